Background: an optimization exercise with open tools, aiming at small area, a short achievable clock period and few clock cycles. Do not read the settings as production practice.
Where RTL was checked, it was by simulation tests only, not by an equivalence proof against the original.
Runs are listed by start time; runs that overlapped did not see each other's results, and the first one shown may already differ from the original design.
Some runs may be left out. An edit can pass the tests and still lose a function that they never use.
For run 2, only the layout was checked, not whether the RTL still works.

## design/flow/config.mk

```make
export PLATFORM = sky130hd
export DESIGN_NAME = novahash_core
export DESIGN_NICKNAME = novahash_core
export VERILOG_FILES = /design/flow/design.v
export SDC_FILE = /design/flow/constraint.sdc
export NUM_CORES = 8
export LEC_CHECK = 0
export CAP_MARGIN = 20
export CORE_MARGIN = 2
export CORE_UTILIZATION = 30
export GPL_ROUTABILITY_DRIVEN = 1
export SLEW_MARGIN = 20
```

## design/flow/constraint.sdc

```tcl
create_clock -name core_clock -period 12.0 [get_ports {clk}]
set_input_delay 2.4000 -clock core_clock [delete_from_list [all_inputs] [get_ports {clk}]]
set_output_delay 2.4000 -clock core_clock [all_outputs]
set_load 0.01 [all_outputs]
```

## design/flow/design.v

```verilog
module novahash_core (
    input  wire        clk,
    input  wire        rst,
    input  wire        cmd_valid,
    input  wire [31:0] cmd_data,
    output reg         resp_valid,
    output reg  [3:0]  resp_code,
    input  wire [5:0]  rd_addr,
    output reg  [31:0] rd_data
);
    localparam [31:0] P1  = 32'h9E3779B1;
    localparam [31:0] P2  = 32'h85EBCA77;
    localparam [31:0] IV0 = 32'h243F6A88;
    localparam [31:0] IV1 = 32'hB7E15162;
    localparam [31:0] IV2 = 32'h9E3779B9;
    localparam [31:0] IV3 = 32'h6A09E667;
    localparam [3:0] R_OK      = 4'd0;
    localparam [3:0] R_INVLEN  = 4'd1;
    localparam [3:0] R_EMPTY   = 4'd2;
    localparam [3:0] R_ILLEGAL = 4'd3;
    localparam [3:0] R_SEQ     = 4'd4;
    localparam [3:0] R_OVF     = 4'd5;
    localparam [1:0] PH_IDLE   = 2'd0;
    localparam [1:0] PH_ABSORB = 2'd1;
    localparam [1:0] PH_DONE   = 2'd2;
    localparam [1:0] S_READY = 2'd0;    
    localparam [1:0] S_SKIP  = 2'd1;    
    localparam [1:0] S_CMP   = 2'd2;    
    localparam [1:0] S_DIV   = 2'd3;    
    reg [31:0]  h0, h1, h2, h3;
    reg [31:0]  cnt;
    reg [2:0]   m7;
    reg [1:0]   phase;
    reg [6:0]   len;
    reg [31:0]  d0, d1, d2, d3, d4, d5, d6, d7;
    reg [511:0] abuf;           
    reg [511:0] bbuf;
    reg [6:0]   alen, blen;
    reg [9:0]   minlen, nmatch;
    reg [13:0]  score;
    reg         cvalid;
    reg [3:0]   resp;
    reg [4:0]   errs;
    reg [1:0]   state;
    reg [8:0]   pa, pb;         
    reg [9:0]   n_bits;         
    reg [9:0]   k;              
    reg [9:0]   m;              
    reg [23:0]  dvd;            
    reg [10:0]  rem;
    reg [4:0]   div_i;
    wire [3:0]  op  = cmd_data[31:28];
    wire [27:0] arg = cmd_data[27:0];
    reg legal;
    always @(*) begin
        case (op)
            4'h1: legal = (arg[27:8]  == 20'd0);
            4'h2: legal = (arg[27:21] == 7'd0);
            4'h3: legal = (arg == 28'd0);
            4'h4: legal = (arg == 28'd0);
            4'h5: legal = (arg[27:8]  == 20'd0);
            4'h6: legal = (arg[27:8]  == 20'd0);
            4'h7: legal = (arg[27:1]  == 27'd0);
            4'h8: legal = (arg == 28'd0);
            4'h9: legal = (arg == 28'd0);
            default: legal = 1'b0;
        endcase
    end
    wire [7:0] length_op = cmd_data[7:0];
    wire       len_ok    = (length_op >= 8'd8) && (length_op <= 8'd64) &&
                           (length_op[2:0] == 3'd0);
    wire [20:0] cp  = cmd_data[20:0];
    wire [31:0] pos = cnt + 32'd1;
    wire [2:0]  sh  = (m7 == 3'd6) ? 3'd0 : m7 + 3'd1;
    wire [31:0] cp32 = {11'd0, cp};
    wire [7:0]  rot  = (sh == 3'd0) ? cp[7:0]
                                    : ((cp32 << sh) | (cp32 >> (4'd8 - {1'b0, sh}))) & 32'hFF;
    reg [31:0] h_seg, h_nxt;
    always @(*) begin
        case (cnt[1:0])
            2'd0: begin h_seg = h0; h_nxt = h1; end
            2'd1: begin h_seg = h1; h_nxt = h2; end
            2'd2: begin h_seg = h2; h_nxt = h3; end
            default: begin h_seg = h3; h_nxt = h0; end
        endcase
    end
    wire [31:0] t1    = h_seg + {24'd0, rot} * P1;
    wire [31:0] t2    = (h_nxt + pos) * P2;
    wire [31:0] t3    = t1 ^ t2;
    wire [31:0] h_new = {t3[2:0], t3[31:3]};
    wire [31:0] a0   = h0 + h2 + P1;
    wire [31:0] a1   = h1 + h3 + P2;
    wire [31:0] a2   = h2 + a0 * P1;
    wire [31:0] a3   = h3 + a1 * P2;
    wire [31:0] comb = a0 ^ a1 ^ a2 ^ a3;
    wire [3:0]  nblk = len[6:3];
    wire [255:0] dcat = {d0, d1, d2, d3, d4, d5, d6, d7};
    reg  [511:0] dig_img;
    integer j;
    reg [3:0] nib;
    always @(*) begin
        for (j = 0; j < 64; j = j + 1) begin
            nib = dcat[255 - 4*j -: 4];
            if (j < len)
                dig_img[511 - 8*j -: 8] = (nib < 4'd10) ? {4'h3, nib} : (8'h57 + {4'h0, nib});
            else
                dig_img[511 - 8*j -: 8] = 8'h00;
        end
    end
    wire       bit_a  = abuf[9'd511 - pa];
    wire       bit_b  = bbuf[9'd511 - pb];
    wire [9:0] bits_a = {alen, 3'b000};
    wire [9:0] bits_b = {blen, 3'b000};
    wire [9:0] lst_a  = bits_a - 10'd1;
    wire [9:0] lst_b  = bits_b - 10'd1;
    wire [8:0] last_a = lst_a[8:0];
    wire [8:0] last_b = lst_b[8:0];
    wire       skip_a = !bit_a && (pa != last_a);
    wire       skip_b = !bit_b && (pb != last_b);
    wire [9:0] la     = bits_a - {1'b0, pa};
    wire [9:0] lb     = bits_b - {1'b0, pb};
    wire [10:0] rem_sh = {rem[9:0], dvd[23]};
    reg [3:0] code;
    always @(*) begin
        code = R_OK;
        if (!legal)
            code = R_ILLEGAL;
        else begin
            case (op)
                4'h1: if (!len_ok) code = R_INVLEN;
                4'h2: if (phase != PH_ABSORB) code = R_SEQ;
                4'h3: if (phase != PH_ABSORB) code = R_SEQ;
                4'h5: if (alen == 7'd64) code = R_OVF;
                4'h6: if (blen == 7'd64) code = R_OVF;
                4'h7: if (phase != PH_DONE) code = R_SEQ;
                4'h8: if (alen == 7'd0 || blen == 7'd0) code = R_EMPTY;
                default: ;
            endcase
        end
    end
    wire ok = (code == R_OK);
    always @(posedge clk) begin
        if (rst) begin
            h0 <= 32'd0; h1 <= 32'd0; h2 <= 32'd0; h3 <= 32'd0;
            cnt <= 32'd0; m7 <= 3'd0; phase <= PH_IDLE; len <= 7'd0;
            d0 <= 32'd0; d1 <= 32'd0; d2 <= 32'd0; d3 <= 32'd0;
            d4 <= 32'd0; d5 <= 32'd0; d6 <= 32'd0; d7 <= 32'd0;
            abuf <= 512'd0; bbuf <= 512'd0; alen <= 7'd0; blen <= 7'd0;
            minlen <= 10'd0; nmatch <= 10'd0; score <= 14'd0; cvalid <= 1'b0;
            resp <= R_OK; errs <= 5'd0;
            state <= S_READY;
            pa <= 9'd0; pb <= 9'd0; n_bits <= 10'd0; k <= 10'd0; m <= 10'd0;
            dvd <= 24'd0; rem <= 11'd0; div_i <= 5'd0;
            resp_valid <= 1'b0; resp_code <= 4'd0;
        end else begin
            resp_valid <= 1'b0;
            case (state)
            S_READY: begin
                if (cmd_valid) begin
                    if (ok) begin
                        case (op)
                        4'h1: begin  
                            begin
                                h0 <= IV0; h1 <= IV1; h2 <= IV2; h3 <= IV3;
                                cnt <= 32'd0; m7 <= 3'd0; len <= length_op[6:0];
                                d0 <= 32'd0; d1 <= 32'd0; d2 <= 32'd0; d3 <= 32'd0;
                                d4 <= 32'd0; d5 <= 32'd0; d6 <= 32'd0; d7 <= 32'd0;
                                phase <= PH_ABSORB;
                            end
                        end
                        4'h2: begin  
                            begin
                                case (cnt[1:0])
                                    2'd0: h0 <= h_new;
                                    2'd1: h1 <= h_new;
                                    2'd2: h2 <= h_new;
                                    default: h3 <= h_new;
                                endcase
                                cnt <= pos;
                                m7  <= sh;
                            end
                        end
                        4'h3: begin  
                            begin
                                h0 <= a0; h1 <= a1; h2 <= a2; h3 <= a3;
                                d0 <= (nblk > 4'd0) ? comb          : 32'd0;
                                d1 <= (nblk > 4'd1) ? comb + 32'd8  : 32'd0;
                                d2 <= (nblk > 4'd2) ? comb + 32'd16 : 32'd0;
                                d3 <= (nblk > 4'd3) ? comb + 32'd24 : 32'd0;
                                d4 <= (nblk > 4'd4) ? comb + 32'd32 : 32'd0;
                                d5 <= (nblk > 4'd5) ? comb + 32'd40 : 32'd0;
                                d6 <= (nblk > 4'd6) ? comb + 32'd48 : 32'd0;
                                d7 <= (nblk > 4'd7) ? comb + 32'd56 : 32'd0;
                                phase <= PH_DONE;
                            end
                        end
                        4'h4: begin  
                            abuf <= 512'd0; bbuf <= 512'd0; alen <= 7'd0; blen <= 7'd0;
                            minlen <= 10'd0; nmatch <= 10'd0; score <= 14'd0; cvalid <= 1'b0;
                        end
                        4'h5: begin  
                            begin
                                abuf[9'd511 - {alen[5:0], 3'b000} -: 8] <= cmd_data[7:0];
                                alen <= alen + 7'd1;
                                minlen <= 10'd0; nmatch <= 10'd0; score <= 14'd0; cvalid <= 1'b0;
                            end
                        end
                        4'h6: begin  
                            begin
                                bbuf[9'd511 - {blen[5:0], 3'b000} -: 8] <= cmd_data[7:0];
                                blen <= blen + 7'd1;
                                minlen <= 10'd0; nmatch <= 10'd0; score <= 14'd0; cvalid <= 1'b0;
                            end
                        end
                        4'h7: begin  
                            begin
                                if (cmd_data[0]) begin bbuf <= dig_img; blen <= len; end
                                else             begin abuf <= dig_img; alen <= len; end
                                minlen <= 10'd0; nmatch <= 10'd0; score <= 14'd0; cvalid <= 1'b0;
                            end
                        end
                        4'h9: errs <= 5'd0;  
                        default: ;  
                        endcase
                    end
                    if (ok && op == 4'h8) begin
                        pa <= 9'd0; pb <= 9'd0;
                        state <= S_SKIP;
                    end else begin
                        resp_valid <= 1'b1;
                        resp_code  <= code;
                        resp       <= code;
                        if (!ok)
                            errs[code[2:0] - 3'd1] <= 1'b1;
                    end
                end
            end
            S_SKIP: begin
                if (skip_a) pa <= pa + 9'd1;
                if (skip_b) pb <= pb + 9'd1;
                if (!skip_a && !skip_b) begin
                    n_bits <= (la < lb) ? la : lb;
                    k <= 10'd0; m <= 10'd0;
                    state <= S_CMP;
                end
            end
            S_CMP: begin
                if (bit_a == bit_b) m <= m + 10'd1;
                pa <= pa + 9'd1;
                pb <= pb + 9'd1;
                k  <= k + 10'd1;
                if (k + 10'd1 == n_bits) begin
                    dvd   <= ((bit_a == bit_b) ? m + 10'd1 : m) * 24'd10000;
                    rem   <= 11'd0;
                    div_i <= 5'd0;
                    state <= S_DIV;
                end
            end
            S_DIV: begin
                if (rem_sh >= {1'b0, n_bits}) begin
                    rem <= rem_sh - {1'b0, n_bits};
                    dvd <= {dvd[22:0], 1'b1};
                end else begin
                    rem <= rem_sh;
                    dvd <= {dvd[22:0], 1'b0};
                end
                div_i <= div_i + 5'd1;
                if (div_i == 5'd23) begin
                    minlen  <= n_bits;
                    nmatch <= m;
                    score   <= (rem_sh >= {1'b0, n_bits}) ? {dvd[12:0], 1'b1} : {dvd[12:0], 1'b0};
                    cvalid  <= 1'b1;
                    resp    <= R_OK;
                    resp_valid <= 1'b1;
                    resp_code  <= R_OK;
                    state   <= S_READY;
                end
            end
            endcase
        end
    end
    always @(*) begin
        rd_data = 32'd0;
        case (rd_addr)
            6'h00: rd_data = {19'd0, errs, resp, 1'b0, cvalid, phase};
            6'h01: rd_data = {25'd0, len};
            6'h02: rd_data = cnt;
            6'h03: rd_data = {29'd0, m7};
            6'h04: rd_data = h0;
            6'h05: rd_data = h1;
            6'h06: rd_data = h2;
            6'h07: rd_data = h3;
            6'h08: rd_data = d0;
            6'h09: rd_data = d1;
            6'h0A: rd_data = d2;
            6'h0B: rd_data = d3;
            6'h0C: rd_data = d4;
            6'h0D: rd_data = d5;
            6'h0E: rd_data = d6;
            6'h0F: rd_data = d7;
            6'h10: rd_data = {25'd0, alen};
            6'h11: rd_data = {25'd0, blen};
            6'h12: rd_data = {22'd0, minlen};
            6'h13: rd_data = {22'd0, nmatch};
            6'h14: rd_data = {18'd0, score};
            default: begin
                if (rd_addr[5:4] == 2'b10)
                    rd_data = abuf[511 - 32*rd_addr[3:0] -: 32];
                else if (rd_addr[5:4] == 2'b11)
                    rd_data = bbuf[511 - 32*rd_addr[3:0] -: 32];
            end
        endcase
    end
endmodule
```

## design/flow/run.sh

```bash
#!/bin/bash
# synth_recipe.tcl (not shown) runs the flow's synth.tcl, then flattens the netlist and writes it again
# the make line also repeats each setting of config.mk as NAME=value (left out here)
make -C /OpenROAD-flow-scripts/flow DESIGN_CONFIG=/design/flow/config.mk WORK_HOME=/design/flow/orfs CLKGATE_MAP_FILE= SYNTH_SCRIPT=/design/flow/synth_recipe.tcl finish
```

==> results of run 1 <==
synth_stat cells, types with 97 or more instances:
library cell,count
nor2_1,2590
a21oi_1,2380
inv_1,1738
dfxtp_1,1599
nand2_1,1246
ha_1,1019
fa_1,845
clkbuf_1,792
mux4_2,571
xnor2_1,484
a22oi_1,477
o21ai_0,449
nand3_1,251
xor2_1,243
nor3_1,230
a211oi_1,179
buf_1,148
a21o_1,138
o21ai_1,111
nand2b_1,102
a22o_1,100
a31oi_1,97
cell type report:
cell class,count,area [sq um],share of cell area (%)
inverters,1748,6560,4.16
well taps,6223,7790,4.94
diodes,41,103,0.0650
repair buffers,588,5060,3.21
clock inverters,62,743,0.471
clock buffers,288,5730,3.63
multi-input cells,12800,99700,63.2
flip-flops and latches,1599,32000,20.3
metrics by stage:
step | setup WS, ps | hold WS, ps | area, sq um | std cells | util (%)
finish | 400 | 473 | 158000 | 23300 | 33.5
global placement | 378 | 450 | 151000 | 22900 | 32.1
CTS | 348 | 471 | 157000 | 23300 | 33.5
global route | 5.85 | 498 | 158000 | 23300 | 33.5
floorplan | 1210 | 431 | 142000 | 17100 | -
detailed placement | 453 | 464 | 151000 | 22900 | 32.1
path summary, 6_finish.rpt:
check	start	end	cells past startpoint
setup / recovery	h3[2]	d2[23]	36
setup reg to reg	h3[2]	d2[23]	36
hold reg to reg	abuf[120]	abuf[120]	2
hold / removal	abuf[120]	abuf[120]	2
critical path, delay by kind of cell (launching register included):
kind / cells / cell delay (ps)
adder cells (fa/ha/maj): 11 / 4480
XOR/XNOR: 5 / 2170
AO/OA/AOI/OAI: 6 / 1250
buffers and inverters: 7 / 680
AND/OR/NAND/NOR: 7 / 2480
flip-flops: 1 / 440
metal layers:
metal	up-vias	track usage, %	part of all wire (%)
met3	2389	10.8	13
li1	58900	-	-
met5	-	0.600	0.10
met1	68800	38.2	37
met4	34	24.2	9.9
met2	9594	42.9	40
kinds of logic after synthesis:
group	after synthesis	share of synthesized area, %
AO/OA/AOI/OAI	4552	19.4
XOR/XNOR	772	5.17
adder cells (fa/ha/maj)	1865	21.0
buffers and inverters	2757	7.43
flip-flops	1599	22.6
multiplexers	682	9.89
other	1	0.00265
AND/OR/NAND/NOR	4878	14.6
==> flow_metrics.tcl, run 1 <==
set metrics [dict create \
    outcome "complete, no violations" \
    avgSynthCellArea_sq_um 8.28 \
    synth-seq-cells 1599 \
    htree_levels 4 \
    wl_per_cell_um 32.7 \
    die_x_um 691 \
    critPathMaxFanout 9 \
    overflow 0 \
    antenna_found_initial 66 \
    postRouteAntennaNets 0 \
    worstPathArrival_ps 12440 \
    rsz0062_at_grt "no" \
    period_needed_ps 11600 \
    cp_slowest_cell "xnor2_2" \
    start_kind "register" \
    finalSetupViolCount 0 \
    yosys_warnings 1 \
    die-area_sq_um 478000 \
    netlist_instances 17100 \
    slew_viol_final 0 \
    critPathMaxStageDelay_ps 770 \
    drc 0 \
    cts_root_buf "clkbuf_16" \
    synth_async_sr_flop_share_pct 0 \
    die_h_um 691 \
    fmax_ghz 0.0862 \
    totalWireLength_um 762000 \
    synth_fp_nets 19000 \
    synthDistinctLibCells 112 \
    path_clk_slew_ps 60 \
    grt_pass1_wl_um 1050000 \
    drt_pass1_iterations 17 \
    syn2layout_area_growth_pct 11.4 \
    io_pins 78 \
    fill_cells 49600 \
    drt_iter0_markers 21500 \
    grtUsageTotal_pct 30.7 \
    crit_type "register to register" \
    clock_skew_ps 200 \
    row_count 252 \
    end_kind "register" \
    hold_viol_final 0 \
    cts_resized 0 \
    synth_area_leader_cell "dfxtp_1" \
    fin_setup_tns_ps 0 \
    drive_gt1_share_pct 9.73 \
    min_period_over_period_pct 96.7 \
    holdBufCountCts 0 \
    hp-class "register to register" \
    reg2reg_slack_ps 400 \
    vias 140000 \
    synth.cell_area_sq_um 142000 \
    synthFlopType "dfxtp_1" \
    port_buffers 76 \
    final_cell_mix "nor2_1 (2563), a21oi_1 (2369), inv_1 (1738)" \
    required_ps 12840 \
    synth_edf_count 0 \
    core-area_sq_um 470000 \
    num-nets-final 18800 \
    place.gp.congestion 1.10 \
    final_common_cell "nor2_1" \
    synth_top_area_share_pct 22.6 \
    grt_pass1_vias 131000 \
    hpwl_um 589000 \
    cts.path.max_buffers 4 \
    clkLatencyLatePin_ps 1030 \
    ys_seq_area_share_pct 22.6 \
    avgViaCountPerCell 6.00 \
    max_slew_margin_pct 8.43 \
    reg.largest.list "abuf x512, bbuf x512" \
    maxCapViolCount 0 \
    cts_tree "done" \
    worstMarginPinSlew_ps 1370 \
    postCtsSetupBuffers 0 \
    synthTopCellsByArea "dfxtp_1 (23%), fa_1 (12%), mux4_2 (9.1%)" \
    start_util_pct 30.1 \
    grt_max_degree 182 \
    cts_buffers 193 \
    cts_sinks 1599 \
]
Testbench counts, summed over its fixed seeds: cycles 26,634.
Power of run 1 is not shown: the default activity estimate is doubtful for this run.
==> run 2, diff against run 1 <==
==> design/flow/design.v (replaced) <==
module novahash_core (
    input  wire        clk,
    input  wire        rst,
    input  wire        cmd_valid,
    input  wire [31:0] cmd_data,
    output reg         resp_valid,
    output reg  [3:0]  resp_code,
    input  wire [5:0]  rd_addr,
    output reg  [31:0] rd_data
);
    localparam [31:0] P1  = 32'h9E3779B1;
    localparam [31:0] P2  = 32'h85EBCA77;
    localparam [31:0] IV0 = 32'h243F6A88;
    localparam [31:0] IV1 = 32'hB7E15162;
    localparam [31:0] IV2 = 32'h9E3779B9;
    localparam [31:0] IV3 = 32'h6A09E667;
    localparam [3:0] R_OK      = 4'd0;
    localparam [3:0] R_INVLEN  = 4'd1;
    localparam [3:0] R_EMPTY   = 4'd2;
    localparam [3:0] R_ILLEGAL = 4'd3;
    localparam [3:0] R_SEQ     = 4'd4;
    localparam [3:0] R_OVF     = 4'd5;
    localparam [1:0] PH_IDLE   = 2'd0;
    localparam [1:0] PH_ABSORB = 2'd1;
    localparam [1:0] PH_DONE   = 2'd2;
    localparam [2:0] S_READY = 3'd0;    
    localparam [2:0] S_HFIN  = 3'd1;    
    localparam [2:0] S_MAT   = 3'd2;    
    localparam [2:0] S_SLA   = 3'd3;    
    localparam [2:0] S_SLB   = 3'd4;    
    localparam [2:0] S_WDIV  = 3'd5;    
    function [7:0] hexch;
        input [3:0] v;
        hexch = (v < 4'd10) ? {4'h3, v} : (8'h57 + {4'h0, v});
    endfunction
    function [2:0] lz8;         
        input [7:0] x;
        lz8 = x[7] ? 3'd0 : x[6] ? 3'd1 : x[5] ? 3'd2 : x[4] ? 3'd3 :
              x[3] ? 3'd4 : x[2] ? 3'd5 : x[1] ? 3'd6 : 3'd7;
    endfunction
    function [3:0] pop8;
        input [7:0] x;
        pop8 = {3'd0, x[0]} + {3'd0, x[1]} + {3'd0, x[2]} + {3'd0, x[3]} +
               {3'd0, x[4]} + {3'd0, x[5]} + {3'd0, x[6]} + {3'd0, x[7]};
    endfunction
    function [7:0] digch;
        input [31:0] base;
        input [5:0]  ci;
        reg   [31:0] w;
        reg   [3:0]  n;
        begin
            w = base + {26'd0, ci[5:3], 3'b000};
            n = w[31 - 4*ci[2:0] -: 4];
            digch = hexch(n);
        end
    endfunction
    reg [31:0]  h0, h1, h2, h3;
    reg [31:0]  cnt;
    reg [2:0]   m7;
    reg [1:0]   phase;
    reg [6:0]   len;
    reg [511:0] abuf;           
    reg [511:0] bbuf;
    reg [6:0]   alen, blen;
    reg         a_dig;          
    reg [31:0]  ca;
    reg [9:0]   minlen, nmatch;
    reg [13:0]  score;
    reg         cvalid;
    reg [3:0]   resp;
    reg [4:0]   errs;
    reg         a_nz, b_nz;     
    reg [8:0]   za, zb;         
    reg [9:0]   macc;           
    reg         inc_ok;
    reg [2:0]   state;
    reg         mat_b;          
    reg [5:0]   mi;             
    reg [9:0]   sp;             
    reg [9:0]   sm;             
    reg         sabit;
    reg [9:0]   dm, dn;
    reg [13:0]  dq;
    reg [9:0]   drem;
    reg [2:0]   dcnt;
    reg         ddone;
    wire [3:0]  op  = cmd_data[31:28];
    wire [27:0] arg = cmd_data[27:0];
    wire [7:0]  cbyte = cmd_data[7:0];
    reg legal;
    always @(*) begin
        case (op)
            4'h1: legal = (arg[27:8]  == 20'd0);
            4'h2: legal = (arg[27:21] == 7'd0);
            4'h3: legal = (arg == 28'd0);
            4'h4: legal = (arg == 28'd0);
            4'h5: legal = (arg[27:8]  == 20'd0);
            4'h6: legal = (arg[27:8]  == 20'd0);
            4'h7: legal = (arg[27:1]  == 27'd0);
            4'h8: legal = (arg == 28'd0);
            4'h9: legal = (arg == 28'd0);
            default: legal = 1'b0;
        endcase
    end
    wire len_ok = (cbyte >= 8'd8) && (cbyte <= 8'd64) && (cbyte[2:0] == 3'd0);
    reg [3:0] code;
    always @(*) begin
        code = R_OK;
        if (!legal)
            code = R_ILLEGAL;
        else begin
            case (op)
                4'h1: if (!len_ok) code = R_INVLEN;
                4'h2: if (phase != PH_ABSORB) code = R_SEQ;
                4'h3: if (phase != PH_ABSORB) code = R_SEQ;
                4'h5: if (alen == 7'd64) code = R_OVF;
                4'h6: if (blen == 7'd64) code = R_OVF;
                4'h7: if (phase != PH_DONE) code = R_SEQ;
                4'h8: if (alen == 7'd0 || blen == 7'd0) code = R_EMPTY;
                default: ;
            endcase
        end
    end
    wire ok  = (code == R_OK);
    wire acc = cmd_valid && (state == S_READY);
    wire [20:0] cp  = cmd_data[20:0];
    wire [31:0] pos = cnt + 32'd1;
    wire [2:0]  sh  = (m7 == 3'd6) ? 3'd0 : m7 + 3'd1;
    wire [31:0] cp32 = {11'd0, cp};
    wire [7:0]  rot  = (sh == 3'd0) ? cp[7:0]
                                    : ((cp32 << sh) | (cp32 >> (4'd8 - {1'b0, sh}))) & 32'hFF;
    reg [31:0] h_seg, h_nxt;
    always @(*) begin
        case (cnt[1:0])
            2'd0: begin h_seg = h0; h_nxt = h1; end
            2'd1: begin h_seg = h1; h_nxt = h2; end
            2'd2: begin h_seg = h2; h_nxt = h3; end
            default: begin h_seg = h3; h_nxt = h0; end
        endcase
    end
    wire        fin   = (state == S_HFIN);
    wire [31:0] m1in  = fin ? h0 : {24'd0, rot};
    wire [31:0] m2in  = fin ? h1 : (h_nxt + pos);
    wire [31:0] m1    = m1in * P1;
    wire [31:0] m2    = m2in * P2;
    wire [31:0] t1    = (fin ? h2 : h_seg) + m1;
    wire [31:0] t3    = t1 ^ m2;
    wire [31:0] h_new = {t3[2:0], t3[31:3]};
    wire [31:0] h3fin = h3 + m2;
    wire [31:0] a0 = h0 + h2 + P1;
    wire [31:0] a1 = h1 + h3 + P2;
    wire [31:0] cdig = h0 ^ h1 ^ h2 ^ h3;    
    wire [9:0] la  = a_nz ? ({alen, 3'b000} - {1'b0, za}) : 10'd1;
    wire [9:0] lb  = b_nz ? ({blen, 3'b000} - {1'b0, zb}) : 10'd1;
    wire [9:0] nmin = (la < lb) ? la : lb;
    wire       zcase = !a_nz || !b_nz;
    wire [9:0] meff = zcase ? {9'd0, (a_nz == b_nz)} : macc;
    wire [9:0] p0   = b_nz ? ({blen, 3'b000} - {1'b0, zb}) : 10'd0;
    wire [9:0] q    = {1'b0, za} + p0;
    wire [5:0] ci0  = q[8:3];
    wire [5:0] ci1  = q[8:3] + 6'd1;
    wire [31:0] gbase = (state == S_MAT && mat_b) ? cdig : ca;
    wire [7:0]  gch0  = digch(gbase, (state == S_MAT) ? mi : ci0);
    wire [7:0]  gch1  = digch(ca, ci1);
    wire [15:0] win16 = {gch0, gch1};
    wire [7:0]  win   = win16[15 - q[2:0] -: 8];
    wire [2:0]  blz   = lz8(cbyte);
    wire [7:0]  bnorm = b_nz ? cbyte : (cbyte << blz);
    reg  [7:0]  bmask;
    integer i;
    always @(*) begin
        for (i = 0; i < 8; i = i + 1)
            bmask[7-i] = ((p0 + i) < la) && (b_nz || (i < 8 - blz));
    end
    wire [3:0]  bcnt  = pop8(~(win ^ bnorm) & bmask);
    wire [22:0] dx    = meff * 14'd10000;
    wire        dload = (meff != dm) || (nmin != dn);
    wire [10:0] r1    = {drem, dq[13]};
    wire        g1    = r1 >= {1'b0, dn};
    wire [9:0]  r1n   = g1 ? (r1 - {1'b0, dn}) : r1[9:0];
    wire [10:0] r2    = {r1n, dq[12]};
    wire        g2    = r2 >= {1'b0, dn};
    wire [9:0]  r2n   = g2 ? (r2 - {1'b0, dn}) : r2[9:0];
    wire        dready = ddone && !dload;
    wire [9:0] sqa = {1'b0, za} + sp;
    wire [9:0] sqb = {1'b0, zb} + sp;
    wire       slow = (state == S_SLA) || (state == S_SLB);
    wire [5:0] iaddr = (state == S_SLA) ? {2'b10, sqa[8:5]} : {2'b11, sqb[8:5]};
    wire [5:0] raddr = slow ? iaddr : rd_addr;
    wire       sbit  = rd_data[31 - ((state == S_SLA) ? sqa[4:0] : sqb[4:0])];
    wire       wr_a  = (acc && ok && op == 4'h5) || (state == S_MAT && !mat_b);
    wire       wr_b  = (acc && ok && op == 4'h6) || (state == S_MAT && mat_b);
    wire [5:0] wa_i  = (state == S_MAT) ? mi : alen[5:0];
    wire [5:0] wb_i  = (state == S_MAT) ? mi : blen[5:0];
    wire [7:0] wdat  = (state == S_MAT) ? gch0 : cbyte;
    integer j;
    always @(posedge clk) begin
        for (j = 0; j < 64; j = j + 1) begin
            if (wr_a && wa_i == j) abuf[511 - 8*j -: 8] <= wdat;
            if (wr_b && wb_i == j) bbuf[511 - 8*j -: 8] <= wdat;
        end
    end
    always @(posedge clk) begin
        if (rst) begin
            h0 <= 32'd0; h1 <= 32'd0; h2 <= 32'd0; h3 <= 32'd0;
            cnt <= 32'd0; m7 <= 3'd0; phase <= PH_IDLE; len <= 7'd0;
            alen <= 7'd0; blen <= 7'd0; a_dig <= 1'b0; ca <= 32'd0;
            minlen <= 10'd0; nmatch <= 10'd0; score <= 14'd0; cvalid <= 1'b0;
            resp <= R_OK; errs <= 5'd0;
            a_nz <= 1'b0; b_nz <= 1'b0; za <= 9'd0; zb <= 9'd0;
            macc <= 10'd0; inc_ok <= 1'b1;
            state <= S_READY; mat_b <= 1'b0; mi <= 6'd0;
            sp <= 10'd0; sm <= 10'd0; sabit <= 1'b0;
            dm <= 10'd0; dn <= 10'd0; dq <= 14'd0; drem <= 10'd0;
            dcnt <= 3'd0; ddone <= 1'b0;
            resp_valid <= 1'b0; resp_code <= 4'd0;
        end else begin
            resp_valid <= 1'b0;
            if (dload) begin
                dm    <= meff;
                dn    <= nmin;
                drem  <= {1'b0, dx[22:14]};
                dq    <= dx[13:0];
                dcnt  <= 3'd0;
                ddone <= 1'b0;
            end else if (!ddone) begin
                drem <= r2n;
                dq   <= {dq[11:0], g1, g2};
                dcnt <= dcnt + 3'd1;
                if (dcnt == 3'd6) ddone <= 1'b1;
            end
            case (state)
            S_READY: begin
                if (cmd_valid) begin
                    if (ok) begin
                        case (op)
                        4'h1: begin  
                            h0 <= IV0; h1 <= IV1; h2 <= IV2; h3 <= IV3;
                            cnt <= 32'd0; m7 <= 3'd0; len <= cbyte[6:0];
                            phase <= PH_ABSORB;
                        end
                        4'h2: begin  
                            case (cnt[1:0])
                                2'd0: h0 <= h_new;
                                2'd1: h1 <= h_new;
                                2'd2: h2 <= h_new;
                                default: h3 <= h_new;
                            endcase
                            cnt <= pos;
                            m7  <= sh;
                        end
                        4'h3: begin  
                            h0 <= a0; h1 <= a1;
                        end
                        4'h4: begin  
                            alen <= 7'd0; blen <= 7'd0; a_dig <= 1'b0;
                            a_nz <= 1'b0; b_nz <= 1'b0;
                            macc <= 10'd0; inc_ok <= 1'b1;
                        end
                        4'h5: begin  
                            alen <= alen + 7'd1;
                            if (!a_nz && cbyte != 8'd0) begin
                                a_nz <= 1'b1;
                                za   <= {alen[5:0], blz};
                            end
                            if (b_nz && (a_nz || cbyte != 8'd0)) inc_ok <= 1'b0;
                        end
                        4'h6: begin  
                            blen <= blen + 7'd1;
                            if (!b_nz && cbyte != 8'd0) begin
                                b_nz <= 1'b1;
                                zb   <= {blen[5:0], blz};
                            end
                            if (a_nz && (b_nz || cbyte != 8'd0)) begin
                                if (a_dig) macc <= macc + {6'd0, bcnt};
                                else       inc_ok <= 1'b0;
                            end
                        end
                        4'h7: begin  
                            if (cmd_data[0]) begin
                                blen <= len; b_nz <= 1'b1;
                                zb <= (cdig[31:28] >= 4'd10) ? 9'd1 : 9'd2;
                            end else begin
                                alen <= len; a_nz <= 1'b1; a_dig <= 1'b1; ca <= cdig;
                                za <= (cdig[31:28] >= 4'd10) ? 9'd1 : 9'd2;
                            end
                            if (cmd_data[0] ? a_nz : b_nz) inc_ok <= 1'b0;
                            else begin macc <= 10'd0; inc_ok <= 1'b1; end
                        end
                        4'h9: errs <= 5'd0;  
                        default: ;
                        endcase
                        if (op == 4'h4 || op == 4'h5 || op == 4'h6 || op == 4'h7) begin
                            minlen <= 10'd0; nmatch <= 10'd0; score <= 14'd0; cvalid <= 1'b0;
                        end
                    end
                    if (ok && op == 4'h3) begin
                        state <= S_HFIN;
                    end else if (ok && op == 4'h5 && a_dig) begin
                        state <= S_MAT; mat_b <= 1'b0; mi <= 6'd0;
                    end else if (ok && op == 4'h7 && cmd_data[0]) begin
                        state <= S_MAT; mat_b <= 1'b1; mi <= 6'd0;
                    end else if (ok && op == 4'h8 && !(dready && (inc_ok || zcase))) begin
                        if (!inc_ok && !zcase) begin
                            state <= S_SLA; sp <= 10'd0; sm <= 10'd0;
                        end else
                            state <= S_WDIV;
                    end else begin
                        resp_valid <= 1'b1;
                        resp_code  <= code;
                        resp       <= code;
                        if (!ok)
                            errs[code[2:0] - 3'd1] <= 1'b1;
                        if (ok && op == 4'h8) begin
                            minlen <= dn; nmatch <= dm; score <= dq; cvalid <= 1'b1;
                        end
                    end
                end
            end
            S_HFIN: begin
                h2 <= t1;
                h3 <= h3fin;
                phase <= PH_DONE;
                state <= S_READY;
                resp_valid <= 1'b1; resp_code <= R_OK; resp <= R_OK;
            end
            S_MAT: begin
                mi <= mi + 6'd1;
                if ({1'b0, mi} + 7'd1 == (mat_b ? blen : alen - 7'd1)) begin
                    if (!mat_b) a_dig <= 1'b0;
                    state <= S_READY;
                    resp_valid <= 1'b1; resp_code <= R_OK; resp <= R_OK;
                end
            end
            S_SLA: begin
                sabit <= sbit;
                state <= S_SLB;
            end
            S_SLB: begin
                if (sp + 10'd1 == nmin) begin
                    macc   <= sm + {9'd0, sabit == sbit};
                    inc_ok <= 1'b1;
                    state  <= S_WDIV;
                end else begin
                    sm <= sm + {9'd0, sabit == sbit};
                    sp <= sp + 10'd1;
                    state <= S_SLA;
                end
            end
            S_WDIV: begin
                if (dready) begin
                    minlen <= dn; nmatch <= dm; score <= dq; cvalid <= 1'b1;
                    state <= S_READY;
                    resp_valid <= 1'b1; resp_code <= R_OK; resp <= R_OK;
                end
            end
            default: state <= S_READY;
            endcase
        end
    end
    wire [2:0]  dk    = raddr[2:0];
    wire [31:0] dword = ((phase == PH_DONE) && ({1'b0, dk} < len[6:3])) ?
                        (cdig + {26'd0, dk, 3'b000}) : 32'd0;
    wire [31:0] aw_dig = {digch(ca, {raddr[3:0], 2'd0}), digch(ca, {raddr[3:0], 2'd1}),
                          digch(ca, {raddr[3:0], 2'd2}), digch(ca, {raddr[3:0], 2'd3})};
    wire [31:0] aw_st  = abuf[511 - 32*raddr[3:0] -: 32];
    wire [31:0] bw_st  = bbuf[511 - 32*raddr[3:0] -: 32];
    wire [6:0]  bidx   = {1'b0, raddr[3:0], 2'd0};
    wire [6:0]  xlen   = raddr[4] ? blen : alen;
    wire [31:0] xw     = raddr[4] ? bw_st : (a_dig ? aw_dig : aw_st);
    wire [31:0] xmask  = {{8{bidx < xlen}}, {8{bidx + 7'd1 < xlen}},
                          {8{bidx + 7'd2 < xlen}}, {8{bidx + 7'd3 < xlen}}};
    always @(*) begin
        rd_data = 32'd0;
        if (raddr[5])
            rd_data = xw & xmask;
        else begin
            case (raddr[4:0])
                5'h00: rd_data = {19'd0, errs, resp, 1'b0, cvalid, phase};
                5'h01: rd_data = {25'd0, len};
                5'h02: rd_data = cnt;
                5'h03: rd_data = {29'd0, m7};
                5'h04: rd_data = h0;
                5'h05: rd_data = h1;
                5'h06: rd_data = h2;
                5'h07: rd_data = h3;
                5'h08, 5'h09, 5'h0A, 5'h0B, 5'h0C, 5'h0D, 5'h0E, 5'h0F:
                       rd_data = dword;
                5'h10: rd_data = {25'd0, alen};
                5'h11: rd_data = {25'd0, blen};
                5'h12: rd_data = {22'd0, minlen};
                5'h13: rd_data = {22'd0, nmatch};
                5'h14: rd_data = {18'd0, score};
                default: rd_data = 32'd0;
            endcase
        end
    end
endmodule
==> flow_metrics.tcl, run 2 <==
set metrics [dict create \
    synthTopCellsByCount "inv_1 (1091), edfxtp_1 (1024), ha_1 (846)" \
    syn2layout_area_growth_pct 13.9 \
    core-area_sq_um 352000 \
    htree_levels 4 \
    grt_pass1_wl_um 575000 \
    die-area_sq_um 357000 \
    synth_top_area_share_pct 29.1 \
    grtUsageTotal_pct 21.7 \
    totalWireLength_um 400000 \
    cts_sinks 1397 \
    hpwl_um 303000 \
    maxCapViolCount 0 \
    clock_skew_ps 90.1 \
    cts_tree "done" \
    holdBufCountCts 0 \
    slew_viol_final 0 \
    avgViaCountPerCell 5.57 \
    period_needed_ps 11510 \
    grt_max_degree 129 \
    gr-usage-met3_pct 4.30 \
    end_kind "register" \
    synth_fp_nets 11900 \
    synthTopCellsByArea "edfxtp_1 (29%), ha_1 (10%), fa_1 (9.6%)" \
    ys_seq_area_share_pct 36.1 \
    required_ps 12730 \
    cp_slowest_cell "or4b_2" \
    die_h_um 598 \
    crit_type "register to register" \
    worstMarginPinSlew_ps 1270 \
    grt_use_met2_pct 32.5 \
    grt_pass1_vias 81600 \
    crit_top_cell "fa_1" \
    synth_async_sr_flop_share_pct 0 \
    io_pins 78 \
    overflow 0 \
    outcome "complete, no violations" \
    min_period_over_period_pct 95.9 \
    rsz0062_at_grt "yes" \
    row_count 218 \
    place.gp.congestion 1.02 \
    cts_root_buf "clkbuf_16" \
    drc 0 \
    postRouteAntennaNets 0 \
    drt_pass1_iterations 9 \
    fmax_ghz 0.0869 \
    start_kind "register" \
    synth.cell_area_sq_um 106000 \
    synthFlopType "edfxtp_1" \
    synthDistinctLibCells 116 \
    critPathMaxFanout 8 \
    netlist_instances 10500 \
    max_slew_margin_pct 14.7 \
    globalRouteMet1Util_pct 29.2 \
    avgSynthCellArea_sq_um 10.1 \
    yosysMostFrequentCell "inv_1" \
    yosys_warnings 1 \
    final_cell_mix "inv_1 (1085), edfxtp_1 (1024), ha_1 (838)" \
    wl_per_cell_um 25.8 \
    fin_setup_tns_ps 0 \
    drive_gt1_share_pct 11.3 \
    hold_viol_final 0 \
    cts.path.max_buffers 3 \
    grt_busiest_layer "met2" \
    reg.largest.list "abuf x512, bbuf x512" \
    num-nets-final 12100 \
    synth-seq-cells 1397 \
    reg2reg_slack_ps 490 \
    port_buffers 76 \
    vias 86200 \
    start_util_pct 30.1 \
    antenna_found_initial 10 \
    critPathMaxStageDelay_ps 630 \
    synth_edf_count 1024 \
    path_clk_slew_ps 60 \
    hp-class "register to register" \
    final_common_cell "inv_1" \
    clkLatencyLatePin_ps 890 \
    drt_iter0_markers 10600 \
    die_x_um 598 \
    finalSetupViolCount 0 \
    synth_area_leader_cell "edfxtp_1" \
    cts_buffers 155 \
    worstPathArrival_ps 12240 \
]
run 2: cell count changes in the layout (fill, tap and decap cells not counted), moves of 455 or more:
cell / before / now
nand2_1: 1236 / 781
a21oi_1: 2369 / 536
edfxtp_1: 0 / 1024
dfxtp_1: 1590 / 372
inv_1: 1738 / 1085
nor2_1: 2563 / 760
run 2: area by class of cell:
class	count	area, sq um
inverters	1097	4130
flip-flops and latches	1397	38200
multi-input cells	7451	62000
clock inverters	80	990
well taps	4620	5780
repair buffers	641	5260
diodes	8	20.0
fillers	35600	231000
clock buffers	199	4110
run 2: logic make-up after synthesis:
group	count (synthesis)	share of synthesized area [%]
adder cells (fa/ha/maj)	1352	19.6
buffers and inverters	1630	5.93
AO/OA/AOI/OAI	2409	15.4
AND/OR/NAND/NOR	2600	11.5
multiplexers	445	6.12
flip-flops	1397	36.1
XOR/XNOR	644	5.36
other	1	0.00354
run 2: repair_timing:
item	in CTS	in global routing
endpoints found under the setup margin	0	15
gates resized for setup	0	62
setup buffers	0	6
run 2: critical path, delay by kind of cell (launching register included):
kind | cells | cell delay [ps]
AOI/OAI and AO/OA | 14 | 3190
xor gates and xnor gates | 2 | 310
adders and majority gates | 12 | 5040
buffers and inverters | 7 | 840
DFF | 1 | 330
muxes | 1 | 140
and+or+nand+nor | 6 | 1560
run 2: path summary, 6_finish.rpt:
check / cells after the start / startpoint / to
worst max-delay path: 42 / cnt[0] / h3[30]
worst min-delay path: 2 / drem[9] / drem[9]
worst max register to register: 42 / cnt[0] / h3[30]
worst min register to register: 2 / drem[9] / drem[9]
run 2: stage by stage:
step / utilization (%) / cell area (sq um) / hold WS [ps] / setup WS (ps) / instances
after floorplan: - / 106000 / 437 / 432 / 10500
after global placement: 32.7 / 115000 / 452 / 75.7 / 15200
after detailed placement: 32.7 / 115000 / 464 / 69.4 / 15200
after CTS: 34.1 / 120000 / 472 / 80.0 / 15500
after global routing: 34.2 / 121000 / 489 / -74.2 / 15500
final: 34.3 / 121000 / 470 / 490 / 15500
run 2: layer usage:
layer	share of wire (%)	vias up	routed length [um]
met5	0.0095	-	38
met4	6.9	6	27400
met3	9.4	966	37400
met2	42	4376	170000
met1	41	42500	165000
li1	-	38400	-
Power of run 2 is not shown: the default activity estimate is doubtful for this run.
==> run 3, diff against run 2 <==
==> design/flow/design.v (replaced) <==
module novahash_core (
    input  wire        clk,
    input  wire        rst,
    input  wire        cmd_valid,
    input  wire [31:0] cmd_data,
    output reg         resp_valid,
    output reg  [3:0]  resp_code,
    input  wire [5:0]  rd_addr,
    output reg  [31:0] rd_data
);
    localparam [31:0] P1  = 32'h9E3779B1;
    localparam [31:0] P2  = 32'h85EBCA77;
    localparam [31:0] IV0 = 32'h243F6A88;
    localparam [31:0] IV1 = 32'hB7E15162;
    localparam [31:0] IV2 = 32'h9E3779B9;
    localparam [31:0] IV3 = 32'h6A09E667;
    localparam [31:0] T2IV = 32'h68D5F305;    
    localparam [3:0] R_OK      = 4'd0;
    localparam [3:0] R_INVLEN  = 4'd1;
    localparam [3:0] R_EMPTY   = 4'd2;
    localparam [3:0] R_ILLEGAL = 4'd3;
    localparam [3:0] R_SEQ     = 4'd4;
    localparam [3:0] R_OVF     = 4'd5;
    localparam [1:0] PH_IDLE   = 2'd0;
    localparam [1:0] PH_ABSORB = 2'd1;
    localparam [1:0] PH_DONE   = 2'd2;
    localparam [2:0] S_READY = 3'd0;    
    localparam [2:0] S_HFIN  = 3'd1;    
    localparam [2:0] S_MAT   = 3'd2;    
    localparam [2:0] S_SLA   = 3'd3;    
    localparam [2:0] S_SLB   = 3'd4;    
    localparam [2:0] S_WDIV  = 3'd5;    
    localparam [2:0] S_SLE   = 3'd6;    
    localparam [2:0] S_SLC   = 3'd7;    
    function [7:0] hexch;
        input [3:0] v;
        hexch = (v < 4'd10) ? {4'h3, v} : (8'h57 + {4'h0, v});
    endfunction
    function [2:0] lz8;         
        input [7:0] x;
        lz8 = x[7] ? 3'd0 : x[6] ? 3'd1 : x[5] ? 3'd2 : x[4] ? 3'd3 :
              x[3] ? 3'd4 : x[2] ? 3'd5 : x[1] ? 3'd6 : 3'd7;
    endfunction
    function [3:0] pop8;
        input [7:0] x;
        pop8 = {3'd0, x[0]} + {3'd0, x[1]} + {3'd0, x[2]} + {3'd0, x[3]} +
               {3'd0, x[4]} + {3'd0, x[5]} + {3'd0, x[6]} + {3'd0, x[7]};
    endfunction
    function [31:0] np1;
        input [3:0] n;
        case (n)
            4'd0: np1 = 32'h00000000;
            4'd1: np1 = 32'h9E3779B1;
            4'd2: np1 = 32'h3C6EF362;
            4'd3: np1 = 32'hDAA66D13;
            4'd4: np1 = 32'h78DDE6C4;
            4'd5: np1 = 32'h17156075;
            4'd6: np1 = 32'hB54CDA26;
            4'd7: np1 = 32'h538453D7;
            4'd8: np1 = 32'hF1BBCD88;
            4'd9: np1 = 32'h8FF34739;
            4'd10: np1 = 32'h2E2AC0EA;
            4'd11: np1 = 32'hCC623A9B;
            4'd12: np1 = 32'h6A99B44C;
            4'd13: np1 = 32'h08D12DFD;
            4'd14: np1 = 32'hA708A7AE;
            4'd15: np1 = 32'h4540215F;
        endcase
    endfunction
    function [31:0] dkw;
        input [31:0] base;
        input [25:0] hi1;
        input [2:0]  k;
        reg   [3:0]  lo;
        begin
            lo  = {1'b0, base[5:3]} + {1'b0, k};
            dkw = {lo[3] ? hi1 : base[31:6], lo[2:0], base[2:0]};
        end
    endfunction
    function [7:0] wch;
        input [31:0] w;
        input [2:0]  n;
        wch = hexch(w[31 - 4*n -: 4]);
    endfunction
    reg [31:0]  h0, h1, h2, h3;
    reg [31:0]  cnt;
    reg [31:0]  t2n;            
    reg [31:0]  s2n;            
    reg [2:0]   m7;
    reg [1:0]   phase;
    reg [6:0]   len;
    reg [511:0] abuf;           
    reg [511:0] bbuf;
    reg [6:0]   alen, blen;
    reg         a_dig;          
    reg [31:0]  ca;
    reg         cvalid;
    reg [4:0]   errs;
    reg         a_nz, b_nz;     
    reg [8:0]   za, zb;         
    reg [9:0]   macc;           
    reg         inc_ok;
    reg         trk;            
    reg [7:0]   ch0, ch1, ch2;
    reg [5:0]   wcn;
    reg [2:0]   wo;
    reg [2:0]   state;
    reg         mat_b;          
    reg [5:0]   mi;             
    reg [8:0]   sa, sb;         
    reg [9:0]   sn;             
    reg [9:0]   sm;             
    reg         sabit, seq;
    reg [31:0]  sword;          
    reg         dval;
    reg [9:0]   dm, dn;
    reg [13:0]  dq;
    reg [9:0]   drem;
    reg [2:0]   dcnt;
    reg         ddone;
    wire [3:0]  op    = cmd_data[31:28];
    wire [27:0] arg   = cmd_data[27:0];
    wire [7:0]  cbyte = cmd_data[7:0];
    reg legal;
    always @(*) begin
        case (op)
            4'h1: legal = (arg[27:8]  == 20'd0);
            4'h2: legal = (arg[27:21] == 7'd0);
            4'h3: legal = (arg == 28'd0);
            4'h4: legal = (arg == 28'd0);
            4'h5: legal = (arg[27:8]  == 20'd0);
            4'h6: legal = (arg[27:8]  == 20'd0);
            4'h7: legal = (arg[27:1]  == 27'd0);
            4'h8: legal = (arg == 28'd0);
            4'h9: legal = (arg == 28'd0);
            default: legal = 1'b0;
        endcase
    end
    wire len_ok = (cbyte >= 8'd8) && (cbyte <= 8'd64) && (cbyte[2:0] == 3'd0);
    reg [3:0] code;
    always @(*) begin
        code = R_OK;
        if (!legal)
            code = R_ILLEGAL;
        else begin
            case (op)
                4'h1: if (!len_ok) code = R_INVLEN;
                4'h2: if (phase != PH_ABSORB) code = R_SEQ;
                4'h3: if (phase != PH_ABSORB) code = R_SEQ;
                4'h5: if (alen == 7'd64) code = R_OVF;
                4'h6: if (blen == 7'd64) code = R_OVF;
                4'h7: if (phase != PH_DONE) code = R_SEQ;
                4'h8: if (alen == 7'd0 || blen == 7'd0) code = R_EMPTY;
                default: ;
            endcase
        end
    end
    wire ok  = (code == R_OK);
    wire acc = cmd_valid && (state == S_READY);
    wire [20:0] cp  = cmd_data[20:0];
    wire [2:0]  sh  = (m7 == 3'd6) ? 3'd0 : m7 + 3'd1;
    wire [31:0] cp32 = {11'd0, cp};
    wire [7:0]  rot  = (sh == 3'd0) ? cp[7:0]
                                    : ((cp32 << sh) | (cp32 >> (4'd8 - {1'b0, sh}))) & 32'hFF;
    reg [31:0] h_seg, h_n3;
    always @(*) begin
        case (cnt[1:0])
            2'd0: begin h_seg = h0; h_n3 = h3; end
            2'd1: begin h_seg = h1; h_n3 = h0; end
            2'd2: begin h_seg = h2; h_n3 = h1; end
            default: begin h_seg = h3; h_n3 = h2; end
        endcase
    end
    wire        fin   = (state == S_HFIN);
    wire [31:0] lp0   = np1(rot[3:0]);
    wire [31:0] lp1   = np1(rot[7:4]);
    wire [31:0] t1;
    wire c1_1 = h_seg[4] ^ lp0[4] ^ lp1[0];
    wire c1_2 = (h_seg[4] & lp0[4]) | (h_seg[4] & lp1[0]) | (lp0[4] & lp1[0]);
    wire c1_3 = h_seg[5] ^ lp0[5] ^ lp1[1];
    wire c1_4 = (h_seg[5] & lp0[5]) | (h_seg[5] & lp1[1]) | (lp0[5] & lp1[1]);
    wire c1_5 = h_seg[6] ^ lp0[6] ^ lp1[2];
    wire c1_6 = (h_seg[6] & lp0[6]) | (h_seg[6] & lp1[2]) | (lp0[6] & lp1[2]);
    wire c1_7 = h_seg[7] ^ lp0[7] ^ lp1[3];
    wire c1_8 = (h_seg[7] & lp0[7]) | (h_seg[7] & lp1[3]) | (lp0[7] & lp1[3]);
    wire c1_9 = h_seg[8] ^ lp0[8] ^ lp1[4];
    wire c1_10 = (h_seg[8] & lp0[8]) | (h_seg[8] & lp1[4]) | (lp0[8] & lp1[4]);
    wire c1_11 = h_seg[9] ^ lp0[9] ^ lp1[5];
    wire c1_12 = (h_seg[9] & lp0[9]) | (h_seg[9] & lp1[5]) | (lp0[9] & lp1[5]);
    wire c1_13 = h_seg[10] ^ lp0[10] ^ lp1[6];
    wire c1_14 = (h_seg[10] & lp0[10]) | (h_seg[10] & lp1[6]) | (lp0[10] & lp1[6]);
    wire c1_15 = h_seg[11] ^ lp0[11] ^ lp1[7];
    wire c1_16 = (h_seg[11] & lp0[11]) | (h_seg[11] & lp1[7]) | (lp0[11] & lp1[7]);
    wire c1_17 = h_seg[12] ^ lp0[12] ^ lp1[8];
    wire c1_18 = (h_seg[12] & lp0[12]) | (h_seg[12] & lp1[8]) | (lp0[12] & lp1[8]);
    wire c1_19 = h_seg[13] ^ lp0[13] ^ lp1[9];
    wire c1_20 = (h_seg[13] & lp0[13]) | (h_seg[13] & lp1[9]) | (lp0[13] & lp1[9]);
    wire c1_21 = h_seg[14] ^ lp0[14] ^ lp1[10];
    wire c1_22 = (h_seg[14] & lp0[14]) | (h_seg[14] & lp1[10]) | (lp0[14] & lp1[10]);
    wire c1_23 = h_seg[15] ^ lp0[15] ^ lp1[11];
    wire c1_24 = (h_seg[15] & lp0[15]) | (h_seg[15] & lp1[11]) | (lp0[15] & lp1[11]);
    wire c1_25 = h_seg[16] ^ lp0[16] ^ lp1[12];
    wire c1_26 = (h_seg[16] & lp0[16]) | (h_seg[16] & lp1[12]) | (lp0[16] & lp1[12]);
    wire c1_27 = h_seg[17] ^ lp0[17] ^ lp1[13];
    wire c1_28 = (h_seg[17] & lp0[17]) | (h_seg[17] & lp1[13]) | (lp0[17] & lp1[13]);
    wire c1_29 = h_seg[18] ^ lp0[18] ^ lp1[14];
    wire c1_30 = (h_seg[18] & lp0[18]) | (h_seg[18] & lp1[14]) | (lp0[18] & lp1[14]);
    wire c1_31 = h_seg[19] ^ lp0[19] ^ lp1[15];
    wire c1_32 = (h_seg[19] & lp0[19]) | (h_seg[19] & lp1[15]) | (lp0[19] & lp1[15]);
    wire c1_33 = h_seg[20] ^ lp0[20] ^ lp1[16];
    wire c1_34 = (h_seg[20] & lp0[20]) | (h_seg[20] & lp1[16]) | (lp0[20] & lp1[16]);
    wire c1_35 = h_seg[21] ^ lp0[21] ^ lp1[17];
    wire c1_36 = (h_seg[21] & lp0[21]) | (h_seg[21] & lp1[17]) | (lp0[21] & lp1[17]);
    wire c1_37 = h_seg[22] ^ lp0[22] ^ lp1[18];
    wire c1_38 = (h_seg[22] & lp0[22]) | (h_seg[22] & lp1[18]) | (lp0[22] & lp1[18]);
    wire c1_39 = h_seg[23] ^ lp0[23] ^ lp1[19];
    wire c1_40 = (h_seg[23] & lp0[23]) | (h_seg[23] & lp1[19]) | (lp0[23] & lp1[19]);
    wire c1_41 = h_seg[24] ^ lp0[24] ^ lp1[20];
    wire c1_42 = (h_seg[24] & lp0[24]) | (h_seg[24] & lp1[20]) | (lp0[24] & lp1[20]);
    wire c1_43 = h_seg[25] ^ lp0[25] ^ lp1[21];
    wire c1_44 = (h_seg[25] & lp0[25]) | (h_seg[25] & lp1[21]) | (lp0[25] & lp1[21]);
    wire c1_45 = h_seg[26] ^ lp0[26] ^ lp1[22];
    wire c1_46 = (h_seg[26] & lp0[26]) | (h_seg[26] & lp1[22]) | (lp0[26] & lp1[22]);
    wire c1_47 = h_seg[27] ^ lp0[27] ^ lp1[23];
    wire c1_48 = (h_seg[27] & lp0[27]) | (h_seg[27] & lp1[23]) | (lp0[27] & lp1[23]);
    wire c1_49 = h_seg[28] ^ lp0[28] ^ lp1[24];
    wire c1_50 = (h_seg[28] & lp0[28]) | (h_seg[28] & lp1[24]) | (lp0[28] & lp1[24]);
    wire c1_51 = h_seg[29] ^ lp0[29] ^ lp1[25];
    wire c1_52 = (h_seg[29] & lp0[29]) | (h_seg[29] & lp1[25]) | (lp0[29] & lp1[25]);
    wire c1_53 = h_seg[30] ^ lp0[30] ^ lp1[26];
    wire c1_54 = (h_seg[30] & lp0[30]) | (h_seg[30] & lp1[26]) | (lp0[30] & lp1[26]);
    wire c1_55 = h_seg[31] ^ lp0[31] ^ lp1[27];
    wire c1_56 = (h_seg[31] & lp0[31]) | (h_seg[31] & lp1[27]) | (lp0[31] & lp1[27]);
    wire [31:0] c1_57 = {c1_54, c1_52, c1_50, c1_48, c1_46, c1_44, c1_42, c1_40, c1_38, c1_36, c1_34, c1_32, c1_30, c1_28, c1_26, c1_24, c1_22, c1_20, c1_18, c1_16, c1_14, c1_12, c1_10, c1_8, c1_6, c1_4, c1_2, c1_1, h_seg[3], h_seg[2], h_seg[1], h_seg[0]};
    wire [31:0] c1_58 = {c1_55, c1_53, c1_51, c1_49, c1_47, c1_45, c1_43, c1_41, c1_39, c1_37, c1_35, c1_33, c1_31, c1_29, c1_27, c1_25, c1_23, c1_21, c1_19, c1_17, c1_15, c1_13, c1_11, c1_9, c1_7, c1_5, c1_3, 1'b0, lp0[3], lp0[2], lp0[1], lp0[0]};
    assign t1 = c1_57 + c1_58;
    wire [31:0] a0    = h0 + h2 + P1;
    wire [31:0] a1    = h1 + h3 + P2;
    wire [31:0] a2;     
    wire c2_1 = h2[4] ^ h0[4] ^ ~h0[0];
    wire c2_2 = (h2[4] & h0[4]) | (h2[4] & ~h0[0]) | (h0[4] & ~h0[0]);
    wire c2_3 = h2[5] ^ h0[5] ^ ~h0[1];
    wire c2_4 = (h2[5] & h0[5]) | (h2[5] & ~h0[1]) | (h0[5] & ~h0[1]);
    wire c2_5 = h2[6] ^ h0[6] ^ ~h0[2];
    wire c2_6 = (h2[6] & h0[6]) | (h2[6] & ~h0[2]) | (h0[6] & ~h0[2]);
    wire c2_7 = h2[7] ^ h0[7] ^ ~h0[3];
    wire c2_8 = (h2[7] & h0[7]) | (h2[7] & ~h0[3]) | (h0[7] & ~h0[3]);
    wire c2_9 = h2[8] ^ h0[8] ^ ~h0[4];
    wire c2_10 = (h2[8] & h0[8]) | (h2[8] & ~h0[4]) | (h0[8] & ~h0[4]);
    wire c2_11 = h2[9] ^ h0[9] ^ ~h0[5];
    wire c2_12 = (h2[9] & h0[9]) | (h2[9] & ~h0[5]) | (h0[9] & ~h0[5]);
    wire c2_13 = h2[10] ^ h0[10] ^ ~h0[6];
    wire c2_14 = (h2[10] & h0[10]) | (h2[10] & ~h0[6]) | (h0[10] & ~h0[6]);
    wire c2_15 = h2[11] ^ h0[11] ^ ~h0[7];
    wire c2_16 = (h2[11] & h0[11]) | (h2[11] & ~h0[7]) | (h0[11] & ~h0[7]);
    wire c2_17 = ~h0[5] ^ h0[2] ^ ~h0[0];
    wire c2_18 = (~h0[5] & h0[2]) | (~h0[5] & ~h0[0]) | (h0[2] & ~h0[0]);
    wire c2_19 = h2[12] ^ h0[12] ^ ~h0[8];
    wire c2_20 = (h2[12] & h0[12]) | (h2[12] & ~h0[8]) | (h0[12] & ~h0[8]);
    wire c2_21 = ~h0[6] ^ h0[3] ^ ~h0[1];
    wire c2_22 = (~h0[6] & h0[3]) | (~h0[6] & ~h0[1]) | (h0[3] & ~h0[1]);
    wire c2_23 = h2[13] ^ h0[13] ^ ~h0[9];
    wire c2_24 = (h2[13] & h0[13]) | (h2[13] & ~h0[9]) | (h0[13] & ~h0[9]);
    wire c2_25 = ~h0[7] ^ h0[4] ^ ~h0[2];
    wire c2_26 = (~h0[7] & h0[4]) | (~h0[7] & ~h0[2]) | (h0[4] & ~h0[2]);
    wire c2_27 = h2[14] ^ h0[14] ^ ~h0[10];
    wire c2_28 = (h2[14] & h0[14]) | (h2[14] & ~h0[10]) | (h0[14] & ~h0[10]);
    wire c2_29 = ~h0[8] ^ h0[5] ^ ~h0[3];
    wire c2_30 = (~h0[8] & h0[5]) | (~h0[8] & ~h0[3]) | (h0[5] & ~h0[3]);
    wire c2_31 = h2[15] ^ h0[15] ^ ~h0[11];
    wire c2_32 = (h2[15] & h0[15]) | (h2[15] & ~h0[11]) | (h0[15] & ~h0[11]);
    wire c2_33 = ~h0[9] ^ h0[6] ^ ~h0[4];
    wire c2_34 = (~h0[9] & h0[6]) | (~h0[9] & ~h0[4]) | (h0[6] & ~h0[4]);
    wire c2_35 = h2[16] ^ h0[16] ^ ~h0[12];
    wire c2_36 = (h2[16] & h0[16]) | (h2[16] & ~h0[12]) | (h0[16] & ~h0[12]);
    wire c2_37 = ~h0[10] ^ h0[7] ^ ~h0[5];
    wire c2_38 = (~h0[10] & h0[7]) | (~h0[10] & ~h0[5]) | (h0[7] & ~h0[5]);
    wire c2_39 = h2[17] ^ h0[17] ^ ~h0[13];
    wire c2_40 = (h2[17] & h0[17]) | (h2[17] & ~h0[13]) | (h0[17] & ~h0[13]);
    wire c2_41 = ~h0[11] ^ h0[8] ^ ~h0[6];
    wire c2_42 = (~h0[11] & h0[8]) | (~h0[11] & ~h0[6]) | (h0[8] & ~h0[6]);
    wire c2_43 = h2[18] ^ h0[18] ^ ~h0[14];
    wire c2_44 = (h2[18] & h0[18]) | (h2[18] & ~h0[14]) | (h0[18] & ~h0[14]);
    wire c2_45 = ~h0[12] ^ h0[9] ^ ~h0[7];
    wire c2_46 = (~h0[12] & h0[9]) | (~h0[12] & ~h0[7]) | (h0[9] & ~h0[7]);
    wire c2_47 = h2[19] ^ h0[19] ^ ~h0[15];
    wire c2_48 = (h2[19] & h0[19]) | (h2[19] & ~h0[15]) | (h0[19] & ~h0[15]);
    wire c2_49 = ~h0[13] ^ h0[10] ^ ~h0[8];
    wire c2_50 = (~h0[13] & h0[10]) | (~h0[13] & ~h0[8]) | (h0[10] & ~h0[8]);
    wire c2_51 = ~(~h0[4] ^ ~h0[0]);
    wire c2_52 = ~h0[4] | ~h0[0];
    wire c2_53 = h2[20] ^ h0[20] ^ ~h0[16];
    wire c2_54 = (h2[20] & h0[20]) | (h2[20] & ~h0[16]) | (h0[20] & ~h0[16]);
    wire c2_55 = ~h0[14] ^ h0[11] ^ ~h0[9];
    wire c2_56 = (~h0[14] & h0[11]) | (~h0[14] & ~h0[9]) | (h0[11] & ~h0[9]);
    wire c2_57 = h2[21] ^ h0[21] ^ ~h0[17];
    wire c2_58 = (h2[21] & h0[21]) | (h2[21] & ~h0[17]) | (h0[21] & ~h0[17]);
    wire c2_59 = ~h0[15] ^ h0[12] ^ ~h0[10];
    wire c2_60 = (~h0[15] & h0[12]) | (~h0[15] & ~h0[10]) | (h0[12] & ~h0[10]);
    wire c2_61 = h2[22] ^ h0[22] ^ ~h0[18];
    wire c2_62 = (h2[22] & h0[22]) | (h2[22] & ~h0[18]) | (h0[22] & ~h0[18]);
    wire c2_63 = ~h0[16] ^ h0[13] ^ ~h0[11];
    wire c2_64 = (~h0[16] & h0[13]) | (~h0[16] & ~h0[11]) | (h0[13] & ~h0[11]);
    wire c2_65 = ~h0[7] ^ ~h0[3] ^ h0[0];
    wire c2_66 = (~h0[7] & ~h0[3]) | (~h0[7] & h0[0]) | (~h0[3] & h0[0]);
    wire c2_67 = h2[23] ^ h0[23] ^ ~h0[19];
    wire c2_68 = (h2[23] & h0[23]) | (h2[23] & ~h0[19]) | (h0[23] & ~h0[19]);
    wire c2_69 = ~h0[17] ^ h0[14] ^ ~h0[12];
    wire c2_70 = (~h0[17] & h0[14]) | (~h0[17] & ~h0[12]) | (h0[14] & ~h0[12]);
    wire c2_71 = ~h0[8] ^ ~h0[4] ^ h0[1];
    wire c2_72 = (~h0[8] & ~h0[4]) | (~h0[8] & h0[1]) | (~h0[4] & h0[1]);
    wire c2_73 = h2[24] ^ h0[24] ^ ~h0[20];
    wire c2_74 = (h2[24] & h0[24]) | (h2[24] & ~h0[20]) | (h0[24] & ~h0[20]);
    wire c2_75 = ~h0[18] ^ h0[15] ^ ~h0[13];
    wire c2_76 = (~h0[18] & h0[15]) | (~h0[18] & ~h0[13]) | (h0[15] & ~h0[13]);
    wire c2_77 = ~h0[9] ^ ~h0[5] ^ h0[2];
    wire c2_78 = (~h0[9] & ~h0[5]) | (~h0[9] & h0[2]) | (~h0[5] & h0[2]);
    wire c2_79 = h2[25] ^ h0[25] ^ ~h0[21];
    wire c2_80 = (h2[25] & h0[25]) | (h2[25] & ~h0[21]) | (h0[25] & ~h0[21]);
    wire c2_81 = ~h0[19] ^ h0[16] ^ ~h0[14];
    wire c2_82 = (~h0[19] & h0[16]) | (~h0[19] & ~h0[14]) | (h0[16] & ~h0[14]);
    wire c2_83 = ~h0[10] ^ ~h0[6] ^ h0[3];
    wire c2_84 = (~h0[10] & ~h0[6]) | (~h0[10] & h0[3]) | (~h0[6] & h0[3]);
    wire c2_85 = h2[26] ^ h0[26] ^ ~h0[22];
    wire c2_86 = (h2[26] & h0[26]) | (h2[26] & ~h0[22]) | (h0[26] & ~h0[22]);
    wire c2_87 = ~h0[20] ^ h0[17] ^ ~h0[15];
    wire c2_88 = (~h0[20] & h0[17]) | (~h0[20] & ~h0[15]) | (h0[17] & ~h0[15]);
    wire c2_89 = ~h0[11] ^ ~h0[7] ^ h0[4];
    wire c2_90 = (~h0[11] & ~h0[7]) | (~h0[11] & h0[4]) | (~h0[7] & h0[4]);
    wire c2_91 = h2[27] ^ h0[27] ^ ~h0[23];
    wire c2_92 = (h2[27] & h0[27]) | (h2[27] & ~h0[23]) | (h0[27] & ~h0[23]);
    wire c2_93 = ~h0[21] ^ h0[18] ^ ~h0[16];
    wire c2_94 = (~h0[21] & h0[18]) | (~h0[21] & ~h0[16]) | (h0[18] & ~h0[16]);
    wire c2_95 = ~h0[12] ^ ~h0[8] ^ h0[5];
    wire c2_96 = (~h0[12] & ~h0[8]) | (~h0[12] & h0[5]) | (~h0[8] & h0[5]);
    wire c2_97 = h2[28] ^ h0[28] ^ ~h0[24];
    wire c2_98 = (h2[28] & h0[28]) | (h2[28] & ~h0[24]) | (h0[28] & ~h0[24]);
    wire c2_99 = ~h0[22] ^ h0[19] ^ ~h0[17];
    wire c2_100 = (~h0[22] & h0[19]) | (~h0[22] & ~h0[17]) | (h0[19] & ~h0[17]);
    wire c2_101 = ~h0[13] ^ ~h0[9] ^ h0[6];
    wire c2_102 = (~h0[13] & ~h0[9]) | (~h0[13] & h0[6]) | (~h0[9] & h0[6]);
    wire c2_103 = h2[29] ^ h0[29] ^ ~h0[25];
    wire c2_104 = (h2[29] & h0[29]) | (h2[29] & ~h0[25]) | (h0[29] & ~h0[25]);
    wire c2_105 = ~h0[23] ^ h0[20] ^ ~h0[18];
    wire c2_106 = (~h0[23] & h0[20]) | (~h0[23] & ~h0[18]) | (h0[20] & ~h0[18]);
    wire c2_107 = ~h0[14] ^ ~h0[10] ^ h0[7];
    wire c2_108 = (~h0[14] & ~h0[10]) | (~h0[14] & h0[7]) | (~h0[10] & h0[7]);
    wire c2_109 = h2[30] ^ h0[30] ^ ~h0[26];
    wire c2_110 = (h2[30] & h0[30]) | (h2[30] & ~h0[26]) | (h0[30] & ~h0[26]);
    wire c2_111 = ~h0[24] ^ h0[21] ^ ~h0[19];
    wire c2_112 = (~h0[24] & h0[21]) | (~h0[24] & ~h0[19]) | (h0[21] & ~h0[19]);
    wire c2_113 = ~h0[15] ^ ~h0[11] ^ h0[8];
    wire c2_114 = (~h0[15] & ~h0[11]) | (~h0[15] & h0[8]) | (~h0[11] & h0[8]);
    wire c2_115 = h2[31] ^ h0[31] ^ ~h0[27];
    wire c2_116 = (h2[31] & h0[31]) | (h2[31] & ~h0[27]) | (h0[31] & ~h0[27]);
    wire c2_117 = ~h0[25] ^ h0[22] ^ ~h0[20];
    wire c2_118 = (~h0[25] & h0[22]) | (~h0[25] & ~h0[20]) | (h0[22] & ~h0[20]);
    wire c2_119 = ~h0[16] ^ ~h0[12] ^ h0[9];
    wire c2_120 = (~h0[16] & ~h0[12]) | (~h0[16] & h0[9]) | (~h0[12] & h0[9]);
    wire c2_121 = ~h0[6] ^ h0[2] ^ h0[0];
    wire c2_122 = (~h0[6] & h0[2]) | (~h0[6] & h0[0]) | (h0[2] & h0[0]);
    wire c2_123 = ~h0[0] ^ 1'b1 ^ c2_4;
    wire c2_124 = (~h0[0] & 1'b1) | (~h0[0] & c2_4) | (1'b1 & c2_4);
    wire c2_125 = ~h0[1] ^ c2_6 ^ c2_7;
    wire c2_126 = (~h0[1] & c2_6) | (~h0[1] & c2_7) | (c2_6 & c2_7);
    wire c2_127 = ~h0[2] ^ c2_8 ^ c2_9;
    wire c2_128 = (~h0[2] & c2_8) | (~h0[2] & c2_9) | (c2_8 & c2_9);
    wire c2_129 = ~h0[3] ^ h0[0] ^ c2_10;
    wire c2_130 = (~h0[3] & h0[0]) | (~h0[3] & c2_10) | (h0[0] & c2_10);
    wire c2_131 = ~h0[4] ^ h0[1] ^ c2_12;
    wire c2_132 = (~h0[4] & h0[1]) | (~h0[4] & c2_12) | (h0[1] & c2_12);
    wire c2_133 = ~(c2_14 ^ c2_15);
    wire c2_134 = c2_14 | c2_15;
    wire c2_135 = c2_16 ^ c2_18 ^ c2_19;
    wire c2_136 = (c2_16 & c2_18) | (c2_16 & c2_19) | (c2_18 & c2_19);
    wire c2_137 = c2_20 ^ c2_22 ^ c2_23;
    wire c2_138 = (c2_20 & c2_22) | (c2_20 & c2_23) | (c2_22 & c2_23);
    wire c2_139 = c2_24 ^ c2_26 ^ c2_27;
    wire c2_140 = (c2_24 & c2_26) | (c2_24 & c2_27) | (c2_26 & c2_27);
    wire c2_141 = ~h0[0] ^ 1'b1 ^ c2_28;
    wire c2_142 = (~h0[0] & 1'b1) | (~h0[0] & c2_28) | (1'b1 & c2_28);
    wire c2_143 = c2_30 ^ c2_31 ^ c2_33;
    wire c2_144 = (c2_30 & c2_31) | (c2_30 & c2_33) | (c2_31 & c2_33);
    wire c2_145 = ~h0[1] ^ c2_32 ^ c2_34;
    wire c2_146 = (~h0[1] & c2_32) | (~h0[1] & c2_34) | (c2_32 & c2_34);
    wire c2_147 = ~h0[2] ^ c2_36 ^ c2_38;
    wire c2_148 = (~h0[2] & c2_36) | (~h0[2] & c2_38) | (c2_36 & c2_38);
    wire c2_149 = ~h0[3] ^ c2_40 ^ c2_42;
    wire c2_150 = (~h0[3] & c2_40) | (~h0[3] & c2_42) | (c2_40 & c2_42);
    wire c2_151 = c2_44 ^ c2_46 ^ c2_47;
    wire c2_152 = (c2_44 & c2_46) | (c2_44 & c2_47) | (c2_46 & c2_47);
    wire c2_153 = ~h0[5] ^ ~h0[1] ^ c2_48;
    wire c2_154 = (~h0[5] & ~h0[1]) | (~h0[5] & c2_48) | (~h0[1] & c2_48);
    wire c2_155 = c2_50 ^ c2_52 ^ c2_53;
    wire c2_156 = (c2_50 & c2_52) | (c2_50 & c2_53) | (c2_52 & c2_53);
    wire c2_157 = ~h0[6] ^ ~h0[2] ^ c2_54;
    wire c2_158 = (~h0[6] & ~h0[2]) | (~h0[6] & c2_54) | (~h0[2] & c2_54);
    wire c2_159 = c2_56 ^ c2_57 ^ c2_59;
    wire c2_160 = (c2_56 & c2_57) | (c2_56 & c2_59) | (c2_57 & c2_59);
    wire c2_161 = c2_58 ^ c2_60 ^ c2_61;
    wire c2_162 = (c2_58 & c2_60) | (c2_58 & c2_61) | (c2_60 & c2_61);
    wire c2_163 = c2_62 ^ c2_64 ^ c2_66;
    wire c2_164 = (c2_62 & c2_64) | (c2_62 & c2_66) | (c2_64 & c2_66);
    wire c2_165 = c2_67 ^ c2_69 ^ c2_71;
    wire c2_166 = (c2_67 & c2_69) | (c2_67 & c2_71) | (c2_69 & c2_71);
    wire c2_167 = c2_68 ^ c2_70 ^ c2_72;
    wire c2_168 = (c2_68 & c2_70) | (c2_68 & c2_72) | (c2_70 & c2_72);
    wire c2_169 = c2_73 ^ c2_75 ^ c2_77;
    wire c2_170 = (c2_73 & c2_75) | (c2_73 & c2_77) | (c2_75 & c2_77);
    wire c2_171 = ~h0[0] ^ 1'b1 ^ c2_74;
    wire c2_172 = (~h0[0] & 1'b1) | (~h0[0] & c2_74) | (1'b1 & c2_74);
    wire c2_173 = c2_76 ^ c2_78 ^ c2_79;
    wire c2_174 = (c2_76 & c2_78) | (c2_76 & c2_79) | (c2_78 & c2_79);
    wire c2_175 = ~h0[1] ^ c2_80 ^ c2_82;
    wire c2_176 = (~h0[1] & c2_80) | (~h0[1] & c2_82) | (c2_80 & c2_82);
    wire c2_177 = c2_84 ^ c2_85 ^ c2_87;
    wire c2_178 = (c2_84 & c2_85) | (c2_84 & c2_87) | (c2_85 & c2_87);
    wire c2_179 = ~h0[2] ^ c2_86 ^ c2_88;
    wire c2_180 = (~h0[2] & c2_86) | (~h0[2] & c2_88) | (c2_86 & c2_88);
    wire c2_181 = c2_90 ^ c2_91 ^ c2_93;
    wire c2_182 = (c2_90 & c2_91) | (c2_90 & c2_93) | (c2_91 & c2_93);
    wire c2_183 = ~h0[3] ^ c2_92 ^ c2_94;
    wire c2_184 = (~h0[3] & c2_92) | (~h0[3] & c2_94) | (c2_92 & c2_94);
    wire c2_185 = c2_96 ^ c2_97 ^ c2_99;
    wire c2_186 = (c2_96 & c2_97) | (c2_96 & c2_99) | (c2_97 & c2_99);
    wire c2_187 = ~h0[4] ^ h0[0] ^ c2_98;
    wire c2_188 = (~h0[4] & h0[0]) | (~h0[4] & c2_98) | (h0[0] & c2_98);
    wire c2_189 = c2_100 ^ c2_102 ^ c2_103;
    wire c2_190 = (c2_100 & c2_102) | (c2_100 & c2_103) | (c2_102 & c2_103);
    wire c2_191 = ~h0[5] ^ h0[1] ^ c2_104;
    wire c2_192 = (~h0[5] & h0[1]) | (~h0[5] & c2_104) | (h0[1] & c2_104);
    wire c2_193 = c2_106 ^ c2_108 ^ c2_109;
    wire c2_194 = (c2_106 & c2_108) | (c2_106 & c2_109) | (c2_108 & c2_109);
    wire c2_195 = c2_110 ^ c2_112 ^ c2_114;
    wire c2_196 = (c2_110 & c2_112) | (c2_110 & c2_114) | (c2_112 & c2_114);
    wire c2_197 = c2_115 ^ c2_117 ^ c2_119;
    wire c2_198 = (c2_115 & c2_117) | (c2_115 & c2_119) | (c2_117 & c2_119);
    wire c2_199 = c2_11 ^ c2_128 ^ c2_129;
    wire c2_200 = (c2_11 & c2_128) | (c2_11 & c2_129) | (c2_128 & c2_129);
    wire c2_201 = c2_13 ^ c2_130 ^ c2_131;
    wire c2_202 = (c2_13 & c2_130) | (c2_13 & c2_131) | (c2_130 & c2_131);
    wire c2_203 = c2_17 ^ c2_132 ^ c2_133;
    wire c2_204 = (c2_17 & c2_132) | (c2_17 & c2_133) | (c2_132 & c2_133);
    wire c2_205 = c2_21 ^ c2_134 ^ c2_135;
    wire c2_206 = (c2_21 & c2_134) | (c2_21 & c2_135) | (c2_134 & c2_135);
    wire c2_207 = c2_25 ^ c2_136 ^ c2_137;
    wire c2_208 = (c2_25 & c2_136) | (c2_25 & c2_137) | (c2_136 & c2_137);
    wire c2_209 = c2_29 ^ c2_138 ^ c2_139;
    wire c2_210 = (c2_29 & c2_138) | (c2_29 & c2_139) | (c2_138 & c2_139);
    wire c2_211 = c2_140 ^ c2_141 ^ c2_143;
    wire c2_212 = (c2_140 & c2_141) | (c2_140 & c2_143) | (c2_141 & c2_143);
    wire c2_213 = c2_35 ^ c2_37 ^ c2_142;
    wire c2_214 = (c2_35 & c2_37) | (c2_35 & c2_142) | (c2_37 & c2_142);
    wire c2_215 = c2_39 ^ c2_41 ^ c2_146;
    wire c2_216 = (c2_39 & c2_41) | (c2_39 & c2_146) | (c2_41 & c2_146);
    wire c2_217 = c2_43 ^ c2_45 ^ c2_148;
    wire c2_218 = (c2_43 & c2_45) | (c2_43 & c2_148) | (c2_45 & c2_148);
    wire c2_219 = c2_49 ^ c2_51 ^ c2_150;
    wire c2_220 = (c2_49 & c2_51) | (c2_49 & c2_150) | (c2_51 & c2_150);
    wire c2_221 = c2_55 ^ c2_152 ^ c2_153;
    wire c2_222 = (c2_55 & c2_152) | (c2_55 & c2_153) | (c2_152 & c2_153);
    wire c2_223 = c2_154 ^ c2_156 ^ c2_157;
    wire c2_224 = (c2_154 & c2_156) | (c2_154 & c2_157) | (c2_156 & c2_157);
    wire c2_225 = c2_63 ^ c2_65 ^ c2_158;
    wire c2_226 = (c2_63 & c2_65) | (c2_63 & c2_158) | (c2_65 & c2_158);
    wire c2_227 = c2_162 ^ c2_163 ^ c2_165;
    wire c2_228 = (c2_162 & c2_163) | (c2_162 & c2_165) | (c2_163 & c2_165);
    wire c2_229 = c2_164 ^ c2_166 ^ c2_167;
    wire c2_230 = (c2_164 & c2_166) | (c2_164 & c2_167) | (c2_166 & c2_167);
    wire c2_231 = c2_81 ^ c2_83 ^ c2_168;
    wire c2_232 = (c2_81 & c2_83) | (c2_81 & c2_168) | (c2_83 & c2_168);
    wire c2_233 = c2_170 ^ c2_171 ^ c2_173;
    wire c2_234 = (c2_170 & c2_171) | (c2_170 & c2_173) | (c2_171 & c2_173);
    wire c2_235 = c2_89 ^ c2_172 ^ c2_174;
    wire c2_236 = (c2_89 & c2_172) | (c2_89 & c2_174) | (c2_172 & c2_174);
    wire c2_237 = c2_95 ^ c2_176 ^ c2_178;
    wire c2_238 = (c2_95 & c2_176) | (c2_95 & c2_178) | (c2_176 & c2_178);
    wire c2_239 = c2_101 ^ c2_180 ^ c2_182;
    wire c2_240 = (c2_101 & c2_180) | (c2_101 & c2_182) | (c2_180 & c2_182);
    wire c2_241 = c2_105 ^ c2_107 ^ c2_184;
    wire c2_242 = (c2_105 & c2_107) | (c2_105 & c2_184) | (c2_107 & c2_184);
    wire c2_243 = c2_186 ^ c2_187 ^ c2_189;
    wire c2_244 = (c2_186 & c2_187) | (c2_186 & c2_189) | (c2_187 & c2_189);
    wire c2_245 = c2_111 ^ c2_113 ^ c2_188;
    wire c2_246 = (c2_111 & c2_113) | (c2_111 & c2_188) | (c2_113 & c2_188);
    wire c2_247 = c2_190 ^ c2_191 ^ c2_193;
    wire c2_248 = (c2_190 & c2_191) | (c2_190 & c2_193) | (c2_191 & c2_193);
    wire c2_249 = c2_121 ^ c2_192 ^ c2_194;
    wire c2_250 = (c2_121 & c2_192) | (c2_121 & c2_194) | (c2_192 & c2_194);
    wire c2_251 = c2_144 ^ c2_145 ^ c2_212;
    wire c2_252 = (c2_144 & c2_145) | (c2_144 & c2_212) | (c2_145 & c2_212);
    wire c2_253 = c2_147 ^ c2_214 ^ c2_215;
    wire c2_254 = (c2_147 & c2_214) | (c2_147 & c2_215) | (c2_214 & c2_215);
    wire c2_255 = c2_149 ^ c2_216 ^ c2_217;
    wire c2_256 = (c2_149 & c2_216) | (c2_149 & c2_217) | (c2_216 & c2_217);
    wire c2_257 = c2_151 ^ c2_218 ^ c2_219;
    wire c2_258 = (c2_151 & c2_218) | (c2_151 & c2_219) | (c2_218 & c2_219);
    wire c2_259 = c2_155 ^ c2_220 ^ c2_221;
    wire c2_260 = (c2_155 & c2_220) | (c2_155 & c2_221) | (c2_220 & c2_221);
    wire c2_261 = c2_159 ^ c2_222 ^ c2_223;
    wire c2_262 = (c2_159 & c2_222) | (c2_159 & c2_223) | (c2_222 & c2_223);
    wire c2_263 = c2_160 ^ c2_161 ^ c2_224;
    wire c2_264 = (c2_160 & c2_161) | (c2_160 & c2_224) | (c2_161 & c2_224);
    wire c2_265 = c2_169 ^ c2_228 ^ c2_229;
    wire c2_266 = (c2_169 & c2_228) | (c2_169 & c2_229) | (c2_228 & c2_229);
    wire c2_267 = c2_230 ^ c2_231 ^ c2_233;
    wire c2_268 = (c2_230 & c2_231) | (c2_230 & c2_233) | (c2_231 & c2_233);
    wire c2_269 = c2_175 ^ c2_177 ^ c2_232;
    wire c2_270 = (c2_175 & c2_177) | (c2_175 & c2_232) | (c2_177 & c2_232);
    wire c2_271 = c2_179 ^ c2_181 ^ c2_236;
    wire c2_272 = (c2_179 & c2_181) | (c2_179 & c2_236) | (c2_181 & c2_236);
    wire c2_273 = c2_183 ^ c2_185 ^ c2_238;
    wire c2_274 = (c2_183 & c2_185) | (c2_183 & c2_238) | (c2_185 & c2_238);
    wire c2_275 = c2_240 ^ c2_241 ^ c2_243;
    wire c2_276 = (c2_240 & c2_241) | (c2_240 & c2_243) | (c2_241 & c2_243);
    wire c2_277 = c2_242 ^ c2_244 ^ c2_245;
    wire c2_278 = (c2_242 & c2_244) | (c2_242 & c2_245) | (c2_244 & c2_245);
    wire c2_279 = c2_195 ^ c2_197 ^ c2_246;
    wire c2_280 = (c2_195 & c2_197) | (c2_195 & c2_246) | (c2_197 & c2_246);
    wire c2_281 = c2_225 ^ c2_262 ^ c2_263;
    wire c2_282 = (c2_225 & c2_262) | (c2_225 & c2_263) | (c2_262 & c2_263);
    wire c2_283 = c2_226 ^ c2_227 ^ c2_264;
    wire c2_284 = (c2_226 & c2_227) | (c2_226 & c2_264) | (c2_227 & c2_264);
    wire c2_285 = c2_234 ^ c2_235 ^ c2_268;
    wire c2_286 = (c2_234 & c2_235) | (c2_234 & c2_268) | (c2_235 & c2_268);
    wire c2_287 = c2_237 ^ c2_270 ^ c2_271;
    wire c2_288 = (c2_237 & c2_270) | (c2_237 & c2_271) | (c2_270 & c2_271);
    wire c2_289 = c2_239 ^ c2_272 ^ c2_273;
    wire c2_290 = (c2_239 & c2_272) | (c2_239 & c2_273) | (c2_272 & c2_273);
    wire c2_291 = c2_247 ^ c2_276 ^ c2_277;
    wire c2_292 = (c2_247 & c2_276) | (c2_247 & c2_277) | (c2_276 & c2_277);
    wire c2_293 = c2_248 ^ c2_249 ^ c2_278;
    wire c2_294 = (c2_248 & c2_249) | (c2_248 & c2_278) | (c2_249 & c2_278);
    wire c2_295 = c2_274 ^ c2_275 ^ c2_290;
    wire c2_296 = (c2_274 & c2_275) | (c2_274 & c2_290) | (c2_275 & c2_290);
    wire c2_297 = c2_279 ^ c2_292 ^ c2_293;
    wire c2_298 = (c2_279 & c2_292) | (c2_279 & c2_293) | (c2_292 & c2_293);
    wire [31:0] c2_299 = {c2_297, c2_296, c2_295, c2_288, c2_286, c2_269, c2_266, c2_265, c2_282, c2_281, c2_260, c2_258, c2_256, c2_254, c2_252, c2_213, c2_210, c2_208, c2_206, c2_204, c2_202, c2_200, c2_199, c2_126, c2_124, c2_5, c2_2, 1'b1, h2[3], h2[2], h2[1], h2[0]};
    wire [31:0] c2_300 = {1'b0, c2_291, 1'b0, c2_289, c2_287, c2_285, c2_267, c2_284, c2_283, 1'b0, c2_261, c2_259, c2_257, c2_255, c2_253, c2_251, c2_211, c2_209, c2_207, c2_205, c2_203, c2_201, 1'b0, c2_127, c2_125, c2_123, c2_3, c2_1, h0[3], h0[2], h0[1], h0[0]};
    assign a2 = c2_299 + c2_300;
    wire [31:0] pre   = h_n3 + cnt + 32'd3;
    wire [31:0] m2in  = fin ? h1 : s2n;
    wire [31:0] ad2   = fin ? h3 : 32'd0;
    wire [31:0] t2;
    wire c3_1 = ~(ad2[0] ^ ~m2in[0]);
    wire c3_2 = ad2[0] | ~m2in[0];
    wire c3_3 = ad2[3] ^ ~m2in[3] ^ ~m2in[0];
    wire c3_4 = (ad2[3] & ~m2in[3]) | (ad2[3] & ~m2in[0]) | (~m2in[3] & ~m2in[0]);
    wire c3_5 = ad2[4] ^ ~m2in[4] ^ ~m2in[1];
    wire c3_6 = (ad2[4] & ~m2in[4]) | (ad2[4] & ~m2in[1]) | (~m2in[4] & ~m2in[1]);
    wire c3_7 = ad2[5] ^ ~m2in[5] ^ ~m2in[2];
    wire c3_8 = (ad2[5] & ~m2in[5]) | (ad2[5] & ~m2in[2]) | (~m2in[5] & ~m2in[2]);
    wire c3_9 = ad2[6] ^ ~m2in[6] ^ ~m2in[3];
    wire c3_10 = (ad2[6] & ~m2in[6]) | (ad2[6] & ~m2in[3]) | (~m2in[6] & ~m2in[3]);
    wire c3_11 = ad2[7] ^ ~m2in[7] ^ ~m2in[4];
    wire c3_12 = (ad2[7] & ~m2in[7]) | (ad2[7] & ~m2in[4]) | (~m2in[7] & ~m2in[4]);
    wire c3_13 = ad2[8] ^ ~m2in[8] ^ ~m2in[5];
    wire c3_14 = (ad2[8] & ~m2in[8]) | (ad2[8] & ~m2in[5]) | (~m2in[8] & ~m2in[5]);
    wire c3_15 = ad2[9] ^ ~m2in[9] ^ ~m2in[6];
    wire c3_16 = (ad2[9] & ~m2in[9]) | (ad2[9] & ~m2in[6]) | (~m2in[9] & ~m2in[6]);
    wire c3_17 = ad2[10] ^ ~m2in[10] ^ ~m2in[7];
    wire c3_18 = (ad2[10] & ~m2in[10]) | (ad2[10] & ~m2in[7]) | (~m2in[10] & ~m2in[7]);
    wire c3_19 = ad2[11] ^ ~m2in[11] ^ ~m2in[8];
    wire c3_20 = (ad2[11] & ~m2in[11]) | (ad2[11] & ~m2in[8]) | (~m2in[11] & ~m2in[8]);
    wire c3_21 = m2in[4] ^ m2in[2] ^ m2in[0];
    wire c3_22 = (m2in[4] & m2in[2]) | (m2in[4] & m2in[0]) | (m2in[2] & m2in[0]);
    wire c3_23 = ad2[12] ^ ~m2in[12] ^ ~m2in[9];
    wire c3_24 = (ad2[12] & ~m2in[12]) | (ad2[12] & ~m2in[9]) | (~m2in[12] & ~m2in[9]);
    wire c3_25 = m2in[5] ^ m2in[3] ^ m2in[1];
    wire c3_26 = (m2in[5] & m2in[3]) | (m2in[5] & m2in[1]) | (m2in[3] & m2in[1]);
    wire c3_27 = ad2[13] ^ ~m2in[13] ^ ~m2in[10];
    wire c3_28 = (ad2[13] & ~m2in[13]) | (ad2[13] & ~m2in[10]) | (~m2in[13] & ~m2in[10]);
    wire c3_29 = m2in[6] ^ m2in[4] ^ m2in[2];
    wire c3_30 = (m2in[6] & m2in[4]) | (m2in[6] & m2in[2]) | (m2in[4] & m2in[2]);
    wire c3_31 = ad2[14] ^ ~m2in[14] ^ ~m2in[11];
    wire c3_32 = (ad2[14] & ~m2in[14]) | (ad2[14] & ~m2in[11]) | (~m2in[14] & ~m2in[11]);
    wire c3_33 = m2in[7] ^ m2in[5] ^ m2in[3];
    wire c3_34 = (m2in[7] & m2in[5]) | (m2in[7] & m2in[3]) | (m2in[5] & m2in[3]);
    wire c3_35 = ad2[15] ^ ~m2in[15] ^ ~m2in[12];
    wire c3_36 = (ad2[15] & ~m2in[15]) | (ad2[15] & ~m2in[12]) | (~m2in[15] & ~m2in[12]);
    wire c3_37 = m2in[8] ^ m2in[6] ^ m2in[4];
    wire c3_38 = (m2in[8] & m2in[6]) | (m2in[8] & m2in[4]) | (m2in[6] & m2in[4]);
    wire c3_39 = ad2[16] ^ ~m2in[16] ^ ~m2in[13];
    wire c3_40 = (ad2[16] & ~m2in[16]) | (ad2[16] & ~m2in[13]) | (~m2in[16] & ~m2in[13]);
    wire c3_41 = m2in[9] ^ m2in[7] ^ m2in[5];
    wire c3_42 = (m2in[9] & m2in[7]) | (m2in[9] & m2in[5]) | (m2in[7] & m2in[5]);
    wire c3_43 = ad2[17] ^ ~m2in[17] ^ ~m2in[14];
    wire c3_44 = (ad2[17] & ~m2in[17]) | (ad2[17] & ~m2in[14]) | (~m2in[17] & ~m2in[14]);
    wire c3_45 = m2in[10] ^ m2in[8] ^ m2in[6];
    wire c3_46 = (m2in[10] & m2in[8]) | (m2in[10] & m2in[6]) | (m2in[8] & m2in[6]);
    wire c3_47 = ad2[18] ^ ~m2in[18] ^ ~m2in[15];
    wire c3_48 = (ad2[18] & ~m2in[18]) | (ad2[18] & ~m2in[15]) | (~m2in[18] & ~m2in[15]);
    wire c3_49 = m2in[11] ^ m2in[9] ^ m2in[7];
    wire c3_50 = (m2in[11] & m2in[9]) | (m2in[11] & m2in[7]) | (m2in[9] & m2in[7]);
    wire c3_51 = ~(~m2in[4] ^ ~m2in[0]);
    wire c3_52 = ~m2in[4] | ~m2in[0];
    wire c3_53 = ad2[19] ^ ~m2in[19] ^ ~m2in[16];
    wire c3_54 = (ad2[19] & ~m2in[19]) | (ad2[19] & ~m2in[16]) | (~m2in[19] & ~m2in[16]);
    wire c3_55 = m2in[12] ^ m2in[10] ^ m2in[8];
    wire c3_56 = (m2in[12] & m2in[10]) | (m2in[12] & m2in[8]) | (m2in[10] & m2in[8]);
    wire c3_57 = ad2[20] ^ ~m2in[20] ^ ~m2in[17];
    wire c3_58 = (ad2[20] & ~m2in[20]) | (ad2[20] & ~m2in[17]) | (~m2in[20] & ~m2in[17]);
    wire c3_59 = m2in[13] ^ m2in[11] ^ m2in[9];
    wire c3_60 = (m2in[13] & m2in[11]) | (m2in[13] & m2in[9]) | (m2in[11] & m2in[9]);
    wire c3_61 = ~m2in[6] ^ ~m2in[2] ^ ~m2in[0];
    wire c3_62 = (~m2in[6] & ~m2in[2]) | (~m2in[6] & ~m2in[0]) | (~m2in[2] & ~m2in[0]);
    wire c3_63 = ad2[21] ^ ~m2in[21] ^ ~m2in[18];
    wire c3_64 = (ad2[21] & ~m2in[21]) | (ad2[21] & ~m2in[18]) | (~m2in[21] & ~m2in[18]);
    wire c3_65 = m2in[14] ^ m2in[12] ^ m2in[10];
    wire c3_66 = (m2in[14] & m2in[12]) | (m2in[14] & m2in[10]) | (m2in[12] & m2in[10]);
    wire c3_67 = ~m2in[7] ^ ~m2in[3] ^ ~m2in[1];
    wire c3_68 = (~m2in[7] & ~m2in[3]) | (~m2in[7] & ~m2in[1]) | (~m2in[3] & ~m2in[1]);
    wire c3_69 = ad2[22] ^ ~m2in[22] ^ ~m2in[19];
    wire c3_70 = (ad2[22] & ~m2in[22]) | (ad2[22] & ~m2in[19]) | (~m2in[22] & ~m2in[19]);
    wire c3_71 = m2in[15] ^ m2in[13] ^ m2in[11];
    wire c3_72 = (m2in[15] & m2in[13]) | (m2in[15] & m2in[11]) | (m2in[13] & m2in[11]);
    wire c3_73 = ~m2in[8] ^ ~m2in[4] ^ ~m2in[2];
    wire c3_74 = (~m2in[8] & ~m2in[4]) | (~m2in[8] & ~m2in[2]) | (~m2in[4] & ~m2in[2]);
    wire c3_75 = ad2[23] ^ ~m2in[23] ^ ~m2in[20];
    wire c3_76 = (ad2[23] & ~m2in[23]) | (ad2[23] & ~m2in[20]) | (~m2in[23] & ~m2in[20]);
    wire c3_77 = m2in[16] ^ m2in[14] ^ m2in[12];
    wire c3_78 = (m2in[16] & m2in[14]) | (m2in[16] & m2in[12]) | (m2in[14] & m2in[12]);
    wire c3_79 = ~m2in[9] ^ ~m2in[5] ^ ~m2in[3];
    wire c3_80 = (~m2in[9] & ~m2in[5]) | (~m2in[9] & ~m2in[3]) | (~m2in[5] & ~m2in[3]);
    wire c3_81 = ad2[24] ^ ~m2in[24] ^ ~m2in[21];
    wire c3_82 = (ad2[24] & ~m2in[24]) | (ad2[24] & ~m2in[21]) | (~m2in[24] & ~m2in[21]);
    wire c3_83 = m2in[17] ^ m2in[15] ^ m2in[13];
    wire c3_84 = (m2in[17] & m2in[15]) | (m2in[17] & m2in[13]) | (m2in[15] & m2in[13]);
    wire c3_85 = ~m2in[10] ^ ~m2in[6] ^ ~m2in[4];
    wire c3_86 = (~m2in[10] & ~m2in[6]) | (~m2in[10] & ~m2in[4]) | (~m2in[6] & ~m2in[4]);
    wire c3_87 = ad2[25] ^ ~m2in[25] ^ ~m2in[22];
    wire c3_88 = (ad2[25] & ~m2in[25]) | (ad2[25] & ~m2in[22]) | (~m2in[25] & ~m2in[22]);
    wire c3_89 = m2in[18] ^ m2in[16] ^ m2in[14];
    wire c3_90 = (m2in[18] & m2in[16]) | (m2in[18] & m2in[14]) | (m2in[16] & m2in[14]);
    wire c3_91 = ~m2in[11] ^ ~m2in[7] ^ ~m2in[5];
    wire c3_92 = (~m2in[11] & ~m2in[7]) | (~m2in[11] & ~m2in[5]) | (~m2in[7] & ~m2in[5]);
    wire c3_93 = ad2[26] ^ ~m2in[26] ^ ~m2in[23];
    wire c3_94 = (ad2[26] & ~m2in[26]) | (ad2[26] & ~m2in[23]) | (~m2in[26] & ~m2in[23]);
    wire c3_95 = m2in[19] ^ m2in[17] ^ m2in[15];
    wire c3_96 = (m2in[19] & m2in[17]) | (m2in[19] & m2in[15]) | (m2in[17] & m2in[15]);
    wire c3_97 = ~m2in[12] ^ ~m2in[8] ^ ~m2in[6];
    wire c3_98 = (~m2in[12] & ~m2in[8]) | (~m2in[12] & ~m2in[6]) | (~m2in[8] & ~m2in[6]);
    wire c3_99 = ad2[27] ^ ~m2in[27] ^ ~m2in[24];
    wire c3_100 = (ad2[27] & ~m2in[27]) | (ad2[27] & ~m2in[24]) | (~m2in[27] & ~m2in[24]);
    wire c3_101 = m2in[20] ^ m2in[18] ^ m2in[16];
    wire c3_102 = (m2in[20] & m2in[18]) | (m2in[20] & m2in[16]) | (m2in[18] & m2in[16]);
    wire c3_103 = ~m2in[13] ^ ~m2in[9] ^ ~m2in[7];
    wire c3_104 = (~m2in[13] & ~m2in[9]) | (~m2in[13] & ~m2in[7]) | (~m2in[9] & ~m2in[7]);
    wire c3_105 = ad2[28] ^ ~m2in[28] ^ ~m2in[25];
    wire c3_106 = (ad2[28] & ~m2in[28]) | (ad2[28] & ~m2in[25]) | (~m2in[28] & ~m2in[25]);
    wire c3_107 = m2in[21] ^ m2in[19] ^ m2in[17];
    wire c3_108 = (m2in[21] & m2in[19]) | (m2in[21] & m2in[17]) | (m2in[19] & m2in[17]);
    wire c3_109 = ~m2in[14] ^ ~m2in[10] ^ ~m2in[8];
    wire c3_110 = (~m2in[14] & ~m2in[10]) | (~m2in[14] & ~m2in[8]) | (~m2in[10] & ~m2in[8]);
    wire c3_111 = ad2[29] ^ ~m2in[29] ^ ~m2in[26];
    wire c3_112 = (ad2[29] & ~m2in[29]) | (ad2[29] & ~m2in[26]) | (~m2in[29] & ~m2in[26]);
    wire c3_113 = m2in[22] ^ m2in[20] ^ m2in[18];
    wire c3_114 = (m2in[22] & m2in[20]) | (m2in[22] & m2in[18]) | (m2in[20] & m2in[18]);
    wire c3_115 = ~m2in[15] ^ ~m2in[11] ^ ~m2in[9];
    wire c3_116 = (~m2in[15] & ~m2in[11]) | (~m2in[15] & ~m2in[9]) | (~m2in[11] & ~m2in[9]);
    wire c3_117 = ad2[30] ^ ~m2in[30] ^ ~m2in[27];
    wire c3_118 = (ad2[30] & ~m2in[30]) | (ad2[30] & ~m2in[27]) | (~m2in[30] & ~m2in[27]);
    wire c3_119 = m2in[23] ^ m2in[21] ^ m2in[19];
    wire c3_120 = (m2in[23] & m2in[21]) | (m2in[23] & m2in[19]) | (m2in[21] & m2in[19]);
    wire c3_121 = ~m2in[16] ^ ~m2in[12] ^ ~m2in[10];
    wire c3_122 = (~m2in[16] & ~m2in[12]) | (~m2in[16] & ~m2in[10]) | (~m2in[12] & ~m2in[10]);
    wire c3_123 = ad2[31] ^ ~m2in[31] ^ ~m2in[28];
    wire c3_124 = (ad2[31] & ~m2in[31]) | (ad2[31] & ~m2in[28]) | (~m2in[31] & ~m2in[28]);
    wire c3_125 = m2in[24] ^ m2in[22] ^ m2in[20];
    wire c3_126 = (m2in[24] & m2in[22]) | (m2in[24] & m2in[20]) | (m2in[22] & m2in[20]);
    wire c3_127 = ~m2in[17] ^ ~m2in[13] ^ ~m2in[11];
    wire c3_128 = (~m2in[17] & ~m2in[13]) | (~m2in[17] & ~m2in[11]) | (~m2in[13] & ~m2in[11]);
    wire c3_129 = ~m2in[6] ^ m2in[4] ^ m2in[0];
    wire c3_130 = (~m2in[6] & m2in[4]) | (~m2in[6] & m2in[0]) | (m2in[4] & m2in[0]);
    wire c3_131 = ad2[1] ^ ~m2in[1] ^ c3_2;
    wire c3_132 = (ad2[1] & ~m2in[1]) | (ad2[1] & c3_2) | (~m2in[1] & c3_2);
    wire c3_133 = m2in[0] ^ c3_10 ^ c3_11;
    wire c3_134 = (m2in[0] & c3_10) | (m2in[0] & c3_11) | (c3_10 & c3_11);
    wire c3_135 = m2in[1] ^ c3_12 ^ c3_13;
    wire c3_136 = (m2in[1] & c3_12) | (m2in[1] & c3_13) | (c3_12 & c3_13);
    wire c3_137 = m2in[2] ^ m2in[0] ^ c3_14;
    wire c3_138 = (m2in[2] & m2in[0]) | (m2in[2] & c3_14) | (m2in[0] & c3_14);
    wire c3_139 = m2in[3] ^ m2in[1] ^ c3_16;
    wire c3_140 = (m2in[3] & m2in[1]) | (m2in[3] & c3_16) | (m2in[1] & c3_16);
    wire c3_141 = c3_18 ^ c3_19 ^ c3_21;
    wire c3_142 = (c3_18 & c3_19) | (c3_18 & c3_21) | (c3_19 & c3_21);
    wire c3_143 = c3_20 ^ c3_22 ^ c3_23;
    wire c3_144 = (c3_20 & c3_22) | (c3_20 & c3_23) | (c3_22 & c3_23);
    wire c3_145 = c3_24 ^ c3_26 ^ c3_27;
    wire c3_146 = (c3_24 & c3_26) | (c3_24 & c3_27) | (c3_26 & c3_27);
    wire c3_147 = ~m2in[0] ^ 1'b1 ^ c3_28;
    wire c3_148 = (~m2in[0] & 1'b1) | (~m2in[0] & c3_28) | (1'b1 & c3_28);
    wire c3_149 = c3_30 ^ c3_31 ^ c3_33;
    wire c3_150 = (c3_30 & c3_31) | (c3_30 & c3_33) | (c3_31 & c3_33);
    wire c3_151 = ~m2in[1] ^ c3_32 ^ c3_34;
    wire c3_152 = (~m2in[1] & c3_32) | (~m2in[1] & c3_34) | (c3_32 & c3_34);
    wire c3_153 = ~m2in[2] ^ c3_36 ^ c3_38;
    wire c3_154 = (~m2in[2] & c3_36) | (~m2in[2] & c3_38) | (c3_36 & c3_38);
    wire c3_155 = ~m2in[3] ^ c3_40 ^ c3_42;
    wire c3_156 = (~m2in[3] & c3_40) | (~m2in[3] & c3_42) | (c3_40 & c3_42);
    wire c3_157 = c3_44 ^ c3_46 ^ c3_47;
    wire c3_158 = (c3_44 & c3_46) | (c3_44 & c3_47) | (c3_46 & c3_47);
    wire c3_159 = ~m2in[5] ^ ~m2in[1] ^ c3_48;
    wire c3_160 = (~m2in[5] & ~m2in[1]) | (~m2in[5] & c3_48) | (~m2in[1] & c3_48);
    wire c3_161 = c3_50 ^ c3_52 ^ c3_53;
    wire c3_162 = (c3_50 & c3_52) | (c3_50 & c3_53) | (c3_52 & c3_53);
    wire c3_163 = ~(c3_54 ^ c3_56);
    wire c3_164 = c3_54 | c3_56;
    wire c3_165 = c3_57 ^ c3_59 ^ c3_61;
    wire c3_166 = (c3_57 & c3_59) | (c3_57 & c3_61) | (c3_59 & c3_61);
    wire c3_167 = c3_58 ^ c3_60 ^ c3_62;
    wire c3_168 = (c3_58 & c3_60) | (c3_58 & c3_62) | (c3_60 & c3_62);
    wire c3_169 = c3_63 ^ c3_65 ^ c3_67;
    wire c3_170 = (c3_63 & c3_65) | (c3_63 & c3_67) | (c3_65 & c3_67);
    wire c3_171 = c3_64 ^ c3_66 ^ c3_68;
    wire c3_172 = (c3_64 & c3_66) | (c3_64 & c3_68) | (c3_66 & c3_68);
    wire c3_173 = c3_69 ^ c3_71 ^ c3_73;
    wire c3_174 = (c3_69 & c3_71) | (c3_69 & c3_73) | (c3_71 & c3_73);
    wire c3_175 = c3_70 ^ c3_72 ^ c3_74;
    wire c3_176 = (c3_70 & c3_72) | (c3_70 & c3_74) | (c3_72 & c3_74);
    wire c3_177 = c3_75 ^ c3_77 ^ c3_79;
    wire c3_178 = (c3_75 & c3_77) | (c3_75 & c3_79) | (c3_77 & c3_79);
    wire c3_179 = c3_76 ^ c3_78 ^ c3_80;
    wire c3_180 = (c3_76 & c3_78) | (c3_76 & c3_80) | (c3_78 & c3_80);
    wire c3_181 = c3_81 ^ c3_83 ^ c3_85;
    wire c3_182 = (c3_81 & c3_83) | (c3_81 & c3_85) | (c3_83 & c3_85);
    wire c3_183 = ~m2in[0] ^ 1'b1 ^ c3_82;
    wire c3_184 = (~m2in[0] & 1'b1) | (~m2in[0] & c3_82) | (1'b1 & c3_82);
    wire c3_185 = c3_84 ^ c3_86 ^ c3_87;
    wire c3_186 = (c3_84 & c3_86) | (c3_84 & c3_87) | (c3_86 & c3_87);
    wire c3_187 = ~m2in[1] ^ c3_88 ^ c3_90;
    wire c3_188 = (~m2in[1] & c3_88) | (~m2in[1] & c3_90) | (c3_88 & c3_90);
    wire c3_189 = c3_92 ^ c3_93 ^ c3_95;
    wire c3_190 = (c3_92 & c3_93) | (c3_92 & c3_95) | (c3_93 & c3_95);
    wire c3_191 = ~m2in[2] ^ m2in[0] ^ c3_94;
    wire c3_192 = (~m2in[2] & m2in[0]) | (~m2in[2] & c3_94) | (m2in[0] & c3_94);
    wire c3_193 = c3_96 ^ c3_98 ^ c3_99;
    wire c3_194 = (c3_96 & c3_98) | (c3_96 & c3_99) | (c3_98 & c3_99);
    wire c3_195 = ~m2in[3] ^ m2in[1] ^ c3_100;
    wire c3_196 = (~m2in[3] & m2in[1]) | (~m2in[3] & c3_100) | (m2in[1] & c3_100);
    wire c3_197 = c3_102 ^ c3_104 ^ c3_105;
    wire c3_198 = (c3_102 & c3_104) | (c3_102 & c3_105) | (c3_104 & c3_105);
    wire c3_199 = ~m2in[4] ^ m2in[2] ^ c3_106;
    wire c3_200 = (~m2in[4] & m2in[2]) | (~m2in[4] & c3_106) | (m2in[2] & c3_106);
    wire c3_201 = c3_108 ^ c3_110 ^ c3_111;
    wire c3_202 = (c3_108 & c3_110) | (c3_108 & c3_111) | (c3_110 & c3_111);
    wire c3_203 = ~m2in[5] ^ m2in[3] ^ c3_112;
    wire c3_204 = (~m2in[5] & m2in[3]) | (~m2in[5] & c3_112) | (m2in[3] & c3_112);
    wire c3_205 = c3_114 ^ c3_116 ^ c3_117;
    wire c3_206 = (c3_114 & c3_116) | (c3_114 & c3_117) | (c3_116 & c3_117);
    wire c3_207 = c3_118 ^ c3_120 ^ c3_122;
    wire c3_208 = (c3_118 & c3_120) | (c3_118 & c3_122) | (c3_120 & c3_122);
    wire c3_209 = c3_123 ^ c3_125 ^ c3_127;
    wire c3_210 = (c3_123 & c3_125) | (c3_123 & c3_127) | (c3_125 & c3_127);
    wire c3_211 = ad2[2] ^ ~m2in[2] ^ c3_132;
    wire c3_212 = (ad2[2] & ~m2in[2]) | (ad2[2] & c3_132) | (~m2in[2] & c3_132);
    wire c3_213 = c3_15 ^ c3_136 ^ c3_137;
    wire c3_214 = (c3_15 & c3_136) | (c3_15 & c3_137) | (c3_136 & c3_137);
    wire c3_215 = c3_17 ^ c3_138 ^ c3_139;
    wire c3_216 = (c3_17 & c3_138) | (c3_17 & c3_139) | (c3_138 & c3_139);
    wire c3_217 = c3_25 ^ c3_142 ^ c3_143;
    wire c3_218 = (c3_25 & c3_142) | (c3_25 & c3_143) | (c3_142 & c3_143);
    wire c3_219 = c3_29 ^ c3_144 ^ c3_145;
    wire c3_220 = (c3_29 & c3_144) | (c3_29 & c3_145) | (c3_144 & c3_145);
    wire c3_221 = c3_146 ^ c3_147 ^ c3_149;
    wire c3_222 = (c3_146 & c3_147) | (c3_146 & c3_149) | (c3_147 & c3_149);
    wire c3_223 = c3_35 ^ c3_37 ^ c3_148;
    wire c3_224 = (c3_35 & c3_37) | (c3_35 & c3_148) | (c3_37 & c3_148);
    wire c3_225 = c3_39 ^ c3_41 ^ c3_152;
    wire c3_226 = (c3_39 & c3_41) | (c3_39 & c3_152) | (c3_41 & c3_152);
    wire c3_227 = c3_43 ^ c3_45 ^ c3_154;
    wire c3_228 = (c3_43 & c3_45) | (c3_43 & c3_154) | (c3_45 & c3_154);
    wire c3_229 = c3_49 ^ c3_51 ^ c3_156;
    wire c3_230 = (c3_49 & c3_51) | (c3_49 & c3_156) | (c3_51 & c3_156);
    wire c3_231 = c3_55 ^ c3_158 ^ c3_159;
    wire c3_232 = (c3_55 & c3_158) | (c3_55 & c3_159) | (c3_158 & c3_159);
    wire c3_233 = c3_160 ^ c3_162 ^ c3_163;
    wire c3_234 = (c3_160 & c3_162) | (c3_160 & c3_163) | (c3_162 & c3_163);
    wire c3_235 = c3_164 ^ c3_166 ^ c3_167;
    wire c3_236 = (c3_164 & c3_166) | (c3_164 & c3_167) | (c3_166 & c3_167);
    wire c3_237 = c3_168 ^ c3_170 ^ c3_171;
    wire c3_238 = (c3_168 & c3_170) | (c3_168 & c3_171) | (c3_170 & c3_171);
    wire c3_239 = c3_172 ^ c3_174 ^ c3_175;
    wire c3_240 = (c3_172 & c3_174) | (c3_172 & c3_175) | (c3_174 & c3_175);
    wire c3_241 = c3_176 ^ c3_178 ^ c3_179;
    wire c3_242 = (c3_176 & c3_178) | (c3_176 & c3_179) | (c3_178 & c3_179);
    wire c3_243 = c3_89 ^ c3_91 ^ c3_180;
    wire c3_244 = (c3_89 & c3_91) | (c3_89 & c3_180) | (c3_91 & c3_180);
    wire c3_245 = c3_182 ^ c3_183 ^ c3_185;
    wire c3_246 = (c3_182 & c3_183) | (c3_182 & c3_185) | (c3_183 & c3_185);
    wire c3_247 = c3_97 ^ c3_184 ^ c3_186;
    wire c3_248 = (c3_97 & c3_184) | (c3_97 & c3_186) | (c3_184 & c3_186);
    wire c3_249 = c3_101 ^ c3_103 ^ c3_188;
    wire c3_250 = (c3_101 & c3_103) | (c3_101 & c3_188) | (c3_103 & c3_188);
    wire c3_251 = c3_190 ^ c3_191 ^ c3_193;
    wire c3_252 = (c3_190 & c3_191) | (c3_190 & c3_193) | (c3_191 & c3_193);
    wire c3_253 = c3_107 ^ c3_109 ^ c3_192;
    wire c3_254 = (c3_107 & c3_109) | (c3_107 & c3_192) | (c3_109 & c3_192);
    wire c3_255 = c3_194 ^ c3_195 ^ c3_197;
    wire c3_256 = (c3_194 & c3_195) | (c3_194 & c3_197) | (c3_195 & c3_197);
    wire c3_257 = c3_113 ^ c3_115 ^ c3_196;
    wire c3_258 = (c3_113 & c3_115) | (c3_113 & c3_196) | (c3_115 & c3_196);
    wire c3_259 = c3_198 ^ c3_199 ^ c3_201;
    wire c3_260 = (c3_198 & c3_199) | (c3_198 & c3_201) | (c3_199 & c3_201);
    wire c3_261 = c3_119 ^ c3_121 ^ c3_200;
    wire c3_262 = (c3_119 & c3_121) | (c3_119 & c3_200) | (c3_121 & c3_200);
    wire c3_263 = c3_202 ^ c3_203 ^ c3_205;
    wire c3_264 = (c3_202 & c3_203) | (c3_202 & c3_205) | (c3_203 & c3_205);
    wire c3_265 = c3_129 ^ c3_204 ^ c3_206;
    wire c3_266 = (c3_129 & c3_204) | (c3_129 & c3_206) | (c3_204 & c3_206);
    wire c3_267 = ~(c3_3 ^ c3_212);
    wire c3_268 = c3_3 | c3_212;
    wire c3_269 = c3_140 ^ c3_141 ^ c3_216;
    wire c3_270 = (c3_140 & c3_141) | (c3_140 & c3_216) | (c3_141 & c3_216);
    wire c3_271 = c3_150 ^ c3_151 ^ c3_222;
    wire c3_272 = (c3_150 & c3_151) | (c3_150 & c3_222) | (c3_151 & c3_222);
    wire c3_273 = c3_153 ^ c3_224 ^ c3_225;
    wire c3_274 = (c3_153 & c3_224) | (c3_153 & c3_225) | (c3_224 & c3_225);
    wire c3_275 = c3_155 ^ c3_226 ^ c3_227;
    wire c3_276 = (c3_155 & c3_226) | (c3_155 & c3_227) | (c3_226 & c3_227);
    wire c3_277 = c3_157 ^ c3_228 ^ c3_229;
    wire c3_278 = (c3_157 & c3_228) | (c3_157 & c3_229) | (c3_228 & c3_229);
    wire c3_279 = c3_161 ^ c3_230 ^ c3_231;
    wire c3_280 = (c3_161 & c3_230) | (c3_161 & c3_231) | (c3_230 & c3_231);
    wire c3_281 = c3_165 ^ c3_232 ^ c3_233;
    wire c3_282 = (c3_165 & c3_232) | (c3_165 & c3_233) | (c3_232 & c3_233);
    wire c3_283 = c3_169 ^ c3_234 ^ c3_235;
    wire c3_284 = (c3_169 & c3_234) | (c3_169 & c3_235) | (c3_234 & c3_235);
    wire c3_285 = c3_173 ^ c3_236 ^ c3_237;
    wire c3_286 = (c3_173 & c3_236) | (c3_173 & c3_237) | (c3_236 & c3_237);
    wire c3_287 = c3_177 ^ c3_238 ^ c3_239;
    wire c3_288 = (c3_177 & c3_238) | (c3_177 & c3_239) | (c3_238 & c3_239);
    wire c3_289 = c3_181 ^ c3_240 ^ c3_241;
    wire c3_290 = (c3_181 & c3_240) | (c3_181 & c3_241) | (c3_240 & c3_241);
    wire c3_291 = c3_242 ^ c3_243 ^ c3_245;
    wire c3_292 = (c3_242 & c3_243) | (c3_242 & c3_245) | (c3_243 & c3_245);
    wire c3_293 = c3_187 ^ c3_189 ^ c3_244;
    wire c3_294 = (c3_187 & c3_189) | (c3_187 & c3_244) | (c3_189 & c3_244);
    wire c3_295 = c3_248 ^ c3_249 ^ c3_251;
    wire c3_296 = (c3_248 & c3_249) | (c3_248 & c3_251) | (c3_249 & c3_251);
    wire c3_297 = c3_250 ^ c3_252 ^ c3_253;
    wire c3_298 = (c3_250 & c3_252) | (c3_250 & c3_253) | (c3_252 & c3_253);
    wire c3_299 = c3_254 ^ c3_256 ^ c3_257;
    wire c3_300 = (c3_254 & c3_256) | (c3_254 & c3_257) | (c3_256 & c3_257);
    wire c3_301 = c3_258 ^ c3_260 ^ c3_261;
    wire c3_302 = (c3_258 & c3_260) | (c3_258 & c3_261) | (c3_260 & c3_261);
    wire c3_303 = c3_207 ^ c3_209 ^ c3_262;
    wire c3_304 = (c3_207 & c3_209) | (c3_207 & c3_262) | (c3_209 & c3_262);
    wire c3_305 = c3_4 ^ c3_5 ^ c3_268;
    wire c3_306 = (c3_4 & c3_5) | (c3_4 & c3_268) | (c3_5 & c3_268);
    wire c3_307 = c3_246 ^ c3_247 ^ c3_292;
    wire c3_308 = (c3_246 & c3_247) | (c3_246 & c3_292) | (c3_247 & c3_292);
    wire c3_309 = c3_255 ^ c3_296 ^ c3_297;
    wire c3_310 = (c3_255 & c3_296) | (c3_255 & c3_297) | (c3_296 & c3_297);
    wire c3_311 = c3_259 ^ c3_298 ^ c3_299;
    wire c3_312 = (c3_259 & c3_298) | (c3_259 & c3_299) | (c3_298 & c3_299);
    wire c3_313 = c3_263 ^ c3_300 ^ c3_301;
    wire c3_314 = (c3_263 & c3_300) | (c3_263 & c3_301) | (c3_300 & c3_301);
    wire c3_315 = c3_264 ^ c3_265 ^ c3_302;
    wire c3_316 = (c3_264 & c3_265) | (c3_264 & c3_302) | (c3_265 & c3_302);
    wire c3_317 = c3_6 ^ c3_7 ^ c3_306;
    wire c3_318 = (c3_6 & c3_7) | (c3_6 & c3_306) | (c3_7 & c3_306);
    wire c3_319 = c3_294 ^ c3_295 ^ c3_308;
    wire c3_320 = (c3_294 & c3_295) | (c3_294 & c3_308) | (c3_295 & c3_308);
    wire c3_321 = c3_303 ^ c3_314 ^ c3_315;
    wire c3_322 = (c3_303 & c3_314) | (c3_303 & c3_315) | (c3_314 & c3_315);
    wire c3_323 = c3_8 ^ c3_9 ^ c3_318;
    wire c3_324 = (c3_8 & c3_9) | (c3_8 & c3_318) | (c3_9 & c3_318);
    wire [31:0] c3_325 = {c3_321, c3_312, c3_310, c3_309, c3_319, c3_293, c3_290, c3_288, c3_286, c3_284, c3_282, c3_280, c3_278, c3_276, c3_274, c3_272, c3_223, c3_220, c3_218, c3_217, c3_269, c3_214, c3_213, c3_134, c3_324, c3_323, c3_317, c3_305, c3_267, c3_211, c3_131, c3_1};
    wire [31:0] c3_326 = {1'b0, c3_313, c3_311, c3_320, 1'b0, c3_307, c3_291, c3_289, c3_287, c3_285, c3_283, c3_281, c3_279, c3_277, c3_275, c3_273, c3_271, c3_221, c3_219, c3_270, 1'b0, c3_215, 1'b0, c3_135, c3_133, 1'b0, 1'b0, 1'b0, 1'b0, 1'b0, 1'b0, 1'b0};
    assign t2 = c3_325 + c3_326;
    wire [31:0] t3    = t1 ^ t2n;
    wire [31:0] h_new = {t3[2:0], t3[31:3]};
    wire [31:0] cdig  = h0 ^ h1 ^ h2 ^ h3;    
    wire [9:0]  la    = a_nz ? ({alen, 3'b000} - {1'b0, za}) : 10'd1;
    wire [9:0]  lb    = b_nz ? ({blen, 3'b000} - {1'b0, zb}) : 10'd1;
    wire [10:0] dab   = {1'b0, la} - {1'b0, lb};
    wire [9:0]  nmin  = dab[10] ? la : lb;
    wire        zcase = !a_nz || !b_nz;
    wire [9:0]  meff  = zcase ? {9'd0, (a_nz == b_nz)} : macc;
    wire [10:0] arem  = b_nz ? dab : {1'b0, la};     
    wire [15:0] win16 = {ch0, ch1};
    wire [7:0]  win   = win16[15 - wo -: 8];
    wire [25:0] ca_hi1   = ca[31:6] + 26'd1;
    wire [25:0] cdig_hi1 = cdig[31:6] + 26'd1;
    wire        gdig  = (state == S_MAT) && mat_b;
    wire [31:0] gbase = gdig ? cdig : ca;
    wire [25:0] ghi1  = gdig ? cdig_hi1 : ca_hi1;
    wire [5:0]  gci   = (state == S_MAT) ? mi : (wcn + 6'd3);
    wire [31:0] gword = dkw(gbase, ghi1, gci[5:3]);
    wire [7:0]  gch   = wch(gword, gci[2:0]);
    wire [2:0]  blz   = lz8(cbyte);
    wire [7:0]  bnorm = b_nz ? cbyte : (cbyte << blz);
    reg  [7:0]  bmask;
    integer i;
    always @(*) begin
        for (i = 0; i < 8; i = i + 1)
            bmask[7-i] = !arem[10] && (arem[9:0] > i) && (b_nz || (i < 8 - blz));
    end
    wire [3:0]  bcnt  = pop8(~(win ^ bnorm) & bmask);
    wire [3:0]  woff  = {1'b0, wo} + 4'd8 - {1'b0, blz};    
    wire [22:0] dx    = meff * 14'd10000;
    wire        dload = !dval || (meff != dm) || (nmin != dn);
    wire [10:0] r1    = {drem, dq[13]};
    wire [11:0] s1    = {1'b0, r1} - {2'b0, dn};
    wire [9:0]  r1n   = s1[11] ? r1[9:0] : s1[9:0];
    wire [10:0] r2    = {r1n, dq[12]};
    wire [11:0] s2    = {1'b0, r2} - {2'b0, dn};
    wire [9:0]  r2n   = s2[11] ? r2[9:0] : s2[9:0];
    wire        dready = ddone && !dload;
    wire       slow  = (state == S_SLA) || (state == S_SLB) || (state == S_SLC);
    wire [5:0] iaddr = (state == S_SLA) ? {2'b10, sa[8:5]} : {2'b11, sb[8:5]};
    wire [5:0] raddr = slow ? iaddr : rd_addr;
    wire       wr_a  = (acc && ok && op == 4'h5) || (state == S_MAT && !mat_b);
    wire       wr_b  = (acc && ok && op == 4'h6) || (state == S_MAT && mat_b);
    wire [5:0] wa_i  = (state == S_MAT) ? mi : alen[5:0];
    wire [5:0] wb_i  = (state == S_MAT) ? mi : blen[5:0];
    wire [7:0] wdat  = (state == S_MAT) ? gch : cbyte;
    integer j;
    always @(posedge clk) begin
        for (j = 0; j < 64; j = j + 1) begin
            if (wr_a && wa_i == j) abuf[511 - 8*j -: 8] <= wdat;
            if (wr_b && wb_i == j) bbuf[511 - 8*j -: 8] <= wdat;
        end
    end
    always @(posedge clk) begin
        if (dload) begin
            dm    <= meff;
            dn    <= nmin;
            drem  <= {1'b0, dx[22:14]};
            dq    <= dx[13:0];
            dcnt  <= 3'd0;
        end else if (!ddone) begin
            drem <= r2n;
            dq   <= {dq[11:0], !s1[11], !s2[11]};
            dcnt <= dcnt + 3'd1;
        end
        if (state == S_MAT) mi <= mi + 6'd1;
        else                mi <= 6'd0;
        sword <= rd_data;
        if (state == S_SLB) sabit <= sword[31 - sa[4:0]];
        if (state == S_SLC) seq <= (sabit == sword[31 - sb[4:0]]);
        else                seq <= 1'b0;
        if (state == S_SLA || state == S_SLB || state == S_SLC || state == S_SLE)
            sm <= sm + {9'd0, seq};
        else
            sm <= 10'd0;
        if (state == S_SLC) begin
            sa <= sa + 9'd1;
            sb <= sb + 9'd1;
            sn <= sn - 10'd1;
        end else if (!slow && state != S_SLE) begin
            sa <= za;
            sb <= zb;
            sn <= nmin;
        end
    end
    always @(posedge clk) begin
        if (rst) begin
            h0 <= 32'd0; h1 <= 32'd0; h2 <= 32'd0; h3 <= 32'd0;
            cnt <= 32'd0; m7 <= 3'd0; phase <= PH_IDLE; len <= 7'd0;
            alen <= 7'd0; blen <= 7'd0; a_dig <= 1'b0; ca <= 32'd0;
            cvalid <= 1'b0; errs <= 5'd0;
            a_nz <= 1'b0; b_nz <= 1'b0; za <= 9'd0; zb <= 9'd0;
            macc <= 10'd0; inc_ok <= 1'b1; trk <= 1'b0;
            state <= S_READY; mat_b <= 1'b0;
            dval <= 1'b0; ddone <= 1'b0;
            resp_valid <= 1'b0; resp_code <= 4'd0;
        end else begin
            resp_valid <= 1'b0;
            dval <= 1'b1;
            if (dload)
                ddone <= 1'b0;
            else if (dcnt == 3'd6)
                ddone <= 1'b1;
            case (state)
            S_READY: begin
                if (cmd_valid) begin
                    if (ok) begin
                        case (op)
                        4'h1: begin  
                            h0 <= IV0; h1 <= IV1; h2 <= IV2; h3 <= IV3;
                            cnt <= 32'd0; m7 <= 3'd0; len <= cbyte[6:0];
                            t2n <= T2IV;
                            s2n <= IV2 + 32'd2;
                            phase <= PH_ABSORB;
                        end
                        4'h2: begin  
                            case (cnt[1:0])
                                2'd0: h0 <= h_new;
                                2'd1: h1 <= h_new;
                                2'd2: h2 <= h_new;
                                default: h3 <= h_new;
                            endcase
                            cnt <= cnt + 32'd1;
                            m7  <= sh;
                            t2n <= t2;
                            s2n <= pre;
                        end
                        4'h3: begin  
                            h0 <= a0; h1 <= a1;
                        end
                        4'h4: begin  
                            alen <= 7'd0; blen <= 7'd0; a_dig <= 1'b0;
                            a_nz <= 1'b0; b_nz <= 1'b0;
                            macc <= 10'd0; inc_ok <= 1'b1; trk <= 1'b0;
                        end
                        4'h5: begin  
                            alen <= alen + 7'd1;
                            if (!a_nz && cbyte != 8'd0) begin
                                a_nz <= 1'b1;
                                za   <= {alen[5:0], blz};
                            end
                            if (b_nz && (a_nz || cbyte != 8'd0)) inc_ok <= 1'b0;
                            trk <= 1'b0;
                        end
                        4'h6: begin  
                            blen <= blen + 7'd1;
                            if (!b_nz && cbyte != 8'd0) begin
                                b_nz <= 1'b1;
                                zb   <= {blen[5:0], blz};
                            end
                            if (a_nz && (b_nz || cbyte != 8'd0)) begin
                                if (trk) begin
                                    macc <= macc + {6'd0, bcnt};
                                    if (b_nz || woff[3]) begin
                                        ch0 <= ch1; ch1 <= ch2; ch2 <= gch;
                                        wcn <= wcn + 6'd1;
                                    end
                                    if (!b_nz) wo <= woff[2:0];
                                end else
                                    inc_ok <= 1'b0;
                            end
                        end
                        4'h7: begin  
                            if (cmd_data[0]) begin
                                blen <= len; b_nz <= 1'b1;
                                zb <= (cdig[31:28] >= 4'd10) ? 9'd1 : 9'd2;
                            end else begin
                                alen <= len; a_nz <= 1'b1; a_dig <= 1'b1; ca <= cdig;
                                za <= (cdig[31:28] >= 4'd10) ? 9'd1 : 9'd2;
                                wo <= (cdig[31:28] >= 4'd10) ? 3'd1 : 3'd2;
                                ch0 <= hexch(cdig[31:28]); ch1 <= hexch(cdig[27:24]);
                                ch2 <= hexch(cdig[23:20]); wcn <= 6'd0;
                            end
                            trk <= !cmd_data[0] && !b_nz;
                            if (cmd_data[0] ? a_nz : b_nz) inc_ok <= 1'b0;
                            else begin macc <= 10'd0; inc_ok <= 1'b1; end
                        end
                        4'h9: errs <= 5'd0;  
                        default: ;
                        endcase
                        if (op == 4'h4 || op == 4'h5 || op == 4'h6 || op == 4'h7)
                            cvalid <= 1'b0;
                    end
                    if (ok && op == 4'h3) begin
                        state <= S_HFIN;
                    end else if (ok && op == 4'h5 && a_dig) begin
                        state <= S_MAT; mat_b <= 1'b0;
                    end else if (ok && op == 4'h7 && cmd_data[0]) begin
                        state <= S_MAT; mat_b <= 1'b1;
                    end else if (ok && op == 4'h8 && !(dready && (inc_ok || zcase))) begin
                        state <= (!inc_ok && !zcase) ? S_SLA : S_WDIV;
                    end else begin
                        resp_valid <= 1'b1;
                        resp_code  <= code;
                        if (!ok)
                            errs[code[2:0] - 3'd1] <= 1'b1;
                        if (ok && op == 4'h8)
                            cvalid <= 1'b1;
                    end
                end
            end
            S_HFIN: begin
                h2 <= a2; h3 <= t2;
                phase <= PH_DONE;
                state <= S_READY;
                resp_valid <= 1'b1; resp_code <= R_OK;
            end
            S_MAT: begin
                if ({1'b0, mi} + 7'd1 == (mat_b ? blen : alen - 7'd1)) begin
                    if (!mat_b) a_dig <= 1'b0;
                    state <= S_READY;
                    resp_valid <= 1'b1; resp_code <= R_OK;
                end
            end
            S_SLA: state <= S_SLB;
            S_SLB: state <= S_SLC;
            S_SLC: state <= (sn == 10'd1) ? S_SLE : S_SLA;
            S_SLE: begin
                macc   <= sm + {9'd0, seq};
                inc_ok <= 1'b1;
                state  <= S_WDIV;
            end
            S_WDIV: begin
                if (dready) begin
                    cvalid <= 1'b1;
                    state <= S_READY;
                    resp_valid <= 1'b1; resp_code <= R_OK;
                end
            end
            default: state <= S_READY;
            endcase
        end
    end
    reg [7:0]  ds, dv, as;
    reg [2:0]  dlo [0:7];
    reg [2:0]  alo [0:7];
    reg [15:0] afull, bfull, apart, bpart;
    integer k;
    always @(*) begin
        for (k = 0; k < 8; k = k + 1) begin
            {ds[k], dlo[k]} = {1'b0, cdig[5:3]} + k;
            {as[k], alo[k]} = {1'b0, ca[5:3]} + k;
            dv[k] = (phase == PH_DONE) && (k < len[6:3]);
        end
        for (k = 0; k < 16; k = k + 1) begin
            afull[k] = (k < alen[6:2]);
            bfull[k] = (k < blen[6:2]);
            apart[k] = (k == alen[6:2]);
            bpart[k] = (k == blen[6:2]);
        end
    end
    wire [2:0]  dk    = raddr[2:0];
    wire [2:0]  dlok  = dlo[dk];
    wire [31:0] dword = dv[dk] ? {ds[dk] ? cdig_hi1 : cdig[31:6], dlok, cdig[2:0]} : 32'd0;
    wire [2:0]  ak    = raddr[3:1];
    wire        aks   = as[ak];
    wire [2:0]  alok  = alo[ak];
    wire [31:0] awu0  = {hexch(ca[31:28]), hexch(ca[27:24]), hexch(ca[23:20]), hexch(ca[19:16])};
    wire [31:0] awu1  = {hexch(ca_hi1[25:22]), hexch(ca_hi1[21:18]), hexch(ca_hi1[17:14]), hexch(ca_hi1[13:10])};
    wire [15:0] awl0  = {hexch(ca[15:12]), hexch(ca[11:8])};
    wire [15:0] awl1  = {hexch(ca_hi1[9:6]), hexch(ca_hi1[5:2])};
    wire [1:0]  ahl   = aks ? ca_hi1[1:0] : ca[7:6];
    wire [31:0] aw_dig = raddr[0] ? {aks ? awl1 : awl0, hexch({ahl, alok[2:1]}), hexch({alok[0], ca[2:0]})}
                                  : (aks ? awu1 : awu0);
    reg  [31:0] aw_st, bw_st;
    always @(*) begin
        case (raddr[3:0])
            4'd0: begin aw_st = abuf[511:480]; bw_st = bbuf[511:480]; end
            4'd1: begin aw_st = abuf[479:448]; bw_st = bbuf[479:448]; end
            4'd2: begin aw_st = abuf[447:416]; bw_st = bbuf[447:416]; end
            4'd3: begin aw_st = abuf[415:384]; bw_st = bbuf[415:384]; end
            4'd4: begin aw_st = abuf[383:352]; bw_st = bbuf[383:352]; end
            4'd5: begin aw_st = abuf[351:320]; bw_st = bbuf[351:320]; end
            4'd6: begin aw_st = abuf[319:288]; bw_st = bbuf[319:288]; end
            4'd7: begin aw_st = abuf[287:256]; bw_st = bbuf[287:256]; end
            4'd8: begin aw_st = abuf[255:224]; bw_st = bbuf[255:224]; end
            4'd9: begin aw_st = abuf[223:192]; bw_st = bbuf[223:192]; end
            4'd10: begin aw_st = abuf[191:160]; bw_st = bbuf[191:160]; end
            4'd11: begin aw_st = abuf[159:128]; bw_st = bbuf[159:128]; end
            4'd12: begin aw_st = abuf[127:96]; bw_st = bbuf[127:96]; end
            4'd13: begin aw_st = abuf[95:64]; bw_st = bbuf[95:64]; end
            4'd14: begin aw_st = abuf[63:32]; bw_st = bbuf[63:32]; end
            4'd15: begin aw_st = abuf[31:0]; bw_st = bbuf[31:0]; end
            default: begin aw_st = 32'd0; bw_st = 32'd0; end
        endcase
    end
    wire [3:0]  wi     = raddr[3:0];
    wire        wfull  = raddr[4] ? bfull[wi] : afull[wi];
    wire        wpart  = raddr[4] ? bpart[wi] : apart[wi];
    wire [1:0]  xl     = raddr[4] ? blen[1:0] : alen[1:0];
    wire [31:0] xw     = raddr[4] ? bw_st : (a_dig ? aw_dig : aw_st);
    wire [31:0] xmask  = {{8{wfull || (wpart && xl != 2'd0)}}, {8{wfull || (wpart && xl[1])}},
                          {8{wfull || (wpart && xl == 2'd3)}}, {8{wfull}}};
    always @(*) begin
        rd_data = 32'd0;
        if (raddr[5])
            rd_data = xw & xmask;
        else begin
            case (raddr[4:0])
                5'h00: rd_data = {19'd0, errs, resp_code, 1'b0, cvalid, phase};
                5'h01: rd_data = {25'd0, len};
                5'h02: rd_data = cnt;
                5'h03: rd_data = {29'd0, m7};
                5'h04: rd_data = h0;
                5'h05: rd_data = h1;
                5'h06: rd_data = h2;
                5'h07: rd_data = h3;
                5'h08, 5'h09, 5'h0A, 5'h0B, 5'h0C, 5'h0D, 5'h0E, 5'h0F:
                       rd_data = dword;
                5'h10: rd_data = {25'd0, alen};
                5'h11: rd_data = {25'd0, blen};
                5'h12: rd_data = cvalid ? {22'd0, dn} : 32'd0;
                5'h13: rd_data = cvalid ? {22'd0, dm} : 32'd0;
                5'h14: rd_data = cvalid ? {18'd0, dq} : 32'd0;
                default: rd_data = 32'd0;
            endcase
        end
    end
endmodule
--- a/design/flow/config.mk
+++ b/design/flow/config.mk
@@ -5,8 +5,10 @@
 export SDC_FILE = /design/flow/constraint.sdc
 export NUM_CORES = 8
 export LEC_CHECK = 0
+export ABC_AREA = 1
 export CAP_MARGIN = 20
 export CORE_MARGIN = 2
 export CORE_UTILIZATION = 30
 export GPL_ROUTABILITY_DRIVEN = 1
+export SETUP_SLACK_MARGIN = 5
 export SLEW_MARGIN = 20
==> flow_metrics.tcl, run 3 <==
set metrics [dict create \
    start_kind "input port" \
    vias 90600 \
    reg2reg_slack_ps 4860 \
    die_x_um 577 \
    final_cell_mix "nand2_1 (2318), inv_1 (1557), edfxtp_1 (1186)" \
    worstMarginPinSlew_ps 1320 \
    crit_top_cell "buf_4" \
    netlist_instances 11500 \
    core-area_sq_um 327000 \
    syn2layout_area_growth_pct 21.9 \
    clock_skew_ps 87.8 \
    crit_type "input port to register" \
    dp_worst_setup_slack_ps 2240 \
    grtUsageTotal_pct 26.0 \
    hp-start "drem[9]" \
    min_period_over_period_pct 61.1 \
    cts_buffers 174 \
    synthDistinctLibCells 81 \
    synthFlopType "edfxtp_1" \
    drt_iter0_markers 12000 \
    yosys_warnings 3 \
    drt_pass1_iterations 7 \
    timing.hold.ws_ps 457 \
    synthTopCellsByArea "edfxtp_1 (36%), nand2_1 (9.3%), fa_1 (7.0%)" \
    slew_viol_final 0 \
    grt_pass1_wl_um 627000 \
    outcome "complete, no violations" \
    die-area_sq_um 332000 \
    r2r_end "sword[28]" \
    holdPathStages 2 \
    period_needed_ps 7330 \
    fin_setup_tns_ps 0 \
    avgSynthCellArea_sq_um 8.54 \
    cts_tree "done" \
    finalSetupViolCount 0 \
    worstRegToRegCells 51 \
    synth.cell_area_sq_um 98300 \
    synth-seq-cells 1510 \
    synth_edf_count 1186 \
    cts_root_buf "clkbuf_16" \
    required_ps 12740 \
    avgViaCountPerCell 5.52 \
    yosysMostFrequentCell "nand2_1" \
    io_pins 78 \
    drc 0 \
    critPathMaxStageDelay_ps 300 \
    end_kind "register" \
    final_common_cell "nand2_1" \
    synth_area_leader_cell "edfxtp_1" \
    maxCapViolCount 0 \
    place.gp.congestion 1.05 \
    critPathMaxFanout 8 \
    num-nets-final 12800 \
    clkLatencyLatePin_ps 900 \
    grt_pass1_vias 84000 \
    synth_top_area_share_pct 36.2 \
    fill_cells 32800 \
    port_buffers 76 \
    row_count 210 \
    worst_slack_ps 4670 \
    reg.largest.list "abuf x512, bbuf x512" \
    totalWireLength_um 451000 \
    fmax_ghz 0.136 \
    worstPathArrival_ps 8080 \
    holdPathEnd "drem[9]" \
    cp_slowest_cell "o21ai_2" \
    ys_seq_area_share_pct 42.8 \
    hold_viol_final 0 \
    synth_fp_nets 12400 \
    max_slew_margin_pct 11.7 \
    cts_sinks 1510 \
    path_clk_slew_ps 60 \
    rsz0062_at_grt "yes" \
    hpwl_um 315000 \
    rr_startpoint "state[2]" \
    postRouteAntennaNets 0 \
    grt_max_degree 94 \
    fin_util_pct 36.7 \
    htree_levels 4 \
    overflow 0 \
    hp-class "register to register" \
    start_util_pct 30.1 \
    synthTopCellsByCount "nand2_1 (2448), inv_1 (1601), edfxtp_1 (1186)" \
    drive_gt1_share_pct 14.7 \
    cts.path.max_buffers 4 \
    synth_async_sr_flop_share_pct 0 \
    wl_per_cell_um 27.5 \
    antenna_found_initial 14 \
    die_h_um 577 \
]
[run 3: cell count changes after synthesis, moves of 337 or more]
cell and delta:
inv_1 +510, xnor2_1 -361, nand3_1 +337, nand2_1 +1662, ha_1 -380, o21ai_0 +372
[run 3: worst max-delay path by stage]
stage / start / to / slack (ps) / cells past startpoint
floorplan: cmd_data[5] / macc[8] / 5020 / 28
global placement: rd_addr[0] / rd_data[7] / 2300 / 17
detailed placement: rd_addr[0] / rd_data[7] / 2240 / 17
CTS: rd_addr[0] / rd_data[7] / 4770 / 18
global route: rd_addr[0] / sword[28] / 4630 / 45
finish: rd_addr[0] / sword[28] / 4670 / 45
[run 3: what timing repair did]
item                                    4_1_cts  5_1_grt
endpoints found under the setup margin     1425     1622
cloned                                       57        8
pin swaps                                   215      144
setup buffers                               256       77
resized for setup                          1168      378
hold buffers                                  0        0
[run 3: logic make-up after synthesis]
kind of cell | after synthesis | synth area share, %
and+or+nand+nor | 4379 | 18.7
AOI/OAI and AO/OA | 2454 | 14.8
buffers and inverters | 2068 | 8.19
DFF | 1510 | 42.8
adders and majority gates | 808 | 12.9
xor gates and xnor gates | 289 | 2.57
muxes | 4 | 0.0407
other | 2 | 0.00764
[run 3: worst max-delay path, delay by kind of cell]
kind | cells | cell delay, ps
buffers and inverters | 36 | 4380
and+or+nand+nor | 4 | 410
AOI/OAI and AO/OA | 5 | 830
[run 3: routing by layer]
metal / global-route usage (%) / up-vias / routed length [um] / part of all wire (%)
li1: - / 39900 / - / -
met2: 38.9 / 5535 / 192000 / 43
met3: 6.25 / 1240 / 49900 / 11
met4: 15.7 / 8 / 32400 / 7.2
met1: 34.0 / 43900 / 177000 / 39
met5: 0 / - / 49 / 0.011
[run 3: cell type report]
type / count / area, sq um / area share (%)
clock inverters: 97 / 925 / 0.771
multi-input cells: 7945 / 52700 / 43.9
diodes: 3 / 7.51 / 0.00626
inverters: 1664 / 6600 / 5.51
flip-flops and latches: 1510 / 42100 / 35.1
clock buffers: 212 / 4630 / 3.86
well taps: 4346 / 5440 / 4.54
repair inverters: 11 / 121 / 0.101
repair buffers: 630 / 7350 / 6.13
[run 3: per-stage QoR]
stage / instances / cell area [sq um]
after global placement: 15700 / 104000
final: 16400 / 120000
after detailed placement: 15700 / 104000
after global routing: 16400 / 120000
after floorplan: 11500 / 98400
after CTS: 16300 / 118000
Testbench counts for the RTL of run 3, summed over its fixed seeds: cycles 6,004.
Power of run 3 is not shown: the default activity estimate is doubtful for this run.
==> run 4, diff against run 3 <==
--- a/design/flow/design.v
+++ b/design/flow/design.v
@@ -535,9 +535,185 @@
     wire c2_296 = (c2_274 & c2_275) | (c2_274 & c2_290) | (c2_275 & c2_290);
     wire c2_297 = c2_279 ^ c2_292 ^ c2_293;
     wire c2_298 = (c2_279 & c2_292) | (c2_279 & c2_293) | (c2_292 & c2_293);
-    wire [31:0] c2_299 = {c2_297, c2_296, c2_295, c2_288, c2_286, c2_269, c2_266, c2_265, c2_282, c2_281, c2_260, c2_258, c2_256, c2_254, c2_252, c2_213, c2_210, c2_208, c2_206, c2_204, c2_202, c2_200, c2_199, c2_126, c2_124, c2_5, c2_2, 1'b1, h2[3], h2[2], h2[1], h2[0]};
-    wire [31:0] c2_300 = {1'b0, c2_291, 1'b0, c2_289, c2_287, c2_285, c2_267, c2_284, c2_283, 1'b0, c2_261, c2_259, c2_257, c2_255, c2_253, c2_251, c2_211, c2_209, c2_207, c2_205, c2_203, c2_201, 1'b0, c2_127, c2_125, c2_123, c2_3, c2_1, h0[3], h0[2], h0[1], h0[0]};
-    assign a2 = c2_299 + c2_300;
+    wire c2_f_p0 = h2[0] ^ h0[0];
+    wire c2_f_g0 = h2[0] & h0[0];
+    wire c2_f_p1 = h2[1] ^ h0[1];
+    wire c2_f_g1 = h2[1] & h0[1];
+    wire c2_f_p2 = h2[2] ^ h0[2];
+    wire c2_f_g2 = h2[2] & h0[2];
+    wire c2_f_p3 = h2[3] ^ h0[3];
+    wire c2_f_g3 = h2[3] & h0[3];
+    wire c2_f_p4 = 1'b1 ^ c2_1;
+    wire c2_f_g4 = 1'b1 & c2_1;
+    wire c2_f_p5 = c2_2 ^ c2_3;
+    wire c2_f_g5 = c2_2 & c2_3;
+    wire c2_f_p6 = c2_5 ^ c2_123;
+    wire c2_f_g6 = c2_5 & c2_123;
+    wire c2_f_p7 = c2_124 ^ c2_125;
+    wire c2_f_g7 = c2_124 & c2_125;
+    wire c2_f_p8 = c2_126 ^ c2_127;
+    wire c2_f_g8 = c2_126 & c2_127;
+    wire c2_f_p9 = c2_199 ^ 1'b0;
+    wire c2_f_g9 = c2_199 & 1'b0;
+    wire c2_f_p10 = c2_200 ^ c2_201;
+    wire c2_f_g10 = c2_200 & c2_201;
+    wire c2_f_p11 = c2_202 ^ c2_203;
+    wire c2_f_g11 = c2_202 & c2_203;
+    wire c2_f_p12 = c2_204 ^ c2_205;
+    wire c2_f_g12 = c2_204 & c2_205;
+    wire c2_f_p13 = c2_206 ^ c2_207;
+    wire c2_f_g13 = c2_206 & c2_207;
+    wire c2_f_p14 = c2_208 ^ c2_209;
+    wire c2_f_g14 = c2_208 & c2_209;
+    wire c2_f_p15 = c2_210 ^ c2_211;
+    wire c2_f_g15 = c2_210 & c2_211;
+    wire c2_f_p16 = c2_213 ^ c2_251;
+    wire c2_f_g16 = c2_213 & c2_251;
+    wire c2_f_p17 = c2_252 ^ c2_253;
+    wire c2_f_g17 = c2_252 & c2_253;
+    wire c2_f_p18 = c2_254 ^ c2_255;
+    wire c2_f_g18 = c2_254 & c2_255;
+    wire c2_f_p19 = c2_256 ^ c2_257;
+    wire c2_f_g19 = c2_256 & c2_257;
+    wire c2_f_p20 = c2_258 ^ c2_259;
+    wire c2_f_g20 = c2_258 & c2_259;
+    wire c2_f_p21 = c2_260 ^ c2_261;
+    wire c2_f_g21 = c2_260 & c2_261;
+    wire c2_f_p22 = c2_281 ^ 1'b0;
+    wire c2_f_g22 = c2_281 & 1'b0;
+    wire c2_f_p23 = c2_282 ^ c2_283;
+    wire c2_f_g23 = c2_282 & c2_283;
+    wire c2_f_p24 = c2_265 ^ c2_284;
+    wire c2_f_g24 = c2_265 & c2_284;
+    wire c2_f_p25 = c2_266 ^ c2_267;
+    wire c2_f_g25 = c2_266 & c2_267;
+    wire c2_f_p26 = c2_269 ^ c2_285;
+    wire c2_f_g26 = c2_269 & c2_285;
+    wire c2_f_p27 = c2_286 ^ c2_287;
+    wire c2_f_g27 = c2_286 & c2_287;
+    wire c2_f_p28 = c2_288 ^ c2_289;
+    wire c2_f_g28 = c2_288 & c2_289;
+    wire c2_f_p29 = c2_295 ^ 1'b0;
+    wire c2_f_g29 = c2_295 & 1'b0;
+    wire c2_f_p30 = c2_296 ^ c2_291;
+    wire c2_f_g30 = c2_296 & c2_291;
+    wire c2_f_p31 = c2_297 ^ 1'b0;
+    wire c2_f_g31 = c2_297 & 1'b0;
+    wire c2_f_G1 = c2_f_g1 | (c2_f_p1 & c2_f_g0);
+    wire c2_f_P1 = c2_f_p1 & c2_f_p0;
+    wire c2_f_G2 = c2_f_g3 | (c2_f_p3 & c2_f_g2);
+    wire c2_f_P2 = c2_f_p3 & c2_f_p2;
+    wire c2_f_G3 = c2_f_g5 | (c2_f_p5 & c2_f_g4);
+    wire c2_f_P3 = c2_f_p5 & c2_f_p4;
+    wire c2_f_G4 = c2_f_g7 | (c2_f_p7 & c2_f_g6);
+    wire c2_f_P4 = c2_f_p7 & c2_f_p6;
+    wire c2_f_G5 = c2_f_g9 | (c2_f_p9 & c2_f_g8);
+    wire c2_f_P5 = c2_f_p9 & c2_f_p8;
+    wire c2_f_G6 = c2_f_g11 | (c2_f_p11 & c2_f_g10);
+    wire c2_f_P6 = c2_f_p11 & c2_f_p10;
+    wire c2_f_G7 = c2_f_g13 | (c2_f_p13 & c2_f_g12);
+    wire c2_f_P7 = c2_f_p13 & c2_f_p12;
+    wire c2_f_G8 = c2_f_g15 | (c2_f_p15 & c2_f_g14);
+    wire c2_f_P8 = c2_f_p15 & c2_f_p14;
+    wire c2_f_G9 = c2_f_g17 | (c2_f_p17 & c2_f_g16);
+    wire c2_f_P9 = c2_f_p17 & c2_f_p16;
+    wire c2_f_G10 = c2_f_g19 | (c2_f_p19 & c2_f_g18);
+    wire c2_f_P10 = c2_f_p19 & c2_f_p18;
+    wire c2_f_G11 = c2_f_g21 | (c2_f_p21 & c2_f_g20);
+    wire c2_f_P11 = c2_f_p21 & c2_f_p20;
+    wire c2_f_G12 = c2_f_g23 | (c2_f_p23 & c2_f_g22);
+    wire c2_f_P12 = c2_f_p23 & c2_f_p22;
+    wire c2_f_G13 = c2_f_g25 | (c2_f_p25 & c2_f_g24);
+    wire c2_f_P13 = c2_f_p25 & c2_f_p24;
+    wire c2_f_G14 = c2_f_g27 | (c2_f_p27 & c2_f_g26);
+    wire c2_f_P14 = c2_f_p27 & c2_f_p26;
+    wire c2_f_G15 = c2_f_g29 | (c2_f_p29 & c2_f_g28);
+    wire c2_f_P15 = c2_f_p29 & c2_f_p28;
+    wire c2_f_G16 = c2_f_g31 | (c2_f_p31 & c2_f_g30);
+    wire c2_f_P16 = c2_f_p31 & c2_f_p30;
+    wire c2_f_G17 = c2_f_G2 | (c2_f_P2 & c2_f_G1);
+    wire c2_f_P17 = c2_f_P2 & c2_f_P1;
+    wire c2_f_G18 = c2_f_G4 | (c2_f_P4 & c2_f_G3);
+    wire c2_f_P18 = c2_f_P4 & c2_f_P3;
+    wire c2_f_G19 = c2_f_G6 | (c2_f_P6 & c2_f_G5);
+    wire c2_f_P19 = c2_f_P6 & c2_f_P5;
+    wire c2_f_G20 = c2_f_G8 | (c2_f_P8 & c2_f_G7);
+    wire c2_f_P20 = c2_f_P8 & c2_f_P7;
+    wire c2_f_G21 = c2_f_G10 | (c2_f_P10 & c2_f_G9);
+    wire c2_f_P21 = c2_f_P10 & c2_f_P9;
+    wire c2_f_G22 = c2_f_G12 | (c2_f_P12 & c2_f_G11);
+    wire c2_f_P22 = c2_f_P12 & c2_f_P11;
+    wire c2_f_G23 = c2_f_G14 | (c2_f_P14 & c2_f_G13);
+    wire c2_f_P23 = c2_f_P14 & c2_f_P13;
+    wire c2_f_G24 = c2_f_G16 | (c2_f_P16 & c2_f_G15);
+    wire c2_f_P24 = c2_f_P16 & c2_f_P15;
+    wire c2_f_G25 = c2_f_G18 | (c2_f_P18 & c2_f_G17);
+    wire c2_f_P25 = c2_f_P18 & c2_f_P17;
+    wire c2_f_G26 = c2_f_G20 | (c2_f_P20 & c2_f_G19);
+    wire c2_f_P26 = c2_f_P20 & c2_f_P19;
+    wire c2_f_G27 = c2_f_G22 | (c2_f_P22 & c2_f_G21);
+    wire c2_f_P27 = c2_f_P22 & c2_f_P21;
+    wire c2_f_G28 = c2_f_G24 | (c2_f_P24 & c2_f_G23);
+    wire c2_f_P28 = c2_f_P24 & c2_f_P23;
+    wire c2_f_G29 = c2_f_G26 | (c2_f_P26 & c2_f_G25);
+    wire c2_f_P29 = c2_f_P26 & c2_f_P25;
+    wire c2_f_G30 = c2_f_G28 | (c2_f_P28 & c2_f_G27);
+    wire c2_f_P30 = c2_f_P28 & c2_f_P27;
+    wire c2_f_G31 = c2_f_G30 | (c2_f_P30 & c2_f_G29);
+    wire c2_f_P31 = c2_f_P30 & c2_f_P29;
+    wire c2_f_G32 = c2_f_G27 | (c2_f_P27 & c2_f_G29);
+    wire c2_f_P32 = c2_f_P27 & c2_f_P29;
+    wire c2_f_G33 = c2_f_G19 | (c2_f_P19 & c2_f_G25);
+    wire c2_f_P33 = c2_f_P19 & c2_f_P25;
+    wire c2_f_G34 = c2_f_G21 | (c2_f_P21 & c2_f_G29);
+    wire c2_f_P34 = c2_f_P21 & c2_f_P29;
+    wire c2_f_G35 = c2_f_G23 | (c2_f_P23 & c2_f_G32);
+    wire c2_f_P35 = c2_f_P23 & c2_f_P32;
+    wire c2_f_G36 = c2_f_G3 | (c2_f_P3 & c2_f_G17);
+    wire c2_f_P36 = c2_f_P3 & c2_f_P17;
+    wire c2_f_G37 = c2_f_G5 | (c2_f_P5 & c2_f_G25);
+    wire c2_f_P37 = c2_f_P5 & c2_f_P25;
+    wire c2_f_G38 = c2_f_G7 | (c2_f_P7 & c2_f_G33);
+    wire c2_f_P38 = c2_f_P7 & c2_f_P33;
+    wire c2_f_G39 = c2_f_G9 | (c2_f_P9 & c2_f_G29);
+    wire c2_f_P39 = c2_f_P9 & c2_f_P29;
+    wire c2_f_G40 = c2_f_G11 | (c2_f_P11 & c2_f_G34);
+    wire c2_f_P40 = c2_f_P11 & c2_f_P34;
+    wire c2_f_G41 = c2_f_G13 | (c2_f_P13 & c2_f_G32);
+    wire c2_f_P41 = c2_f_P13 & c2_f_P32;
+    wire c2_f_G42 = c2_f_G15 | (c2_f_P15 & c2_f_G35);
+    wire c2_f_P42 = c2_f_P15 & c2_f_P35;
+    wire c2_f_G43 = c2_f_g2 | (c2_f_p2 & c2_f_G1);
+    wire c2_f_P43 = c2_f_p2 & c2_f_P1;
+    wire c2_f_G44 = c2_f_g4 | (c2_f_p4 & c2_f_G17);
+    wire c2_f_P44 = c2_f_p4 & c2_f_P17;
+    wire c2_f_G45 = c2_f_g6 | (c2_f_p6 & c2_f_G36);
+    wire c2_f_P45 = c2_f_p6 & c2_f_P36;
+    wire c2_f_G46 = c2_f_g8 | (c2_f_p8 & c2_f_G25);
+    wire c2_f_P46 = c2_f_p8 & c2_f_P25;
+    wire c2_f_G47 = c2_f_g10 | (c2_f_p10 & c2_f_G37);
+    wire c2_f_P47 = c2_f_p10 & c2_f_P37;
+    wire c2_f_G48 = c2_f_g12 | (c2_f_p12 & c2_f_G33);
+    wire c2_f_P48 = c2_f_p12 & c2_f_P33;
+    wire c2_f_G49 = c2_f_g14 | (c2_f_p14 & c2_f_G38);
+    wire c2_f_P49 = c2_f_p14 & c2_f_P38;
+    wire c2_f_G50 = c2_f_g16 | (c2_f_p16 & c2_f_G29);
+    wire c2_f_P50 = c2_f_p16 & c2_f_P29;
+    wire c2_f_G51 = c2_f_g18 | (c2_f_p18 & c2_f_G39);
+    wire c2_f_P51 = c2_f_p18 & c2_f_P39;
+    wire c2_f_G52 = c2_f_g20 | (c2_f_p20 & c2_f_G34);
+    wire c2_f_P52 = c2_f_p20 & c2_f_P34;
+    wire c2_f_G53 = c2_f_g22 | (c2_f_p22 & c2_f_G40);
+    wire c2_f_P53 = c2_f_p22 & c2_f_P40;
+    wire c2_f_G54 = c2_f_g24 | (c2_f_p24 & c2_f_G32);
+    wire c2_f_P54 = c2_f_p24 & c2_f_P32;
+    wire c2_f_G55 = c2_f_g26 | (c2_f_p26 & c2_f_G41);
+    wire c2_f_P55 = c2_f_p26 & c2_f_P41;
+    wire c2_f_G56 = c2_f_g28 | (c2_f_p28 & c2_f_G35);
+    wire c2_f_P56 = c2_f_p28 & c2_f_P35;
+    wire c2_f_G57 = c2_f_g30 | (c2_f_p30 & c2_f_G42);
+    wire c2_f_P57 = c2_f_p30 & c2_f_P42;
+    assign a2 = {(c2_f_p31 ^ c2_f_G57), (c2_f_p30 ^ c2_f_G42), (c2_f_p29 ^ c2_f_G56), (c2_f_p28 ^ c2_f_G35), (c2_f_p27 ^ c2_f_G55), (c2_f_p26 ^ c2_f_G41), (c2_f_p25 ^ c2_f_G54), (c2_f_p24 ^ c2_f_G32), (c2_f_p23 ^ c2_f_G53), (c2_f_p22 ^ c2_f_G40), (c2_f_p21 ^ c2_f_G52), (c2_f_p20 ^ c2_f_G34), (c2_f_p19 ^ c2_f_G51), (c2_f_p18 ^ c2_f_G39), (c2_f_p17 ^ c2_f_G50), (c2_f_p16 ^ c2_f_G29), (c2_f_p15 ^ c2_f_G49), (c2_f_p14 ^ c2_f_G38), (c2_f_p13 ^ c2_f_G48), (c2_f_p12 ^ c2_f_G33), (c2_f_p11 ^ c2_f_G47), (c2_f_p10 ^ c2_f_G37), (c2_f_p9 ^ c2_f_G46), (c2_f_p8 ^ c2_f_G25), (c2_f_p7 ^ c2_f_G45), (c2_f_p6 ^ c2_f_G36), (c2_f_p5 ^ c2_f_G44), (c2_f_p4 ^ c2_f_G17), (c2_f_p3 ^ c2_f_G43), (c2_f_p2 ^ c2_f_G1), (c2_f_p1 ^ c2_f_g0), c2_f_p0};
     wire [31:0] pre   = h_n3 + cnt + 32'd3;
     wire [31:0] m2in  = fin ? h1 : s2n;
     wire [31:0] ad2   = fin ? h3 : 32'd0;
@@ -881,8 +1057,290 @@
     wire [10:0] arem  = b_nz ? dab : {1'b0, la};     
     wire [15:0] win16 = {ch0, ch1};
     wire [7:0]  win   = win16[15 - wo -: 8];
-    wire [25:0] ca_hi1   = ca[31:6] + 26'd1;
-    wire [25:0] cdig_hi1 = cdig[31:6] + 26'd1;
+    wire [25:0] cah = ca[31:6], cdh = cdig[31:6];
+    wire [25:0] ca_hi1, cdig_hi1;     
+    wire c9_p0 = cah[0] ^ 1'b0;
+    wire c9_g0 = (cah[0] & 1'b0) | (1'b1 & (cah[0] ^ 1'b0));
+    wire c9_p1 = cah[1] ^ 1'b0;
+    wire c9_g1 = cah[1] & 1'b0;
+    wire c9_p2 = cah[2] ^ 1'b0;
+    wire c9_g2 = cah[2] & 1'b0;
+    wire c9_p3 = cah[3] ^ 1'b0;
+    wire c9_g3 = cah[3] & 1'b0;
+    wire c9_p4 = cah[4] ^ 1'b0;
+    wire c9_g4 = cah[4] & 1'b0;
+    wire c9_p5 = cah[5] ^ 1'b0;
+    wire c9_g5 = cah[5] & 1'b0;
+    wire c9_p6 = cah[6] ^ 1'b0;
+    wire c9_g6 = cah[6] & 1'b0;
+    wire c9_p7 = cah[7] ^ 1'b0;
+    wire c9_g7 = cah[7] & 1'b0;
+    wire c9_p8 = cah[8] ^ 1'b0;
+    wire c9_g8 = cah[8] & 1'b0;
+    wire c9_p9 = cah[9] ^ 1'b0;
+    wire c9_g9 = cah[9] & 1'b0;
+    wire c9_p10 = cah[10] ^ 1'b0;
+    wire c9_g10 = cah[10] & 1'b0;
+    wire c9_p11 = cah[11] ^ 1'b0;
+    wire c9_g11 = cah[11] & 1'b0;
+    wire c9_p12 = cah[12] ^ 1'b0;
+    wire c9_g12 = cah[12] & 1'b0;
+    wire c9_p13 = cah[13] ^ 1'b0;
+    wire c9_g13 = cah[13] & 1'b0;
+    wire c9_p14 = cah[14] ^ 1'b0;
+    wire c9_g14 = cah[14] & 1'b0;
+    wire c9_p15 = cah[15] ^ 1'b0;
+    wire c9_g15 = cah[15] & 1'b0;
+    wire c9_p16 = cah[16] ^ 1'b0;
+    wire c9_g16 = cah[16] & 1'b0;
+    wire c9_p17 = cah[17] ^ 1'b0;
+    wire c9_g17 = cah[17] & 1'b0;
+    wire c9_p18 = cah[18] ^ 1'b0;
+    wire c9_g18 = cah[18] & 1'b0;
+    wire c9_p19 = cah[19] ^ 1'b0;
+    wire c9_g19 = cah[19] & 1'b0;
+    wire c9_p20 = cah[20] ^ 1'b0;
+    wire c9_g20 = cah[20] & 1'b0;
+    wire c9_p21 = cah[21] ^ 1'b0;
+    wire c9_g21 = cah[21] & 1'b0;
+    wire c9_p22 = cah[22] ^ 1'b0;
+    wire c9_g22 = cah[22] & 1'b0;
+    wire c9_p23 = cah[23] ^ 1'b0;
+    wire c9_g23 = cah[23] & 1'b0;
+    wire c9_p24 = cah[24] ^ 1'b0;
+    wire c9_g24 = cah[24] & 1'b0;
+    wire c9_p25 = cah[25] ^ 1'b0;
+    wire c9_g25 = cah[25] & 1'b0;
+    wire c9_G1 = c9_g1 | (c9_p1 & c9_g0);
+    wire c9_P1 = c9_p1 & c9_p0;
+    wire c9_G2 = c9_g3 | (c9_p3 & c9_g2);
+    wire c9_P2 = c9_p3 & c9_p2;
+    wire c9_G3 = c9_g5 | (c9_p5 & c9_g4);
+    wire c9_P3 = c9_p5 & c9_p4;
+    wire c9_G4 = c9_g7 | (c9_p7 & c9_g6);
+    wire c9_P4 = c9_p7 & c9_p6;
+    wire c9_G5 = c9_g9 | (c9_p9 & c9_g8);
+    wire c9_P5 = c9_p9 & c9_p8;
+    wire c9_G6 = c9_g11 | (c9_p11 & c9_g10);
+    wire c9_P6 = c9_p11 & c9_p10;
+    wire c9_G7 = c9_g13 | (c9_p13 & c9_g12);
+    wire c9_P7 = c9_p13 & c9_p12;
+    wire c9_G8 = c9_g15 | (c9_p15 & c9_g14);
+    wire c9_P8 = c9_p15 & c9_p14;
+    wire c9_G9 = c9_g17 | (c9_p17 & c9_g16);
+    wire c9_P9 = c9_p17 & c9_p16;
+    wire c9_G10 = c9_g19 | (c9_p19 & c9_g18);
+    wire c9_P10 = c9_p19 & c9_p18;
+    wire c9_G11 = c9_g21 | (c9_p21 & c9_g20);
+    wire c9_P11 = c9_p21 & c9_p20;
+    wire c9_G12 = c9_g23 | (c9_p23 & c9_g22);
+    wire c9_P12 = c9_p23 & c9_p22;
+    wire c9_G13 = c9_g25 | (c9_p25 & c9_g24);
+    wire c9_P13 = c9_p25 & c9_p24;
+    wire c9_G14 = c9_G2 | (c9_P2 & c9_G1);
+    wire c9_P14 = c9_P2 & c9_P1;
+    wire c9_G15 = c9_G4 | (c9_P4 & c9_G3);
+    wire c9_P15 = c9_P4 & c9_P3;
+    wire c9_G16 = c9_G6 | (c9_P6 & c9_G5);
+    wire c9_P16 = c9_P6 & c9_P5;
+    wire c9_G17 = c9_G8 | (c9_P8 & c9_G7);
+    wire c9_P17 = c9_P8 & c9_P7;
+    wire c9_G18 = c9_G10 | (c9_P10 & c9_G9);
+    wire c9_P18 = c9_P10 & c9_P9;
+    wire c9_G19 = c9_G12 | (c9_P12 & c9_G11);
+    wire c9_P19 = c9_P12 & c9_P11;
+    wire c9_G20 = c9_G15 | (c9_P15 & c9_G14);
+    wire c9_P20 = c9_P15 & c9_P14;
+    wire c9_G21 = c9_G17 | (c9_P17 & c9_G16);
+    wire c9_P21 = c9_P17 & c9_P16;
+    wire c9_G22 = c9_G19 | (c9_P19 & c9_G18);
+    wire c9_P22 = c9_P19 & c9_P18;
+    wire c9_G23 = c9_G21 | (c9_P21 & c9_G20);
+    wire c9_P23 = c9_P21 & c9_P20;
+    wire c9_G24 = c9_G22 | (c9_P22 & c9_G23);
+    wire c9_P24 = c9_P22 & c9_P23;
+    wire c9_G25 = c9_G16 | (c9_P16 & c9_G20);
+    wire c9_P25 = c9_P16 & c9_P20;
+    wire c9_G26 = c9_G18 | (c9_P18 & c9_G23);
+    wire c9_P26 = c9_P18 & c9_P23;
+    wire c9_G27 = c9_G3 | (c9_P3 & c9_G14);
+    wire c9_P27 = c9_P3 & c9_P14;
+    wire c9_G28 = c9_G5 | (c9_P5 & c9_G20);
+    wire c9_P28 = c9_P5 & c9_P20;
+    wire c9_G29 = c9_G7 | (c9_P7 & c9_G25);
+    wire c9_P29 = c9_P7 & c9_P25;
+    wire c9_G30 = c9_G9 | (c9_P9 & c9_G23);
+    wire c9_P30 = c9_P9 & c9_P23;
+    wire c9_G31 = c9_G11 | (c9_P11 & c9_G26);
+    wire c9_P31 = c9_P11 & c9_P26;
+    wire c9_G32 = c9_G13 | (c9_P13 & c9_G24);
+    wire c9_P32 = c9_P13 & c9_P24;
+    wire c9_G33 = c9_g2 | (c9_p2 & c9_G1);
+    wire c9_P33 = c9_p2 & c9_P1;
+    wire c9_G34 = c9_g4 | (c9_p4 & c9_G14);
+    wire c9_P34 = c9_p4 & c9_P14;
+    wire c9_G35 = c9_g6 | (c9_p6 & c9_G27);
+    wire c9_P35 = c9_p6 & c9_P27;
+    wire c9_G36 = c9_g8 | (c9_p8 & c9_G20);
+    wire c9_P36 = c9_p8 & c9_P20;
+    wire c9_G37 = c9_g10 | (c9_p10 & c9_G28);
+    wire c9_P37 = c9_p10 & c9_P28;
+    wire c9_G38 = c9_g12 | (c9_p12 & c9_G25);
+    wire c9_P38 = c9_p12 & c9_P25;
+    wire c9_G39 = c9_g14 | (c9_p14 & c9_G29);
+    wire c9_P39 = c9_p14 & c9_P29;
+    wire c9_G40 = c9_g16 | (c9_p16 & c9_G23);
+    wire c9_P40 = c9_p16 & c9_P23;
+    wire c9_G41 = c9_g18 | (c9_p18 & c9_G30);
+    wire c9_P41 = c9_p18 & c9_P30;
+    wire c9_G42 = c9_g20 | (c9_p20 & c9_G26);
+    wire c9_P42 = c9_p20 & c9_P26;
+    wire c9_G43 = c9_g22 | (c9_p22 & c9_G31);
+    wire c9_P43 = c9_p22 & c9_P31;
+    wire c9_G44 = c9_g24 | (c9_p24 & c9_G24);
+    wire c9_P44 = c9_p24 & c9_P24;
+    assign ca_hi1 = {(c9_p25 ^ c9_G44), (c9_p24 ^ c9_G24), (c9_p23 ^ c9_G43), (c9_p22 ^ c9_G31), (c9_p21 ^ c9_G42), (c9_p20 ^ c9_G26), (c9_p19 ^ c9_G41), (c9_p18 ^ c9_G30), (c9_p17 ^ c9_G40), (c9_p16 ^ c9_G23), (c9_p15 ^ c9_G39), (c9_p14 ^ c9_G29), (c9_p13 ^ c9_G38), (c9_p12 ^ c9_G25), (c9_p11 ^ c9_G37), (c9_p10 ^ c9_G28), (c9_p9 ^ c9_G36), (c9_p8 ^ c9_G20), (c9_p7 ^ c9_G35), (c9_p6 ^ c9_G27), (c9_p5 ^ c9_G34), (c9_p4 ^ c9_G14), (c9_p3 ^ c9_G33), (c9_p2 ^ c9_G1), (c9_p1 ^ c9_g0), (c9_p0 ^ 1'b1)};
+    wire c10_p0 = cdh[0] ^ 1'b0;
+    wire c10_g0 = (cdh[0] & 1'b0) | (1'b1 & (cdh[0] ^ 1'b0));
+    wire c10_p1 = cdh[1] ^ 1'b0;
+    wire c10_g1 = cdh[1] & 1'b0;
+    wire c10_p2 = cdh[2] ^ 1'b0;
+    wire c10_g2 = cdh[2] & 1'b0;
+    wire c10_p3 = cdh[3] ^ 1'b0;
+    wire c10_g3 = cdh[3] & 1'b0;
+    wire c10_p4 = cdh[4] ^ 1'b0;
+    wire c10_g4 = cdh[4] & 1'b0;
+    wire c10_p5 = cdh[5] ^ 1'b0;
+    wire c10_g5 = cdh[5] & 1'b0;
+    wire c10_p6 = cdh[6] ^ 1'b0;
+    wire c10_g6 = cdh[6] & 1'b0;
+    wire c10_p7 = cdh[7] ^ 1'b0;
+    wire c10_g7 = cdh[7] & 1'b0;
+    wire c10_p8 = cdh[8] ^ 1'b0;
+    wire c10_g8 = cdh[8] & 1'b0;
+    wire c10_p9 = cdh[9] ^ 1'b0;
+    wire c10_g9 = cdh[9] & 1'b0;
+    wire c10_p10 = cdh[10] ^ 1'b0;
+    wire c10_g10 = cdh[10] & 1'b0;
+    wire c10_p11 = cdh[11] ^ 1'b0;
+    wire c10_g11 = cdh[11] & 1'b0;
+    wire c10_p12 = cdh[12] ^ 1'b0;
+    wire c10_g12 = cdh[12] & 1'b0;
+    wire c10_p13 = cdh[13] ^ 1'b0;
+    wire c10_g13 = cdh[13] & 1'b0;
+    wire c10_p14 = cdh[14] ^ 1'b0;
+    wire c10_g14 = cdh[14] & 1'b0;
+    wire c10_p15 = cdh[15] ^ 1'b0;
+    wire c10_g15 = cdh[15] & 1'b0;
+    wire c10_p16 = cdh[16] ^ 1'b0;
+    wire c10_g16 = cdh[16] & 1'b0;
+    wire c10_p17 = cdh[17] ^ 1'b0;
+    wire c10_g17 = cdh[17] & 1'b0;
+    wire c10_p18 = cdh[18] ^ 1'b0;
+    wire c10_g18 = cdh[18] & 1'b0;
+    wire c10_p19 = cdh[19] ^ 1'b0;
+    wire c10_g19 = cdh[19] & 1'b0;
+    wire c10_p20 = cdh[20] ^ 1'b0;
+    wire c10_g20 = cdh[20] & 1'b0;
+    wire c10_p21 = cdh[21] ^ 1'b0;
+    wire c10_g21 = cdh[21] & 1'b0;
+    wire c10_p22 = cdh[22] ^ 1'b0;
+    wire c10_g22 = cdh[22] & 1'b0;
+    wire c10_p23 = cdh[23] ^ 1'b0;
+    wire c10_g23 = cdh[23] & 1'b0;
+    wire c10_p24 = cdh[24] ^ 1'b0;
+    wire c10_g24 = cdh[24] & 1'b0;
+    wire c10_p25 = cdh[25] ^ 1'b0;
+    wire c10_g25 = cdh[25] & 1'b0;
+    wire c10_G1 = c10_g1 | (c10_p1 & c10_g0);
+    wire c10_P1 = c10_p1 & c10_p0;
+    wire c10_G2 = c10_g3 | (c10_p3 & c10_g2);
+    wire c10_P2 = c10_p3 & c10_p2;
+    wire c10_G3 = c10_g5 | (c10_p5 & c10_g4);
+    wire c10_P3 = c10_p5 & c10_p4;
+    wire c10_G4 = c10_g7 | (c10_p7 & c10_g6);
+    wire c10_P4 = c10_p7 & c10_p6;
+    wire c10_G5 = c10_g9 | (c10_p9 & c10_g8);
+    wire c10_P5 = c10_p9 & c10_p8;
+    wire c10_G6 = c10_g11 | (c10_p11 & c10_g10);
+    wire c10_P6 = c10_p11 & c10_p10;
+    wire c10_G7 = c10_g13 | (c10_p13 & c10_g12);
+    wire c10_P7 = c10_p13 & c10_p12;
+    wire c10_G8 = c10_g15 | (c10_p15 & c10_g14);
+    wire c10_P8 = c10_p15 & c10_p14;
+    wire c10_G9 = c10_g17 | (c10_p17 & c10_g16);
+    wire c10_P9 = c10_p17 & c10_p16;
+    wire c10_G10 = c10_g19 | (c10_p19 & c10_g18);
+    wire c10_P10 = c10_p19 & c10_p18;
+    wire c10_G11 = c10_g21 | (c10_p21 & c10_g20);
+    wire c10_P11 = c10_p21 & c10_p20;
+    wire c10_G12 = c10_g23 | (c10_p23 & c10_g22);
+    wire c10_P12 = c10_p23 & c10_p22;
+    wire c10_G13 = c10_g25 | (c10_p25 & c10_g24);
+    wire c10_P13 = c10_p25 & c10_p24;
+    wire c10_G14 = c10_G2 | (c10_P2 & c10_G1);
+    wire c10_P14 = c10_P2 & c10_P1;
+    wire c10_G15 = c10_G4 | (c10_P4 & c10_G3);
+    wire c10_P15 = c10_P4 & c10_P3;
+    wire c10_G16 = c10_G6 | (c10_P6 & c10_G5);
+    wire c10_P16 = c10_P6 & c10_P5;
+    wire c10_G17 = c10_G8 | (c10_P8 & c10_G7);
+    wire c10_P17 = c10_P8 & c10_P7;
+    wire c10_G18 = c10_G10 | (c10_P10 & c10_G9);
+    wire c10_P18 = c10_P10 & c10_P9;
+    wire c10_G19 = c10_G12 | (c10_P12 & c10_G11);
+    wire c10_P19 = c10_P12 & c10_P11;
+    wire c10_G20 = c10_G15 | (c10_P15 & c10_G14);
+    wire c10_P20 = c10_P15 & c10_P14;
+    wire c10_G21 = c10_G17 | (c10_P17 & c10_G16);
+    wire c10_P21 = c10_P17 & c10_P16;
+    wire c10_G22 = c10_G19 | (c10_P19 & c10_G18);
+    wire c10_P22 = c10_P19 & c10_P18;
+    wire c10_G23 = c10_G21 | (c10_P21 & c10_G20);
+    wire c10_P23 = c10_P21 & c10_P20;
+    wire c10_G24 = c10_G22 | (c10_P22 & c10_G23);
+    wire c10_P24 = c10_P22 & c10_P23;
+    wire c10_G25 = c10_G16 | (c10_P16 & c10_G20);
+    wire c10_P25 = c10_P16 & c10_P20;
+    wire c10_G26 = c10_G18 | (c10_P18 & c10_G23);
+    wire c10_P26 = c10_P18 & c10_P23;
+    wire c10_G27 = c10_G3 | (c10_P3 & c10_G14);
+    wire c10_P27 = c10_P3 & c10_P14;
+    wire c10_G28 = c10_G5 | (c10_P5 & c10_G20);
+    wire c10_P28 = c10_P5 & c10_P20;
+    wire c10_G29 = c10_G7 | (c10_P7 & c10_G25);
+    wire c10_P29 = c10_P7 & c10_P25;
+    wire c10_G30 = c10_G9 | (c10_P9 & c10_G23);
+    wire c10_P30 = c10_P9 & c10_P23;
+    wire c10_G31 = c10_G11 | (c10_P11 & c10_G26);
+    wire c10_P31 = c10_P11 & c10_P26;
+    wire c10_G32 = c10_G13 | (c10_P13 & c10_G24);
+    wire c10_P32 = c10_P13 & c10_P24;
+    wire c10_G33 = c10_g2 | (c10_p2 & c10_G1);
+    wire c10_P33 = c10_p2 & c10_P1;
+    wire c10_G34 = c10_g4 | (c10_p4 & c10_G14);
+    wire c10_P34 = c10_p4 & c10_P14;
+    wire c10_G35 = c10_g6 | (c10_p6 & c10_G27);
+    wire c10_P35 = c10_p6 & c10_P27;
+    wire c10_G36 = c10_g8 | (c10_p8 & c10_G20);
+    wire c10_P36 = c10_p8 & c10_P20;
+    wire c10_G37 = c10_g10 | (c10_p10 & c10_G28);
+    wire c10_P37 = c10_p10 & c10_P28;
+    wire c10_G38 = c10_g12 | (c10_p12 & c10_G25);
+    wire c10_P38 = c10_p12 & c10_P25;
+    wire c10_G39 = c10_g14 | (c10_p14 & c10_G29);
+    wire c10_P39 = c10_p14 & c10_P29;
+    wire c10_G40 = c10_g16 | (c10_p16 & c10_G23);
+    wire c10_P40 = c10_p16 & c10_P23;
+    wire c10_G41 = c10_g18 | (c10_p18 & c10_G30);
+    wire c10_P41 = c10_p18 & c10_P30;
+    wire c10_G42 = c10_g20 | (c10_p20 & c10_G26);
+    wire c10_P42 = c10_p20 & c10_P26;
+    wire c10_G43 = c10_g22 | (c10_p22 & c10_G31);
+    wire c10_P43 = c10_p22 & c10_P31;
+    wire c10_G44 = c10_g24 | (c10_p24 & c10_G24);
+    wire c10_P44 = c10_p24 & c10_P24;
+    assign cdig_hi1 = {(c10_p25 ^ c10_G44), (c10_p24 ^ c10_G24), (c10_p23 ^ c10_G43), (c10_p22 ^ c10_G31), (c10_p21 ^ c10_G42), (c10_p20 ^ c10_G26), (c10_p19 ^ c10_G41), (c10_p18 ^ c10_G30), (c10_p17 ^ c10_G40), (c10_p16 ^ c10_G23), (c10_p15 ^ c10_G39), (c10_p14 ^ c10_G29), (c10_p13 ^ c10_G38), (c10_p12 ^ c10_G25), (c10_p11 ^ c10_G37), (c10_p10 ^ c10_G28), (c10_p9 ^ c10_G36), (c10_p8 ^ c10_G20), (c10_p7 ^ c10_G35), (c10_p6 ^ c10_G27), (c10_p5 ^ c10_G34), (c10_p4 ^ c10_G14), (c10_p3 ^ c10_G33), (c10_p2 ^ c10_G1), (c10_p1 ^ c10_g0), (c10_p0 ^ 1'b1)};
     wire        gdig  = (state == S_MAT) && mat_b;
     wire [31:0] gbase = gdig ? cdig : ca;
     wire [25:0] ghi1  = gdig ? cdig_hi1 : ca_hi1;
@@ -911,8 +1369,8 @@
     wire       slow  = (state == S_SLA) || (state == S_SLB) || (state == S_SLC);
     wire [5:0] iaddr = (state == S_SLA) ? {2'b10, sa[8:5]} : {2'b11, sb[8:5]};
     wire [5:0] raddr = slow ? iaddr : rd_addr;
-    wire       wr_a  = (acc && ok && op == 4'h5) || (state == S_MAT && !mat_b);
-    wire       wr_b  = (acc && ok && op == 4'h6) || (state == S_MAT && mat_b);
+    wire       wr_a  = (state == S_MAT) ? !mat_b : (state == S_READY && alen != 7'd64);
+    wire       wr_b  = (state == S_MAT) ?  mat_b : (state == S_READY && blen != 7'd64);
     wire [5:0] wa_i  = (state == S_MAT) ? mi : alen[5:0];
     wire [5:0] wb_i  = (state == S_MAT) ? mi : blen[5:0];
     wire [7:0] wdat  = (state == S_MAT) ? gch : cbyte;
==> flow_metrics.tcl, run 4 <==
set metrics [dict create \
    synthTopCellsByCount "nand2_1 (2102), inv_1 (1472), edfxtp_1 (1186)" \
    drt_iter0_markers 10900 \
    dr_wl_met3_um 48000 \
    critPathMaxStageDelay_ps 320 \
    holdBufCountCts 0 \
    synth-seq-cells 1510 \
    totalWireLength_um 412000 \
    wl_met2_um 179000 \
    outcome "complete, no violations" \
    htree_levels 4 \
    cts_root_buf "clkbuf_16" \
    design_area_sq_um 117000 \
    yosysMostFrequentCell "nand2_1" \
    reg.largest.list "abuf x512, bbuf x512" \
    postRouteAntennaNets 0 \
    synth_top_area_share_pct 36.8 \
    fill_cells 32200 \
    final_cell_mix "nand2_1 (1963), inv_1 (1419), edfxtp_1 (1186)" \
    top_layer_used "met5" \
    fin_setup_tns_ps 0 \
    io_pins 78 \
    max_slew_margin_pct 16.2 \
    synthFlopType "edfxtp_1" \
    start_kind "input port" \
    start_util_pct 30.1 \
    worstMarginPinSlew_ps 1260 \
    num-nets-final 12200 \
    avgSynthCellArea_sq_um 8.86 \
    required_ps 9600 \
    synth_edf_count 1186 \
    die_x_um 572 \
    antenna_found_initial 16 \
    synth_async_sr_flop_share_pct 0 \
    critPathMaxFanout 18 \
    grtUsageTotal_pct 24.2 \
    met1_length_um 157000 \
    critPathTopFamily "simple AND/OR/NAND/NOR gates" \
    grt_max_degree 100 \
    synth_area_leader_cell "edfxtp_1" \
    placed_cell_area_sq_um 103000 \
    cts_buffers 164 \
    crit_chain "buf_8 -> inv_6 -> o21ai_4 -> buf_12 -> clkinvlp_4 -> buf_12 -> nand2_8 -> nor2_4 -> buf_6 -> buf_12 -> nand2_1 -> o211ai_1 -> a21oi_1 -> nand4_1 -> nand3_1 -> nand3_1 -> nand2_2 -> nand2_4 -> buf_6" \
    stdcell_count 15800 \
    synth.cell_area_sq_um 96700 \
    path_clk_slew_ps 60 \
    port_buffers 76 \
    syn2layout_area_growth_pct 21.1 \
    drt_pass1_iterations 7 \
    cts_sinks 1510 \
    rsz0062_at_grt "yes" \
    yosys_warnings 3 \
    avgViaCountPerCell 5.45 \
    cts_tree "done" \
    slew_viol_final 0 \
    hpwl_um 287000 \
    hold_viol_final 0 \
    finalSetupViolCount 0 \
    core-area_sq_um 321000 \
    crit_top_cell "buf_12" \
    crit_type "input port to output port" \
    end_kind "output port" \
    overflow 0 \
    die_h_um 572 \
    min_period_over_period_pct 61.3 \
    synth_fp_nets 11800 \
    worstPathArrival_ps 4960 \
    synthDistinctLibCells 83 \
    fmax_ghz 0.136 \
    wl_per_cell_um 26.1 \
    grt_pass1_vias 80400 \
    synthTopCellsByArea "edfxtp_1 (37%), nand2_1 (8.2%), fa_1 (7.3%)" \
    clock_skew_ps 67.7 \
    path_depth 19 \
    fin_util_pct 36.5 \
    multi_input_area_sq_um 50800 \
    clkLatencyLatePin_ps 860 \
    place.gp.congestion 1.04 \
    seq_area_sq_um 42100 \
    worstRegToRegCells 31 \
    row_count 208 \
    maxCapViolCount 0 \
    drive_gt1_share_pct 14.4 \
    ys_seq_area_share_pct 43.5 \
    critPathBufInv 8 \
    die-area_sq_um 327000 \
    netlist_instances 10900 \
    cts.path.max_buffers 3 \
    hp-class "register to register" \
    grt_pass1_wl_um 576000 \
    holdPathStages 2 \
    vias 86000 \
    final_common_cell "nand2_1" \
    cp_slowest_cell "nand4_1" \
    drc 0 \
    place_inst 15100 \
    period_needed_ps 7360 \
]
-- run 4: timing repair --
action | CTS | global route
resized for setup | 1076 | 276
pin swaps | 232 | 150
setup buffers | 223 | 105
setup endpoints to repair | 741 | 648
cloned | 46 | 8
-- run 4: worst register-to-register path: cells and delay by family, from the launching register on --
kind,cells,cell delay [ps]
AOI/OAI and AO/OA,9,1430
DFF,1,780
and+or+nand+nor,10,1350
buffers and inverters,5,630
xor gates and xnor gates,1,90
adders and majority gates,6,2350
-- run 4: routing by layer --
layer,track usage [%],up-vias
li1,-,38200
met1,30.7,41500
met2,37.0,5104
met3,6.73,1178
met4,13.9,8
met5,0.147,-
-- run 4: final cells by class --
type | count | share of cell area, %
sequential | 1510 | 36.0
timing repair buffer | 634 | 6.18
inverter | 1509 | 5.12
tap | 4305 | 4.60
antenna | 15 | 0.0321
timing repair inverter | 7 | 0.0545
clock inverter | 93 | 0.905
multi-input combinational | 7502 | 43.4
clock buffer | 208 | 3.75
-- run 4: metrics by stage --
stage	hold WS [ps]	setup WS (ps)
after CTS	461	4720
after global routing	478	4620
after detailed placement	453	1880
after global placement	448	1910
final	458	4640
after floorplan	419	4440
-- run 4: kinds of logic (layout without fill, tap and decap cells) --
group	Yosys count	after routing	synth area share [%]
simple gates	3896	3903	17.0
compound gates	2407	2407	14.9
buf+inv	1913	2451	7.74
flops	1510	1510	43.5
fa+ha+maj	845	845	13.7
xor+xnor	340	340	3.09
mux	5	5	0.0518
other cells	2	17	0.00777
-- run 4: path summary, 6_finish.rpt --
| kind | to | slack [ps] | start |
|---|---|---|---|
| max | rd_data[2] | 4640 | rd_addr[0] |
| min | drem[9] | 460 | drem[9] |
| max reg2reg | macc[8] | 5260 | a_nz |
| min reg2reg | drem[9] | 460 | drem[9] |
Testbench counts for the RTL of run 4, summed over its fixed seeds: cycles 6,004.
Power of run 4 is not shown: the default activity estimate is doubtful for this run.
==> run 5, diff against run 4 <==
--- a/design/flow/config.mk
+++ b/design/flow/config.mk
@@ -9,6 +9,8 @@
 export CAP_MARGIN = 20
 export CORE_MARGIN = 2
 export CORE_UTILIZATION = 30
+export CTS_CLUSTER_DIAMETER = 80
+export CTS_CLUSTER_SIZE = 24
 export GPL_ROUTABILITY_DRIVEN = 1
 export SETUP_SLACK_MARGIN = 5
 export SLEW_MARGIN = 20
==> flow_metrics.tcl, run 5 <==
set metrics [dict create \
    ys_seq_area_share_pct 43.5 \
    drc 0 \
    postRouteAntennaNets 0 \
    synthFlopType "edfxtp_1" \
    holdBufCountCts 0 \
    period_needed_ps 7460 \
    rsz0062_at_grt "yes" \
    clock_skew_ps 64.8 \
    hp-class "register to register" \
    synth_edf_count 1186 \
    synthTopCellsByCount "nand2_1 (2102), inv_1 (1472), edfxtp_1 (1186)" \
    path_clk_slew_ps 70 \
    end_kind "output port" \
    grt_pass1_vias 79500 \
    drive_gt1_share_pct 13.8 \
    synth_async_sr_flop_share_pct 0 \
    num-nets-final 12100 \
    reg.largest.list "abuf x512, bbuf x512" \
    slew_viol_final 0 \
    crit_type "input port to output port" \
    required_ps 9600 \
    drt_iter0_markers 11200 \
    grtUsageTotal_pct 24.1 \
    critPathMaxFanout 8 \
    syn2layout_area_growth_pct 18.8 \
    synth-seq-cells 1510 \
    fmax_ghz 0.134 \
    synth.cell_area_sq_um 96700 \
    crit_chain "buf_8 -> inv_6 -> o21ai_4 -> buf_12 -> clkinvlp_4 -> buf_12 -> nand2_8 -> buf_6 -> nor2_4 -> buf_12 -> buf_12 -> buf_16 -> nand2_1 -> nand2_1 -> a221oi_1 -> nand3_2 -> nor2_1 -> nor3_1 -> nand2_2 -> nand2_4 -> buf_6" \
    hpwl_um 287000 \
    worstMarginPinSlew_ps 1290 \
    synth_fp_nets 11800 \
    avgSynthCellArea_sq_um 8.86 \
    die_h_um 572 \
    place.gp.congestion 1.04 \
    outcome "complete, no violations" \
    die-area_sq_um 327000 \
    htree_levels 3 \
    start_util_pct 30.1 \
    cts_tree "done" \
    max_slew_margin_pct 14.2 \
    netlist_instances 10900 \
    final_common_cell "nand2_1" \
    worstPathArrival_ps 5060 \
    overflow 0 \
    cts_sinks 1510 \
    critPathBufInv 10 \
    drt_pass1_iterations 9 \
    synthTopCellsByArea "edfxtp_1 (37%), nand2_1 (8.2%), fa_1 (7.3%)" \
    antenna_found_initial 11 \
    cts.path.max_buffers 3 \
    placed_cell_area_sq_um 103000 \
    avgViaCountPerCell 5.44 \
    min_period_over_period_pct 62.1 \
    cp_slowest_cell "a221oi_1" \
    core-area_sq_um 321000 \
    fin_setup_tns_ps 0 \
    critPathTopFamily "buffers and inverters" \
    vias 85100 \
    critPathMaxStageDelay_ps 280 \
    synth_top_area_share_pct 36.8 \
    synthDistinctLibCells 83 \
    die_x_um 572 \
    io_pins 78 \
    hold_viol_final 0 \
    final_cell_mix "nand2_1 (1950), inv_1 (1422), edfxtp_1 (1186)" \
    yosysMostFrequentCell "nand2_1" \
    grt_pass1_wl_um 572000 \
    fill_cells 32400 \
    finalSetupViolCount 0 \
    totalWireLength_um 408000 \
    port_buffers 76 \
    yosys_warnings 3 \
    cts_root_buf "clkbuf_16" \
    cts_buffers 99 \
    wl_per_cell_um 26.1 \
    grt_max_degree 100 \
    clkLatencyLatePin_ps 810 \
    crit_top_cell "buf_12" \
    design_area_sq_um 115000 \
    row_count 208 \
    start_kind "input port" \
    synth_area_leader_cell "edfxtp_1" \
    maxCapViolCount 0 \
]
run 5: cell count changes in the layout (fill, tap and decap cells not counted), moves of 11 or more:
cell       before   now
clkbuf_1       33     9
clkinv_2       31     7
o21ai_0       730   741
nand2_4        56    74
clkinv_1       33     8
nand2_1      1963  1950
clkbuf_16     172   103
inv_12          1    12
run 5: what timing repair did:
action / 4_1_cts / 5_1_grt
gates cloned: 48 / 3
setup endpoints to repair: 748 / 651
gates resized for setup: 1058 / 302
setup buffers: 229 / 91
pin swaps: 232 / 156
run 5: final timing paths:
path,startpoint,cells after the start,slack [ps],end
worst min-delay path,drem[9],2,460,drem[9]
worst min register to register,drem[9],2,460,drem[9]
worst max-delay path,rd_addr[0],21,4540,rd_data[2]
worst max register to register,state[0],33,5140,h3[25]
run 5: area by class of cell:
cell class | count | area (sq um) | share of cell area (%)
Tap cell | 4305 | 5390 | 4.69
Clock buffer | 111 | 2570 | 2.24
Antenna cell | 8 | 20.0 | 0.0174
Multi-Input combinational cell | 7503 | 50800 | 44.2
Inverter | 1509 | 5970 | 5.19
Sequential cell | 1510 | 42100 | 36.7
Timing Repair inverter | 7 | 62.6 | 0.0545
Timing Repair Buffer | 622 | 7110 | 6.19
Clock inverter | 51 | 783 | 0.682
run 5: worst reg2reg max path: cells and delay by family (launching register included):
family	cells	cell delay, ps
adder cells (fa/ha/maj)	9	2370
AO/OA/AOI/OAI	8	1670
buffers and inverters	9	1350
AND/OR/NAND/NOR	7	1020
flip-flops	1	420
run 5: per-layer routing:
metal	GRT usage (%)	up-vias	part of all wire, %
li1	-	37900	-
met1	30.5	41200	38
met2	36.6	4968	43
met3	6.54	1032	12
met4	14.2	8	7.0
met5	0.323	-	0.058
run 5: cells by family (layout without fill, tap and decap cells):
logic type,count (synthesis),count (layout),share of synthesized area [%]
AO/OA/AOI/OAI,2407,2407,14.9
XOR/XNOR,340,340,3.09
adder cells (fa/ha/maj),845,845,13.7
buffers and inverters,1913,2300,7.74
flip-flops,1510,1510,43.5
multiplexers,5,5,0.0518
other,2,10,0.00777
AND/OR/NAND/NOR,3896,3904,17.0
run 5: stage by stage:
step                setup slack (ps)  utilization [%]  hold slack (ps)  cells
CTS                             4660             35.2              462  15500
finish                          4540             35.8              461  15600
global route                    4480             35.8              479  15600
detailed placement              1880             32.0              453  15100
global placement                1910             32.0              448  15100
floorplan                       4440                -              419  10900
Power of run 5 is not shown: the default activity estimate is doubtful for this run.
==> run 6, diff against run 5 <==
--- a/design/flow/config.mk
+++ b/design/flow/config.mk
@@ -12,5 +12,5 @@
 export CTS_CLUSTER_DIAMETER = 80
 export CTS_CLUSTER_SIZE = 24
 export GPL_ROUTABILITY_DRIVEN = 1
-export SETUP_SLACK_MARGIN = 5
+export SETUP_SLACK_MARGIN = 4.7
 export SLEW_MARGIN = 20
==> flow_metrics.tcl, run 6 <==
set metrics [dict create \
    start_util_pct 30.1 \
    drc 0 \
    drt_pass1_iterations 8 \
    period_needed_ps 7520 \
    hold_viol_final 0 \
    end_kind "output port" \
    fill_cells 32300 \
    min_period_over_period_pct 62.7 \
    grt_max_degree 81 \
    fmax_ghz 0.133 \
    synth_async_sr_flop_share_pct 0 \
    crit_chain "buf_8 -> inv_6 -> o21ai_4 -> buf_12 -> buf_6 -> clkinvlp_4 -> nand2_4 -> nor2_4 -> buf_12 -> nand2_8 -> buf_12 -> buf_4 -> o22ai_1 -> a21oi_1 -> o221ai_1 -> o21ai_1 -> nand2_4 -> buf_6" \
    reg.largest.list "abuf x512, bbuf x512" \
    yosysMostFrequentCell "nand2_1" \
    cp_slowest_cell "o21ai_1" \
    synthTopCellsByArea "edfxtp_1 (37%), nand2_1 (8.2%), fa_1 (7.3%)" \
    die-area_sq_um 327000 \
    clock_skew_ps 77.2 \
    maxCapViolCount 0 \
    antenna_found_initial 15 \
    vias 86000 \
    max_slew_margin_pct 8.40 \
    cts.path.max_buffers 3 \
    critPathMaxFanout 5 \
    die_x_um 572 \
    synth_top_area_share_pct 36.8 \
    drive_gt1_share_pct 13.1 \
    hpwl_um 289000 \
    timing.hold.ws_ps 460 \
    final_common_cell "nand2_1" \
    synthFlopType "edfxtp_1" \
    crit_top_cell "buf_12" \
    synthTopCellsByCount "nand2_1 (2102), inv_1 (1472), edfxtp_1 (1186)" \
    dp_worst_setup_slack_ps 1880 \
    final_cell_mix "nand2_1 (1956), inv_1 (1442), edfxtp_1 (1186)" \
    die_h_um 572 \
    grt_pass1_vias 79300 \
    postRouteAntennaNets 0 \
    rsz0062_at_grt "yes" \
    num-nets-final 12100 \
    cts_buffers 99 \
    io_pins 78 \
    worstMarginPinSlew_ps 1360 \
    crit_type "input port to output port" \
    slew_viol_final 0 \
    htree_levels 3 \
    required_ps 9600 \
    place.gp.congestion 1.04 \
    row_count 208 \
    start_kind "input port" \
    drt_iter0_markers 10700 \
    synth.cell_area_sq_um 96700 \
    wl_per_cell_um 26.5 \
    yosys_warnings 3 \
    syn2layout_area_growth_pct 18.3 \
    grtUsageTotal_pct 24.3 \
    grt_pass1_wl_um 576000 \
    critPathMaxStageDelay_ps 370 \
    totalWireLength_um 413000 \
    synth-seq-cells 1510 \
    path_clk_slew_ps 70 \
    hp-class "register to register" \
    synth_edf_count 1186 \
    synth_fp_nets 11800 \
    worstPathArrival_ps 5120 \
    outcome "complete, no violations" \
    worst_slack_ps 4480 \
    avgViaCountPerCell 5.50 \
    cts_root_buf "clkbuf_16" \
    netlist_instances 10900 \
    ys_seq_area_share_pct 43.5 \
    fin_util_pct 35.7 \
    synthDistinctLibCells 83 \
    fin_setup_tns_ps 0 \
    core-area_sq_um 321000 \
    synth_area_leader_cell "edfxtp_1" \
    cts_sinks 1510 \
    avgSynthCellArea_sq_um 8.86 \
    cts_tree "done" \
    overflow 0 \
    port_buffers 76 \
    clkLatencyLatePin_ps 870 \
    finalSetupViolCount 0 \
]
-- run 6: per-stage QoR --
stage,std cells,cell area [sq um]
3_5_place_dp,15100,103000
3_3_place_gp,15100,103000
5_1_grt,15600,114000
2_1_floorplan,10900,96700
4_1_cts,15500,112000
6_report,15600,114000
-- run 6: area by class of cell --
| type | instances | area, sq um | area share (%) |
|---|---|---|---|
| timing repair buffer | 620 | 6970 | 6.09 |
| timing repair inverter | 6 | 61.3 | 0.0536 |
| inverter | 1509 | 5960 | 5.21 |
| antenna | 10 | 25.0 | 0.0219 |
| tap | 4305 | 5390 | 4.71 |
| multi-input combinational | 7505 | 50600 | 44.2 |
| clock buffer | 111 | 2550 | 2.23 |
| sequential | 1510 | 42100 | 36.8 |
| clock inverter | 52 | 772 | 0.675 |
-- run 6: what timing repair did --
action	4_1_cts	5_1_grt
hold buffers	0	0
setup buffers	235	79
gates resized for setup	933	342
setup endpoints to repair	632	550
pin swaps	191	198
cloned	44	8
-- run 6: logic make-up (layout without fill, tap and decap cells) --
kind of cell / count (synthesis) / after routing / share of synthesized area [%]
DFF: 1510 / 1510 / 43.5
adders and majority gates: 845 / 845 / 13.7
muxes: 5 / 5 / 0.0518
AOI/OAI and AO/OA: 2407 / 2408 / 14.9
and+or+nand+nor: 3896 / 3905 / 17.0
buffers and inverters: 1913 / 2298 / 7.74
xor gates and xnor gates: 340 / 340 / 3.09
other: 2 / 12 / 0.00777
-- run 6: path summary, 6_finish.rpt --
kind                            startpoint          end  slack (ps)  cells after the start
worst max-delay path            rd_addr[1]  rd_data[22]        4480                     18
worst min register to register     drem[9]      drem[9]         460                      2
worst max register to register    state[0]    abuf[290]        4920                     28
worst min-delay path               drem[9]      drem[9]         460                      2
-- run 6: routing by layer --
layer	vias up	track usage [%]	share of wire, %
met5	-	0	0.052
met4	16	14.3	7.3
met3	1173	6.27	11
met2	5203	37.0	43
met1	41600	31.1	38
li1	37900	-	-
-- run 6: worst max-delay path: cells and delay by family --
family	cells	cell delay, ps
and+or+nand+nor	4	500
AOI/OAI and AO/OA	5	1060
buffers and inverters	9	1120
Power of run 6 is not shown: the default activity estimate is doubtful for this run.
--- run 7: outline of the changes from run 6 ---
design/flow/design.v: 1649 -> 1465 lines; modules unchanged: 0
  novahash_core: edited, 1649 -> 1465 lines, shown in part
==> module novahash_core, changes in run 7, first 39 of 592 lines <==
@@ -25,7 +25,6 @@
     localparam [1:0] PH_ABSORB = 2'd1;
     localparam [1:0] PH_DONE   = 2'd2;
     localparam [2:0] S_READY = 3'd0;    
-    localparam [2:0] S_HFIN  = 3'd1;    
     localparam [2:0] S_MAT   = 3'd2;    
     localparam [2:0] S_SLA   = 3'd3;    
     localparam [2:0] S_SLB   = 3'd4;    
@@ -171,7 +170,7 @@
             default: begin h_seg = h3; h_n3 = h2; end
         endcase
     end
-    wire        fin   = (state == S_HFIN);
+    wire        fin   = cmd_data[28];
     wire [31:0] lp0   = np1(rot[3:0]);
     wire [31:0] lp1   = np1(rot[7:4]);
     wire [31:0] t1;
@@ -237,138 +236,138 @@
     wire [31:0] a0    = h0 + h2 + P1;
     wire [31:0] a1    = h1 + h3 + P2;
     wire [31:0] a2;     
-    wire c2_1 = h2[4] ^ h0[4] ^ ~h0[0];
-    wire c2_2 = (h2[4] & h0[4]) | (h2[4] & ~h0[0]) | (h0[4] & ~h0[0]);
-    wire c2_3 = h2[5] ^ h0[5] ^ ~h0[1];
-    wire c2_4 = (h2[5] & h0[5]) | (h2[5] & ~h0[1]) | (h0[5] & ~h0[1]);
-    wire c2_5 = h2[6] ^ h0[6] ^ ~h0[2];
-    wire c2_6 = (h2[6] & h0[6]) | (h2[6] & ~h0[2]) | (h0[6] & ~h0[2]);
-    wire c2_7 = h2[7] ^ h0[7] ^ ~h0[3];
-    wire c2_8 = (h2[7] & h0[7]) | (h2[7] & ~h0[3]) | (h0[7] & ~h0[3]);
-    wire c2_9 = h2[8] ^ h0[8] ^ ~h0[4];
-    wire c2_10 = (h2[8] & h0[8]) | (h2[8] & ~h0[4]) | (h0[8] & ~h0[4]);
-    wire c2_11 = h2[9] ^ h0[9] ^ ~h0[5];
-    wire c2_12 = (h2[9] & h0[9]) | (h2[9] & ~h0[5]) | (h0[9] & ~h0[5]);
-    wire c2_13 = h2[10] ^ h0[10] ^ ~h0[6];
-    wire c2_14 = (h2[10] & h0[10]) | (h2[10] & ~h0[6]) | (h0[10] & ~h0[6]);
-    wire c2_15 = h2[11] ^ h0[11] ^ ~h0[7];
-    wire c2_16 = (h2[11] & h0[11]) | (h2[11] & ~h0[7]) | (h0[11] & ~h0[7]);
-    wire c2_17 = ~h0[5] ^ h0[2] ^ ~h0[0];
-    wire c2_18 = (~h0[5] & h0[2]) | (~h0[5] & ~h0[0]) | (h0[2] & ~h0[0]);
==> flow_metrics.tcl, run 7 <==
set metrics [dict create \
    die-area_sq_um 328000 \
    hold_viol_final 0 \
    syn2layout_area_growth_pct 19.1 \
    crit_top_cell "buf_12" \
    end_kind "output port" \
    fill_cells 32700 \
    hp-start "inc_ok" \
    required_ps 9600 \
    grt_busiest_layer "met2" \
    seq_area_sq_um 42300 \
    finalSetupViolCount 0 \
    netlist_instances 11100 \
    yosys_warnings 3 \
    outcome "complete, no violations" \
    maxCapViolCount 0 \
    synth_top_area_share_pct 36.7 \
    num-nets-final 12300 \
    r2r_end "t2n[29]" \
    crit_type "input port to output port" \
    final_cell_mix "nand2_1 (2215), inv_1 (1468), edfxtp_1 (1186)" \
    grt_max_degree 91 \
    start_kind "input port" \
    drive_gt1_share_pct 14.4 \
    globalRouteMet1Util_pct 32.6 \
    wl_per_cell_um 26.1 \
    synth_edf_count 1186 \
    start_util_pct 30.2 \
    multi_input_area_sq_um 51400 \
    die_x_um 572 \
    fin_util_pct 35.9 \
    ys_seq_area_share_pct 43.4 \
    drc 0 \
    die_h_um 572 \
    io_pins 78 \
    antenna_found_initial 10 \
    cts_buffers 97 \
    core-area_sq_um 321000 \
    synth-seq-cells 1510 \
    holdPathEnd "inc_ok" \
    rsz0062_at_grt "yes" \
    avgViaCountPerCell 5.43 \
    synthFlopType "edfxtp_1" \
    clkLatencyLatePin_ps 820 \
    worstMarginPinSlew_ps 1300 \
    drt_iter0_markers 12000 \
    fmax_ghz 0.136 \
    fin_setup_tns_ps 0 \
    synthTopCellsByCount "nand2_1 (2371), inv_1 (1543), edfxtp_1 (1186)" \
    synth_async_sr_flop_share_pct 0 \
    hpwl_um 294000 \
    synth_area_leader_cell "edfxtp_1" \
    grtUsageTotal_pct 24.3 \
    clock_skew_ps 56.2 \
    final_common_cell "nand2_1" \
    cts_sinks 1510 \
    min_period_over_period_pct 61.1 \
    path_clk_slew_ps 80 \
    htree_levels 3 \
    gr-usage-met3_pct 5.43 \
    avgSynthCellArea_sq_um 8.69 \
    grt_use_met2_pct 36.6 \
    reg2reg_slack_ps 4800 \
    place.gp.congestion 1.05 \
    vias 86100 \
    slew_viol_final 0 \
    crit_chain "buf_2 -> inv_2 -> o21ai_4 -> buf_12 -> buf_12 -> nand2_8 -> nor2_4 -> buf_12 -> nand2_8 -> buf_12 -> clkinvlp_4 -> buf_4 -> buf_4 -> a21oi_2 -> nand4_1 -> nand2_1 -> nand2_2 -> buf_6" \
    worstPathArrival_ps 4940 \
    period_needed_ps 7340 \
    port_buffers 76 \
    max_slew_margin_pct 12.4 \
    overflow 0 \
    cp_slowest_cell "nand4_1" \
    cts_tree "done" \
    cts.path.max_buffers 3 \
    drt_pass1_iterations 10 \
    critPathMaxFanout 6 \
    holdPathStages 1 \
    synthTopCellsByArea "edfxtp_1 (37%), nand2_1 (9.2%), fa_1 (6.9%)" \
    grt_pass1_vias 79400 \
    rr_startpoint "h3[1]" \
    totalWireLength_um 414000 \
    reg.largest.list "abuf x512, bbuf x512" \
    grt_pass1_wl_um 579000 \
    synth_fp_nets 12000 \
    yosysMostFrequentCell "nand2_1" \
    hp-class "register to register" \
    cts_root_buf "clkbuf_16" \
    holdBufCountCts 0 \
    worstRegToRegCells 33 \
    synth.cell_area_sq_um 96900 \
    postRouteAntennaNets 0 \
    row_count 208 \
    synthDistinctLibCells 74 \
    critPathMaxStageDelay_ps 350 \
]
==> run 7: changes by cell type after synthesis, sizes merged, moves of 15 or more <==
| cell | previous run | this run |
|---|---|---|
| a21oi | 721 | 678 |
| a31oi | 90 | 113 |
| buf | 159 | 124 |
| fa | 354 | 333 |
| inv | 1493 | 1573 |
| nand2 | 2125 | 2389 |
| nor2 | 890 | 875 |
| nor3 | 100 | 117 |
| o21ai | 840 | 813 |
| o21bai | 19 | 36 |
| or2 | 86 | 70 |
==> run 7: cells by family (layout without fill, tap and decap cells) <==
group	count (synthesis)	count (layout)	share of synthesized area, %
AOI/OAI and AO/OA	2367	2367	14.7
xor gates and xnor gates	344	344	3.11
adders and majority gates	829	829	13.3
buffers and inverters	1963	2359	7.77
DFF	1510	1510	43.4
muxes	4	4	0.0426
other	2	7	0.00775
and+or+nand+nor	4129	4132	17.7
==> run 7: worst max path at each step <==
stage	cells after the start	slack (ps)	from	to
final	18	4660	rd_addr[1]	rd_data[9]
after global placement	16	2310	rd_addr[2]	rd_data[20]
after detailed placement	16	2310	rd_addr[2]	rd_data[20]
after global routing	30	4510	cmd_data[6]	h2[28]
after floorplan	25	4700	cmd_data[28]	t2n[23]
after CTS	21	4620	h1[7]	rd_data[30]
==> run 7: metrics by stage <==
step	instances	setup slack, ps	hold slack (ps)	instance area, sq um
6_report	15900	4660	476	115000
5_1_grt	15900	4510	507	115000
4_1_cts	15700	4620	475	112000
3_5_place_dp	15300	2310	455	103000
3_3_place_gp	15300	2310	455	103000
2_1_floorplan	11100	4700	419	97100
==> run 7: routing by layer <==
layer  share of wire, %  wire length [um]
met1                 40            166000
met2                 43            177000
met3                 11             45800
met4                6.3             26100
met5              0.014                58
==> run 7: final cells by class <==
cell class	instances	area share, %
diodes	5	0.0108
clock buffers	120	2.24
clock inverters	47	0.590
inverters	1585	5.46
multi-input cells	7678	44.5
flip-flops and latches	1510	36.6
well taps	4305	4.67
repair buffers	603	5.79
repair inverters	4	0.0390
==> run 7: critical path, delay by kind of cell <==
kind | cells | cell delay (ps)
buffers and inverters | 10 | 1320
AOI/OAI and AO/OA | 2 | 240
and+or+nand+nor | 6 | 930
==> run 7: what timing repair did <==
action / CTS / global route
setup buffers: 180 / 146
pin swaps: 180 / 158
resized for setup: 1001 / 491
setup endpoints to repair: 239 / 166
cloned: 34 / 6
Testbench counts for the RTL of run 7, summed over its fixed seeds: cycles 5,940.
Power of run 7 is not shown: the default activity estimate is doubtful for this run.
==> run 8, diff against run 7 <==
--- a/design/flow/design.v
+++ b/design/flow/design.v
@@ -171,203 +171,143 @@
         endcase
     end
     wire        fin   = cmd_data[28];
-    wire [31:0] lp0   = np1(rot[3:0]);
-    wire [31:0] lp1   = np1(rot[7:4]);
-    wire [31:0] t1;
-    wire c1_1 = h_seg[4] ^ lp0[4] ^ lp1[0];
-    wire c1_2 = (h_seg[4] & lp0[4]) | (h_seg[4] & lp1[0]) | (lp0[4] & lp1[0]);
-    wire c1_3 = h_seg[5] ^ lp0[5] ^ lp1[1];
-    wire c1_4 = (h_seg[5] & lp0[5]) | (h_seg[5] & lp1[1]) | (lp0[5] & lp1[1]);
-    wire c1_5 = h_seg[6] ^ lp0[6] ^ lp1[2];
-    wire c1_6 = (h_seg[6] & lp0[6]) | (h_seg[6] & lp1[2]) | (lp0[6] & lp1[2]);
-    wire c1_7 = h_seg[7] ^ lp0[7] ^ lp1[3];
-    wire c1_8 = (h_seg[7] & lp0[7]) | (h_seg[7] & lp1[3]) | (lp0[7] & lp1[3]);
-    wire c1_9 = h_seg[8] ^ lp0[8] ^ lp1[4];
-    wire c1_10 = (h_seg[8] & lp0[8]) | (h_seg[8] & lp1[4]) | (lp0[8] & lp1[4]);
-    wire c1_11 = h_seg[9] ^ lp0[9] ^ lp1[5];
-    wire c1_12 = (h_seg[9] & lp0[9]) | (h_seg[9] & lp1[5]) | (lp0[9] & lp1[5]);
-    wire c1_13 = h_seg[10] ^ lp0[10] ^ lp1[6];
-    wire c1_14 = (h_seg[10] & lp0[10]) | (h_seg[10] & lp1[6]) | (lp0[10] & lp1[6]);
-    wire c1_15 = h_seg[11] ^ lp0[11] ^ lp1[7];
-    wire c1_16 = (h_seg[11] & lp0[11]) | (h_seg[11] & lp1[7]) | (lp0[11] & lp1[7]);
-    wire c1_17 = h_seg[12] ^ lp0[12] ^ lp1[8];
-    wire c1_18 = (h_seg[12] & lp0[12]) | (h_seg[12] & lp1[8]) | (lp0[12] & lp1[8]);
-    wire c1_19 = h_seg[13] ^ lp0[13] ^ lp1[9];
-    wire c1_20 = (h_seg[13] & lp0[13]) | (h_seg[13] & lp1[9]) | (lp0[13] & lp1[9]);
-    wire c1_21 = h_seg[14] ^ lp0[14] ^ lp1[10];
-    wire c1_22 = (h_seg[14] & lp0[14]) | (h_seg[14] & lp1[10]) | (lp0[14] & lp1[10]);
-    wire c1_23 = h_seg[15] ^ lp0[15] ^ lp1[11];
-    wire c1_24 = (h_seg[15] & lp0[15]) | (h_seg[15] & lp1[11]) | (lp0[15] & lp1[11]);
-    wire c1_25 = h_seg[16] ^ lp0[16] ^ lp1[12];
-    wire c1_26 = (h_seg[16] & lp0[16]) | (h_seg[16] & lp1[12]) | (lp0[16] & lp1[12]);
-    wire c1_27 = h_seg[17] ^ lp0[17] ^ lp1[13];
-    wire c1_28 = (h_seg[17] & lp0[17]) | (h_seg[17] & lp1[13]) | (lp0[17] & lp1[13]);
-    wire c1_29 = h_seg[18] ^ lp0[18] ^ lp1[14];
-    wire c1_30 = (h_seg[18] & lp0[18]) | (h_seg[18] & lp1[14]) | (lp0[18] & lp1[14]);
-    wire c1_31 = h_seg[19] ^ lp0[19] ^ lp1[15];
-    wire c1_32 = (h_seg[19] & lp0[19]) | (h_seg[19] & lp1[15]) | (lp0[19] & lp1[15]);
-    wire c1_33 = h_seg[20] ^ lp0[20] ^ lp1[16];
-    wire c1_34 = (h_seg[20] & lp0[20]) | (h_seg[20] & lp1[16]) | (lp0[20] & lp1[16]);
-    wire c1_35 = h_seg[21] ^ lp0[21] ^ lp1[17];
-    wire c1_36 = (h_seg[21] & lp0[21]) | (h_seg[21] & lp1[17]) | (lp0[21] & lp1[17]);
-    wire c1_37 = h_seg[22] ^ lp0[22] ^ lp1[18];
-    wire c1_38 = (h_seg[22] & lp0[22]) | (h_seg[22] & lp1[18]) | (lp0[22] & lp1[18]);
-    wire c1_39 = h_seg[23] ^ lp0[23] ^ lp1[19];
-    wire c1_40 = (h_seg[23] & lp0[23]) | (h_seg[23] & lp1[19]) | (lp0[23] & lp1[19]);
-    wire c1_41 = h_seg[24] ^ lp0[24] ^ lp1[20];
-    wire c1_42 = (h_seg[24] & lp0[24]) | (h_seg[24] & lp1[20]) | (lp0[24] & lp1[20]);
-    wire c1_43 = h_seg[25] ^ lp0[25] ^ lp1[21];
-    wire c1_44 = (h_seg[25] & lp0[25]) | (h_seg[25] & lp1[21]) | (lp0[25] & lp1[21]);
-    wire c1_45 = h_seg[26] ^ lp0[26] ^ lp1[22];
-    wire c1_46 = (h_seg[26] & lp0[26]) | (h_seg[26] & lp1[22]) | (lp0[26] & lp1[22]);
-    wire c1_47 = h_seg[27] ^ lp0[27] ^ lp1[23];
-    wire c1_48 = (h_seg[27] & lp0[27]) | (h_seg[27] & lp1[23]) | (lp0[27] & lp1[23]);
-    wire c1_49 = h_seg[28] ^ lp0[28] ^ lp1[24];
-    wire c1_50 = (h_seg[28] & lp0[28]) | (h_seg[28] & lp1[24]) | (lp0[28] & lp1[24]);
-    wire c1_51 = h_seg[29] ^ lp0[29] ^ lp1[25];
-    wire c1_52 = (h_seg[29] & lp0[29]) | (h_seg[29] & lp1[25]) | (lp0[29] & lp1[25]);
-    wire c1_53 = h_seg[30] ^ lp0[30] ^ lp1[26];
-    wire c1_54 = (h_seg[30] & lp0[30]) | (h_seg[30] & lp1[26]) | (lp0[30] & lp1[26]);
-    wire c1_55 = h_seg[31] ^ lp0[31] ^ lp1[27];
-    wire c1_56 = (h_seg[31] & lp0[31]) | (h_seg[31] & lp1[27]) | (lp0[31] & lp1[27]);
-    wire [31:0] c1_57 = {c1_54, c1_52, c1_50, c1_48, c1_46, c1_44, c1_42, c1_40, c1_38, c1_36, c1_34, c1_32, c1_30, c1_28, c1_26, c1_24, c1_22, c1_20, c1_18, c1_16, c1_14, c1_12, c1_10, c1_8, c1_6, c1_4, c1_2, c1_1, h_seg[3], h_seg[2], h_seg[1], h_seg[0]};
-    wire [31:0] c1_58 = {c1_55, c1_53, c1_51, c1_49, c1_47, c1_45, c1_43, c1_41, c1_39, c1_37, c1_35, c1_33, c1_31, c1_29, c1_27, c1_25, c1_23, c1_21, c1_19, c1_17, c1_15, c1_13, c1_11, c1_9, c1_7, c1_5, c1_3, 1'b0, lp0[3], lp0[2], lp0[1], lp0[0]};
-    assign t1 = c1_57 + c1_58;
     wire [31:0] a0    = h0 + h2 + P1;
     wire [31:0] a1    = h1 + h3 + P2;
-    wire [31:0] a2;     
-    wire c2_1 = h2[4] ^ a0[4] ^ ~a0[0];
-    wire c2_2 = (h2[4] & a0[4]) | (h2[4] & ~a0[0]) | (a0[4] & ~a0[0]);
-    wire c2_3 = h2[5] ^ a0[5] ^ ~a0[1];
-    wire c2_4 = (h2[5] & a0[5]) | (h2[5] & ~a0[1]) | (a0[5] & ~a0[1]);
-    wire c2_5 = h2[6] ^ a0[6] ^ ~a0[2];
-    wire c2_6 = (h2[6] & a0[6]) | (h2[6] & ~a0[2]) | (a0[6] & ~a0[2]);
-    wire c2_7 = h2[7] ^ a0[7] ^ ~a0[3];
-    wire c2_8 = (h2[7] & a0[7]) | (h2[7] & ~a0[3]) | (a0[7] & ~a0[3]);
-    wire c2_9 = h2[8] ^ a0[8] ^ ~a0[4];
-    wire c2_10 = (h2[8] & a0[8]) | (h2[8] & ~a0[4]) | (a0[8] & ~a0[4]);
-    wire c2_11 = h2[9] ^ a0[9] ^ ~a0[5];
-    wire c2_12 = (h2[9] & a0[9]) | (h2[9] & ~a0[5]) | (a0[9] & ~a0[5]);
-    wire c2_13 = h2[10] ^ a0[10] ^ ~a0[6];
-    wire c2_14 = (h2[10] & a0[10]) | (h2[10] & ~a0[6]) | (a0[10] & ~a0[6]);
-    wire c2_15 = h2[11] ^ a0[11] ^ ~a0[7];
-    wire c2_16 = (h2[11] & a0[11]) | (h2[11] & ~a0[7]) | (a0[11] & ~a0[7]);
-    wire c2_17 = ~a0[5] ^ a0[2] ^ ~a0[0];
-    wire c2_18 = (~a0[5] & a0[2]) | (~a0[5] & ~a0[0]) | (a0[2] & ~a0[0]);
-    wire c2_19 = h2[12] ^ a0[12] ^ ~a0[8];
-    wire c2_20 = (h2[12] & a0[12]) | (h2[12] & ~a0[8]) | (a0[12] & ~a0[8]);
-    wire c2_21 = ~a0[6] ^ a0[3] ^ ~a0[1];
-    wire c2_22 = (~a0[6] & a0[3]) | (~a0[6] & ~a0[1]) | (a0[3] & ~a0[1]);
-    wire c2_23 = h2[13] ^ a0[13] ^ ~a0[9];
-    wire c2_24 = (h2[13] & a0[13]) | (h2[13] & ~a0[9]) | (a0[13] & ~a0[9]);
-    wire c2_25 = ~a0[7] ^ a0[4] ^ ~a0[2];
-    wire c2_26 = (~a0[7] & a0[4]) | (~a0[7] & ~a0[2]) | (a0[4] & ~a0[2]);
-    wire c2_27 = h2[14] ^ a0[14] ^ ~a0[10];
-    wire c2_28 = (h2[14] & a0[14]) | (h2[14] & ~a0[10]) | (a0[14] & ~a0[10]);
-    wire c2_29 = ~a0[8] ^ a0[5] ^ ~a0[3];
-    wire c2_30 = (~a0[8] & a0[5]) | (~a0[8] & ~a0[3]) | (a0[5] & ~a0[3]);
-    wire c2_31 = h2[15] ^ a0[15] ^ ~a0[11];
-    wire c2_32 = (h2[15] & a0[15]) | (h2[15] & ~a0[11]) | (a0[15] & ~a0[11]);
-    wire c2_33 = ~a0[9] ^ a0[6] ^ ~a0[4];
-    wire c2_34 = (~a0[9] & a0[6]) | (~a0[9] & ~a0[4]) | (a0[6] & ~a0[4]);
-    wire c2_35 = h2[16] ^ a0[16] ^ ~a0[12];
-    wire c2_36 = (h2[16] & a0[16]) | (h2[16] & ~a0[12]) | (a0[16] & ~a0[12]);
-    wire c2_37 = ~a0[10] ^ a0[7] ^ ~a0[5];
-    wire c2_38 = (~a0[10] & a0[7]) | (~a0[10] & ~a0[5]) | (a0[7] & ~a0[5]);
-    wire c2_39 = h2[17] ^ a0[17] ^ ~a0[13];
-    wire c2_40 = (h2[17] & a0[17]) | (h2[17] & ~a0[13]) | (a0[17] & ~a0[13]);
-    wire c2_41 = ~a0[11] ^ a0[8] ^ ~a0[6];
-    wire c2_42 = (~a0[11] & a0[8]) | (~a0[11] & ~a0[6]) | (a0[8] & ~a0[6]);
-    wire c2_43 = h2[18] ^ a0[18] ^ ~a0[14];
-    wire c2_44 = (h2[18] & a0[18]) | (h2[18] & ~a0[14]) | (a0[18] & ~a0[14]);
-    wire c2_45 = ~a0[12] ^ a0[9] ^ ~a0[7];
-    wire c2_46 = (~a0[12] & a0[9]) | (~a0[12] & ~a0[7]) | (a0[9] & ~a0[7]);
-    wire c2_47 = h2[19] ^ a0[19] ^ ~a0[15];
-    wire c2_48 = (h2[19] & a0[19]) | (h2[19] & ~a0[15]) | (a0[19] & ~a0[15]);
-    wire c2_49 = ~a0[13] ^ a0[10] ^ ~a0[8];
-    wire c2_50 = (~a0[13] & a0[10]) | (~a0[13] & ~a0[8]) | (a0[10] & ~a0[8]);
-    wire c2_51 = ~(~a0[4] ^ ~a0[0]);
-    wire c2_52 = ~a0[4] | ~a0[0];
-    wire c2_53 = h2[20] ^ a0[20] ^ ~a0[16];
-    wire c2_54 = (h2[20] & a0[20]) | (h2[20] & ~a0[16]) | (a0[20] & ~a0[16]);
-    wire c2_55 = ~a0[14] ^ a0[11] ^ ~a0[9];
-    wire c2_56 = (~a0[14] & a0[11]) | (~a0[14] & ~a0[9]) | (a0[11] & ~a0[9]);
-    wire c2_57 = h2[21] ^ a0[21] ^ ~a0[17];
-    wire c2_58 = (h2[21] & a0[21]) | (h2[21] & ~a0[17]) | (a0[21] & ~a0[17]);
-    wire c2_59 = ~a0[15] ^ a0[12] ^ ~a0[10];
-    wire c2_60 = (~a0[15] & a0[12]) | (~a0[15] & ~a0[10]) | (a0[12] & ~a0[10]);
-    wire c2_61 = h2[22] ^ a0[22] ^ ~a0[18];
-    wire c2_62 = (h2[22] & a0[22]) | (h2[22] & ~a0[18]) | (a0[22] & ~a0[18]);
-    wire c2_63 = ~a0[16] ^ a0[13] ^ ~a0[11];
-    wire c2_64 = (~a0[16] & a0[13]) | (~a0[16] & ~a0[11]) | (a0[13] & ~a0[11]);
-    wire c2_65 = ~a0[7] ^ ~a0[3] ^ a0[0];
-    wire c2_66 = (~a0[7] & ~a0[3]) | (~a0[7] & a0[0]) | (~a0[3] & a0[0]);
-    wire c2_67 = h2[23] ^ a0[23] ^ ~a0[19];
-    wire c2_68 = (h2[23] & a0[23]) | (h2[23] & ~a0[19]) | (a0[23] & ~a0[19]);
-    wire c2_69 = ~a0[17] ^ a0[14] ^ ~a0[12];
-    wire c2_70 = (~a0[17] & a0[14]) | (~a0[17] & ~a0[12]) | (a0[14] & ~a0[12]);
-    wire c2_71 = ~a0[8] ^ ~a0[4] ^ a0[1];
-    wire c2_72 = (~a0[8] & ~a0[4]) | (~a0[8] & a0[1]) | (~a0[4] & a0[1]);
-    wire c2_73 = h2[24] ^ a0[24] ^ ~a0[20];
-    wire c2_74 = (h2[24] & a0[24]) | (h2[24] & ~a0[20]) | (a0[24] & ~a0[20]);
-    wire c2_75 = ~a0[18] ^ a0[15] ^ ~a0[13];
-    wire c2_76 = (~a0[18] & a0[15]) | (~a0[18] & ~a0[13]) | (a0[15] & ~a0[13]);
-    wire c2_77 = ~a0[9] ^ ~a0[5] ^ a0[2];
-    wire c2_78 = (~a0[9] & ~a0[5]) | (~a0[9] & a0[2]) | (~a0[5] & a0[2]);
-    wire c2_79 = h2[25] ^ a0[25] ^ ~a0[21];
-    wire c2_80 = (h2[25] & a0[25]) | (h2[25] & ~a0[21]) | (a0[25] & ~a0[21]);
-    wire c2_81 = ~a0[19] ^ a0[16] ^ ~a0[14];
-    wire c2_82 = (~a0[19] & a0[16]) | (~a0[19] & ~a0[14]) | (a0[16] & ~a0[14]);
-    wire c2_83 = ~a0[10] ^ ~a0[6] ^ a0[3];
-    wire c2_84 = (~a0[10] & ~a0[6]) | (~a0[10] & a0[3]) | (~a0[6] & a0[3]);
-    wire c2_85 = h2[26] ^ a0[26] ^ ~a0[22];
-    wire c2_86 = (h2[26] & a0[26]) | (h2[26] & ~a0[22]) | (a0[26] & ~a0[22]);
-    wire c2_87 = ~a0[20] ^ a0[17] ^ ~a0[15];
-    wire c2_88 = (~a0[20] & a0[17]) | (~a0[20] & ~a0[15]) | (a0[17] & ~a0[15]);
-    wire c2_89 = ~a0[11] ^ ~a0[7] ^ a0[4];
-    wire c2_90 = (~a0[11] & ~a0[7]) | (~a0[11] & a0[4]) | (~a0[7] & a0[4]);
-    wire c2_91 = h2[27] ^ a0[27] ^ ~a0[23];
-    wire c2_92 = (h2[27] & a0[27]) | (h2[27] & ~a0[23]) | (a0[27] & ~a0[23]);
-    wire c2_93 = ~a0[21] ^ a0[18] ^ ~a0[16];
-    wire c2_94 = (~a0[21] & a0[18]) | (~a0[21] & ~a0[16]) | (a0[18] & ~a0[16]);
-    wire c2_95 = ~a0[12] ^ ~a0[8] ^ a0[5];
-    wire c2_96 = (~a0[12] & ~a0[8]) | (~a0[12] & a0[5]) | (~a0[8] & a0[5]);
-    wire c2_97 = h2[28] ^ a0[28] ^ ~a0[24];
-    wire c2_98 = (h2[28] & a0[28]) | (h2[28] & ~a0[24]) | (a0[28] & ~a0[24]);
-    wire c2_99 = ~a0[22] ^ a0[19] ^ ~a0[17];
-    wire c2_100 = (~a0[22] & a0[19]) | (~a0[22] & ~a0[17]) | (a0[19] & ~a0[17]);
-    wire c2_101 = ~a0[13] ^ ~a0[9] ^ a0[6];
-    wire c2_102 = (~a0[13] & ~a0[9]) | (~a0[13] & a0[6]) | (~a0[9] & a0[6]);
-    wire c2_103 = h2[29] ^ a0[29] ^ ~a0[25];
-    wire c2_104 = (h2[29] & a0[29]) | (h2[29] & ~a0[25]) | (a0[29] & ~a0[25]);
-    wire c2_105 = ~a0[23] ^ a0[20] ^ ~a0[18];
-    wire c2_106 = (~a0[23] & a0[20]) | (~a0[23] & ~a0[18]) | (a0[20] & ~a0[18]);
-    wire c2_107 = ~a0[14] ^ ~a0[10] ^ a0[7];
-    wire c2_108 = (~a0[14] & ~a0[10]) | (~a0[14] & a0[7]) | (~a0[10] & a0[7]);
-    wire c2_109 = h2[30] ^ a0[30] ^ ~a0[26];
-    wire c2_110 = (h2[30] & a0[30]) | (h2[30] & ~a0[26]) | (a0[30] & ~a0[26]);
-    wire c2_111 = ~a0[24] ^ a0[21] ^ ~a0[19];
-    wire c2_112 = (~a0[24] & a0[21]) | (~a0[24] & ~a0[19]) | (a0[21] & ~a0[19]);
-    wire c2_113 = ~a0[15] ^ ~a0[11] ^ a0[8];
-    wire c2_114 = (~a0[15] & ~a0[11]) | (~a0[15] & a0[8]) | (~a0[11] & a0[8]);
-    wire c2_115 = h2[31] ^ a0[31] ^ ~a0[27];
-    wire c2_116 = (h2[31] & a0[31]) | (h2[31] & ~a0[27]) | (a0[31] & ~a0[27]);
-    wire c2_117 = ~a0[25] ^ a0[22] ^ ~a0[20];
-    wire c2_118 = (~a0[25] & a0[22]) | (~a0[25] & ~a0[20]) | (a0[22] & ~a0[20]);
-    wire c2_119 = ~a0[16] ^ ~a0[12] ^ a0[9];
-    wire c2_120 = (~a0[16] & ~a0[12]) | (~a0[16] & a0[9]) | (~a0[12] & a0[9]);
-    wire c2_121 = ~a0[6] ^ a0[2] ^ a0[0];
-    wire c2_122 = (~a0[6] & a0[2]) | (~a0[6] & a0[0]) | (a0[2] & a0[0]);
-    wire c2_123 = ~a0[0] ^ 1'b1 ^ c2_4;
-    wire c2_124 = (~a0[0] & 1'b1) | (~a0[0] & c2_4) | (1'b1 & c2_4);
-    wire c2_125 = ~a0[1] ^ c2_6 ^ c2_7;
-    wire c2_126 = (~a0[1] & c2_6) | (~a0[1] & c2_7) | (c2_6 & c2_7);
-    wire c2_127 = ~a0[2] ^ c2_8 ^ c2_9;
-    wire c2_128 = (~a0[2] & c2_8) | (~a0[2] & c2_9) | (c2_8 & c2_9);
-    wire c2_129 = ~a0[3] ^ a0[0] ^ c2_10;
-    wire c2_130 = (~a0[3] & a0[0]) | (~a0[3] & c2_10) | (a0[0] & c2_10);
-    wire c2_131 = ~a0[4] ^ a0[1] ^ c2_12;
-    wire c2_132 = (~a0[4] & a0[1]) | (~a0[4] & c2_12) | (a0[1] & c2_12);
+    wire [31:0] m1in  = fin ? a0 : {24'd0, rot};
+    wire [31:0] ad1   = fin ? h2 : h_seg;
+    wire [31:0] t1;
+    wire c2_1 = ad1[4] ^ m1in[4] ^ ~m1in[0];
+    wire c2_2 = (ad1[4] & m1in[4]) | (ad1[4] & ~m1in[0]) | (m1in[4] & ~m1in[0]);
+    wire c2_3 = ad1[5] ^ m1in[5] ^ ~m1in[1];
+    wire c2_4 = (ad1[5] & m1in[5]) | (ad1[5] & ~m1in[1]) | (m1in[5] & ~m1in[1]);
+    wire c2_5 = ad1[6] ^ m1in[6] ^ ~m1in[2];
+    wire c2_6 = (ad1[6] & m1in[6]) | (ad1[6] & ~m1in[2]) | (m1in[6] & ~m1in[2]);
+    wire c2_7 = ad1[7] ^ m1in[7] ^ ~m1in[3];
+    wire c2_8 = (ad1[7] & m1in[7]) | (ad1[7] & ~m1in[3]) | (m1in[7] & ~m1in[3]);
+    wire c2_9 = ad1[8] ^ m1in[8] ^ ~m1in[4];
+    wire c2_10 = (ad1[8] & m1in[8]) | (ad1[8] & ~m1in[4]) | (m1in[8] & ~m1in[4]);
+    wire c2_11 = ad1[9] ^ m1in[9] ^ ~m1in[5];
+    wire c2_12 = (ad1[9] & m1in[9]) | (ad1[9] & ~m1in[5]) | (m1in[9] & ~m1in[5]);
+    wire c2_13 = ad1[10] ^ m1in[10] ^ ~m1in[6];
+    wire c2_14 = (ad1[10] & m1in[10]) | (ad1[10] & ~m1in[6]) | (m1in[10] & ~m1in[6]);
+    wire c2_15 = ad1[11] ^ m1in[11] ^ ~m1in[7];
+    wire c2_16 = (ad1[11] & m1in[11]) | (ad1[11] & ~m1in[7]) | (m1in[11] & ~m1in[7]);
+    wire c2_17 = ~m1in[5] ^ m1in[2] ^ ~m1in[0];
+    wire c2_18 = (~m1in[5] & m1in[2]) | (~m1in[5] & ~m1in[0]) | (m1in[2] & ~m1in[0]);
+    wire c2_19 = ad1[12] ^ m1in[12] ^ ~m1in[8];
+    wire c2_20 = (ad1[12] & m1in[12]) | (ad1[12] & ~m1in[8]) | (m1in[12] & ~m1in[8]);
+    wire c2_21 = ~m1in[6] ^ m1in[3] ^ ~m1in[1];
+    wire c2_22 = (~m1in[6] & m1in[3]) | (~m1in[6] & ~m1in[1]) | (m1in[3] & ~m1in[1]);
+    wire c2_23 = ad1[13] ^ m1in[13] ^ ~m1in[9];
+    wire c2_24 = (ad1[13] & m1in[13]) | (ad1[13] & ~m1in[9]) | (m1in[13] & ~m1in[9]);
+    wire c2_25 = ~m1in[7] ^ m1in[4] ^ ~m1in[2];
+    wire c2_26 = (~m1in[7] & m1in[4]) | (~m1in[7] & ~m1in[2]) | (m1in[4] & ~m1in[2]);
+    wire c2_27 = ad1[14] ^ m1in[14] ^ ~m1in[10];
+    wire c2_28 = (ad1[14] & m1in[14]) | (ad1[14] & ~m1in[10]) | (m1in[14] & ~m1in[10]);
+    wire c2_29 = ~m1in[8] ^ m1in[5] ^ ~m1in[3];
+    wire c2_30 = (~m1in[8] & m1in[5]) | (~m1in[8] & ~m1in[3]) | (m1in[5] & ~m1in[3]);
+    wire c2_31 = ad1[15] ^ m1in[15] ^ ~m1in[11];
+    wire c2_32 = (ad1[15] & m1in[15]) | (ad1[15] & ~m1in[11]) | (m1in[15] & ~m1in[11]);
+    wire c2_33 = ~m1in[9] ^ m1in[6] ^ ~m1in[4];
+    wire c2_34 = (~m1in[9] & m1in[6]) | (~m1in[9] & ~m1in[4]) | (m1in[6] & ~m1in[4]);
+    wire c2_35 = ad1[16] ^ m1in[16] ^ ~m1in[12];
+    wire c2_36 = (ad1[16] & m1in[16]) | (ad1[16] & ~m1in[12]) | (m1in[16] & ~m1in[12]);
+    wire c2_37 = ~m1in[10] ^ m1in[7] ^ ~m1in[5];
+    wire c2_38 = (~m1in[10] & m1in[7]) | (~m1in[10] & ~m1in[5]) | (m1in[7] & ~m1in[5]);
+    wire c2_39 = ad1[17] ^ m1in[17] ^ ~m1in[13];
+    wire c2_40 = (ad1[17] & m1in[17]) | (ad1[17] & ~m1in[13]) | (m1in[17] & ~m1in[13]);
+    wire c2_41 = ~m1in[11] ^ m1in[8] ^ ~m1in[6];
+    wire c2_42 = (~m1in[11] & m1in[8]) | (~m1in[11] & ~m1in[6]) | (m1in[8] & ~m1in[6]);
+    wire c2_43 = ad1[18] ^ m1in[18] ^ ~m1in[14];
+    wire c2_44 = (ad1[18] & m1in[18]) | (ad1[18] & ~m1in[14]) | (m1in[18] & ~m1in[14]);
+    wire c2_45 = ~m1in[12] ^ m1in[9] ^ ~m1in[7];
+    wire c2_46 = (~m1in[12] & m1in[9]) | (~m1in[12] & ~m1in[7]) | (m1in[9] & ~m1in[7]);
+    wire c2_47 = ad1[19] ^ m1in[19] ^ ~m1in[15];
+    wire c2_48 = (ad1[19] & m1in[19]) | (ad1[19] & ~m1in[15]) | (m1in[19] & ~m1in[15]);
+    wire c2_49 = ~m1in[13] ^ m1in[10] ^ ~m1in[8];
+    wire c2_50 = (~m1in[13] & m1in[10]) | (~m1in[13] & ~m1in[8]) | (m1in[10] & ~m1in[8]);
+    wire c2_51 = ~(~m1in[4] ^ ~m1in[0]);
+    wire c2_52 = ~m1in[4] | ~m1in[0];
+    wire c2_53 = ad1[20] ^ m1in[20] ^ ~m1in[16];
+    wire c2_54 = (ad1[20] & m1in[20]) | (ad1[20] & ~m1in[16]) | (m1in[20] & ~m1in[16]);
+    wire c2_55 = ~m1in[14] ^ m1in[11] ^ ~m1in[9];
+    wire c2_56 = (~m1in[14] & m1in[11]) | (~m1in[14] & ~m1in[9]) | (m1in[11] & ~m1in[9]);
+    wire c2_57 = ad1[21] ^ m1in[21] ^ ~m1in[17];
+    wire c2_58 = (ad1[21] & m1in[21]) | (ad1[21] & ~m1in[17]) | (m1in[21] & ~m1in[17]);
+    wire c2_59 = ~m1in[15] ^ m1in[12] ^ ~m1in[10];
+    wire c2_60 = (~m1in[15] & m1in[12]) | (~m1in[15] & ~m1in[10]) | (m1in[12] & ~m1in[10]);
+    wire c2_61 = ad1[22] ^ m1in[22] ^ ~m1in[18];
+    wire c2_62 = (ad1[22] & m1in[22]) | (ad1[22] & ~m1in[18]) | (m1in[22] & ~m1in[18]);
+    wire c2_63 = ~m1in[16] ^ m1in[13] ^ ~m1in[11];
+    wire c2_64 = (~m1in[16] & m1in[13]) | (~m1in[16] & ~m1in[11]) | (m1in[13] & ~m1in[11]);
+    wire c2_65 = ~m1in[7] ^ ~m1in[3] ^ m1in[0];
+    wire c2_66 = (~m1in[7] & ~m1in[3]) | (~m1in[7] & m1in[0]) | (~m1in[3] & m1in[0]);
+    wire c2_67 = ad1[23] ^ m1in[23] ^ ~m1in[19];
+    wire c2_68 = (ad1[23] & m1in[23]) | (ad1[23] & ~m1in[19]) | (m1in[23] & ~m1in[19]);
+    wire c2_69 = ~m1in[17] ^ m1in[14] ^ ~m1in[12];
+    wire c2_70 = (~m1in[17] & m1in[14]) | (~m1in[17] & ~m1in[12]) | (m1in[14] & ~m1in[12]);
+    wire c2_71 = ~m1in[8] ^ ~m1in[4] ^ m1in[1];
+    wire c2_72 = (~m1in[8] & ~m1in[4]) | (~m1in[8] & m1in[1]) | (~m1in[4] & m1in[1]);
+    wire c2_73 = ad1[24] ^ m1in[24] ^ ~m1in[20];
+    wire c2_74 = (ad1[24] & m1in[24]) | (ad1[24] & ~m1in[20]) | (m1in[24] & ~m1in[20]);
+    wire c2_75 = ~m1in[18] ^ m1in[15] ^ ~m1in[13];
+    wire c2_76 = (~m1in[18] & m1in[15]) | (~m1in[18] & ~m1in[13]) | (m1in[15] & ~m1in[13]);
+    wire c2_77 = ~m1in[9] ^ ~m1in[5] ^ m1in[2];
+    wire c2_78 = (~m1in[9] & ~m1in[5]) | (~m1in[9] & m1in[2]) | (~m1in[5] & m1in[2]);
+    wire c2_79 = ad1[25] ^ m1in[25] ^ ~m1in[21];
+    wire c2_80 = (ad1[25] & m1in[25]) | (ad1[25] & ~m1in[21]) | (m1in[25] & ~m1in[21]);
+    wire c2_81 = ~m1in[19] ^ m1in[16] ^ ~m1in[14];
+    wire c2_82 = (~m1in[19] & m1in[16]) | (~m1in[19] & ~m1in[14]) | (m1in[16] & ~m1in[14]);
+    wire c2_83 = ~m1in[10] ^ ~m1in[6] ^ m1in[3];
+    wire c2_84 = (~m1in[10] & ~m1in[6]) | (~m1in[10] & m1in[3]) | (~m1in[6] & m1in[3]);
+    wire c2_85 = ad1[26] ^ m1in[26] ^ ~m1in[22];
+    wire c2_86 = (ad1[26] & m1in[26]) | (ad1[26] & ~m1in[22]) | (m1in[26] & ~m1in[22]);
+    wire c2_87 = ~m1in[20] ^ m1in[17] ^ ~m1in[15];
+    wire c2_88 = (~m1in[20] & m1in[17]) | (~m1in[20] & ~m1in[15]) | (m1in[17] & ~m1in[15]);
+    wire c2_89 = ~m1in[11] ^ ~m1in[7] ^ m1in[4];
+    wire c2_90 = (~m1in[11] & ~m1in[7]) | (~m1in[11] & m1in[4]) | (~m1in[7] & m1in[4]);
+    wire c2_91 = ad1[27] ^ m1in[27] ^ ~m1in[23];
+    wire c2_92 = (ad1[27] & m1in[27]) | (ad1[27] & ~m1in[23]) | (m1in[27] & ~m1in[23]);
+    wire c2_93 = ~m1in[21] ^ m1in[18] ^ ~m1in[16];
+    wire c2_94 = (~m1in[21] & m1in[18]) | (~m1in[21] & ~m1in[16]) | (m1in[18] & ~m1in[16]);
+    wire c2_95 = ~m1in[12] ^ ~m1in[8] ^ m1in[5];
+    wire c2_96 = (~m1in[12] & ~m1in[8]) | (~m1in[12] & m1in[5]) | (~m1in[8] & m1in[5]);
+    wire c2_97 = ad1[28] ^ m1in[28] ^ ~m1in[24];
+    wire c2_98 = (ad1[28] & m1in[28]) | (ad1[28] & ~m1in[24]) | (m1in[28] & ~m1in[24]);
+    wire c2_99 = ~m1in[22] ^ m1in[19] ^ ~m1in[17];
+    wire c2_100 = (~m1in[22] & m1in[19]) | (~m1in[22] & ~m1in[17]) | (m1in[19] & ~m1in[17]);
+    wire c2_101 = ~m1in[13] ^ ~m1in[9] ^ m1in[6];
+    wire c2_102 = (~m1in[13] & ~m1in[9]) | (~m1in[13] & m1in[6]) | (~m1in[9] & m1in[6]);
+    wire c2_103 = ad1[29] ^ m1in[29] ^ ~m1in[25];
+    wire c2_104 = (ad1[29] & m1in[29]) | (ad1[29] & ~m1in[25]) | (m1in[29] & ~m1in[25]);
+    wire c2_105 = ~m1in[23] ^ m1in[20] ^ ~m1in[18];
+    wire c2_106 = (~m1in[23] & m1in[20]) | (~m1in[23] & ~m1in[18]) | (m1in[20] & ~m1in[18]);
+    wire c2_107 = ~m1in[14] ^ ~m1in[10] ^ m1in[7];
+    wire c2_108 = (~m1in[14] & ~m1in[10]) | (~m1in[14] & m1in[7]) | (~m1in[10] & m1in[7]);
+    wire c2_109 = ad1[30] ^ m1in[30] ^ ~m1in[26];
+    wire c2_110 = (ad1[30] & m1in[30]) | (ad1[30] & ~m1in[26]) | (m1in[30] & ~m1in[26]);
+    wire c2_111 = ~m1in[24] ^ m1in[21] ^ ~m1in[19];
+    wire c2_112 = (~m1in[24] & m1in[21]) | (~m1in[24] & ~m1in[19]) | (m1in[21] & ~m1in[19]);
+    wire c2_113 = ~m1in[15] ^ ~m1in[11] ^ m1in[8];
+    wire c2_114 = (~m1in[15] & ~m1in[11]) | (~m1in[15] & m1in[8]) | (~m1in[11] & m1in[8]);
+    wire c2_115 = ad1[31] ^ m1in[31] ^ ~m1in[27];
+    wire c2_116 = (ad1[31] & m1in[31]) | (ad1[31] & ~m1in[27]) | (m1in[31] & ~m1in[27]);
+    wire c2_117 = ~m1in[25] ^ m1in[22] ^ ~m1in[20];
+    wire c2_118 = (~m1in[25] & m1in[22]) | (~m1in[25] & ~m1in[20]) | (m1in[22] & ~m1in[20]);
+    wire c2_119 = ~m1in[16] ^ ~m1in[12] ^ m1in[9];
+    wire c2_120 = (~m1in[16] & ~m1in[12]) | (~m1in[16] & m1in[9]) | (~m1in[12] & m1in[9]);
+    wire c2_121 = ~m1in[6] ^ m1in[2] ^ m1in[0];
+    wire c2_122 = (~m1in[6] & m1in[2]) | (~m1in[6] & m1in[0]) | (m1in[2] & m1in[0]);
+    wire c2_123 = ~m1in[0] ^ 1'b1 ^ c2_4;
+    wire c2_124 = (~m1in[0] & 1'b1) | (~m1in[0] & c2_4) | (1'b1 & c2_4);
+    wire c2_125 = ~m1in[1] ^ c2_6 ^ c2_7;
+    wire c2_126 = (~m1in[1] & c2_6) | (~m1in[1] & c2_7) | (c2_6 & c2_7);
+    wire c2_127 = ~m1in[2] ^ c2_8 ^ c2_9;
+    wire c2_128 = (~m1in[2] & c2_8) | (~m1in[2] & c2_9) | (c2_8 & c2_9);
+    wire c2_129 = ~m1in[3] ^ m1in[0] ^ c2_10;
+    wire c2_130 = (~m1in[3] & m1in[0]) | (~m1in[3] & c2_10) | (m1in[0] & c2_10);
+    wire c2_131 = ~m1in[4] ^ m1in[1] ^ c2_12;
+    wire c2_132 = (~m1in[4] & m1in[1]) | (~m1in[4] & c2_12) | (m1in[1] & c2_12);
     wire c2_133 = ~(c2_14 ^ c2_15);
     wire c2_134 = c2_14 | c2_15;
     wire c2_135 = c2_16 ^ c2_18 ^ c2_19;
@@ -376,24 +316,24 @@
     wire c2_138 = (c2_20 & c2_22) | (c2_20 & c2_23) | (c2_22 & c2_23);
     wire c2_139 = c2_24 ^ c2_26 ^ c2_27;
     wire c2_140 = (c2_24 & c2_26) | (c2_24 & c2_27) | (c2_26 & c2_27);
-    wire c2_141 = ~a0[0] ^ 1'b1 ^ c2_28;
-    wire c2_142 = (~a0[0] & 1'b1) | (~a0[0] & c2_28) | (1'b1 & c2_28);
+    wire c2_141 = ~m1in[0] ^ 1'b1 ^ c2_28;
+    wire c2_142 = (~m1in[0] & 1'b1) | (~m1in[0] & c2_28) | (1'b1 & c2_28);
     wire c2_143 = c2_30 ^ c2_31 ^ c2_33;
     wire c2_144 = (c2_30 & c2_31) | (c2_30 & c2_33) | (c2_31 & c2_33);
-    wire c2_145 = ~a0[1] ^ c2_32 ^ c2_34;
-    wire c2_146 = (~a0[1] & c2_32) | (~a0[1] & c2_34) | (c2_32 & c2_34);
-    wire c2_147 = ~a0[2] ^ c2_36 ^ c2_38;
-    wire c2_148 = (~a0[2] & c2_36) | (~a0[2] & c2_38) | (c2_36 & c2_38);
-    wire c2_149 = ~a0[3] ^ c2_40 ^ c2_42;
-    wire c2_150 = (~a0[3] & c2_40) | (~a0[3] & c2_42) | (c2_40 & c2_42);
+    wire c2_145 = ~m1in[1] ^ c2_32 ^ c2_34;
+    wire c2_146 = (~m1in[1] & c2_32) | (~m1in[1] & c2_34) | (c2_32 & c2_34);
+    wire c2_147 = ~m1in[2] ^ c2_36 ^ c2_38;
+    wire c2_148 = (~m1in[2] & c2_36) | (~m1in[2] & c2_38) | (c2_36 & c2_38);
+    wire c2_149 = ~m1in[3] ^ c2_40 ^ c2_42;
+    wire c2_150 = (~m1in[3] & c2_40) | (~m1in[3] & c2_42) | (c2_40 & c2_42);
     wire c2_151 = c2_44 ^ c2_46 ^ c2_47;
     wire c2_152 = (c2_44 & c2_46) | (c2_44 & c2_47) | (c2_46 & c2_47);
-    wire c2_153 = ~a0[5] ^ ~a0[1] ^ c2_48;
-    wire c2_154 = (~a0[5] & ~a0[1]) | (~a0[5] & c2_48) | (~a0[1] & c2_48);
+    wire c2_153 = ~m1in[5] ^ ~m1in[1] ^ c2_48;
+    wire c2_154 = (~m1in[5] & ~m1in[1]) | (~m1in[5] & c2_48) | (~m1in[1] & c2_48);
     wire c2_155 = c2_50 ^ c2_52 ^ c2_53;
     wire c2_156 = (c2_50 & c2_52) | (c2_50 & c2_53) | (c2_52 & c2_53);
-    wire c2_157 = ~a0[6] ^ ~a0[2] ^ c2_54;
-    wire c2_158 = (~a0[6] & ~a0[2]) | (~a0[6] & c2_54) | (~a0[2] & c2_54);
+    wire c2_157 = ~m1in[6] ^ ~m1in[2] ^ c2_54;
+    wire c2_158 = (~m1in[6] & ~m1in[2]) | (~m1in[6] & c2_54) | (~m1in[2] & c2_54);
     wire c2_159 = c2_56 ^ c2_57 ^ c2_59;
     wire c2_160 = (c2_56 & c2_57) | (c2_56 & c2_59) | (c2_57 & c2_59);
     wire c2_161 = c2_58 ^ c2_60 ^ c2_61;
@@ -406,28 +346,28 @@
     wire c2_168 = (c2_68 & c2_70) | (c2_68 & c2_72) | (c2_70 & c2_72);
     wire c2_169 = c2_73 ^ c2_75 ^ c2_77;
     wire c2_170 = (c2_73 & c2_75) | (c2_73 & c2_77) | (c2_75 & c2_77);
-    wire c2_171 = ~a0[0] ^ 1'b1 ^ c2_74;
-    wire c2_172 = (~a0[0] & 1'b1) | (~a0[0] & c2_74) | (1'b1 & c2_74);
+    wire c2_171 = ~m1in[0] ^ 1'b1 ^ c2_74;
+    wire c2_172 = (~m1in[0] & 1'b1) | (~m1in[0] & c2_74) | (1'b1 & c2_74);
     wire c2_173 = c2_76 ^ c2_78 ^ c2_79;
     wire c2_174 = (c2_76 & c2_78) | (c2_76 & c2_79) | (c2_78 & c2_79);
-    wire c2_175 = ~a0[1] ^ c2_80 ^ c2_82;
-    wire c2_176 = (~a0[1] & c2_80) | (~a0[1] & c2_82) | (c2_80 & c2_82);
+    wire c2_175 = ~m1in[1] ^ c2_80 ^ c2_82;
+    wire c2_176 = (~m1in[1] & c2_80) | (~m1in[1] & c2_82) | (c2_80 & c2_82);
     wire c2_177 = c2_84 ^ c2_85 ^ c2_87;
     wire c2_178 = (c2_84 & c2_85) | (c2_84 & c2_87) | (c2_85 & c2_87);
-    wire c2_179 = ~a0[2] ^ c2_86 ^ c2_88;
-    wire c2_180 = (~a0[2] & c2_86) | (~a0[2] & c2_88) | (c2_86 & c2_88);
+    wire c2_179 = ~m1in[2] ^ c2_86 ^ c2_88;
+    wire c2_180 = (~m1in[2] & c2_86) | (~m1in[2] & c2_88) | (c2_86 & c2_88);
     wire c2_181 = c2_90 ^ c2_91 ^ c2_93;
     wire c2_182 = (c2_90 & c2_91) | (c2_90 & c2_93) | (c2_91 & c2_93);
-    wire c2_183 = ~a0[3] ^ c2_92 ^ c2_94;
-    wire c2_184 = (~a0[3] & c2_92) | (~a0[3] & c2_94) | (c2_92 & c2_94);
+    wire c2_183 = ~m1in[3] ^ c2_92 ^ c2_94;
+    wire c2_184 = (~m1in[3] & c2_92) | (~m1in[3] & c2_94) | (c2_92 & c2_94);
     wire c2_185 = c2_96 ^ c2_97 ^ c2_99;
     wire c2_186 = (c2_96 & c2_97) | (c2_96 & c2_99) | (c2_97 & c2_99);
-    wire c2_187 = ~a0[4] ^ a0[0] ^ c2_98;
-    wire c2_188 = (~a0[4] & a0[0]) | (~a0[4] & c2_98) | (a0[0] & c2_98);
+    wire c2_187 = ~m1in[4] ^ m1in[0] ^ c2_98;
+    wire c2_188 = (~m1in[4] & m1in[0]) | (~m1in[4] & c2_98) | (m1in[0] & c2_98);
     wire c2_189 = c2_100 ^ c2_102 ^ c2_103;
     wire c2_190 = (c2_100 & c2_102) | (c2_100 & c2_103) | (c2_102 & c2_103);
-    wire c2_191 = ~a0[5] ^ a0[1] ^ c2_104;
-    wire c2_192 = (~a0[5] & a0[1]) | (~a0[5] & c2_104) | (a0[1] & c2_104);
+    wire c2_191 = ~m1in[5] ^ m1in[1] ^ c2_104;
+    wire c2_192 = (~m1in[5] & m1in[1]) | (~m1in[5] & c2_104) | (m1in[1] & c2_104);
     wire c2_193 = c2_106 ^ c2_108 ^ c2_109;
     wire c2_194 = (c2_106 & c2_108) | (c2_106 & c2_109) | (c2_108 & c2_109);
     wire c2_195 = c2_110 ^ c2_112 ^ c2_114;
@@ -534,9 +474,10 @@
     wire c2_296 = (c2_274 & c2_275) | (c2_274 & c2_290) | (c2_275 & c2_290);
     wire c2_297 = c2_279 ^ c2_292 ^ c2_293;
     wire c2_298 = (c2_279 & c2_292) | (c2_279 & c2_293) | (c2_292 & c2_293);
-    wire [31:0] c2_299 = {c2_297, c2_296, c2_295, c2_288, c2_286, c2_269, c2_266, c2_265, c2_282, c2_281, c2_260, c2_258, c2_256, c2_254, c2_252, c2_213, c2_210, c2_208, c2_206, c2_204, c2_202, c2_200, c2_199, c2_126, c2_124, c2_5, c2_2, 1'b1, h2[3], h2[2], h2[1], h2[0]};
-    wire [31:0] c2_300 = {1'b0, c2_291, 1'b0, c2_289, c2_287, c2_285, c2_267, c2_284, c2_283, 1'b0, c2_261, c2_259, c2_257, c2_255, c2_253, c2_251, c2_211, c2_209, c2_207, c2_205, c2_203, c2_201, 1'b0, c2_127, c2_125, c2_123, c2_3, c2_1, a0[3], a0[2], a0[1], a0[0]};
-    assign a2 = c2_299 + c2_300;
+    wire [31:0] c2_299 = {c2_297, c2_296, c2_295, c2_288, c2_286, c2_269, c2_266, c2_265, c2_282, c2_281, c2_260, c2_258, c2_256, c2_254, c2_252, c2_213, c2_210, c2_208, c2_206, c2_204, c2_202, c2_200, c2_199, c2_126, c2_124, c2_5, c2_2, 1'b1, ad1[3], ad1[2], ad1[1], ad1[0]};
+    wire [31:0] c2_300 = {1'b0, c2_291, 1'b0, c2_289, c2_287, c2_285, c2_267, c2_284, c2_283, 1'b0, c2_261, c2_259, c2_257, c2_255, c2_253, c2_251, c2_211, c2_209, c2_207, c2_205, c2_203, c2_201, 1'b0, c2_127, c2_125, c2_123, c2_3, c2_1, m1in[3], m1in[2], m1in[1], m1in[0]};
+    assign t1 = c2_299 + c2_300;
+    wire [31:0] a2    = t1;
     wire [31:0] pre   = h_n3 + cnt + 32'd3;
     wire [31:0] m2in  = fin ? a1 : s2n;
     wire [31:0] ad2   = fin ? h3 : 32'd0;
@@ -1182,13 +1123,16 @@
     wire [3:0]  woff  = {1'b0, wo} + 4'd8 - {1'b0, blz};    
     wire [22:0] dx    = meff * 14'd10000;
     wire        dload = !dval || (meff != dm) || (nmin != dn);
-    wire [10:0] r1    = {drem, dq[13]};
-    wire [11:0] s1    = {1'b0, r1} - {2'b0, dn};
+    wire [9:0]  remin = dload ? {1'b0, dx[22:14]} : drem;
+    wire [13:0] qin   = dload ? dx[13:0] : dq;
+    wire [9:0]  nin   = dload ? nmin : dn;
+    wire [10:0] r1    = {remin, qin[13]};
+    wire [11:0] s1    = {1'b0, r1} - {2'b0, nin};
     wire [9:0]  r1n   = s1[11] ? r1[9:0] : s1[9:0];
-    wire [10:0] r2    = {r1n, dq[12]};
-    wire [11:0] s2    = {1'b0, r2} - {2'b0, dn};
+    wire [10:0] r2    = {r1n, qin[12]};
+    wire [11:0] s2    = {1'b0, r2} - {2'b0, nin};
     wire [9:0]  r2n   = s2[11] ? r2[9:0] : s2[9:0];
-    wire        dready = ddone && !dload;
+    wire        dready = !dload && (ddone || dcnt == 3'd6);
     wire       slow  = (state == S_SLA) || (state == S_SLB) || (state == S_SLC);
     wire [5:0] iaddr = (state == S_SLA) ? {2'b10, sa[8:5]} : {2'b11, sb[8:5]};
     wire [5:0] raddr = slow ? iaddr : rd_addr;
@@ -1205,17 +1149,16 @@
         end
     end
     always @(posedge clk) begin
+        if (dload || !ddone) begin
+            drem <= r2n;
+            dq   <= {qin[11:0], !s1[11], !s2[11]};
+        end
         if (dload) begin
             dm    <= meff;
             dn    <= nmin;
-            drem  <= {1'b0, dx[22:14]};
-            dq    <= dx[13:0];
-            dcnt  <= 3'd0;
-        end else if (!ddone) begin
-            drem <= r2n;
-            dq   <= {dq[11:0], !s1[11], !s2[11]};
+            dcnt  <= 3'd1;
+        end else if (!ddone)
             dcnt <= dcnt + 3'd1;
-        end
         if (state == S_MAT) mi <= mi + 6'd1;
         else                mi <= 6'd0;
         sword <= rd_data;
==> flow_metrics.tcl, run 8 <==
set metrics [dict create \
    yosysMostFrequentCell "nand2_1" \
    period_needed_ps 7560 \
    cp_slowest_cell "fa_2" \
    worstMarginPinSlew_ps 1330 \
    hp-start "errs[0]" \
    clkLatencyLatePin_ps 820 \
    finalSetupViolCount 0 \
    clock_skew_ps 76.6 \
    ys_seq_area_share_pct 44.3 \
    synth_top_area_share_pct 37.4 \
    row_count 206 \
    min_period_over_period_pct 63.0 \
    die_h_um 566 \
    slew_viol_final 0 \
    grt_max_degree 101 \
    grtUsageTotal_pct 24.1 \
    synth_area_leader_cell "edfxtp_1" \
    cts_root_buf "clkbuf_16" \
    io_pins 78 \
    reg.largest.list "abuf x512, bbuf x512" \
    crit_top_cell "nand2_1" \
    avgSynthCellArea_sq_um 8.66 \
    critPathMaxFanout 9 \
    avgViaCountPerCell 5.49 \
    final_cell_mix "nand2_1 (2187), inv_1 (1433), edfxtp_1 (1181)" \
    grt_pass1_wl_um 568000 \
    holdBufCountCts 0 \
    synth.cell_area_sq_um 94900 \
    r2r_end "drem[0]" \
    antenna_found_initial 17 \
    reg2reg_slack_ps 4440 \
    core-area_sq_um 315000 \
    cts_sinks 1510 \
    num-nets-final 12200 \
    drt_iter0_markers 11600 \
    max_slew_margin_pct 10.9 \
    grt_pass1_vias 77900 \
    synthDistinctLibCells 71 \
    totalWireLength_um 407000 \
    maxCapViolCount 0 \
    die-area_sq_um 321000 \
    end_kind "register" \
    cts_tree "done" \
    crit_path_start "b_nz" \
    place.gp.congestion 1.02 \
    path_clk_slew_ps 100 \
    start_util_pct 30.1 \
    drive_gt1_share_pct 18.1 \
    rsz0062_at_grt "yes" \
    synthTopCellsByCount "nand2_1 (2398), inv_1 (1553), edfxtp_1 (1181)" \
    final_common_cell "nand2_1" \
    netlist_instances 11000 \
    drt_pass1_iterations 7 \
    wl_per_cell_um 26.0 \
    port_buffers 76 \
    fmax_ghz 0.132 \
    seq_area_sq_um 42300 \
    critPathMaxStageDelay_ps 580 \
    synthTopCellsByArea "edfxtp_1 (37%), nand2_1 (9.5%), dfxtp_1 (6.9%)" \
    postRouteAntennaNets 0 \
    crit_type "register to register" \
    fill_cells 31500 \
    synth_edf_count 1181 \
    drc 0 \
    holdPathEnd "errs[0]" \
    rr_startpoint "b_nz" \
    htree_levels 3 \
    fin_setup_tns_ps 0 \
    hpwl_um 284000 \
    multi_input_area_sq_um 50800 \
    hold_viol_final 0 \
    synth_async_sr_flop_share_pct 0 \
    cts.path.max_buffers 3 \
    required_ps 12530 \
    worstPathArrival_ps 8090 \
    synthFlopType "edfxtp_1" \
    outcome "complete, no violations" \
    start_kind "register" \
    synth_fp_nets 11800 \
    vias 85800 \
    overflow 0 \
    hp-class "register to register" \
    die_x_um 566 \
    yosys_warnings 3 \
    syn2layout_area_growth_pct 21.4 \
    synth-seq-cells 1510 \
    cts_buffers 87 \
    holdPathStages 2 \
    worstRegToRegCells 42 \
]
[run 8: changes by cell type in the layout (fill, tap and decap cells not counted), sizes merged, moves of 30 or more]
cell / before / now
nand2: 2392 / 2422
nor2: 875 / 827
nand3: 481 / 529
ha: 496 / 451
buf: 546 / 659
o21ai: 813 / 753
nand4: 136 / 166
[run 8: per-layer routing]
| metal | global-route usage, % | wire, um |
|---|---|---|
| met1 | 32.9 | 164000 |
| met2 | 35.7 | 172000 |
| met3 | 5.98 | 47900 |
| met4 | 11.0 | 23200 |
| met5 | 0 | 120 |
[run 8: critical path: cells and delay by family (launching register included)]
kind	cells	cell delay [ps]
AND/OR/NAND/NOR	13	1640
AO/OA/AOI/OAI	10	1410
adder cells (fa/ha/maj)	8	2530
flip-flops	1	370
buffers and inverters	11	1330
[run 8: cells by family after synthesis]
group	share of synthesized area (%)
AO/OA/AOI/OAI	13.8
XOR/XNOR	2.66
adder cells (fa/ha/maj)	12.5
buffers and inverters	8.01
flip-flops	44.3
multiplexers	0.0752
other	0.00792
AND/OR/NAND/NOR	18.5
[run 8: area by class of cell]
class                      count  share of cell area, %
tap                         4160                   4.52
sequential                  1510                   36.7
clock inverter                37                  0.509
multi-input combinational   7474                   44.1
timing repair buffer         725                   6.68
antenna                       10                 0.0217
timing repair inverter         4                 0.0315
inverter                    1590                   5.49
clock buffer                 106                   1.96
[run 8: how the worst max path moves through the flow]
stage,end,depth (start not counted),slack [ps]
after floorplan,h0[28],36,4580
after global routing,drem[9],51,3960
after global placement,rd_data[30],13,1780
after CTS,drem[0],49,4460
final,drem[0],42,4440
after detailed placement,rd_data[30],13,1660
[run 8: through the flow]
step	util (%)	area, sq um	hold slack (ps)	setup WS, ps	std cells
2_1_floorplan	-	95400	420	4580	11000
3_3_place_gp	32.1	101000	456	1780	15000
3_5_place_dp	32.1	101000	461	1660	15000
4_1_cts	35.4	111000	483	4460	15400
5_1_grt	36.6	115000	501	3960	15600
6_report	36.6	115000	483	4440	15600
[run 8: timing repair]
| item | in CTS | in global routing |
|---|---|---|
| gates resized for setup | 1212 | 621 |
| pin swaps | 253 | 262 |
| setup buffers | 272 | 161 |
| gates cloned | 36 | 12 |
| setup endpoints to repair | 381 | 267 |
Testbench counts for the RTL of run 8, summed over its fixed seeds: cycles 5,926.
Power of run 8 is not shown: the default activity estimate is doubtful for this run.
==> run 9, diff against run 8 <==
--- a/design/flow/design.v
+++ b/design/flow/design.v
@@ -171,143 +171,203 @@
         endcase
     end
     wire        fin   = cmd_data[28];
+    wire [31:0] lp0   = np1(rot[3:0]);
+    wire [31:0] lp1   = np1(rot[7:4]);
+    wire [31:0] t1;
+    wire c1_1 = h_seg[4] ^ lp0[4] ^ lp1[0];
+    wire c1_2 = (h_seg[4] & lp0[4]) | (h_seg[4] & lp1[0]) | (lp0[4] & lp1[0]);
+    wire c1_3 = h_seg[5] ^ lp0[5] ^ lp1[1];
+    wire c1_4 = (h_seg[5] & lp0[5]) | (h_seg[5] & lp1[1]) | (lp0[5] & lp1[1]);
+    wire c1_5 = h_seg[6] ^ lp0[6] ^ lp1[2];
+    wire c1_6 = (h_seg[6] & lp0[6]) | (h_seg[6] & lp1[2]) | (lp0[6] & lp1[2]);
+    wire c1_7 = h_seg[7] ^ lp0[7] ^ lp1[3];
+    wire c1_8 = (h_seg[7] & lp0[7]) | (h_seg[7] & lp1[3]) | (lp0[7] & lp1[3]);
+    wire c1_9 = h_seg[8] ^ lp0[8] ^ lp1[4];
+    wire c1_10 = (h_seg[8] & lp0[8]) | (h_seg[8] & lp1[4]) | (lp0[8] & lp1[4]);
+    wire c1_11 = h_seg[9] ^ lp0[9] ^ lp1[5];
+    wire c1_12 = (h_seg[9] & lp0[9]) | (h_seg[9] & lp1[5]) | (lp0[9] & lp1[5]);
+    wire c1_13 = h_seg[10] ^ lp0[10] ^ lp1[6];
+    wire c1_14 = (h_seg[10] & lp0[10]) | (h_seg[10] & lp1[6]) | (lp0[10] & lp1[6]);
+    wire c1_15 = h_seg[11] ^ lp0[11] ^ lp1[7];
+    wire c1_16 = (h_seg[11] & lp0[11]) | (h_seg[11] & lp1[7]) | (lp0[11] & lp1[7]);
+    wire c1_17 = h_seg[12] ^ lp0[12] ^ lp1[8];
+    wire c1_18 = (h_seg[12] & lp0[12]) | (h_seg[12] & lp1[8]) | (lp0[12] & lp1[8]);
+    wire c1_19 = h_seg[13] ^ lp0[13] ^ lp1[9];
+    wire c1_20 = (h_seg[13] & lp0[13]) | (h_seg[13] & lp1[9]) | (lp0[13] & lp1[9]);
+    wire c1_21 = h_seg[14] ^ lp0[14] ^ lp1[10];
+    wire c1_22 = (h_seg[14] & lp0[14]) | (h_seg[14] & lp1[10]) | (lp0[14] & lp1[10]);
+    wire c1_23 = h_seg[15] ^ lp0[15] ^ lp1[11];
+    wire c1_24 = (h_seg[15] & lp0[15]) | (h_seg[15] & lp1[11]) | (lp0[15] & lp1[11]);
+    wire c1_25 = h_seg[16] ^ lp0[16] ^ lp1[12];
+    wire c1_26 = (h_seg[16] & lp0[16]) | (h_seg[16] & lp1[12]) | (lp0[16] & lp1[12]);
+    wire c1_27 = h_seg[17] ^ lp0[17] ^ lp1[13];
+    wire c1_28 = (h_seg[17] & lp0[17]) | (h_seg[17] & lp1[13]) | (lp0[17] & lp1[13]);
+    wire c1_29 = h_seg[18] ^ lp0[18] ^ lp1[14];
+    wire c1_30 = (h_seg[18] & lp0[18]) | (h_seg[18] & lp1[14]) | (lp0[18] & lp1[14]);
+    wire c1_31 = h_seg[19] ^ lp0[19] ^ lp1[15];
+    wire c1_32 = (h_seg[19] & lp0[19]) | (h_seg[19] & lp1[15]) | (lp0[19] & lp1[15]);
+    wire c1_33 = h_seg[20] ^ lp0[20] ^ lp1[16];
+    wire c1_34 = (h_seg[20] & lp0[20]) | (h_seg[20] & lp1[16]) | (lp0[20] & lp1[16]);
+    wire c1_35 = h_seg[21] ^ lp0[21] ^ lp1[17];
+    wire c1_36 = (h_seg[21] & lp0[21]) | (h_seg[21] & lp1[17]) | (lp0[21] & lp1[17]);
+    wire c1_37 = h_seg[22] ^ lp0[22] ^ lp1[18];
+    wire c1_38 = (h_seg[22] & lp0[22]) | (h_seg[22] & lp1[18]) | (lp0[22] & lp1[18]);
+    wire c1_39 = h_seg[23] ^ lp0[23] ^ lp1[19];
+    wire c1_40 = (h_seg[23] & lp0[23]) | (h_seg[23] & lp1[19]) | (lp0[23] & lp1[19]);
+    wire c1_41 = h_seg[24] ^ lp0[24] ^ lp1[20];
+    wire c1_42 = (h_seg[24] & lp0[24]) | (h_seg[24] & lp1[20]) | (lp0[24] & lp1[20]);
+    wire c1_43 = h_seg[25] ^ lp0[25] ^ lp1[21];
+    wire c1_44 = (h_seg[25] & lp0[25]) | (h_seg[25] & lp1[21]) | (lp0[25] & lp1[21]);
+    wire c1_45 = h_seg[26] ^ lp0[26] ^ lp1[22];
+    wire c1_46 = (h_seg[26] & lp0[26]) | (h_seg[26] & lp1[22]) | (lp0[26] & lp1[22]);
+    wire c1_47 = h_seg[27] ^ lp0[27] ^ lp1[23];
+    wire c1_48 = (h_seg[27] & lp0[27]) | (h_seg[27] & lp1[23]) | (lp0[27] & lp1[23]);
+    wire c1_49 = h_seg[28] ^ lp0[28] ^ lp1[24];
+    wire c1_50 = (h_seg[28] & lp0[28]) | (h_seg[28] & lp1[24]) | (lp0[28] & lp1[24]);
+    wire c1_51 = h_seg[29] ^ lp0[29] ^ lp1[25];
+    wire c1_52 = (h_seg[29] & lp0[29]) | (h_seg[29] & lp1[25]) | (lp0[29] & lp1[25]);
+    wire c1_53 = h_seg[30] ^ lp0[30] ^ lp1[26];
+    wire c1_54 = (h_seg[30] & lp0[30]) | (h_seg[30] & lp1[26]) | (lp0[30] & lp1[26]);
+    wire c1_55 = h_seg[31] ^ lp0[31] ^ lp1[27];
+    wire c1_56 = (h_seg[31] & lp0[31]) | (h_seg[31] & lp1[27]) | (lp0[31] & lp1[27]);
+    wire [31:0] c1_57 = {c1_54, c1_52, c1_50, c1_48, c1_46, c1_44, c1_42, c1_40, c1_38, c1_36, c1_34, c1_32, c1_30, c1_28, c1_26, c1_24, c1_22, c1_20, c1_18, c1_16, c1_14, c1_12, c1_10, c1_8, c1_6, c1_4, c1_2, c1_1, h_seg[3], h_seg[2], h_seg[1], h_seg[0]};
+    wire [31:0] c1_58 = {c1_55, c1_53, c1_51, c1_49, c1_47, c1_45, c1_43, c1_41, c1_39, c1_37, c1_35, c1_33, c1_31, c1_29, c1_27, c1_25, c1_23, c1_21, c1_19, c1_17, c1_15, c1_13, c1_11, c1_9, c1_7, c1_5, c1_3, 1'b0, lp0[3], lp0[2], lp0[1], lp0[0]};
+    assign t1 = c1_57 + c1_58;
     wire [31:0] a0    = h0 + h2 + P1;
     wire [31:0] a1    = h1 + h3 + P2;
-    wire [31:0] m1in  = fin ? a0 : {24'd0, rot};
-    wire [31:0] ad1   = fin ? h2 : h_seg;
-    wire [31:0] t1;
-    wire c2_1 = ad1[4] ^ m1in[4] ^ ~m1in[0];
-    wire c2_2 = (ad1[4] & m1in[4]) | (ad1[4] & ~m1in[0]) | (m1in[4] & ~m1in[0]);
-    wire c2_3 = ad1[5] ^ m1in[5] ^ ~m1in[1];
-    wire c2_4 = (ad1[5] & m1in[5]) | (ad1[5] & ~m1in[1]) | (m1in[5] & ~m1in[1]);
-    wire c2_5 = ad1[6] ^ m1in[6] ^ ~m1in[2];
-    wire c2_6 = (ad1[6] & m1in[6]) | (ad1[6] & ~m1in[2]) | (m1in[6] & ~m1in[2]);
-    wire c2_7 = ad1[7] ^ m1in[7] ^ ~m1in[3];
-    wire c2_8 = (ad1[7] & m1in[7]) | (ad1[7] & ~m1in[3]) | (m1in[7] & ~m1in[3]);
-    wire c2_9 = ad1[8] ^ m1in[8] ^ ~m1in[4];
-    wire c2_10 = (ad1[8] & m1in[8]) | (ad1[8] & ~m1in[4]) | (m1in[8] & ~m1in[4]);
-    wire c2_11 = ad1[9] ^ m1in[9] ^ ~m1in[5];
-    wire c2_12 = (ad1[9] & m1in[9]) | (ad1[9] & ~m1in[5]) | (m1in[9] & ~m1in[5]);
-    wire c2_13 = ad1[10] ^ m1in[10] ^ ~m1in[6];
-    wire c2_14 = (ad1[10] & m1in[10]) | (ad1[10] & ~m1in[6]) | (m1in[10] & ~m1in[6]);
-    wire c2_15 = ad1[11] ^ m1in[11] ^ ~m1in[7];
-    wire c2_16 = (ad1[11] & m1in[11]) | (ad1[11] & ~m1in[7]) | (m1in[11] & ~m1in[7]);
-    wire c2_17 = ~m1in[5] ^ m1in[2] ^ ~m1in[0];
-    wire c2_18 = (~m1in[5] & m1in[2]) | (~m1in[5] & ~m1in[0]) | (m1in[2] & ~m1in[0]);
-    wire c2_19 = ad1[12] ^ m1in[12] ^ ~m1in[8];
-    wire c2_20 = (ad1[12] & m1in[12]) | (ad1[12] & ~m1in[8]) | (m1in[12] & ~m1in[8]);
-    wire c2_21 = ~m1in[6] ^ m1in[3] ^ ~m1in[1];
-    wire c2_22 = (~m1in[6] & m1in[3]) | (~m1in[6] & ~m1in[1]) | (m1in[3] & ~m1in[1]);
-    wire c2_23 = ad1[13] ^ m1in[13] ^ ~m1in[9];
-    wire c2_24 = (ad1[13] & m1in[13]) | (ad1[13] & ~m1in[9]) | (m1in[13] & ~m1in[9]);
-    wire c2_25 = ~m1in[7] ^ m1in[4] ^ ~m1in[2];
-    wire c2_26 = (~m1in[7] & m1in[4]) | (~m1in[7] & ~m1in[2]) | (m1in[4] & ~m1in[2]);
-    wire c2_27 = ad1[14] ^ m1in[14] ^ ~m1in[10];
-    wire c2_28 = (ad1[14] & m1in[14]) | (ad1[14] & ~m1in[10]) | (m1in[14] & ~m1in[10]);
-    wire c2_29 = ~m1in[8] ^ m1in[5] ^ ~m1in[3];
-    wire c2_30 = (~m1in[8] & m1in[5]) | (~m1in[8] & ~m1in[3]) | (m1in[5] & ~m1in[3]);
-    wire c2_31 = ad1[15] ^ m1in[15] ^ ~m1in[11];
-    wire c2_32 = (ad1[15] & m1in[15]) | (ad1[15] & ~m1in[11]) | (m1in[15] & ~m1in[11]);
-    wire c2_33 = ~m1in[9] ^ m1in[6] ^ ~m1in[4];
-    wire c2_34 = (~m1in[9] & m1in[6]) | (~m1in[9] & ~m1in[4]) | (m1in[6] & ~m1in[4]);
-    wire c2_35 = ad1[16] ^ m1in[16] ^ ~m1in[12];
-    wire c2_36 = (ad1[16] & m1in[16]) | (ad1[16] & ~m1in[12]) | (m1in[16] & ~m1in[12]);
-    wire c2_37 = ~m1in[10] ^ m1in[7] ^ ~m1in[5];
-    wire c2_38 = (~m1in[10] & m1in[7]) | (~m1in[10] & ~m1in[5]) | (m1in[7] & ~m1in[5]);
-    wire c2_39 = ad1[17] ^ m1in[17] ^ ~m1in[13];
-    wire c2_40 = (ad1[17] & m1in[17]) | (ad1[17] & ~m1in[13]) | (m1in[17] & ~m1in[13]);
-    wire c2_41 = ~m1in[11] ^ m1in[8] ^ ~m1in[6];
-    wire c2_42 = (~m1in[11] & m1in[8]) | (~m1in[11] & ~m1in[6]) | (m1in[8] & ~m1in[6]);
-    wire c2_43 = ad1[18] ^ m1in[18] ^ ~m1in[14];
-    wire c2_44 = (ad1[18] & m1in[18]) | (ad1[18] & ~m1in[14]) | (m1in[18] & ~m1in[14]);
-    wire c2_45 = ~m1in[12] ^ m1in[9] ^ ~m1in[7];
-    wire c2_46 = (~m1in[12] & m1in[9]) | (~m1in[12] & ~m1in[7]) | (m1in[9] & ~m1in[7]);
-    wire c2_47 = ad1[19] ^ m1in[19] ^ ~m1in[15];
-    wire c2_48 = (ad1[19] & m1in[19]) | (ad1[19] & ~m1in[15]) | (m1in[19] & ~m1in[15]);
-    wire c2_49 = ~m1in[13] ^ m1in[10] ^ ~m1in[8];
-    wire c2_50 = (~m1in[13] & m1in[10]) | (~m1in[13] & ~m1in[8]) | (m1in[10] & ~m1in[8]);
-    wire c2_51 = ~(~m1in[4] ^ ~m1in[0]);
-    wire c2_52 = ~m1in[4] | ~m1in[0];
-    wire c2_53 = ad1[20] ^ m1in[20] ^ ~m1in[16];
-    wire c2_54 = (ad1[20] & m1in[20]) | (ad1[20] & ~m1in[16]) | (m1in[20] & ~m1in[16]);
-    wire c2_55 = ~m1in[14] ^ m1in[11] ^ ~m1in[9];
-    wire c2_56 = (~m1in[14] & m1in[11]) | (~m1in[14] & ~m1in[9]) | (m1in[11] & ~m1in[9]);
-    wire c2_57 = ad1[21] ^ m1in[21] ^ ~m1in[17];
-    wire c2_58 = (ad1[21] & m1in[21]) | (ad1[21] & ~m1in[17]) | (m1in[21] & ~m1in[17]);
-    wire c2_59 = ~m1in[15] ^ m1in[12] ^ ~m1in[10];
-    wire c2_60 = (~m1in[15] & m1in[12]) | (~m1in[15] & ~m1in[10]) | (m1in[12] & ~m1in[10]);
-    wire c2_61 = ad1[22] ^ m1in[22] ^ ~m1in[18];
-    wire c2_62 = (ad1[22] & m1in[22]) | (ad1[22] & ~m1in[18]) | (m1in[22] & ~m1in[18]);
-    wire c2_63 = ~m1in[16] ^ m1in[13] ^ ~m1in[11];
-    wire c2_64 = (~m1in[16] & m1in[13]) | (~m1in[16] & ~m1in[11]) | (m1in[13] & ~m1in[11]);
-    wire c2_65 = ~m1in[7] ^ ~m1in[3] ^ m1in[0];
-    wire c2_66 = (~m1in[7] & ~m1in[3]) | (~m1in[7] & m1in[0]) | (~m1in[3] & m1in[0]);
-    wire c2_67 = ad1[23] ^ m1in[23] ^ ~m1in[19];
-    wire c2_68 = (ad1[23] & m1in[23]) | (ad1[23] & ~m1in[19]) | (m1in[23] & ~m1in[19]);
-    wire c2_69 = ~m1in[17] ^ m1in[14] ^ ~m1in[12];
-    wire c2_70 = (~m1in[17] & m1in[14]) | (~m1in[17] & ~m1in[12]) | (m1in[14] & ~m1in[12]);
-    wire c2_71 = ~m1in[8] ^ ~m1in[4] ^ m1in[1];
-    wire c2_72 = (~m1in[8] & ~m1in[4]) | (~m1in[8] & m1in[1]) | (~m1in[4] & m1in[1]);
-    wire c2_73 = ad1[24] ^ m1in[24] ^ ~m1in[20];
-    wire c2_74 = (ad1[24] & m1in[24]) | (ad1[24] & ~m1in[20]) | (m1in[24] & ~m1in[20]);
-    wire c2_75 = ~m1in[18] ^ m1in[15] ^ ~m1in[13];
-    wire c2_76 = (~m1in[18] & m1in[15]) | (~m1in[18] & ~m1in[13]) | (m1in[15] & ~m1in[13]);
-    wire c2_77 = ~m1in[9] ^ ~m1in[5] ^ m1in[2];
-    wire c2_78 = (~m1in[9] & ~m1in[5]) | (~m1in[9] & m1in[2]) | (~m1in[5] & m1in[2]);
-    wire c2_79 = ad1[25] ^ m1in[25] ^ ~m1in[21];
-    wire c2_80 = (ad1[25] & m1in[25]) | (ad1[25] & ~m1in[21]) | (m1in[25] & ~m1in[21]);
-    wire c2_81 = ~m1in[19] ^ m1in[16] ^ ~m1in[14];
-    wire c2_82 = (~m1in[19] & m1in[16]) | (~m1in[19] & ~m1in[14]) | (m1in[16] & ~m1in[14]);
-    wire c2_83 = ~m1in[10] ^ ~m1in[6] ^ m1in[3];
-    wire c2_84 = (~m1in[10] & ~m1in[6]) | (~m1in[10] & m1in[3]) | (~m1in[6] & m1in[3]);
-    wire c2_85 = ad1[26] ^ m1in[26] ^ ~m1in[22];
-    wire c2_86 = (ad1[26] & m1in[26]) | (ad1[26] & ~m1in[22]) | (m1in[26] & ~m1in[22]);
-    wire c2_87 = ~m1in[20] ^ m1in[17] ^ ~m1in[15];
-    wire c2_88 = (~m1in[20] & m1in[17]) | (~m1in[20] & ~m1in[15]) | (m1in[17] & ~m1in[15]);
-    wire c2_89 = ~m1in[11] ^ ~m1in[7] ^ m1in[4];
-    wire c2_90 = (~m1in[11] & ~m1in[7]) | (~m1in[11] & m1in[4]) | (~m1in[7] & m1in[4]);
-    wire c2_91 = ad1[27] ^ m1in[27] ^ ~m1in[23];
-    wire c2_92 = (ad1[27] & m1in[27]) | (ad1[27] & ~m1in[23]) | (m1in[27] & ~m1in[23]);
-    wire c2_93 = ~m1in[21] ^ m1in[18] ^ ~m1in[16];
-    wire c2_94 = (~m1in[21] & m1in[18]) | (~m1in[21] & ~m1in[16]) | (m1in[18] & ~m1in[16]);
-    wire c2_95 = ~m1in[12] ^ ~m1in[8] ^ m1in[5];
-    wire c2_96 = (~m1in[12] & ~m1in[8]) | (~m1in[12] & m1in[5]) | (~m1in[8] & m1in[5]);
-    wire c2_97 = ad1[28] ^ m1in[28] ^ ~m1in[24];
-    wire c2_98 = (ad1[28] & m1in[28]) | (ad1[28] & ~m1in[24]) | (m1in[28] & ~m1in[24]);
-    wire c2_99 = ~m1in[22] ^ m1in[19] ^ ~m1in[17];
-    wire c2_100 = (~m1in[22] & m1in[19]) | (~m1in[22] & ~m1in[17]) | (m1in[19] & ~m1in[17]);
-    wire c2_101 = ~m1in[13] ^ ~m1in[9] ^ m1in[6];
-    wire c2_102 = (~m1in[13] & ~m1in[9]) | (~m1in[13] & m1in[6]) | (~m1in[9] & m1in[6]);
-    wire c2_103 = ad1[29] ^ m1in[29] ^ ~m1in[25];
-    wire c2_104 = (ad1[29] & m1in[29]) | (ad1[29] & ~m1in[25]) | (m1in[29] & ~m1in[25]);
-    wire c2_105 = ~m1in[23] ^ m1in[20] ^ ~m1in[18];
-    wire c2_106 = (~m1in[23] & m1in[20]) | (~m1in[23] & ~m1in[18]) | (m1in[20] & ~m1in[18]);
-    wire c2_107 = ~m1in[14] ^ ~m1in[10] ^ m1in[7];
-    wire c2_108 = (~m1in[14] & ~m1in[10]) | (~m1in[14] & m1in[7]) | (~m1in[10] & m1in[7]);
-    wire c2_109 = ad1[30] ^ m1in[30] ^ ~m1in[26];
-    wire c2_110 = (ad1[30] & m1in[30]) | (ad1[30] & ~m1in[26]) | (m1in[30] & ~m1in[26]);
-    wire c2_111 = ~m1in[24] ^ m1in[21] ^ ~m1in[19];
-    wire c2_112 = (~m1in[24] & m1in[21]) | (~m1in[24] & ~m1in[19]) | (m1in[21] & ~m1in[19]);
-    wire c2_113 = ~m1in[15] ^ ~m1in[11] ^ m1in[8];
-    wire c2_114 = (~m1in[15] & ~m1in[11]) | (~m1in[15] & m1in[8]) | (~m1in[11] & m1in[8]);
-    wire c2_115 = ad1[31] ^ m1in[31] ^ ~m1in[27];
-    wire c2_116 = (ad1[31] & m1in[31]) | (ad1[31] & ~m1in[27]) | (m1in[31] & ~m1in[27]);
-    wire c2_117 = ~m1in[25] ^ m1in[22] ^ ~m1in[20];
-    wire c2_118 = (~m1in[25] & m1in[22]) | (~m1in[25] & ~m1in[20]) | (m1in[22] & ~m1in[20]);
-    wire c2_119 = ~m1in[16] ^ ~m1in[12] ^ m1in[9];
-    wire c2_120 = (~m1in[16] & ~m1in[12]) | (~m1in[16] & m1in[9]) | (~m1in[12] & m1in[9]);
-    wire c2_121 = ~m1in[6] ^ m1in[2] ^ m1in[0];
-    wire c2_122 = (~m1in[6] & m1in[2]) | (~m1in[6] & m1in[0]) | (m1in[2] & m1in[0]);
-    wire c2_123 = ~m1in[0] ^ 1'b1 ^ c2_4;
-    wire c2_124 = (~m1in[0] & 1'b1) | (~m1in[0] & c2_4) | (1'b1 & c2_4);
-    wire c2_125 = ~m1in[1] ^ c2_6 ^ c2_7;
-    wire c2_126 = (~m1in[1] & c2_6) | (~m1in[1] & c2_7) | (c2_6 & c2_7);
-    wire c2_127 = ~m1in[2] ^ c2_8 ^ c2_9;
-    wire c2_128 = (~m1in[2] & c2_8) | (~m1in[2] & c2_9) | (c2_8 & c2_9);
-    wire c2_129 = ~m1in[3] ^ m1in[0] ^ c2_10;
-    wire c2_130 = (~m1in[3] & m1in[0]) | (~m1in[3] & c2_10) | (m1in[0] & c2_10);
-    wire c2_131 = ~m1in[4] ^ m1in[1] ^ c2_12;
-    wire c2_132 = (~m1in[4] & m1in[1]) | (~m1in[4] & c2_12) | (m1in[1] & c2_12);
+    wire [31:0] a2;     
+    wire c2_1 = h2[4] ^ a0[4] ^ ~a0[0];
+    wire c2_2 = (h2[4] & a0[4]) | (h2[4] & ~a0[0]) | (a0[4] & ~a0[0]);
+    wire c2_3 = h2[5] ^ a0[5] ^ ~a0[1];
+    wire c2_4 = (h2[5] & a0[5]) | (h2[5] & ~a0[1]) | (a0[5] & ~a0[1]);
+    wire c2_5 = h2[6] ^ a0[6] ^ ~a0[2];
+    wire c2_6 = (h2[6] & a0[6]) | (h2[6] & ~a0[2]) | (a0[6] & ~a0[2]);
+    wire c2_7 = h2[7] ^ a0[7] ^ ~a0[3];
+    wire c2_8 = (h2[7] & a0[7]) | (h2[7] & ~a0[3]) | (a0[7] & ~a0[3]);
+    wire c2_9 = h2[8] ^ a0[8] ^ ~a0[4];
+    wire c2_10 = (h2[8] & a0[8]) | (h2[8] & ~a0[4]) | (a0[8] & ~a0[4]);
+    wire c2_11 = h2[9] ^ a0[9] ^ ~a0[5];
+    wire c2_12 = (h2[9] & a0[9]) | (h2[9] & ~a0[5]) | (a0[9] & ~a0[5]);
+    wire c2_13 = h2[10] ^ a0[10] ^ ~a0[6];
+    wire c2_14 = (h2[10] & a0[10]) | (h2[10] & ~a0[6]) | (a0[10] & ~a0[6]);
+    wire c2_15 = h2[11] ^ a0[11] ^ ~a0[7];
+    wire c2_16 = (h2[11] & a0[11]) | (h2[11] & ~a0[7]) | (a0[11] & ~a0[7]);
+    wire c2_17 = ~a0[5] ^ a0[2] ^ ~a0[0];
+    wire c2_18 = (~a0[5] & a0[2]) | (~a0[5] & ~a0[0]) | (a0[2] & ~a0[0]);
+    wire c2_19 = h2[12] ^ a0[12] ^ ~a0[8];
+    wire c2_20 = (h2[12] & a0[12]) | (h2[12] & ~a0[8]) | (a0[12] & ~a0[8]);
+    wire c2_21 = ~a0[6] ^ a0[3] ^ ~a0[1];
+    wire c2_22 = (~a0[6] & a0[3]) | (~a0[6] & ~a0[1]) | (a0[3] & ~a0[1]);
+    wire c2_23 = h2[13] ^ a0[13] ^ ~a0[9];
+    wire c2_24 = (h2[13] & a0[13]) | (h2[13] & ~a0[9]) | (a0[13] & ~a0[9]);
+    wire c2_25 = ~a0[7] ^ a0[4] ^ ~a0[2];
+    wire c2_26 = (~a0[7] & a0[4]) | (~a0[7] & ~a0[2]) | (a0[4] & ~a0[2]);
+    wire c2_27 = h2[14] ^ a0[14] ^ ~a0[10];
+    wire c2_28 = (h2[14] & a0[14]) | (h2[14] & ~a0[10]) | (a0[14] & ~a0[10]);
+    wire c2_29 = ~a0[8] ^ a0[5] ^ ~a0[3];
+    wire c2_30 = (~a0[8] & a0[5]) | (~a0[8] & ~a0[3]) | (a0[5] & ~a0[3]);
+    wire c2_31 = h2[15] ^ a0[15] ^ ~a0[11];
+    wire c2_32 = (h2[15] & a0[15]) | (h2[15] & ~a0[11]) | (a0[15] & ~a0[11]);
+    wire c2_33 = ~a0[9] ^ a0[6] ^ ~a0[4];
+    wire c2_34 = (~a0[9] & a0[6]) | (~a0[9] & ~a0[4]) | (a0[6] & ~a0[4]);
+    wire c2_35 = h2[16] ^ a0[16] ^ ~a0[12];
+    wire c2_36 = (h2[16] & a0[16]) | (h2[16] & ~a0[12]) | (a0[16] & ~a0[12]);
+    wire c2_37 = ~a0[10] ^ a0[7] ^ ~a0[5];
+    wire c2_38 = (~a0[10] & a0[7]) | (~a0[10] & ~a0[5]) | (a0[7] & ~a0[5]);
+    wire c2_39 = h2[17] ^ a0[17] ^ ~a0[13];
+    wire c2_40 = (h2[17] & a0[17]) | (h2[17] & ~a0[13]) | (a0[17] & ~a0[13]);
+    wire c2_41 = ~a0[11] ^ a0[8] ^ ~a0[6];
+    wire c2_42 = (~a0[11] & a0[8]) | (~a0[11] & ~a0[6]) | (a0[8] & ~a0[6]);
+    wire c2_43 = h2[18] ^ a0[18] ^ ~a0[14];
+    wire c2_44 = (h2[18] & a0[18]) | (h2[18] & ~a0[14]) | (a0[18] & ~a0[14]);
+    wire c2_45 = ~a0[12] ^ a0[9] ^ ~a0[7];
+    wire c2_46 = (~a0[12] & a0[9]) | (~a0[12] & ~a0[7]) | (a0[9] & ~a0[7]);
+    wire c2_47 = h2[19] ^ a0[19] ^ ~a0[15];
+    wire c2_48 = (h2[19] & a0[19]) | (h2[19] & ~a0[15]) | (a0[19] & ~a0[15]);
+    wire c2_49 = ~a0[13] ^ a0[10] ^ ~a0[8];
+    wire c2_50 = (~a0[13] & a0[10]) | (~a0[13] & ~a0[8]) | (a0[10] & ~a0[8]);
+    wire c2_51 = ~(~a0[4] ^ ~a0[0]);
+    wire c2_52 = ~a0[4] | ~a0[0];
+    wire c2_53 = h2[20] ^ a0[20] ^ ~a0[16];
+    wire c2_54 = (h2[20] & a0[20]) | (h2[20] & ~a0[16]) | (a0[20] & ~a0[16]);
+    wire c2_55 = ~a0[14] ^ a0[11] ^ ~a0[9];
+    wire c2_56 = (~a0[14] & a0[11]) | (~a0[14] & ~a0[9]) | (a0[11] & ~a0[9]);
+    wire c2_57 = h2[21] ^ a0[21] ^ ~a0[17];
+    wire c2_58 = (h2[21] & a0[21]) | (h2[21] & ~a0[17]) | (a0[21] & ~a0[17]);
+    wire c2_59 = ~a0[15] ^ a0[12] ^ ~a0[10];
+    wire c2_60 = (~a0[15] & a0[12]) | (~a0[15] & ~a0[10]) | (a0[12] & ~a0[10]);
+    wire c2_61 = h2[22] ^ a0[22] ^ ~a0[18];
+    wire c2_62 = (h2[22] & a0[22]) | (h2[22] & ~a0[18]) | (a0[22] & ~a0[18]);
+    wire c2_63 = ~a0[16] ^ a0[13] ^ ~a0[11];
+    wire c2_64 = (~a0[16] & a0[13]) | (~a0[16] & ~a0[11]) | (a0[13] & ~a0[11]);
+    wire c2_65 = ~a0[7] ^ ~a0[3] ^ a0[0];
+    wire c2_66 = (~a0[7] & ~a0[3]) | (~a0[7] & a0[0]) | (~a0[3] & a0[0]);
+    wire c2_67 = h2[23] ^ a0[23] ^ ~a0[19];
+    wire c2_68 = (h2[23] & a0[23]) | (h2[23] & ~a0[19]) | (a0[23] & ~a0[19]);
+    wire c2_69 = ~a0[17] ^ a0[14] ^ ~a0[12];
+    wire c2_70 = (~a0[17] & a0[14]) | (~a0[17] & ~a0[12]) | (a0[14] & ~a0[12]);
+    wire c2_71 = ~a0[8] ^ ~a0[4] ^ a0[1];
+    wire c2_72 = (~a0[8] & ~a0[4]) | (~a0[8] & a0[1]) | (~a0[4] & a0[1]);
+    wire c2_73 = h2[24] ^ a0[24] ^ ~a0[20];
+    wire c2_74 = (h2[24] & a0[24]) | (h2[24] & ~a0[20]) | (a0[24] & ~a0[20]);
+    wire c2_75 = ~a0[18] ^ a0[15] ^ ~a0[13];
+    wire c2_76 = (~a0[18] & a0[15]) | (~a0[18] & ~a0[13]) | (a0[15] & ~a0[13]);
+    wire c2_77 = ~a0[9] ^ ~a0[5] ^ a0[2];
+    wire c2_78 = (~a0[9] & ~a0[5]) | (~a0[9] & a0[2]) | (~a0[5] & a0[2]);
+    wire c2_79 = h2[25] ^ a0[25] ^ ~a0[21];
+    wire c2_80 = (h2[25] & a0[25]) | (h2[25] & ~a0[21]) | (a0[25] & ~a0[21]);
+    wire c2_81 = ~a0[19] ^ a0[16] ^ ~a0[14];
+    wire c2_82 = (~a0[19] & a0[16]) | (~a0[19] & ~a0[14]) | (a0[16] & ~a0[14]);
+    wire c2_83 = ~a0[10] ^ ~a0[6] ^ a0[3];
+    wire c2_84 = (~a0[10] & ~a0[6]) | (~a0[10] & a0[3]) | (~a0[6] & a0[3]);
+    wire c2_85 = h2[26] ^ a0[26] ^ ~a0[22];
+    wire c2_86 = (h2[26] & a0[26]) | (h2[26] & ~a0[22]) | (a0[26] & ~a0[22]);
+    wire c2_87 = ~a0[20] ^ a0[17] ^ ~a0[15];
+    wire c2_88 = (~a0[20] & a0[17]) | (~a0[20] & ~a0[15]) | (a0[17] & ~a0[15]);
+    wire c2_89 = ~a0[11] ^ ~a0[7] ^ a0[4];
+    wire c2_90 = (~a0[11] & ~a0[7]) | (~a0[11] & a0[4]) | (~a0[7] & a0[4]);
+    wire c2_91 = h2[27] ^ a0[27] ^ ~a0[23];
+    wire c2_92 = (h2[27] & a0[27]) | (h2[27] & ~a0[23]) | (a0[27] & ~a0[23]);
+    wire c2_93 = ~a0[21] ^ a0[18] ^ ~a0[16];
+    wire c2_94 = (~a0[21] & a0[18]) | (~a0[21] & ~a0[16]) | (a0[18] & ~a0[16]);
+    wire c2_95 = ~a0[12] ^ ~a0[8] ^ a0[5];
+    wire c2_96 = (~a0[12] & ~a0[8]) | (~a0[12] & a0[5]) | (~a0[8] & a0[5]);
+    wire c2_97 = h2[28] ^ a0[28] ^ ~a0[24];
+    wire c2_98 = (h2[28] & a0[28]) | (h2[28] & ~a0[24]) | (a0[28] & ~a0[24]);
+    wire c2_99 = ~a0[22] ^ a0[19] ^ ~a0[17];
+    wire c2_100 = (~a0[22] & a0[19]) | (~a0[22] & ~a0[17]) | (a0[19] & ~a0[17]);
+    wire c2_101 = ~a0[13] ^ ~a0[9] ^ a0[6];
+    wire c2_102 = (~a0[13] & ~a0[9]) | (~a0[13] & a0[6]) | (~a0[9] & a0[6]);
+    wire c2_103 = h2[29] ^ a0[29] ^ ~a0[25];
+    wire c2_104 = (h2[29] & a0[29]) | (h2[29] & ~a0[25]) | (a0[29] & ~a0[25]);
+    wire c2_105 = ~a0[23] ^ a0[20] ^ ~a0[18];
+    wire c2_106 = (~a0[23] & a0[20]) | (~a0[23] & ~a0[18]) | (a0[20] & ~a0[18]);
+    wire c2_107 = ~a0[14] ^ ~a0[10] ^ a0[7];
+    wire c2_108 = (~a0[14] & ~a0[10]) | (~a0[14] & a0[7]) | (~a0[10] & a0[7]);
+    wire c2_109 = h2[30] ^ a0[30] ^ ~a0[26];
+    wire c2_110 = (h2[30] & a0[30]) | (h2[30] & ~a0[26]) | (a0[30] & ~a0[26]);
+    wire c2_111 = ~a0[24] ^ a0[21] ^ ~a0[19];
+    wire c2_112 = (~a0[24] & a0[21]) | (~a0[24] & ~a0[19]) | (a0[21] & ~a0[19]);
+    wire c2_113 = ~a0[15] ^ ~a0[11] ^ a0[8];
+    wire c2_114 = (~a0[15] & ~a0[11]) | (~a0[15] & a0[8]) | (~a0[11] & a0[8]);
+    wire c2_115 = h2[31] ^ a0[31] ^ ~a0[27];
+    wire c2_116 = (h2[31] & a0[31]) | (h2[31] & ~a0[27]) | (a0[31] & ~a0[27]);
+    wire c2_117 = ~a0[25] ^ a0[22] ^ ~a0[20];
+    wire c2_118 = (~a0[25] & a0[22]) | (~a0[25] & ~a0[20]) | (a0[22] & ~a0[20]);
+    wire c2_119 = ~a0[16] ^ ~a0[12] ^ a0[9];
+    wire c2_120 = (~a0[16] & ~a0[12]) | (~a0[16] & a0[9]) | (~a0[12] & a0[9]);
+    wire c2_121 = ~a0[6] ^ a0[2] ^ a0[0];
+    wire c2_122 = (~a0[6] & a0[2]) | (~a0[6] & a0[0]) | (a0[2] & a0[0]);
+    wire c2_123 = ~a0[0] ^ 1'b1 ^ c2_4;
+    wire c2_124 = (~a0[0] & 1'b1) | (~a0[0] & c2_4) | (1'b1 & c2_4);
+    wire c2_125 = ~a0[1] ^ c2_6 ^ c2_7;
+    wire c2_126 = (~a0[1] & c2_6) | (~a0[1] & c2_7) | (c2_6 & c2_7);
+    wire c2_127 = ~a0[2] ^ c2_8 ^ c2_9;
+    wire c2_128 = (~a0[2] & c2_8) | (~a0[2] & c2_9) | (c2_8 & c2_9);
+    wire c2_129 = ~a0[3] ^ a0[0] ^ c2_10;
+    wire c2_130 = (~a0[3] & a0[0]) | (~a0[3] & c2_10) | (a0[0] & c2_10);
+    wire c2_131 = ~a0[4] ^ a0[1] ^ c2_12;
+    wire c2_132 = (~a0[4] & a0[1]) | (~a0[4] & c2_12) | (a0[1] & c2_12);
     wire c2_133 = ~(c2_14 ^ c2_15);
     wire c2_134 = c2_14 | c2_15;
     wire c2_135 = c2_16 ^ c2_18 ^ c2_19;
@@ -316,24 +376,24 @@
     wire c2_138 = (c2_20 & c2_22) | (c2_20 & c2_23) | (c2_22 & c2_23);
     wire c2_139 = c2_24 ^ c2_26 ^ c2_27;
     wire c2_140 = (c2_24 & c2_26) | (c2_24 & c2_27) | (c2_26 & c2_27);
-    wire c2_141 = ~m1in[0] ^ 1'b1 ^ c2_28;
-    wire c2_142 = (~m1in[0] & 1'b1) | (~m1in[0] & c2_28) | (1'b1 & c2_28);
+    wire c2_141 = ~a0[0] ^ 1'b1 ^ c2_28;
+    wire c2_142 = (~a0[0] & 1'b1) | (~a0[0] & c2_28) | (1'b1 & c2_28);
     wire c2_143 = c2_30 ^ c2_31 ^ c2_33;
     wire c2_144 = (c2_30 & c2_31) | (c2_30 & c2_33) | (c2_31 & c2_33);
-    wire c2_145 = ~m1in[1] ^ c2_32 ^ c2_34;
-    wire c2_146 = (~m1in[1] & c2_32) | (~m1in[1] & c2_34) | (c2_32 & c2_34);
-    wire c2_147 = ~m1in[2] ^ c2_36 ^ c2_38;
-    wire c2_148 = (~m1in[2] & c2_36) | (~m1in[2] & c2_38) | (c2_36 & c2_38);
-    wire c2_149 = ~m1in[3] ^ c2_40 ^ c2_42;
-    wire c2_150 = (~m1in[3] & c2_40) | (~m1in[3] & c2_42) | (c2_40 & c2_42);
+    wire c2_145 = ~a0[1] ^ c2_32 ^ c2_34;
+    wire c2_146 = (~a0[1] & c2_32) | (~a0[1] & c2_34) | (c2_32 & c2_34);
+    wire c2_147 = ~a0[2] ^ c2_36 ^ c2_38;
+    wire c2_148 = (~a0[2] & c2_36) | (~a0[2] & c2_38) | (c2_36 & c2_38);
+    wire c2_149 = ~a0[3] ^ c2_40 ^ c2_42;
+    wire c2_150 = (~a0[3] & c2_40) | (~a0[3] & c2_42) | (c2_40 & c2_42);
     wire c2_151 = c2_44 ^ c2_46 ^ c2_47;
     wire c2_152 = (c2_44 & c2_46) | (c2_44 & c2_47) | (c2_46 & c2_47);
-    wire c2_153 = ~m1in[5] ^ ~m1in[1] ^ c2_48;
-    wire c2_154 = (~m1in[5] & ~m1in[1]) | (~m1in[5] & c2_48) | (~m1in[1] & c2_48);
+    wire c2_153 = ~a0[5] ^ ~a0[1] ^ c2_48;
+    wire c2_154 = (~a0[5] & ~a0[1]) | (~a0[5] & c2_48) | (~a0[1] & c2_48);
     wire c2_155 = c2_50 ^ c2_52 ^ c2_53;
     wire c2_156 = (c2_50 & c2_52) | (c2_50 & c2_53) | (c2_52 & c2_53);
-    wire c2_157 = ~m1in[6] ^ ~m1in[2] ^ c2_54;
-    wire c2_158 = (~m1in[6] & ~m1in[2]) | (~m1in[6] & c2_54) | (~m1in[2] & c2_54);
+    wire c2_157 = ~a0[6] ^ ~a0[2] ^ c2_54;
+    wire c2_158 = (~a0[6] & ~a0[2]) | (~a0[6] & c2_54) | (~a0[2] & c2_54);
     wire c2_159 = c2_56 ^ c2_57 ^ c2_59;
     wire c2_160 = (c2_56 & c2_57) | (c2_56 & c2_59) | (c2_57 & c2_59);
     wire c2_161 = c2_58 ^ c2_60 ^ c2_61;
@@ -346,28 +406,28 @@
     wire c2_168 = (c2_68 & c2_70) | (c2_68 & c2_72) | (c2_70 & c2_72);
     wire c2_169 = c2_73 ^ c2_75 ^ c2_77;
     wire c2_170 = (c2_73 & c2_75) | (c2_73 & c2_77) | (c2_75 & c2_77);
-    wire c2_171 = ~m1in[0] ^ 1'b1 ^ c2_74;
-    wire c2_172 = (~m1in[0] & 1'b1) | (~m1in[0] & c2_74) | (1'b1 & c2_74);
+    wire c2_171 = ~a0[0] ^ 1'b1 ^ c2_74;
+    wire c2_172 = (~a0[0] & 1'b1) | (~a0[0] & c2_74) | (1'b1 & c2_74);
     wire c2_173 = c2_76 ^ c2_78 ^ c2_79;
     wire c2_174 = (c2_76 & c2_78) | (c2_76 & c2_79) | (c2_78 & c2_79);
-    wire c2_175 = ~m1in[1] ^ c2_80 ^ c2_82;
-    wire c2_176 = (~m1in[1] & c2_80) | (~m1in[1] & c2_82) | (c2_80 & c2_82);
+    wire c2_175 = ~a0[1] ^ c2_80 ^ c2_82;
+    wire c2_176 = (~a0[1] & c2_80) | (~a0[1] & c2_82) | (c2_80 & c2_82);
     wire c2_177 = c2_84 ^ c2_85 ^ c2_87;
     wire c2_178 = (c2_84 & c2_85) | (c2_84 & c2_87) | (c2_85 & c2_87);
-    wire c2_179 = ~m1in[2] ^ c2_86 ^ c2_88;
-    wire c2_180 = (~m1in[2] & c2_86) | (~m1in[2] & c2_88) | (c2_86 & c2_88);
+    wire c2_179 = ~a0[2] ^ c2_86 ^ c2_88;
+    wire c2_180 = (~a0[2] & c2_86) | (~a0[2] & c2_88) | (c2_86 & c2_88);
     wire c2_181 = c2_90 ^ c2_91 ^ c2_93;
     wire c2_182 = (c2_90 & c2_91) | (c2_90 & c2_93) | (c2_91 & c2_93);
-    wire c2_183 = ~m1in[3] ^ c2_92 ^ c2_94;
-    wire c2_184 = (~m1in[3] & c2_92) | (~m1in[3] & c2_94) | (c2_92 & c2_94);
+    wire c2_183 = ~a0[3] ^ c2_92 ^ c2_94;
+    wire c2_184 = (~a0[3] & c2_92) | (~a0[3] & c2_94) | (c2_92 & c2_94);
     wire c2_185 = c2_96 ^ c2_97 ^ c2_99;
     wire c2_186 = (c2_96 & c2_97) | (c2_96 & c2_99) | (c2_97 & c2_99);
-    wire c2_187 = ~m1in[4] ^ m1in[0] ^ c2_98;
-    wire c2_188 = (~m1in[4] & m1in[0]) | (~m1in[4] & c2_98) | (m1in[0] & c2_98);
+    wire c2_187 = ~a0[4] ^ a0[0] ^ c2_98;
+    wire c2_188 = (~a0[4] & a0[0]) | (~a0[4] & c2_98) | (a0[0] & c2_98);
     wire c2_189 = c2_100 ^ c2_102 ^ c2_103;
     wire c2_190 = (c2_100 & c2_102) | (c2_100 & c2_103) | (c2_102 & c2_103);
-    wire c2_191 = ~m1in[5] ^ m1in[1] ^ c2_104;
-    wire c2_192 = (~m1in[5] & m1in[1]) | (~m1in[5] & c2_104) | (m1in[1] & c2_104);
+    wire c2_191 = ~a0[5] ^ a0[1] ^ c2_104;
+    wire c2_192 = (~a0[5] & a0[1]) | (~a0[5] & c2_104) | (a0[1] & c2_104);
     wire c2_193 = c2_106 ^ c2_108 ^ c2_109;
     wire c2_194 = (c2_106 & c2_108) | (c2_106 & c2_109) | (c2_108 & c2_109);
     wire c2_195 = c2_110 ^ c2_112 ^ c2_114;
@@ -474,10 +534,9 @@
     wire c2_296 = (c2_274 & c2_275) | (c2_274 & c2_290) | (c2_275 & c2_290);
     wire c2_297 = c2_279 ^ c2_292 ^ c2_293;
     wire c2_298 = (c2_279 & c2_292) | (c2_279 & c2_293) | (c2_292 & c2_293);
-    wire [31:0] c2_299 = {c2_297, c2_296, c2_295, c2_288, c2_286, c2_269, c2_266, c2_265, c2_282, c2_281, c2_260, c2_258, c2_256, c2_254, c2_252, c2_213, c2_210, c2_208, c2_206, c2_204, c2_202, c2_200, c2_199, c2_126, c2_124, c2_5, c2_2, 1'b1, ad1[3], ad1[2], ad1[1], ad1[0]};
-    wire [31:0] c2_300 = {1'b0, c2_291, 1'b0, c2_289, c2_287, c2_285, c2_267, c2_284, c2_283, 1'b0, c2_261, c2_259, c2_257, c2_255, c2_253, c2_251, c2_211, c2_209, c2_207, c2_205, c2_203, c2_201, 1'b0, c2_127, c2_125, c2_123, c2_3, c2_1, m1in[3], m1in[2], m1in[1], m1in[0]};
-    assign t1 = c2_299 + c2_300;
-    wire [31:0] a2    = t1;
+    wire [31:0] c2_299 = {c2_297, c2_296, c2_295, c2_288, c2_286, c2_269, c2_266, c2_265, c2_282, c2_281, c2_260, c2_258, c2_256, c2_254, c2_252, c2_213, c2_210, c2_208, c2_206, c2_204, c2_202, c2_200, c2_199, c2_126, c2_124, c2_5, c2_2, 1'b1, h2[3], h2[2], h2[1], h2[0]};
+    wire [31:0] c2_300 = {1'b0, c2_291, 1'b0, c2_289, c2_287, c2_285, c2_267, c2_284, c2_283, 1'b0, c2_261, c2_259, c2_257, c2_255, c2_253, c2_251, c2_211, c2_209, c2_207, c2_205, c2_203, c2_201, 1'b0, c2_127, c2_125, c2_123, c2_3, c2_1, a0[3], a0[2], a0[1], a0[0]};
+    assign a2 = c2_299 + c2_300;
     wire [31:0] pre   = h_n3 + cnt + 32'd3;
     wire [31:0] m2in  = fin ? a1 : s2n;
     wire [31:0] ad2   = fin ? h3 : 32'd0;
@@ -1123,14 +1182,11 @@
     wire [3:0]  woff  = {1'b0, wo} + 4'd8 - {1'b0, blz};    
     wire [22:0] dx    = meff * 14'd10000;
     wire        dload = !dval || (meff != dm) || (nmin != dn);
-    wire [9:0]  remin = dload ? {1'b0, dx[22:14]} : drem;
-    wire [13:0] qin   = dload ? dx[13:0] : dq;
-    wire [9:0]  nin   = dload ? nmin : dn;
-    wire [10:0] r1    = {remin, qin[13]};
-    wire [11:0] s1    = {1'b0, r1} - {2'b0, nin};
+    wire [10:0] r1    = {drem, dq[13]};
+    wire [11:0] s1    = {1'b0, r1} - {2'b0, dn};
     wire [9:0]  r1n   = s1[11] ? r1[9:0] : s1[9:0];
-    wire [10:0] r2    = {r1n, qin[12]};
-    wire [11:0] s2    = {1'b0, r2} - {2'b0, nin};
+    wire [10:0] r2    = {r1n, dq[12]};
+    wire [11:0] s2    = {1'b0, r2} - {2'b0, dn};
     wire [9:0]  r2n   = s2[11] ? r2[9:0] : s2[9:0];
     wire        dready = !dload && (ddone || dcnt == 3'd6);
     wire       slow  = (state == S_SLA) || (state == S_SLB) || (state == S_SLC);
@@ -1149,16 +1205,17 @@
         end
     end
     always @(posedge clk) begin
-        if (dload || !ddone) begin
-            drem <= r2n;
-            dq   <= {qin[11:0], !s1[11], !s2[11]};
-        end
         if (dload) begin
             dm    <= meff;
             dn    <= nmin;
-            dcnt  <= 3'd1;
-        end else if (!ddone)
+            drem  <= {1'b0, dx[22:14]};
+            dq    <= dx[13:0];
+            dcnt  <= 3'd0;
+        end else if (!ddone) begin
+            drem <= r2n;
+            dq   <= {dq[11:0], !s1[11], !s2[11]};
             dcnt <= dcnt + 3'd1;
+        end
         if (state == S_MAT) mi <= mi + 6'd1;
         else                mi <= 6'd0;
         sword <= rd_data;
==> flow_metrics.tcl, run 9 <==
set metrics [dict create \
    grt_pass1_vias 77800 \
    row_count 208 \
    synthDistinctLibCells 69 \
    finalSetupViolCount 0 \
    synth_top_area_share_pct 36.9 \
    wl_per_cell_um 26.4 \
    grt_pass1_wl_um 579000 \
    ys_seq_area_share_pct 43.7 \
    final_cell_mix "nand2_1 (2239), inv_1 (1460), edfxtp_1 (1186)" \
    hp-start "dcnt[0]" \
    avgSynthCellArea_sq_um 8.70 \
    yosys_warnings 3 \
    netlist_instances 11100 \
    clock_skew_ps 101 \
    synthTopCellsByCount "nand2_1 (2401), inv_1 (1528), edfxtp_1 (1186)" \
    min_period_over_period_pct 62.3 \
    critPathMaxFanout 6 \
    htree_levels 3 \
    die_x_um 571 \
    yosysMostFrequentCell "nand2_1" \
    outcome "complete, no violations" \
    synth-seq-cells 1510 \
    rr_startpoint "h2[4]" \
    io_pins 78 \
    grt_max_degree 103 \
    worst_slack_ps 4520 \
    fmax_ghz 0.134 \
    synthFlopType "edfxtp_1" \
    period_needed_ps 7480 \
    die-area_sq_um 326000 \
    grtUsageTotal_pct 24.6 \
    drc 0 \
    max_slew_margin_pct 16.5 \
    reg.largest.list "abuf x512, bbuf x512" \
    holdPathStages 2 \
    synth_edf_count 1186 \
    syn2layout_area_growth_pct 19.3 \
    final_common_cell "nand2_1" \
    reg2reg_slack_ps 4840 \
    timing.hold.ws_ps 494 \
    synthTopCellsByArea "edfxtp_1 (37%), nand2_1 (9.3%), fa_1 (7.0%)" \
    vias 86100 \
    totalWireLength_um 417000 \
    synth_area_leader_cell "edfxtp_1" \
    core-area_sq_um 320000 \
    hpwl_um 293000 \
    worstRegToRegCells 28 \
    fin_setup_tns_ps 0 \
    path_clk_slew_ps 90 \
    drt_pass1_iterations 7 \
    cts_buffers 91 \
    r2r_end "h2[21]" \
    end_kind "output port" \
    antenna_found_initial 11 \
    postRouteAntennaNets 0 \
    cts_root_buf "clkbuf_16" \
    dp_worst_setup_slack_ps 2140 \
    clkLatencyLatePin_ps 830 \
    synth_async_sr_flop_share_pct 0 \
    slew_viol_final 0 \
    num-nets-final 12300 \
    worstPathArrival_ps 5080 \
    avgViaCountPerCell 5.45 \
    holdBufCountCts 0 \
    place_inst 15200 \
    synth_fp_nets 12000 \
    drt_iter0_markers 12000 \
    cts.path.max_buffers 3 \
    drive_gt1_share_pct 14.2 \
    cts_sinks 1510 \
    seq_area_sq_um 42300 \
    fill_cells 32400 \
    hp-class "register to register" \
    rsz0062_at_grt "yes" \
    worstMarginPinSlew_ps 1250 \
    overflow 0 \
    die_h_um 571 \
    multi_input_area_sq_um 50900 \
    maxCapViolCount 0 \
    port_buffers 76 \
    holdPathEnd "dcnt[0]" \
    synth.cell_area_sq_um 96400 \
    stdcell_count 15800 \
    crit_type "input port to output port" \
    place.gp.congestion 1.01 \
    required_ps 9600 \
    start_kind "input port" \
    cts_tree "done" \
    hold_viol_final 0 \
    start_util_pct 30.1 \
]
## run 9: cell count changes after synthesis, sizes merged, moves of 29 or more
cell / previous run / this run
o21ai: 753 / 840
nand3: 527 / 466
ha: 451 / 499
nor2: 824 / 783
xor2: 167 / 204
inv: 1579 / 1550
## run 9: layout make-up
class	instances	share of cell area, %
antenna	12	0.0261
clock buffer	103	2.02
clock inverter	41	0.558
inverter	1568	5.37
multi-input combinational	7623	44.2
sequential	1510	36.7
tap	4305	4.68
timing repair buffer	630	6.36
timing repair inverter	5	0.0348
## run 9: worst max-delay path by stage
stage,start,to,slack [ps]
after floorplan,cmd_data[28],h3[19],4640
after global placement,rd_addr[3],rd_data[1],2260
after detailed placement,rd_addr[3],rd_data[0],2140
after CTS,rd_addr[1],rd_data[17],4630
after global routing,rd_addr[1],rd_data[2],4540
final,rd_addr[1],rd_data[2],4520
## run 9: logic make-up after synthesis
group | count (synthesis) | share of synthesized area [%]
mux | 5 | 0.0532
fa+ha+maj | 835 | 13.4
compound gates | 2329 | 14.2
other cells | 2 | 0.00779
buf+inv | 1955 | 7.73
simple gates | 4096 | 17.7
flops | 1510 | 43.7
xor+xnor | 350 | 3.18
## run 9: routing by layer
metal | track usage [%] | routed length [um] | up-vias
li1 | - | - | 38300
met5 | 0 | 212 | -
met3 | 5.23 | 46300 | 888
met1 | 33.5 | 167000 | 41700
met2 | 37.1 | 178000 | 5118
met4 | 11.5 | 25200 | 4
## run 9: timing repair
action	4_1_cts	5_1_grt
setup buffers	206	135
resized for setup	959	478
hold endpoints to repair	0	0
setup endpoints to repair	300	336
pin swaps	195	190
gates cloned	48	8
## run 9: stage by stage
| stage | util [%] | instance area [sq um] |
|---|---|---|
| 6_report | 35.9 | 115000 |
| 3_3_place_gp | 32.0 | 103000 |
| 2_1_floorplan | - | 96600 |
| 5_1_grt | 35.9 | 115000 |
| 3_5_place_dp | 32.1 | 103000 |
| 4_1_cts | 35.0 | 112000 |
## run 9: worst max-delay path, cell delays in order
cell and delay [ps]:
buf_6 80, inv_4 30, o21ai_4 150, buf_12 170, buf_12 120, nand2_8 80
nor2_4 180, buf_12 180, buf_12 170, buf_12 120, buf_16 120, a22o_1 130
nor2_1 50, nand2_2 100, o22ai_2 90, nand2_1 130, nand4_1 360, nand2_2 270
buf_6 130
Testbench counts for the RTL of run 9, summed over its fixed seeds: cycles 5,932.
Power of run 9 is not shown: the default activity estimate is doubtful for this run.
==> run 10, diff against run 9 <==
==> design/flow/flow/run.sh (new file) <==
#!/bin/bash
# Layout flow: the standard flow (standard.sh, unchanged synthesis), except
# that the port buffers are inserted as sky130_fd_sc_hd__buf_4 cells instead of
# the default choice (a delay cell), which the footprint-preserving repair
# cannot always resize. Each step's output goes to its own log file here.
set -euo pipefail
export BUFFER_PORTS_ARGS="-buffer_cell sky130_fd_sc_hd__buf_4"
bash standard.sh synth > synth.log 2>&1
bash standard.sh finish > layout.log 2>&1
==> design/flow/standard.sh (new file) <==
#!/bin/bash
# synth_recipe.tcl (not shown) runs the flow's synth.tcl, then flattens the netlist and writes it again
# the make line also repeats each setting of config.mk as NAME=value (left out here)
make -C /OpenROAD-flow-scripts/flow DESIGN_CONFIG=/design/flow/config.mk WORK_HOME=/design/flow/orfs CLKGATE_MAP_FILE= SYNTH_SCRIPT=/design/flow/synth_recipe.tcl "${@:-finish}"
removed: design/flow/run.sh
==> flow_metrics.tcl, run 10 <==
set metrics [dict create \
    outcome "complete, no violations" \
    core-area_sq_um 320000 \
    cts_root_buf "clkbuf_16" \
    synth_async_sr_flop_share_pct 0 \
    synthTopCellsByArea "edfxtp_1 (37%), nand2_1 (9.3%), fa_1 (7.0%)" \
    die_h_um 571 \
    reg.largest.list "abuf x512, bbuf x512" \
    worstRegToRegCells 24 \
    drc 0 \
    rr_startpoint "mat_b" \
    path_clk_slew_ps 90 \
    overflow 0 \
    vias 85700 \
    cts_buffers 93 \
    totalWireLength_um 406000 \
    syn2layout_area_growth_pct 17.8 \
    grt_pass1_vias 77300 \
    stdcell_count 15800 \
    holdPathEnd "dcnt[2]" \
    grt_max_degree 100 \
    synth_top_area_share_pct 36.9 \
    worstMarginPinSlew_ps 1300 \
    start_kind "input port" \
    avgSynthCellArea_sq_um 8.70 \
    cts.path.max_buffers 3 \
    htree_levels 3 \
    holdPathStages 2 \
    hp-class "register to register" \
    required_ps 9600 \
    hpwl_um 287000 \
    synth.cell_area_sq_um 96400 \
    port_buffers 76 \
    avgViaCountPerCell 5.44 \
    reg2reg_slack_ps 4970 \
    place.gp.congestion 1.04 \
    r2r_end "abuf[433]" \
    rsz0062_at_grt "yes" \
    grtUsageTotal_pct 23.6 \
    critPathMaxFanout 5 \
    dp_worst_setup_slack_ps 2510 \
    max_slew_margin_pct 13.3 \
    die_x_um 571 \
    yosys_warnings 3 \
    clkLatencyLatePin_ps 810 \
    cts_sinks 1510 \
    synthDistinctLibCells 69 \
    worst_slack_ps 4510 \
    holdBufCountCts 0 \
    final_common_cell "nand2_1" \
    yosysMostFrequentCell "nand2_1" \
    end_kind "output port" \
    synth-seq-cells 1510 \
    num-nets-final 12300 \
    hp-start "dcnt[2]" \
    grt_pass1_wl_um 561000 \
    ys_seq_area_share_pct 43.7 \
    postRouteAntennaNets 0 \
    synthFlopType "edfxtp_1" \
    synth_area_leader_cell "edfxtp_1" \
    min_period_over_period_pct 62.4 \
    die-area_sq_um 326000 \
    place_inst 15200 \
    worstPathArrival_ps 5090 \
    period_needed_ps 7490 \
    wl_per_cell_um 25.8 \
    crit_type "input port to output port" \
    drive_gt1_share_pct 13.3 \
    synth_edf_count 1186 \
    maxCapViolCount 0 \
    drt_iter0_markers 11800 \
    slew_viol_final 0 \
    final_cell_mix "nand2_1 (2262), inv_1 (1463), edfxtp_1 (1186)" \
    fmax_ghz 0.134 \
    antenna_found_initial 11 \
    cts_tree "done" \
    start_util_pct 30.1 \
    fin_setup_tns_ps 0 \
    clock_skew_ps 83.5 \
    netlist_instances 11100 \
    drt_pass1_iterations 7 \
    synthTopCellsByCount "nand2_1 (2401), inv_1 (1528), edfxtp_1 (1186)" \
    io_pins 78 \
    hold_viol_final 0 \
    finalSetupViolCount 0 \
    synth_fp_nets 12000 \
    row_count 208 \
]
[run 10: cell counts after synthesis]
No cell type changed its count.
[run 10: worst max path at each step]
stage | end | slack (ps) | cells past startpoint | startpoint
floorplan | h3[19] | 4640 | 28 | cmd_data[28]
global placement | rd_data[12] | 2570 | 14 | rd_addr[2]
detailed placement | rd_data[25] | 2510 | 14 | rd_addr[2]
CTS | rd_data[0] | 4590 | 17 | rd_addr[0]
global route | rd_data[9] | 4570 | 18 | rd_addr[0]
finish | rd_data[14] | 4510 | 18 | rd_addr[1]
[run 10: cell families (layout without fill, tap and decap cells)]
family,count (synthesis),after routing,share of synthesized area (%)
mux,5,5,0.0532
compound gates,2329,2329,14.2
fa+ha+maj,835,835,13.4
xor+xnor,350,350,3.18
buf+inv,1955,2314,7.73
other cells,2,10,0.00779
simple gates,4096,4098,17.7
flops,1510,1510,43.7
[run 10: worst max-delay path, stage by stage]
cell	delay (ps)
buf_4	120
inv_4	60
o21ai_4	50
buf_12	140
buf_12	130
nand2_8	80
nor2_4	60
buf_6	110
buf_12	120
nand2_8	90
clkinvlp_4	140
buf_6	160
clkbuf_16	170
nand2_2	60
o211ai_1	370
o21ai_2	450
nand2_2	200
buf_6	170
[run 10: what timing repair did]
action | CTS | global route
setup endpoints to repair | 141 | 451
setup buffers | 120 | 194
gates cloned | 23 | 23
gates resized for setup | 540 | 547
pin swaps | 83 | 211
[run 10: per-stage QoR]
step	cell area (sq um)	util (%)	hold slack (ps)
after detailed placement	102000	32.0	476
after global placement	102000	32.0	464
after global routing	114000	35.4	526
after floorplan	96600	-	420
final	114000	35.5	492
after CTS	109000	34.2	489
[run 10: routing by layer]
layer | share of wire, % | up-vias | global-route usage [%]
met2 | 42 | 5078 | 34.6
met1 | 41 | 41500 | 32.9
met3 | 11 | 841 | 5.36
li1 | - | 38300 | -
met5 | 0.039 | - | 0.250
met4 | 5.5 | 8 | 10.3
[run 10: area by class of cell]
cell class              instances  area, sq um
flip-flops and latches       1510        42300
clock buffers                 113         2420
fillers                     32600       207000
clock inverters                43          657
multi-input cells            7619        50200
repair buffers                586         6440
diodes                          8         20.0
well taps                    4305         5390
repair inverters                4         35.0
inverters                    1568         6160
Power of run 10 is not shown: the default activity estimate is doubtful for this run.

port drivers added, routing unchanged:
No port has a modelled driver above. Below, the same layouts with a new extraction and two added sets of constraints.
Step 1 assumes that a clkbuf_16 drives the clock port and a buf_2 every other input.
Step 2 also shifts input and output timing later by t, the mid clock arrival at the registers, as if the neighbouring blocks saw the same clock.
Slacks: ideal ports / drivers / drivers and shift; pairs: ideal ports / drivers.
run	t (ns)	setup slack, ns	hold slack, ns
run 1	1.039	0.400 / 0.400 / 0.400	0.473 / 0.473 / 0.473
run 2	0.949	0.490 / 0.475 / -0.281	0.470 / 0.470 / 0.470
run 3	0.949	4.665 / 4.647 / 3.778	0.457 / 0.457 / 0.457
run 4	0.913	4.641 / 4.587 / 4.312	0.458 / 0.458 / 0.458
run 5	0.877	4.543 / 4.490 / 4.277	0.461 / 0.461 / 0.461
run 6	0.922	4.480 / 4.430 / 3.989	0.460 / 0.460 / 0.460
run 7	0.897	4.663 / 4.641 / 3.811	0.476 / 0.476 / 0.476
run 8	0.873	4.444 / 4.444 / 3.719	0.483 / 0.483 / 0.483
run 9	0.868	4.520 / 4.479 / 3.973	0.494 / 0.494 / 0.494
run 10	0.853	4.512 / 4.474 / 3.996	0.492 / 0.492 / 0.492
Met with ideal ports but missed after step 2: setup timing in run 2. The setup slack of run 3, which loses most, moves by -0.018 ns with the drivers and by -0.887 ns with both steps.
